This design comes from an exercise in tuning for small area, a short achievable clock period and few clock cycles on the open sky130 flow, not from production work. Where RTL was checked, it was by simulation tests only, not by an equivalence proof against the original. Runs are listed by start time; runs that overlapped did not see each other's results, and the first one shown may already differ from the original design. Some runs may be left out. An edit can pass the tests and still lose a function that they never use. Function not checked in runs 2 to 9 and 11 to 20: the RTL went through the layout flow alone.

## flow/run.sh

```bash
#!/bin/bash
# synth_recipe.tcl (not shown) runs the flow's synth.tcl, then flattens the netlist and writes it again
# the make line also repeats each setting of config.mk as NAME=value (left out here)
make -C /OpenROAD-flow-scripts/flow DESIGN_CONFIG=/design/flow/config.mk WORK_HOME=/design/flow/orfs CLKGATE_MAP_FILE= SYNTH_SCRIPT=/design/flow/synth_recipe.tcl finish
```

## flow/config.mk

```make
export PLATFORM = sky130hd
export DESIGN_NAME = its_block
export DESIGN_NICKNAME = its_block
export VERILOG_FILES = /design/flow/design.v
export SDC_FILE = /design/flow/constraint.sdc
export NUM_CORES = 4
export LEC_CHECK = 0
export CAP_MARGIN = 20
export CORE_MARGIN = 2
export CORE_UTILIZATION = 40
export SLEW_MARGIN = 20
```

## flow/constraint.sdc

```tcl
create_clock -name core_clock -period 10.0 [get_ports {clk}]
set_input_delay 2.0000 -clock core_clock [delete_from_list [all_inputs] [get_ports {clk}]]
set_output_delay 2.0000 -clock core_clock [all_outputs]
set_load 0.01 [all_outputs]
```

## flow/design.v

```verilog
module its_block (
    input  wire         clk,
    input  wire         rst,         
    input  wire         req_valid,
    output wire         req_ready,
    input  wire [31:0]  req_word,    
    output reg          resp_valid,
    output reg  [31:0]  resp_word,   
    output reg  [191:0] rec,         
    input  wire         tick,
    input  wire [3:0]   ch_pins,
    output wire         mem_rd,
    output reg  [9:0]   mem_addr,
    input  wire [7:0]   mem_rdata
);
    localparam integer N         = 12;           
    localparam [9:0]   CH_LAST   = 24 * N - 1;   
    localparam [9:0]   MSG_BASE  = 24 * N;       
    localparam [9:0]   SCAN_LAST = 10'd253;      
    localparam [7:0]   ESC       = 8'h18;
    localparam [7:0] ST_OK     = 8'h00;
    localparam [7:0] ST_CRCMIS = 8'h01;
    localparam [7:0] ST_INVMSG = 8'h02;
    localparam [7:0] ST_INVOP  = 8'h03;
    localparam [7:0] OP_NOP      = 8'h00, OP_TMASK  = 8'h01, OP_TUNMASK = 8'h02,
                     OP_ERRRD    = 8'h03, OP_ERRCLR = 8'h04, OP_STATRD  = 8'h05,
                     OP_CRCCLR   = 8'h10, OP_CRCBYTE = 8'h11, OP_CRCRD  = 8'h12,
                     OP_CRCCHAN  = 8'h13, OP_CRCMSG = 8'h14, OP_CRCCMPC = 8'h15,
                     OP_CRCCMPM  = 8'h16, OP_MSGCHK = 8'h17,
                     OP_LDW      = 8'h20, OP_LDM    = 8'h21, OP_LDE     = 8'h22,
                     OP_RDW      = 8'h23, OP_RDM    = 8'h24, OP_RDE     = 8'h25,
                     OP_TINIT    = 8'h26, OP_ARMM   = 8'h27, OP_EDGE    = 8'h28,
                     OP_SELIDX   = 8'h30, OP_SELACT = 8'h31, OP_SELNEXT = 8'h32,
                     OP_CHLATCH  = 8'h33, OP_CHCMD  = 8'h34, OP_CHRD    = 8'h35;
    localparam [2:0] S_IDLE   = 3'd0,    
                     S_CHAN   = 3'd1,    
                     S_HDR    = 3'd2,    
                     S_SCAN   = 3'd3,    
                     S_MCRC   = 3'd4,    
                     S_SEL5   = 3'd5,    
                     S_SELREC = 3'd6;    
    function [15:0] crc_step;
        input [15:0] c;
        input [7:0]  b;
        integer k;
        reg [15:0] t;
        begin
            t = c ^ {b, 8'h00};
            for (k = 0; k < 8; k = k + 1)
                t = t[15] ? ((t << 1) ^ 16'h1021) : (t << 1);
            crc_step = t;
        end
    endfunction
    reg [15:0] crc_acc;
    reg        err_flag;
    reg        msg_valid;
    reg [15:0] wait_t;
    reg [15:0] msg_t;
    reg [15:0] elem_t;
    reg [15:0] elem_rl;
    reg [15:0] dly_rl;
    reg        edge_flag;
    reg        tick_mask;
    reg        tick_pending;
    reg [3:0]  ch_base;
    reg [3:0]  ch_delta;
    reg        reload_req;
    wire [3:0] ch_active = ch_base + ch_delta;
    reg [2:0]  st;
    reg        ph;           
    reg [9:0]  cnt;          
    reg [7:0]  op_r;
    reg [15:0] v_r;
    reg [31:0] hdr;          
    reg [7:0]  prev;         
    reg [7:0]  term_len;     
    reg [3:0]  sel_c;        
    reg [3:0]  sel_c2;       
    reg        sel_fb;
    reg        r5_ff;        
    assign req_ready = (st == S_IDLE);
    assign mem_rd    = (st != S_IDLE) && !ph;
    wire accept = req_valid && req_ready;
    wire [7:0]  q_op = req_word[31:24];
    wire [7:0]  q_a  = req_word[23:16];
    wire [15:0] q_v  = req_word[15:0];
    reg known, uses_a, uses_v;
    always @* begin
        uses_a = (q_op == OP_CRCBYTE) || (q_op == OP_SELIDX) || (q_op == OP_CHCMD);
        uses_v = (q_op == OP_CRCCMPC) || (q_op == OP_CRCCMPM) || (q_op == OP_LDW) ||
                 (q_op == OP_LDM) || (q_op == OP_LDE);
        known  = (q_op <= 8'h05) ||
                 (q_op >= 8'h10 && q_op <= 8'h17) ||
                 (q_op >= 8'h20 && q_op <= 8'h28) ||
                 (q_op >= 8'h30 && q_op <= 8'h35);
    end
    wire q_legal = known && (uses_a || q_a == 8'h00) && (uses_v || q_v == 16'h0000);
    wire        tick_do   = tick && !tick_mask;
    wire [15:0] wait_tk   = (tick_do && wait_t != 16'd0) ? wait_t - 16'd1 : wait_t;
    wire [15:0] msg_tk    = (tick_do && msg_t  != 16'd0) ? msg_t  - 16'd1 : msg_t;
    wire [15:0] elem_dec  = (tick_do && elem_t != 16'd0) ? elem_t - 16'd1 : elem_t;
    wire        elem_fire = tick_do && (elem_dec == 16'd0);
    wire [15:0] elem_tk   = elem_fire ? elem_rl : elem_dec;
    wire        edge_tk   = edge_flag || elem_fire;
    wire        pend_tk   = tick_pending || (tick && tick_mask);
    wire [15:0] wait_un   = (wait_tk != 16'd0) ? wait_tk - 16'd1 : wait_tk;
    wire [15:0] msg_un    = (msg_tk  != 16'd0) ? msg_tk  - 16'd1 : msg_tk;
    wire [15:0] elem_undc = (elem_tk != 16'd0) ? elem_tk - 16'd1 : elem_tk;
    wire        elem_unf  = (elem_undc == 16'd0);
    wire [15:0] elem_un   = elem_unf ? elem_rl : elem_undc;
    wire [15:0] stat_word = {4'd0, ch_active, (msg_tk == 16'd0), (wait_tk == 16'd0),
                             pend_tk, tick_mask, reload_req, msg_valid, err_flag, edge_tk};
    wire [3:0]  cmd_code = q_a[7:4];
    wire [3:0]  cmd_k    = q_a[3:0];
    reg  [7:0]  sel_idx;
    always @* begin
        case (q_op)
            OP_SELIDX: sel_idx = q_a;
            OP_SELACT: sel_idx = {4'd0, ch_active};
            default:   sel_idx = {4'd0, ch_active + 4'd1};
        endcase
    end
    wire [7:0] sel_mod = sel_idx % N;
    always @* begin
        case (st)
            S_CHAN:   mem_addr = cnt;
            S_SEL5:   mem_addr = sel_c  * 10'd24 + cnt;
            S_SELREC: mem_addr = sel_c2 * 10'd24 + cnt;
            default:  mem_addr = MSG_BASE + cnt;
        endcase
    end
    wire [15:0] crc_next  = crc_step(crc_acc, mem_rdata);
    wire [15:0] hdr_dur   = hdr[31:16];
    wire [15:0] hdr_dly   = hdr[15:0];
    wire        dur_ok    = (hdr_dur != 16'hFFFF);
    wire        term_hit  = (cnt != 10'd14) && (prev == ESC) && (mem_rdata[7:4] == 4'hF);
    task respond;
        input [7:0]  status;
        input [7:0]  aux;
        input [15:0] value;
        begin
            resp_valid <= 1'b1;
            resp_word  <= {status, aux, value};
        end
    endtask
    always @(posedge clk) begin
        if (rst) begin
            crc_acc      <= 16'd0;
            err_flag     <= 1'b0;
            msg_valid    <= 1'b0;
            wait_t       <= 16'd0;
            msg_t        <= 16'd0;
            elem_t       <= 16'd0;
            elem_rl      <= 16'd0;
            dly_rl       <= 16'd0;
            edge_flag    <= 1'b0;
            tick_mask    <= 1'b1;
            tick_pending <= 1'b0;
            ch_base      <= 4'd0;
            ch_delta     <= 4'd0;
            reload_req   <= 1'b1;
            st           <= S_IDLE;
            ph           <= 1'b0;
            cnt          <= 10'd0;
            op_r         <= 8'd0;
            v_r          <= 16'd0;
            resp_valid   <= 1'b0;
            resp_word    <= 32'd0;
        end else begin
            resp_valid <= 1'b0;
            wait_t       <= wait_tk;
            msg_t        <= msg_tk;
            elem_t       <= elem_tk;
            edge_flag    <= edge_tk;
            tick_pending <= pend_tk;
            case (st)
            S_IDLE: if (accept) begin
                op_r <= q_op;
                v_r  <= q_v;
                ph   <= 1'b0;
                if (!q_legal) begin
                    respond(ST_INVOP, 8'd0, 16'd0);
                end else begin
                    case (q_op)
                    OP_NOP:     respond(ST_OK, 8'd0, 16'd0);
                    OP_TMASK: begin
                        tick_mask <= 1'b1;
                        respond(ST_OK, 8'd0, 16'd0);
                    end
                    OP_TUNMASK: begin
                        tick_mask <= 1'b0;
                        if (pend_tk) begin
                            tick_pending <= 1'b0;
                            wait_t       <= wait_un;
                            msg_t        <= msg_un;
                            elem_t       <= elem_un;
                            edge_flag    <= edge_tk || elem_unf;
                        end
                        respond(ST_OK, 8'd0, {15'd0, pend_tk});
                    end
                    OP_ERRRD:   respond(ST_OK, 8'd0, {15'd0, err_flag});
                    OP_ERRCLR: begin
                        err_flag <= 1'b0;
                        respond(ST_OK, 8'd0, {15'd0, err_flag});
                    end
                    OP_STATRD:  respond(ST_OK, 8'd0, stat_word);
                    OP_CRCCLR: begin
                        crc_acc <= 16'd0;
                        respond(ST_OK, 8'd0, 16'd0);
                    end
                    OP_CRCBYTE: begin
                        crc_acc <= crc_step(crc_acc, q_a);
                        respond(ST_OK, 8'd0, crc_step(crc_acc, q_a));
                    end
                    OP_CRCRD:   respond(ST_OK, 8'd0, crc_acc);
                    OP_CRCCHAN, OP_CRCCMPC: begin
                        crc_acc <= 16'd0;
                        cnt     <= 10'd0;
                        st      <= S_CHAN;
                    end
                    OP_CRCMSG, OP_CRCCMPM: begin
                        cnt <= 10'd14;
                        st  <= S_SCAN;
                    end
                    OP_MSGCHK, OP_TINIT: begin
                        cnt <= 10'd2;
                        st  <= S_HDR;
                    end
                    OP_LDW: begin
                        wait_t <= q_v;
                        respond(ST_OK, 8'd0, q_v);
                    end
                    OP_LDM: begin
                        msg_t <= q_v;
                        respond(ST_OK, 8'd0, q_v);
                    end
                    OP_LDE: begin
                        elem_rl <= q_v;
                        elem_t  <= q_v;
                        respond(ST_OK, 8'd0, q_v);
                    end
                    OP_RDW:     respond(ST_OK, 8'd0, wait_tk);
                    OP_RDM:     respond(ST_OK, 8'd0, msg_tk);
                    OP_RDE:     respond(ST_OK, 8'd0, elem_tk);
                    OP_ARMM: begin
                        msg_t <= dly_rl;
                        respond(ST_OK, 8'd0, dly_rl);
                    end
                    OP_EDGE: begin
                        edge_flag <= 1'b0;
                        respond(ST_OK, 8'd0, {15'd0, edge_tk});
                    end
                    OP_SELIDX, OP_SELACT, OP_SELNEXT: begin
                        sel_c <= sel_mod[3:0];
                        r5_ff <= 1'b1;
                        cnt   <= 10'd20;
                        st    <= S_SEL5;
                    end
                    OP_CHLATCH: begin
                        ch_base    <= ch_pins;
                        reload_req <= 1'b1;
                        respond(ST_OK, 8'd0, {3'd0, 1'b1, ch_pins + ch_delta, ch_delta, ch_pins});
                    end
                    OP_CHCMD: begin
                        case (cmd_code)
                        4'hC: begin
                            ch_base    <= cmd_k;
                            ch_delta   <= 4'd0;
                            reload_req <= 1'b1;
                            respond(ST_OK, 8'd3, {3'd0, 1'b1, cmd_k, 4'd0, cmd_k});
                        end
                        4'hB: begin
                            ch_delta   <= ch_delta + cmd_k;
                            reload_req <= 1'b1;
                            respond(ST_OK, 8'd3, {3'd0, 1'b1, ch_base + ch_delta + cmd_k,
                                                  ch_delta + cmd_k, ch_base});
                        end
                        4'h9: begin
                            if (ch_delta > cmd_k) begin
                                ch_delta   <= 4'd0;
                                reload_req <= 1'b1;
                                respond(ST_OK, 8'd3, {3'd0, 1'b1, ch_base, 4'd0, ch_base});
                            end else begin
                                respond(ST_OK, 8'd1, {3'd0, reload_req, ch_active, ch_delta, ch_base});
                            end
                        end
                        default:
                            respond(ST_OK, 8'd0, {3'd0, reload_req, ch_active, ch_delta, ch_base});
                        endcase
                    end
                    OP_CHRD:    respond(ST_OK, 8'd0, {3'd0, reload_req, ch_active, ch_delta, ch_base});
                    default:    respond(ST_INVOP, 8'd0, 16'd0);
                    endcase
                end
            end
            S_CHAN: begin
                ph <= ~ph;
                if (ph) begin
                    crc_acc <= crc_next;
                    cnt     <= cnt + 10'd1;
                    if (cnt == CH_LAST) begin
                        st <= S_IDLE;
                        if (op_r == OP_CRCCMPC && crc_next != v_r) begin
                            err_flag <= 1'b1;
                            respond(ST_CRCMIS, 8'd0, crc_next);
                        end else begin
                            respond(ST_OK, 8'd0, crc_next);
                        end
                    end
                end
            end
            S_HDR: begin
                ph <= ~ph;
                if (ph) begin
                    hdr <= {hdr[23:0], mem_rdata};
                    cnt <= cnt + 10'd1;
                    if (cnt == 10'd5) begin
                        cnt <= 10'd14;
                        st  <= S_SCAN;
                    end
                end
            end
            S_SCAN: begin
                ph <= ~ph;
                if (ph) begin
                    prev <= mem_rdata;
                    cnt  <= cnt + 10'd1;
                    if (term_hit || cnt == SCAN_LAST) begin
                        case (op_r)
                        OP_CRCMSG, OP_CRCCMPM: begin
                            if (term_hit) begin
                                term_len <= cnt[7:0] + 8'd1;
                                crc_acc  <= 16'd0;
                                cnt      <= 10'd0;
                                st       <= S_MCRC;
                            end else begin
                                if (op_r == OP_CRCCMPM)
                                    err_flag <= 1'b1;
                                st <= S_IDLE;
                                respond(ST_INVMSG, 8'd0, 16'd0);
                            end
                        end
                        OP_MSGCHK: begin
                            st        <= S_IDLE;
                            msg_valid <= term_hit && dur_ok;
                            respond((term_hit && dur_ok) ? ST_OK : ST_INVMSG,
                                    {6'd0, dur_ok, term_hit},
                                    term_hit ? {6'd0, cnt + 10'd1} : 16'd0);
                        end
                        default: begin   
                            st        <= S_IDLE;
                            msg_valid <= term_hit && dur_ok;
                            if (term_hit && dur_ok) begin
                                elem_rl   <= hdr_dur;
                                elem_t    <= hdr_dur;
                                dly_rl    <= hdr_dly;
                                edge_flag <= 1'b0;
                                respond(ST_OK, {6'd0, dur_ok, term_hit}, hdr_dur);
                            end else begin
                                respond(ST_INVMSG, {6'd0, dur_ok, term_hit}, hdr_dur);
                            end
                        end
                        endcase
                    end
                end
            end
            S_MCRC: begin
                ph <= ~ph;
                if (ph) begin
                    crc_acc <= crc_next;
                    cnt     <= cnt + 10'd1;
                    if (cnt[7:0] == term_len - 8'd1) begin
                        st <= S_IDLE;
                        if (op_r == OP_CRCCMPM && crc_next != v_r) begin
                            err_flag <= 1'b1;
                            respond(ST_CRCMIS, 8'd0, crc_next);
                        end else begin
                            respond(ST_OK, 8'd0, crc_next);
                        end
                    end
                end
            end
            S_SEL5: begin
                ph <= ~ph;
                if (ph) begin
                    r5_ff <= r5_ff && (mem_rdata == 8'hFF);
                    cnt   <= cnt + 10'd1;
                    if (cnt == 10'd23) begin
                        cnt <= 10'd0;
                        st  <= S_SELREC;
                        if (r5_ff && mem_rdata == 8'hFF) begin
                            sel_c2 <= 4'd0;
                            sel_fb <= 1'b1;
                        end else begin
                            sel_c2 <= sel_c;
                            sel_fb <= 1'b0;
                        end
                    end
                end
            end
            S_SELREC: begin
                ph <= ~ph;
                if (ph) begin
                    rec <= {rec[183:0], mem_rdata};
                    cnt <= cnt + 10'd1;
                    if (cnt == 10'd23) begin
                        st <= S_IDLE;
                        if (op_r == OP_SELACT)
                            reload_req <= 1'b0;
                        respond(ST_OK,
                                {6'd0, ({rec[23:0], mem_rdata} == 32'hFFFFFFFF), sel_fb},
                                {4'd0, sel_c, 4'd0, sel_c2});
                    end
                end
            end
            default: st <= S_IDLE;
            endcase
        end
    end
endmodule
```

==> results of run 1 <==
metal layers:
layer,GRT usage (%),vias up,wire [um]
li1,-,9819,-
met1,39.2,10700,37200
met2,49.9,1281,44100
met3,6.25,284,9060
met4,13.9,6,5030
met5,0,-,39
cell usage after synthesis (10+ instances only):
cell | n | area [um2]
nand2_1 | 281 | 1050
nor2_1 | 256 | 961
edfxtp_1 | 250 | 7510
a21oi_1 | 214 | 1070
dfxtp_1 | 169 | 3380
clkbuf_1 | 124 | 465
o21ai_0 | 119 | 596
xnor2_1 | 100 | 876
nor3_1 | 72 | 360
xor2_1 | 58 | 508
a22oi_1 | 55 | 413
nand3_1 | 53 | 265
ha_1 | 49 | 613
inv_1 | 46 | 173
mux2i_1 | 44 | 440
a211oi_1 | 41 | 308
nor4_1 | 38 | 238
and2_1 | 29 | 181
nand4_1 | 29 | 181
o22ai_1 | 28 | 175
or3_1 | 25 | 156
a221oi_1 | 24 | 210
and3_1 | 22 | 138
nor2b_1 | 19 | 119
buf_4 | 18 | 135
o221ai_1 | 18 | 158
a21o_1 | 17 | 128
nand2b_1 | 17 | 106
or4_1 | 17 | 128
a311oi_1 | 16 | 140
or2_2 | 15 | 93.8
a222oi_1 | 14 | 140
a31oi_1 | 12 | 75.1
nor3b_1 | 12 | 90.1
o211ai_1 | 11 | 82.6
o31ai_1 | 11 | 82.6
o32ai_1 | 11 | 96.3
a2111oi_0 | 10 | 87.6
buf_1 | 10 | 37.5
metrics by stage:
step	area (um2)	std cells	util (%)	setup slack, ps
global placement	27100	3461	46.7	1900
CTS	28800	3553	49.8	2420
floorplan	23600	2528	-	2150
finish	28800	3553	49.8	2280
detailed placement	27100	3463	46.8	1780
global route	28800	3553	49.8	1840
logic make-up (layout without fill, tap and decap cells):
group,Yosys count,in the layout,synth area share [%]
and+or+nand+nor,939,939,19.6
muxes,49,49,2.11
other,1,12,0.0159
buffers and inverters,212,472,3.84
AOI/OAI and AO/OA,681,681,19.0
DFF,419,419,46.3
adders and majority gates,57,57,3.24
xor gates and xnor gates,159,159,5.95
state kept, by name (all words and copies together) (netlist names), 3 cells and up:
signal / flops
elem_rl: 16
dly_rl: 16
sel_c2: 4
sel_c: 4
v_r: 16
rec: 192
ch_base: 4
term_len: 8
hdr: 32
elem_t: 16
st: 3
prev: 8
op_r: 8
resp_word: 20
ch_delta: 4
cnt: 10
crc_acc: 16
wait_t: 16
msg_t: 16
worst paths after layout:
path	depth (start not counted)	slack, ps	end
worst min register to register	0	440	rec[67]
worst max register to register	18	3320	elem_t[7]
worst min-delay path	0	440	rec[67]
worst max-delay path	17	2280	elem_t[7]
worst reg2reg max path: stages, from the launching register on:
cell and delay (ps):
dfxtp_1 390, inv_1 140, ha_1 200, nor3b_1 440
nand3_1 250, o21ai_0 540, a211oi_1 340, nand3_1 470
nor2_1 140, a221oi_1 850, ha_1 370, nand2_1 70
a41o_1 250, a311o_1 490, o21bai_1 280, o211ai_1 170
a2111oi_4 670, nand3_4 250, a211oi_1 300
layout make-up:
type	count	area (um2)
flip-flops and latches	419	10900
inverters	48	180
clock buffers	49	1200
well taps	765	957
multi-input cells	1897	11900
clock inverters	41	547
repair buffers	334	3200
fillers	5406	29100
==> flow_metrics.tcl, run 1 <==
set metrics [dict create \
    rsz0062_at_grt "false" \
    critical-path-max-stage-delay_ps 850 \
    timing_max_transition_violations_final 0 \
    min-delay-start "rec[59]" \
    via_per_inst 6.23 \
    clockBufferDepth 3 \
    drive_above_1_share_pct 7.10 \
    cts.sinks 419 \
    wl_um 95500 \
    grt_first_pass_wirelength_um 139000 \
    clk_pin_slew_worst_paths_ps 70 \
    ctsHtreeMaxLevel 2 \
    min_period_ps 7720 \
    synth-main-ff-cell "edfxtp_1" \
    remaining_drc_errors 0 \
    crit_slowest_cell "a221oi_1" \
    arrival_ps 8240 \
    cp_top_family "compound AO/OA/AOI/OAI gates" \
    path_max_fanout 14 \
    ctsResizeCount 0 \
    io_pins 285 \
    postCtsSetupBuffers 0 \
    finalHoldViolations 0 \
    fin_nets 2852 \
    synth_edf_count 250 \
    ys_ff_latch 419 \
    r2r-start "elem_t[0]" \
    die_area_um2 60800 \
    routed-via-count 22100 \
    grtUsageTotal_pct 30.7 \
    fp.dieH_um 247 \
    final_cell_mix "281 x nand2_1, 271 x clkdlybuf4s50_1, 252 x nor2_1" \
    layout_commonest_cell "nand2_1" \
    crit_path_start "tick" \
    grt.overflow.total 0 \
    grt_pass1_vias 20600 \
    status "finished clean" \
    antenna_found_initial 4 \
    grt_max_degree 193 \
    cts_tree "built" \
    yosys.cell_types.count 95 \
    drv_cap 0 \
    ys_seq_area_share_pct 46.3 \
    yosys_warnings 1 \
    initial_core_util_pct 40.6 \
    fmaxAchievable_ghz 0.130 \
    rows 88 \
    holdWs_ps 436 \
    worstSetupPathType "input port to flip-flop" \
    syn_avg_cell_area_um2 9.35 \
    design.core.area_um2 57900 \
    cp_cell_sequence "clkdlybuf4s50_1 > or3b_1 > or2_1 > nor4_2 > xnor2_1 > nand3_1 > nor2_1 > a221oi_1 > ha_1 > nand2_1 > a41o_1 > a311o_1 > o21bai_1 > o211ai_1 > a2111oi_4 > nand3_4 > a211oi_1" \
    place_congestion 0.980 \
    setup_viol 0 \
    netlist_instances 2517 \
    tns_ps 0 \
    die-width_um 247 \
    slew_headroom_pct 16.0 \
    ant_nets 0 \
    syn_area_um2 23500 \
    skew_ps 29.5 \
    cts_hold_buffers 0 \
    wire_per_inst_um 26.9 \
    crit_buf_inv 1 \
    fin_crit_sh_pct 77.2 \
    hpwl_um 71600 \
    cts_buffers 48 \
    drt-initial-drc-count 2834 \
    clock_latency_ps 630 \
    end_kind "flip-flop" \
    tightest_slew_ps 1250 \
    area_delta_synth_final_pct 22.5 \
    diodes 0 \
    synthArstFlopShare_pct 0 \
    crit_required_ps 10530 \
    cp-start-kind "input port" \
    first_pass_iters 8 \
    io_buffers 272 \
    root_buffer "clkbuf_16" \
    hp-class "flip-flop to flip-flop" \
]
Testbench counts, summed over its fixed seeds: cycles 210,891.
Power of run 1 is not shown: the default activity estimate is doubtful for this run.
==> run 2, diff against run 1 <==
==> flow/design.v (replaced) <==
module its_block (
    input  wire         clk,
    input  wire         rst,         
    input  wire         req_valid,
    output wire         req_ready,
    input  wire [31:0]  req_word,    
    output reg          resp_valid,
    output wire [31:0]  resp_word,   
    output wire [191:0] rec,         
    input  wire         tick,
    input  wire [3:0]   ch_pins,
    output wire         mem_rd,
    output wire [9:0]   mem_addr,
    input  wire [7:0]   mem_rdata
);
    localparam [7:0] OP_NOP      = 8'h00, OP_TMASK  = 8'h01, OP_TUNMASK = 8'h02,
                     OP_ERRRD    = 8'h03, OP_ERRCLR = 8'h04, OP_STATRD  = 8'h05,
                     OP_CRCCLR   = 8'h10, OP_CRCBYTE = 8'h11, OP_CRCRD  = 8'h12,
                     OP_CRCCHAN  = 8'h13, OP_CRCMSG = 8'h14, OP_CRCCMPC = 8'h15,
                     OP_CRCCMPM  = 8'h16, OP_MSGCHK = 8'h17,
                     OP_LDW      = 8'h20, OP_LDM    = 8'h21, OP_LDE     = 8'h22,
                     OP_RDW      = 8'h23, OP_RDM    = 8'h24, OP_RDE     = 8'h25,
                     OP_TINIT    = 8'h26, OP_ARMM   = 8'h27, OP_EDGE    = 8'h28,
                     OP_SELIDX   = 8'h30, OP_SELACT = 8'h31, OP_SELNEXT = 8'h32,
                     OP_CHLATCH  = 8'h33, OP_CHCMD  = 8'h34, OP_CHRD    = 8'h35;
    function [15:0] crc_step;
        input [15:0] c;
        input [7:0]  b;
        integer k;
        reg [15:0] t;
        begin
            t = c ^ {b, 8'h00};
            for (k = 0; k < 8; k = k + 1)
                t = t[15] ? ((t << 1) ^ 16'h1021) : (t << 1);
            crc_step = t;
        end
    endfunction
    function [9:0] r5_addr;
        input [3:0] c;
        begin
            r5_addr = {c, 4'b0} + {1'b0, c, 3'b0} + 10'd20;
        end
    endfunction
    function [3:0] mod12;
        input [7:0] i;
        reg [2:0] s;
        reg [1:0] m;
        begin
            s = (i[3:2] == 2'd3 ? 3'd0 : {1'b0, i[3:2]}) +
                (i[5:4] == 2'd3 ? 3'd0 : {1'b0, i[5:4]}) +
                (i[7:6] == 2'd3 ? 3'd0 : {1'b0, i[7:6]});
            case (s)
                3'd0, 3'd3, 3'd6: m = 2'd0;
                3'd1, 3'd4:       m = 2'd1;
                default:          m = 2'd2;
            endcase
            mod12 = {m, i[1:0]};
        end
    endfunction
    reg [15:0] crc_acc;
    reg        err_flag;
    reg        msg_valid;
    reg [15:0] wait_t;
    reg [15:0] msg_t;
    reg [15:0] elem_t;
    reg [15:0] elem_rl;
    reg [15:0] dly_rl;
    reg        edge_flag;
    reg        tick_mask;
    reg        tick_pending;
    reg [3:0]  ch_base;
    reg [3:0]  ch_delta;
    reg        reload_req;
    wire [3:0] ch_active = ch_base + ch_delta;
    wire [15:0] chrd     = {3'd0, reload_req, ch_active, ch_delta, ch_base};
    reg        rdy;
    reg        go;           
    reg [31:0] w;            
    reg [3:0]  pins;
    assign req_ready = rdy;
    reg [1:0]  r_st;
    reg [1:0]  r_aux;
    reg [15:0] rv;           
    assign resp_word = {6'd0, r_st, 6'd0, r_aux, rv};
    reg        rd;
    reg [9:0]  addr;
    assign mem_rd   = rd;
    assign mem_addr = addr;
    reg [191:0] sr;
    assign rec = {sr[159:0], sr[191:160]};
    reg        seq;          
    reg        fin;          
    reg        last1;        
    reg        m_chan, m_msg, m_hdr, m_sel, m_cmp, m_init;
    reg [4:0]  gcnt;         
    reg        rv1;          
    reg        dv;           
    reg [7:0]  md;
    reg [7:0]  prev;
    reg [8:0]  ccnt;         
    reg        ff;           
    reg        fb, e_fl, tf, dok;
    reg [3:0]  sel_c;
    wire [7:0]  op = w[31:24];
    wire [7:0]  qa = w[23:16];
    wire [15:0] qv = w[15:0];
    reg known, uses_a, uses_v;
    always @* begin
        uses_a = (op == OP_CRCBYTE) || (op == OP_SELIDX) || (op == OP_CHCMD);
        uses_v = (op == OP_CRCCMPC) || (op == OP_CRCCMPM) || (op == OP_LDW) ||
                 (op == OP_LDM) || (op == OP_LDE);
        known  = (op <= 8'h05) ||
                 (op >= 8'h10 && op <= 8'h17) ||
                 (op >= 8'h20 && op <= 8'h28) ||
                 (op >= 8'h30 && op <= 8'h35);
    end
    wire legal = known && (uses_a || qa == 8'h00) && (uses_v || qv == 16'h0000);
    wire [3:0] cmd_code = qa[7:4];
    wire [3:0] cmd_k    = qa[3:0];
    wire [3:0] act1 = ch_active + 4'd1;
    reg  [3:0] sel_i;
    always @* begin
        case (op[1:0])
            2'd0:    sel_i = mod12(qa);
            2'd1:    sel_i = mod12({4'd0, ch_active});
            default: sel_i = mod12({4'd0, act1});
        endcase
    end
    wire        tick_do = tick & ~tick_mask;
    wire [15:0] wait_d  = (wait_t != 16'd0) ? wait_t - 16'd1 : 16'd0;
    wire [15:0] msg_d   = (msg_t  != 16'd0) ? msg_t  - 16'd1 : 16'd0;
    wire        e_fire  = (elem_t[15:1] == 15'd0);
    wire [15:0] elem_d  = e_fire ? elem_rl : elem_t - 16'd1;
    wire [15:0] crc_md  = crc_step(rv, md);
    wire        hit     = (ccnt >= 9'd15) && (prev == 8'h18) && (md[7:4] == 4'hF);
    wire        md_ff   = (md == 8'hFF);
    wire        sel_empty = ff && md_ff;
    wire        c_act   = seq && dv;
    reg         c_finish, c_restart;
    always @* begin
        c_finish  = 1'b0;
        c_restart = 1'b0;
        if (c_act) begin
            if (m_chan)
                c_finish = (ccnt == 9'd287);
            if (m_msg || m_hdr)
                c_finish = hit || (ccnt == 9'd253);
            if (m_sel)
                c_restart = (ccnt == 9'd3) && sel_empty && !fb && (sel_c != 4'd0);
        end
    end
    wire g_stop = m_sel ? (gcnt == 5'd23) :
                  m_chan ? (addr == 10'd287) : (addr == 10'd541);
    always @(posedge clk) begin
        md <= mem_rdata;
        sr <= {sr[183:0], mem_rdata};
    end
    always @(posedge clk) begin
        if (rdy) begin
            w    <= req_word;
            pins <= ch_pins;
        end
        if (rst) begin
            crc_acc      <= 16'd0;
            err_flag     <= 1'b0;
            msg_valid    <= 1'b0;
            wait_t       <= 16'd0;
            msg_t        <= 16'd0;
            elem_t       <= 16'd0;
            elem_rl      <= 16'd0;
            dly_rl       <= 16'd0;
            edge_flag    <= 1'b0;
            tick_mask    <= 1'b1;
            tick_pending <= 1'b0;
            ch_base      <= 4'd0;
            ch_delta     <= 4'd0;
            reload_req   <= 1'b1;
            rdy          <= 1'b1;
            go           <= 1'b0;
            resp_valid   <= 1'b0;
            rd           <= 1'b0;
            rv1          <= 1'b0;
            dv           <= 1'b0;
            seq          <= 1'b0;
            fin          <= 1'b0;
            last1        <= 1'b0;
        end else begin
            resp_valid <= 1'b0;
            go         <= rdy && req_valid;
            if (rdy && req_valid)
                rdy <= 1'b0;
            rv1 <= rd;
            dv  <= rv1;
            fin <= 1'b0;
            last1 <= 1'b0;
            if (go) begin
                r_aux <= 2'd0;
                r_st  <= 2'd0;
                rv    <= 16'd0;
                if (!legal) begin
                    r_st       <= 2'd3;
                    resp_valid <= 1'b1;
                    rdy        <= 1'b1;
                end else begin
                    resp_valid <= 1'b1;
                    rdy        <= 1'b1;
                    m_chan <= 1'b0; m_msg <= 1'b0; m_hdr <= 1'b0; m_sel <= 1'b0;
                    m_cmp  <= (op == OP_CRCCMPC) || (op == OP_CRCCMPM);
                    m_init <= (op == OP_TINIT);
                    ccnt   <= 9'd0;
                    gcnt   <= 5'd0;
                    ff     <= 1'b1;
                    fb     <= 1'b0;
                    sel_c  <= sel_i;
                    case (op)
                    OP_TMASK: tick_mask <= 1'b1;
                    OP_TUNMASK: begin
                        tick_mask <= 1'b0;
                        if (tick_pending) begin
                            tick_pending <= 1'b0;
                            wait_t <= wait_d;
                            msg_t  <= msg_d;
                            elem_t <= elem_d;
                            if (e_fire) edge_flag <= 1'b1;
                        end
                        rv <= {15'd0, tick_pending};
                    end
                    OP_ERRRD:  rv <= {15'd0, err_flag};
                    OP_ERRCLR: begin
                        err_flag <= 1'b0;
                        rv <= {15'd0, err_flag};
                    end
                    OP_STATRD: rv <= {4'd0, ch_active, (msg_t == 16'd0), (wait_t == 16'd0),
                                      tick_pending, tick_mask, reload_req, msg_valid,
                                      err_flag, edge_flag};
                    OP_CRCCLR: crc_acc <= 16'd0;
                    OP_CRCBYTE: begin
                        crc_acc <= crc_step(crc_acc, qa);
                        rv      <= crc_step(crc_acc, qa);
                    end
                    OP_CRCRD: rv <= crc_acc;
                    OP_CRCCHAN, OP_CRCCMPC: begin
                        resp_valid <= 1'b0; rdy <= 1'b0;
                        seq <= 1'b1; rd <= 1'b1; addr <= 10'd0; m_chan <= 1'b1;
                    end
                    OP_CRCMSG, OP_CRCCMPM: begin
                        resp_valid <= 1'b0; rdy <= 1'b0;
                        seq <= 1'b1; rd <= 1'b1; addr <= 10'd288; m_msg <= 1'b1;
                    end
                    OP_MSGCHK, OP_TINIT: begin
                        resp_valid <= 1'b0; rdy <= 1'b0;
                        seq <= 1'b1; rd <= 1'b1; addr <= 10'd290; m_hdr <= 1'b1;
                        ccnt <= 9'd2;
                    end
                    OP_LDW: begin wait_t <= qv; rv <= qv; end
                    OP_LDM: begin msg_t  <= qv; rv <= qv; end
                    OP_LDE: begin elem_rl <= qv; elem_t <= qv; rv <= qv; end
                    OP_RDW: rv <= wait_t;
                    OP_RDM: rv <= msg_t;
                    OP_RDE: rv <= elem_t;
                    OP_ARMM: begin msg_t <= dly_rl; rv <= dly_rl; end
                    OP_EDGE: begin edge_flag <= 1'b0; rv <= {15'd0, edge_flag}; end
                    OP_SELIDX, OP_SELACT, OP_SELNEXT: begin
                        resp_valid <= 1'b0; rdy <= 1'b0;
                        seq <= 1'b1; rd <= 1'b1; addr <= r5_addr(sel_i); m_sel <= 1'b1;
                        if (op == OP_SELACT) reload_req <= 1'b0;
                    end
                    OP_CHLATCH: begin
                        ch_base    <= pins;
                        reload_req <= 1'b1;
                        rv <= {3'd0, 1'b1, pins + ch_delta, ch_delta, pins};
                    end
                    OP_CHCMD: begin
                        case (cmd_code)
                        4'hC: begin
                            ch_base    <= cmd_k;
                            ch_delta   <= 4'd0;
                            reload_req <= 1'b1;
                            r_aux <= 2'd3;
                            rv <= {3'd0, 1'b1, cmd_k, 4'd0, cmd_k};
                        end
                        4'hB: begin
                            ch_delta   <= ch_delta + cmd_k;
                            reload_req <= 1'b1;
                            r_aux <= 2'd3;
                            rv <= {3'd0, 1'b1, ch_base + ch_delta + cmd_k, ch_delta + cmd_k, ch_base};
                        end
                        4'h9: begin
                            if (ch_delta > cmd_k) begin
                                ch_delta   <= 4'd0;
                                reload_req <= 1'b1;
                                r_aux <= 2'd3;
                                rv <= {3'd0, 1'b1, ch_base, 4'd0, ch_base};
                            end else begin
                                r_aux <= 2'd1;
                                rv <= chrd;
                            end
                        end
                        default: rv <= chrd;
                        endcase
                    end
                    OP_CHRD: rv <= chrd;
                    default: ;
                    endcase
                end
            end
            if (rd && seq) begin
                gcnt <= gcnt + 5'd1;
                if (m_sel && gcnt == 5'd3)
                    addr <= addr - 10'd23;
                else if (m_hdr && addr == 10'd293)
                    addr <= 10'd302;
                else
                    addr <= addr + 10'd1;
                if (g_stop) begin
                    rd <= 1'b0;
                    if (m_sel) last1 <= 1'b1;
                end
            end
            if (c_act) begin
                prev <= md;
                ccnt <= (m_hdr && ccnt == 9'd5) ? 9'd14 : ccnt + 9'd1;
                if (m_chan || m_msg)
                    rv <= crc_md;
                if (m_hdr) begin
                    if (ccnt[8:2] == 7'd0) begin
                        rv <= {rv[7:0], md};
                        if (ccnt[1:0] == 2'd3)
                            dok <= !(rv[7:0] == 8'hFF && md_ff);
                    end else if (ccnt[8:2] == 7'd1)
                        w[15:0] <= {w[7:0], md};
                end
                if (m_sel && ccnt[8:2] == 7'd0) begin
                    ff <= sel_empty;
                    if (ccnt[1:0] == 2'd3) begin
                        e_fl <= sel_empty;
                        if (sel_empty) fb <= 1'b1;
                    end
                end
                if (c_finish) begin
                    ccnt <= ccnt;
                    tf   <= hit;
                    seq  <= 1'b0;
                    fin  <= 1'b1;
                    rd   <= 1'b0;
                    rv1  <= 1'b0;
                    dv   <= 1'b0;
                end
                if (c_restart) begin
                    ccnt <= 9'd0;
                    ff   <= 1'b1;
                    gcnt <= 5'd0;
                    addr <= 10'd20;
                    rd   <= 1'b1;
                    rv1  <= 1'b0;
                    dv   <= 1'b0;
                end
            end
            if (last1) begin
                seq        <= 1'b0;
                rv1        <= 1'b0;
                dv         <= 1'b0;
                resp_valid <= 1'b1;
                rdy        <= 1'b1;
                r_st       <= 2'd0;
                r_aux      <= {e_fl, fb};
                rv         <= {4'd0, sel_c, 4'd0, fb ? 4'd0 : sel_c};
            end
            if (fin) begin
                resp_valid <= 1'b1;
                rdy        <= 1'b1;
                r_aux      <= 2'd0;
                r_st       <= 2'd0;
                if (m_hdr) begin
                    msg_valid <= tf && dok;
                    r_st      <= (tf && dok) ? 2'd0 : 2'd2;
                    r_aux     <= {dok, tf};
                    if (m_init) begin
                        if (tf && dok) begin
                            elem_rl   <= rv;
                            elem_t    <= rv;
                            dly_rl    <= w[15:0];
                            edge_flag <= 1'b0;
                        end
                    end else begin
                        rv <= tf ? {7'd0, ccnt + 9'd1} : 16'd0;
                    end
                end else if (m_msg && !tf) begin
                    r_st <= 2'd2;
                    rv   <= 16'd0;
                    if (m_cmp) err_flag <= 1'b1;
                end else begin
                    crc_acc <= rv;
                    if (m_cmp && rv != w[15:0]) begin
                        r_st     <= 2'd1;
                        err_flag <= 1'b1;
                    end
                end
            end
            if (tick_do) begin
                wait_t <= wait_d;
                msg_t  <= msg_d;
                elem_t <= elem_d;
                if (e_fire) edge_flag <= 1'b1;
            end
            if (tick && tick_mask)
                tick_pending <= 1'b1;
        end
    end
endmodule
==> run 2 against run 1 <==
Net effect: still clean on timing, DRC and antenna; non-clock buffer count shrank 17; die area shrank 17%; first-iteration DRC count shrank 16%; critical endpoint is now addr[8].
==> flow_metrics.tcl, run 2 <==
set metrics [dict create \
    ant_nets 0 \
    yosysMostFrequentCell "dfxtp_1" \
    tightest_slew_ps 1170 \
    ctsResizeCount 0 \
    grt_first_pass_wirelength_um 108000 \
    synth-main-ff-cell "dfxtp_1" \
    design.core.area_um2 47700 \
    timing_max_transition_violations_final 0 \
    crit_buf_inv 0 \
    synth_top_area_cell "dfxtp_1" \
    tns_ps 0 \
    diodes 0 \
    grt.overflow.total 0 \
    synthTopCellsByCount "327 x dfxtp_1, 217 x nand2_1, 209 x nor2_1" \
    layout_commonest_cell "dfxtp_1" \
    synth_fa_ha_area_share_pct 2.79 \
    syn_avg_cell_area_um2 9.21 \
    fp.dieH_um 224 \
    regArea_um2 9160 \
    crit_path_start "ch_delta[1]" \
    rr_endpoint "addr[8]" \
    synth-xor-area-share_pct 4.65 \
    synth_comb_area_leader "compound AO/OA/AOI/OAI gates" \
    cts_tree "built" \
    yosys.cell_types.count 93 \
    nFillCells 4441 \
    slew_headroom_pct 21.3 \
    wire_per_inst_um 24.6 \
    crit_required_ps 10330 \
    first_pass_iters 9 \
    reg_top3 "sr: 185 flops, w: 32 flops" \
    yosys_warnings 1 \
    ctsHtreeMaxLevel 2 \
    status "finished clean" \
    io_buffers 272 \
    syn_area_um2 19400 \
    setup_viol 0 \
    clockBufferDepth 3 \
    ys_ff_latch 414 \
    crit_slowest_cell "dfxtp_1" \
    remaining_drc_errors 0 \
    rows 80 \
    routed-via-count 18100 \
    netlist_instances 2105 \
    io_pins 285 \
    rrSetupSlack_ps 5820 \
    fmaxAchievable_ghz 0.239 \
    critical-path-max-stage-delay_ps 620 \
    cp-start-kind "flip-flop" \
    synthSimpleGateAreaFrac_pct 18.1 \
    yosys-top-cells-area "dfxtp_1 34%, edfxtp_1 13%, nand2_1 4.2%" \
    reg2reg_depth 16 \
    fin_area_um2 24400 \
    cts.sinks 414 \
    drt-initial-drc-count 2373 \
    cts_buffers 46 \
    ys_seq_area_share_pct 47.3 \
    root_buffer "clkbuf_16" \
    wl_um 73100 \
    via_per_inst 6.11 \
    die_area_um2 50200 \
    hpwl_um 52400 \
    cts_hold_buffers 0 \
    clk_pin_slew_worst_paths_ps 60 \
    worstSetupPathType "flip-flop to flip-flop" \
    fin_nets 2405 \
    cp_top_family "compound AO/OA/AOI/OAI gates" \
    cpMostUsedCell "a21oi_1" \
    final_cell_mix "326 x dfxtp_1, 271 x clkdlybuf4s50_1, 217 x nand2_1" \
    arrival_ps 4510 \
    path_max_fanout 10 \
    grtUsageTotal_pct 28.2 \
    initial_core_util_pct 40.6 \
    synth-compound-area-share_pct 20.7 \
    antenna_found_initial 1 \
    worst-path-stages 16 \
    r2r-start "ch_delta[1]" \
    clock_latency_ps 620 \
    postCtsSetupBuffers 0 \
    end_kind "flip-flop" \
    place_congestion 1.00 \
    finalHoldViolations 0 \
    drive_above_1_share_pct 7.81 \
    cp_cell_sequence "ha_1 > a21o_1 > a21oi_1 > xor2_1 > xnor2_1 > or3_1 > a21oi_1 > a221o_1 > ha_1 > ha_1 > a21o_1 > a21oi_1 > nor2_1 > nor3_1 > a211o_1 > a21oi_1" \
    endpoint "addr[8]" \
    grt_pass1_vias 16900 \
    place_area_um2 22600 \
    hp-class "flip-flop to flip-flop" \
    yosysTopAreaCellShare_pct 33.8 \
    fin_util_pct 51.0 \
    drv_cap 0 \
    multi_input_area_um2 9510 \
    grt_max_degree 85 \
    synthArstFlopShare_pct 0 \
    top_register "sr" \
    fin_crit_sh_pct 41.8 \
    skew_ps 33.3 \
    area_delta_synth_final_pct 25.7 \
    die-width_um 224 \
    largest_reg_flops 185 \
    synth_edf_count 87 \
    synthMuxAreaShare_pct 2.09 \
    rsz0062_at_grt "false" \
    min_period_ps 4180 \
]
==> run 2: changes by cell type after synthesis, sizes merged, moves of 17 or more <==
cell	previous run	this run
edfxtp	250	87
dfxtp	169	327
a21oi	215	139
nand2	281	217
xnor2	100	48
nor2	256	210
nor3	74	48
and2	31	11
ha	49	32
==> run 2: worst min-delay path by stage <==
stage | from | endpoint | slack [ps] | depth (start not counted)
after global routing | sr[148] | sr[156] | 350 | 0
after CTS | sr[21] | sr[29] | 340 | 0
final | sr[112] | sr[120] | 350 | 0
after detailed placement | sr[180] | sr[188] | 330 | 0
after global placement | sr[173] | sr[181] | 330 | 0
after floorplan | sr[92] | sr[100] | 380 | 0
==> run 2: cell type report <==
type / instances / area share [%]
flip-flops and latches: 414 / 37.6
clock inverters: 20 / 1.26
well taps: 615 / 3.16
inverters: 41 / 0.632
repair buffers: 317 / 12.6
clock buffers: 66 / 5.75
multi-input cells: 1498 / 39.0
==> run 2: routing by layer <==
| metal | vias up | part of all wire [%] | global-route usage, % |
|---|---|---|---|
| li1 | 8133 | - | - |
| met5 | - | 0.018 | 0 |
| met3 | 210 | 9.8 | 5.71 |
| met4 | 2 | 4.5 | 11.2 |
| met2 | 1023 | 46 | 46.4 |
| met1 | 8770 | 39 | 36.5 |
==> run 2: cells by family after synthesis <==
group,count (synthesis)
compound gates,593
xor+xnor,98
fa+ha+maj,39
buf+inv,204
flops,414
mux,40
other cells,1
simple gates,716
==> run 2: through the flow <==
| step | hold WS [ps] | instances | setup WS (ps) |
|---|---|---|---|
| final | 345 | 2971 | 5820 |
| after global routing | 348 | 2971 | 5500 |
| after CTS | 338 | 2970 | 5830 |
| after detailed placement | 334 | 2884 | 5580 |
| after global placement | 331 | 2884 | 5600 |
| after floorplan | 382 | 2116 | 6150 |
Power of run 2 is not shown: the default activity estimate is doubtful for this run.
==> run 3, diff against run 2 <==
--- a/flow/design.v
+++ b/flow/design.v
@@ -85,4 +85,13 @@
     reg        rd;
     reg [9:0]  addr;
+    reg [1:0]  tg0;
+    reg        rv1;
+    reg [9:0]  a1;
+    reg [1:0]  tg1;
+    reg        dv;
+    reg [9:0]  a2;
+    reg [1:0]  tg2;
+    reg [7:0]  md;
+    reg [7:0]  prev;
     assign mem_rd   = rd;
     assign mem_addr = addr;
@@ -91,14 +100,12 @@
     reg        seq;          
     reg        fin;          
+    reg        sel0;         
     reg        last1;        
     reg        m_chan, m_msg, m_hdr, m_sel, m_cmp, m_init;
-    reg [4:0]  gcnt;         
-    reg        rv1;          
-    reg        dv;           
-    reg [7:0]  md;
-    reg [7:0]  prev;
-    reg [8:0]  ccnt;         
+    reg [9:0]  sp;           
+    reg        hs;           
+    reg        gx;           
     reg        ff;           
-    reg        fb, e_fl, tf, dok;
+    reg        fb, e_fl, dok;
     reg [3:0]  sel_c;
     wire [7:0]  op = w[31:24];
@@ -132,27 +139,29 @@
     wire        e_fire  = (elem_t[15:1] == 15'd0);
     wire [15:0] elem_d  = e_fire ? elem_rl : elem_t - 16'd1;
-    wire [15:0] crc_md  = crc_step(rv, md);
-    wire        hit     = (ccnt >= 9'd15) && (prev == 8'h18) && (md[7:4] == 4'hF);
-    wire        md_ff   = (md == 8'hFF);
+    wire [15:0] crc_md   = crc_step(rv, md);
+    wire        c_act    = seq && dv;
+    wire        md_ff    = (md == 8'hFF);
+    wire        md_esc   = (md == 8'h18);
+    wire        md_f     = (md[7:4] == 4'hF);
     wire        sel_empty = ff && md_ff;
-    wire        c_act   = seq && dv;
-    reg         c_finish, c_restart;
-    always @* begin
-        c_finish  = 1'b0;
-        c_restart = 1'b0;
-        if (c_act) begin
-            if (m_chan)
-                c_finish = (ccnt == 9'd287);
-            if (m_msg || m_hdr)
-                c_finish = hit || (ccnt == 9'd253);
-            if (m_sel)
-                c_restart = (ccnt == 9'd3) && sel_empty && !fb && (sel_c != 4'd0);
-        end
-    end
-    wire g_stop = m_sel ? (gcnt == 5'd23) :
-                  m_chan ? (addr == 10'd287) : (addr == 10'd541);
+    wire        hit      = (a2 >= 10'd303) && (prev == 8'h18) && md_f;
+    wire        scan     = c_act && m_hdr && (tg2 == 2'd1);
+    wire        chk_f    = scan && md_f;                         
+    wire        chk_e    = scan && md_esc && (a2 != 10'd541);    
+    wire        chk_req  = chk_f || chk_e;
+    wire [9:0]  chk_addr = chk_f ? {a2[9:1], 1'b0} : a2 + 10'd1;
+    wire        found    = c_act && m_hdr &&
+                           ((tg2 == 2'd2 && md_esc) || (tg2 == 2'd3 && md_f));
+    wire [7:0]  found_len = a2[7:0] - ((tg2 == 2'd2) ? 8'h1E : 8'h1F);
+    wire        hdr_none = seq && m_hdr && gx && !rd && !rv1 && !dv;
+    wire        chan_end = c_act && m_chan && (a2 == 10'd287);
+    wire        msg_end  = c_act && m_msg && (hit || a2 == 10'd541);
     always @(posedge clk) begin
         md <= mem_rdata;
         sr <= {sr[183:0], mem_rdata};
+        a1 <= addr;
+        a2 <= a1;
+        tg1 <= tg0;
+        tg2 <= tg1;
     end
     always @(posedge clk) begin
@@ -184,4 +193,5 @@
             seq          <= 1'b0;
             fin          <= 1'b0;
+            sel0         <= 1'b0;
             last1        <= 1'b0;
         end else begin
@@ -190,7 +200,8 @@
             if (rdy && req_valid)
                 rdy <= 1'b0;
-            rv1 <= rd;
-            dv  <= rv1;
-            fin <= 1'b0;
+            rv1   <= rd;
+            dv    <= rv1;
+            fin   <= 1'b0;
+            sel0  <= 1'b0;
             last1 <= 1'b0;
             if (go) begin
@@ -208,8 +219,7 @@
                     m_cmp  <= (op == OP_CRCCMPC) || (op == OP_CRCCMPM);
                     m_init <= (op == OP_TINIT);
-                    ccnt   <= 9'd0;
-                    gcnt   <= 5'd0;
-                    ff     <= 1'b1;
-                    fb     <= 1'b0;
+                    tg0    <= 2'd0;
+                    hs     <= 1'b0;
+                    gx     <= 1'b0;
                     sel_c  <= sel_i;
                     case (op)
@@ -251,5 +261,5 @@
                         resp_valid <= 1'b0; rdy <= 1'b0;
                         seq <= 1'b1; rd <= 1'b1; addr <= 10'd290; m_hdr <= 1'b1;
-                        ccnt <= 9'd2;
+                        sp  <= 10'd291;
                     end
                     OP_LDW: begin wait_t <= qv; rv <= qv; end
@@ -263,5 +273,5 @@
                     OP_SELIDX, OP_SELACT, OP_SELNEXT: begin
                         resp_valid <= 1'b0; rdy <= 1'b0;
-                        seq <= 1'b1; rd <= 1'b1; addr <= r5_addr(sel_i); m_sel <= 1'b1;
+                        seq <= 1'b1; sel0 <= 1'b1; m_sel <= 1'b1;
                         if (op == OP_SELACT) reload_req <= 1'b0;
                     end
@@ -305,77 +315,87 @@
                 end
             end
-            if (rd && seq) begin
-                gcnt <= gcnt + 5'd1;
-                if (m_sel && gcnt == 5'd3)
-                    addr <= addr - 10'd23;
-                else if (m_hdr && addr == 10'd293)
-                    addr <= 10'd302;
-                else
-                    addr <= addr + 10'd1;
-                if (g_stop) begin
+            if (sel0) begin
+                rd   <= 1'b1;
+                addr <= r5_addr(sel_c);
+                tg0  <= 2'd1;
+                sp   <= 10'd0;
+                ff   <= 1'b1;
+                fb   <= 1'b0;
+            end
+            if (seq && rd && (m_chan || m_msg)) begin
+                addr <= addr + 10'd1;
+                if (m_chan ? (addr == 10'd287) : (addr == 10'd541))
                     rd <= 1'b0;
-                    if (m_sel) last1 <= 1'b1;
+            end
+            if (seq && rd && m_sel) begin
+                sp   <= sp + 10'd1;
+                addr <= (sp[4:0] == 5'd3) ? addr - 10'd23 : addr + 10'd1;
+                tg0  <= (sp[4:0] == 5'd0 || sp[4:0] == 5'd1) ? 2'd1 :
+                        (sp[4:0] == 5'd2) ? 2'd2 : 2'd0;
+                if (sp[4:0] == 5'd23) begin
+                    rd    <= 1'b0;
+                    last1 <= 1'b1;
+                end
+            end
+            if (seq && m_hdr) begin
+                if (chk_req) begin
+                    rd   <= 1'b1;
+                    addr <= chk_addr;
+                    tg0  <= chk_f ? 2'd2 : 2'd3;
+                end else if (!gx) begin
+                    rd   <= 1'b1;
+                    addr <= sp;
+                    tg0  <= hs ? 2'd1 : 2'd0;
+                    sp   <= hs ? sp + 10'd2 : ((sp == 10'd293) ? 10'd303 : sp + 10'd1);
+                    if (sp == 10'd293) hs <= 1'b1;
+                    if (sp == 10'd541) gx <= 1'b1;
+                end else begin
+                    rd   <= 1'b0;
                 end
             end
             if (c_act) begin
                 prev <= md;
-                ccnt <= (m_hdr && ccnt == 9'd5) ? 9'd14 : ccnt + 9'd1;
                 if (m_chan || m_msg)
                     rv <= crc_md;
-                if (m_hdr) begin
-                    if (ccnt[8:2] == 7'd0) begin
+                if (m_hdr && tg2 == 2'd0) begin
+                    if (!a2[2]) begin
                         rv <= {rv[7:0], md};
-                        if (ccnt[1:0] == 2'd3)
+                        if (a2[0])
                             dok <= !(rv[7:0] == 8'hFF && md_ff);
-                    end else if (ccnt[8:2] == 7'd1)
+                    end else
                         w[15:0] <= {w[7:0], md};
                 end
-                if (m_sel && ccnt[8:2] == 7'd0) begin
+                if (m_sel && tg2 != 2'd0) begin
                     ff <= sel_empty;
-                    if (ccnt[1:0] == 2'd3) begin
+                    if (tg2 == 2'd2) begin
                         e_fl <= sel_empty;
                         if (sel_empty) fb <= 1'b1;
+                        if (sel_empty && !fb && sel_c != 4'd0) begin
+                            addr <= 10'd20;
+                            tg0  <= 2'd1;
+                            sp   <= 10'd0;
+                            rd   <= 1'b1;
+                            ff   <= 1'b1;
+                            rv1  <= 1'b0;
+                            dv   <= 1'b0;
+                        end
                     end
                 end
-                if (c_finish) begin
-                    ccnt <= ccnt;
-                    tf   <= hit;
-                    seq  <= 1'b0;
-                    fin  <= 1'b1;
-                    rd   <= 1'b0;
-                    rv1  <= 1'b0;
-                    dv   <= 1'b0;
-                end
-                if (c_restart) begin
-                    ccnt <= 9'd0;
-                    ff   <= 1'b1;
-                    gcnt <= 5'd0;
-                    addr <= 10'd20;
-                    rd   <= 1'b1;
-                    rv1  <= 1'b0;
-                    dv   <= 1'b0;
-                end
             end
-            if (last1) begin
-                seq        <= 1'b0;
-                rv1        <= 1'b0;
-                dv         <= 1'b0;
-                resp_valid <= 1'b1;
-                rdy        <= 1'b1;
-                r_st       <= 2'd0;
-                r_aux      <= {e_fl, fb};
-                rv         <= {4'd0, sel_c, 4'd0, fb ? 4'd0 : sel_c};
-            end
-            if (fin) begin
-                resp_valid <= 1'b1;
-                rdy        <= 1'b1;
-                r_aux      <= 2'd0;
-                r_st       <= 2'd0;
+            if (chan_end || msg_end || found || hdr_none) begin
+                seq <= 1'b0;
+                rd  <= 1'b0;
+                rv1 <= 1'b0;
+                dv  <= 1'b0;
+                r_st  <= 2'd0;
+                r_aux <= 2'd0;
                 if (m_hdr) begin
-                    msg_valid <= tf && dok;
-                    r_st      <= (tf && dok) ? 2'd0 : 2'd2;
-                    r_aux     <= {dok, tf};
+                    resp_valid <= 1'b1;
+                    rdy        <= 1'b1;
+                    msg_valid  <= found && dok;
+                    r_st       <= (found && dok) ? 2'd0 : 2'd2;
+                    r_aux      <= {dok, found};
                     if (m_init) begin
-                        if (tf && dok) begin
+                        if (found && dok) begin
                             elem_rl   <= rv;
                             elem_t    <= rv;
@@ -384,18 +404,40 @@
                         end
                     end else begin
-                        rv <= tf ? {7'd0, ccnt + 9'd1} : 16'd0;
+                        rv <= found ? {8'd0, found_len} : 16'd0;
                     end
-                end else if (m_msg && !tf) begin
-                    r_st <= 2'd2;
-                    rv   <= 16'd0;
+                end else if (m_msg && !hit) begin
+                    resp_valid <= 1'b1;
+                    rdy        <= 1'b1;
+                    r_st       <= 2'd2;
+                    rv         <= 16'd0;
                     if (m_cmp) err_flag <= 1'b1;
                 end else begin
-                    crc_acc <= rv;
-                    if (m_cmp && rv != w[15:0]) begin
-                        r_st     <= 2'd1;
-                        err_flag <= 1'b1;
+                    crc_acc <= crc_md;
+                    if (m_cmp) begin
+                        fin <= 1'b1;
+                    end else begin
+                        resp_valid <= 1'b1;
+                        rdy        <= 1'b1;
                     end
                 end
             end
+            if (fin) begin
+                resp_valid <= 1'b1;
+                rdy        <= 1'b1;
+                if (rv != qv) begin
+                    r_st     <= 2'd1;
+                    err_flag <= 1'b1;
+                end
+            end
+            if (last1) begin
+                seq        <= 1'b0;
+                rv1        <= 1'b0;
+                dv         <= 1'b0;
+                resp_valid <= 1'b1;
+                rdy        <= 1'b1;
+                r_st       <= 2'd0;
+                r_aux      <= {e_fl, fb};
+                rv         <= {4'd0, sel_c, 4'd0, fb ? 4'd0 : sel_c};
+            end
             if (tick_do) begin
                 wait_t <= wait_d;
==> flow/flow/run.sh (new file) <==
#!/bin/bash
# Standard ORFS layout (standard.sh), with timing repair aiming below the clock period.
set -euo pipefail
bash standard.sh SETUP_SLACK_MARGIN=6.5 finish > standard_finish.log 2>&1
==> flow/standard.sh (new file) <==
#!/bin/bash
# synth_recipe.tcl (not shown) runs the flow's synth.tcl, then flattens the netlist and writes it again
# the make line also repeats each setting of config.mk as NAME=value (left out here)
make -C /OpenROAD-flow-scripts/flow DESIGN_CONFIG=/design/flow/config.mk WORK_HOME=/design/flow/orfs CLKGATE_MAP_FILE= SYNTH_SCRIPT=/design/flow/synth_recipe.tcl "${@:-finish}"
removed: flow/run.sh
==> run 3 against run 2 <==
Net effect: still clean on timing, DRC and antenna; count of clock-buffer cells in the layout grew 2; final area up 7.7%; area after synthesis is 8.4% higher.
==> flow_metrics.tcl, run 3 <==
set metrics [dict create \
    synth-main-ff-cell "dfxtp_1" \
    post-place-ws_ps 5340 \
    critical-path-max-stage-delay_ps 540 \
    r2r-start "w[24]" \
    antenna_found_initial 3 \
    arrival_ps 1500 \
    die-width_um 233 \
    clockBufferDepth 3 \
    netlist_instances 2302 \
    synth-xor-area-share_pct 5.30 \
    fp.dieH_um 233 \
    synth_edf_count 86 \
    grtUsageTotal_pct 31.2 \
    grt.overflow.total 0 \
    cp_cell_sequence "dlygate4sd2_1" \
    first_pass_iters 7 \
    yosys.cell_types.count 98 \
    grt_pass1_vias 18900 \
    crit_buf_inv 1 \
    path_max_fanout 3 \
    die_area_um2 54400 \
    rr_endpoint "addr[6]" \
    fin_crit_sh_pct 35.0 \
    cts_buffers 49 \
    whs_path_depth 0 \
    slew_headroom_pct 28.4 \
    place_congestion 0.990 \
    final_cell_mix "341 x dfxtp_1, 212 x nand2_1, 177 x nor2_1" \
    cts_hold_buffers 0 \
    timing_max_transition_violations_final 0 \
    io_pins 285 \
    synthTopCellsByCount "352 x dfxtp_1, 214 x nand2_1, 180 x nor2_1" \
    fin_nets 2623 \
    cp_top_family "flip-flops" \
    cp-start-kind "flip-flop" \
    clock_latency_ps 600 \
    ys_ff_latch 438 \
    worst_slack_ps 6500 \
    yosys_warnings 1 \
    holdWs_ps 319 \
    grt_first_pass_wirelength_um 127000 \
    area_delta_synth_final_pct 24.8 \
    synth_top_area_cell "dfxtp_1" \
    ant_nets 0 \
    status "finished clean" \
    yosys-top-cells-area "dfxtp_1 34%, edfxtp_1 12%, a21oi_1 3.9%" \
    root_buffer "clkbuf_16" \
    yosysMostFrequentCell "dfxtp_1" \
    cts_tree "built" \
    rrSetupSlack_ps 6580 \
    wl_um 87700 \
    min_period_ps 3500 \
    routed-via-count 20300 \
    crit_slowest_cell "edfxtp_1" \
    top_register "sr" \
    min-delay-start "a1[1]" \
    yosysTopAreaCellShare_pct 33.5 \
    drv_cap 0 \
    drive_above_1_share_pct 9.62 \
    rows 84 \
    design.core.area_um2 52200 \
    syn_avg_cell_area_um2 9.13 \
    via_per_inst 6.25 \
    reg2reg_depth 9 \
    synth_comb_area_leader "compound AO/OA/AOI/OAI gates" \
    worstSetupPathType "flip-flop to output port" \
    synth-compound-area-share_pct 20.7 \
    layout_commonest_cell "dfxtp_1" \
    hpwl_um 61800 \
    syn_area_um2 21000 \
    skew_ps 23.3 \
    ctsHtreeMaxLevel 2 \
    setup_viol 0 \
    cts.sinks 438 \
    initial_core_util_pct 40.2 \
    reg_top3 "sr: 192 flops, w: 32 flops" \
    ys_seq_area_share_pct 45.8 \
    hp-class "flip-flop to flip-flop" \
    grt_max_degree 57 \
    fmaxAchievable_ghz 0.286 \
    largest_reg_flops 192 \
    crit_required_ps 8000 \
    io_buffers 272 \
    rsz0062_at_grt "true" \
    remaining_drc_errors 0 \
    synthMuxAreaShare_pct 1.33 \
    synth_fa_ha_area_share_pct 2.98 \
    synthArstFlopShare_pct 0 \
    min_to "a2[1]" \
    tightest_slew_ps 1060 \
    drt-initial-drc-count 2536 \
    tns_ps 0 \
    finalHoldViolations 0 \
    wire_per_inst_um 26.9 \
    clk_pin_slew_worst_paths_ps 70 \
    synthSimpleGateAreaFrac_pct 18.7 \
    end_kind "output port" \
]
-- run 3: final cells by class --
class,instances,area [um2]
clock buffers,68,1420
multi-input cells,1624,10500
repair buffers,357,3310
well taps,688,861
flip-flops and latches,438,9670
inverters,60,225
fillers,4929,26000
diodes,1,2.50
clock inverters,20,228
-- run 3: worst max-delay path by stage --
| stage | startpoint | end | slack (ps) | depth (start not counted) |
|---|---|---|---|---|
| after global routing | tick | wait_t[13] | 6380 | 8 |
| after floorplan | tick | wait_t[8] | 6520 | 8 |
| after CTS | tick | wait_t[13] | 6280 | 8 |
| final | rv[0] | resp_word[0] | 6500 | 1 |
| after detailed placement | tick | wait_t[13] | 5340 | 8 |
| after global placement | tick | wait_t[13] | 5400 | 8 |
-- run 3: through the flow --
| stage | util (%) | instances | instance area [um2] |
|---|---|---|---|
| 2_1_floorplan | - | 2313 | 21100 |
| 3_3_place_gp | 46.2 | 3122 | 24100 |
| 3_5_place_dp | 46.2 | 3122 | 24100 |
| 4_1_cts | 49.9 | 3255 | 26100 |
| 5_1_grt | 50.2 | 3255 | 26200 |
| 6_report | 50.2 | 3256 | 26200 |
-- run 3: cell families (layout without fill, tap and decap cells) --
logic type               after synthesis  after routing
AND/OR/NAND/NOR                      767            769
AO/OA/AOI/OAI                        645            645
XOR/XNOR                             124            124
other                                  1             13
multiplexers                          28             28
buffers and inverters                253            505
flip-flops                           438            438
adder cells (fa/ha/maj)               46             46
-- run 3: routing by layer --
layer  part of all wire (%)  track usage, %  vias to the layer above
met5                  0.030               0                        -
met4                    5.4            14.6                        4
met3                     11            7.34                      273
met2                     44            48.6                     1330
met1                     40            40.7                     9794
li1                       -               -                     8933
-- run 3: what timing repair did --
action                                  4_1_cts  5_1_grt
endpoints found under the hold margin         0        0
gates resized for setup                     178       51
cloned                                        2        0
setup buffers                                43        0
pin swaps                                     5        0
endpoints found under the setup margin      273       76
Power of run 3 is not shown: the default activity estimate is doubtful for this run.
==> run 4, diff against run 3 <==
==> flow/flow/run.sh (replaced) <==
#!/bin/bash
# Standard ORFS layout (standard.sh), with timing repair aiming below the clock period.
set -euo pipefail
bash standard.sh SETUP_SLACK_MARGIN=7.0 finish > standard_finish.log 2>&1
==> run 4 against run 3 <==
Net effect: global-route usage increased by 1.0 points; via count increased by 3.9%; setup slack improved by 150 ps; worst hold slack improved by 6.9 ps; wire length increased by 5.1%; count of clock-buffer cells in the layout decreased by 7; core utilization increased by 3.5 points; final area increased by 7.0%; die area unchanged; clock skew increased by 3.5 ps; flip-flop and latch count unchanged.
==> flow_metrics.tcl, run 4 <==
set metrics [dict create \
    skew_ps 26.7 \
    wl_um 92100 \
    yosys.cell_types.count 98 \
    area_delta_synth_final_pct 33.6 \
    cp-start-kind "flip-flop" \
    remaining_drc_errors 0 \
    cp_top_family "flip-flops" \
    clock_latency_ps 610 \
    cts_buffers 48 \
    crit_required_ps 8000 \
    final_cell_mix "209 x nand2_1, 209 x buf_6, 185 x buf_4" \
    cts.sinks 438 \
    syn_avg_cell_area_um2 9.13 \
    synth_top_area_cell "dfxtp_1" \
    synthArstFlopShare_pct 0 \
    tightest_slew_ps 1010 \
    fmaxAchievable_ghz 0.299 \
    status "finished clean" \
    holdWs_ps 326 \
    synthTopCellsByCount "352 x dfxtp_1, 214 x nand2_1, 180 x nor2_1" \
    ctsHtreeMaxLevel 2 \
    rows 84 \
    end_kind "output port" \
    wire_per_inst_um 27.3 \
    routed-via-count 21100 \
    drv_cap 0 \
    path_max_fanout 2 \
    ys_seq_area_share_pct 45.8 \
    rr_endpoint "rv[7]" \
    die_area_um2 54400 \
    nFillCells 4696 \
    grt_first_pass_wirelength_um 131000 \
    yosys_warnings 1 \
    endpoint "resp_word[10]" \
    r2r-start "w[17]" \
    first_pass_iters 7 \
    via_per_inst 6.25 \
    netlist_instances 2302 \
    yosysMostFrequentCell "dfxtp_1" \
    hpwl_um 62000 \
    io_pins 285 \
    cts_hold_buffers 0 \
    drt-initial-drc-count 2882 \
    rsz0062_at_grt "true" \
    largest_reg_flops 192 \
    hp-class "flip-flop to flip-flop" \
    antenna_found_initial 2 \
    timing_max_transition_violations_final 0 \
    place_area_um2 24300 \
    grt_pass1_vias 19500 \
    root_buffer "clkbuf_16" \
    crit_path_start "rv[10]" \
    ant_nets 0 \
    fin_nets 2750 \
    yosysTopAreaCellShare_pct 33.5 \
    critical-path-max-stage-delay_ps 540 \
    io_buffers 272 \
    syn_area_um2 21000 \
    reg2reg_depth 10 \
    ys_ff_latch 438 \
    grt_max_degree 60 \
    place_congestion 1.00 \
    cts_tree "built" \
    rrSetupSlack_ps 6990 \
    finalHoldViolations 0 \
    arrival_ps 1350 \
    yosys-top-cells-area "dfxtp_1 34%, edfxtp_1 12%, a21oi_1 3.9%" \
    grt.overflow.total 0 \
    synth_edf_count 86 \
    slew_headroom_pct 31.9 \
    die-width_um 233 \
    worst-path-stages 1 \
    reg_top3 "sr: 192 flops, w: 32 flops" \
    synth-main-ff-cell "dfxtp_1" \
    design.core.area_um2 52200 \
    clockBufferDepth 3 \
    min_period_ps 3350 \
    crit_buf_inv 1 \
    drive_above_1_share_pct 31.0 \
    setup_viol 0 \
    tns_ps 0 \
    fin_area_um2 28100 \
    initial_core_util_pct 40.2 \
    clk_pin_slew_worst_paths_ps 60 \
    fin_crit_sh_pct 33.5 \
    worstSetupPathType "flip-flop to output port" \
    cp_cell_sequence "buf_2" \
    grtUsageTotal_pct 32.2 \
    fp.dieH_um 233 \
    top_register "sr" \
    crit_slowest_cell "edfxtp_1" \
]
==> run 4: cell counts after synthesis <==
Identical to the previous run, type by type.
==> run 4: area by class of cell <==
type | instances | area [um2] | share of cell area [%]
clock buffer | 61 | 1320 | 4.71
antenna | 1 | 2.50 | 0.00892
inverter | 60 | 225 | 0.802
timing repair buffer | 475 | 4470 | 15.9
tap | 688 | 861 | 3.07
multi-input combinational | 1634 | 11100 | 39.4
clock inverter | 23 | 218 | 0.776
sequential | 438 | 9910 | 35.3
==> run 4: repair_timing <==
| item | 4_1_cts | 5_1_grt |
|---|---|---|
| hold endpoints to repair | 0 | 0 |
| gates cloned | 6 | 6 |
| pin swaps | 10 | 26 |
| resized for setup | 1382 | 68 |
| endpoints found under the setup margin | 407 | 345 |
| setup buffers | 111 | 48 |
==> run 4: worst min path at each step <==
| stage | start | end | slack, ps | cells after the start |
|---|---|---|---|---|
| 2_1_floorplan | a1[0] | a2[0] | 310 | 0 |
| 3_3_place_gp | a1[8] | a2[8] | 310 | 0 |
| 3_5_place_dp | a1[0] | a2[0] | 310 | 0 |
| 4_1_cts | a1[5] | a2[5] | 330 | 0 |
| 5_1_grt | a1[0] | a2[0] | 330 | 0 |
| 6_report | a1[9] | a2[9] | 330 | 0 |
==> run 4: per-stage QoR <==
stage | worst slack (ps) | instances | utilization, %
3_5_place_dp | 5400 | 3124 | 46.5
2_1_floorplan | 6830 | 2313 | -
4_1_cts | 6650 | 3325 | 52.4
6_report | 6650 | 3380 | 53.7
3_3_place_gp | 5480 | 3124 | 46.5
5_1_grt | 6660 | 3379 | 53.7
==> run 4: per-layer routing <==
layer / track usage [%] / routed length, um / up-vias
li1: - / - / 9220
met2: 50.6 / 40700 / 1460
met5: 0 / 49 / -
met3: 7.03 / 10300 / 258
met4: 15.2 / 4950 / 6
met1: 42.0 / 36200 / 10200
==> run 4: logic make-up after synthesis <==
kind of cell,after synthesis,synth area share (%)
simple gates,767,18.7
compound gates,645,20.7
flops,438,45.8
buf+inv,253,5.16
xor+xnor,124,5.30
fa+ha+maj,46,2.98
mux,28,1.33
other cells,1,0.0178
Power of run 4 is not shown: the default activity estimate is doubtful for this run.
==> run 5, diff against run 4 <==
--- a/flow/config.mk
+++ b/flow/config.mk
@@ -8,4 +8,4 @@
 export CAP_MARGIN = 20
 export CORE_MARGIN = 2
-export CORE_UTILIZATION = 40
+export CORE_UTILIZATION = 65
 export SLEW_MARGIN = 20
==> run 5 against run 4 <==
Net effect: the flow now stops in 5_1_grt; synthesized cell count unchanged; area after synthesis did not move.
==> flow_metrics.tcl, run 5 <==
set metrics [dict create \
    synth_edf_count 86 \
    clockBufferDepth 3 \
    synth-main-ff-cell "dfxtp_1" \
    io_buffers 272 \
    grt_max_degree 57 \
    grtUsageTotal_pct 78.1 \
    cts_hold_buffers 0 \
    place_congestion 1.08 \
    syn_avg_cell_area_um2 9.13 \
    yosysMostFrequentCell "dfxtp_1" \
    yosys_warnings 1 \
    root_buffer "clkbuf_16" \
    die-width_um 184 \
    io_pins 285 \
    synthTopCellsByCount "352 x dfxtp_1, 214 x nand2_1, 180 x nor2_1" \
    ctsHtreeMaxLevel 2 \
    rows 65 \
    syn_area_um2 21000 \
    stop_error "[ERROR GRT-0116] Global routing finished with congestion. Check the congestion regions in the DRC Viewer." \
    post-place-ws_ps 5160 \
    grt.overflow.total 137 \
    fp.dieH_um 184 \
    cts.sinks 438 \
    yosys-top-cells-area "dfxtp_1 34%, edfxtp_1 12%, a21oi_1 3.9%" \
    status "stopped before the end" \
    synthArstFlopShare_pct 0 \
    hpwl_um 60500 \
    grt_pass1_vias 27400 \
    yosys.cell_types.count 98 \
    synth_top_area_cell "dfxtp_1" \
    yosysTopAreaCellShare_pct 33.5 \
    cts_buffers 44 \
    ys_ff_latch 438 \
    initial_core_util_pct 66.3 \
    grt_first_pass_wirelength_um 194000 \
    netlist_instances 2302 \
    dp.cells 2829 \
    haltStage "5_1_grt" \
    ys_seq_area_share_pct 45.8 \
]
==> run 5: kinds of logic after synthesis <==
group	share of synthesized area (%)
other	0.0178
adders and majority gates	2.98
AOI/OAI and AO/OA	20.7
and+or+nand+nor	18.7
muxes	1.33
DFF	45.8
buffers and inverters	5.16
xor gates and xnor gates	5.30
==> run 5: per-layer routing <==
layer,overflow,global-route usage (%)
met1,8,78.1
met2,71,93.3
met5,2,40.9
met3,7,63.6
met4,49,77.3
==> run 5: worst max path at each step <==
stage / from / end / slack, ps / cells after the start
floorplan: tick / wait_t[11] / 6830 / 9
global placement: rst / w[10] / 5540 / 6
detailed placement: rst / w[13] / 5160 / 6
CTS: rv[11] / resp_word[11] / 6670 / 1
==> run 5: repair_timing <==
item	in CTS
cloned	10
gates resized for setup	1418
setup buffers	162
setup endpoints to repair	399
pin swaps	17
==> run 5: per-stage QoR <==
stage	utilization, %	instance area (um2)
floorplan	-	21300
global placement	75.1	23800
detailed placement	75.2	23800
CTS	86.4	27400
==> run 6, diff against run 5 <==
==> flow/design.v (replaced) <==
module its_block (
    input  wire         clk,
    input  wire         rst,         
    input  wire         req_valid,
    output wire         req_ready,
    input  wire [31:0]  req_word,    
    output reg          resp_valid,
    output wire [31:0]  resp_word,   
    output wire [191:0] rec,         
    input  wire         tick,
    input  wire [3:0]   ch_pins,
    output wire         mem_rd,
    output wire [9:0]   mem_addr,
    input  wire [7:0]   mem_rdata
);
    localparam [7:0] OP_NOP      = 8'h00, OP_TMASK  = 8'h01, OP_TUNMASK = 8'h02,
                     OP_ERRRD    = 8'h03, OP_ERRCLR = 8'h04, OP_STATRD  = 8'h05,
                     OP_CRCCLR   = 8'h10, OP_CRCBYTE = 8'h11, OP_CRCRD  = 8'h12,
                     OP_CRCCHAN  = 8'h13, OP_CRCMSG = 8'h14, OP_CRCCMPC = 8'h15,
                     OP_CRCCMPM  = 8'h16, OP_MSGCHK = 8'h17,
                     OP_LDW      = 8'h20, OP_LDM    = 8'h21, OP_LDE     = 8'h22,
                     OP_RDW      = 8'h23, OP_RDM    = 8'h24, OP_RDE     = 8'h25,
                     OP_TINIT    = 8'h26, OP_ARMM   = 8'h27, OP_EDGE    = 8'h28,
                     OP_SELIDX   = 8'h30, OP_SELACT = 8'h31, OP_SELNEXT = 8'h32,
                     OP_CHLATCH  = 8'h33, OP_CHCMD  = 8'h34, OP_CHRD    = 8'h35;
    function [15:0] crc_step;
        input [15:0] c;
        input [7:0]  b;
        integer k;
        reg [15:0] t;
        begin
            t = c ^ {b, 8'h00};
            for (k = 0; k < 8; k = k + 1)
                t = t[15] ? ((t << 1) ^ 16'h1021) : (t << 1);
            crc_step = t;
        end
    endfunction
    function [9:0] r5_addr;
        input [3:0] c;
        begin
            r5_addr = {c, 4'b0} + {1'b0, c, 3'b0} + 10'd20;
        end
    endfunction
    function [3:0] mod12;
        input [7:0] i;
        reg [2:0] s;
        reg [1:0] m;
        begin
            s = (i[3:2] == 2'd3 ? 3'd0 : {1'b0, i[3:2]}) +
                (i[5:4] == 2'd3 ? 3'd0 : {1'b0, i[5:4]}) +
                (i[7:6] == 2'd3 ? 3'd0 : {1'b0, i[7:6]});
            case (s)
                3'd0, 3'd3, 3'd6: m = 2'd0;
                3'd1, 3'd4:       m = 2'd1;
                default:          m = 2'd2;
            endcase
            mod12 = {m, i[1:0]};
        end
    endfunction
    reg [15:0] crc_acc;
    reg        err_flag;
    reg        msg_valid;
    reg [15:0] wait_t;
    reg [15:0] msg_t;
    reg [15:0] elem_t;
    reg [15:0] elem_rl;
    reg [15:0] dly_rl;
    reg        edge_flag;
    reg        tick_mask;
    reg        tick_pending;
    reg [3:0]  ch_base;
    reg [3:0]  ch_delta;
    reg        reload_req;
    wire [3:0] ch_active = ch_base + ch_delta;
    wire [15:0] chrd     = {3'd0, reload_req, ch_active, ch_delta, ch_base};
    reg        rdy;
    reg        go;           
    reg [31:0] w;            
    reg [3:0]  pins;
    assign req_ready = rdy;
    reg [1:0]  r_st;
    reg [1:0]  r_aux;
    reg [15:0] rv;
    assign resp_word = {6'd0, r_st, 6'd0, r_aux, rv};
    reg        rd;
    reg [9:0]  addr;
    reg [1:0]  tg0;
    reg        rv1;
    reg [9:0]  a1;
    reg [1:0]  tg1;
    reg        dv;
    reg [9:0]  a2;
    reg [1:0]  tg2;
    reg [7:0]  md;
    reg [7:0]  prev;
    assign mem_rd   = rd;
    assign mem_addr = addr;
    reg [191:0] sr;
    assign rec = {sr[159:0], sr[191:160]};
    reg        seq;          
    reg        fin;          
    reg        sel0;         
    reg        last1;        
    reg        m_chan, m_msg, m_hdr, m_sel, m_cmp, m_init;
    reg [9:0]  sp;           
    reg        hs;           
    reg        gx;           
    reg        ff;           
    reg        fb, e_fl, dok;
    reg [3:0]  sel_c;
    reg [15:0] work;         
    wire [7:0]  op = w[31:24];
    wire [7:0]  qa = w[23:16];
    wire [15:0] qv = w[15:0];
    reg known, uses_a, uses_v;
    always @* begin
        uses_a = (op == OP_CRCBYTE) || (op == OP_SELIDX) || (op == OP_CHCMD);
        uses_v = (op == OP_CRCCMPC) || (op == OP_CRCCMPM) || (op == OP_LDW) ||
                 (op == OP_LDM) || (op == OP_LDE);
        known  = (op <= 8'h05) ||
                 (op >= 8'h10 && op <= 8'h17) ||
                 (op >= 8'h20 && op <= 8'h28) ||
                 (op >= 8'h30 && op <= 8'h35);
    end
    wire legal = known && (uses_a || qa == 8'h00) && (uses_v || qv == 16'h0000);
    wire [3:0] cmd_code = qa[7:4];
    wire [3:0] cmd_k    = qa[3:0];
    wire [3:0] act1 = ch_active + 4'd1;
    reg  [3:0] sel_i;
    always @* begin
        case (op[1:0])
            2'd0:    sel_i = mod12(qa);
            2'd1:    sel_i = mod12({4'd0, ch_active});
            default: sel_i = mod12({4'd0, act1});
        endcase
    end
    wire [15:0] crc_byte = crc_step(crc_acc, qa);
    reg        b_store;      
    reg [1:0]  b_st, b_aux;
    reg [15:0] b_val;
    always @* begin
        b_store = 1'b0;
        b_st    = 2'd0;
        b_aux   = 2'd0;
        b_val   = 16'd0;
        if (!legal) begin
            b_st = 2'd3;
        end else begin
            case (op)
            OP_TUNMASK: b_val = {15'd0, tick_pending};
            OP_ERRRD,
            OP_ERRCLR:  b_val = {15'd0, err_flag};
            OP_STATRD:  b_val = {4'd0, ch_active, (msg_t == 16'd0), (wait_t == 16'd0),
                                 tick_pending, tick_mask, reload_req, msg_valid,
                                 err_flag, edge_flag};
            OP_CRCBYTE: b_val = crc_byte;
            OP_CRCRD:   b_val = crc_acc;
            OP_CRCCHAN, OP_CRCCMPC, OP_CRCMSG, OP_CRCCMPM, OP_MSGCHK, OP_TINIT,
            OP_SELIDX, OP_SELACT, OP_SELNEXT:
                        b_store = 1'b1;
            OP_LDW, OP_LDM, OP_LDE:
                        b_val = qv;
            OP_RDW:     b_val = wait_t;
            OP_RDM:     b_val = msg_t;
            OP_RDE:     b_val = elem_t;
            OP_ARMM:    b_val = dly_rl;
            OP_EDGE:    b_val = {15'd0, edge_flag};
            OP_CHLATCH: b_val = {3'd0, 1'b1, pins + ch_delta, ch_delta, pins};
            OP_CHCMD: begin
                case (cmd_code)
                4'hC: begin
                    b_aux = 2'd3;
                    b_val = {3'd0, 1'b1, cmd_k, 4'd0, cmd_k};
                end
                4'hB: begin
                    b_aux = 2'd3;
                    b_val = {3'd0, 1'b1, ch_base + ch_delta + cmd_k, ch_delta + cmd_k, ch_base};
                end
                4'h9: begin
                    if (ch_delta > cmd_k) begin
                        b_aux = 2'd3;
                        b_val = {3'd0, 1'b1, ch_base, 4'd0, ch_base};
                    end else begin
                        b_aux = 2'd1;
                        b_val = chrd;
                    end
                end
                default: b_val = chrd;
                endcase
            end
            OP_CHRD:    b_val = chrd;
            default: ;
            endcase
        end
    end
    wire        tick_do = tick & ~tick_mask;
    wire [15:0] wait_d  = (wait_t != 16'd0) ? wait_t - 16'd1 : 16'd0;
    wire [15:0] msg_d   = (msg_t  != 16'd0) ? msg_t  - 16'd1 : 16'd0;
    wire        e_fire  = (elem_t[15:1] == 15'd0);
    wire [15:0] elem_d  = e_fire ? elem_rl : elem_t - 16'd1;
    wire [15:0] crc_md   = crc_step(work, md);
    wire        c_act    = seq && dv;
    wire        md_ff    = (md == 8'hFF);
    wire        md_esc   = (md == 8'h18);
    wire        md_f     = (md[7:4] == 4'hF);
    wire        sel_empty = ff && md_ff;
    wire        hit      = (a2 >= 10'd303) && (prev == 8'h18) && md_f;
    wire        scan     = c_act && m_hdr && (tg2 == 2'd1);
    wire        chk_f    = scan && md_f;                         
    wire        chk_e    = scan && md_esc && (a2 != 10'd541);    
    wire        chk_req  = chk_f || chk_e;
    wire [9:0]  chk_addr = chk_f ? {a2[9:1], 1'b0} : a2 + 10'd1;
    wire        found    = c_act && m_hdr &&
                           ((tg2 == 2'd2 && md_esc) || (tg2 == 2'd3 && md_f));
    wire [7:0]  found_len = a2[7:0] - ((tg2 == 2'd2) ? 8'h1E : 8'h1F);
    wire        hdr_none = seq && m_hdr && gx && !rd && !rv1 && !dv;
    wire        hdr_end  = found || hdr_none;
    wire        chan_end = c_act && m_chan && (a2 == 10'd287);
    wire        msg_end  = c_act && m_msg && (hit || a2 == 10'd541);
    wire        crc_ok   = chan_end || (msg_end && hit);     
    wire        seq_end  = chan_end || msg_end || hdr_end;
    wire        sel_fb   = c_act && m_sel && (tg2 == 2'd2) && sel_empty && !fb &&
                           (sel_c != 4'd0);
    reg [1:0]  f_st, f_aux;
    reg [15:0] f_val;
    always @* begin
        f_st  = 2'd0;
        f_aux = 2'd0;
        f_val = crc_md;
        if (fin) begin
            f_val = crc_acc;
            f_st  = {1'b0, crc_acc != qv};
        end else if (last1) begin
            f_aux = {e_fl, fb};
            f_val = {4'd0, sel_c, 4'd0, fb ? 4'd0 : sel_c};
        end else if (m_hdr) begin
            f_st  = (found && dok) ? 2'd0 : 2'd2;
            f_aux = {dok, found};
            f_val = m_init ? w[31:16] : (found ? {8'd0, found_len} : 16'd0);
        end else if (!crc_ok) begin
            f_st  = 2'd2;
            f_val = 16'd0;
        end
    end
    wire f_resp = fin || last1 || (seq_end && !(crc_ok && m_cmp));
    always @(posedge clk) begin
        md <= mem_rdata;
        sr <= {sr[183:0], mem_rdata};
        a1 <= addr;
        a2 <= a1;
        tg1 <= tg0;
        tg2 <= tg1;
        work <= (c_act && (m_chan || m_msg)) ? crc_md : 16'd0;
        if (go) begin
            r_st  <= b_st;
            r_aux <= b_aux;
            rv    <= b_val;
        end else begin
            r_st  <= f_st;
            r_aux <= f_aux;
            rv    <= f_val;
        end
    end
    always @(posedge clk) begin
        if (rdy) begin
            w    <= req_word;
            pins <= ch_pins;
        end
        addr <= addr + 10'd1;
        if (rst) begin
            crc_acc      <= 16'd0;
            err_flag     <= 1'b0;
            msg_valid    <= 1'b0;
            wait_t       <= 16'd0;
            msg_t        <= 16'd0;
            elem_t       <= 16'd0;
            elem_rl      <= 16'd0;
            dly_rl       <= 16'd0;
            edge_flag    <= 1'b0;
            tick_mask    <= 1'b1;
            tick_pending <= 1'b0;
            ch_base      <= 4'd0;
            ch_delta     <= 4'd0;
            reload_req   <= 1'b1;
            rdy          <= 1'b1;
            go           <= 1'b0;
            resp_valid   <= 1'b0;
            rd           <= 1'b0;
            rv1          <= 1'b0;
            dv           <= 1'b0;
            seq          <= 1'b0;
            fin          <= 1'b0;
            sel0         <= 1'b0;
            last1        <= 1'b0;
        end else begin
            go    <= rdy && req_valid;
            if (rdy && req_valid)
                rdy <= 1'b0;
            rv1   <= rd;
            dv    <= rv1;
            fin   <= 1'b0;
            sel0  <= 1'b0;
            last1 <= 1'b0;
            resp_valid <= (go && !(legal && b_store)) || f_resp;
            if ((go && !(legal && b_store)) || f_resp)
                rdy <= 1'b1;
            if (go && legal) begin
                m_chan <= 1'b0; m_msg <= 1'b0; m_hdr <= 1'b0; m_sel <= 1'b0;
                m_cmp  <= (op == OP_CRCCMPC) || (op == OP_CRCCMPM);
                m_init <= (op == OP_TINIT);
                tg0    <= 2'd0;
                hs     <= 1'b0;
                gx     <= 1'b0;
                sel_c  <= sel_i;
                case (op)
                OP_TMASK: tick_mask <= 1'b1;
                OP_TUNMASK: begin
                    tick_mask <= 1'b0;
                    if (tick_pending) begin
                        tick_pending <= 1'b0;
                        wait_t <= wait_d;
                        msg_t  <= msg_d;
                        elem_t <= elem_d;
                        if (e_fire) edge_flag <= 1'b1;
                    end
                end
                OP_ERRCLR: err_flag <= 1'b0;
                OP_CRCCLR: crc_acc <= 16'd0;
                OP_CRCBYTE: crc_acc <= crc_byte;
                OP_CRCCHAN, OP_CRCCMPC: begin
                    seq <= 1'b1; rd <= 1'b1; addr <= 10'd0; m_chan <= 1'b1;
                end
                OP_CRCMSG, OP_CRCCMPM: begin
                    seq <= 1'b1; rd <= 1'b1; addr <= 10'd288; m_msg <= 1'b1;
                end
                OP_MSGCHK, OP_TINIT: begin
                    seq <= 1'b1; rd <= 1'b1; addr <= 10'd290; m_hdr <= 1'b1;
                    sp  <= 10'd291;
                end
                OP_LDW: wait_t <= qv;
                OP_LDM: msg_t  <= qv;
                OP_LDE: begin elem_rl <= qv; elem_t <= qv; end
                OP_ARMM: msg_t <= dly_rl;
                OP_EDGE: edge_flag <= 1'b0;
                OP_SELIDX, OP_SELACT, OP_SELNEXT: begin
                    seq <= 1'b1; sel0 <= 1'b1; m_sel <= 1'b1;
                    if (op == OP_SELACT) reload_req <= 1'b0;
                end
                OP_CHLATCH: begin
                    ch_base    <= pins;
                    reload_req <= 1'b1;
                end
                OP_CHCMD: begin
                    case (cmd_code)
                    4'hC: begin
                        ch_base    <= cmd_k;
                        ch_delta   <= 4'd0;
                        reload_req <= 1'b1;
                    end
                    4'hB: begin
                        ch_delta   <= ch_delta + cmd_k;
                        reload_req <= 1'b1;
                    end
                    4'h9: begin
                        if (ch_delta > cmd_k) begin
                            ch_delta   <= 4'd0;
                            reload_req <= 1'b1;
                        end
                    end
                    default: ;
                    endcase
                end
                default: ;
                endcase
            end
            if (sel0) begin
                rd   <= 1'b1;
                addr <= r5_addr(sel_c);
                tg0  <= 2'd1;
                sp   <= 10'd0;
                ff   <= 1'b1;
                fb   <= 1'b0;
            end
            if (seq && rd && (m_chan || m_msg)) begin
                if (m_chan ? (addr == 10'd287) : (addr == 10'd541))
                    rd <= 1'b0;
            end
            if (seq && rd && m_sel) begin
                sp   <= sp + 10'd1;
                if (sp[4:0] == 5'd3)
                    addr <= addr - 10'd23;
                tg0  <= (sp[4:0] == 5'd0 || sp[4:0] == 5'd1) ? 2'd1 :
                        (sp[4:0] == 5'd2) ? 2'd2 : 2'd0;
                if (sp[4:0] == 5'd23) begin
                    rd    <= 1'b0;
                    last1 <= 1'b1;
                end
            end
            if (seq && m_hdr) begin
                if (chk_req) begin
                    rd   <= 1'b1;
                    addr <= chk_addr;
                    tg0  <= chk_f ? 2'd2 : 2'd3;
                end else if (!gx) begin
                    rd   <= 1'b1;
                    addr <= sp;
                    tg0  <= hs ? 2'd1 : 2'd0;
                    sp   <= hs ? sp + 10'd2 : ((sp == 10'd293) ? 10'd303 : sp + 10'd1);
                    if (sp == 10'd293) hs <= 1'b1;
                    if (sp == 10'd541) gx <= 1'b1;
                end else begin
                    rd   <= 1'b0;
                end
            end
            if (c_act) begin
                prev <= md;
                if (m_hdr && tg2 == 2'd0) begin
                    if (!a2[2]) begin
                        w[31:16] <= {w[23:16], md};
                        if (a2[0])
                            dok <= !(w[23:16] == 8'hFF && md_ff);
                    end else
                        w[15:0] <= {w[7:0], md};
                end
                if (m_sel && tg2 != 2'd0) begin
                    ff <= sel_empty;
                    if (tg2 == 2'd2) begin
                        e_fl <= sel_empty;
                        if (sel_empty) fb <= 1'b1;
                    end
                end
            end
            if (sel_fb) begin
                addr <= 10'd20;
                tg0  <= 2'd1;
                sp   <= 10'd0;
                rd   <= 1'b1;
                ff   <= 1'b1;
                rv1  <= 1'b0;
                dv   <= 1'b0;
            end
            if (seq_end) begin
                seq <= 1'b0;
                rd  <= 1'b0;
                rv1 <= 1'b0;
                dv  <= 1'b0;
                if (crc_ok) begin
                    crc_acc <= crc_md;
                    if (m_cmp) fin <= 1'b1;
                end
                if (m_msg && !hit && m_cmp)
                    err_flag <= 1'b1;
                if (m_hdr) begin
                    msg_valid <= found && dok;
                    if (m_init && found && dok) begin
                        elem_rl   <= w[31:16];
                        elem_t    <= w[31:16];
                        dly_rl    <= w[15:0];
                        edge_flag <= 1'b0;
                    end
                end
            end
            if (fin && crc_acc != qv)
                err_flag <= 1'b1;
            if (last1) begin
                seq <= 1'b0;
                rv1 <= 1'b0;
                dv  <= 1'b0;
            end
            if (tick_do) begin
                wait_t <= wait_d;
                msg_t  <= msg_d;
                elem_t <= elem_d;
                if (e_fire) edge_flag <= 1'b1;
            end
            if (tick && tick_mask)
                tick_pending <= 1'b1;
        end
    end
endmodule
--- a/flow/config.mk
+++ b/flow/config.mk
@@ -8,4 +8,4 @@
 export CAP_MARGIN = 20
 export CORE_MARGIN = 2
-export CORE_UTILIZATION = 65
+export CORE_UTILIZATION = 40
 export SLEW_MARGIN = 20
==> run 6 against run 5 <==
Net effect: now clean on timing, DRC and antenna; area after synthesis down 1.8%; synthesized cell count up 0.70%.
==> flow_metrics.tcl, run 6 <==
set metrics [dict create \
    grt_first_pass_wirelength_um 127000 \
    cp_top_family "flip-flops" \
    wire_per_inst_um 26.2 \
    io_pins 285 \
    yosysMostFrequentCell "dfxtp_1" \
    netlist_instances 2318 \
    status "finished clean" \
    design.core.area_um2 51200 \
    die_area_um2 53400 \
    yosys_warnings 1 \
    crit_required_ps 8000 \
    fmaxAchievable_ghz 0.315 \
    top_register "sr" \
    crit_slowest_cell "dfxtp_2" \
    synth-xor-area-share_pct 4.88 \
    cts_buffers 50 \
    root_buffer "clkbuf_16" \
    synth_top_area_cell "dfxtp_1" \
    ctsHtreeMaxLevel 2 \
    arrival_ps 1180 \
    synth_edf_count 40 \
    hp-class "flip-flop to flip-flop" \
    ant_nets 0 \
    layout_commonest_cell "buf_6" \
    initial_core_util_pct 40.3 \
    syn_avg_cell_area_um2 8.90 \
    grtUsageTotal_pct 31.6 \
    synthSimpleGateAreaFrac_pct 18.1 \
    synth_fa_ha_area_share_pct 2.98 \
    drv_cap 0 \
    min_period_ps 3180 \
    synthMuxAreaShare_pct 2.54 \
    cp_cell_sequence "buf_6 > buf_6" \
    io_buffers 272 \
    ys_ff_latch 454 \
    synth_comb_area_leader "compound AO/OA/AOI/OAI gates" \
    fin_crit_sh_pct 31.8 \
    setup_viol 0 \
    critical-path-max-stage-delay_ps 330 \
    largest_reg_flops 192 \
    clock_latency_ps 620 \
    hpwl_um 60900 \
    yosys.cell_types.count 84 \
    slew_headroom_pct 37.8 \
    synthTopCellsByCount "414 x dfxtp_1, 225 x nand2_1, 183 x a21oi_1" \
    worst_slack_ps 6820 \
    cts_hold_buffers 0 \
    grt.overflow.total 0 \
    drive_above_1_share_pct 29.6 \
    end_kind "output port" \
    worstSetupPathType "flip-flop to output port" \
    place_congestion 1.02 \
    clk_pin_slew_worst_paths_ps 60 \
    skew_ps 24.6 \
    crit_buf_inv 2 \
    cpMostUsedCell "buf_6" \
    post-place-ws_ps 5620 \
    diodes 0 \
    ys_seq_area_share_pct 46.0 \
    path_max_fanout 2 \
    rows 83 \
    area_delta_synth_final_pct 33.7 \
    antenna_found_initial 1 \
    cp-start-kind "flip-flop" \
    finalHoldViolations 0 \
    grt_pass1_vias 19100 \
    drt-initial-drc-count 2409 \
    timing_max_transition_violations_final 0 \
    fin_nets 2706 \
    first_pass_iters 7 \
    wl_um 87300 \
    rsz0062_at_grt "true" \
    fp.dieH_um 231 \
    die-width_um 231 \
    cts_tree "built" \
    reg_top3 "sr: 192 flops, w: 32 flops" \
    synthArstFlopShare_pct 0 \
    yosysTopAreaCellShare_pct 40.2 \
    synth-compound-area-share_pct 20.9 \
    synth-main-ff-cell "dfxtp_1" \
    syn_area_um2 20600 \
    routed-via-count 20300 \
    remaining_drc_errors 0 \
    tightest_slew_ps 926 \
    tns_ps 0 \
    final_cell_mix "227 x buf_6, 221 x nand2_1, 202 x dfxtp_2" \
    via_per_inst 6.09 \
    yosys-top-cells-area "dfxtp_1 40%, edfxtp_1 5.8%, a21oi_1 4.4%" \
    cts.sinks 454 \
    grt_max_degree 72 \
    clockBufferDepth 3 \
]
-- run 6: worst register-to-register path, cell delays in order, from the launching register on --
cell	delay, ps
dfxtp_2	330
buf_6	120
buf_4	130
buf_12	120
buf_4	140
buf_4	180
xnor2_2	230
xnor2_1	730
xnor2_1	380
nor3_1	220
a21oi_1	100
o22ai_1	270
-- run 6: path summary, 6_finish.rpt --
path | startpoint | to | slack (ps) | depth (start not counted)
worst max-delay path | sr[5] | rec[37] | 6820 | 2
worst min-delay path | a1[9] | a2[9] | 330 | 0
worst max register to register | sr[4] | rv[12] | 6920 | 11
worst min register to register | a1[9] | a2[9] | 330 | 0
-- run 6: area by class of cell --
class                   instances  area [um2]
fillers                      4613       23600
multi-input cells            1650       10800
flip-flops and latches        454        9820
repair buffers                411        4160
clock buffers                  66        1440
well taps                     680         851
clock inverters                25         343
inverters                      46         176
-- run 6: what timing repair did --
action	4_1_cts	5_1_grt
setup endpoints to repair	424	353
setup buffers	74	18
cloned	7	0
gates resized for setup	1471	60
pin swaps	18	8
-- run 6: logic make-up (layout without fill, tap and decap cells) --
family,after synthesis,count (layout)
fa+ha+maj,45,45
compound gates,660,660
buf+inv,229,548
simple gates,762,766
other cells,1,12
flops,454,454
xor+xnor,115,115
mux,52,52
-- run 6: layer usage --
layer | wire length, um | vias to the layer above | track usage, %
met5 | 84 | - | 0.919
met4 | 5270 | 4 | 17.4
met3 | 8220 | 303 | 6.62
met2 | 39400 | 1273 | 50.6
met1 | 34300 | 9675 | 39.7
li1 | - | 9043 | -
-- run 6: metrics by stage --
stage | instances | hold slack, ps | utilization, % | cell area, um2
floorplan | 2329 | 310 | - | 20800
global placement | 3141 | 314 | 46.7 | 23900
detailed placement | 3142 | 312 | 46.7 | 23900
CTS | 3314 | 325 | 53.2 | 27200
global route | 3332 | 331 | 53.9 | 27600
finish | 3332 | 327 | 53.9 | 27600
Power of run 6 is not shown: the default activity estimate is doubtful for this run.
==> run 7, diff against run 6 <==
==> flow/flow/run.sh (replaced) <==
#!/bin/bash
# Standard ORFS layout (standard.sh), with timing repair aiming below the clock
# period and small port buffers.
set -euo pipefail
bash standard.sh SETUP_SLACK_MARGIN=6.5 'BUFFER_PORTS_ARGS=-buffer_cell sky130_fd_sc_hd__buf_2' finish > standard_finish.log 2>&1
--- a/flow/config.mk
+++ b/flow/config.mk
@@ -9,3 +9,5 @@
 export CORE_MARGIN = 2
 export CORE_UTILIZATION = 40
+export CTS_CLUSTER_DIAMETER = 80
+export CTS_CLUSTER_SIZE = 30
 export SLEW_MARGIN = 20
==> run 7 against run 6 <==
Net effect: sequential share of layout area rose by 4.5 points; still clean; core utilization fell by 7.7 points; critical path type unchanged; fmax fell by 8.3%; critical endpoint is now rec[35]; area after synthesis did not move; first-iteration DRC count rose by 3.1%; via count fell by 3.3%; clock skew rose by 17 ps; non-clock buffer count fell by 84; count of clock-buffer cells in the layout fell by 38.
==> flow_metrics.tcl, run 7 <==
set metrics [dict create \
    status "finished clean" \
    regArea_um2 9490 \
    wl_um 81400 \
    syn_area_um2 20600 \
    drt-initial-drc-count 2484 \
    fmaxAchievable_ghz 0.288 \
    drv_cap 0 \
    diodes 0 \
    tns_ps 0 \
    top_usage_layer "met2" \
    die-width_um 231 \
    place_congestion 0.996 \
    yosysMostFrequentCell "dfxtp_1" \
    post-place-ws_ps 5630 \
    min-delay-start "a1[1]" \
    grt.overflow.total 0 \
    timing_max_transition_violations_final 0 \
    grtUsageTotal_pct 29.3 \
    layout_commonest_cell "dfxtp_1" \
    fin_crit_sh_pct 34.7 \
    top_register "sr" \
    drive_above_1_share_pct 17.3 \
    setup_viol 0 \
    ys_seq_area_share_pct 46.0 \
    cts_hold_buffers 0 \
    yosys-top-cells-area "dfxtp_1 40%, edfxtp_1 5.8%, a21oi_1 4.4%" \
    min_period_ps 3470 \
    io_pins 285 \
    die_area_um2 53400 \
    ctsHtreeMaxLevel 1 \
    rows 83 \
    crit_required_ps 8000 \
    design.core.area_um2 51200 \
    synth-main-ff-cell "dfxtp_1" \
    tightest_slew_ps 1190 \
    met2_usage_pct 47.4 \
    finalHoldViolations 0 \
    skew_ps 41.6 \
    ys_ff_latch 454 \
    slew_headroom_pct 20.5 \
    area_delta_synth_final_pct 14.7 \
    fin_util_pct 46.2 \
    final_cell_mix "410 x dfxtp_1, 271 x buf_2, 224 x nand2_1" \
    cp-start-kind "flip-flop" \
    clock_latency_ps 630 \
    fin_nets 2595 \
    wire_per_inst_um 25.5 \
    crit_slowest_cell "dfxtp_2" \
    remaining_drc_errors 0 \
    yosysTopAreaCellShare_pct 40.2 \
    routed-via-count 19600 \
    root_buffer "clkbuf_16" \
    grtUsageMet3_pct 5.23 \
    synth_edf_count 40 \
    via_per_inst 6.14 \
    synthArstFlopShare_pct 0 \
    synth_top_area_cell "dfxtp_1" \
    multi_input_area_um2 10400 \
    critical-path-max-stage-delay_ps 620 \
    fin_area_um2 23700 \
    grt_first_pass_wirelength_um 120000 \
    rsz0062_at_grt "true" \
    crit_path_start "sr[3]" \
    fp.dieH_um 231 \
    hp-class "flip-flop to flip-flop" \
    reg_top3 "sr: 192 flops, w: 32 flops" \
    arrival_ps 1470 \
    worst_slack_ps 6530 \
    synthTopCellsByCount "414 x dfxtp_1, 225 x nand2_1, 183 x a21oi_1" \
    cts_buffers 27 \
    yosys.cell_types.count 84 \
    clk_pin_slew_worst_paths_ps 110 \
    largest_reg_flops 192 \
    path_max_fanout 9 \
    place_area_um2 22500 \
    worstSetupPathType "flip-flop to output port" \
    r2r-start "w[31]" \
    cts.sinks 454 \
    cp_cell_sequence "buf_2" \
    ant_nets 0 \
    clockBufferDepth 3 \
    end_kind "output port" \
    hpwl_um 59500 \
    crit_buf_inv 1 \
    nFillCells 4975 \
    grt_pass1_vias 18300 \
    cp_top_family "flip-flops" \
    grt_max_degree 63 \
    yosys_warnings 1 \
    initial_core_util_pct 40.3 \
    netlist_instances 2318 \
    antenna_found_initial 0 \
    first_pass_iters 7 \
    io_buffers 272 \
    syn_avg_cell_area_um2 8.90 \
    cts_tree "built" \
    use_met1_pct 39.2 \
]
[run 7: final cells by class]
class                   count  share of cell area, %
inverters                  46                  0.730
clock inverters            16                   1.06
well taps                 680                   3.59
repair buffers            327                   7.59
clock buffers              28                   2.87
flip-flops and latches    454                   40.1
multi-input cells        1646                   44.0
[run 7: cell families after synthesis]
logic type                 synth area share (%)
and+or+nand+nor                            18.1
AOI/OAI and AO/OA                          20.9
DFF                                        46.0
buffers and inverters                      4.53
xor gates and xnor gates                   4.88
muxes                                      2.54
adders and majority gates                  2.98
other                                    0.0182
[run 7: repair_timing]
item,in CTS,in global routing
resized for setup,21,18
setup endpoints to repair,132,123
setup buffers,0,7
gates cloned,0,0
pin swaps,0,2
[run 7: metrics by stage]
step / instances / hold slack, ps
after floorplan: 2329 / 310
after global placement: 3146 / 312
after detailed placement: 3146 / 315
after CTS: 3190 / 314
after global routing: 3197 / 320
final: 3197 / 330
[run 7: final timing paths]
kind,to,cells past startpoint,slack (ps)
max,rec[35],1,6530
min,a2[1],0,330
max reg2reg,addr[8],8,6590
min reg2reg,a2[1],0,330
[run 7: routing by layer]
metal  vias to the layer above  wire length [um]
li1                       8782                 -
met1                      9466             33400
met2                      1164             37000
met3                       212              7820
met4                         0              3200
met5                         -                 0
Power of run 7 is not shown: the default activity estimate is doubtful for this run.
==> run 8, diff against run 7 <==
--- a/flow/design.v
+++ b/flow/design.v
@@ -92,6 +92,6 @@
     reg [9:0]  a2;
     reg [1:0]  tg2;
-    reg [7:0]  md;
-    reg [7:0]  prev;
+    wire [7:0] md   = sr[7:0];      
+    wire [7:0] prev = sr[15:8];     
     assign mem_rd   = rd;
     assign mem_addr = addr;
@@ -109,5 +109,4 @@
     reg        fb, e_fl, dok;
     reg [3:0]  sel_c;
-    reg [15:0] work;         
     wire [7:0]  op = w[31:24];
     wire [7:0]  qa = w[23:16];
@@ -135,5 +134,5 @@
         endcase
     end
-    wire [15:0] crc_byte = crc_step(crc_acc, qa);
+    wire [15:0] crc_out = go ? crc_step(crc_acc, qa) : crc_step(rv, md);
     reg        b_store;      
     reg [1:0]  b_st, b_aux;
@@ -154,5 +153,5 @@
                                  tick_pending, tick_mask, reload_req, msg_valid,
                                  err_flag, edge_flag};
-            OP_CRCBYTE: b_val = crc_byte;
+            OP_CRCBYTE: b_val = crc_out;
             OP_CRCRD:   b_val = crc_acc;
             OP_CRCCHAN, OP_CRCCMPC, OP_CRCMSG, OP_CRCCMPM, OP_MSGCHK, OP_TINIT,
@@ -199,5 +198,4 @@
     wire        e_fire  = (elem_t[15:1] == 15'd0);
     wire [15:0] elem_d  = e_fire ? elem_rl : elem_t - 16'd1;
-    wire [15:0] crc_md   = crc_step(work, md);
     wire        c_act    = seq && dv;
     wire        md_ff    = (md == 8'hFF);
@@ -227,5 +225,5 @@
         f_st  = 2'd0;
         f_aux = 2'd0;
-        f_val = crc_md;
+        f_val = 16'd0;
         if (fin) begin
             f_val = crc_acc;
@@ -238,12 +236,12 @@
             f_aux = {dok, found};
             f_val = m_init ? w[31:16] : (found ? {8'd0, found_len} : 16'd0);
-        end else if (!crc_ok) begin
+        end else if (msg_end && !hit) begin
             f_st  = 2'd2;
-            f_val = 16'd0;
+        end else if (c_act) begin
+            f_val = crc_out;
         end
     end
     wire f_resp = fin || last1 || (seq_end && !(crc_ok && m_cmp));
     always @(posedge clk) begin
-        md <= mem_rdata;
         sr <= {sr[183:0], mem_rdata};
         a1 <= addr;
@@ -251,5 +249,4 @@
         tg1 <= tg0;
         tg2 <= tg1;
-        work <= (c_act && (m_chan || m_msg)) ? crc_md : 16'd0;
         if (go) begin
             r_st  <= b_st;
@@ -327,5 +324,5 @@
                 OP_ERRCLR: err_flag <= 1'b0;
                 OP_CRCCLR: crc_acc <= 16'd0;
-                OP_CRCBYTE: crc_acc <= crc_byte;
+                OP_CRCBYTE: crc_acc <= crc_out;
                 OP_CRCCHAN, OP_CRCCMPC: begin
                     seq <= 1'b1; rd <= 1'b1; addr <= 10'd0; m_chan <= 1'b1;
@@ -414,5 +411,4 @@
             end
             if (c_act) begin
-                prev <= md;
                 if (m_hdr && tg2 == 2'd0) begin
                     if (!a2[2]) begin
@@ -446,5 +442,5 @@
                 dv  <= 1'b0;
                 if (crc_ok) begin
-                    crc_acc <= crc_md;
+                    crc_acc <= crc_out;
                     if (m_cmp) fin <= 1'b1;
                 end
==> flow/flow/run.sh (replaced) <==
#!/bin/bash
# Standard ORFS layout (standard.sh), with timing repair aiming below the clock period.
set -euo pipefail
bash standard.sh SETUP_SLACK_MARGIN=7.0 finish > standard_finish.log 2>&1
--- a/flow/config.mk
+++ b/flow/config.mk
@@ -9,5 +9,3 @@
 export CORE_MARGIN = 2
 export CORE_UTILIZATION = 40
-export CTS_CLUSTER_DIAMETER = 80
-export CTS_CLUSTER_SIZE = 30
 export SLEW_MARGIN = 20
==> run 8 against run 7 <==
Net effect: count of clock-buffer cells in the layout rose by 28; synthesized cell count fell by 4.3%; final cell count rose by 3.0%; core utilization rose by 9.9 points; final area rose by 16%; via count rose by 3.0%; largest cell class unchanged; sequential share of layout area fell by 6.3 points; flip-flop and latch count fell by 24; area after synthesis fell by 4.0%; global-route usage rose by 3.6 points; worst hold slack got worse by 3.7 ps; setup slack improved by 260 ps.
==> flow_metrics.tcl, run 8 <==
set metrics [dict create \
    finalHoldViolations 0 \
    min-delay-start "a1[6]" \
    diodes 0 \
    synth-xor-area-share_pct 5.62 \
    grt_pass1_vias 18600 \
    hp-class "flip-flop to flip-flop" \
    clk_pin_slew_worst_paths_ps 60 \
    yosys_warnings 1 \
    fmaxAchievable_ghz 0.312 \
    cp-start-kind "flip-flop" \
    synthSimpleGateAreaFrac_pct 17.1 \
    wl_um 89200 \
    clock_latency_ps 620 \
    timing_max_transition_violations_final 0 \
    tightest_slew_ps 1130 \
    crit_required_ps 8000 \
    area_delta_synth_final_pct 38.6 \
    fin_nets 2683 \
    worstSetupPathType "flip-flop to output port" \
    end_kind "output port" \
    fp.dieH_um 227 \
    synthMuxAreaShare_pct 3.02 \
    cts_buffers 48 \
    initial_core_util_pct 40.5 \
    grt.overflow.total 0 \
    rows 81 \
    wire_per_inst_um 27.1 \
    hpwl_um 59600 \
    crit_path_start "rdy" \
    nFillCells 4329 \
    rsz0062_at_grt "true" \
    ant_nets 0 \
    cts.sinks 430 \
    grt_first_pass_wirelength_um 125000 \
    r2r-start "sr[5]" \
    syn_avg_cell_area_um2 8.93 \
    synth_comb_area_leader "compound AO/OA/AOI/OAI gates" \
    yosysMostFrequentCell "dfxtp_1" \
    routed-via-count 20200 \
    setup_viol 0 \
    synthArstFlopShare_pct 0 \
    remaining_drc_errors 0 \
    die-width_um 227 \
    io_buffers 272 \
    ys_seq_area_share_pct 45.1 \
    largest_reg_flops 192 \
    place_congestion 0.980 \
    synthTopCellsByCount "398 x dfxtp_1, 230 x nand2_1, 184 x a21oi_1" \
    skew_ps 27.1 \
    cp_cell_sequence "buf_12 > buf_6" \
    antenna_found_initial 0 \
    drive_above_1_share_pct 32.3 \
    slew_headroom_pct 24.5 \
    critical-path-max-stage-delay_ps 350 \
    tns_ps 0 \
    io_pins 285 \
    ctsHtreeMaxLevel 2 \
    grt_max_degree 61 \
    synth-compound-area-share_pct 21.5 \
    top_register "sr" \
    synth-main-ff-cell "dfxtp_1" \
    yosysTopAreaCellShare_pct 40.2 \
    yosys.cell_types.count 88 \
    synth_top_area_cell "dfxtp_1" \
    netlist_instances 2219 \
    reg_top3 "sr: 192 flops, w: 32 flops" \
    cts_tree "built" \
    syn_area_um2 19800 \
    clockBufferDepth 3 \
    synth_fa_ha_area_share_pct 3.11 \
    grtUsageTotal_pct 32.9 \
    yosys-top-cells-area "dfxtp_1 40%, edfxtp_1 4.9%, a21oi_1 4.6%" \
    layout_commonest_cell "buf_6" \
    design.core.area_um2 49000 \
    synth_edf_count 32 \
    crit_slowest_cell "dfxtp_4" \
    path_max_fanout 2 \
    drt-initial-drc-count 2497 \
    ys_ff_latch 430 \
    via_per_inst 6.14 \
    first_pass_iters 11 \
    drv_cap 0 \
    min_period_ps 3210 \
    die_area_um2 51300 \
    root_buffer "clkbuf_16" \
    fin_crit_sh_pct 32.1 \
    final_cell_mix "228 x buf_6, 225 x nand2_1, 197 x dfxtp_2" \
    status "finished clean" \
    arrival_ps 1210 \
]
run 8: changes by cell type after synthesis, moves of 11 or more:
cell	change
clkbuf_1	-25
a211oi_1	-23
and3_1	-18
nand3_1	-18
dfxtp_1	-16
nor3_1	-16
a21o_1	-11
nor2_1	-11
o21ai_0	-11
xnor2_1	+11
run 8: area by class of cell:
| class | count | area, um2 | share of cell area (%) |
|---|---|---|---|
| Timing Repair Buffer | 472 | 4810 | 17.5 |
| Sequential cell | 430 | 9280 | 33.8 |
| Clock inverter | 34 | 509 | 1.85 |
| Tap cell | 664 | 831 | 3.03 |
| Multi-Input combinational cell | 1584 | 10500 | 38.3 |
| Inverter | 54 | 210 | 0.766 |
| Clock buffer | 56 | 1280 | 4.67 |
run 8: critical path, delay by kind of cell, from the launching register on:
kind	cells	cell delay [ps]
buffers and inverters	2	240
DFF	1	350
run 8: worst paths after layout:
| kind | cells past startpoint | endpoint | slack [ps] |
|---|---|---|---|
| max | 2 | req_ready | 6790 |
| min | 0 | a2[6] | 330 |
| max reg2reg | 9 | msg_valid | 6940 |
| min reg2reg | 0 | a2[6] | 330 |
run 8: timing repair:
item | in CTS | in global routing
setup endpoints to repair | 423 | 354
pin swaps | 12 | 13
hold buffers | 0 | 0
cloned | 5 | 9
setup buffers | 99 | 40
resized for setup | 1472 | 83
run 8: per-stage QoR:
stage                     worst slack, ps  util, %  hold slack [ps]  area (um2)  cells
after CTS                            6760     54.5              327       26700   3245
after global placement               5390     47.3              311       23200   3051
after detailed placement             5310     47.3              314       23200   3051
final                                6790     56.1              326       27500   3294
after floorplan                      7000        -              310       20000   2230
after global routing                 6760     56.1              330       27500   3294
run 8: per-layer routing:
| metal | share of wire [%] | track usage, % | routed length (um) |
|---|---|---|---|
| met1 | 39 | 42.3 | 35100 |
| met2 | 45 | 53.4 | 40600 |
| met5 | 0 | 0 | 0 |
| met3 | 9.3 | 5.70 | 8330 |
| met4 | 5.8 | 16.0 | 5160 |
run 8: cell families (layout without fill, tap and decap cells):
family,after synthesis,after routing
xor gates and xnor gates,127,127
muxes,59,59
AOI/OAI and AO/OA,641,643
adders and majority gates,45,45
DFF,430,430
other,1,12
buffers and inverters,222,616
and+or+nand+nor,694,698
Power of run 8 is not shown: the default activity estimate is doubtful for this run.
==> run 9, diff against run 8 <==
--- a/flow/design.v
+++ b/flow/design.v
@@ -265,4 +265,74 @@
         end
         addr <= addr + 10'd1;
+        if (go && legal) begin
+            m_chan <= (op == OP_CRCCHAN) || (op == OP_CRCCMPC);
+            m_msg  <= (op == OP_CRCMSG) || (op == OP_CRCCMPM);
+            m_hdr  <= (op == OP_MSGCHK) || (op == OP_TINIT);
+            m_sel  <= (op == OP_SELIDX) || (op == OP_SELACT) || (op == OP_SELNEXT);
+            m_cmp  <= (op == OP_CRCCMPC) || (op == OP_CRCCMPM);
+            m_init <= (op == OP_TINIT);
+            tg0    <= 2'd0;
+            hs     <= 1'b0;
+            gx     <= 1'b0;
+            sel_c  <= sel_i;
+            sp     <= 10'd291;
+            case (op)
+            OP_CRCCHAN, OP_CRCCMPC: addr <= 10'd0;
+            OP_CRCMSG, OP_CRCCMPM:  addr <= 10'd288;
+            OP_MSGCHK, OP_TINIT:    addr <= 10'd290;
+            default: ;
+            endcase
+        end
+        if (sel0) begin
+            addr <= r5_addr(sel_c);
+            tg0  <= 2'd1;
+            sp   <= 10'd0;
+            ff   <= 1'b1;
+            fb   <= 1'b0;
+        end
+        if (seq && rd && m_sel) begin
+            sp   <= sp + 10'd1;
+            if (sp[4:0] == 5'd3)
+                addr <= addr - 10'd23;
+            tg0  <= (sp[4:0] == 5'd0 || sp[4:0] == 5'd1) ? 2'd1 :
+                    (sp[4:0] == 5'd2) ? 2'd2 : 2'd0;
+        end
+        if (seq && m_hdr) begin
+            if (chk_req) begin
+                addr <= chk_addr;
+                tg0  <= chk_f ? 2'd2 : 2'd3;
+            end else if (!gx) begin
+                addr <= sp;
+                tg0  <= hs ? 2'd1 : 2'd0;
+                sp   <= hs ? sp + 10'd2 : ((sp == 10'd293) ? 10'd303 : sp + 10'd1);
+                if (sp == 10'd293) hs <= 1'b1;
+                if (sp == 10'd541) gx <= 1'b1;
+            end
+        end
+        if (c_act) begin
+            if (m_hdr && tg2 == 2'd0) begin
+                if (!a2[2]) begin
+                    w[31:16] <= {w[23:16], md};
+                    if (a2[0])
+                        dok <= !(w[23:16] == 8'hFF && md_ff);
+                end else
+                    w[15:0] <= {w[7:0], md};
+            end
+            if (m_sel && tg2 != 2'd0) begin
+                ff <= sel_empty;
+                if (tg2 == 2'd2) begin
+                    e_fl <= sel_empty;
+                    if (sel_empty) fb <= 1'b1;
+                end
+            end
+        end
+        if (sel_fb) begin
+            addr <= 10'd20;
+            tg0  <= 2'd1;
+            sp   <= 10'd0;
+            ff   <= 1'b1;
+        end
+    end
+    always @(posedge clk) begin
         if (rst) begin
             crc_acc      <= 16'd0;
@@ -303,11 +373,4 @@
                 rdy <= 1'b1;
             if (go && legal) begin
-                m_chan <= 1'b0; m_msg <= 1'b0; m_hdr <= 1'b0; m_sel <= 1'b0;
-                m_cmp  <= (op == OP_CRCCMPC) || (op == OP_CRCCMPM);
-                m_init <= (op == OP_TINIT);
-                tg0    <= 2'd0;
-                hs     <= 1'b0;
-                gx     <= 1'b0;
-                sel_c  <= sel_i;
                 case (op)
                 OP_TMASK: tick_mask <= 1'b1;
@@ -325,13 +388,6 @@
                 OP_CRCCLR: crc_acc <= 16'd0;
                 OP_CRCBYTE: crc_acc <= crc_out;
-                OP_CRCCHAN, OP_CRCCMPC: begin
-                    seq <= 1'b1; rd <= 1'b1; addr <= 10'd0; m_chan <= 1'b1;
-                end
-                OP_CRCMSG, OP_CRCCMPM: begin
-                    seq <= 1'b1; rd <= 1'b1; addr <= 10'd288; m_msg <= 1'b1;
-                end
-                OP_MSGCHK, OP_TINIT: begin
-                    seq <= 1'b1; rd <= 1'b1; addr <= 10'd290; m_hdr <= 1'b1;
-                    sp  <= 10'd291;
+                OP_CRCCHAN, OP_CRCCMPC, OP_CRCMSG, OP_CRCCMPM, OP_MSGCHK, OP_TINIT: begin
+                    seq <= 1'b1; rd <= 1'b1;
                 end
                 OP_LDW: wait_t <= qv;
@@ -341,5 +397,5 @@
                 OP_EDGE: edge_flag <= 1'b0;
                 OP_SELIDX, OP_SELACT, OP_SELNEXT: begin
-                    seq <= 1'b1; sel0 <= 1'b1; m_sel <= 1'b1;
+                    seq <= 1'b1; sel0 <= 1'b1;
                     if (op == OP_SELACT) reload_req <= 1'b0;
                 end
@@ -371,66 +427,18 @@
                 endcase
             end
-            if (sel0) begin
-                rd   <= 1'b1;
-                addr <= r5_addr(sel_c);
-                tg0  <= 2'd1;
-                sp   <= 10'd0;
-                ff   <= 1'b1;
-                fb   <= 1'b0;
-            end
+            if (sel0)
+                rd <= 1'b1;
             if (seq && rd && (m_chan || m_msg)) begin
                 if (m_chan ? (addr == 10'd287) : (addr == 10'd541))
                     rd <= 1'b0;
             end
-            if (seq && rd && m_sel) begin
-                sp   <= sp + 10'd1;
-                if (sp[4:0] == 5'd3)
-                    addr <= addr - 10'd23;
-                tg0  <= (sp[4:0] == 5'd0 || sp[4:0] == 5'd1) ? 2'd1 :
-                        (sp[4:0] == 5'd2) ? 2'd2 : 2'd0;
-                if (sp[4:0] == 5'd23) begin
-                    rd    <= 1'b0;
-                    last1 <= 1'b1;
-                end
-            end
-            if (seq && m_hdr) begin
-                if (chk_req) begin
-                    rd   <= 1'b1;
-                    addr <= chk_addr;
-                    tg0  <= chk_f ? 2'd2 : 2'd3;
-                end else if (!gx) begin
-                    rd   <= 1'b1;
-                    addr <= sp;
-                    tg0  <= hs ? 2'd1 : 2'd0;
-                    sp   <= hs ? sp + 10'd2 : ((sp == 10'd293) ? 10'd303 : sp + 10'd1);
-                    if (sp == 10'd293) hs <= 1'b1;
-                    if (sp == 10'd541) gx <= 1'b1;
-                end else begin
-                    rd   <= 1'b0;
-                end
-            end
-            if (c_act) begin
-                if (m_hdr && tg2 == 2'd0) begin
-                    if (!a2[2]) begin
-                        w[31:16] <= {w[23:16], md};
-                        if (a2[0])
-                            dok <= !(w[23:16] == 8'hFF && md_ff);
-                    end else
-                        w[15:0] <= {w[7:0], md};
-                end
-                if (m_sel && tg2 != 2'd0) begin
-                    ff <= sel_empty;
-                    if (tg2 == 2'd2) begin
-                        e_fl <= sel_empty;
-                        if (sel_empty) fb <= 1'b1;
-                    end
-                end
+            if (seq && rd && m_sel && sp[4:0] == 5'd23) begin
+                rd    <= 1'b0;
+                last1 <= 1'b1;
             end
+            if (seq && m_hdr)
+                rd <= chk_req || !gx;
             if (sel_fb) begin
-                addr <= 10'd20;
-                tg0  <= 2'd1;
-                sp   <= 10'd0;
                 rd   <= 1'b1;
-                ff   <= 1'b1;
                 rv1  <= 1'b0;
                 dv   <= 1'b0;
==> flow/flow/run.sh (replaced) <==
#!/bin/bash
# Standard ORFS layout (standard.sh), with timing repair aiming below the clock
# period and small port buffers.
set -euo pipefail
bash standard.sh SETUP_SLACK_MARGIN=7.0 'BUFFER_PORTS_ARGS=-buffer_cell sky130_fd_sc_hd__buf_2' finish > standard_finish.log 2>&1
--- a/flow/config.mk
+++ b/flow/config.mk
@@ -9,3 +9,5 @@
 export CORE_MARGIN = 2
 export CORE_UTILIZATION = 40
+export CTS_CLUSTER_DIAMETER = 80
+export CTS_CLUSTER_SIZE = 30
 export SLEW_MARGIN = 20
==> run 9 against run 8 <==
Net effect: wire length down 1.6%; largest cell class unchanged; critical path type unchanged; register-to-register slack worse by 70 ps; non-clock buffer count down 27; final area shrank 4.8%; final cell count down 1.9%; via count shrank 0.77%; flip-flop and latch count did not move; die area grew 0.54%; clock skew fell by 6.2 ps.
==> flow_metrics.tcl, run 9 <==
set metrics [dict create \
    status "finished clean" \
    crit_buf_inv 2 \
    cp_top_family "flip-flops" \
    fin_nets 2642 \
    first_pass_iters 12 \
    yosys-top-cells-area "dfxtp_1 42%, nand2_1 5.0%, o21ai_0 3.8%" \
    grt_pass1_vias 18700 \
    grtUsageTotal_pct 32.4 \
    cp-start-kind "flip-flop" \
    syn_avg_cell_area_um2 8.84 \
    top_register "sr" \
    clock_latency_ps 620 \
    syn_area_um2 19900 \
    die-width_um 227 \
    clockBufferDepth 3 \
    wl_um 87800 \
    crit_required_ps 8000 \
    cp_cell_sequence "buf_12 > buf_6" \
    drive_above_1_share_pct 32.1 \
    fin_util_pct 53.3 \
    cts.sinks 430 \
    cts_buffers 27 \
    slew_headroom_pct 30.0 \
    tns_ps 0 \
    remaining_drc_errors 0 \
    die_area_um2 51600 \
    synth-main-ff-cell "dfxtp_1" \
    largest_reg_flops 192 \
    finalHoldViolations 0 \
    yosys_warnings 1 \
    min_period_ps 3200 \
    fin_crit_sh_pct 32.0 \
    skew_ps 20.9 \
    yosysTopAreaCellShare_pct 41.6 \
    final_cell_mix "264 x nand2_1, 233 x buf_6, 201 x dfxtp_2" \
    arrival_ps 1200 \
    rsz0062_at_grt "true" \
    clk_pin_slew_worst_paths_ps 110 \
    fmaxAchievable_ghz 0.312 \
    crit_slowest_cell "dfxtp_4" \
    reg_top3 "sr: 192 flops, w: 32 flops" \
    tightest_slew_ps 1050 \
    antenna_found_initial 2 \
    root_buffer "clkbuf_16" \
    ys_ff_latch 430 \
    fp.dieH_um 227 \
    cts_tree "built" \
    nFillCells 4363 \
    io_buffers 272 \
    synth_edf_count 16 \
    setup_viol 0 \
    wire_per_inst_um 27.2 \
    via_per_inst 6.21 \
    worstSetupPathType "flip-flop to output port" \
    grt_max_degree 74 \
    routed-via-count 20100 \
    rows 81 \
    initial_core_util_pct 40.6 \
    place_congestion 0.990 \
    design.core.area_um2 49100 \
    yosys.cell_types.count 94 \
    hp-class "flip-flop to flip-flop" \
    path_max_fanout 2 \
    grt_first_pass_wirelength_um 125000 \
    hpwl_um 58700 \
    synthTopCellsByCount "414 x dfxtp_1, 267 x nand2_1, 150 x o21ai_0" \
    multi_input_area_um2 10700 \
    io_pins 285 \
    synth_top_area_cell "dfxtp_1" \
    grt.overflow.total 0 \
    netlist_instances 2252 \
    synthArstFlopShare_pct 0 \
    ctsHtreeMaxLevel 1 \
    drt-initial-drc-count 2603 \
    regArea_um2 9150 \
    drv_cap 0 \
    area_delta_synth_final_pct 31.2 \
    end_kind "output port" \
    yosysMostFrequentCell "dfxtp_1" \
    ys_seq_area_share_pct 44.0 \
    layout_commonest_cell "nand2_1" \
    ant_nets 0 \
    timing_max_transition_violations_final 0 \
    diodes 0 \
    critical-path-max-stage-delay_ps 360 \
]
-- run 9: changes by cell type after synthesis, sizes merged, moves of 10 or more --
cell    change
nor2       -34
a31oi      +22
a21boi     -10
dfxtp      +16
and3       +10
edfxtp     -16
nand2      +37
a22o       +14
o21ai      +12
a21oi      -48
a211oi     -12
clkbuf     +18
o32ai      -11
-- run 9: metrics by stage --
| step | instance area (um2) | worst slack (ps) | instances | hold WS [ps] |
|---|---|---|---|---|
| 6_report | 26100 | 6800 | 3230 | 322 |
| 5_1_grt | 26100 | 6780 | 3230 | 320 |
| 4_1_cts | 25500 | 6790 | 3196 | 332 |
| 3_5_place_dp | 21800 | 5500 | 3054 | 312 |
| 3_3_place_gp | 21800 | 5560 | 3054 | 312 |
| 2_1_floorplan | 20000 | 6610 | 2263 | 310 |
-- run 9: what timing repair did --
action	CTS	global route
hold buffers	0	0
gates resized for setup	555	82
setup endpoints to repair	378	336
setup buffers	90	34
pin swaps	13	10
gates cloned	6	0
-- run 9: worst paths after layout --
check        startpoint         to  slack [ps]  depth (start not counted)
max                 rdy  req_ready        6800                          2
min               a1[2]      a2[2]         320                          0
max reg2reg       w[15]    addr[6]        6870                          9
min reg2reg       a1[2]      a2[2]         320                          0
-- run 9: layer usage --
layer	global-route usage (%)	share of wire [%]	vias up
met4	21.3	7.7	2
met1	39.5	37	9645
met2	51.8	45	1299
met3	6.78	10	326
li1	-	-	8787
met5	0	0.017	-
-- run 9: layout make-up --
class | instances | area share [%]
clock buffers | 28 | 2.68
clock inverters | 18 | 1.15
inverters | 46 | 0.709
multi-input cells | 1599 | 40.9
flip-flops and latches | 430 | 35.0
well taps | 664 | 3.18
repair buffers | 445 | 16.3
-- run 9: logic make-up after synthesis --
family	synth area share (%)
other	0.0188
XOR/XNOR	5.15
multiplexers	2.63
AO/OA/AOI/OAI	21.7
AND/OR/NAND/NOR	18.4
adder cells (fa/ha/maj)	3.09
buffers and inverters	5.03
flip-flops	44.0
Power of run 9 is not shown: the default activity estimate is doubtful for this run.
==> run 10, diff against run 9 <==
--- a/flow/design.v
+++ b/flow/design.v
@@ -198,4 +198,12 @@
     wire        e_fire  = (elem_t[15:1] == 15'd0);
     wire [15:0] elem_d  = e_fire ? elem_rl : elem_t - 16'd1;
+    wire        op_b    = go && legal;
+    wire        op_unm  = op_b && (op == OP_TUNMASK);
+    wire        op_ldw  = op_b && (op == OP_LDW);
+    wire        op_ldm  = op_b && (op == OP_LDM);
+    wire        op_lde  = op_b && (op == OP_LDE);
+    wire        op_armm = op_b && (op == OP_ARMM);
+    wire        op_edge = op_b && (op == OP_EDGE);
+    wire        dlv     = tick_do || (op_unm && tick_pending);
     wire        c_act    = seq && dv;
     wire        md_ff    = (md == 8'hFF);
@@ -218,4 +226,5 @@
     wire        crc_ok   = chan_end || (msg_end && hit);     
     wire        seq_end  = chan_end || msg_end || hdr_end;
+    wire        init_ok  = hdr_end && m_init && found && dok;   
     wire        sel_fb   = c_act && m_sel && (tg2 == 2'd2) && sel_empty && !fb &&
                            (sel_c != 4'd0);
@@ -235,5 +244,5 @@
             f_st  = (found && dok) ? 2'd0 : 2'd2;
             f_aux = {dok, found};
-            f_val = m_init ? w[31:16] : (found ? {8'd0, found_len} : 16'd0);
+            f_val = m_init ? qv : (found ? {8'd0, found_len} : 16'd0);
         end else if (msg_end && !hit) begin
             f_st  = 2'd2;
@@ -313,9 +322,9 @@
             if (m_hdr && tg2 == 2'd0) begin
                 if (!a2[2]) begin
-                    w[31:16] <= {w[23:16], md};
+                    w[15:0] <= {w[7:0], md};
                     if (a2[0])
-                        dok <= !(w[23:16] == 8'hFF && md_ff);
+                        dok <= !(w[7:0] == 8'hFF && md_ff);
                 end else
-                    w[15:0] <= {w[7:0], md};
+                    w[31:16] <= {w[23:16], md};
             end
             if (m_sel && tg2 != 2'd0) begin
@@ -375,14 +384,5 @@
                 case (op)
                 OP_TMASK: tick_mask <= 1'b1;
-                OP_TUNMASK: begin
-                    tick_mask <= 1'b0;
-                    if (tick_pending) begin
-                        tick_pending <= 1'b0;
-                        wait_t <= wait_d;
-                        msg_t  <= msg_d;
-                        elem_t <= elem_d;
-                        if (e_fire) edge_flag <= 1'b1;
-                    end
-                end
+                OP_TUNMASK: tick_mask <= 1'b0;
                 OP_ERRCLR: err_flag <= 1'b0;
                 OP_CRCCLR: crc_acc <= 16'd0;
@@ -391,9 +391,4 @@
                     seq <= 1'b1; rd <= 1'b1;
                 end
-                OP_LDW: wait_t <= qv;
-                OP_LDM: msg_t  <= qv;
-                OP_LDE: begin elem_rl <= qv; elem_t <= qv; end
-                OP_ARMM: msg_t <= dly_rl;
-                OP_EDGE: edge_flag <= 1'b0;
                 OP_SELIDX, OP_SELACT, OP_SELNEXT: begin
                     seq <= 1'b1; sel0 <= 1'b1;
@@ -455,13 +450,6 @@
                 if (m_msg && !hit && m_cmp)
                     err_flag <= 1'b1;
-                if (m_hdr) begin
+                if (m_hdr)
                     msg_valid <= found && dok;
-                    if (m_init && found && dok) begin
-                        elem_rl   <= w[31:16];
-                        elem_t    <= w[31:16];
-                        dly_rl    <= w[15:0];
-                        edge_flag <= 1'b0;
-                    end
-                end
             end
             if (fin && crc_acc != qv)
@@ -472,12 +460,30 @@
                 dv  <= 1'b0;
             end
-            if (tick_do) begin
+            if (dlv) begin
                 wait_t <= wait_d;
                 msg_t  <= msg_d;
                 elem_t <= elem_d;
-                if (e_fire) edge_flag <= 1'b1;
+            end else begin
+                if (op_ldw)
+                    wait_t <= qv;
+                if (op_ldm)
+                    msg_t <= qv;
+                else if (op_armm)
+                    msg_t <= dly_rl;
+                if (op_lde || init_ok)
+                    elem_t <= qv;
             end
+            if (op_lde || init_ok)
+                elem_rl <= qv;
+            if (init_ok)
+                dly_rl <= w[31:16];
+            if (dlv && e_fire)
+                edge_flag <= 1'b1;
+            else if (op_edge || init_ok)
+                edge_flag <= 1'b0;
             if (tick && tick_mask)
                 tick_pending <= 1'b1;
+            else if (op_unm)
+                tick_pending <= 1'b0;
         end
     end
==> flow/flow/run.sh (replaced) <==
#!/bin/bash
# Standard ORFS layout (standard.sh), with timing repair aiming below the clock
# period and small port buffers.
set -euo pipefail
bash standard.sh SETUP_SLACK_MARGIN=6.5 'BUFFER_PORTS_ARGS=-buffer_cell sky130_fd_sc_hd__buf_2' finish > standard_finish.log 2>&1
==> run 10 against run 9 <==
Net effect: sequential share of layout area is 4.4 points higher; worst hold slack better by 13 ps; critical path type unchanged; first-iteration DRC count down 9.7%; final area is 15% lower.
==> flow_metrics.tcl, run 10 <==
set metrics [dict create \
    status "finished clean" \
    synth-main-ff-cell "dfxtp_1" \
    wire_per_inst_um 25.6 \
    cp_top_family "flip-flops" \
    final_cell_mix "400 x dfxtp_1, 271 x buf_2, 246 x nand2_1" \
    skew_ps 54.0 \
    grt_max_degree 74 \
    finalHoldViolations 0 \
    tightest_slew_ps 1130 \
    grtUsageTotal_pct 29.4 \
    layout_commonest_cell "dfxtp_1" \
    yosys_warnings 1 \
    root_buffer "clkbuf_16" \
    yosysTopAreaCellShare_pct 42.5 \
    rsz0062_at_grt "true" \
    cts_hold_buffers 0 \
    grt.overflow.total 0 \
    crit_buf_inv 1 \
    critical-path-max-stage-delay_ps 560 \
    ctsHtreeMaxLevel 1 \
    synth_edf_count 16 \
    via_per_inst 6.11 \
    synthTopCellsByCount "414 x dfxtp_1, 246 x nand2_1, 189 x a21oi_1" \
    fin_crit_sh_pct 34.1 \
    fin_nets 2455 \
    setup_viol 0 \
    die_area_um2 50500 \
    antenna_found_initial 0 \
    netlist_instances 2185 \
    first_pass_iters 8 \
    cp_cell_sequence "buf_2" \
    place_congestion 0.997 \
    diodes 0 \
    yosys.cell_types.count 95 \
    io_buffers 272 \
    yosysMostFrequentCell "dfxtp_1" \
    cp-start-kind "flip-flop" \
    synthArstFlopShare_pct 0 \
    cts.sinks 430 \
    top_register "sr" \
    drt-initial-drc-count 2351 \
    grt_first_pass_wirelength_um 112000 \
    initial_core_util_pct 40.7 \
    crit_slowest_cell "dfxtp_2" \
    synthMuxAreaShare_pct 4.06 \
    synth_fa_ha_area_share_pct 3.09 \
    ys_seq_area_share_pct 45.0 \
    synth_comb_area_leader "compound AO/OA/AOI/OAI gates" \
    nFillCells 4613 \
    hp-class "flip-flop to flip-flop" \
    io_pins 285 \
    ys_ff_latch 430 \
    hpwl_um 56400 \
    path_max_fanout 8 \
    die-width_um 225 \
    cts_buffers 26 \
    fmaxAchievable_ghz 0.294 \
    crit_required_ps 8000 \
    timing_max_transition_violations_final 0 \
    syn_avg_cell_area_um2 8.92 \
    yosys-top-cells-area "dfxtp_1 43%, a21oi_1 4.9%, nand2_1 4.7%" \
    clock_latency_ps 620 \
    synth_top_area_cell "dfxtp_1" \
    synth-xor-area-share_pct 4.99 \
    reg_top3 "sr: 192 flops, w: 32 flops" \
    syn_area_um2 19500 \
    ant_nets 0 \
    design.core.area_um2 47900 \
    synth-compound-area-share_pct 20.0 \
    largest_reg_flops 192 \
    worstSetupPathType "flip-flop to output port" \
    fp.dieH_um 225 \
    synthSimpleGateAreaFrac_pct 18.1 \
    wl_um 76600 \
    end_kind "output port" \
    arrival_ps 1410 \
    remaining_drc_errors 0 \
    tns_ps 0 \
    area_delta_synth_final_pct 14.2 \
    drv_cap 0 \
    min_period_ps 3410 \
    rows 80 \
    clockBufferDepth 3 \
    slew_headroom_pct 24.9 \
    grt_pass1_vias 16800 \
    drive_above_1_share_pct 18.1 \
    routed-via-count 18300 \
    clk_pin_slew_worst_paths_ps 100 \
    cts_tree "built" \
]
==> run 10: cell types whose count changed in the layout (fill, tap and decap cells not counted), sizes merged, moves of 13 or more <==
cell,delta
buf,-131
a21oi,+54
o21ai,-48
nor2,+28
nand2,-19
o31ai,-16
mux2,+15
a22o,-13
a22oi,+13
==> run 10: timing repair <==
action,4_1_cts,5_1_grt
setup endpoints to repair,127,56
setup buffers,0,2
gates resized for setup,15,13
==> run 10: worst paths after layout <==
| kind | start | to | slack (ps) | cells past startpoint |
|---|---|---|---|---|
| setup / recovery | sr[4] | rec[36] | 6590 | 1 |
| hold / removal | tg1[1] | tg2[1] | 340 | 0 |
| setup reg to reg | w[25] | msg_t[1] | 6660 | 10 |
| hold reg to reg | tg1[1] | tg2[1] | 340 | 0 |
==> run 10: final cells by class <==
cell class	instances	area, um2	share of cell area, %
clock buffer	26	651	2.92
clock inverter	16	309	1.39
inverter	45	174	0.781
multi-input combinational	1548	9900	44.5
sequential	430	8790	39.5
tap	615	769	3.46
timing repair buffer	312	1680	7.53
==> run 10: routing by layer <==
metal | track usage, % | vias up | wire length [um]
met5 | 0 | - | 0
met4 | 13.0 | 0 | 3790
met3 | 4.61 | 173 | 7210
met2 | 46.8 | 1114 | 34200
met1 | 39.4 | 8770 | 31400
li1 | - | 8232 | -
==> run 10: kinds of logic (layout without fill, tap and decap cells) <==
logic type	Yosys count	in the layout
xor+xnor	111	111
other cells	1	12
buf+inv	218	399
fa+ha+maj	44	44
simple gates	717	717
compound gates	587	587
flops	430	430
mux	77	77
==> run 10: metrics by stage <==
step	cells	area [um2]	setup slack [ps]	util, %	hold WS [ps]
floorplan	2196	19500	6800	-	310
global placement	2948	21200	6090	44.2	310
detailed placement	2948	21200	6020	44.3	313
CTS	2990	22200	6500	46.3	339
global route	2992	22300	6510	46.4	346
finish	2992	22300	6590	46.4	335
Testbench counts for the RTL of run 10, summed over its fixed seeds: cycles 89,198.
Power of run 10 is not shown: the default activity estimate is doubtful for this run.
==> run 11, diff against run 10 <==
--- a/flow/design.v
+++ b/flow/design.v
@@ -100,5 +100,4 @@
     reg        seq;          
     reg        fin;          
-    reg        sel0;         
     reg        last1;        
     reg        m_chan, m_msg, m_hdr, m_sel, m_cmp, m_init;
@@ -269,5 +268,5 @@
     end
     always @(posedge clk) begin
-        if (rdy) begin
+        if (!(go || seq || fin)) begin
             w    <= req_word;
             pins <= ch_pins;
@@ -290,14 +289,14 @@
             OP_CRCMSG, OP_CRCCMPM:  addr <= 10'd288;
             OP_MSGCHK, OP_TINIT:    addr <= 10'd290;
+            OP_SELIDX, OP_SELACT, OP_SELNEXT: begin
+                addr <= r5_addr(sel_i);
+                tg0  <= 2'd1;
+                sp   <= 10'd0;
+                ff   <= 1'b1;
+                fb   <= 1'b0;
+            end
             default: ;
             endcase
         end
-        if (sel0) begin
-            addr <= r5_addr(sel_c);
-            tg0  <= 2'd1;
-            sp   <= 10'd0;
-            ff   <= 1'b1;
-            fb   <= 1'b0;
-        end
         if (seq && rd && m_sel) begin
             sp   <= sp + 10'd1;
@@ -367,5 +366,4 @@
             seq          <= 1'b0;
             fin          <= 1'b0;
-            sel0         <= 1'b0;
             last1        <= 1'b0;
         end else begin
@@ -376,5 +374,4 @@
             dv    <= rv1;
             fin   <= 1'b0;
-            sel0  <= 1'b0;
             last1 <= 1'b0;
             resp_valid <= (go && !(legal && b_store)) || f_resp;
@@ -392,5 +389,5 @@
                 end
                 OP_SELIDX, OP_SELACT, OP_SELNEXT: begin
-                    seq <= 1'b1; sel0 <= 1'b1;
+                    seq <= 1'b1; rd <= 1'b1;
                     if (op == OP_SELACT) reload_req <= 1'b0;
                 end
@@ -422,6 +419,4 @@
                 endcase
             end
-            if (sel0)
-                rd <= 1'b1;
             if (seq && rd && (m_chan || m_msg)) begin
                 if (m_chan ? (addr == 10'd287) : (addr == 10'd541))
==> run 11 against run 10 <==
Net effect: final cell count is 0.64% lower; wire length is 0.98% lower; count of clock-buffer cells in the layout is 3 higher; sequential share of layout area is 0.82 points lower; first-iteration DRC count is 5.5% lower; fmax is 3.3% lower; setup slack worse by 120 ps; area after synthesis is 1.6% lower; core utilization is 1.4 points higher; critical path depth is 17 higher; final area is 2.1% higher; critical path type is now flip-flop to flip-flop.
==> flow_metrics.tcl, run 11 <==
set metrics [dict create \
    wl_um 75800 \
    whs_path_depth 0 \
    final_cell_mix "396 x dfxtp_1, 272 x buf_2, 211 x nand2_1" \
    io_buffers 272 \
    clock_latency_ps 640 \
    crit_path_start "ch_delta[0]" \
    cts_tree "built" \
    top_usage_layer "met2" \
    tightest_slew_ps 1160 \
    multi_input_area_um2 9930 \
    fin_crit_sh_pct 35.2 \
    met2_usage_pct 46.6 \
    clk_pin_slew_worst_paths_ps 100 \
    place_area_um2 21000 \
    die-width_um 223 \
    r2r-start "ch_delta[0]" \
    clockBufferDepth 3 \
    drt-initial-drc-count 2222 \
    ctsHtreeMaxLevel 1 \
    syn_avg_cell_area_um2 9.07 \
    ys_seq_area_share_pct 45.6 \
    antenna_found_initial 3 \
    reg_top3 "sr: 192 flops, w: 32 flops" \
    fin_area_um2 22700 \
    yosysMostFrequentCell "dfxtp_1" \
    root_buffer "clkbuf_16" \
    grt_first_pass_wirelength_um 111000 \
    grt_pass1_vias 16800 \
    reg2reg_depth 18 \
    critical-path-max-stage-delay_ps 600 \
    regArea_um2 8790 \
    min-delay-start "sr[22]" \
    wire_per_inst_um 25.5 \
    netlist_instances 2115 \
    yosys-top-cells-area "dfxtp_1 43%, a21oi_1 4.3%, nand2_1 4.2%" \
    first_pass_iters 8 \
    timing_max_transition_violations_final 0 \
    remaining_drc_errors 0 \
    status "finished clean" \
    worstSetupPathType "flip-flop to flip-flop" \
    cts_buffers 29 \
    cp_cell_sequence "ha_4 > inv_2 > fa_2 > inv_2 > ha_4 > nand2_2 > o21ai_2 > a21o_1 > a32oi_2 > o41ai_2 > buf_4 > ha_4 > ha_4 > a21o_1 > a21oi_2 > o21ai_2 > a221oi_2 > o22ai_1" \
    fp.dieH_um 223 \
    yosys.cell_types.count 93 \
    layoutNonFillerInstCount 2973 \
    largest_reg_flops 192 \
    io_pins 285 \
    cts.sinks 429 \
    arrival_ps 4030 \
    yosys_warnings 1 \
    layout_commonest_cell "dfxtp_1" \
    cp-start-kind "flip-flop" \
    fmaxAchievable_ghz 0.284 \
    grt_max_degree 60 \
    hp-class "flip-flop to flip-flop" \
    die_area_um2 49700 \
    hpwl_um 55000 \
    ys_ff_latch 429 \
    tns_ps 0 \
    fin_nets 2432 \
    dp.cells 2891 \
    synthArstFlopShare_pct 0 \
    crit_slowest_cell "fa_2" \
    skew_ps 38.9 \
    slew_headroom_pct 21.8 \
    top_register "sr" \
    initial_core_util_pct 40.3 \
    ant_nets 0 \
    setup_viol 0 \
    grt.overflow.total 0 \
    diodes 0 \
    design.core.area_um2 47500 \
    use_met1_pct 40.1 \
    grtUsageMet3_pct 5.65 \
    place_congestion 0.979 \
    synthTopCellsByCount "413 x dfxtp_1, 214 x nand2_1, 166 x a21oi_1" \
    grtUsageTotal_pct 29.4 \
    end_kind "flip-flop" \
    cpMostUsedCell "ha_4" \
    nFillCells 4568 \
    routed-via-count 18000 \
    rsz0062_at_grt "true" \
    path_max_fanout 6 \
    finalHoldViolations 0 \
    rows 80 \
    synth-main-ff-cell "dfxtp_1" \
    min_period_ps 3520 \
    via_per_inst 6.05 \
    area_delta_synth_final_pct 18.6 \
    holdWs_ps 335 \
    syn_area_um2 19200 \
    yosysTopAreaCellShare_pct 43.1 \
    synth_edf_count 16 \
    drv_cap 0 \
    synth_top_area_cell "dfxtp_1" \
    crit_required_ps 10510 \
    drive_above_1_share_pct 21.4 \
]
==> run 11: cell count changes in the layout (fill, tap and decap cells not counted), sizes merged, moves of 10 or more <==
cell    change
mux2       -10
nor2b      -10
nor2       -16
nand2      -34
buf        +28
a31oi      -12
a211oi     -10
a21oi      -24
xnor2      +11
a22o       +10
and3       -10
nand3      +14
==> run 11: cell type report <==
cell class,count,share of cell area (%)
multi-input combinational,1492,43.6
sequential,429,38.6
timing repair buffer,341,8.43
tap,615,3.38
clock buffer,29,3.19
clock inverter,20,1.91
inverter,46,0.798
timing repair inverter,1,0.0220
==> run 11: worst paths after layout <==
check | to | slack, ps
setup / recovery | addr[8] | 6480
hold / removal | sr[30] | 340
setup reg to reg | addr[8] | 6480
hold reg to reg | sr[30] | 340
==> run 11: routing by layer <==
metal / wire, um / vias up / part of all wire [%]
li1: - / 8114 / -
met1: 32400 / 8715 / 43
met2: 33700 / 1008 / 44
met3: 7050 / 153 / 9.3
met4: 2740 / 4 / 3.6
met5: 38 / - / 0.050
==> run 11: per-stage QoR <==
step / worst slack (ps) / util, %
after detailed placement: 5450 / 44.3
after floorplan: 6510 / -
after CTS: 6500 / 47.4
after global placement: 5530 / 44.2
after global routing: 6340 / 47.8
final: 6480 / 47.8
==> run 11: what timing repair did <==
action | CTS | global route
gates resized for setup | 55 | 23
pin swaps | 19 | 20
cloned | 2 | 0
setup buffers | 19 | 12
endpoints found under the setup margin | 144 | 31
hold buffers | 0 | 0
==> run 11: worst max-delay path, delay by kind of cell, from the launching register on <==
family / cells / cell delay (ps)
simple gates: 1 / 60
compound gates: 9 / 1310
buf+inv: 3 / 290
fa+ha+maj: 5 / 1400
flops: 1 / 370
==> run 11: kinds of logic after synthesis <==
group           count (synthesis)  share of synthesized area, %
compound gates                573                          20.2
xor+xnor                      126                          5.76
fa+ha+maj                      44                          3.15
buf+inv                       206                          4.54
flops                         429                          45.6
mux                            61                          3.23
other cells                     1                        0.0196
simple gates                  675                          17.5
Power of run 11 is not shown: the default activity estimate is doubtful for this run.
==> run 12, diff against run 11 <==
==> flow/flow/run.sh (replaced) <==
#!/bin/bash
# Standard ORFS layout (standard.sh), with timing repair aiming below the clock
# period and small port buffers.
set -euo pipefail
bash standard.sh SETUP_SLACK_MARGIN=6.0 'BUFFER_PORTS_ARGS=-buffer_cell sky130_fd_sc_hd__buf_2' finish > standard_finish.log 2>&1
==> run 12 against run 11 <==
Net effect: still clean on timing, DRC and antenna; global-route usage decreased by 0.47 points; synthesized cell count unchanged; clock skew rose by 20 ps; worst hold slack lost 26 ps; die area did not move; setup slack got worse by 350 ps; wire length decreased by 1.1%; area after synthesis did not move; critical path depth shrank 1; sequential share of layout area increased by 0.77 points; final cell count decreased by 0.74%; final area decreased by 2.1%.
==> flow_metrics.tcl, run 12 <==
set metrics [dict create \
    ant_nets 0 \
    yosysMostFrequentCell "dfxtp_1" \
    worst_slack_ps 6130 \
    io_pins 285 \
    cts_tree "built" \
    hp-class "flip-flop to flip-flop" \
    clock_latency_ps 630 \
    grtUsageMet3_pct 5.47 \
    synth-main-ff-cell "dfxtp_1" \
    clockBufferDepth 3 \
    min_period_ps 3870 \
    design.core.area_um2 47500 \
    drive_above_1_share_pct 19.2 \
    synthArstFlopShare_pct 0 \
    crit_required_ps 10470 \
    path_max_fanout 6 \
    ctsHtreeMaxLevel 1 \
    place_congestion 0.995 \
    cts_buffers 29 \
    cp_top_family "adder cells" \
    synth_top_area_cell "dfxtp_1" \
    syn_avg_cell_area_um2 9.07 \
    fmaxAchievable_ghz 0.259 \
    largest_reg_flops 192 \
    syn_area_um2 19200 \
    hpwl_um 54800 \
    rows 80 \
    first_pass_iters 9 \
    grt_first_pass_wirelength_um 109000 \
    io_buffers 272 \
    yosys_warnings 1 \
    critical-path-max-stage-delay_ps 620 \
    met2_usage_pct 44.7 \
    skew_ps 58.9 \
    remaining_drc_errors 0 \
    final_cell_mix "401 x dfxtp_1, 272 x buf_2, 213 x nand2_1" \
    timing_max_transition_violations_final 0 \
    worstSetupPathType "flip-flop to flip-flop" \
    synth_edf_count 16 \
    fin_crit_sh_pct 38.7 \
    fin_nets 2408 \
    yosys.cell_types.count 93 \
    fin_util_pct 46.8 \
    wl_um 75000 \
    cp_cell_sequence "ha_2 > inv_1 > fa_2 > inv_2 > ha_4 > nand2_1 > o21ai_0 > a21o_1 > a32oi_2 > o41ai_4 > ha_1 > ha_1 > a21o_1 > a21oi_1 > o21ai_0 > a221oi_1 > o22ai_1" \
    cp-start-kind "flip-flop" \
    status "finished clean" \
    fp.dieH_um 223 \
    drt-initial-drc-count 2764 \
    netlist_instances 2115 \
    crit_buf_inv 2 \
    grtUsageTotal_pct 29.0 \
    top_register "sr" \
    initial_core_util_pct 40.3 \
    rrSetupSlack_ps 6130 \
    tns_ps 0 \
    die-width_um 223 \
    post-place-ws_ps 5350 \
    ys_ff_latch 429 \
    synthTopCellsByCount "413 x dfxtp_1, 214 x nand2_1, 166 x a21oi_1" \
    grt_max_degree 69 \
    yosys-top-cells-area "dfxtp_1 43%, a21oi_1 4.3%, nand2_1 4.2%" \
    antenna_found_initial 3 \
    top_usage_layer "met2" \
    finalHoldViolations 0 \
    r2r-start "ch_base[0]" \
    wire_per_inst_um 25.4 \
    whs_path_depth 0 \
    reg_top3 "sr: 192 flops, w: 32 flops" \
    rr_endpoint "addr[8]" \
    arrival_ps 4340 \
    setup_viol 0 \
    yosysTopAreaCellShare_pct 43.1 \
    ys_seq_area_share_pct 45.6 \
    reg2reg_depth 17 \
    via_per_inst 6.12 \
    area_delta_synth_final_pct 16.2 \
    min_to "sr[30]" \
    die_area_um2 49700 \
    crit_slowest_cell "fa_2" \
    end_kind "flip-flop" \
    tightest_slew_ps 1050 \
    drv_cap 0 \
    cts.sinks 429 \
    layout_commonest_cell "dfxtp_1" \
    clk_pin_slew_worst_paths_ps 100 \
    min-delay-start "sr[22]" \
    use_met1_pct 40.4 \
    routed-via-count 18100 \
    slew_headroom_pct 27.9 \
    grt_pass1_vias 16500 \
    grt.overflow.total 0 \
    root_buffer "clkbuf_16" \
    rsz0062_at_grt "false" \
]
run 12: cell counts after synthesis:
No cell type changed its count.
run 12: what timing repair did:
action / CTS / global route
setup buffers: 0 / 18
pin swaps: 1 / 6
hold buffers: 0 / 0
resized for setup: 19 / 19
setup endpoints to repair: 62 / 41
run 12: worst register-to-register path, delay by kind of cell (launching register included):
kind                       cells  cell delay, ps
and+or+nand+nor                1              50
adders and majority gates      5            1640
DFF                            1             370
AOI/OAI and AO/OA              9            1540
buffers and inverters          2             140
run 12: logic make-up (layout without fill, tap and decap cells):
| logic type | Yosys count | after routing | synth area share (%) |
|---|---|---|---|
| adder cells (fa/ha/maj) | 44 | 44 | 3.15 |
| flip-flops | 429 | 429 | 45.6 |
| AO/OA/AOI/OAI | 573 | 573 | 20.2 |
| AND/OR/NAND/NOR | 675 | 675 | 17.5 |
| XOR/XNOR | 126 | 126 | 5.76 |
| buffers and inverters | 206 | 415 | 4.54 |
| multiplexers | 61 | 61 | 3.23 |
| other | 1 | 13 | 0.0196 |
run 12: per-layer routing:
layer / part of all wire (%) / vias to the layer above
li1: - / 8086
met1: 42 / 8687
met2: 44 / 1111
met3: 10 / 184
met4: 3.9 / 2
met5: 0.015 / -
run 12: final cells by class:
cell class	count	area (um2)
Tap cell	615	769
Inverter	46	173
Timing Repair Buffer	319	1730
Sequential cell	429	8780
Fill cell	4561	25300
Clock buffer	31	743
Clock inverter	19	323
Multi-Input combinational cell	1491	9760
Antenna cell	1	2.50
run 12: worst max-delay path by stage:
stage                       endpoint  slack [ps]         from  cells past startpoint
after CTS                    addr[8]        6000  ch_delta[0]                     17
after floorplan              addr[8]        6350        w[21]                     18
final                        addr[8]        6130   ch_base[0]                     17
after global placement    wait_t[15]        5520        w[25]                      9
after global routing         addr[8]        6000   ch_base[0]                     17
after detailed placement   wait_t[8]        5350        w[25]                      9
run 12: metrics by stage:
stage          hold WS [ps]  area, um2  std cells
2_1_floorplan           310      19200       2126
3_3_place_gp            312      20900       2881
3_5_place_dp            312      20900       2882
4_1_cts                 313      22000       2932
5_1_grt                 332      22300       2950
6_report                310      22300       2951
Power of run 12 is not shown: the default activity estimate is doubtful for this run.
==> run 13, diff against run 12 <==
--- a/flow/design.v
+++ b/flow/design.v
@@ -39,23 +39,110 @@
         input [3:0] c;
         begin
-            r5_addr = {c, 4'b0} + {1'b0, c, 3'b0} + 10'd20;
+            case (c)
+                4'd0:    r5_addr = 10'd20;
+                4'd1:    r5_addr = 10'd44;
+                4'd2:    r5_addr = 10'd68;
+                4'd3:    r5_addr = 10'd92;
+                4'd4:    r5_addr = 10'd116;
+                4'd5:    r5_addr = 10'd140;
+                4'd6:    r5_addr = 10'd164;
+                4'd7:    r5_addr = 10'd188;
+                4'd8:    r5_addr = 10'd212;
+                4'd9:    r5_addr = 10'd236;
+                4'd10:   r5_addr = 10'd260;
+                default: r5_addr = 10'd284;
+            endcase
         end
     endfunction
     function [3:0] mod12;
         input [7:0] i;
-        reg [2:0] s;
         reg [1:0] m;
         begin
-            s = (i[3:2] == 2'd3 ? 3'd0 : {1'b0, i[3:2]}) +
-                (i[5:4] == 2'd3 ? 3'd0 : {1'b0, i[5:4]}) +
-                (i[7:6] == 2'd3 ? 3'd0 : {1'b0, i[7:6]});
-            case (s)
-                3'd0, 3'd3, 3'd6: m = 2'd0;
-                3'd1, 3'd4:       m = 2'd1;
-                default:          m = 2'd2;
+            case (i[7:2])
+                6'd0: m = 2'd0;
+                6'd1: m = 2'd1;
+                6'd2: m = 2'd2;
+                6'd3: m = 2'd0;
+                6'd4: m = 2'd1;
+                6'd5: m = 2'd2;
+                6'd6: m = 2'd0;
+                6'd7: m = 2'd1;
+                6'd8: m = 2'd2;
+                6'd9: m = 2'd0;
+                6'd10: m = 2'd1;
+                6'd11: m = 2'd2;
+                6'd12: m = 2'd0;
+                6'd13: m = 2'd1;
+                6'd14: m = 2'd2;
+                6'd15: m = 2'd0;
+                6'd16: m = 2'd1;
+                6'd17: m = 2'd2;
+                6'd18: m = 2'd0;
+                6'd19: m = 2'd1;
+                6'd20: m = 2'd2;
+                6'd21: m = 2'd0;
+                6'd22: m = 2'd1;
+                6'd23: m = 2'd2;
+                6'd24: m = 2'd0;
+                6'd25: m = 2'd1;
+                6'd26: m = 2'd2;
+                6'd27: m = 2'd0;
+                6'd28: m = 2'd1;
+                6'd29: m = 2'd2;
+                6'd30: m = 2'd0;
+                6'd31: m = 2'd1;
+                6'd32: m = 2'd2;
+                6'd33: m = 2'd0;
+                6'd34: m = 2'd1;
+                6'd35: m = 2'd2;
+                6'd36: m = 2'd0;
+                6'd37: m = 2'd1;
+                6'd38: m = 2'd2;
+                6'd39: m = 2'd0;
+                6'd40: m = 2'd1;
+                6'd41: m = 2'd2;
+                6'd42: m = 2'd0;
+                6'd43: m = 2'd1;
+                6'd44: m = 2'd2;
+                6'd45: m = 2'd0;
+                6'd46: m = 2'd1;
+                6'd47: m = 2'd2;
+                6'd48: m = 2'd0;
+                6'd49: m = 2'd1;
+                6'd50: m = 2'd2;
+                6'd51: m = 2'd0;
+                6'd52: m = 2'd1;
+                6'd53: m = 2'd2;
+                6'd54: m = 2'd0;
+                6'd55: m = 2'd1;
+                6'd56: m = 2'd2;
+                6'd57: m = 2'd0;
+                6'd58: m = 2'd1;
+                6'd59: m = 2'd2;
+                6'd60: m = 2'd0;
+                6'd61: m = 2'd1;
+                6'd62: m = 2'd2;
+                6'd63: m = 2'd0;
+                default: m = 2'd0;
             endcase
             mod12 = {m, i[1:0]};
         end
     endfunction
+    function legal_word;
+        input [31:0] q;
+        reg [7:0] o;
+        reg ua, uv, kn;
+        begin
+            o  = q[31:24];
+            ua = (o == OP_CRCBYTE) || (o == OP_SELIDX) || (o == OP_CHCMD);
+            uv = (o == OP_CRCCMPC) || (o == OP_CRCCMPM) || (o == OP_LDW) ||
+                 (o == OP_LDM) || (o == OP_LDE);
+            kn = (o <= 8'h05) ||
+                 (o >= 8'h10 && o <= 8'h17) ||
+                 (o >= 8'h20 && o <= 8'h28) ||
+                 (o >= 8'h30 && o <= 8'h35);
+            legal_word = kn && (ua || q[23:16] == 8'h00) && (uv || q[15:0] == 16'h0000);
+        end
+    endfunction
     reg [15:0] crc_acc;
     reg        err_flag;
@@ -72,5 +159,5 @@
     reg [3:0]  ch_delta;
     reg        reload_req;
-    wire [3:0] ch_active = ch_base + ch_delta;
+    reg  [3:0] ch_active;    
     wire [15:0] chrd     = {3'd0, reload_req, ch_active, ch_delta, ch_base};
     reg        rdy;
@@ -102,5 +189,6 @@
     reg        last1;        
     reg        m_chan, m_msg, m_hdr, m_sel, m_cmp, m_init;
-    reg [9:0]  sp;           
+    reg [8:0]  spx;          
+    reg [4:0]  gcnt;         
     reg        hs;           
     reg        gx;           
@@ -111,15 +199,5 @@
     wire [7:0]  qa = w[23:16];
     wire [15:0] qv = w[15:0];
-    reg known, uses_a, uses_v;
-    always @* begin
-        uses_a = (op == OP_CRCBYTE) || (op == OP_SELIDX) || (op == OP_CHCMD);
-        uses_v = (op == OP_CRCCMPC) || (op == OP_CRCCMPM) || (op == OP_LDW) ||
-                 (op == OP_LDM) || (op == OP_LDE);
-        known  = (op <= 8'h05) ||
-                 (op >= 8'h10 && op <= 8'h17) ||
-                 (op >= 8'h20 && op <= 8'h28) ||
-                 (op >= 8'h30 && op <= 8'h35);
-    end
-    wire legal = known && (uses_a || qa == 8'h00) && (uses_v || qv == 16'h0000);
+    reg  legal;              
     wire [3:0] cmd_code = qa[7:4];
     wire [3:0] cmd_k    = qa[3:0];
@@ -134,62 +212,4 @@
     end
     wire [15:0] crc_out = go ? crc_step(crc_acc, qa) : crc_step(rv, md);
-    reg        b_store;      
-    reg [1:0]  b_st, b_aux;
-    reg [15:0] b_val;
-    always @* begin
-        b_store = 1'b0;
-        b_st    = 2'd0;
-        b_aux   = 2'd0;
-        b_val   = 16'd0;
-        if (!legal) begin
-            b_st = 2'd3;
-        end else begin
-            case (op)
-            OP_TUNMASK: b_val = {15'd0, tick_pending};
-            OP_ERRRD,
-            OP_ERRCLR:  b_val = {15'd0, err_flag};
-            OP_STATRD:  b_val = {4'd0, ch_active, (msg_t == 16'd0), (wait_t == 16'd0),
-                                 tick_pending, tick_mask, reload_req, msg_valid,
-                                 err_flag, edge_flag};
-            OP_CRCBYTE: b_val = crc_out;
-            OP_CRCRD:   b_val = crc_acc;
-            OP_CRCCHAN, OP_CRCCMPC, OP_CRCMSG, OP_CRCCMPM, OP_MSGCHK, OP_TINIT,
-            OP_SELIDX, OP_SELACT, OP_SELNEXT:
-                        b_store = 1'b1;
-            OP_LDW, OP_LDM, OP_LDE:
-                        b_val = qv;
-            OP_RDW:     b_val = wait_t;
-            OP_RDM:     b_val = msg_t;
-            OP_RDE:     b_val = elem_t;
-            OP_ARMM:    b_val = dly_rl;
-            OP_EDGE:    b_val = {15'd0, edge_flag};
-            OP_CHLATCH: b_val = {3'd0, 1'b1, pins + ch_delta, ch_delta, pins};
-            OP_CHCMD: begin
-                case (cmd_code)
-                4'hC: begin
-                    b_aux = 2'd3;
-                    b_val = {3'd0, 1'b1, cmd_k, 4'd0, cmd_k};
-                end
-                4'hB: begin
-                    b_aux = 2'd3;
-                    b_val = {3'd0, 1'b1, ch_base + ch_delta + cmd_k, ch_delta + cmd_k, ch_base};
-                end
-                4'h9: begin
-                    if (ch_delta > cmd_k) begin
-                        b_aux = 2'd3;
-                        b_val = {3'd0, 1'b1, ch_base, 4'd0, ch_base};
-                    end else begin
-                        b_aux = 2'd1;
-                        b_val = chrd;
-                    end
-                end
-                default: b_val = chrd;
-                endcase
-            end
-            OP_CHRD:    b_val = chrd;
-            default: ;
-            endcase
-        end
-    end
     wire        tick_do = tick & ~tick_mask;
     wire [15:0] wait_d  = (wait_t != 16'd0) ? wait_t - 16'd1 : 16'd0;
@@ -226,4 +246,63 @@
     wire        seq_end  = chan_end || msg_end || hdr_end;
     wire        init_ok  = hdr_end && m_init && found && dok;   
+    wire        op_crcclr  = op_b && (op == OP_CRCCLR);
+    wire        op_crcbyte = op_b && (op == OP_CRCBYTE);
+    wire        op_latch   = op_b && (op == OP_CHLATCH);
+    wire        op_selact  = op_b && (op == OP_SELACT);
+    wire        op_cmd     = op_b && (op == OP_CHCMD);
+    wire        cmd_c      = op_cmd && (cmd_code == 4'hC);
+    wire        cmd_b      = op_cmd && (cmd_code == 4'hB);
+    wire        cmd_9      = op_cmd && (cmd_code == 4'h9) && (ch_delta > cmd_k);
+    wire [15:0] wait_n  = dlv ? wait_d : (op_ldw ? qv : wait_t);
+    wire [15:0] msg_n   = dlv ? msg_d  : (op_ldm ? qv : (op_armm ? dly_rl : msg_t));
+    wire [15:0] elem_n  = dlv ? elem_d : ((op_lde || init_ok) ? qv : elem_t);
+    wire [15:0] crc_n   = op_crcclr ? 16'd0 : ((op_crcbyte || crc_ok) ? crc_out : crc_acc);
+    wire [3:0]  base_n  = op_latch ? pins : (cmd_c ? cmd_k : ch_base);
+    wire [3:0]  delta_n = (cmd_c || cmd_9) ? 4'd0 : (cmd_b ? ch_delta + cmd_k : ch_delta);
+    wire        reload_n = (op_latch || cmd_c || cmd_b || cmd_9) ? 1'b1 :
+                           (op_selact ? 1'b0 : reload_req);
+    reg        b_store;      
+    reg [1:0]  b_st, b_aux;
+    reg [15:0] b_val;
+    always @* begin
+        b_store = 1'b0;
+        b_st    = 2'd0;
+        b_aux   = 2'd0;
+        b_val   = 16'd0;
+        if (!legal) begin
+            b_st = 2'd3;
+        end else begin
+            case (op)
+            OP_TUNMASK: b_val = {15'd0, tick_pending};
+            OP_ERRRD,
+            OP_ERRCLR:  b_val = {15'd0, err_flag};
+            OP_STATRD:  b_val = {4'd0, ch_active, (msg_t == 16'd0), (wait_t == 16'd0),
+                                 tick_pending, tick_mask, reload_req, msg_valid,
+                                 err_flag, edge_flag};
+            OP_CRCCLR, OP_CRCBYTE, OP_CRCRD:
+                        b_val = crc_n;
+            OP_CRCCHAN, OP_CRCCMPC, OP_CRCMSG, OP_CRCCMPM, OP_MSGCHK, OP_TINIT,
+            OP_SELIDX, OP_SELACT, OP_SELNEXT:
+                        b_store = 1'b1;
+            OP_LDW, OP_RDW:
+                        b_val = wait_n;
+            OP_LDM, OP_RDM, OP_ARMM:
+                        b_val = msg_n;
+            OP_LDE, OP_RDE:
+                        b_val = elem_n;
+            OP_EDGE:    b_val = {15'd0, edge_flag};
+            OP_CHLATCH, OP_CHCMD, OP_CHRD: begin
+                b_val = {3'd0, reload_n, base_n + delta_n, delta_n, base_n};
+                if (op == OP_CHCMD) begin
+                    if (cmd_code == 4'hC || cmd_code == 4'hB || cmd_9)
+                        b_aux = 2'd3;
+                    else if (cmd_code == 4'h9)
+                        b_aux = 2'd1;
+                end
+            end
+            default: ;
+            endcase
+        end
+    end
     wire        sel_fb   = c_act && m_sel && (tg2 == 2'd2) && sel_empty && !fb &&
                            (sel_c != 4'd0);
@@ -271,4 +350,5 @@
             w    <= req_word;
             pins <= ch_pins;
+            legal <= legal_word(req_word);
         end
         addr <= addr + 10'd1;
@@ -284,5 +364,5 @@
             gx     <= 1'b0;
             sel_c  <= sel_i;
-            sp     <= 10'd291;
+            gcnt   <= 5'd0;
             case (op)
             OP_CRCCHAN, OP_CRCCMPC: addr <= 10'd0;
@@ -292,5 +372,4 @@
                 addr <= r5_addr(sel_i);
                 tg0  <= 2'd1;
-                sp   <= 10'd0;
                 ff   <= 1'b1;
                 fb   <= 1'b0;
@@ -300,20 +379,28 @@
         end
         if (seq && rd && m_sel) begin
-            sp   <= sp + 10'd1;
-            if (sp[4:0] == 5'd3)
+            gcnt <= gcnt + 5'd1;
+            if (gcnt == 5'd3)
                 addr <= addr - 10'd23;
-            tg0  <= (sp[4:0] == 5'd0 || sp[4:0] == 5'd1) ? 2'd1 :
-                    (sp[4:0] == 5'd2) ? 2'd2 : 2'd0;
+            tg0  <= (gcnt == 5'd0 || gcnt == 5'd1) ? 2'd1 :
+                    (gcnt == 5'd2) ? 2'd2 : 2'd0;
         end
         if (seq && m_hdr) begin
-            if (chk_req) begin
+            if (!hs) begin
+                tg0 <= 2'd0;
+                if (addr == 10'd293) begin
+                    addr <= 10'd303;
+                    spx  <= 9'd152;      
+                    tg0  <= 2'd1;
+                    hs   <= 1'b1;
+                end
+            end else if (chk_req) begin
                 addr <= chk_addr;
                 tg0  <= chk_f ? 2'd2 : 2'd3;
             end else if (!gx) begin
-                addr <= sp;
-                tg0  <= hs ? 2'd1 : 2'd0;
-                sp   <= hs ? sp + 10'd2 : ((sp == 10'd293) ? 10'd303 : sp + 10'd1);
-                if (sp == 10'd293) hs <= 1'b1;
-                if (sp == 10'd541) gx <= 1'b1;
+                addr <= {spx, 1'b1};
+                tg0  <= 2'd1;
+                spx  <= spx + 9'd1;
+                if (spx == 9'd270)       
+                    gx <= 1'b1;
             end
         end
@@ -338,5 +425,5 @@
             addr <= 10'd20;
             tg0  <= 2'd1;
-            sp   <= 10'd0;
+            gcnt <= 5'd0;
             ff   <= 1'b1;
         end
@@ -357,4 +444,5 @@
             ch_base      <= 4'd0;
             ch_delta     <= 4'd0;
+            ch_active    <= 4'd0;
             reload_req   <= 1'b1;
             rdy          <= 1'b1;
@@ -383,6 +471,4 @@
                 OP_TUNMASK: tick_mask <= 1'b0;
                 OP_ERRCLR: err_flag <= 1'b0;
-                OP_CRCCLR: crc_acc <= 16'd0;
-                OP_CRCBYTE: crc_acc <= crc_out;
                 OP_CRCCHAN, OP_CRCCMPC, OP_CRCMSG, OP_CRCCMPM, OP_MSGCHK, OP_TINIT: begin
                     seq <= 1'b1; rd <= 1'b1;
@@ -390,29 +476,4 @@
                 OP_SELIDX, OP_SELACT, OP_SELNEXT: begin
                     seq <= 1'b1; rd <= 1'b1;
-                    if (op == OP_SELACT) reload_req <= 1'b0;
-                end
-                OP_CHLATCH: begin
-                    ch_base    <= pins;
-                    reload_req <= 1'b1;
-                end
-                OP_CHCMD: begin
-                    case (cmd_code)
-                    4'hC: begin
-                        ch_base    <= cmd_k;
-                        ch_delta   <= 4'd0;
-                        reload_req <= 1'b1;
-                    end
-                    4'hB: begin
-                        ch_delta   <= ch_delta + cmd_k;
-                        reload_req <= 1'b1;
-                    end
-                    4'h9: begin
-                        if (ch_delta > cmd_k) begin
-                            ch_delta   <= 4'd0;
-                            reload_req <= 1'b1;
-                        end
-                    end
-                    default: ;
-                    endcase
                 end
                 default: ;
@@ -423,5 +484,5 @@
                     rd <= 1'b0;
             end
-            if (seq && rd && m_sel && sp[4:0] == 5'd23) begin
+            if (seq && rd && m_sel && gcnt == 5'd23) begin
                 rd    <= 1'b0;
                 last1 <= 1'b1;
@@ -439,8 +500,6 @@
                 rv1 <= 1'b0;
                 dv  <= 1'b0;
-                if (crc_ok) begin
-                    crc_acc <= crc_out;
-                    if (m_cmp) fin <= 1'b1;
-                end
+                if (crc_ok && m_cmp)
+                    fin <= 1'b1;
                 if (m_msg && !hit && m_cmp)
                     err_flag <= 1'b1;
@@ -455,18 +514,12 @@
                 dv  <= 1'b0;
             end
-            if (dlv) begin
-                wait_t <= wait_d;
-                msg_t  <= msg_d;
-                elem_t <= elem_d;
-            end else begin
-                if (op_ldw)
-                    wait_t <= qv;
-                if (op_ldm)
-                    msg_t <= qv;
-                else if (op_armm)
-                    msg_t <= dly_rl;
-                if (op_lde || init_ok)
-                    elem_t <= qv;
-            end
+            wait_t     <= wait_n;
+            msg_t      <= msg_n;
+            elem_t     <= elem_n;
+            crc_acc    <= crc_n;
+            ch_base    <= base_n;
+            ch_delta   <= delta_n;
+            ch_active  <= base_n + delta_n;
+            reload_req <= reload_n;
             if (op_lde || init_ok)
                 elem_rl <= qv;
==> flow/flow/run.sh (replaced) <==
#!/bin/bash
# Standard ORFS layout (standard.sh), with timing repair aiming below the clock
# period and small port buffers.
set -euo pipefail
bash standard.sh SETUP_SLACK_MARGIN=6.5 'BUFFER_PORTS_ARGS=-buffer_cell sky130_fd_sc_hd__buf_2' finish > standard_finish.log 2>&1
==> run 13 against run 12 <==
Net effect: synthesized cell count fell by 2.2%; wire length fell by 7.0%; count of clock-buffer cells in the layout shrank 4; via count shrank 5.0%; non-clock buffer count increased by 8; flip-flop and latch count rose by 11; largest cell class unchanged.
==> flow_metrics.tcl, run 13 <==
set metrics [dict create \
    status "finished clean" \
    cts_buffers 26 \
    dp.cells 2861 \
    multi_input_area_um2 9340 \
    drt-initial-drc-count 1946 \
    grt.overflow.total 0 \
    holdWs_ps 304 \
    die_area_um2 49000 \
    hp-class "flip-flop to flip-flop" \
    path_max_fanout 13 \
    synth_fa_ha_area_share_pct 2.38 \
    grtUsageTotal_pct 26.9 \
    top_register "sr" \
    cts_hold_buffers 0 \
    min_period_ps 3420 \
    io_pins 285 \
    slew_headroom_pct 27.2 \
    arrival_ps 1420 \
    nFillCells 4476 \
    remaining_drc_errors 0 \
    worstSetupPathType "flip-flop to output port" \
    yosys.cell_types.count 86 \
    fmaxAchievable_ghz 0.292 \
    synthTopCellsByCount "414 x dfxtp_1, 217 x nor2_1, 187 x nand2_1" \
    syn_avg_cell_area_um2 9.14 \
    finalHoldViolations 0 \
    crit_required_ps 8000 \
    fp.dieH_um 221 \
    critical-path-max-stage-delay_ps 630 \
    grt_first_pass_wirelength_um 102000 \
    io_buffers 272 \
    grt_max_degree 73 \
    area_delta_synth_final_pct 17.4 \
    clock_latency_ps 620 \
    diodes 0 \
    synthMuxAreaShare_pct 5.07 \
    end_kind "output port" \
    layout_commonest_cell "dfxtp_1" \
    ys_seq_area_share_pct 48.0 \
    cp_top_family "flip-flops" \
    timing_max_transition_violations_final 0 \
    synthSimpleGateAreaFrac_pct 18.9 \
    crit_buf_inv 1 \
    cts_tree "built" \
    clk_pin_slew_worst_paths_ps 110 \
    via_per_inst 5.87 \
    largest_reg_flops 192 \
    initial_core_util_pct 40.6 \
    synth_top_area_cell "dfxtp_1" \
    synth-main-ff-cell "dfxtp_1" \
    netlist_instances 2068 \
    whs_path_depth 0 \
    place_congestion 1.01 \
    cp-start-kind "flip-flop" \
    die-width_um 221 \
    root_buffer "clkbuf_16" \
    wire_per_inst_um 23.8 \
    layoutNonFillerInstCount 2926 \
    fin_crit_sh_pct 34.2 \
    routed-via-count 17200 \
    tightest_slew_ps 1090 \
    first_pass_iters 8 \
    synth-xor-area-share_pct 5.56 \
    yosys-top-cells-area "dfxtp_1 44%, nor2_1 4.3%, mux2i_1 4.2%" \
    yosysTopAreaCellShare_pct 43.8 \
    wl_um 69800 \
    yosysMostFrequentCell "dfxtp_1" \
    drv_cap 0 \
    ctsHtreeMaxLevel 1 \
    synth-compound-area-share_pct 16.1 \
    drive_above_1_share_pct 19.8 \
    antenna_found_initial 4 \
    skew_ps 49.9 \
    grt_pass1_vias 15800 \
    design.core.area_um2 46600 \
    clockBufferDepth 3 \
    setup_viol 0 \
    cp_cell_sequence "buf_2" \
    rows 79 \
    fin_nets 2386 \
    cts.sinks 440 \
    tns_ps 0 \
    reg2reg_depth 14 \
    rsz0062_at_grt "true" \
    final_cell_mix "398 x dfxtp_1, 271 x buf_2, 216 x nor2_1" \
    crit_slowest_cell "dfxtp_1" \
    ant_nets 0 \
    reg_top3 "sr: 192 flops, w: 32 flops" \
    syn_area_um2 18900 \
    worst-path-stages 1 \
    ys_ff_latch 440 \
    yosys_warnings 1 \
    synth_edf_count 26 \
    hpwl_um 52100 \
    synthArstFlopShare_pct 0 \
    regArea_um2 9110 \
    synth_comb_area_leader "simple AND/OR/NAND/NOR gates" \
]
==> run 13: path summary, 6_finish.rpt <==
check	slack [ps]	startpoint	end
hold reg to reg	300	a1[1]	a2[1]
hold / removal	300	a1[1]	a2[1]
setup reg to reg	6620	w[17]	rv[10]
setup / recovery	6580	addr[5]	mem_addr[5]
==> run 13: timing repair <==
action	CTS	global route
setup buffers	5	15
hold endpoints to repair	0	0
cloned	0	2
gates resized for setup	39	39
setup endpoints to repair	17	14
pin swaps	4	16
==> run 13: per-stage QoR <==
step           area [um2]  utilization, %  setup slack, ps
5_1_grt             22200            47.7             6420
3_3_place_gp        20800            44.6             5490
3_5_place_dp        20800            44.7             5640
6_report            22200            47.7             6580
4_1_cts             21900            47.0             6470
2_1_floorplan       18900               -             6510
==> run 13: layout make-up <==
cell class | count | share of cell area [%]
clock inverters | 16 | 1.09
well taps | 607 | 3.42
flip-flops and latches | 440 | 41.0
inverters | 55 | 0.930
repair buffers | 327 | 8.41
clock buffers | 27 | 3.04
multi-input cells | 1454 | 42.1
==> run 13: logic make-up (layout without fill, tap and decap cells) <==
logic type / Yosys count / after routing
simple gates: 722 / 722
compound gates: 471 / 471
flops: 440 / 440
buf+inv: 185 / 425
xor+xnor: 120 / 120
mux: 94 / 94
fa+ha+maj: 35 / 35
other cells: 1 / 12
==> run 13: per-layer routing <==
layer / share of wire, % / GRT usage (%) / wire length (um)
met1: 41 / 36.0 / 28800
met2: 45 / 42.4 / 31100
met3: 9.9 / 6.03 / 6910
met4: 4.3 / 10.2 / 3010
met5: 0.014 / 0 / 10
Power of run 13 is not shown: the default activity estimate is doubtful for this run.
==> run 14, diff against run 13 <==
--- a/flow/config.mk
+++ b/flow/config.mk
@@ -8,5 +8,5 @@
 export CAP_MARGIN = 20
 export CORE_MARGIN = 2
-export CORE_UTILIZATION = 40
+export CORE_UTILIZATION = 50
 export CTS_CLUSTER_DIAMETER = 80
 export CTS_CLUSTER_SIZE = 30
==> run 14 against run 13 <==
Net effect: core utilization is 12 points higher; first-iteration DRC count is 12% lower; still clean; clock skew is 22 ps lower; critical path type is now flip-flop to flip-flop.
==> flow_metrics.tcl, run 14 <==
set metrics [dict create \
    rows 71 \
    synth_top_area_cell "dfxtp_1" \
    setup_viol 0 \
    arrival_ps 3910 \
    final_cell_mix "390 x dfxtp_1, 271 x buf_2, 216 x nor2_1" \
    grtUsageTotal_pct 34.0 \
    largest_reg_flops 192 \
    yosys_warnings 1 \
    syn_avg_cell_area_um2 9.14 \
    fin_nets 2384 \
    cts_tree "built" \
    die_area_um2 39400 \
    syn_area_um2 18900 \
    synth-main-ff-cell "dfxtp_1" \
    yosysMostFrequentCell "dfxtp_1" \
    finalHoldViolations 0 \
    remaining_drc_errors 0 \
    die-width_um 198 \
    drv_cap 0 \
    fp.dieH_um 198 \
    cp_top_family "adder cells" \
    crit_buf_inv 4 \
    wire_per_inst_um 24.4 \
    reg_top3 "sr: 192 flops, w: 32 flops" \
    via_per_inst 6.05 \
    drt-initial-drc-count 1706 \
    area_delta_synth_final_pct 17.7 \
    grt_max_degree 81 \
    synthTopCellsByCount "414 x dfxtp_1, 217 x nor2_1, 187 x nand2_1" \
    ys_ff_latch 440 \
    netlist_instances 2068 \
    grt_first_pass_wirelength_um 100000 \
    synth_edf_count 26 \
    design.core.area_um2 37500 \
    io_pins 285 \
    place_congestion 0.974 \
    ant_nets 0 \
    timing_max_transition_violations_final 0 \
    tns_ps 0 \
    hp-class "flip-flop to flip-flop" \
    layout_commonest_cell "dfxtp_1" \
    tightest_slew_ps 1180 \
    skew_ps 28.1 \
    nFillCells 3435 \
    wl_um 69100 \
    slew_headroom_pct 21.1 \
    fin_crit_sh_pct 34.6 \
    post-place-ws_ps 5430 \
    clockBufferDepth 3 \
    grt_pass1_vias 15700 \
    layoutNonFillerInstCount 2833 \
    ys_seq_area_share_pct 48.0 \
    initial_core_util_pct 50.4 \
    clk_pin_slew_worst_paths_ps 110 \
    worst_slack_ps 6540 \
    antenna_found_initial 1 \
    root_buffer "clkbuf_16" \
    cp-start-kind "flip-flop" \
    cp_cell_sequence "buf_12 > nand2_8 > inv_4 > buf_12 > nand4_1 > nor2_4 > mux2_4 > nor2_1 > ha_2 > inv_1 > fa_2 > nor2_1 > a21oi_1 > o221ai_2 > o21ai_1 > o221ai_1" \
    end_kind "flip-flop" \
    cts_buffers 26 \
    synthArstFlopShare_pct 0 \
    dp.cells 2756 \
    clock_latency_ps 610 \
    rsz0062_at_grt "true" \
    holdWs_ps 339 \
    yosys.cell_types.count 86 \
    min_period_ps 3460 \
    top_register "sr" \
    ctsHtreeMaxLevel 1 \
    crit_required_ps 10460 \
    crit_slowest_cell "fa_2" \
    status "finished clean" \
    worstSetupPathType "flip-flop to flip-flop" \
    hpwl_um 50900 \
    fmaxAchievable_ghz 0.289 \
    routed-via-count 17200 \
    cts.sinks 440 \
    io_buffers 272 \
    path_max_fanout 12 \
    drive_above_1_share_pct 20.3 \
    yosys-top-cells-area "dfxtp_1 44%, nor2_1 4.3%, mux2i_1 4.2%" \
    critical-path-max-stage-delay_ps 550 \
    grt.overflow.total 0 \
    first_pass_iters 7 \
    yosysTopAreaCellShare_pct 43.8 \
]
==> run 14: cells by family (layout without fill, tap and decap cells) <==
kind of cell	count (synthesis)	in the layout	share of synthesized area [%]
and+or+nand+nor	722	722	18.9
AOI/OAI and AO/OA	471	471	16.1
muxes	94	94	5.07
adders and majority gates	35	35	2.38
buffers and inverters	185	426	4.00
DFF	440	440	48.0
xor gates and xnor gates	120	120	5.56
other	1	14	0.0198
==> run 14: repair_timing <==
item | CTS | global route
gates resized for setup | 48 | 45
gates cloned | 2 | 2
hold buffers | 0 | 0
setup buffers | 11 | 14
pin swaps | 3 | 13
setup endpoints to repair | 35 | 14
==> run 14: path summary, 6_finish.rpt <==
path / startpoint / depth (start not counted) / end / slack [ps]
setup / recovery: go / 16 / rv[9] / 6540
hold / removal: a1[7] / 0 / a2[7] / 340
setup reg to reg: go / 16 / rv[9] / 6540
hold reg to reg: a1[7] / 0 / a2[7] / 340
==> run 14: layout make-up <==
type                    instances  area [um2]  share of cell area, %
multi-input cells            1454        9380                   42.1
well taps                     511         639                   2.87
clock inverters                17         337                   1.51
clock buffers                  29         672                   3.02
inverters                      55         209                  0.939
repair buffers                325        1900                   8.54
diodes                          2        5.00                 0.0225
flip-flops and latches        440        9120                   41.0
==> run 14: per-layer routing <==
| metal | track usage [%] | up-vias | wire length [um] |
|---|---|---|---|
| li1 | - | 7835 | - |
| met1 | 46.1 | 8289 | 28800 |
| met2 | 55.1 | 871 | 31700 |
| met3 | 5.76 | 156 | 6130 |
| met4 | 11.5 | 2 | 2490 |
| met5 | 0 | - | 13 |
==> run 14: per-stage QoR <==
step	cell area (um2)	utilization, %
2_1_floorplan	18900	-
3_3_place_gp	20600	55.0
3_5_place_dp	20600	55.0
4_1_cts	21900	58.4
5_1_grt	22300	59.4
6_report	22300	59.4
Power of run 14 is not shown: the default activity estimate is doubtful for this run.
==> run 15, diff against run 14 <==
==> flow/flow/run.sh (replaced) <==
#!/bin/bash
# Standard ORFS layout (standard.sh), with timing repair aiming below the clock
# period and small port buffers.
set -euo pipefail
bash standard.sh SETUP_SLACK_MARGIN=6.75 'BUFFER_PORTS_ARGS=-buffer_cell sky130_fd_sc_hd__buf_2' finish > standard_finish.log 2>&1
--- a/flow/config.mk
+++ b/flow/config.mk
@@ -8,5 +8,5 @@
 export CAP_MARGIN = 20
 export CORE_MARGIN = 2
-export CORE_UTILIZATION = 50
+export CORE_UTILIZATION = 40
 export CTS_CLUSTER_DIAMETER = 80
 export CTS_CLUSTER_SIZE = 30
==> run 15 against run 14 <==
Net effect: largest cell class unchanged; critical path depth fell by 1; die area grew 24%; final cell count up 5.7%; register-to-register slack gained 70 ps; fmax grew 2.2%; clock skew down 3.3 ps; worst hold slack got worse by 2.7 ps.
==> flow_metrics.tcl, run 15 <==
set metrics [dict create \
    critical-path-max-stage-delay_ps 550 \
    wl_met1_um 30300 \
    timing_max_transition_violations_final 0 \
    final_cell_mix "373 x dfxtp_1, 269 x buf_2, 211 x nor2_1" \
    drt-initial-drc-count 2164 \
    holdWs_ps 336 \
    min_to "tg2[1]" \
    netlist_instances 2068 \
    skew_ps 24.8 \
    largest_reg_flops 192 \
    r2r-start "legal" \
    cp-start-kind "flip-flop" \
    hpwl_um 51700 \
    clockBufferDepth 3 \
    layout_commonest_cell "dfxtp_1" \
    grt_pass1_vias 16400 \
    cp_cell_sequence "nand2_4 > inv_1 > nand4_1 > nor2_4 > buf_4 > buf_4 > mux2i_1 > nor2_1 > ha_4 > xor2_2 > nor2_2 > a21oi_2 > o31ai_2 > a211oi_2 > o22ai_1" \
    clk_pin_slew_worst_paths_ps 90 \
    crit_slowest_cell "edfxtp_1" \
    ys_seq_area_share_pct 48.0 \
    wire_per_inst_um 24.6 \
    synthTopCellsByCount "414 x dfxtp_1, 217 x nor2_1, 187 x nand2_1" \
    io_buffers 272 \
    reg2reg_depth 15 \
    top_register "sr" \
    status "finished clean" \
    grt.overflow.total 0 \
    first_pass_iters 8 \
    drv_cap 0 \
    yosys_warnings 1 \
    wl_um 73600 \
    root_buffer "clkbuf_16" \
    ant_nets 0 \
    grt_max_degree 59 \
    worstSetupPathType "flip-flop to flip-flop" \
    clock_latency_ps 590 \
    yosysMostFrequentCell "dfxtp_1" \
    grtUsageTotal_pct 28.3 \
    min_period_ps 3380 \
    place_congestion 0.970 \
    synth_edf_count 26 \
    yosysTopAreaCellShare_pct 43.8 \
    rr_endpoint "rv[10]" \
    design.core.area_um2 46600 \
    rsz0062_at_grt "true" \
    tightest_slew_ps 1180 \
    crit_required_ps 10450 \
    cpMostUsedCell "buf_4" \
    crit_buf_inv 3 \
    reg_top3 "sr: 192 flops, w: 32 flops" \
    place_area_um2 20900 \
    min-delay-start "tg1[1]" \
    cts_tree "built" \
    fp.dieH_um 221 \
    dr_wl_met2_um 32700 \
    yosys.cell_types.count 86 \
    grt_first_pass_wirelength_um 106000 \
    fin_area_um2 23200 \
    io_pins 285 \
    hp-class "flip-flop to flip-flop" \
    yosys-top-cells-area "dfxtp_1 44%, nor2_1 4.3%, mux2i_1 4.2%" \
    finalHoldViolations 0 \
    fin_crit_sh_pct 33.8 \
    wl_met3_um 7950 \
    fmaxAchievable_ghz 0.296 \
    end_kind "flip-flop" \
    ys_ff_latch 440 \
    drive_above_1_share_pct 24.8 \
    routed-via-count 17700 \
    ctsHtreeMaxLevel 1 \
    remaining_drc_errors 0 \
    cp_top_family "simple AND/OR/NAND/NOR gates" \
    synth_top_area_cell "dfxtp_1" \
    die-width_um 221 \
    via_per_inst 5.92 \
    tns_ps 0 \
    syn_area_um2 18900 \
    slew_headroom_pct 21.5 \
    rrSetupSlack_ps 6620 \
    syn_avg_cell_area_um2 9.14 \
    area_delta_synth_final_pct 23.0 \
    initial_core_util_pct 40.6 \
    synthArstFlopShare_pct 0 \
    cts_hold_buffers 0 \
    whs_path_depth 0 \
    antenna_found_initial 3 \
    cts.sinks 440 \
    path_max_fanout 5 \
    diodes 0 \
    die_area_um2 49000 \
    arrival_ps 3830 \
    rows 79 \
    fin_nets 2456 \
    setup_viol 0 \
    synth-main-ff-cell "dfxtp_1" \
    top_layer "met5" \
    cts_buffers 25 \
]
==> run 15: cell count changes in the layout (fill, tap and decap cells not counted), sizes merged, moves of 2 or more <==
cell and change:
clkinv -4, buf +73, clkbuf -2, diode -2
==> run 15: metal layers <==
layer	GRT usage, %	vias to the layer above
met5	0	-
met4	9.16	2
met3	4.89	154
met2	44.4	1114
met1	39.5	8507
li1	-	7958
==> run 15: cell families (layout without fill, tap and decap cells) <==
kind of cell	after synthesis	after routing	share of synthesized area, %
other	1	12	0.0198
and+or+nand+nor	722	722	18.9
AOI/OAI and AO/OA	471	471	16.1
muxes	94	94	5.07
adders and majority gates	35	35	2.38
buffers and inverters	185	493	4.00
DFF	440	440	48.0
xor gates and xnor gates	120	120	5.56
==> run 15: final cells by class <==
type | instances | area (um2)
Tap cell | 607 | 759
Inverter | 55 | 206
Fill cell | 4300 | 23300
Sequential cell | 440 | 9170
Clock buffer | 28 | 679
Clock inverter | 12 | 176
Multi-Input combinational cell | 1454 | 9650
Timing Repair Buffer | 398 | 2600
==> run 15: what timing repair did <==
action | CTS | global route
setup buffers | 57 | 26
setup endpoints to repair | 75 | 38
gates resized for setup | 119 | 60
hold endpoints to repair | 0 | 0
pin swaps | 19 | 28
cloned | 5 | 4
==> run 15: worst max path at each step <==
stage          start  endpoint  cells past startpoint
3_5_place_dp      go    rv[10]                     16
4_1_cts        w[24]    rv[10]                     14
3_3_place_gp      go    rv[10]                     16
6_report       legal    rv[10]                     15
5_1_grt        w[22]    rv[10]                     14
2_1_floorplan   tick    rv[15]                      7
==> run 15: worst reg2reg max path, delay by kind of cell, from the launching register on <==
kind / cells / cell delay [ps]
compound gates: 4 / 680
simple gates: 5 / 740
buf+inv: 3 / 420
xor+xnor: 1 / 170
fa+ha+maj: 1 / 310
flops: 1 / 550
mux: 1 / 370
==> run 15: through the flow <==
stage | setup WS (ps) | instances | util [%]
floorplan | 6530 | 2079 | -
global placement | 5810 | 2862 | 44.9
detailed placement | 5730 | 2862 | 44.9
CTS | 6660 | 2964 | 48.9
global route | 6520 | 2994 | 49.9
finish | 6620 | 2994 | 49.9
Power of run 15 is not shown: the default activity estimate is doubtful for this run.
==> run 16, diff against run 15 <==
==> flow/flow/run.sh (replaced) <==
#!/bin/bash
# Standard ORFS layout (standard.sh), with timing repair aiming below the clock
# period and small port buffers.
set -euo pipefail
bash standard.sh SETUP_SLACK_MARGIN=7.0 'BUFFER_PORTS_ARGS=-buffer_cell sky130_fd_sc_hd__buf_2' finish > standard_finish.log 2>&1
==> run 16 against run 15 <==
Net effect: still clean on timing, DRC and antenna; critical path depth up 1; first-iteration DRC count down 13%; synthesized cell count unchanged; sequential share of layout area is 2.7 points lower; global-route usage grew 1.7 points; count of clock-buffer cells in the layout down 1; final cell count increased by 2.3%; fmax grew 2.0%; register-to-register slack gained 70 ps; non-clock buffer count is 64 higher; final area increased by 11%; die area is the same.
==> flow_metrics.tcl, run 16 <==
set metrics [dict create \
    area_delta_synth_final_pct 36.5 \
    hpwl_um 52400 \
    first_pass_iters 6 \
    finalHoldViolations 0 \
    drv_cap 0 \
    cts.sinks 440 \
    place_area_um2 21000 \
    crit_buf_inv 4 \
    initial_core_util_pct 40.6 \
    yosys-top-cells-area "dfxtp_1 44%, nor2_1 4.3%, mux2i_1 4.2%" \
    min_period_ps 3310 \
    critical-path-max-stage-delay_ps 510 \
    antenna_found_initial 1 \
    syn_area_um2 18900 \
    wl_um 77900 \
    fin_nets 2522 \
    fp.dieH_um 221 \
    wire_per_inst_um 25.4 \
    crit_required_ps 10490 \
    cts_tree "built" \
    netlist_instances 2068 \
    worstSetupPathType "flip-flop to flip-flop" \
    root_buffer "clkbuf_16" \
    wl_met1_um 31900 \
    grt_pass1_vias 17100 \
    synthArstFlopShare_pct 0 \
    regArea_um2 9480 \
    ant_nets 0 \
    top_layer "met4" \
    yosysTopAreaCellShare_pct 43.8 \
    rows 79 \
    multi_input_area_um2 9870 \
    fin_area_um2 25800 \
    yosysMostFrequentCell "dfxtp_1" \
    synth_edf_count 26 \
    final_cell_mix "232 x buf_6, 211 x nor2_1, 189 x dfxtp_2" \
    ys_seq_area_share_pct 48.0 \
    synth-main-ff-cell "dfxtp_1" \
    routed-via-count 18000 \
    cp-start-kind "flip-flop" \
    grt.overflow.total 0 \
    skew_ps 25.0 \
    crit_slowest_cell "or4b_4" \
    diodes 0 \
    tns_ps 0 \
    yosys.cell_types.count 86 \
    slew_headroom_pct 24.6 \
    holdWs_ps 336 \
    rsz0062_at_grt "true" \
    fmaxAchievable_ghz 0.302 \
    timing_max_transition_violations_final 0 \
    syn_avg_cell_area_um2 9.14 \
    clk_pin_slew_worst_paths_ps 100 \
    cp_top_family "simple AND/OR/NAND/NOR gates" \
    cp_cell_sequence "buf_12 > or4b_4 > nor4_4 > buf_4 > mux2_4 > mux2i_4 > inv_2 > ha_4 > inv_2 > fa_2 > xor2_1 > nor2_1 > a21oi_1 > o31ai_1 > a211oi_1 > o22ai_1" \
    top_register "sr" \
    layoutNonFillerInstCount 3063 \
    dr_wl_met2_um 35200 \
    clockBufferDepth 3 \
    status "finished clean" \
    synthTopCellsByCount "414 x dfxtp_1, 217 x nor2_1, 187 x nand2_1" \
    reg_top3 "sr: 192 flops, w: 32 flops" \
    ctsHtreeMaxLevel 1 \
    ys_ff_latch 440 \
    place_congestion 0.946 \
    clock_latency_ps 610 \
    die_area_um2 49000 \
    synth_top_area_cell "dfxtp_1" \
    largest_reg_flops 192 \
    drt-initial-drc-count 1885 \
    grt_max_degree 91 \
    remaining_drc_errors 0 \
    via_per_inst 5.89 \
    io_buffers 272 \
    layout_commonest_cell "buf_6" \
    grt_first_pass_wirelength_um 112000 \
    drive_above_1_share_pct 36.4 \
    tightest_slew_ps 1120 \
    yosys_warnings 1 \
    io_pins 285 \
    die-width_um 221 \
    wl_met3_um 7740 \
    fin_crit_sh_pct 33.1 \
    cpMostUsedCell "inv_2" \
    arrival_ps 3800 \
    cts_hold_buffers 0 \
    dp.cells 2864 \
    end_kind "flip-flop" \
    setup_viol 0 \
    path_max_fanout 16 \
    design.core.area_um2 46600 \
    nFillCells 4058 \
    cts_buffers 26 \
    grtUsageTotal_pct 30.0 \
    hp-class "flip-flop to flip-flop" \
]
==> run 16: routing by layer <==
metal | vias up | track usage (%)
met1 | 8719 | 40.2
met4 | 0 | 10.3
met5 | - | 0
li1 | 8135 | -
met2 | 1012 | 48.1
met3 | 173 | 6.09
==> run 16: final timing paths <==
check             start      to  slack (ps)  cells after the start
hold / removal    a1[1]   a2[1]         340                      0
setup / recovery  w[24]  rv[10]        6690                     16
hold reg to reg   a1[1]   a2[1]         340                      0
setup reg to reg  w[24]  rv[10]        6690                     16
==> run 16: through the flow <==
| step | setup WS, ps | utilization, % |
|---|---|---|
| final | 6690 | 55.4 |
| after global routing | 6540 | 55.4 |
| after CTS | 6680 | 54.2 |
| after detailed placement | 5260 | 45.1 |
| after global placement | 5490 | 45.1 |
| after floorplan | 6530 | - |
==> run 16: area by class of cell <==
cell class | count | area share (%)
clock buffer | 27 | 2.62
clock inverter | 17 | 1.29
inverter | 55 | 0.829
multi-input combinational | 1454 | 38.3
sequential | 440 | 36.7
tap | 607 | 2.94
timing repair buffer | 462 | 17.3
timing repair inverter | 1 | 0.0194
==> run 16: kinds of logic (layout without fill, tap and decap cells) <==
family	after synthesis	in the layout	share of synthesized area, %
other	1	12	0.0198
AO/OA/AOI/OAI	471	471	16.1
buffers and inverters	185	562	4.00
flip-flops	440	440	48.0
multiplexers	94	94	5.07
XOR/XNOR	120	120	5.56
AND/OR/NAND/NOR	722	722	18.9
adder cells (fa/ha/maj)	35	35	2.38
==> run 16: repair_timing <==
item,CTS,global route
setup buffers,108,37
endpoints found under the hold margin,0,0
gates resized for setup,618,61
pin swaps,50,31
cloned,9,1
endpoints found under the setup margin,308,261
Power of run 16 is not shown: the default activity estimate is doubtful for this run.
==> run 17, diff against run 16 <==
--- a/flow/design.v
+++ b/flow/design.v
@@ -431,19 +431,4 @@
     always @(posedge clk) begin
         if (rst) begin
-            crc_acc      <= 16'd0;
-            err_flag     <= 1'b0;
-            msg_valid    <= 1'b0;
-            wait_t       <= 16'd0;
-            msg_t        <= 16'd0;
-            elem_t       <= 16'd0;
-            elem_rl      <= 16'd0;
-            dly_rl       <= 16'd0;
-            edge_flag    <= 1'b0;
-            tick_mask    <= 1'b1;
-            tick_pending <= 1'b0;
-            ch_base      <= 4'd0;
-            ch_delta     <= 4'd0;
-            ch_active    <= 4'd0;
-            reload_req   <= 1'b1;
             rdy          <= 1'b1;
             go           <= 1'b0;
@@ -466,17 +451,7 @@
             if ((go && !(legal && b_store)) || f_resp)
                 rdy <= 1'b1;
-            if (go && legal) begin
-                case (op)
-                OP_TMASK: tick_mask <= 1'b1;
-                OP_TUNMASK: tick_mask <= 1'b0;
-                OP_ERRCLR: err_flag <= 1'b0;
-                OP_CRCCHAN, OP_CRCCMPC, OP_CRCMSG, OP_CRCCMPM, OP_MSGCHK, OP_TINIT: begin
-                    seq <= 1'b1; rd <= 1'b1;
-                end
-                OP_SELIDX, OP_SELACT, OP_SELNEXT: begin
-                    seq <= 1'b1; rd <= 1'b1;
-                end
-                default: ;
-                endcase
+            if (go && legal && b_store) begin
+                seq <= 1'b1;
+                rd  <= 1'b1;
             end
             if (seq && rd && (m_chan || m_msg)) begin
@@ -502,4 +477,42 @@
                 if (crc_ok && m_cmp)
                     fin <= 1'b1;
+            end
+            if (last1) begin
+                seq <= 1'b0;
+                rv1 <= 1'b0;
+                dv  <= 1'b0;
+            end
+        end
+    end
+    reg rst_r;
+    always @(posedge clk)
+        rst_r <= rst;
+    always @(posedge clk) begin
+        if (rst_r) begin
+            crc_acc      <= 16'd0;
+            err_flag     <= 1'b0;
+            msg_valid    <= 1'b0;
+            wait_t       <= 16'd0;
+            msg_t        <= 16'd0;
+            elem_t       <= 16'd0;
+            elem_rl      <= 16'd0;
+            dly_rl       <= 16'd0;
+            edge_flag    <= 1'b0;
+            tick_mask    <= 1'b1;
+            tick_pending <= tick;
+            ch_base      <= 4'd0;
+            ch_delta     <= 4'd0;
+            ch_active    <= 4'd0;
+            reload_req   <= 1'b1;
+        end else begin
+            if (go && legal) begin
+                case (op)
+                OP_TMASK:   tick_mask <= 1'b1;
+                OP_TUNMASK: tick_mask <= 1'b0;
+                OP_ERRCLR:  err_flag <= 1'b0;
+                default: ;
+                endcase
+            end
+            if (seq_end) begin
                 if (m_msg && !hit && m_cmp)
                     err_flag <= 1'b1;
@@ -509,9 +522,4 @@
             if (fin && crc_acc != qv)
                 err_flag <= 1'b1;
-            if (last1) begin
-                seq <= 1'b0;
-                rv1 <= 1'b0;
-                dv  <= 1'b0;
-            end
             wait_t     <= wait_n;
             msg_t      <= msg_n;
==> flow/flow/run.sh (replaced) <==
#!/bin/bash
# Standard ORFS layout (standard.sh), with timing repair aiming below the clock
# period and small port buffers.
set -euo pipefail
bash standard.sh SETUP_SLACK_MARGIN=6.5 'BUFFER_PORTS_ARGS=-buffer_cell sky130_fd_sc_hd__buf_2' finish > standard_finish.log 2>&1
==> run 17 against run 16 <==
Net effect: still clean on timing, DRC and antenna; wire length shrank 0.77%; worst hold slack got worse by 1.8 ps; core utilization down 7.5 points; final area decreased by 11%; count of clock-buffer cells in the layout increased by 1; area after synthesis increased by 3.1%; via count shrank 0.57%; critical path type unchanged; highest routed layer unchanged.
==> flow_metrics.tcl, run 17 <==
set metrics [dict create \
    crit_slowest_cell "fa_1" \
    wl_um 77300 \
    reg_top3 "sr: 192 flops, w: 32 flops" \
    syn_area_um2 19500 \
    path_max_fanout 18 \
    grtUsageTotal_pct 29.6 \
    cp-start-kind "flip-flop" \
    hpwl_um 58000 \
    fin_crit_sh_pct 35.7 \
    place_area_um2 21400 \
    syn_avg_cell_area_um2 9.29 \
    design.core.area_um2 47900 \
    cts_tree "built" \
    crit_required_ps 10510 \
    synth_top_area_cell "dfxtp_1" \
    synth_comb_area_leader "simple AND/OR/NAND/NOR gates" \
    fp.dieH_um 225 \
    area_delta_synth_final_pct 18.0 \
    crit_buf_inv 1 \
    arrival_ps 4080 \
    use_met1_pct 39.3 \
    grt.overflow.total 0 \
    fmaxAchievable_ghz 0.280 \
    routed-via-count 17900 \
    regArea_um2 9150 \
    clockBufferDepth 3 \
    rsz0062_at_grt "true" \
    cp_top_family "simple AND/OR/NAND/NOR gates" \
    largest_reg_flops 192 \
    rows 80 \
    synthArstFlopShare_pct 0 \
    critical-path-max-stage-delay_ps 540 \
    place_congestion 1.01 \
    netlist_instances 2098 \
    hp-class "flip-flop to flip-flop" \
    drive_above_1_share_pct 20.8 \
    grtUsageMet3_pct 5.34 \
    ctsHtreeMaxLevel 1 \
    tightest_slew_ps 1210 \
    yosysMostFrequentCell "dfxtp_1" \
    io_buffers 272 \
    synth-xor-area-share_pct 5.95 \
    ys_ff_latch 441 \
    grt_max_degree 64 \
    io_pins 285 \
    synth_edf_count 27 \
    skew_ps 37.8 \
    worstSetupPathType "flip-flop to flip-flop" \
    ys_seq_area_share_pct 46.7 \
    remaining_drc_errors 0 \
    cts_hold_buffers 0 \
    fin_area_um2 23000 \
    synth-main-ff-cell "dfxtp_1" \
    setup_viol 0 \
    grt_pass1_vias 16600 \
    synth-compound-area-share_pct 16.7 \
    grt_first_pass_wirelength_um 111000 \
    root_buffer "clkbuf_16" \
    whs_path_depth 0 \
    timing_max_transition_violations_final 0 \
    wire_per_inst_um 25.9 \
    finalHoldViolations 0 \
    slew_headroom_pct 18.3 \
    tns_ps 0 \
    synthTopCellsByCount "414 x dfxtp_1, 196 x nand2_1, 176 x nor2_1" \
    yosys_warnings 1 \
    cts_buffers 27 \
    worst-path-stages 13 \
    met2_usage_pct 46.6 \
    ant_nets 0 \
    nFillCells 4530 \
    synthSimpleGateAreaFrac_pct 19.6 \
    die_area_um2 50500 \
    diodes 0 \
    min_period_ps 3570 \
    synth_fa_ha_area_share_pct 2.26 \
    status "finished clean" \
    top_usage_layer "met2" \
    first_pass_iters 6 \
    end_kind "flip-flop" \
    cp_cell_sequence "and4b_2 > and4_4 > and3_4 > mux2_2 > nor2_1 > ha_2 > inv_1 > fa_1 > a2bb2oi_2 > o41ai_2 > a221o_1 > nor3_2 > o22ai_1" \
    reg2reg_depth 13 \
    layout_commonest_cell "dfxtp_1" \
    fin_nets 2432 \
    die-width_um 225 \
    clk_pin_slew_worst_paths_ps 110 \
    top_register "sr" \
    final_cell_mix "396 x dfxtp_1, 273 x buf_2, 195 x nand2_1" \
    yosys.cell_types.count 100 \
    cts.sinks 441 \
    synthMuxAreaShare_pct 4.82 \
    clock_latency_ps 620 \
    yosys-top-cells-area "dfxtp_1 43%, edfxtp_1 4.2%, mux2i_1 3.9%" \
    multi_input_area_um2 9850 \
    initial_core_util_pct 40.6 \
    drt-initial-drc-count 2312 \
    via_per_inst 6.01 \
    antenna_found_initial 2 \
    drv_cap 0 \
    yosysTopAreaCellShare_pct 42.5 \
]
==> run 17: logic make-up after synthesis <==
| logic type | Yosys count |
|---|---|
| xor gates and xnor gates | 123 |
| and+or+nand+nor | 742 |
| muxes | 91 |
| other | 1 |
| adders and majority gates | 34 |
| DFF | 441 |
| AOI/OAI and AO/OA | 479 |
| buffers and inverters | 187 |
==> run 17: what timing repair did <==
| action | CTS | global route |
|---|---|---|
| pin swaps | 4 | 12 |
| cloned | 1 | 2 |
| setup buffers | 6 | 26 |
| setup endpoints to repair | 28 | 19 |
| resized for setup | 43 | 33 |
==> run 17: layout make-up <==
type                       instances  area share (%)
clock buffer                      28            2.95
multi-input combinational       1481            42.8
timing repair buffer             343            8.70
clock inverter                    19            1.46
sequential                       441            39.8
tap                              615            3.35
inverter                          56           0.914
==> run 17: worst reg2reg max path, delay by kind of cell, from the launching register on <==
kind | cells | cell delay [ps]
AO/OA/AOI/OAI | 4 | 690
adder cells (fa/ha/maj) | 2 | 740
buffers and inverters | 1 | 50
flip-flops | 1 | 440
multiplexers | 1 | 360
AND/OR/NAND/NOR | 5 | 1170
==> run 17: final timing paths <==
path	start	endpoint	slack, ps
worst max-delay path	w[27]	rv[9]	6430
worst min-delay path	tg1[1]	tg2[1]	330
worst max register to register	w[27]	rv[9]	6430
worst min register to register	tg1[1]	tg2[1]	330
==> run 17: through the flow <==
| stage | setup WS (ps) | hold WS, ps | util [%] | instances |
|---|---|---|---|---|
| after floorplan | 6490 | 310 | - | 2109 |
| after global placement | 5440 | 311 | 44.7 | 2901 |
| after detailed placement | 5340 | 312 | 44.7 | 2901 |
| after CTS | 6420 | 336 | 47.2 | 2955 |
| after global routing | 6290 | 341 | 48.0 | 2983 |
| final | 6430 | 334 | 48.0 | 2983 |
==> run 17: routing by layer <==
layer | share of wire, % | wire length [um] | vias up
met3 | 8.4 | 6460 | 225
met5 | 0 | 0 | -
met1 | 41 | 31900 | 8672
met2 | 45 | 34600 | 970
li1 | - | - | 8069
met4 | 5.7 | 4410 | 0
Power of run 17 is not shown: the default activity estimate is doubtful for this run.
==> run 18, diff against run 17 <==
==> flow/flow/run.sh (replaced) <==
#!/bin/bash
# Standard ORFS layout (standard.sh), with timing repair aiming below the clock
# period and small port buffers.
set -euo pipefail
bash standard.sh SETUP_SLACK_MARGIN=7.0 'BUFFER_PORTS_ARGS=-buffer_cell sky130_fd_sc_hd__buf_2' finish > standard_finish.log 2>&1
==> run 18 against run 17 <==
Net effect: critical path depth fell by 1; largest cell class unchanged; fmax rose by 0.89%; via count rose by 3.6%; setup slack improved by 31 ps; die area did not move; still clean; critical endpoint unchanged.
==> flow_metrics.tcl, run 18 <==
set metrics [dict create \
    crit_buf_inv 1 \
    arrival_ps 4000 \
    design.core.area_um2 47900 \
    path_max_fanout 4 \
    top_register "sr" \
    area_delta_synth_final_pct 34.5 \
    synth_top_area_cell "dfxtp_1" \
    reg_top3 "sr: 192 flops, w: 32 flops" \
    ys_seq_area_share_pct 46.7 \
    fin_crit_sh_pct 35.4 \
    hp-class "flip-flop to flip-flop" \
    root_buffer "clkbuf_16" \
    io_pins 285 \
    layout_commonest_cell "buf_6" \
    die_area_um2 50500 \
    synth_edf_count 27 \
    timing_max_transition_violations_final 0 \
    remaining_drc_errors 0 \
    wl_um 82900 \
    clockBufferDepth 3 \
    wire_per_inst_um 26.7 \
    die-width_um 225 \
    synthArstFlopShare_pct 0 \
    cts_buffers 25 \
    fmaxAchievable_ghz 0.282 \
    grt_first_pass_wirelength_um 121000 \
    yosysMostFrequentCell "dfxtp_1" \
    largest_reg_flops 192 \
    cts_hold_buffers 0 \
    ctsHtreeMaxLevel 1 \
    tightest_slew_ps 925 \
    slew_headroom_pct 38.3 \
    netlist_instances 2098 \
    finalHoldViolations 0 \
    rows 80 \
    rsz0062_at_grt "true" \
    fin_area_um2 26200 \
    syn_avg_cell_area_um2 9.29 \
    ys_ff_latch 441 \
    final_cell_mix "225 x buf_6, 192 x nand2_1, 185 x dfxtp_2" \
    place_area_um2 21600 \
    synthTopCellsByCount "414 x dfxtp_1, 196 x nand2_1, 176 x nor2_1" \
    fp.dieH_um 225 \
    cts_tree "built" \
    first_pass_iters 8 \
    tns_ps 0 \
    end_kind "flip-flop" \
    via_per_inst 6.00 \
    drv_cap 0 \
    antenna_found_initial 2 \
    grt.overflow.total 0 \
    ant_nets 0 \
    skew_ps 29.3 \
    grtUsageTotal_pct 32.0 \
    cp_cell_sequence "or4bb_4 > nand4b_1 > mux2i_1 > a21oi_2 > ha_2 > inv_2 > fa_2 > a2bb2oi_4 > o41ai_2 > a221o_1 > nor3_2 > o22ai_1" \
    hpwl_um 57900 \
    clk_pin_slew_worst_paths_ps 100 \
    dp.cells 2901 \
    cts.sinks 441 \
    min_period_ps 3540 \
    drt-initial-drc-count 2324 \
    grt_max_degree 69 \
    place_congestion 0.990 \
    io_buffers 272 \
    routed-via-count 18600 \
    worstSetupPathType "flip-flop to flip-flop" \
    grt_pass1_vias 18000 \
    clock_latency_ps 610 \
    drive_above_1_share_pct 36.1 \
    layoutNonFillerInstCount 3099 \
    setup_viol 0 \
    nFillCells 4223 \
    initial_core_util_pct 40.6 \
    fin_nets 2548 \
    status "finished clean" \
    syn_area_um2 19500 \
    crit_required_ps 10460 \
    cp-start-kind "flip-flop" \
    synth-main-ff-cell "dfxtp_1" \
    cp_top_family "simple AND/OR/NAND/NOR gates" \
    critical-path-max-stage-delay_ps 590 \
    yosys-top-cells-area "dfxtp_1 43%, edfxtp_1 4.2%, mux2i_1 3.9%" \
    yosysTopAreaCellShare_pct 42.5 \
    yosys_warnings 1 \
    yosys.cell_types.count 100 \
    crit_slowest_cell "or4bb_4" \
]
[run 18: cell counts after synthesis]
Identical to the previous run, type by type.
[run 18: area by class of cell]
cell class                      count  area [um2]  share of cell area (%)
Tap cell                          615         769                    2.94
Antenna cell                        1        2.50                 0.00955
Multi-Input combinational cell   1484       10400                    39.6
Sequential cell                   441        9520                    36.3
Timing Repair Buffer              458        4390                    16.8
Clock inverter                     17         289                    1.10
Inverter                           56         213                   0.812
Clock buffer                       27         643                    2.45
[run 18: what timing repair did]
item,in CTS,in global routing
setup buffers,122,20
setup endpoints to repair,316,275
resized for setup,569,65
gates cloned,10,1
pin swaps,31,16
[run 18: worst reg2reg max path, cell delays in order, from the launching register on]
cell and delay (ps):
edfxtp_1 470, or4bb_4 590, nand4b_1 280, mux2i_1 180, a21oi_2 170, ha_2 210
inv_2 40, fa_2 570, a2bb2oi_4 180, o41ai_2 90, a221o_1 290, nor3_2 230
o22ai_1 110
[run 18: kinds of logic (layout without fill, tap and decap cells)]
| logic type | after synthesis | count (layout) | synth area share [%] |
|---|---|---|---|
| and+or+nand+nor | 742 | 743 | 19.6 |
| AOI/OAI and AO/OA | 479 | 481 | 16.7 |
| DFF | 441 | 441 | 46.7 |
| buffers and inverters | 187 | 558 | 3.96 |
| xor gates and xnor gates | 123 | 123 | 5.95 |
| muxes | 91 | 91 | 4.82 |
| adders and majority gates | 34 | 34 | 2.26 |
| other | 1 | 13 | 0.0192 |
[run 18: routing by layer]
layer	vias to the layer above	share of wire (%)	global-route usage [%]
li1	8344	-	-
met1	9028	40	41.8
met2	972	45	50.6
met3	237	8.3	6.05
met4	2	6.1	16.5
met5	-	0.013	0
[run 18: final timing paths]
path / slack (ps) / startpoint / endpoint / depth (start not counted)
worst min-delay path: 330 / a1[2] / a2[2] / 0
worst min register to register: 330 / a1[2] / a2[2] / 0
worst max-delay path: 6460 / legal / rv[9] / 12
worst max register to register: 6460 / legal / rv[9] / 12
[run 18: per-stage QoR]
| step | utilization, % | worst slack (ps) | hold slack (ps) |
|---|---|---|---|
| after floorplan | - | 6510 | 310 |
| after global placement | 45.1 | 5470 | 310 |
| after detailed placement | 45.1 | 5690 | 312 |
| after CTS | 53.8 | 6470 | 334 |
| after global routing | 54.7 | 6430 | 339 |
| final | 54.7 | 6460 | 335 |
Power of run 18 is not shown: the default activity estimate is doubtful for this run.
==> run 19, diff against run 18 <==
--- a/flow/design.v
+++ b/flow/design.v
@@ -262,4 +262,8 @@
     wire        reload_n = (op_latch || cmd_c || cmd_b || cmd_9) ? 1'b1 :
                            (op_selact ? 1'b0 : reload_req);
+    wire [3:0]  act_n   = op_latch ? pins + ch_delta :
+                          cmd_c    ? cmd_k :
+                          cmd_b    ? ch_active + cmd_k :
+                          cmd_9    ? ch_base : ch_active;
     reg        b_store;      
     reg [1:0]  b_st, b_aux;
@@ -293,5 +297,5 @@
             OP_EDGE:    b_val = {15'd0, edge_flag};
             OP_CHLATCH, OP_CHCMD, OP_CHRD: begin
-                b_val = {3'd0, reload_n, base_n + delta_n, delta_n, base_n};
+                b_val = {3'd0, reload_n, act_n, delta_n, base_n};
                 if (op == OP_CHCMD) begin
                     if (cmd_code == 4'hC || cmd_code == 4'hB || cmd_9)
@@ -528,5 +532,5 @@
             ch_base    <= base_n;
             ch_delta   <= delta_n;
-            ch_active  <= base_n + delta_n;
+            ch_active  <= act_n;
             reload_req <= reload_n;
             if (op_lde || init_ok)
==> flow/flow/run.sh (replaced) <==
#!/bin/bash
# Standard ORFS layout (standard.sh), with timing repair aiming below the clock
# period and small port buffers.
set -euo pipefail
bash standard.sh SETUP_SLACK_MARGIN=6.5 'BUFFER_PORTS_ARGS=-buffer_cell sky130_fd_sc_hd__buf_2' finish > standard_finish.log 2>&1
==> run 19 against run 18 <==
Net effect: critical path depth fell by 3; clock skew fell by 2.8 ps; critical path type is now input port to flip-flop; via count fell by 3.5%; global-route usage fell by 4.2 points; register-to-register slack improved by 150 ps; highest routed layer unchanged; wire length fell by 9.0%; fmax rose by 1.7%; sequential share of layout area rose by 3.2 points.
==> flow_metrics.tcl, run 19 <==
set metrics [dict create \
    status "finished clean" \
    crit_slowest_cell "or4_1" \
    routed-via-count 17900 \
    drv_cap 0 \
    cp_cell_sequence "buf_2 > nor2b_4 > a41oi_4 > buf_12 > a21o_4 > a2bb2oi_1 > nand2b_1 > a21oi_1 > or4_1" \
    design.core.area_um2 49200 \
    cp_top_family "compound AO/OA/AOI/OAI gates" \
    ys_ff_latch 441 \
    use_met1_pct 38.9 \
    ant_nets 0 \
    cts_hold_buffers 0 \
    yosysTopAreaCellShare_pct 41.4 \
    io_pins 285 \
    die-width_um 228 \
    path_max_fanout 29 \
    cts_tree "built" \
    grtUsageMet3_pct 4.73 \
    place_congestion 0.955 \
    synthArstFlopShare_pct 0 \
    wire_per_inst_um 24.7 \
    critical-path-max-stage-delay_ps 500 \
    synth_top_area_cell "dfxtp_1" \
    slew_headroom_pct 32.6 \
    final_cell_mix "408 x dfxtp_1, 272 x buf_2, 215 x nor2_1" \
    syn_avg_cell_area_um2 9.21 \
    via_per_inst 5.87 \
    multi_input_area_um2 10300 \
    netlist_instances 2174 \
    grt.overflow.total 0 \
    skew_ps 26.6 \
    hp-class "flip-flop to flip-flop" \
    cts_buffers 26 \
    clock_latency_ps 610 \
    synthTopCellsByCount "414 x dfxtp_1, 216 x nor2_1, 205 x nand2_1" \
    cts.sinks 441 \
    reg_top3 "sr: 192 flops, w: 32 flops" \
    hpwl_um 56700 \
    tightest_slew_ps 1010 \
    ys_seq_area_share_pct 45.4 \
    grt_pass1_vias 16900 \
    remaining_drc_errors 0 \
    yosysMostFrequentCell "dfxtp_1" \
    fmaxAchievable_ghz 0.287 \
    tns_ps 0 \
    ctsHtreeMaxLevel 1 \
    finalHoldViolations 0 \
    top_register "sr" \
    synth-main-ff-cell "dfxtp_1" \
    cp-start-kind "input port" \
    timing_max_transition_violations_final 0 \
    largest_reg_flops 192 \
    worst_slack_ps 6520 \
    yosys.cell_types.count 98 \
    fp.dieH_um 228 \
    clk_pin_slew_worst_paths_ps 100 \
    top_usage_layer "met2" \
    arrival_ps 3970 \
    post-place-ws_ps 5300 \
    area_delta_synth_final_pct 15.0 \
    die_area_um2 51900 \
    crit_required_ps 10490 \
    layout_commonest_cell "dfxtp_1" \
    end_kind "flip-flop" \
    grtUsageTotal_pct 27.8 \
    initial_core_util_pct 40.7 \
    rows 81 \
    drive_above_1_share_pct 18.1 \
    diodes 0 \
    rsz0062_at_grt "false" \
    yosys-top-cells-area "dfxtp_1 41%, edfxtp_1 4.0%, nor2_1 4.0%" \
    min_period_ps 3480 \
    root_buffer "clkbuf_16" \
    antenna_found_initial 6 \
    met2_usage_pct 43.9 \
    first_pass_iters 8 \
    fin_nets 2461 \
    grt_max_degree 76 \
    setup_viol 0 \
    yosys_warnings 1 \
    nFillCells 4713 \
    syn_area_um2 20000 \
    synth_edf_count 27 \
    drt-initial-drc-count 1871 \
    grt_first_pass_wirelength_um 111000 \
    crit_buf_inv 2 \
    fin_crit_sh_pct 34.8 \
    clockBufferDepth 3 \
    regArea_um2 9110 \
    io_buffers 272 \
    worstSetupPathType "input port to flip-flop" \
    wl_um 75400 \
]
## run 19: cell types whose count changed after synthesis, moves of 7 or more
cell      before  now
nor2_1       176  216
xor2_1        40   60
xnor2_1       77   59
a211oi_1      23   36
o22a_1         6   18
a21oi_1      118  129
o31ai_1        6   17
nand2_1      196  205
nor4_1        25   34
and3_1        28   20
buf_2         11   19
o21ai_0       98   90
inv_1         55   48
## run 19: per-stage QoR
stage	std cells	area (um2)	hold WS (ps)	utilization (%)
after global routing	3054	23000	342	46.9
final	3054	23000	335	46.9
after floorplan	2185	20100	310	-
after global placement	3005	21900	311	44.6
after CTS	3052	22900	335	46.7
after detailed placement	3005	21900	312	44.6
## run 19: cells by family (layout without fill, tap and decap cells)
kind of cell,after synthesis,in the layout,synth area share (%)
AO/OA/AOI/OAI,497,497,16.9
XOR/XNOR,129,129,6.34
adder cells (fa/ha/maj),38,38,2.49
buffers and inverters,196,401,4.19
flip-flops,441,441,45.4
multiplexers,93,93,4.73
other,1,12,0.0187
AND/OR/NAND/NOR,779,779,19.9
## run 19: final timing paths
check,cells past startpoint,to,slack (ps),startpoint
min reg2reg,0,tg2[1],330,tg1[1]
max,9,rv[3],6520,tick
max reg2reg,5,rv[3],6610,w[29]
min,0,tg2[1],330,tg1[1]
## run 19: what timing repair did
item / in CTS / in global routing
endpoints found under the hold margin: 0 / 0
setup endpoints to repair: 20 / 11
pin swaps: 2 / 2
gates resized for setup: 15 / 9
gates cloned: 0 / 1
setup buffers: 4 / 1
## run 19: metal layers
layer,up-vias,wire length (um)
met2,918,33400
li1,8225,-
met5,-,15
met1,8649,33000
met4,2,2470
met3,133,6440
## run 19: worst reg2reg max path: cells and delay by family (launching register included)
kind	cells	cell delay, ps
flops	1	590
simple gates	3	1560
compound gates	2	1190
## run 19: final cells by class
class	count	share of cell area [%]
multi-input combinational	1548	44.7
sequential	441	39.5
timing repair buffer	309	7.28
tap	664	3.61
clock buffer	27	2.88
clock inverter	16	1.16
inverter	49	0.799
Power of run 19 is not shown: the default activity estimate is doubtful for this run.
==> run 20, diff against run 19 <==
==> flow/flow/run.sh (replaced) <==
#!/bin/bash
# Standard ORFS layout (standard.sh), with timing repair aiming below the clock
# period and small port buffers.
set -euo pipefail
bash standard.sh SETUP_SLACK_MARGIN=7.0 'BUFFER_PORTS_ARGS=-buffer_cell sky130_fd_sc_hd__buf_2' finish > standard_finish.log 2>&1
==> run 20 against run 19 <==
Net effect: sequential share of layout area fell by 3.9 points; count of clock-buffer cells in the layout rose by 4; area after synthesis unchanged; first-iteration DRC count increased by 9.1%; die area stayed put; non-clock buffer count grew 136; setup slack improved by 26 ps; core utilization rose by 7.3 points; flip-flop and latch count did not move; global-route usage up 2.7 points; final cell count up 4.7%; via count increased by 5.9%; largest cell class unchanged.
==> flow_metrics.tcl, run 20 <==
set metrics [dict create \
    status "finished clean" \
    worstSetupPathType "input port to flip-flop" \
    largest_reg_flops 192 \
    final_cell_mix "234 x buf_6, 213 x nor2_1, 200 x nand2_1" \
    area_delta_synth_final_pct 33.0 \
    synth_top_area_cell "dfxtp_1" \
    cts_tree "built" \
    ys_seq_area_share_pct 45.4 \
    drt-initial-drc-count 2042 \
    fin_nets 2600 \
    yosys_warnings 1 \
    reg_top3 "sr: 192 flops, w: 32 flops" \
    io_buffers 272 \
    grt_pass1_vias 18100 \
    via_per_inst 5.94 \
    fp.dieH_um 228 \
    whs_path_depth 0 \
    end_kind "flip-flop" \
    syn_area_um2 20000 \
    rsz0062_at_grt "true" \
    layoutNonFillerInstCount 3198 \
    synth_edf_count 27 \
    drv_cap 0 \
    cp-start-kind "input port" \
    tns_ps 0 \
    hp-class "flip-flop to flip-flop" \
    first_pass_iters 6 \
    remaining_drc_errors 0 \
    cts.sinks 441 \
    skew_ps 36.5 \
    clk_pin_slew_worst_paths_ps 100 \
    die_area_um2 51900 \
    crit_required_ps 10490 \
    finalHoldViolations 0 \
    root_buffer "clkbuf_16" \
    dp.cells 3010 \
    grt_first_pass_wirelength_um 121000 \
    design.core.area_um2 49200 \
    syn_avg_cell_area_um2 9.21 \
    initial_core_util_pct 40.7 \
    synthTopCellsByCount "414 x dfxtp_1, 216 x nor2_1, 205 x nand2_1" \
    routed-via-count 19000 \
    reg2reg_depth 7 \
    clock_latency_ps 630 \
    ctsHtreeMaxLevel 1 \
    netlist_instances 2174 \
    drive_above_1_share_pct 33.1 \
    yosysMostFrequentCell "dfxtp_1" \
    min_period_ps 3460 \
    die-width_um 228 \
    top_register "sr" \
    grt_max_degree 60 \
    rrSetupSlack_ps 6720 \
    ys_ff_latch 441 \
    yosysTopAreaCellShare_pct 41.4 \
    io_pins 285 \
    synthArstFlopShare_pct 0 \
    slew_headroom_pct 31.8 \
    cts_buffers 29 \
    grt.overflow.total 0 \
    yosys.cell_types.count 98 \
    grtUsageTotal_pct 30.5 \
    arrival_ps 3940 \
    timing_max_transition_violations_final 0 \
    hpwl_um 57400 \
    ant_nets 0 \
    antenna_found_initial 1 \
    tightest_slew_ps 1020 \
    setup_viol 0 \
    wire_per_inst_um 25.9 \
    place_congestion 0.973 \
    cts_hold_buffers 0 \
    synth-main-ff-cell "dfxtp_1" \
    clockBufferDepth 3 \
    yosys-top-cells-area "dfxtp_1 41%, edfxtp_1 4.0%, nor2_1 4.0%" \
    rows 81 \
    wl_um 82700 \
    fin_crit_sh_pct 34.6 \
    layout_commonest_cell "buf_6" \
    path_max_fanout 6 \
    fmaxAchievable_ghz 0.289 \
]
run 20: cell types whose count changed in the layout (fill, tap and decap cells not counted), moves of 5 or more:
cell,previous run,this run
buf_6,2,234
buf_2,272,53
dfxtp_1,408,193
dfxtp_2,6,181
buf_4,33,142
dfxtp_4,0,40
o21ai_0,89,67
o21ai_1,1,18
clkinv_16,2,9
buf_12,1,7
a21oi_1,129,124
a21oi_2,0,5
run 20: cell families after synthesis:
family	after synthesis	share of synthesized area (%)
multiplexers	93	4.73
AND/OR/NAND/NOR	779	19.9
flip-flops	441	45.4
adder cells (fa/ha/maj)	38	2.49
AO/OA/AOI/OAI	497	16.9
XOR/XNOR	129	6.34
buffers and inverters	196	4.19
other	1	0.0187
run 20: path summary, 6_finish.rpt:
path / endpoint / startpoint
max: rv[3] / tick
min: tg2[1] / tg1[1]
max reg2reg: rv[0] / elem_t[5]
min reg2reg: tg2[1] / tg1[1]
run 20: repair_timing:
item | CTS | global route
hold endpoints to repair | 0 | 0
gates resized for setup | 550 | 72
pin swaps | 22 | 21
cloned | 5 | 0
setup endpoints to repair | 281 | 272
setup buffers | 95 | 37
run 20: per-stage QoR:
step | util (%) | setup slack, ps | cell area [um2] | hold slack, ps
2_1_floorplan | - | 6460 | 20300 | 310
3_3_place_gp | 44.8 | 5260 | 22000 | 311
3_5_place_dp | 44.8 | 5230 | 22000 | 313
4_1_cts | 53.0 | 6610 | 26000 | 334
5_1_grt | 54.2 | 6520 | 26600 | 349
6_report | 54.2 | 6540 | 26600 | 336
run 20: worst max-delay path, stage by stage:
cell	delay, ps
buf_6	90
nor2b_4	140
buf_4	140
a41o_4	250
buf_12	150
nand2_8	90
o21ai_2	90
a311oi_2	390
a21oi_1	130
or4_1	470
run 20: metal layers:
layer  vias up  GRT usage (%)  part of all wire (%)
met1      9295           41.1                    42
met5         -              0                     0
met2      1030           48.8                    45
met3       161           5.84                   9.2
li1       8503              -                     -
met4         0           11.0                   3.7
run 20: cell type report:
type | instances | area [um2]
Fill cell | 4297 | 22500
Multi-Input combinational cell | 1548 | 10600
Sequential cell | 441 | 9480
Timing Repair Buffer | 445 | 4310
Tap cell | 664 | 831
Clock buffer | 31 | 733
Clock inverter | 19 | 437
Inverter | 49 | 188
Antenna cell | 1 | 2.50
Power of run 20 is not shown: the default activity estimate is doubtful for this run.
==> run 21, diff against run 20 <==
--- a/flow/design.v
+++ b/flow/design.v
@@ -164,5 +164,5 @@
     reg        go;           
     reg [31:0] w;            
-    reg [3:0]  pins;
+    reg [3:0]  pins;         
     assign req_ready = rdy;
     reg [1:0]  r_st;
@@ -254,7 +254,10 @@
     wire        cmd_b      = op_cmd && (cmd_code == 4'hB);
     wire        cmd_9      = op_cmd && (cmd_code == 4'h9) && (ch_delta > cmd_k);
-    wire [15:0] wait_n  = dlv ? wait_d : (op_ldw ? qv : wait_t);
-    wire [15:0] msg_n   = dlv ? msg_d  : (op_ldm ? qv : (op_armm ? dly_rl : msg_t));
-    wire [15:0] elem_n  = dlv ? elem_d : ((op_lde || init_ok) ? qv : elem_t);
+    wire [15:0] wait_v  = op_ldw ? qv : wait_t;
+    wire [15:0] msg_v   = op_ldm ? qv : (op_armm ? dly_rl : msg_t);
+    wire [15:0] elem_v  = (op_lde || init_ok) ? qv : elem_t;
+    wire [15:0] wait_n  = dlv ? wait_d : wait_v;
+    wire [15:0] msg_n   = dlv ? msg_d  : msg_v;
+    wire [15:0] elem_n  = dlv ? elem_d : elem_v;
     wire [15:0] crc_n   = op_crcclr ? 16'd0 : ((op_crcbyte || crc_ok) ? crc_out : crc_acc);
     wire [3:0]  base_n  = op_latch ? pins : (cmd_c ? cmd_k : ch_base);
@@ -290,9 +293,9 @@
                         b_store = 1'b1;
             OP_LDW, OP_RDW:
-                        b_val = wait_n;
+                        b_val = wait_v;
             OP_LDM, OP_RDM, OP_ARMM:
-                        b_val = msg_n;
+                        b_val = msg_v;
             OP_LDE, OP_RDE:
-                        b_val = elem_n;
+                        b_val = elem_v;
             OP_EDGE:    b_val = {15'd0, edge_flag};
             OP_CHLATCH, OP_CHCMD, OP_CHRD: begin
@@ -353,7 +356,7 @@
         if (!(go || seq || fin)) begin
             w    <= req_word;
-            pins <= ch_pins;
-            legal <= legal_word(req_word);
         end
+        pins  <= ch_pins;
+        legal <= legal_word(req_word);
         addr <= addr + 10'd1;
         if (go && legal) begin
==> flow/flow/run.sh (replaced) <==
#!/bin/bash
# Standard ORFS layout (standard.sh), with timing repair aiming below the clock
# period and small port buffers.
set -euo pipefail
bash standard.sh SETUP_SLACK_MARGIN=6.5 'BUFFER_PORTS_ARGS=-buffer_cell sky130_fd_sc_hd__buf_2' finish > standard_finish.log 2>&1
==> run 21 against run 20 <==
Net effect: largest cell class unchanged; setup slack got worse by 0.66 ps; synthesized cell count is 1.1% lower; first-iteration DRC count fell by 13%.
==> flow_metrics.tcl, run 21 <==
set metrics [dict create \
    netlist_instances 2150 \
    fmaxAchievable_ghz 0.289 \
    rsz0062_at_grt "false" \
    path_max_fanout 6 \
    arrival_ps 1460 \
    top_register "sr" \
    syn_avg_cell_area_um2 9.00 \
    root_buffer "clkbuf_16" \
    fin_crit_sh_pct 34.6 \
    grtUsageMet3_pct 6.39 \
    ys_seq_area_share_pct 46.8 \
    io_buffers 272 \
    clk_pin_slew_worst_paths_ps 110 \
    grt_first_pass_wirelength_um 102000 \
    synth_top_area_cell "dfxtp_1" \
    fin_nets 2425 \
    synth-main-ff-cell "dfxtp_1" \
    grt_max_degree 90 \
    tns_ps 0 \
    yosys-top-cells-area "dfxtp_1 43%, nand2_1 4.7%, a21oi_1 4.6%" \
    min_period_ps 3460 \
    cts_buffers 27 \
    via_per_inst 5.79 \
    layout_commonest_cell "dfxtp_1" \
    crit_buf_inv 2 \
    crit_required_ps 8000 \
    yosysTopAreaCellShare_pct 43.4 \
    drt-initial-drc-count 1777 \
    first_pass_iters 7 \
    syn_area_um2 19300 \
    cts_hold_buffers 0 \
    grtUsageTotal_pct 26.9 \
    initial_core_util_pct 40.5 \
    yosysMostFrequentCell "dfxtp_1" \
    yosys_warnings 1 \
    ys_ff_latch 441 \
    hpwl_um 53100 \
    reg_top3 "sr: 192 flops, w: 32 flops" \
    largest_reg_flops 192 \
    reg2reg_depth 9 \
    rrSetupSlack_ps 6540 \
    drv_cap 0 \
    regArea_um2 9060 \
    timing_max_transition_violations_final 0 \
    slew_headroom_pct 18.2 \
    fp.dieH_um 224 \
    cp-start-kind "flip-flop" \
    final_cell_mix "412 x dfxtp_1, 272 x buf_2, 241 x nand2_1" \
    remaining_drc_errors 0 \
    status "finished clean" \
    drive_above_1_share_pct 17.1 \
    multi_input_area_um2 9640 \
    nFillCells 4707 \
    cp_top_family "buffers and inverters" \
    skew_ps 30.8 \
    die-width_um 224 \
    met2_usage_pct 42.1 \
    synth_edf_count 22 \
    ctsHtreeMaxLevel 1 \
    cts.sinks 441 \
    place_congestion 0.995 \
    wl_um 70300 \
    tightest_slew_ps 1220 \
    antenna_found_initial 4 \
    grt_pass1_vias 16300 \
    endpoint "rec[33]" \
    end_kind "output port" \
    synthArstFlopShare_pct 0 \
    rr_endpoint "rv[12]" \
    wire_per_inst_um 23.6 \
    io_pins 285 \
    cp_cell_sequence "buf_4 > buf_2" \
    ant_nets 0 \
    crit_slowest_cell "dfxtp_1" \
    critical-path-max-stage-delay_ps 410 \
    area_delta_synth_final_pct 14.9 \
    grt.overflow.total 0 \
    routed-via-count 17200 \
    cts_tree "built" \
    worstSetupPathType "flip-flop to output port" \
    use_met1_pct 35.8 \
    postCtsSetupBuffers 0 \
    clock_latency_ps 610 \
    yosys.cell_types.count 91 \
    r2r-start "sr[6]" \
    design.core.area_um2 47700 \
    finalHoldViolations 0 \
    crit_path_start "sr[1]" \
    worst-path-stages 2 \
    hp-class "flip-flop to flip-flop" \
    whs_path_depth 0 \
    synthTopCellsByCount "419 x dfxtp_1, 241 x nand2_1, 204 x nor2_1" \
    rows 80 \
    top_usage_layer "met2" \
    clockBufferDepth 3 \
    die_area_um2 50100 \
    setup_viol 0 \
]
[run 21: cell types whose count changed after synthesis, sizes merged, moves of 9 or more]
cell / delta
nor2: -12
xnor3: -9
and4: -11
nand3: -10
o22ai: -9
nand2: +39
xor2: -15
xnor2: +26
a21oi: +49
nor4: -15
o22a: -9
[run 21: routing by layer]
metal | wire (um) | vias to the layer above
li1 | - | 7951
met1 | 29700 | 8253
met2 | 30900 | 870
met3 | 6920 | 147
met4 | 2730 | 8
met5 | 58 | -
[run 21: kinds of logic after synthesis]
group / after synthesis / synth area share, %
other: 1 / 0.0194
DFF: 441 / 46.8
and+or+nand+nor: 778 / 19.8
xor gates and xnor gates: 130 / 5.89
muxes: 98 / 5.17
buffers and inverters: 190 / 4.20
adders and majority gates: 38 / 2.57
AOI/OAI and AO/OA: 474 / 15.6
[run 21: area by class of cell]
type / count / share of cell area [%]
Multi-Input combinational cell: 1530 / 43.4
Sequential cell: 441 / 40.7
Timing Repair Buffer: 294 / 6.90
Tap cell: 615 / 3.46
Clock buffer: 30 / 3.19
Clock inverter: 16 / 1.55
Inverter: 45 / 0.760
Antenna cell: 3 / 0.0338
[run 21: worst min path at each step]
stage / end / start
2_1_floorplan: a2[0] / a1[0]
3_3_place_gp: a2[6] / a1[6]
3_5_place_dp: a2[6] / a1[6]
4_1_cts: a2[6] / a1[6]
5_1_grt: a2[7] / a1[7]
6_report: a2[6] / a1[6]
[run 21: worst register-to-register path, delay by kind of cell (launching register included)]
| kind | cells | cell delay (ps) |
|---|---|---|
| and+or+nand+nor | 4 | 1700 |
| buffers and inverters | 2 | 460 |
| AOI/OAI and AO/OA | 2 | 420 |
| DFF | 1 | 400 |
| muxes | 1 | 360 |
[run 21: stage by stage]
step | hold slack, ps | setup WS [ps] | instances | utilization, % | instance area, um2
global placement | 312 | 6110 | 2925 | 44.1 | 21100
floorplan | 310 | 6740 | 2161 | - | 19400
finish | 338 | 6540 | 2974 | 46.6 | 22200
detailed placement | 312 | 6200 | 2925 | 44.1 | 21100
CTS | 338 | 6520 | 2971 | 46.4 | 22200
global route | 346 | 6510 | 2971 | 46.5 | 22200
[run 21: timing repair]
action                                  in CTS  in global routing
hold endpoints to repair                     0                  0
pin swaps                                    0                  1
gates resized for setup                     10                 12
endpoints found under the setup margin      11                 22
Testbench counts for the RTL of run 21, summed over its fixed seeds: cycles 88,706.
Power of run 21 is not shown: the default activity estimate is doubtful for this run.
==> run 22, diff against run 21 <==
==> flow/flow/run.sh (replaced) <==
#!/bin/bash
# Standard ORFS layout (standard.sh), with timing repair aiming below the clock
# period and small port buffers.
set -euo pipefail
bash standard.sh SETUP_SLACK_MARGIN=7.0 'BUFFER_PORTS_ARGS=-buffer_cell sky130_fd_sc_hd__buf_2' finish > standard_finish.log 2>&1
==> run 22 against run 21 <==
Net effect: via count is 3.2% higher; core utilization is 5.6 points higher; non-clock buffer count is 92 higher; sequential share of layout area is 2.9 points lower; setup slack better by 230 ps; flip-flop and latch count stayed put; highest routed layer is now met4; register-to-register slack better by 500 ps; worst hold slack worse by 3.3 ps; final area is 12% higher; count of clock-buffer cells in the layout is 2 higher; wire length is 7.7% higher.
==> flow_metrics.tcl, run 22 <==
set metrics [dict create \
    synth-main-ff-cell "dfxtp_1" \
    timing_max_transition_violations_final 0 \
    die-width_um 224 \
    largest_reg_flops 192 \
    routed-via-count 17800 \
    antenna_found_initial 1 \
    final_cell_mix "241 x nand2_1, 218 x buf_6, 200 x nor2_1" \
    initial_core_util_pct 40.5 \
    fin_nets 2518 \
    io_pins 285 \
    nFillCells 4288 \
    syn_avg_cell_area_um2 9.00 \
    rows 80 \
    ys_ff_latch 441 \
    fp.dieH_um 224 \
    clockBufferDepth 3 \
    path_max_fanout 3 \
    yosys-top-cells-area "dfxtp_1 43%, nand2_1 4.7%, a21oi_1 4.6%" \
    design.core.area_um2 47700 \
    worstSetupPathType "flip-flop to output port" \
    root_buffer "clkbuf_16" \
    hpwl_um 54100 \
    top_register "sr" \
    ctsHtreeMaxLevel 1 \
    layout_commonest_cell "nand2_1" \
    synthTopCellsByCount "419 x dfxtp_1, 241 x nand2_1, 204 x nor2_1" \
    drt-initial-drc-count 1889 \
    drv_cap 0 \
    cp-start-kind "flip-flop" \
    hp-class "flip-flop to flip-flop" \
    clk_pin_slew_worst_paths_ps 110 \
    cts_tree "built" \
    min_period_ps 3220 \
    reg_top3 "sr: 192 flops, w: 32 flops" \
    first_pass_iters 7 \
    io_buffers 272 \
    via_per_inst 5.79 \
    status "finished clean" \
    cts.sinks 441 \
    grt_first_pass_wirelength_um 110000 \
    synthArstFlopShare_pct 0 \
    fin_area_um2 24900 \
    grt_max_degree 90 \
    fin_crit_sh_pct 32.2 \
    arrival_ps 1220 \
    wire_per_inst_um 24.7 \
    place_area_um2 21100 \
    end_kind "output port" \
    grt.overflow.total 0 \
    rsz0062_at_grt "true" \
    remaining_drc_errors 0 \
    grtUsageTotal_pct 29.2 \
    ant_nets 0 \
    synth_top_area_cell "dfxtp_1" \
    netlist_instances 2150 \
    finalHoldViolations 0 \
    die_area_um2 50100 \
    clock_latency_ps 610 \
    diodes 0 \
    cts_buffers 28 \
    yosys_warnings 1 \
    syn_area_um2 19300 \
    grt_pass1_vias 16900 \
    tns_ps 0 \
    wl_um 75700 \
    skew_ps 37.9 \
    drive_above_1_share_pct 30.3 \
    ys_seq_area_share_pct 46.8 \
    synth_edf_count 22 \
    fmaxAchievable_ghz 0.310 \
    yosysMostFrequentCell "dfxtp_1" \
    area_delta_synth_final_pct 28.8 \
    setup_viol 0 \
    yosysTopAreaCellShare_pct 43.4 \
    place_congestion 0.975 \
    rrSetupSlack_ps 7040 \
    crit_required_ps 8000 \
    slew_headroom_pct 31.8 \
    yosys.cell_types.count 91 \
    tightest_slew_ps 1020 \
]
[run 22: final cells by class]
class                      count  area (um2)  share of cell area, %
clock buffer                  32         757                   3.04
clock inverter                18         329                   1.32
inverter                      45         169                  0.678
multi-input combinational   1530        9840                   39.5
sequential                   441        9440                   37.9
tap                          615         769                   3.09
timing repair buffer         386        3620                   14.5
[run 22: final timing paths]
path              to  cells after the start   from
max          rec[32]                      2  sr[0]
min            a2[2]                      0  a1[2]
max reg2reg   rv[11]                     10  sr[6]
min reg2reg    a2[2]                      0  a1[2]
[run 22: routing by layer]
metal	share of wire [%]	GRT usage [%]	vias to the layer above
met1	42	39.0	8622
met5	0	0	-
met3	9.4	6.53	131
met4	3.2	8.90	0
met2	45	47.2	861
li1	-	-	8159
[run 22: worst max-delay path, cell delays in order, from the launching register on]
cell and delay, ps:
dfxtp_2 350, buf_8 140, buf_6 110
[run 22: logic make-up (layout without fill, tap and decap cells)]
| logic type | count (synthesis) | in the layout | share of synthesized area, % |
|---|---|---|---|
| xor gates and xnor gates | 130 | 130 | 5.89 |
| other | 1 | 12 | 0.0194 |
| AOI/OAI and AO/OA | 474 | 474 | 15.6 |
| muxes | 98 | 98 | 5.17 |
| and+or+nand+nor | 778 | 778 | 19.8 |
| adders and majority gates | 38 | 38 | 2.57 |
| DFF | 441 | 441 | 46.8 |
| buffers and inverters | 190 | 481 | 4.20 |
[run 22: stage by stage]
stage	util, %	instances	worst slack [ps]	hold WS (ps)
CTS	51.4	3042	6770	334
finish	52.2	3067	6780	334
floorplan	-	2161	6790	310
global route	52.2	3067	6740	343
global placement	44.1	2919	5830	312
detailed placement	44.1	2919	5960	312
[run 22: repair_timing]
item,CTS,global route
endpoints found under the hold margin,0,0
setup endpoints to repair,347,278
pin swaps,2,9
hold buffers,0,0
resized for setup,518,43
setup buffers,73,25
Power of run 22 is not shown: the default activity estimate is doubtful for this run.
==> run 23, diff against run 22 <==
==> flow/flow/run.sh (replaced) <==
#!/bin/bash
# Standard ORFS layout (standard.sh), with timing repair aiming below the clock
# period and small port buffers.
set -euo pipefail
bash standard.sh SETUP_SLACK_MARGIN=6.5 'BUFFER_PORTS_ARGS=-buffer_cell sky130_fd_sc_hd__buf_1' finish > standard_finish.log 2>&1
==> run 23 against run 22 <==
Net effect: still clean on timing, DRC and antenna; sequential share of layout area grew 3.4 points; non-clock buffer count shrank 91; via count shrank 2.6%; final area shrank 12%; critical path type is now flip-flop to flip-flop; critical endpoint is now rv[12].
==> flow_metrics.tcl, run 23 <==
set metrics [dict create \
    status "finished clean" \
    clk_pin_slew_worst_paths_ps 100 \
    cts_buffers 28 \
    min-delay-start "a1[1]" \
    io_buffers 272 \
    finalHoldViolations 0 \
    cp-start-kind "flip-flop" \
    reg_top3 "sr: 192 flops, w: 32 flops" \
    root_buffer "clkbuf_16" \
    drive_above_1_share_pct 5.64 \
    fin_crit_sh_pct 34.7 \
    tightest_slew_ps 1130 \
    yosys_warnings 1 \
    fp.dieH_um 224 \
    nFillCells 4660 \
    wl_um 70100 \
    grt_max_degree 62 \
    die_area_um2 50100 \
    netlist_instances 2150 \
    setup_viol 0 \
    cts_tree "built" \
    design.core.area_um2 47700 \
    synthTopCellsByCount "419 x dfxtp_1, 241 x nand2_1, 204 x nor2_1" \
    initial_core_util_pct 40.5 \
    crit_buf_inv 2 \
    fmaxAchievable_ghz 0.288 \
    place_congestion 0.979 \
    final_cell_mix "416 x dfxtp_1, 272 x buf_1, 241 x nand2_1" \
    ys_ff_latch 441 \
    reg2reg_depth 9 \
    first_pass_iters 5 \
    synthArstFlopShare_pct 0 \
    clockBufferDepth 3 \
    routed-via-count 17300 \
    crit_required_ps 10480 \
    io_pins 285 \
    whs_path_depth 0 \
    end_kind "flip-flop" \
    timing_max_transition_violations_final 0 \
    yosysMostFrequentCell "dfxtp_1" \
    rows 80 \
    cp_cell_sequence "buf_4 > or4_1 > or4_4 > and3_1 > buf_4 > mux2i_1 > o221ai_1 > nor3_2 > o221ai_1" \
    r2r-start "sr[6]" \
    grtUsageTotal_pct 27.0 \
    fin_nets 2427 \
    drv_cap 0 \
    path_max_fanout 32 \
    syn_area_um2 19300 \
    yosys-top-cells-area "dfxtp_1 43%, nand2_1 4.7%, a21oi_1 4.6%" \
    grt.overflow.total 0 \
    cts.sinks 441 \
    postCtsSetupBuffers 0 \
    layout_commonest_cell "dfxtp_1" \
    antenna_found_initial 1 \
    remaining_drc_errors 0 \
    largest_reg_flops 192 \
    grt_first_pass_wirelength_um 103000 \
    clock_latency_ps 630 \
    ctsHtreeMaxLevel 1 \
    wire_per_inst_um 23.6 \
    yosysTopAreaCellShare_pct 43.4 \
    hpwl_um 52900 \
    drt-initial-drc-count 1919 \
    rr_endpoint "rv[12]" \
    ant_nets 0 \
    syn_avg_cell_area_um2 9.00 \
    rrSetupSlack_ps 6530 \
    diodes 0 \
    arrival_ps 3950 \
    ys_seq_area_share_pct 46.8 \
    top_register "sr" \
    synth_edf_count 22 \
    area_delta_synth_final_pct 13.2 \
    grt_pass1_vias 16000 \
    critical-path-max-stage-delay_ps 620 \
    crit_slowest_cell "or4_4" \
    tns_ps 0 \
    via_per_inst 5.82 \
    yosys.cell_types.count 91 \
    min_period_ps 3470 \
    rsz0062_at_grt "false" \
    slew_headroom_pct 24.0 \
    worstSetupPathType "flip-flop to flip-flop" \
    die-width_um 224 \
    synth-main-ff-cell "dfxtp_1" \
    cp_top_family "simple AND/OR/NAND/NOR gates" \
    min_to "a2[1]" \
    hp-class "flip-flop to flip-flop" \
    skew_ps 46.8 \
    synth_top_area_cell "dfxtp_1" \
]
[run 23: cell counts after synthesis]
No cell type changed its count.
[run 23: what timing repair did]
action / in CTS / in global routing
pin swaps: 0 / 1
setup endpoints to repair: 9 / 34
hold buffers: 0 / 0
resized for setup: 9 / 11
[run 23: final cells by class]
class	count	area [um2]	area share, %
clock inverter	20	378	1.72
clock buffer	28	701	3.20
multi-input combinational	1530	9630	44.0
sequential	441	9050	41.3
tap	615	769	3.51
timing repair buffer	295	1200	5.50
inverter	45	169	0.771
[run 23: cells by family after synthesis]
logic type / after synthesis / share of synthesized area (%)
and+or+nand+nor: 778 / 19.8
AOI/OAI and AO/OA: 474 / 15.6
muxes: 98 / 5.17
buffers and inverters: 190 / 4.20
xor gates and xnor gates: 130 / 5.89
other: 1 / 0.0194
DFF: 441 / 46.8
adders and majority gates: 38 / 2.57
[run 23: worst max path at each step]
| stage | start | endpoint | cells after the start |
|---|---|---|---|
| 6_report | sr[6] | rv[12] | 9 |
| 5_1_grt | sr[6] | rec[38] | 2 |
| 4_1_cts | sr[7] | rv[1] | 9 |
| 3_5_place_dp | sr[7] | rv[1] | 9 |
| 3_3_place_gp | sr[7] | rv[1] | 9 |
| 2_1_floorplan | req_word[20] | flip-flop | 5 |
[run 23: worst reg2reg max path: cells and delay by family, from the launching register on]
family / cells / cell delay, ps
multiplexers: 1 / 380
AND/OR/NAND/NOR: 4 / 1700
AO/OA/AOI/OAI: 2 / 420
flip-flops: 1 / 370
buffers and inverters: 2 / 460
[run 23: routing by layer]
layer  vias up  global-route usage (%)  wire length, um
met5         -                       0                0
met4         0                    6.75             1910
met3       105                    5.36             6380
met2       848                    43.4            31600
met1      8369                    37.1            30200
li1       7981                       -                -
[run 23: through the flow]
stage / cells / area [um2] / util [%] / hold slack, ps / setup WS [ps]
2_1_floorplan: 2161 / 19400 / - / 310 / 6740
3_3_place_gp: 2926 / 20700 / 43.4 / 313 / 6130
3_5_place_dp: 2926 / 20700 / 43.5 / 312 / 6190
4_1_cts: 2974 / 21900 / 45.8 / 331 / 6450
5_1_grt: 2974 / 21900 / 45.9 / 340 / 6500
6_report: 2974 / 21900 / 45.9 / 334 / 6530
Power of run 23 is not shown: the default activity estimate is doubtful for this run.
==> run 24, diff against run 23 <==
==> flow/design.v: back to that of run 10 <==
--- a/flow/config.mk
+++ b/flow/config.mk
@@ -8,6 +8,7 @@
 export CAP_MARGIN = 20
 export CORE_MARGIN = 2
-export CORE_UTILIZATION = 40
-export CTS_CLUSTER_DIAMETER = 80
-export CTS_CLUSTER_SIZE = 30
+export CORE_UTILIZATION = 45
+export CTS_BUF_LIST = sky130_fd_sc_hd__clkbuf_8
+export CTS_CLUSTER_DIAMETER = 50
+export CTS_CLUSTER_SIZE = 16
 export SLEW_MARGIN = 20
==> run 24 against run 23 <==
Net effect: still clean; sequential share of layout area down 1.5 points; global-route usage up 6.3 points; via count up 6.4%; register-to-register slack better by 50 ps; synthesized cell count up 1.6%; core utilization up 5.5 points; worst hold slack worse by 8.5 ps; clock skew up 6.0 ps; count of clock-buffer cells in the layout up 23; die area down 10%; critical path type is now flip-flop to output port; critical endpoint is now mem_addr[5]; highest routed layer unchanged.
==> flow_metrics.tcl, run 24 <==
set metrics [dict create \
    arrival_ps 1440 \
    synthMuxAreaShare_pct 4.06 \
    grt.overflow.total 0 \
    worstSetupPathType "flip-flop to output port" \
    worst_slack_ps 6560 \
    yosys_warnings 1 \
    synth-main-ff-cell "dfxtp_1" \
    place_congestion 1.09 \
    end_kind "output port" \
    netlist_instances 2185 \
    clockBufferDepth 3 \
    synthSimpleGateAreaFrac_pct 18.1 \
    multi_input_area_um2 9920 \
    min_to "a2[1]" \
    crit_required_ps 8000 \
    setup_viol 0 \
    io_buffers 272 \
    min-delay-start "a1[1]" \
    ctsHtreeMaxLevel 2 \
    nFillCells 4046 \
    status "finished clean" \
    yosys-top-cells-area "dfxtp_1 43%, a21oi_1 4.9%, nand2_1 4.7%" \
    wire_per_inst_um 25.6 \
    syn_avg_cell_area_um2 8.92 \
    remaining_drc_errors 0 \
    hp-class "flip-flop to flip-flop" \
    grt_pass1_vias 16900 \
    cts_tree "built" \
    critical-path-max-stage-delay_ps 560 \
    hpwl_um 56600 \
    synthArstFlopShare_pct 0 \
    finalHoldViolations 0 \
    slew_headroom_pct 15.6 \
    wl_um 77100 \
    drive_above_1_share_pct 8.42 \
    synth-xor-area-share_pct 4.99 \
    timing_max_transition_violations_final 0 \
    fp.dieH_um 212 \
    cts_hold_buffers 0 \
    drv_cap 0 \
    skew_ps 52.8 \
    holdWs_ps 326 \
    reg_top3 "sr: 192 flops, w: 32 flops" \
    min_period_ps 3440 \
    grt_max_degree 95 \
    initial_core_util_pct 45.5 \
    routed-via-count 18400 \
    synthTopCellsByCount "414 x dfxtp_1, 246 x nand2_1, 189 x a21oi_1" \
    final_cell_mix "406 x dfxtp_1, 271 x buf_1, 246 x nand2_1" \
    cp-start-kind "flip-flop" \
    yosys.cell_types.count 95 \
    reg2reg_depth 10 \
    cts_buffers 47 \
    first_pass_iters 10 \
    yosysMostFrequentCell "dfxtp_1" \
    cts.sinks 430 \
    cp_cell_sequence "buf_1" \
    drt-initial-drc-count 2341 \
    ant_nets 0 \
    design.core.area_um2 42900 \
    grtUsageTotal_pct 33.3 \
    die_area_um2 45000 \
    post-place-ws_ps 5960 \
    area_delta_synth_final_pct 13.1 \
    yosysTopAreaCellShare_pct 42.5 \
    grt_first_pass_wirelength_um 111000 \
    rrSetupSlack_ps 6580 \
    fin_util_pct 51.4 \
    via_per_inst 6.12 \
    diodes 0 \
    die-width_um 212 \
    ys_ff_latch 430 \
    clock_latency_ps 680 \
    synth_edf_count 16 \
    crit_buf_inv 1 \
    top_register "sr" \
    largest_reg_flops 192 \
    synth_comb_area_leader "compound AO/OA/AOI/OAI gates" \
    clk_pin_slew_worst_paths_ps 90 \
    layout_commonest_cell "dfxtp_1" \
    rr_endpoint "msg_t[1]" \
    rsz0062_at_grt "true" \
    antenna_found_initial 1 \
    whs_path_depth 0 \
    fin_crit_sh_pct 34.4 \
    synth_fa_ha_area_share_pct 3.09 \
    tightest_slew_ps 1250 \
    ys_seq_area_share_pct 45.0 \
    io_pins 285 \
    tns_ps 0 \
    root_buffer "clkbuf_8" \
    regArea_um2 8780 \
    synth-compound-area-share_pct 20.0 \
    r2r-start "w[22]" \
    fmaxAchievable_ghz 0.291 \
    crit_slowest_cell "dfxtp_1" \
    path_max_fanout 9 \
    cp_top_family "flip-flops" \
    synth_top_area_cell "dfxtp_1" \
    rows 76 \
    syn_area_um2 19500 \
    fin_nets 2486 \
]
## run 24: per-stage QoR
| stage | cells | instance area, um2 |
|---|---|---|
| floorplan | 2196 | 19500 |
| global placement | 2924 | 20900 |
| detailed placement | 2924 | 20900 |
| CTS | 3005 | 22000 |
| global route | 3009 | 22000 |
| finish | 3009 | 22000 |
## run 24: cell type report
cell class / instances / share of cell area, %
clock inverter: 28 / 1.37
clock buffer: 51 / 3.18
timing repair buffer: 322 / 6.48
sequential: 430 / 39.8
inverter: 45 / 0.800
tap: 585 / 3.32
multi-input combinational: 1548 / 45.0
## run 24: worst register-to-register path, delay by kind of cell (launching register included)
kind / cells / cell delay [ps]
flip-flops: 1 / 590
buffers and inverters: 3 / 780
AO/OA/AOI/OAI: 2 / 350
AND/OR/NAND/NOR: 5 / 1590
## run 24: worst max-delay path by stage
stage                        from          end  slack, ps  depth (start not counted)
after CTS                   w[25]     msg_t[1]       6530                         11
after global routing        w[17]       rv[12]       6470                         10
after floorplan              tick     msg_t[7]       6800                          5
final                     addr[5]  mem_addr[5]       6560                          1
after global placement      sr[0]    elem_t[5]       5780                          7
after detailed placement    w[26]    msg_t[11]       5960                          8
## run 24: routing by layer
layer  routed length, um  GRT usage [%]
met5                   0              0
met4                4810           18.7
met2               33700           51.8
met3                7880           8.30
met1               30700           42.2
## run 24: kinds of logic after synthesis
| logic type | Yosys count |
|---|---|
| other cells | 1 |
| fa+ha+maj | 44 |
| simple gates | 717 |
| buf+inv | 218 |
| mux | 77 |
| xor+xnor | 111 |
| flops | 430 |
| compound gates | 587 |
## run 24: repair_timing
item | 4_1_cts | 5_1_grt
pin swaps | 0 | 2
resized for setup | 10 | 10
endpoints found under the hold margin | 0 | 0
endpoints found under the setup margin | 97 | 34
setup buffers | 2 | 2
Testbench counts for the RTL of run 24, summed over its fixed seeds: cycles 89,198.
Power of run 24 is not shown: the default activity estimate is doubtful for this run.
==> run 25, diff against run 24 <==
==> flow/design.v: back to that of run 21 <==
==> run 25 against run 24 <==
Net effect: clock skew down 14 ps; critical endpoint is now rv[3]; final cell count down 2.6%; still clean; largest cell class unchanged; die area down 0.73%.
==> flow_metrics.tcl, run 25 <==
set metrics [dict create \
    fp.dieH_um 211 \
    wire_per_inst_um 23.5 \
    place_congestion 0.982 \
    setup_viol 0 \
    yosysTopAreaCellShare_pct 43.4 \
    worst_slack_ps 6540 \
    design.core.area_um2 42200 \
    yosys.cell_types.count 91 \
    layout_commonest_cell "dfxtp_1" \
    whs_path_depth 0 \
    cts_tree "built" \
    synth_top_area_cell "dfxtp_1" \
    ctsHtreeMaxLevel 2 \
    grt_max_degree 91 \
    io_buffers 272 \
    yosys_warnings 1 \
    clock_latency_ps 660 \
    area_delta_synth_final_pct 12.1 \
    critical-path-max-stage-delay_ps 740 \
    min-delay-start "tg1[0]" \
    diodes 0 \
    final_cell_mix "415 x dfxtp_1, 272 x buf_1, 241 x nand2_1" \
    regArea_um2 9050 \
    min_to "tg2[0]" \
    first_pass_iters 6 \
    tightest_slew_ps 1170 \
    rows 75 \
    rrSetupSlack_ps 6540 \
    grtUsageTotal_pct 30.3 \
    clk_pin_slew_worst_paths_ps 100 \
    slew_headroom_pct 22.0 \
    cts_buffers 46 \
    end_kind "flip-flop" \
    grt_pass1_vias 16100 \
    synthArstFlopShare_pct 0 \
    antenna_found_initial 1 \
    cp-start-kind "flip-flop" \
    clockBufferDepth 3 \
    io_pins 285 \
    reg2reg_depth 7 \
    synth_edf_count 22 \
    grt.overflow.total 0 \
    rr_endpoint "rv[3]" \
    cp_top_family "simple AND/OR/NAND/NOR gates" \
    root_buffer "clkbuf_8" \
    nFillCells 4078 \
    worstSetupPathType "flip-flop to flip-flop" \
    drv_cap 0 \
    synthTopCellsByCount "419 x dfxtp_1, 241 x nand2_1, 204 x nor2_1" \
    netlist_instances 2150 \
    yosys-top-cells-area "dfxtp_1 43%, nand2_1 4.7%, a21oi_1 4.6%" \
    fin_nets 2448 \
    die-width_um 211 \
    arrival_ps 3970 \
    ant_nets 0 \
    initial_core_util_pct 45.8 \
    top_register "sr" \
    skew_ps 39.2 \
    timing_max_transition_violations_final 0 \
    crit_slowest_cell "or3_2" \
    tns_ps 0 \
    finalHoldViolations 0 \
    ys_ff_latch 441 \
    multi_input_area_um2 9620 \
    syn_avg_cell_area_um2 9.00 \
    crit_buf_inv 1 \
    crit_required_ps 10510 \
    path_max_fanout 29 \
    drt-initial-drc-count 2103 \
    routed-via-count 17300 \
    fmaxAchievable_ghz 0.289 \
    r2r-start "go" \
    rsz0062_at_grt "false" \
    synth-main-ff-cell "dfxtp_1" \
    largest_reg_flops 192 \
    hp-class "flip-flop to flip-flop" \
    via_per_inst 5.91 \
    reg_top3 "sr: 192 flops, w: 32 flops" \
    postCtsSetupBuffers 0 \
    hpwl_um 51700 \
    drive_above_1_share_pct 6.81 \
    min_period_ps 3460 \
    yosysMostFrequentCell "dfxtp_1" \
    cp_cell_sequence "buf_4 > or4bb_1 > or3_2 > nor2_1 > a211oi_1 > nor4_1 > o221ai_1" \
    status "finished clean" \
    grt_first_pass_wirelength_um 102000 \
    remaining_drc_errors 0 \
    wl_um 68900 \
    die_area_um2 44700 \
    holdWs_ps 333 \
    syn_area_um2 19300 \
    cts.sinks 441 \
    post-place-ws_ps 6060 \
    fin_crit_sh_pct 34.6 \
    ys_seq_area_share_pct 46.8 \
]
==> run 25: logic make-up (layout without fill, tap and decap cells) <==
group,count (synthesis),in the layout,synth area share [%]
AND/OR/NAND/NOR,778,778,19.8
AO/OA/AOI/OAI,474,474,15.6
flip-flops,441,441,46.8
buffers and inverters,190,421,4.20
XOR/XNOR,130,130,5.89
multiplexers,98,98,5.17
adder cells (fa/ha/maj),38,38,2.57
other,1,12,0.0194
==> run 25: layer usage <==
layer / track usage (%) / vias to the layer above / routed length (um)
met4: 11.2 / 0 / 2360
met3: 5.15 / 119 / 6260
li1: - / 8017 / -
met2: 47.8 / 847 / 31000
met5: 0 / - / 0
met1: 41.7 / 8332 / 29200
==> run 25: repair_timing <==
item | 4_1_cts | 5_1_grt
hold buffers | 0 | 0
gates resized for setup | 6 | 12
setup endpoints to repair | 10 | 15
pin swaps | 0 | 0
hold endpoints to repair | 0 | 0
==> run 25: worst max path at each step <==
stage / startpoint / cells after the start / slack, ps / end
global placement: tick / 8 / 6080 / wait_t[11]
CTS: go / 8 / 6340 / rv[4]
detailed placement: tick / 8 / 6060 / wait_t[11]
global route: sr[1] / 9 / 6510 / rv[3]
floorplan: req_word[20] / 5 / 6740 / flip-flop
finish: go / 7 / 6540 / rv[3]
==> run 25: through the flow <==
stage          instance area, um2  instances  util (%)
6_report                    21700       2931      51.4
5_1_grt                     21700       2931      51.4
4_1_cts                     21600       2931      51.2
3_5_place_dp                20700       2853      48.9
3_3_place_gp                20700       2853      48.9
2_1_floorplan               19400       2161         -
==> run 25: final cells by class <==
type / instances / area share [%]
multi-input cells: 1530 / 44.3
flip-flops and latches: 441 / 41.7
repair buffers: 298 / 5.64
well taps: 539 / 3.11
clock buffers: 47 / 2.98
clock inverters: 31 / 1.42
inverters: 45 / 0.779
Testbench counts for the RTL of run 25, summed over its fixed seeds: cycles 88,706.
Power of run 25 is not shown: the default activity estimate is doubtful for this run.
==> run 26, diff against run 25 <==
==> flow/flow/run.sh (replaced) <==
#!/bin/bash
# Standard ORFS layout (standard.sh), with timing repair aiming below the clock
# period and small port buffers.
set -euo pipefail
bash standard.sh SETUP_SLACK_MARGIN=6.65 'BUFFER_PORTS_ARGS=-buffer_cell sky130_fd_sc_hd__buf_1' finish > standard_finish.log 2>&1
==> run 26 against run 25 <==
Net effect: count of clock-buffer cells in the layout unchanged; clock skew increased by 3.6 ps; wire length rose by 1.9%; fmax up 4.2%; via count increased by 0.57%; final cell count grew 0.31%; global-route usage grew 0.50 points; critical endpoint is now resp_word[2]; highest routed layer unchanged.
==> flow_metrics.tcl, run 26 <==
set metrics [dict create \
    yosys-top-cells-area "dfxtp_1 43%, nand2_1 4.7%, a21oi_1 4.6%" \
    drive_above_1_share_pct 8.54 \
    area_delta_synth_final_pct 13.1 \
    ys_seq_area_share_pct 46.8 \
    grt_first_pass_wirelength_um 103000 \
    syn_area_um2 19300 \
    routed-via-count 17400 \
    wl_met3_um 7040 \
    synth_edf_count 22 \
    yosysTopAreaCellShare_pct 43.4 \
    synthTopCellsByCount "419 x dfxtp_1, 241 x nand2_1, 204 x nor2_1" \
    largest_reg_flops 192 \
    cts_hold_buffers 0 \
    crit_slowest_cell "dfxtp_1" \
    grt_max_degree 91 \
    die_area_um2 44700 \
    wire_per_inst_um 23.9 \
    via_per_inst 5.92 \
    dr_wl_met2_um 31000 \
    cp-start-kind "flip-flop" \
    path_max_fanout 2 \
    finalHoldViolations 0 \
    fin_crit_sh_pct 33.2 \
    clk_pin_slew_worst_paths_ps 90 \
    fp.dieH_um 211 \
    drt-initial-drc-count 2288 \
    die-width_um 211 \
    slew_headroom_pct 20.9 \
    tightest_slew_ps 1180 \
    skew_ps 42.8 \
    final_cell_mix "396 x dfxtp_1, 264 x buf_1, 241 x nand2_1" \
    cts_tree "built" \
    timing_max_transition_violations_final 0 \
    synth_top_area_cell "dfxtp_1" \
    rsz0062_at_grt "false" \
    synth-main-ff-cell "dfxtp_1" \
    crit_required_ps 8000 \
    arrival_ps 1320 \
    antenna_found_initial 1 \
    grt.overflow.total 0 \
    place_congestion 0.982 \
    diodes 0 \
    fmaxAchievable_ghz 0.301 \
    hpwl_um 51700 \
    synthArstFlopShare_pct 0 \
    cts.sinks 441 \
    netlist_instances 2150 \
    top_register "sr" \
    reg_top3 "sr: 192 flops, w: 32 flops" \
    top_layer "met4" \
    grt_pass1_vias 16100 \
    fin_nets 2457 \
    initial_core_util_pct 45.8 \
    tns_ps 0 \
    setup_viol 0 \
    drv_cap 0 \
    first_pass_iters 7 \
    hp-class "flip-flop to flip-flop" \
    syn_avg_cell_area_um2 9.00 \
    yosys.cell_types.count 91 \
    cp_cell_sequence "buf_1" \
    grtUsageTotal_pct 30.8 \
    ctsHtreeMaxLevel 2 \
    crit_buf_inv 1 \
    remaining_drc_errors 0 \
    wl_um 70200 \
    ys_ff_latch 441 \
    root_buffer "clkbuf_8" \
    wl_met1_um 29700 \
    nFillCells 4068 \
    end_kind "output port" \
    status "finished clean" \
    io_buffers 272 \
    ant_nets 0 \
    cts_buffers 46 \
    clock_latency_ps 660 \
    rows 75 \
    cp_top_family "flip-flops" \
    clockBufferDepth 3 \
    yosys_warnings 1 \
    layout_commonest_cell "dfxtp_1" \
    worstSetupPathType "flip-flop to output port" \
    yosysMostFrequentCell "dfxtp_1" \
    design.core.area_um2 42200 \
    critical-path-max-stage-delay_ps 470 \
    min_period_ps 3320 \
    io_pins 285 \
]
-- run 26: logic make-up after synthesis --
| logic type | after synthesis | synth area share [%] |
|---|---|---|
| simple gates | 778 | 19.8 |
| compound gates | 474 | 15.6 |
| flops | 441 | 46.8 |
| buf+inv | 190 | 4.20 |
| xor+xnor | 130 | 5.89 |
| mux | 98 | 5.17 |
| fa+ha+maj | 38 | 2.57 |
| other cells | 1 | 0.0194 |
-- run 26: stage by stage --
stage	area, um2	setup slack, ps	instances	util, %	hold WS [ps]
6_report	21900	6680	2940	51.8	329
5_1_grt	21900	6650	2940	51.8	336
4_1_cts	21800	6650	2940	51.7	331
3_5_place_dp	20700	6060	2853	48.9	312
3_3_place_gp	20700	6080	2853	48.9	310
2_1_floorplan	19400	6740	2161	-	310
-- run 26: path summary, 6_finish.rpt --
check / cells past startpoint / endpoint / slack, ps / startpoint
max: 1 / resp_word[2] / 6680 / rv[2]
min: 0 / tg2[1] / 330 / tg1[1]
max reg2reg: 7 / rv[12] / 6690 / go
min reg2reg: 0 / tg2[1] / 330 / tg1[1]
-- run 26: what timing repair did --
item / CTS / global route
gates resized for setup: 47 / 17
endpoints found under the hold margin: 0 / 0
setup buffers: 9 / 0
endpoints found under the setup margin: 45 / 36
pin swaps: 0 / 1
-- run 26: cell type report --
type / instances / area [um2] / share of cell area (%)
inverters: 45 / 169 / 0.772
clock buffers: 47 / 647 / 2.96
well taps: 539 / 674 / 3.08
flip-flops and latches: 441 / 9080 / 41.5
repair buffers: 307 / 1340 / 6.12
multi-input cells: 1530 / 9670 / 44.2
clock inverters: 31 / 309 / 1.41
-- run 26: routing by layer --
| metal | up-vias | global-route usage (%) |
|---|---|---|
| met5 | - | 0 |
| met4 | 0 | 11.2 |
| met3 | 136 | 6.39 |
| met2 | 944 | 48.1 |
| met1 | 8304 | 42.1 |
| li1 | 8030 | - |
Power of run 26 is not shown: the default activity estimate is doubtful for this run.
==> run 27, diff against run 26 <==
==> flow/flow/run.sh (replaced) <==
#!/bin/bash
# Standard ORFS layout (standard.sh), with timing repair aiming below the clock
# period and small port buffers.
set -euo pipefail
bash standard.sh SETUP_SLACK_MARGIN=6.8 'BUFFER_PORTS_ARGS=-buffer_cell sky130_fd_sc_hd__buf_1' finish > standard_finish.log 2>&1
==> run 27 against run 26 <==
Net effect: clock skew grew 1.0 ps; count of clock-buffer cells in the layout is 2 higher; non-clock buffer count up 40; core utilization up 3.0 points; wire length grew 1.9%; critical path depth is 1 higher; synthesized cell count did not move; final area increased by 5.8%; critical path type unchanged.
==> flow_metrics.tcl, run 27 <==
set metrics [dict create \
    skew_ps 43.8 \
    clock_latency_ps 680 \
    wire_per_inst_um 24.0 \
    rows 75 \
    rsz0062_at_grt "true" \
    cp_cell_sequence "buf_8 > buf_6" \
    ys_ff_latch 441 \
    ctsHtreeMaxLevel 2 \
    yosys-top-cells-area "dfxtp_1 43%, nand2_1 4.7%, a21oi_1 4.6%" \
    initial_core_util_pct 45.8 \
    syn_avg_cell_area_um2 9.00 \
    io_pins 285 \
    yosys.cell_types.count 91 \
    setup_viol 0 \
    tightest_slew_ps 1090 \
    finalHoldViolations 0 \
    crit_slowest_cell "dfxtp_2" \
    fmaxAchievable_ghz 0.304 \
    layoutNonFillerInstCount 2984 \
    cp-start-kind "flip-flop" \
    tns_ps 0 \
    ant_nets 0 \
    cts.sinks 441 \
    synthTopCellsByCount "419 x dfxtp_1, 241 x nand2_1, 204 x nor2_1" \
    layout_commonest_cell "dfxtp_1" \
    end_kind "output port" \
    reg_top3 "sr: 192 flops, w: 32 flops" \
    clockBufferDepth 3 \
    hpwl_um 51600 \
    status "finished clean" \
    crit_required_ps 8000 \
    cts_hold_buffers 0 \
    yosysMostFrequentCell "dfxtp_1" \
    final_cell_mix "269 x dfxtp_1, 241 x nand2_1, 200 x nor2_1" \
    die-width_um 211 \
    top_register "sr" \
    drive_above_1_share_pct 23.8 \
    area_delta_synth_final_pct 19.7 \
    fin_crit_sh_pct 32.9 \
    grtUsageTotal_pct 31.2 \
    path_max_fanout 2 \
    worst_slack_ps 6710 \
    yosys_warnings 1 \
    post-place-ws_ps 6170 \
    grt_pass1_vias 16300 \
    cts_tree "built" \
    worstSetupPathType "flip-flop to output port" \
    clk_pin_slew_worst_paths_ps 100 \
    syn_area_um2 19300 \
    grt.overflow.total 0 \
    antenna_found_initial 1 \
    die_area_um2 44700 \
    fp.dieH_um 211 \
    grt_max_degree 91 \
    crit_buf_inv 2 \
    wl_um 71500 \
    synth-main-ff-cell "dfxtp_1" \
    drv_cap 0 \
    cp_top_family "flip-flops" \
    arrival_ps 1290 \
    synth_edf_count 22 \
    yosysTopAreaCellShare_pct 43.4 \
    cts_buffers 47 \
    fin_util_pct 54.8 \
    timing_max_transition_violations_final 0 \
    grt_first_pass_wirelength_um 104000 \
    design.core.area_um2 42200 \
    critical-path-max-stage-delay_ps 350 \
    fin_nets 2498 \
    root_buffer "clkbuf_8" \
    place_congestion 0.962 \
    via_per_inst 5.88 \
    dp.cells 2852 \
    io_buffers 272 \
    largest_reg_flops 192 \
    synthArstFlopShare_pct 0 \
    netlist_instances 2150 \
    nFillCells 3909 \
    synth_top_area_cell "dfxtp_1" \
    drt-initial-drc-count 2020 \
    min_period_ps 3290 \
    routed-via-count 17600 \
    ys_seq_area_share_pct 46.8 \
    slew_headroom_pct 27.1 \
    hp-class "flip-flop to flip-flop" \
    first_pass_iters 6 \
    remaining_drc_errors 0 \
]
## run 27: cell counts after synthesis
No cell type changed its count.
## run 27: per-layer routing
metal | wire length, um | vias up | track usage (%)
li1 | - | 8133 | -
met2 | 31600 | 917 | 48.8
met1 | 30000 | 8349 | 41.6
met4 | 3170 | 0 | 13.6
met3 | 6810 | 160 | 6.57
met5 | 0 | - | 0
## run 27: through the flow
stage | hold WS (ps) | cell area [um2]
after detailed placement | 312 | 20700
final | 328 | 23200
after CTS | 324 | 22900
after floorplan | 310 | 19400
after global placement | 311 | 20700
after global routing | 327 | 23200
## run 27: worst reg2reg max path, delay by kind of cell, from the launching register on
family / cells / cell delay [ps]
simple gates: 4 / 1240
compound gates: 3 / 710
flops: 1 / 690
fa+ha+maj: 1 / 380
buf+inv: 1 / 200
## run 27: layout make-up
cell class	count	area, um2	share of cell area, %
Multi-Input combinational cell	1530	9720	42.0
Sequential cell	441	9330	40.3
Timing Repair Buffer	347	2270	9.79
Clock buffer	49	674	2.91
Tap cell	539	674	2.91
Clock inverter	32	330	1.43
Inverter	45	169	0.729
Antenna cell	1	2.50	0.0108
## run 27: kinds of logic (layout without fill, tap and decap cells)
family | Yosys count | after routing | share of synthesized area (%)
other cells | 1 | 13 | 0.0194
buf+inv | 190 | 473 | 4.20
fa+ha+maj | 38 | 38 | 2.57
mux | 98 | 98 | 5.17
flops | 441 | 441 | 46.8
xor+xnor | 130 | 130 | 5.89
compound gates | 474 | 474 | 15.6
simple gates | 778 | 778 | 19.8
## run 27: worst paths after layout
kind / slack, ps / cells past startpoint / startpoint / end
setup / recovery: 6710 / 2 / sr[3] / rec[35]
hold / removal: 330 / 0 / tg1[1] / tg2[1]
setup reg to reg: 6720 / 9 / w[19] / rv[5]
hold reg to reg: 330 / 0 / tg1[1] / tg2[1]
## run 27: timing repair
action | 4_1_cts | 5_1_grt
setup buffers | 42 | 8
resized for setup | 422 | 93
setup endpoints to repair | 238 | 139
pin swaps | 1 | 3
gates cloned | 0 | 0
Power of run 27 is not shown: the default activity estimate is doubtful for this run.
==> run 28, diff against run 27 <==
==> flow/flow/run.sh (replaced) <==
#!/bin/bash
# Standard ORFS layout (standard.sh), with timing repair aiming below the clock
# period and small port buffers.
set -euo pipefail
bash standard.sh SETUP_SLACK_MARGIN=6.65 'BUFFER_PORTS_ARGS=-buffer_cell sky130_fd_sc_hd__buf_1' finish > standard_finish.log 2>&1
--- a/flow/config.mk
+++ b/flow/config.mk
@@ -8,5 +8,5 @@
 export CAP_MARGIN = 20
 export CORE_MARGIN = 2
-export CORE_UTILIZATION = 45
+export CORE_UTILIZATION = 48
 export CTS_BUF_LIST = sky130_fd_sc_hd__clkbuf_8
 export CTS_CLUSTER_DIAMETER = 50
==> run 28 against run 27 <==
Net effect: core utilization increased by 0.57 points; critical path depth up 7; synthesized cell count stayed put; clock skew grew 13 ps; global-route usage up 1.6 points; critical endpoint is now rv[5].
==> flow_metrics.tcl, run 28 <==
set metrics [dict create \
    ys_seq_area_share_pct 46.8 \
    min-delay-start "sr[171]" \
    crit_path_start "w[19]" \
    synthSimpleGateAreaFrac_pct 19.8 \
    remaining_drc_errors 0 \
    grt_pass1_vias 16200 \
    io_pins 285 \
    synthMuxAreaShare_pct 5.17 \
    crit_required_ps 10590 \
    cp-start-kind "flip-flop" \
    fin_nets 2461 \
    end_kind "flip-flop" \
    first_pass_iters 7 \
    hp-class "flip-flop to flip-flop" \
    grtUsageTotal_pct 32.8 \
    ant_nets 0 \
    arrival_ps 3940 \
    area_delta_synth_final_pct 13.8 \
    largest_reg_flops 192 \
    design.core.area_um2 39700 \
    cts.sinks 441 \
    yosys.cell_types.count 91 \
    use_met1_pct 44.2 \
    yosys_warnings 1 \
    skew_ps 56.6 \
    top_usage_layer "met2" \
    via_per_inst 5.96 \
    rows 73 \
    worstSetupPathType "flip-flop to flip-flop" \
    hpwl_um 51700 \
    grt.overflow.total 0 \
    synth_comb_area_leader "simple AND/OR/NAND/NOR gates" \
    synth-main-ff-cell "dfxtp_1" \
    clockBufferDepth 3 \
    fmaxAchievable_ghz 0.298 \
    die_area_um2 41900 \
    io_buffers 272 \
    ys_ff_latch 441 \
    rsz0062_at_grt "false" \
    cp_top_family "simple AND/OR/NAND/NOR gates" \
    syn_avg_cell_area_um2 9.00 \
    yosysMostFrequentCell "dfxtp_1" \
    top_register "sr" \
    reg_top3 "sr: 192 flops, w: 32 flops" \
    drive_above_1_share_pct 8.89 \
    critical-path-max-stage-delay_ps 670 \
    final_cell_mix "390 x dfxtp_1, 266 x buf_1, 241 x nand2_1" \
    yosysTopAreaCellShare_pct 43.4 \
    synth_edf_count 22 \
    met2_usage_pct 51.7 \
    synth-xor-area-share_pct 5.89 \
    wl_um 70000 \
    die-width_um 205 \
    path_max_fanout 6 \
    drv_cap 0 \
    fp.dieH_um 205 \
    tns_ps 0 \
    cp_cell_sequence "inv_1 > ha_1 > and4b_1 > a211oi_1 > nor4_1 > or2_2 > nor3_1 > o41ai_2 > o211ai_1" \
    synth_fa_ha_area_share_pct 2.57 \
    grt_first_pass_wirelength_um 103000 \
    timing_max_transition_violations_final 0 \
    place_congestion 0.967 \
    cts_buffers 48 \
    layout_commonest_cell "dfxtp_1" \
    synth-compound-area-share_pct 15.6 \
    crit_slowest_cell "dfxtp_1" \
    netlist_instances 2150 \
    synthArstFlopShare_pct 0 \
    routed-via-count 17500 \
    cts_tree "built" \
    synth_top_area_cell "dfxtp_1" \
    yosys-top-cells-area "dfxtp_1 43%, nand2_1 4.7%, a21oi_1 4.6%" \
    ctsHtreeMaxLevel 2 \
    finalHoldViolations 0 \
    status "finished clean" \
    crit_buf_inv 1 \
    initial_core_util_pct 48.7 \
    clock_latency_ps 670 \
    drt-initial-drc-count 1696 \
    syn_area_um2 19300 \
    min_period_ps 3360 \
    setup_viol 0 \
    fin_crit_sh_pct 33.6 \
    tightest_slew_ps 1010 \
    clk_pin_slew_worst_paths_ps 90 \
    wire_per_inst_um 23.9 \
    slew_headroom_pct 32.2 \
    grt_max_degree 63 \
    r2r-start "w[19]" \
    grtUsageMet3_pct 7.25 \
    antenna_found_initial 4 \
    synthTopCellsByCount "419 x dfxtp_1, 241 x nand2_1, 204 x nor2_1" \
    root_buffer "clkbuf_8" \
]
run 28: cell counts after synthesis:
No cell type changed its count.
run 28: through the flow:
step                setup WS, ps  area (um2)  utilization [%]  instances  hold slack, ps
global placement            6200       20600             51.9       2837             310
finish                      6640       22000             55.4       2934             326
floorplan                   6740       19400                -       2161             310
CTS                         6650       21800             55.0       2928             334
detailed placement          6190       20600             51.9       2838             312
global route                6640       22000             55.4       2933             340
run 28: kinds of logic (layout without fill, tap and decap cells):
kind of cell | Yosys count | count (layout)
mux | 98 | 98
simple gates | 778 | 778
other cells | 1 | 13
compound gates | 474 | 474
flops | 441 | 441
xor+xnor | 130 | 130
fa+ha+maj | 38 | 38
buf+inv | 190 | 437
run 28: worst reg2reg max path, cell delays in order, from the launching register on:
cell,delay [ps]
dfxtp_1,670
inv_1,220
ha_1,380
and4b_1,200
a211oi_1,370
nor4_1,150
or2_2,340
nor3_1,660
o41ai_2,180
o211ai_1,120
run 28: layout make-up:
class,count,area (um2)
inverter,45,169
clock buffer,50,688
fill,3757,17700
multi-input combinational,1530,9680
timing repair buffer,309,1360
antenna,1,2.50
clock inverter,33,363
sequential,441,9100
tap,525,657
run 28: what timing repair did:
action / 4_1_cts / 5_1_grt
endpoints found under the setup margin: 49 / 56
gates resized for setup: 44 / 32
hold buffers: 0 / 0
setup buffers: 7 / 5
pin swaps: 0 / 1
run 28: per-layer routing:
layer  up-vias  wire length, um  share of wire (%)
met1      8428            30200                 43
met5         -               36              0.051
met4         6             2390                3.4
li1       8068                -                  -
met3       134             6380                9.1
met2       850            31000                 44
run 28: path summary, 6_finish.rpt:
| path | endpoint | slack [ps] | depth (start not counted) |
|---|---|---|---|
| setup / recovery | rv[5] | 6640 | 9 |
| hold / removal | sr[179] | 330 | 0 |
| setup reg to reg | rv[5] | 6640 | 9 |
| hold reg to reg | sr[179] | 330 | 0 |
Power of run 28 is not shown: the default activity estimate is doubtful for this run.
==> run 29, diff against run 28 <==
--- a/flow/config.mk
+++ b/flow/config.mk
@@ -8,7 +8,7 @@
 export CAP_MARGIN = 20
 export CORE_MARGIN = 2
-export CORE_UTILIZATION = 48
+export CORE_UTILIZATION = 45
 export CTS_BUF_LIST = sky130_fd_sc_hd__clkbuf_8
-export CTS_CLUSTER_DIAMETER = 50
-export CTS_CLUSTER_SIZE = 16
+export CTS_CLUSTER_DIAMETER = 40
+export CTS_CLUSTER_SIZE = 12
 export SLEW_MARGIN = 20
==> run 29 against run 28 <==
Net effect: critical path type unchanged; core utilization is 2.3 points lower; synthesized cell count stayed put; fmax is 0.40% higher; final cell count is 1.7% higher; non-clock buffer count is 1 lower; clock skew is 21 ps lower; register-to-register slack hardly changed; area after synthesis stayed put.
==> flow_metrics.tcl, run 29 <==
set metrics [dict create \
    status "finished clean" \
    ys_seq_area_share_pct 46.8 \
    die_area_um2 44700 \
    remaining_drc_errors 0 \
    tns_ps 0 \
    cpMostUsedCell "o221ai_1" \
    whs_path_depth 0 \
    clockBufferDepth 3 \
    cp-start-kind "flip-flop" \
    io_buffers 272 \
    area_delta_synth_final_pct 15.9 \
    synthTopCellsByCount "419 x dfxtp_1, 241 x nand2_1, 204 x nor2_1" \
    netlist_instances 2150 \
    place_congestion 0.982 \
    largest_reg_flops 192 \
    drt-initial-drc-count 2262 \
    syn_area_um2 19300 \
    synth-main-ff-cell "dfxtp_1" \
    grt_first_pass_wirelength_um 104000 \
    cts_tree "built" \
    synthSimpleGateAreaFrac_pct 19.8 \
    crit_required_ps 10500 \
    ctsHtreeMaxLevel 3 \
    grt_max_degree 91 \
    fp.dieH_um 211 \
    clk_pin_slew_worst_paths_ps 70 \
    finalHoldViolations 0 \
    setup_viol 0 \
    worstSetupPathType "flip-flop to flip-flop" \
    die-width_um 211 \
    hp-class "flip-flop to flip-flop" \
    wl_um 70300 \
    fin_crit_sh_pct 33.4 \
    fmaxAchievable_ghz 0.299 \
    skew_ps 35.3 \
    tightest_slew_ps 1150 \
    yosys-top-cells-area "dfxtp_1 43%, nand2_1 4.7%, a21oi_1 4.6%" \
    synth_fa_ha_area_share_pct 2.57 \
    timing_max_transition_violations_final 0 \
    arrival_ps 3850 \
    clock_latency_ps 660 \
    nFillCells 4019 \
    yosys.cell_types.count 91 \
    design.core.area_um2 42200 \
    io_pins 285 \
    drv_cap 0 \
    grtUsageTotal_pct 31.0 \
    slew_headroom_pct 22.9 \
    yosys_warnings 1 \
    layout_commonest_cell "dfxtp_1" \
    synth_top_area_cell "dfxtp_1" \
    rows 75 \
    first_pass_iters 8 \
    end_kind "flip-flop" \
    reg_top3 "sr: 192 flops, w: 32 flops" \
    synthMuxAreaShare_pct 5.17 \
    reg2reg_depth 7 \
    rsz0062_at_grt "true" \
    grt.overflow.total 0 \
    synthArstFlopShare_pct 0 \
    cts_buffers 67 \
    cp_cell_sequence "buf_4 > or4bb_1 > or3_1 > o211ai_1 > o221ai_1 > nor3_1 > o221ai_1" \
    initial_core_util_pct 45.8 \
    min_period_ps 3340 \
    synth_comb_area_leader "simple AND/OR/NAND/NOR gates" \
    hpwl_um 51700 \
    root_buffer "clkbuf_8" \
    ys_ff_latch 441 \
    ant_nets 0 \
    path_max_fanout 29 \
    regArea_um2 9090 \
    yosysTopAreaCellShare_pct 43.4 \
    via_per_inst 5.91 \
    wire_per_inst_um 23.6 \
    synth-xor-area-share_pct 5.89 \
    yosysMostFrequentCell "dfxtp_1" \
    multi_input_area_um2 9650 \
    final_cell_mix "398 x dfxtp_1, 265 x buf_1, 241 x nand2_1" \
    cts.sinks 441 \
    synth_edf_count 22 \
    fin_nets 2479 \
    top_register "sr" \
    critical-path-max-stage-delay_ps 720 \
    synth-compound-area-share_pct 15.6 \
    grt_pass1_vias 16400 \
    crit_slowest_cell "or4bb_1" \
    antenna_found_initial 1 \
    syn_avg_cell_area_um2 9.00 \
    drive_above_1_share_pct 9.58 \
    routed-via-count 17600 \
]
run 29: path summary, 6_finish.rpt:
| kind | start | endpoint | slack (ps) |
|---|---|---|---|
| setup / recovery | go | rv[12] | 6660 |
| hold / removal | tg1[0] | tg2[0] | 330 |
| setup reg to reg | go | rv[12] | 6660 |
| hold reg to reg | tg1[0] | tg2[0] | 330 |
run 29: stage by stage:
step | setup slack, ps | hold slack (ps) | utilization [%] | cell area (um2) | instances
final | 6660 | 328 | 53.1 | 22400 | 2984
after detailed placement | 6060 | 312 | 48.9 | 20700 | 2853
after global routing | 6560 | 328 | 53.1 | 22400 | 2982
after floorplan | 6740 | 310 | - | 19400 | 2161
after CTS | 6650 | 322 | 52.8 | 22300 | 2976
after global placement | 6080 | 310 | 48.9 | 20700 | 2853
run 29: kinds of logic (layout without fill, tap and decap cells):
kind of cell | after synthesis | after routing
fa+ha+maj | 38 | 38
buf+inv | 190 | 472
xor+xnor | 130 | 130
mux | 98 | 98
other cells | 1 | 14
compound gates | 474 | 474
simple gates | 778 | 778
flops | 441 | 441
run 29: final cells by class:
cell class              count  share of cell area, %
diodes                      2                 0.0223
repair buffers            308                   5.93
well taps                 539                   3.01
flip-flops and latches    441                   40.5
clock inverters            47                   2.30
clock buffers              72                   4.42
inverters                  45                  0.753
multi-input cells        1530                   43.0
run 29: worst max-delay path: cells and delay by family (launching register included):
family	cells	cell delay [ps]
AO/OA/AOI/OAI	3	840
flip-flops	1	310
buffers and inverters	1	320
AND/OR/NAND/NOR	3	1710
run 29: timing repair:
action                                  in CTS  in global routing
hold endpoints to repair                     0                  0
endpoints found under the setup margin      43                 39
setup buffers                                4                  6
gates resized for setup                     40                 19
hold buffers                                 0                  0
pin swaps                                    0                  0
run 29: per-layer routing:
| metal | track usage (%) | up-vias | wire length [um] |
|---|---|---|---|
| li1 | - | 8110 | - |
| met3 | 6.90 | 130 | 7310 |
| met4 | 12.2 | 0 | 2340 |
| met1 | 42.0 | 8403 | 29200 |
| met2 | 48.0 | 982 | 31500 |
| met5 | 0 | - | 0 |
Power of run 29 is not shown: the default activity estimate is doubtful for this run.

separate check: timing with driven ports:
The flow's constraints put no driver on any port. The routed layouts listed below were extracted and timed again, unchanged, in two steps. Step 1: set_driving_cell puts a clkbuf_16 on clk and a buf_2 on each other input, an assumption about the parent block. Step 2 adds t to the input delays and takes it off the output delays; t is the mean of the earliest and latest rising clock arrival at the registers after step 1. Input paths then give back, and output paths get back, about the clock's delay inside the block. Slacks: ideal / step 1 / step 2; pairs: ideal / step 1.
| run | t, ns | setup WS [ns] | worst setup path after step 2 |
|---|---|---|---|
| run 1 | 0.677 | 2.284 / 2.310 / 1.633 | input to register |
| run 2 | 0.657 | 5.824 / 5.808 / 5.503 | input to register |
| run 3 | 0.649 | 6.499 / 6.442 / 5.903 | input to register |
| run 4 | 0.655 | 6.650 / 6.591 / 6.451 | input to register |
| run 6 | 0.665 | 6.821 / 6.765 / 6.440 | input to register |
| run 7 | 0.663 | 6.534 / 6.478 / 5.900 | input to register |
| run 8 | 0.665 | 6.793 / 6.737 / 6.171 | input to register |
| run 9 | 0.663 | 6.799 / 6.741 / 6.403 | input to register |
| run 10 | 0.655 | 6.595 / 6.537 / 6.195 | input to register |
| run 11 | 0.678 | 6.479 / 6.479 / 6.039 | input to register |
| run 12 | 0.659 | 6.132 / 6.132 / 5.856 | input to register |
| run 13 | 0.649 | 6.578 / 6.522 / 5.981 | input to register |
| run 14 | 0.656 | 6.543 / 6.504 / 5.976 | input to register |
| run 15 | 0.635 | 6.618 / 6.618 / 6.062 | input to register |
| run 16 | 0.655 | 6.685 / 6.685 / 6.098 | input to register |
| run 17 | 0.661 | 6.428 / 6.428 / 5.981 | input to register |
| run 18 | 0.656 | 6.460 / 6.460 / 6.036 | input to register |
| run 19 | 0.649 | 6.519 / 6.522 / 5.899 | input to register |
| run 20 | 0.677 | 6.545 / 6.571 / 5.894 | input to register |
| run 21 | 0.651 | 6.544 / 6.484 / 6.250 | input to register |
| run 22 | 0.657 | 6.775 / 6.714 / 6.478 | input to register |
| run 23 | 0.670 | 6.528 / 6.471 / 6.282 | input to register |
| run 24 | 0.707 | 6.561 / 6.508 / 6.293 | input to register |
| run 25 | 0.693 | 6.539 / 6.505 / 6.336 | input to register |
| run 26 | 0.693 | 6.679 / 6.628 / 6.352 | input to register |
| run 27 | 0.713 | 6.711 / 6.659 / 6.374 | input to register |
| run 28 | 0.702 | 6.643 / 6.642 / 6.467 | input to register |
| run 29 | 0.695 | 6.657 / 6.622 / 6.350 | input to register |
After both steps setup and hold are still met in every run listed.
